From an optimization exercise on the open Yosys and OpenROAD flow, aimed at small area, a short achievable clock period and few clock cycles per item; shortcuts taken in it are not production practice.
Function was checked by simulation only, so behaviour that the tests miss may differ from the original.
Order is by start time. A run may have started before the one above it ended, and the first run may already hold edits.
Not every run is shown, and edits may drop behaviour that the tests do not exercise.
Power figures rest on the tool's default switching activity, not on a simulated workload.

**flow/design.v**
```verilog
module gf_mul #(
    parameter W    = 8,
    parameter POLY = 'h11B
) (
    input  wire [W-1:0] a,
    input  wire [W-1:0] b,
    output wire [W-1:0] p
);
    wire [W-1:0] acc [0:W];
    wire [W-1:0] sh  [0:W];
    assign acc[0] = {W{1'b0}};
    assign sh[0]  = a;
    genvar i;
    generate
        for (i = 0; i < W; i = i + 1) begin : g_step
            wire [W:0] wide = {sh[i], 1'b0};
            assign acc[i+1] = b[i] ? (acc[i] ^ sh[i]) : acc[i];
            assign sh[i+1]  = wide[W] ? (wide[W-1:0] ^ POLY[W-1:0]) : wide[W-1:0];
        end
    endgenerate
    assign p = acc[W];
endmodule
module gf8_exp_rom (
    input  wire [7:0] addr,
    output reg  [7:0] data
);
    always @(*) begin
        case (addr)
            8'h00: data = 8'h01;
            8'h01: data = 8'h03;
            8'h02: data = 8'h05;
            8'h03: data = 8'h0F;
            8'h04: data = 8'h11;
            8'h05: data = 8'h33;
            8'h06: data = 8'h55;
            8'h07: data = 8'hFF;
            8'h08: data = 8'h1A;
            8'h09: data = 8'h2E;
            8'h0A: data = 8'h72;
            8'h0B: data = 8'h96;
            8'h0C: data = 8'hA1;
            8'h0D: data = 8'hF8;
            8'h0E: data = 8'h13;
            8'h0F: data = 8'h35;
            8'h10: data = 8'h5F;
            8'h11: data = 8'hE1;
            8'h12: data = 8'h38;
            8'h13: data = 8'h48;
            8'h14: data = 8'hD8;
            8'h15: data = 8'h73;
            8'h16: data = 8'h95;
            8'h17: data = 8'hA4;
            8'h18: data = 8'hF7;
            8'h19: data = 8'h02;
            8'h1A: data = 8'h06;
            8'h1B: data = 8'h0A;
            8'h1C: data = 8'h1E;
            8'h1D: data = 8'h22;
            8'h1E: data = 8'h66;
            8'h1F: data = 8'hAA;
            8'h20: data = 8'hE5;
            8'h21: data = 8'h34;
            8'h22: data = 8'h5C;
            8'h23: data = 8'hE4;
            8'h24: data = 8'h37;
            8'h25: data = 8'h59;
            8'h26: data = 8'hEB;
            8'h27: data = 8'h26;
            8'h28: data = 8'h6A;
            8'h29: data = 8'hBE;
            8'h2A: data = 8'hD9;
            8'h2B: data = 8'h70;
            8'h2C: data = 8'h90;
            8'h2D: data = 8'hAB;
            8'h2E: data = 8'hE6;
            8'h2F: data = 8'h31;
            8'h30: data = 8'h53;
            8'h31: data = 8'hF5;
            8'h32: data = 8'h04;
            8'h33: data = 8'h0C;
            8'h34: data = 8'h14;
            8'h35: data = 8'h3C;
            8'h36: data = 8'h44;
            8'h37: data = 8'hCC;
            8'h38: data = 8'h4F;
            8'h39: data = 8'hD1;
            8'h3A: data = 8'h68;
            8'h3B: data = 8'hB8;
            8'h3C: data = 8'hD3;
            8'h3D: data = 8'h6E;
            8'h3E: data = 8'hB2;
            8'h3F: data = 8'hCD;
            8'h40: data = 8'h4C;
            8'h41: data = 8'hD4;
            8'h42: data = 8'h67;
            8'h43: data = 8'hA9;
            8'h44: data = 8'hE0;
            8'h45: data = 8'h3B;
            8'h46: data = 8'h4D;
            8'h47: data = 8'hD7;
            8'h48: data = 8'h62;
            8'h49: data = 8'hA6;
            8'h4A: data = 8'hF1;
            8'h4B: data = 8'h08;
            8'h4C: data = 8'h18;
            8'h4D: data = 8'h28;
            8'h4E: data = 8'h78;
            8'h4F: data = 8'h88;
            8'h50: data = 8'h83;
            8'h51: data = 8'h9E;
            8'h52: data = 8'hB9;
            8'h53: data = 8'hD0;
            8'h54: data = 8'h6B;
            8'h55: data = 8'hBD;
            8'h56: data = 8'hDC;
            8'h57: data = 8'h7F;
            8'h58: data = 8'h81;
            8'h59: data = 8'h98;
            8'h5A: data = 8'hB3;
            8'h5B: data = 8'hCE;
            8'h5C: data = 8'h49;
            8'h5D: data = 8'hDB;
            8'h5E: data = 8'h76;
            8'h5F: data = 8'h9A;
            8'h60: data = 8'hB5;
            8'h61: data = 8'hC4;
            8'h62: data = 8'h57;
            8'h63: data = 8'hF9;
            8'h64: data = 8'h10;
            8'h65: data = 8'h30;
            8'h66: data = 8'h50;
            8'h67: data = 8'hF0;
            8'h68: data = 8'h0B;
            8'h69: data = 8'h1D;
            8'h6A: data = 8'h27;
            8'h6B: data = 8'h69;
            8'h6C: data = 8'hBB;
            8'h6D: data = 8'hD6;
            8'h6E: data = 8'h61;
            8'h6F: data = 8'hA3;
            8'h70: data = 8'hFE;
            8'h71: data = 8'h19;
            8'h72: data = 8'h2B;
            8'h73: data = 8'h7D;
            8'h74: data = 8'h87;
            8'h75: data = 8'h92;
            8'h76: data = 8'hAD;
            8'h77: data = 8'hEC;
            8'h78: data = 8'h2F;
            8'h79: data = 8'h71;
            8'h7A: data = 8'h93;
            8'h7B: data = 8'hAE;
            8'h7C: data = 8'hE9;
            8'h7D: data = 8'h20;
            8'h7E: data = 8'h60;
            8'h7F: data = 8'hA0;
            8'h80: data = 8'hFB;
            8'h81: data = 8'h16;
            8'h82: data = 8'h3A;
            8'h83: data = 8'h4E;
            8'h84: data = 8'hD2;
            8'h85: data = 8'h6D;
            8'h86: data = 8'hB7;
            8'h87: data = 8'hC2;
            8'h88: data = 8'h5D;
            8'h89: data = 8'hE7;
            8'h8A: data = 8'h32;
            8'h8B: data = 8'h56;
            8'h8C: data = 8'hFA;
            8'h8D: data = 8'h15;
            8'h8E: data = 8'h3F;
            8'h8F: data = 8'h41;
            8'h90: data = 8'hC3;
            8'h91: data = 8'h5E;
            8'h92: data = 8'hE2;
            8'h93: data = 8'h3D;
            8'h94: data = 8'h47;
            8'h95: data = 8'hC9;
            8'h96: data = 8'h40;
            8'h97: data = 8'hC0;
            8'h98: data = 8'h5B;
            8'h99: data = 8'hED;
            8'h9A: data = 8'h2C;
            8'h9B: data = 8'h74;
            8'h9C: data = 8'h9C;
            8'h9D: data = 8'hBF;
            8'h9E: data = 8'hDA;
            8'h9F: data = 8'h75;
            8'hA0: data = 8'h9F;
            8'hA1: data = 8'hBA;
            8'hA2: data = 8'hD5;
            8'hA3: data = 8'h64;
            8'hA4: data = 8'hAC;
            8'hA5: data = 8'hEF;
            8'hA6: data = 8'h2A;
            8'hA7: data = 8'h7E;
            8'hA8: data = 8'h82;
            8'hA9: data = 8'h9D;
            8'hAA: data = 8'hBC;
            8'hAB: data = 8'hDF;
            8'hAC: data = 8'h7A;
            8'hAD: data = 8'h8E;
            8'hAE: data = 8'h89;
            8'hAF: data = 8'h80;
            8'hB0: data = 8'h9B;
            8'hB1: data = 8'hB6;
            8'hB2: data = 8'hC1;
            8'hB3: data = 8'h58;
            8'hB4: data = 8'hE8;
            8'hB5: data = 8'h23;
            8'hB6: data = 8'h65;
            8'hB7: data = 8'hAF;
            8'hB8: data = 8'hEA;
            8'hB9: data = 8'h25;
            8'hBA: data = 8'h6F;
            8'hBB: data = 8'hB1;
            8'hBC: data = 8'hC8;
            8'hBD: data = 8'h43;
            8'hBE: data = 8'hC5;
            8'hBF: data = 8'h54;
            8'hC0: data = 8'hFC;
            8'hC1: data = 8'h1F;
            8'hC2: data = 8'h21;
            8'hC3: data = 8'h63;
            8'hC4: data = 8'hA5;
            8'hC5: data = 8'hF4;
            8'hC6: data = 8'h07;
            8'hC7: data = 8'h09;
            8'hC8: data = 8'h1B;
            8'hC9: data = 8'h2D;
            8'hCA: data = 8'h77;
            8'hCB: data = 8'h99;
            8'hCC: data = 8'hB0;
            8'hCD: data = 8'hCB;
            8'hCE: data = 8'h46;
            8'hCF: data = 8'hCA;
            8'hD0: data = 8'h45;
            8'hD1: data = 8'hCF;
            8'hD2: data = 8'h4A;
            8'hD3: data = 8'hDE;
            8'hD4: data = 8'h79;
            8'hD5: data = 8'h8B;
            8'hD6: data = 8'h86;
            8'hD7: data = 8'h91;
            8'hD8: data = 8'hA8;
            8'hD9: data = 8'hE3;
            8'hDA: data = 8'h3E;
            8'hDB: data = 8'h42;
            8'hDC: data = 8'hC6;
            8'hDD: data = 8'h51;
            8'hDE: data = 8'hF3;
            8'hDF: data = 8'h0E;
            8'hE0: data = 8'h12;
            8'hE1: data = 8'h36;
            8'hE2: data = 8'h5A;
            8'hE3: data = 8'hEE;
            8'hE4: data = 8'h29;
            8'hE5: data = 8'h7B;
            8'hE6: data = 8'h8D;
            8'hE7: data = 8'h8C;
            8'hE8: data = 8'h8F;
            8'hE9: data = 8'h8A;
            8'hEA: data = 8'h85;
            8'hEB: data = 8'h94;
            8'hEC: data = 8'hA7;
            8'hED: data = 8'hF2;
            8'hEE: data = 8'h0D;
            8'hEF: data = 8'h17;
            8'hF0: data = 8'h39;
            8'hF1: data = 8'h4B;
            8'hF2: data = 8'hDD;
            8'hF3: data = 8'h7C;
            8'hF4: data = 8'h84;
            8'hF5: data = 8'h97;
            8'hF6: data = 8'hA2;
            8'hF7: data = 8'hFD;
            8'hF8: data = 8'h1C;
            8'hF9: data = 8'h24;
            8'hFA: data = 8'h6C;
            8'hFB: data = 8'hB4;
            8'hFC: data = 8'hC7;
            8'hFD: data = 8'h52;
            8'hFE: data = 8'hF6;
            8'hFF: data = 8'h01;
            default: data = 8'h00;
        endcase
    end
endmodule
module gf8_log_rom (
    input  wire [7:0] addr,
    output reg  [7:0] data
);
    always @(*) begin
        case (addr)
            8'h00: data = 8'h00;
            8'h01: data = 8'h00;
            8'h02: data = 8'h19;
            8'h03: data = 8'h01;
            8'h04: data = 8'h32;
            8'h05: data = 8'h02;
            8'h06: data = 8'h1A;
            8'h07: data = 8'hC6;
            8'h08: data = 8'h4B;
            8'h09: data = 8'hC7;
            8'h0A: data = 8'h1B;
            8'h0B: data = 8'h68;
            8'h0C: data = 8'h33;
            8'h0D: data = 8'hEE;
            8'h0E: data = 8'hDF;
            8'h0F: data = 8'h03;
            8'h10: data = 8'h64;
            8'h11: data = 8'h04;
            8'h12: data = 8'hE0;
            8'h13: data = 8'h0E;
            8'h14: data = 8'h34;
            8'h15: data = 8'h8D;
            8'h16: data = 8'h81;
            8'h17: data = 8'hEF;
            8'h18: data = 8'h4C;
            8'h19: data = 8'h71;
            8'h1A: data = 8'h08;
            8'h1B: data = 8'hC8;
            8'h1C: data = 8'hF8;
            8'h1D: data = 8'h69;
            8'h1E: data = 8'h1C;
            8'h1F: data = 8'hC1;
            8'h20: data = 8'h7D;
            8'h21: data = 8'hC2;
            8'h22: data = 8'h1D;
            8'h23: data = 8'hB5;
            8'h24: data = 8'hF9;
            8'h25: data = 8'hB9;
            8'h26: data = 8'h27;
            8'h27: data = 8'h6A;
            8'h28: data = 8'h4D;
            8'h29: data = 8'hE4;
            8'h2A: data = 8'hA6;
            8'h2B: data = 8'h72;
            8'h2C: data = 8'h9A;
            8'h2D: data = 8'hC9;
            8'h2E: data = 8'h09;
            8'h2F: data = 8'h78;
            8'h30: data = 8'h65;
            8'h31: data = 8'h2F;
            8'h32: data = 8'h8A;
            8'h33: data = 8'h05;
            8'h34: data = 8'h21;
            8'h35: data = 8'h0F;
            8'h36: data = 8'hE1;
            8'h37: data = 8'h24;
            8'h38: data = 8'h12;
            8'h39: data = 8'hF0;
            8'h3A: data = 8'h82;
            8'h3B: data = 8'h45;
            8'h3C: data = 8'h35;
            8'h3D: data = 8'h93;
            8'h3E: data = 8'hDA;
            8'h3F: data = 8'h8E;
            8'h40: data = 8'h96;
            8'h41: data = 8'h8F;
            8'h42: data = 8'hDB;
            8'h43: data = 8'hBD;
            8'h44: data = 8'h36;
            8'h45: data = 8'hD0;
            8'h46: data = 8'hCE;
            8'h47: data = 8'h94;
            8'h48: data = 8'h13;
            8'h49: data = 8'h5C;
            8'h4A: data = 8'hD2;
            8'h4B: data = 8'hF1;
            8'h4C: data = 8'h40;
            8'h4D: data = 8'h46;
            8'h4E: data = 8'h83;
            8'h4F: data = 8'h38;
            8'h50: data = 8'h66;
            8'h51: data = 8'hDD;
            8'h52: data = 8'hFD;
            8'h53: data = 8'h30;
            8'h54: data = 8'hBF;
            8'h55: data = 8'h06;
            8'h56: data = 8'h8B;
            8'h57: data = 8'h62;
            8'h58: data = 8'hB3;
            8'h59: data = 8'h25;
            8'h5A: data = 8'hE2;
            8'h5B: data = 8'h98;
            8'h5C: data = 8'h22;
            8'h5D: data = 8'h88;
            8'h5E: data = 8'h91;
            8'h5F: data = 8'h10;
            8'h60: data = 8'h7E;
            8'h61: data = 8'h6E;
            8'h62: data = 8'h48;
            8'h63: data = 8'hC3;
            8'h64: data = 8'hA3;
            8'h65: data = 8'hB6;
            8'h66: data = 8'h1E;
            8'h67: data = 8'h42;
            8'h68: data = 8'h3A;
            8'h69: data = 8'h6B;
            8'h6A: data = 8'h28;
            8'h6B: data = 8'h54;
            8'h6C: data = 8'hFA;
            8'h6D: data = 8'h85;
            8'h6E: data = 8'h3D;
            8'h6F: data = 8'hBA;
            8'h70: data = 8'h2B;
            8'h71: data = 8'h79;
            8'h72: data = 8'h0A;
            8'h73: data = 8'h15;
            8'h74: data = 8'h9B;
            8'h75: data = 8'h9F;
            8'h76: data = 8'h5E;
            8'h77: data = 8'hCA;
            8'h78: data = 8'h4E;
            8'h79: data = 8'hD4;
            8'h7A: data = 8'hAC;
            8'h7B: data = 8'hE5;
            8'h7C: data = 8'hF3;
            8'h7D: data = 8'h73;
            8'h7E: data = 8'hA7;
            8'h7F: data = 8'h57;
            8'h80: data = 8'hAF;
            8'h81: data = 8'h58;
            8'h82: data = 8'hA8;
            8'h83: data = 8'h50;
            8'h84: data = 8'hF4;
            8'h85: data = 8'hEA;
            8'h86: data = 8'hD6;
            8'h87: data = 8'h74;
            8'h88: data = 8'h4F;
            8'h89: data = 8'hAE;
            8'h8A: data = 8'hE9;
            8'h8B: data = 8'hD5;
            8'h8C: data = 8'hE7;
            8'h8D: data = 8'hE6;
            8'h8E: data = 8'hAD;
            8'h8F: data = 8'hE8;
            8'h90: data = 8'h2C;
            8'h91: data = 8'hD7;
            8'h92: data = 8'h75;
            8'h93: data = 8'h7A;
            8'h94: data = 8'hEB;
            8'h95: data = 8'h16;
            8'h96: data = 8'h0B;
            8'h97: data = 8'hF5;
            8'h98: data = 8'h59;
            8'h99: data = 8'hCB;
            8'h9A: data = 8'h5F;
            8'h9B: data = 8'hB0;
            8'h9C: data = 8'h9C;
            8'h9D: data = 8'hA9;
            8'h9E: data = 8'h51;
            8'h9F: data = 8'hA0;
            8'hA0: data = 8'h7F;
            8'hA1: data = 8'h0C;
            8'hA2: data = 8'hF6;
            8'hA3: data = 8'h6F;
            8'hA4: data = 8'h17;
            8'hA5: data = 8'hC4;
            8'hA6: data = 8'h49;
            8'hA7: data = 8'hEC;
            8'hA8: data = 8'hD8;
            8'hA9: data = 8'h43;
            8'hAA: data = 8'h1F;
            8'hAB: data = 8'h2D;
            8'hAC: data = 8'hA4;
            8'hAD: data = 8'h76;
            8'hAE: data = 8'h7B;
            8'hAF: data = 8'hB7;
            8'hB0: data = 8'hCC;
            8'hB1: data = 8'hBB;
            8'hB2: data = 8'h3E;
            8'hB3: data = 8'h5A;
            8'hB4: data = 8'hFB;
            8'hB5: data = 8'h60;
            8'hB6: data = 8'hB1;
            8'hB7: data = 8'h86;
            8'hB8: data = 8'h3B;
            8'hB9: data = 8'h52;
            8'hBA: data = 8'hA1;
            8'hBB: data = 8'h6C;
            8'hBC: data = 8'hAA;
            8'hBD: data = 8'h55;
            8'hBE: data = 8'h29;
            8'hBF: data = 8'h9D;
            8'hC0: data = 8'h97;
            8'hC1: data = 8'hB2;
            8'hC2: data = 8'h87;
            8'hC3: data = 8'h90;
            8'hC4: data = 8'h61;
            8'hC5: data = 8'hBE;
            8'hC6: data = 8'hDC;
            8'hC7: data = 8'hFC;
            8'hC8: data = 8'hBC;
            8'hC9: data = 8'h95;
            8'hCA: data = 8'hCF;
            8'hCB: data = 8'hCD;
            8'hCC: data = 8'h37;
            8'hCD: data = 8'h3F;
            8'hCE: data = 8'h5B;
            8'hCF: data = 8'hD1;
            8'hD0: data = 8'h53;
            8'hD1: data = 8'h39;
            8'hD2: data = 8'h84;
            8'hD3: data = 8'h3C;
            8'hD4: data = 8'h41;
            8'hD5: data = 8'hA2;
            8'hD6: data = 8'h6D;
            8'hD7: data = 8'h47;
            8'hD8: data = 8'h14;
            8'hD9: data = 8'h2A;
            8'hDA: data = 8'h9E;
            8'hDB: data = 8'h5D;
            8'hDC: data = 8'h56;
            8'hDD: data = 8'hF2;
            8'hDE: data = 8'hD3;
            8'hDF: data = 8'hAB;
            8'hE0: data = 8'h44;
            8'hE1: data = 8'h11;
            8'hE2: data = 8'h92;
            8'hE3: data = 8'hD9;
            8'hE4: data = 8'h23;
            8'hE5: data = 8'h20;
            8'hE6: data = 8'h2E;
            8'hE7: data = 8'h89;
            8'hE8: data = 8'hB4;
            8'hE9: data = 8'h7C;
            8'hEA: data = 8'hB8;
            8'hEB: data = 8'h26;
            8'hEC: data = 8'h77;
            8'hED: data = 8'h99;
            8'hEE: data = 8'hE3;
            8'hEF: data = 8'hA5;
            8'hF0: data = 8'h67;
            8'hF1: data = 8'h4A;
            8'hF2: data = 8'hED;
            8'hF3: data = 8'hDE;
            8'hF4: data = 8'hC5;
            8'hF5: data = 8'h31;
            8'hF6: data = 8'hFE;
            8'hF7: data = 8'h18;
            8'hF8: data = 8'h0D;
            8'hF9: data = 8'h63;
            8'hFA: data = 8'h8C;
            8'hFB: data = 8'h80;
            8'hFC: data = 8'hC0;
            8'hFD: data = 8'hF7;
            8'hFE: data = 8'h70;
            8'hFF: data = 8'h07;
            default: data = 8'h00;
        endcase
    end
endmodule
module gf_alu (
    input  wire        clk,
    input  wire        rst,
    input  wire        start,
    input  wire [7:0]  op,
    input  wire [31:0] a,
    input  wire [31:0] b,
    output wire        ready,
    output reg         done,
    output reg  [31:0] result,
    output reg         err,
    output reg  [7:0]  errcode
);
    localparam [7:0] OP_GF8_ADD  = 8'h10;
    localparam [7:0] OP_GF8_MUL  = 8'h11;
    localparam [7:0] OP_GF8_INV  = 8'h12;
    localparam [7:0] OP_GF8_POW  = 8'h13;
    localparam [7:0] OP_GF8_EXP  = 8'h14;
    localparam [7:0] OP_GF8_LOG  = 8'h15;
    localparam [7:0] OP_GF10_ADD = 8'h20;
    localparam [7:0] OP_GF10_MUL = 8'h21;
    localparam [7:0] OP_GF10_INV = 8'h22;
    localparam [7:0] OP_GF10_POW = 8'h23;
    localparam [7:0] ERR_ILLEGAL_COMMAND = 8'h10;
    localparam [7:0] ERR_ZERO_ELEMENT    = 8'h11;
    wire [7:0] mul8_p;
    wire [9:0] mul10_p;
    wire [7:0] exp8_d;
    wire [7:0] log8_d;
    gf_mul #(.W(8),  .POLY('h11B)) u_mul8  (.a(a[7:0]), .b(b[7:0]), .p(mul8_p));
    gf_mul #(.W(10), .POLY('h409)) u_mul10 (.a(a[9:0]), .b(b[9:0]), .p(mul10_p));
    gf8_exp_rom u_exp8 (.addr(a[7:0]), .data(exp8_d));
    gf8_log_rom u_log8 (.addr(a[7:0]), .data(log8_d));
    reg        busy;        
    reg        fld10;       
    reg [9:0]  base;        
    reg [31:0] expo;        
    reg [5:0]  steps;       
    reg [9:0]  acc;         
    wire [7:0] sq8,  sqm8;
    wire [9:0] sq10, sqm10;
    gf_mul #(.W(8),  .POLY('h11B)) u_sq8   (.a(acc[7:0]), .b(acc[7:0]),  .p(sq8));
    gf_mul #(.W(8),  .POLY('h11B)) u_sqm8  (.a(sq8),      .b(base[7:0]), .p(sqm8));
    gf_mul #(.W(10), .POLY('h409)) u_sq10  (.a(acc),      .b(acc),       .p(sq10));
    gf_mul #(.W(10), .POLY('h409)) u_sqm10 (.a(sq10),     .b(base),      .p(sqm10));
    wire [9:0] step8  = {2'b00, expo[31] ? sqm8 : sq8};
    wire [9:0] step10 = expo[31] ? sqm10 : sq10;
    wire [9:0] acc_next = fld10 ? step10 : step8;
    assign ready = ~busy;
    wire accept = start & ready;
    always @(posedge clk) begin
        if (rst) begin
            busy    <= 1'b0;
            done    <= 1'b0;
            result  <= 32'd0;
            err     <= 1'b0;
            errcode <= 8'd0;
            fld10   <= 1'b0;
            base    <= 10'd0;
            expo    <= 32'd0;
            steps   <= 6'd0;
            acc     <= 10'd0;
        end else begin
            done <= 1'b0;
            if (busy) begin
                acc   <= acc_next;
                expo  <= {expo[30:0], 1'b0};
                steps <= steps - 6'd1;
                if (steps == 6'd1) begin
                    busy    <= 1'b0;
                    done    <= 1'b1;
                    result  <= {22'd0, acc_next};
                    err     <= 1'b0;
                    errcode <= 8'd0;
                end
            end else if (accept) begin
                done    <= 1'b1;
                err     <= 1'b0;
                errcode <= 8'd0;
                result  <= 32'd0;
                case (op)
                    OP_GF8_ADD:  result <= {24'd0, a[7:0] ^ b[7:0]};
                    OP_GF8_MUL:  result <= {24'd0, mul8_p};
                    OP_GF8_EXP:  result <= {24'd0, exp8_d};
                    OP_GF8_LOG: begin
                        if (a[7:0] == 8'd0) begin
                            err     <= 1'b1;
                            errcode <= ERR_ZERO_ELEMENT;
                        end else begin
                            result  <= {24'd0, log8_d};
                        end
                    end
                    OP_GF10_ADD: result <= {22'd0, a[9:0] ^ b[9:0]};
                    OP_GF10_MUL: result <= {22'd0, mul10_p};
                    OP_GF8_INV, OP_GF10_INV: begin
                        if ((op == OP_GF8_INV)  && (a[7:0] == 8'd0) ||
                            (op == OP_GF10_INV) && (a[9:0] == 10'd0)) begin
                            err     <= 1'b1;
                            errcode <= ERR_ZERO_ELEMENT;
                        end else begin
                            done  <= 1'b0;
                            busy  <= 1'b1;
                            fld10 <= (op == OP_GF10_INV);
                            base  <= (op == OP_GF10_INV) ? a[9:0] : {2'b00, a[7:0]};
                            expo  <= (op == OP_GF10_INV) ? 32'd1022 : 32'd254;
                            steps <= 6'd32;
                            acc   <= 10'd1;
                        end
                    end
                    OP_GF8_POW, OP_GF10_POW: begin
                        done  <= 1'b0;
                        busy  <= 1'b1;
                        fld10 <= (op == OP_GF10_POW);
                        base  <= (op == OP_GF10_POW) ? a[9:0] : {2'b00, a[7:0]};
                        expo  <= b;
                        steps <= 6'd32;
                        acc   <= 10'd1;
                    end
                    default: begin
                        err     <= 1'b1;
                        errcode <= ERR_ILLEGAL_COMMAND;
                    end
                endcase
            end
        end
    end
endmodule
```
**flow/run.sh**
```bash
#!/bin/bash
# synth_recipe.tcl (not shown) runs the flow's synth.tcl, then flattens the netlist and writes it again
# the make line also repeats each setting of config.mk as NAME=value (left out here)
make -C /OpenROAD-flow-scripts/flow DESIGN_CONFIG=/design/flow/config.mk WORK_HOME=/design/flow/orfs CLKGATE_MAP_FILE= SYNTH_SCRIPT=/design/flow/synth_recipe.tcl finish
```
**flow/config.mk**
```make
export PLATFORM = sky130hd
export DESIGN_NAME = gf_alu
export DESIGN_NICKNAME = gf_alu
export VERILOG_FILES = /design/flow/design.v
export SDC_FILE = /design/flow/constraint.sdc
export NUM_CORES = 4
export LEC_CHECK = 0
export CAP_MARGIN = 20
export CORE_MARGIN = 2
export CORE_UTILIZATION = 30
export SLEW_MARGIN = 20
```
**flow/constraint.sdc**
```tcl
create_clock -name core_clock -period 7.0 [get_ports {clk}]
set_input_delay 1.4000 -clock core_clock [delete_from_list [all_inputs] [get_ports {clk}]]
set_output_delay 1.4000 -clock core_clock [all_outputs]
set_load 0.01 [all_outputs]
```
==> metrics.log, run 1 <==
INFO  metric result_of_the_run = timing/DRC/antenna clean
INFO  metric timing.fmax = 184 MHz
INFO  metric flop_to_flop_setup_slack = 1.92 ns
INFO  metric min_path_cells = 2
INFO  metric grtUsageMet3 = 0.0430
INFO  metric gr-usage-all-layers = 0.282
INFO  metric initial_utilization = 0.302
INFO  metric edff_count_synth = 0
INFO  metric gr-usage-met1 = 0.388
INFO  metric post_route_cells_drive_above_1_share = 0.0690
INFO  metric die_width = 234 um
INFO  metric floorplan.core_area = 0.0523 mm2
INFO  metric tritoncts = done
INFO  metric worstRegToRegCells = 13
INFO  metric hpwl = 55900 um
INFO  metric drt_drc_violations_left = 0
INFO  metric synth-xor-area-share = 0.220
INFO  metric max-clock-path-buffers = 2
INFO  metric asyncSetResetFlopFracSynth = 0
INFO  metric yosys_warnings = 5
INFO  metric detail_route.first_pass.iterations = 8
INFO  metric worst-setup-path-type = primary input to register
INFO  metric grt_max_degree = 165
INFO  metric htreeDepth = 3
INFO  metric number_of_antenna_violations_at_the_first_check_in_global_routing = 0
INFO  metric grt_overflow = 0
INFO  metric via_per_inst = 6.18
INFO  metric synth_cell_type_count = 87
INFO  metric max_slew_margin = 0.206
INFO  metric clock_latency_at_the_later_pin_of_the_worst_skew_pair = 0.33 ns
INFO  metric synthesis.area = 0.0158 mm2
INFO  metric ys_seq_elements = 73
INFO  metric dominantRegCellSynth = dfxtp_1
INFO  metric final_total_negative_setup_slack = 0 ns
INFO  metric worst_hold_path_type = register to register
INFO  metric gpl.final_weighted_congestion = 1.04
INFO  metric grt_pass1_vias = 17.6k
INFO  metric dr_total_vias = 19.2k
INFO  metric crit_path_max_fanout = 22
INFO  metric drt_wl_total = 79900 um
INFO  metric power-per-cell-area = 117 mW/mm2
INFO  metric antenna_violating_nets_post_route = 0
INFO  metric post_synthesis_mux_area_share = 0.0296
INFO  metric synth.yosys.seq_area_share = 0.0924
INFO  metric ys_top_cells_by_area = xnor2_1 15%, nand2_1 11%, dfxtp_1 9.2%, a21oi_1 6.8%, nor2_1 5.6%
INFO  metric detail_route.iter0.violations = 2984
INFO  metric boundaryPins = 118
INFO  metric total_leakage_power = 5.87 nW
INFO  metric root_buffer_selected_by_cts = clkbuf_16
INFO  metric worst_slew_pin_slew = 1.19 ns
INFO  metric yosys.area_share.adder = 0.0174
INFO  metric worst_setup_hold_path_clk_slew = 0.06 ns
INFO  metric numCtsBuffers = 9
INFO  metric min_to = errcode[0]$_SDFFE_PP0P_
INFO  metric synth_top_cell_by_area = xnor2_1
INFO  metric ir_worst_vdd = 0.000123 V
INFO  metric final_max_slew_viol_count = 0
INFO  metric critPathCaptureType = register
INFO  metric floorplan.die_area = 0.0545 mm2
INFO  metric finalCriticalPeriod = 5.43 ns
INFO  metric wl_per_cell = 25.7 um
INFO  metric global_route_wire_length_before_repair = 117000 um
INFO  metric report.final.setup_viol = 0
INFO  metric post_cts_resize_count = 0
INFO  metric std_cell_rows = 84
INFO  metric critPathArrivalTime = 5.67 ns
INFO  metric globalRoute.busiestLayer = met2
INFO  metric avg_synthesized_cell_area = 6.34 um2
INFO  metric met2_usage = 0.427
INFO  metric worst_hold_start = errcode[0]$_SDFFE_PP0P_
INFO  metric synth-compound-area-share = 0.308
INFO  metric place.port_buffers = 67
INFO  metric syn-instance-count = 2493
INFO  metric area_delta_synth_final = 9.95%
INFO  metric cap_violations = 0
INFO  metric antenna_cells = 0
INFO  metric regToRegStartpoint = acc[1]$_SDFFE_PP0P_
INFO  metric cts.hold.buffers_added = 0
INFO  metric period_share = 0.776
INFO  metric grt_setup_unrepaired = no
INFO  metric synth_comb_area_leader = compound AO/OA/AOI/OAI gates
INFO  metric worst_clock_skew_on_the_final_layout = 0.00737 ns
INFO  metric layout.nets = 2513
INFO  metric r2r_end = result[5]$_SDFFE_PP0P_
INFO  metric worst-endpoint-required = 7.24 ns
INFO  metric clock-sinks = 73
INFO  metric cts_setup_buffers = 0
INFO  metric finish.utilization = 0.332
INFO  metric synthDominantCellAreaShare = 0.146
INFO  metric worst_setup_path_start_kind = primary input
INFO  metric fp.dieH = 234 um
INFO  metric synth_simple_gate_area_frac = 0.247
INFO  metric timing.final.hold_violations = 0
==> placed cells by master (no fill, tap or decap), drive strengths merged, types with 24 or more instances in the layout <==
cell | netlist | final
a211oi | 45 | 45
a21oi | 216 | 216
a31oi | 59 | 59
buf | 99 | 109
clkdlybuf4s50 | 0 | 58
conb | 1 | 28
dfxtp | 73 | 73
inv | 25 | 27
mux2i | 31 | 31
nand2 | 451 | 451
nand2b | 24 | 24
nand3 | 68 | 68
nor2 | 237 | 237
nor3 | 44 | 44
o211ai | 40 | 40
o21ai | 175 | 175
o22ai | 34 | 34
o311ai | 25 | 25
xnor2 | 272 | 272
xor2 | 86 | 86
==> flip-flops by register name (all words and copies together), names as in the netlist <==
signal,cells
steps,6
done,1
acc,10
fld10,1
err,1
expo,32
errcode,1
base,10
result,10
busy,1
==> how the worst max path moves through the flow <==
stage | startpoint | end | slack, ns | depth (start not counted)
after floorplan | a[1] | result[4]$_SDFFE_PP0P_ | 2.49 | 15
after global routing | a[1] | result[4]$_SDFFE_PP0P_ | 1.39 | 17
final | a[1] | result[4]$_SDFFE_PP0P_ | 1.57 | 17
after CTS | a[1] | result[4]$_SDFFE_PP0P_ | 1.77 | 17
after detailed placement | a[1] | result[4]$_SDFFE_PP0P_ | 1.45 | 17
after global placement | a[1] | result[4]$_SDFFE_PP0P_ | 1.36 | 17
==> power by group <==
part | leakage [nW] | total [W] | switching [W] | internal (W)
sequential | 0.590 | 0.000423 | 0.00000377 | 0.000420
clock | 0.183 | 0.000577 | 0.000181 | 0.000396
combinational | 5.09 | 0.00103 | 0.000680 | 0.000352
total | 5.87 | 0.00203 | 0.000865 | 0.00117
==> per-layer routing <==
metal / vias to the layer above / share of wire / wire length [um]
met5: - / 0 / 0
met4: 0 / 0.054 / 4340
met3: 226 / 0.10 / 8090
met2: 1243 / 0.43 / 34200
met1: 9140 / 0.42 / 33200
li1: 8613 / - / -
==> cell type report <==
| type | instances | area (um2) |
|---|---|---|
| clock buffers | 10 | 239 |
| clock inverters | 6 | 138 |
| fillers | 5814 | 35000 |
| inverters | 28 | 105 |
| multi-input cells | 2137 | 13100 |
| flip-flops and latches | 73 | 1460 |
| well taps | 688 | 861 |
| repair buffers | 167 | 1450 |
==> logic make-up (layout without fill, tap and decap cells) <==
family | count (synthesis) | count (layout)
xor+xnor | 368 | 368
simple gates | 916 | 916
flops | 73 | 73
fa+ha+maj | 22 | 22
buf+inv | 310 | 211
mux | 41 | 41
compound gates | 762 | 762
other cells | 1 | 28
==> cells in the mapped netlist, types with 6 or more instances <==
master,n
nand2_1,450
xnor2_1,264
nor2_1,237
a21oi_1,216
clkbuf_1,183
o21ai_0,165
xor2_1,83
dfxtp_1,73
nand3_1,68
a31oi_1,59
buf_1,47
a211oi_1,44
nor3_1,44
o211ai_1,39
buf_4,37
o22ai_1,34
mux2i_1,31
o311ai_0,25
nand2b_1,24
inv_1,23
a222oi_1,22
ha_1,22
a22oi_1,21
nor2b_1,19
o221ai_1,14
a221oi_1,13
a311oi_1,12
buf_2,12
o21ai_1,10
o31ai_1,10
a2111oi_0,9
nand4_1,9
nor4_1,9
and3_1,8
or3_1,8
xnor3_1,8
a21boi_0,7
and2_1,7
o2111ai_1,7
or2_2,7
a311o_1,6
a32oi_1,6
o21a_1,6
==> through the flow <==
step	std cells	setup slack, ns	instance area [um2]	total power (W)	hold WS (ns)
2_1_floorplan	2520	2.49	15900	0.00108	0.441
3_3_place_gp	3092	1.36	17000	0.00143	0.451
3_5_place_dp	3092	1.45	17000	0.00142	0.451
4_1_cts	3108	1.77	17300	0.00200	0.459
5_1_grt	3109	1.39	17400	0.00210	0.483
6_report	3109	1.57	17400	0.00203	0.457
==> worst max-delay path, stage by stage <==
cell and delay, ns:
buf_2 0.34, inv_1 0.11, buf_4 0.30, ha_1 0.49
or2_2 0.50, a21oi_1 0.32, a21oi_1 0.07, o211ai_1 0.18
o21ai_0 0.28, a32o_1 0.32, nor4_1 0.43, buf_4 0.21
a31oi_1 0.06, o22ai_1 0.15, a211oi_1 0.09, o21a_1 0.19
a211oi_1 0.21
Testbench counts, summed over its fixed seeds: cycles 28,384, items 3,200.
==> inputs of run 2 (changes only) <==
==> flow/design.v (replaced) <==
module gf_mul (
    input  wire       f10,
    input  wire [9:0] a,
    input  wire [9:0] b,
    output wire [9:0] p
);
    reg [18:0] c;
    integer i;
    always @(*) begin
        c = 19'd0;
        for (i = 0; i < 10; i = i + 1)
            if (b[i]) c = c ^ ({9'd0, a} << i);
    end
    wire [9:0] r10, r8;
    gf_red10 u_r10 (.c(c),        .r(r10));
    gf_red8  u_r8  (.c(c[14:0]),  .r(r8));
    assign p = f10 ? r10 : r8;
endmodule
module gf_sq (
    input  wire       f10,
    input  wire [9:0] x,
    output wire [9:0] y
);
    reg [18:0] c;
    integer i;
    always @(*) begin
        c = 19'd0;
        for (i = 0; i < 10; i = i + 1)
            c[2 * i] = x[i];
    end
    wire [9:0] r10, r8;
    gf_red10 u_r10 (.c(c),        .r(r10));
    gf_red8  u_r8  (.c(c[14:0]),  .r(r8));
    assign y = f10 ? r10 : r8;
endmodule
module gf_red10 (
    input  wire [18:0] c,
    output wire [9:0]  r
);
    reg [18:0] t;
    integer i;
    always @(*) begin
        t = c;
        for (i = 18; i >= 10; i = i - 1)
            if (t[i]) t = t ^ (19'h409 << (i - 10));
    end
    assign r = t[9:0];
endmodule
module gf_red8 (
    input  wire [14:0] c,
    output wire [9:0]  r
);
    reg [14:0] t;
    integer i;
    always @(*) begin
        t = c;
        for (i = 14; i >= 8; i = i - 1)
            if (t[i]) t = t ^ (15'h11B << (i - 8));
    end
    assign r = {2'b00, t[7:0]};
endmodule
module gf8_exp_lo (
    input  wire [3:0] addr,
    output reg  [7:0] data
);
    always @(*) begin
        case (addr)
            4'h0: data = 8'h01;
            4'h1: data = 8'h03;
            4'h2: data = 8'h05;
            4'h3: data = 8'h0F;
            4'h4: data = 8'h11;
            4'h5: data = 8'h33;
            4'h6: data = 8'h55;
            4'h7: data = 8'hFF;
            4'h8: data = 8'h1A;
            4'h9: data = 8'h2E;
            4'hA: data = 8'h72;
            4'hB: data = 8'h96;
            4'hC: data = 8'hA1;
            4'hD: data = 8'hF8;
            4'hE: data = 8'h13;
            4'hF: data = 8'h35;
            default: data = 8'h00;
        endcase
    end
endmodule
module gf8_exp_hi (
    input  wire [3:0] addr,
    output reg  [7:0] data
);
    always @(*) begin
        case (addr)
            4'h0: data = 8'h01;
            4'h1: data = 8'h5F;
            4'h2: data = 8'hE5;
            4'h3: data = 8'h53;
            4'h4: data = 8'h4C;
            4'h5: data = 8'h83;
            4'h6: data = 8'hB5;
            4'h7: data = 8'hFE;
            4'h8: data = 8'hFB;
            4'h9: data = 8'hC3;
            4'hA: data = 8'h9F;
            4'hB: data = 8'h9B;
            4'hC: data = 8'hFC;
            4'hD: data = 8'h45;
            4'hE: data = 8'h12;
            4'hF: data = 8'h39;
            default: data = 8'h00;
        endcase
    end
endmodule
module gf8_log_rom (
    input  wire [7:0] addr,
    output reg  [7:0] data
);
    always @(*) begin
        case (addr)
            8'h00: data = 8'h00;
            8'h01: data = 8'h00;
            8'h02: data = 8'h19;
            8'h03: data = 8'h01;
            8'h04: data = 8'h32;
            8'h05: data = 8'h02;
            8'h06: data = 8'h1A;
            8'h07: data = 8'hC6;
            8'h08: data = 8'h4B;
            8'h09: data = 8'hC7;
            8'h0A: data = 8'h1B;
            8'h0B: data = 8'h68;
            8'h0C: data = 8'h33;
            8'h0D: data = 8'hEE;
            8'h0E: data = 8'hDF;
            8'h0F: data = 8'h03;
            8'h10: data = 8'h64;
            8'h11: data = 8'h04;
            8'h12: data = 8'hE0;
            8'h13: data = 8'h0E;
            8'h14: data = 8'h34;
            8'h15: data = 8'h8D;
            8'h16: data = 8'h81;
            8'h17: data = 8'hEF;
            8'h18: data = 8'h4C;
            8'h19: data = 8'h71;
            8'h1A: data = 8'h08;
            8'h1B: data = 8'hC8;
            8'h1C: data = 8'hF8;
            8'h1D: data = 8'h69;
            8'h1E: data = 8'h1C;
            8'h1F: data = 8'hC1;
            8'h20: data = 8'h7D;
            8'h21: data = 8'hC2;
            8'h22: data = 8'h1D;
            8'h23: data = 8'hB5;
            8'h24: data = 8'hF9;
            8'h25: data = 8'hB9;
            8'h26: data = 8'h27;
            8'h27: data = 8'h6A;
            8'h28: data = 8'h4D;
            8'h29: data = 8'hE4;
            8'h2A: data = 8'hA6;
            8'h2B: data = 8'h72;
            8'h2C: data = 8'h9A;
            8'h2D: data = 8'hC9;
            8'h2E: data = 8'h09;
            8'h2F: data = 8'h78;
            8'h30: data = 8'h65;
            8'h31: data = 8'h2F;
            8'h32: data = 8'h8A;
            8'h33: data = 8'h05;
            8'h34: data = 8'h21;
            8'h35: data = 8'h0F;
            8'h36: data = 8'hE1;
            8'h37: data = 8'h24;
            8'h38: data = 8'h12;
            8'h39: data = 8'hF0;
            8'h3A: data = 8'h82;
            8'h3B: data = 8'h45;
            8'h3C: data = 8'h35;
            8'h3D: data = 8'h93;
            8'h3E: data = 8'hDA;
            8'h3F: data = 8'h8E;
            8'h40: data = 8'h96;
            8'h41: data = 8'h8F;
            8'h42: data = 8'hDB;
            8'h43: data = 8'hBD;
            8'h44: data = 8'h36;
            8'h45: data = 8'hD0;
            8'h46: data = 8'hCE;
            8'h47: data = 8'h94;
            8'h48: data = 8'h13;
            8'h49: data = 8'h5C;
            8'h4A: data = 8'hD2;
            8'h4B: data = 8'hF1;
            8'h4C: data = 8'h40;
            8'h4D: data = 8'h46;
            8'h4E: data = 8'h83;
            8'h4F: data = 8'h38;
            8'h50: data = 8'h66;
            8'h51: data = 8'hDD;
            8'h52: data = 8'hFD;
            8'h53: data = 8'h30;
            8'h54: data = 8'hBF;
            8'h55: data = 8'h06;
            8'h56: data = 8'h8B;
            8'h57: data = 8'h62;
            8'h58: data = 8'hB3;
            8'h59: data = 8'h25;
            8'h5A: data = 8'hE2;
            8'h5B: data = 8'h98;
            8'h5C: data = 8'h22;
            8'h5D: data = 8'h88;
            8'h5E: data = 8'h91;
            8'h5F: data = 8'h10;
            8'h60: data = 8'h7E;
            8'h61: data = 8'h6E;
            8'h62: data = 8'h48;
            8'h63: data = 8'hC3;
            8'h64: data = 8'hA3;
            8'h65: data = 8'hB6;
            8'h66: data = 8'h1E;
            8'h67: data = 8'h42;
            8'h68: data = 8'h3A;
            8'h69: data = 8'h6B;
            8'h6A: data = 8'h28;
            8'h6B: data = 8'h54;
            8'h6C: data = 8'hFA;
            8'h6D: data = 8'h85;
            8'h6E: data = 8'h3D;
            8'h6F: data = 8'hBA;
            8'h70: data = 8'h2B;
            8'h71: data = 8'h79;
            8'h72: data = 8'h0A;
            8'h73: data = 8'h15;
            8'h74: data = 8'h9B;
            8'h75: data = 8'h9F;
            8'h76: data = 8'h5E;
            8'h77: data = 8'hCA;
            8'h78: data = 8'h4E;
            8'h79: data = 8'hD4;
            8'h7A: data = 8'hAC;
            8'h7B: data = 8'hE5;
            8'h7C: data = 8'hF3;
            8'h7D: data = 8'h73;
            8'h7E: data = 8'hA7;
            8'h7F: data = 8'h57;
            8'h80: data = 8'hAF;
            8'h81: data = 8'h58;
            8'h82: data = 8'hA8;
            8'h83: data = 8'h50;
            8'h84: data = 8'hF4;
            8'h85: data = 8'hEA;
            8'h86: data = 8'hD6;
            8'h87: data = 8'h74;
            8'h88: data = 8'h4F;
            8'h89: data = 8'hAE;
            8'h8A: data = 8'hE9;
            8'h8B: data = 8'hD5;
            8'h8C: data = 8'hE7;
            8'h8D: data = 8'hE6;
            8'h8E: data = 8'hAD;
            8'h8F: data = 8'hE8;
            8'h90: data = 8'h2C;
            8'h91: data = 8'hD7;
            8'h92: data = 8'h75;
            8'h93: data = 8'h7A;
            8'h94: data = 8'hEB;
            8'h95: data = 8'h16;
            8'h96: data = 8'h0B;
            8'h97: data = 8'hF5;
            8'h98: data = 8'h59;
            8'h99: data = 8'hCB;
            8'h9A: data = 8'h5F;
            8'h9B: data = 8'hB0;
            8'h9C: data = 8'h9C;
            8'h9D: data = 8'hA9;
            8'h9E: data = 8'h51;
            8'h9F: data = 8'hA0;
            8'hA0: data = 8'h7F;
            8'hA1: data = 8'h0C;
            8'hA2: data = 8'hF6;
            8'hA3: data = 8'h6F;
            8'hA4: data = 8'h17;
            8'hA5: data = 8'hC4;
            8'hA6: data = 8'h49;
            8'hA7: data = 8'hEC;
            8'hA8: data = 8'hD8;
            8'hA9: data = 8'h43;
            8'hAA: data = 8'h1F;
            8'hAB: data = 8'h2D;
            8'hAC: data = 8'hA4;
            8'hAD: data = 8'h76;
            8'hAE: data = 8'h7B;
            8'hAF: data = 8'hB7;
            8'hB0: data = 8'hCC;
            8'hB1: data = 8'hBB;
            8'hB2: data = 8'h3E;
            8'hB3: data = 8'h5A;
            8'hB4: data = 8'hFB;
            8'hB5: data = 8'h60;
            8'hB6: data = 8'hB1;
            8'hB7: data = 8'h86;
            8'hB8: data = 8'h3B;
            8'hB9: data = 8'h52;
            8'hBA: data = 8'hA1;
            8'hBB: data = 8'h6C;
            8'hBC: data = 8'hAA;
            8'hBD: data = 8'h55;
            8'hBE: data = 8'h29;
            8'hBF: data = 8'h9D;
            8'hC0: data = 8'h97;
            8'hC1: data = 8'hB2;
            8'hC2: data = 8'h87;
            8'hC3: data = 8'h90;
            8'hC4: data = 8'h61;
            8'hC5: data = 8'hBE;
            8'hC6: data = 8'hDC;
            8'hC7: data = 8'hFC;
            8'hC8: data = 8'hBC;
            8'hC9: data = 8'h95;
            8'hCA: data = 8'hCF;
            8'hCB: data = 8'hCD;
            8'hCC: data = 8'h37;
            8'hCD: data = 8'h3F;
            8'hCE: data = 8'h5B;
            8'hCF: data = 8'hD1;
            8'hD0: data = 8'h53;
            8'hD1: data = 8'h39;
            8'hD2: data = 8'h84;
            8'hD3: data = 8'h3C;
            8'hD4: data = 8'h41;
            8'hD5: data = 8'hA2;
            8'hD6: data = 8'h6D;
            8'hD7: data = 8'h47;
            8'hD8: data = 8'h14;
            8'hD9: data = 8'h2A;
            8'hDA: data = 8'h9E;
            8'hDB: data = 8'h5D;
            8'hDC: data = 8'h56;
            8'hDD: data = 8'hF2;
            8'hDE: data = 8'hD3;
            8'hDF: data = 8'hAB;
            8'hE0: data = 8'h44;
            8'hE1: data = 8'h11;
            8'hE2: data = 8'h92;
            8'hE3: data = 8'hD9;
            8'hE4: data = 8'h23;
            8'hE5: data = 8'h20;
            8'hE6: data = 8'h2E;
            8'hE7: data = 8'h89;
            8'hE8: data = 8'hB4;
            8'hE9: data = 8'h7C;
            8'hEA: data = 8'hB8;
            8'hEB: data = 8'h26;
            8'hEC: data = 8'h77;
            8'hED: data = 8'h99;
            8'hEE: data = 8'hE3;
            8'hEF: data = 8'hA5;
            8'hF0: data = 8'h67;
            8'hF1: data = 8'h4A;
            8'hF2: data = 8'hED;
            8'hF3: data = 8'hDE;
            8'hF4: data = 8'hC5;
            8'hF5: data = 8'h31;
            8'hF6: data = 8'hFE;
            8'hF7: data = 8'h18;
            8'hF8: data = 8'h0D;
            8'hF9: data = 8'h63;
            8'hFA: data = 8'h8C;
            8'hFB: data = 8'h80;
            8'hFC: data = 8'hC0;
            8'hFD: data = 8'hF7;
            8'hFE: data = 8'h70;
            8'hFF: data = 8'h07;
            default: data = 8'h00;
        endcase
    end
endmodule
module gf_alu (
    input  wire        clk,
    input  wire        rst,
    input  wire        start,
    input  wire [7:0]  op,
    input  wire [31:0] a,
    input  wire [31:0] b,
    output wire        ready,
    output reg         done,
    output wire [31:0] result,
    output reg         err,
    output wire [7:0]  errcode
);
    localparam [7:0] OP_GF8_ADD  = 8'h10;
    localparam [7:0] OP_GF8_MUL  = 8'h11;
    localparam [7:0] OP_GF8_INV  = 8'h12;
    localparam [7:0] OP_GF8_POW  = 8'h13;
    localparam [7:0] OP_GF8_EXP  = 8'h14;
    localparam [7:0] OP_GF8_LOG  = 8'h15;
    localparam [7:0] OP_GF10_ADD = 8'h20;
    localparam [7:0] OP_GF10_MUL = 8'h21;
    localparam [7:0] OP_GF10_INV = 8'h22;
    localparam [7:0] OP_GF10_POW = 8'h23;
    reg        errz;
    reg  [9:0] res;         
    assign result  = {22'd0, res};
    assign errcode = {3'b000, err, 3'b000, errz};
    reg        busy;        
    reg        eng;         
    reg        fld10;       
    reg  [9:0] x;           
    reg  [9:0] x3;          
    reg  [7:0] rem;         
    reg  [1:0] cnt;         
    assign ready = ~busy;
    wire       f10_in = op[5];                  
    wire [9:0] am = {a[9:8] & {2{f10_in}}, a[7:0]};
    wire [9:0] bm = {b[9:8] & {2{f10_in}}, b[7:0]};
    wire [11:0] s10a = {2'b00, b[9:0]} + {2'b00, b[19:10]} + {2'b00, b[29:20]} + {10'd0, b[31:30]};
    wire [10:0] s10b = {1'b0, s10a[9:0]} + {9'd0, s10a[11:10]};
    wire [9:0]  e10  = s10b[9:0] + {9'd0, s10b[10]};
    wire [9:0]  s8a  = {2'b00, b[7:0]} + {2'b00, b[15:8]} + {2'b00, b[23:16]} + {2'b00, b[31:24]};
    wire [8:0]  s8b  = {1'b0, s8a[7:0]} + {7'd0, s8a[9:8]};
    wire [7:0]  e8   = s8b[7:0] + {7'd0, s8b[8]};
    wire [9:0]  e_in = (op == OP_GF10_INV) ? 10'd1022 : e10;
    wire [7:0] log_d;
    gf8_log_rom u_log (.addr(a[7:0]), .data(log_d));
    wire [7:0] ek = busy ? ~res[7:0] : a[7:0];   
    wire [7:0] exp_lo, exp_hi;
    gf8_exp_lo u_exp_lo (.addr(ek[3:0]), .data(exp_lo));
    gf8_exp_hi u_exp_hi (.addr(ek[7:4]), .data(exp_hi));
    wire [9:0] a2, x2, r2, r4;
    gf_sq u_sqa (.f10(f10_in), .x(am),  .y(a2));
    gf_sq u_sqx (.f10(fld10),  .x(x),   .y(x2));
    gf_sq u_sq1 (.f10(fld10),  .x(res), .y(r2));
    gf_sq u_sq2 (.f10(fld10),  .x(r2),  .y(r4));
    reg [9:0] tx;           
    always @(*) begin
        case (rem[7:6])
            2'd0:    tx = 10'd1;
            2'd1:    tx = x;
            2'd2:    tx = x2;
            default: tx = x3;
        endcase
    end
    wire [9:0] exp_a = {2'b00, exp_lo};
    wire [9:0] exp_b = {2'b00, exp_hi};
    wire [9:0] ma = busy ? (eng ? r4 : exp_a) : (op[2] ? exp_a : am);
    wire [9:0] mb = busy ? (eng ? tx : exp_b) : (op[2] ? exp_b : (op[1] ? a2 : bm));
    wire       mf = busy ? (eng & fld10) : f10_in;
    wire [9:0] mp;
    gf_mul u_mul (.f10(mf), .a(ma), .b(mb), .p(mp));
    wire [1:0] etop = f10_in ? e_in[9:8] : e8[7:6];
    reg  [9:0] t0;
    always @(*) begin
        case (etop)
            2'd0:    t0 = 10'd1;
            2'd1:    t0 = am;
            2'd2:    t0 = a2;
            default: t0 = mp;
        endcase
    end
    always @(posedge clk) begin
        if (rst) begin
            busy <= 1'b0;
            done <= 1'b0;
        end else begin
            done <= 1'b0;
            if (busy) begin
                res <= mp;
                rem <= {rem[5:0], 2'b00};
                cnt <= cnt - 2'd1;
                if (!eng || cnt == 2'd0) begin
                    busy <= 1'b0;
                    done <= 1'b1;
                end
            end else if (start) begin
                done <= 1'b1;
                err  <= 1'b0;
                errz <= 1'b0;
                case (op)
                    OP_GF8_ADD, OP_GF10_ADD:
                        res <= am ^ bm;
                    OP_GF8_MUL, OP_GF10_MUL, OP_GF8_EXP:
                        res <= mp;
                    OP_GF8_LOG, OP_GF8_INV: begin
                        res <= {2'b00, log_d};      
                        if (a[7:0] == 8'd0) begin
                            err  <= 1'b1;
                            errz <= 1'b1;
                        end else if (op == OP_GF8_INV) begin
                            done <= 1'b0;
                            busy <= 1'b1;
                            eng  <= 1'b0;
                        end
                    end
                    OP_GF8_POW, OP_GF10_POW, OP_GF10_INV: begin
                        if (op == OP_GF10_INV && a[9:0] == 10'd0) begin
                            res  <= 10'd0;
                            err  <= 1'b1;
                            errz <= 1'b1;
                        end else begin
                            done  <= 1'b0;
                            busy  <= 1'b1;
                            eng   <= 1'b1;
                            fld10 <= f10_in;
                            x     <= am;
                            x3    <= mp;
                            res   <= t0;
                            rem   <= f10_in ? e_in[7:0] : {e8[5:0], 2'b00};
                            cnt   <= f10_in ? 2'd3 : 2'd2;
                        end
                    end
                    default: begin
                        res <= 10'd0;
                        err <= 1'b1;
                    end
                endcase
            end
        end
    end
endmodule
==> metrics.log, run 2 <==
INFO  metric result_of_the_run = timing/DRC/antenna clean
INFO  metric htreeDepth = 2
INFO  metric synth.yosys.seq_area_share = 0.113
INFO  metric critPathSlowestCell = clkdlybuf4s50_1
INFO  metric synthesis.area = 0.0121 mm2
INFO  metric numCtsBuffers = 5
INFO  metric total_leakage_power = 5.85 nW
INFO  metric timing.fmax = 145 MHz
INFO  metric number_of_antenna_violations_at_the_first_check_in_global_routing = 9
INFO  metric crit_path_max_fanout = 6
INFO  metric drt_wl_total = 46800 um
INFO  metric detail_route.iter0.violations = 1915
INFO  metric detail_route.first_pass.iterations = 6
INFO  metric worst_slew_pin_slew = 1.09 ns
INFO  metric p_sw = 0.00149 W
INFO  metric max-clock-path-buffers = 2
INFO  metric most_common_cell_in_the_netlist = nor2_1
INFO  metric antenna_violating_nets_post_route = 0
INFO  metric gpl.final_weighted_congestion = 0.963
INFO  metric finalCriticalPeriod = 6.90 ns
INFO  metric ir_worst_vdd = 0.000189 V
INFO  metric multi_input_area = 0.0102 mm2
INFO  metric avg_synthesized_cell_area = 7.51 um2
INFO  metric power_frac_clock = 0.076
INFO  metric worst-setup-path-type = primary input to register
INFO  metric die_width = 205 um
INFO  metric wl_per_cell = 20.9 um
INFO  metric asyncSetResetFlopFracSynth = 0
INFO  metric worst_setup_hold_path_clk_slew = 0.07 ns
INFO  metric grt_max_degree = 90
INFO  metric syn-instance-count = 1607
INFO  metric gr-usage-all-layers = 0.218
INFO  metric global_route_wire_length_before_repair = 72000 um
INFO  metric fp.dieH = 205 um
INFO  metric floorplan.core_area = 0.0397 mm2
INFO  metric critPathBufInv = 2
INFO  metric reg_top3 = res (10), x3 (10), x (10)
INFO  metric tritoncts = done
INFO  metric grt_pass1_vias = 12.4k
INFO  metric max_slew_margin = 0.272
INFO  metric area_taken_by_flip_flops_and_latches = 0.00136 mm2
INFO  metric setup_slack = 0.104 ns
INFO  metric hpwl = 34700 um
INFO  metric gr-usage-met1 = 0.289
INFO  metric met2_usage = 0.347
INFO  metric initial_utilization = 0.304
INFO  metric dominantRegCellSynth = edfxtp_1
INFO  metric synthTopCellsByCount = 208 x nor2_1, 122 x nand2_1, 120 x o21ai_0, 114 x a21oi_1, 105 x xnor2_1
INFO  metric edff_count_synth = 44
INFO  metric report.final.setup_viol = 0
INFO  metric worst_setup_path_start_kind = primary input
INFO  metric layout.cells.most_common = nor2_1
INFO  metric timing.critical_path.max_delay_family = adder cells
INFO  metric cap_violations = 0
INFO  metric dr_total_vias = 13.1k
INFO  metric yosys_warnings = 8
INFO  metric final_max_slew_viol_count = 0
INFO  metric place.port_buffers = 67
INFO  metric power.total = 0.00321 W
INFO  metric placement.setup.worst_slack = -0.849 ns
INFO  metric grt_overflow = 0
INFO  metric layout.nets = 1881
INFO  metric clock-sinks = 46
INFO  metric critPathMaxStageDelay = 0.52 ns
INFO  metric critPathArrivalTime = 6.94 ns
INFO  metric drt_drc_violations_left = 0
INFO  metric swShare = 0.465
INFO  metric share_comb_of_total_power = 0.814
INFO  metric worst-endpoint-required = 7.04 ns
INFO  metric timing.final.hold_violations = 0
INFO  metric boundaryPins = 118
INFO  metric root_buffer_selected_by_cts = clkbuf_16
INFO  metric internal-power = 0.00172 W
INFO  metric synth_top_cell_by_area = edfxtp_1
INFO  metric grtUsageMet3 = 0.0480
INFO  metric power-per-cell-area = 221 mW/mm2
INFO  metric fillerInstances = 4164
INFO  metric synthDominantCellAreaShare = 0.110
INFO  metric critPathCaptureType = register
INFO  metric clock_latency_at_the_later_pin_of_the_worst_skew_pair = 0.29 ns
INFO  metric area_delta_synth_final = 20.4%
INFO  metric worst_hold_path_type = register to register
INFO  metric final_total_negative_setup_slack = 0 ns
INFO  metric via_per_inst = 5.83
INFO  metric period_share = 0.985
INFO  metric synth_cell_type_count = 103
INFO  metric top_library_cells_by_usage_in_the_layout_fill_and_taps_aside = 203 x nor2_1, 155 x buf_4, 118 x nand2_1, 106 x a21oi_1, 103 x o21ai_0
INFO  metric pwr-share-seq = 0.110
INFO  metric floorplan.die_area = 0.0418 mm2
INFO  metric ys_top_cells_by_area = edfxtp_1 11%, xnor2_1 7.6%, nor2_1 6.5%, ha_1 6.3%, fa_1 5.0%
INFO  metric worst_clock_skew_on_the_final_layout = 0.00855 ns
INFO  metric globalRoute.busiestLayer = met2
INFO  metric ys_seq_elements = 46
INFO  metric post_route_cells_drive_above_1_share = 0.183
INFO  metric grt_setup_unrepaired = yes
INFO  metric std_cell_rows = 73
run 2: cell count changes in the layout (fill, tap and decap cells not counted), sizes merged, moves of 44 or more:
cell    change
a21oi     -101
nand2     -329
edfxtp     +44
dfxtp      -71
o21ai      -53
buf        +58
xnor2     -164
run 2: metrics by stage:
stage | area, um2 | util | std cells | hold slack, ns
global placement | 13800 | 0.348 | 2213 | 0.515
finish | 14500 | 0.366 | 2243 | 0.543
CTS | 14200 | 0.359 | 2230 | 0.545
floorplan | 12200 | - | 1634 | 0.500
detailed placement | 13800 | 0.348 | 2213 | 0.528
global route | 14500 | 0.366 | 2242 | 0.561
run 2: final cells by class:
type	count	share of cell area
Sequential cell	46	0.0938
Timing Repair Buffer	226	0.130
Multi-Input combinational cell	1378	0.705
Tap cell	525	0.0452
Inverter	58	0.0152
Antenna cell	2	0.000344
Clock buffer	5	0.00861
Clock inverter	3	0.00146
run 2: repair_timing:
action                                  4_1_cts  5_1_grt
gates resized for setup                      59       73
hold buffers                                  0        0
hold endpoints to repair                      0        0
setup buffers                                 9       11
pin swaps                                    37       61
endpoints found under the setup margin       10       10
run 2: kinds of logic (layout without fill, tap and decap cells):
kind of cell	Yosys count	count (layout)	share of synthesized area
and+or+nand+nor	537	537	0.208
AOI/OAI and AO/OA	494	494	0.273
buffers and inverters	210	292	0.0806
xor gates and xnor gates	186	186	0.169
adders and majority gates	92	92	0.114
DFF	46	46	0.113
muxes	41	41	0.0413
other	1	30	0.000311
run 2: tightest hold or removal path, cell delays in order (launching register included):
cell,delay [ns]
edfxtp_1,0.33
nand2_1,0.05
o21ai_0,0.06
run 2: final timing paths:
path	start	to	slack [ns]	cells after the start
setup reg to reg	busy$_SDFF_PP0_	res[2]$_DFFE_PP_	1.86	17
hold reg to reg	rem[2]$_DFFE_PP_	rem[4]$_DFFE_PP_	0.54	2
setup / recovery	b[26]	res[0]$_DFFE_PP_	0.10	30
hold / removal	rem[2]$_DFFE_PP_	rem[4]$_DFFE_PP_	0.54	2
run 2: per-layer routing:
layer | vias up | share of wire
met5 | - | 0.0013
met4 | 10 | 0.038
met3 | 129 | 0.11
met2 | 812 | 0.45
met1 | 6161 | 0.40
li1 | 5962 | -
run 2: power groups by stage:
| stage | clock [W] | sequential [W] | combinational, W |
|---|---|---|---|
| 6_report | 0.000244 | 0.000352 | 0.00261 |
| 5_1_grt | 0.000255 | 0.000353 | 0.00281 |
| 4_1_cts | 0.000245 | 0.000352 | 0.00248 |
| 3_5_place_dp | 0 | 0.000358 | 0.00232 |
| 3_3_place_gp | 0 | 0.000358 | 0.00229 |
| 2_1_floorplan | 0 | 0.000351 | 0.00153 |
Testbench counts for the RTL of run 2, summed over its fixed seeds: cycles 5,154, items 3,200.
==> inputs of run 3 (changes only) <==
==> flow/design.v (replaced) <==
module gf_mul (
    input  wire       f10,
    input  wire [9:0] a,
    input  wire [9:0] b,
    output wire [9:0] p
);
    reg [18:0] c;
    integer i;
    always @(*) begin
        c = 19'd0;
        for (i = 0; i < 10; i = i + 1)
            if (b[i]) c = c ^ ({9'd0, a} << i);
    end
    wire [9:0] r10, r8;
    gf_red10 u_r10 (.c(c),        .r(r10));
    gf_red8  u_r8  (.c(c[14:0]),  .r(r8));
    assign p = f10 ? r10 : r8;
endmodule
module gf_sq (
    input  wire       f10,
    input  wire [9:0] x,
    output wire [9:0] y
);
    reg [18:0] c;
    integer i;
    always @(*) begin
        c = 19'd0;
        for (i = 0; i < 10; i = i + 1)
            c[2 * i] = x[i];
    end
    wire [9:0] r10, r8;
    gf_red10 u_r10 (.c(c),        .r(r10));
    gf_red8  u_r8  (.c(c[14:0]),  .r(r8));
    assign y = f10 ? r10 : r8;
endmodule
module gf_red10 (
    input  wire [18:0] c,
    output wire [9:0]  r
);
    reg [18:0] t;
    integer i;
    always @(*) begin
        t = c;
        for (i = 18; i >= 10; i = i - 1)
            if (t[i]) t = t ^ (19'h409 << (i - 10));
    end
    assign r = t[9:0];
endmodule
module gf_red8 (
    input  wire [14:0] c,
    output wire [9:0]  r
);
    reg [14:0] t;
    integer i;
    always @(*) begin
        t = c;
        for (i = 14; i >= 8; i = i - 1)
            if (t[i]) t = t ^ (15'h11B << (i - 8));
    end
    assign r = {2'b00, t[7:0]};
endmodule
module gf8_exp_lo (
    input  wire [3:0] addr,
    output reg  [7:0] data
);
    always @(*) begin
        case (addr)
            4'h0: data = 8'h01;
            4'h1: data = 8'h03;
            4'h2: data = 8'h05;
            4'h3: data = 8'h0F;
            4'h4: data = 8'h11;
            4'h5: data = 8'h33;
            4'h6: data = 8'h55;
            4'h7: data = 8'hFF;
            4'h8: data = 8'h1A;
            4'h9: data = 8'h2E;
            4'hA: data = 8'h72;
            4'hB: data = 8'h96;
            4'hC: data = 8'hA1;
            4'hD: data = 8'hF8;
            4'hE: data = 8'h13;
            4'hF: data = 8'h35;
            default: data = 8'h00;
        endcase
    end
endmodule
module gf8_exp_hi (
    input  wire [3:0] addr,
    output reg  [7:0] data
);
    always @(*) begin
        case (addr)
            4'h0: data = 8'h01;
            4'h1: data = 8'h5F;
            4'h2: data = 8'hE5;
            4'h3: data = 8'h53;
            4'h4: data = 8'h4C;
            4'h5: data = 8'h83;
            4'h6: data = 8'hB5;
            4'h7: data = 8'hFE;
            4'h8: data = 8'hFB;
            4'h9: data = 8'hC3;
            4'hA: data = 8'h9F;
            4'hB: data = 8'h9B;
            4'hC: data = 8'hFC;
            4'hD: data = 8'h45;
            4'hE: data = 8'h12;
            4'hF: data = 8'h39;
            default: data = 8'h00;
        endcase
    end
endmodule
module gf8_log_rom (
    input  wire [7:0] addr,
    output wire [7:0] data
);
  wire new_n17, new_n18, new_n19, new_n20, new_n21, new_n22, new_n23,
    new_n24, new_n25, new_n26, new_n27, new_n28, new_n29, new_n30, new_n31,
    new_n32, new_n33, new_n34, new_n35, new_n36, new_n37, new_n38, new_n39,
    new_n40, new_n41, new_n42, new_n43, new_n44, new_n45, new_n46, new_n47,
    new_n48, new_n49, new_n50, new_n51, new_n52, new_n53, new_n54, new_n55,
    new_n56, new_n57, new_n58, new_n59, new_n60, new_n61, new_n62, new_n63,
    new_n64, new_n65, new_n66, new_n67, new_n68, new_n69, new_n70, new_n71,
    new_n72, new_n73, new_n74, new_n75, new_n76, new_n77, new_n78, new_n79,
    new_n80, new_n81, new_n82, new_n83, new_n84, new_n85, new_n86, new_n87,
    new_n88, new_n89, new_n90, new_n91, new_n92, new_n93, new_n94, new_n95,
    new_n96, new_n97, new_n98, new_n99, new_n100, new_n101, new_n102,
    new_n103, new_n104, new_n105, new_n106, new_n107, new_n108, new_n109,
    new_n110, new_n111, new_n112, new_n113, new_n114, new_n115, new_n116,
    new_n117, new_n118, new_n119, new_n120, new_n121, new_n122, new_n123,
    new_n124, new_n125, new_n126, new_n127, new_n128, new_n129, new_n130,
    new_n131, new_n132, new_n133, new_n134, new_n135, new_n136, new_n137,
    new_n138, new_n139, new_n140, new_n141, new_n142, new_n143, new_n144,
    new_n145, new_n146, new_n147, new_n148, new_n149, new_n150, new_n151,
    new_n152, new_n154, new_n155, new_n156, new_n157, new_n158, new_n159,
    new_n160, new_n161, new_n162, new_n163, new_n164, new_n165, new_n166,
    new_n167, new_n168, new_n169, new_n170, new_n171, new_n172, new_n173,
    new_n174, new_n175, new_n176, new_n177, new_n178, new_n179, new_n180,
    new_n181, new_n182, new_n183, new_n184, new_n185, new_n186, new_n187,
    new_n188, new_n189, new_n190, new_n191, new_n192, new_n193, new_n194,
    new_n195, new_n196, new_n197, new_n198, new_n199, new_n200, new_n201,
    new_n202, new_n203, new_n204, new_n205, new_n206, new_n207, new_n208,
    new_n209, new_n210, new_n211, new_n212, new_n213, new_n214, new_n215,
    new_n216, new_n217, new_n218, new_n219, new_n220, new_n221, new_n222,
    new_n223, new_n224, new_n225, new_n226, new_n227, new_n228, new_n229,
    new_n230, new_n231, new_n232, new_n233, new_n234, new_n235, new_n236,
    new_n237, new_n238, new_n239, new_n240, new_n241, new_n242, new_n243,
    new_n244, new_n245, new_n246, new_n247, new_n248, new_n249, new_n251,
    new_n252, new_n253, new_n254, new_n255, new_n256, new_n257, new_n258,
    new_n259, new_n260, new_n261, new_n262, new_n263, new_n264, new_n265,
    new_n266, new_n267, new_n268, new_n269, new_n270, new_n271, new_n272,
    new_n273, new_n274, new_n275, new_n276, new_n277, new_n278, new_n279,
    new_n280, new_n281, new_n282, new_n283, new_n284, new_n285, new_n286,
    new_n287, new_n288, new_n289, new_n290, new_n291, new_n292, new_n293,
    new_n294, new_n295, new_n296, new_n297, new_n298, new_n299, new_n300,
    new_n301, new_n302, new_n303, new_n304, new_n305, new_n306, new_n307,
    new_n308, new_n309, new_n310, new_n311, new_n312, new_n313, new_n314,
    new_n315, new_n316, new_n317, new_n318, new_n319, new_n320, new_n321,
    new_n322, new_n323, new_n324, new_n325, new_n326, new_n327, new_n328,
    new_n330, new_n331, new_n332, new_n333, new_n334, new_n335, new_n336,
    new_n337, new_n338, new_n339, new_n340, new_n341, new_n342, new_n343,
    new_n344, new_n345, new_n346, new_n347, new_n348, new_n349, new_n350,
    new_n351, new_n352, new_n353, new_n354, new_n355, new_n356, new_n357,
    new_n358, new_n359, new_n360, new_n361, new_n362, new_n363, new_n364,
    new_n365, new_n366, new_n367, new_n368, new_n369, new_n370, new_n371,
    new_n372, new_n373, new_n374, new_n375, new_n376, new_n377, new_n378,
    new_n379, new_n380, new_n381, new_n382, new_n383, new_n384, new_n385,
    new_n386, new_n387, new_n388, new_n389, new_n390, new_n391, new_n392,
    new_n393, new_n395, new_n396, new_n397, new_n398, new_n399, new_n400,
    new_n401, new_n402, new_n403, new_n404, new_n405, new_n406, new_n407,
    new_n408, new_n409, new_n410, new_n411, new_n412, new_n413, new_n414,
    new_n415, new_n416, new_n417, new_n418, new_n419, new_n420, new_n421,
    new_n422, new_n423, new_n424, new_n425, new_n426, new_n427, new_n428,
    new_n429, new_n430, new_n431, new_n432, new_n433, new_n434, new_n435,
    new_n436, new_n437, new_n438, new_n439, new_n440, new_n441, new_n442,
    new_n443, new_n444, new_n445, new_n446, new_n447, new_n448, new_n449,
    new_n450, new_n451, new_n453, new_n454, new_n455, new_n456, new_n457,
    new_n458, new_n459, new_n460, new_n461, new_n462, new_n463, new_n464,
    new_n465, new_n466, new_n467, new_n468, new_n469, new_n470, new_n471,
    new_n472, new_n473, new_n474, new_n475, new_n476, new_n477, new_n478,
    new_n479, new_n480, new_n481, new_n482, new_n483, new_n484, new_n485,
    new_n486, new_n487, new_n488, new_n489, new_n490, new_n491, new_n492,
    new_n493, new_n494, new_n495, new_n496, new_n497, new_n498, new_n499,
    new_n500, new_n501, new_n502, new_n503, new_n504, new_n505, new_n506,
    new_n507, new_n508, new_n509, new_n510, new_n511, new_n512, new_n513,
    new_n514, new_n516, new_n517, new_n518, new_n519, new_n520, new_n521,
    new_n522, new_n523, new_n524, new_n525, new_n526, new_n527, new_n528,
    new_n529, new_n530, new_n531, new_n532, new_n533, new_n534, new_n535,
    new_n536, new_n537, new_n538, new_n539, new_n540, new_n541, new_n542,
    new_n543, new_n544, new_n545, new_n546, new_n547, new_n548, new_n549,
    new_n550, new_n551, new_n552, new_n553, new_n554, new_n555, new_n556,
    new_n557, new_n558, new_n559, new_n560, new_n561, new_n562, new_n563,
    new_n564, new_n565, new_n566, new_n567, new_n568, new_n569, new_n570,
    new_n571, new_n572, new_n573, new_n574, new_n575, new_n576, new_n578,
    new_n579, new_n580, new_n581, new_n582, new_n583, new_n584, new_n585,
    new_n586, new_n587, new_n588, new_n589, new_n590, new_n591, new_n592,
    new_n593, new_n594, new_n595, new_n596, new_n597, new_n598, new_n599,
    new_n600, new_n601, new_n602, new_n603, new_n604, new_n605, new_n606,
    new_n607, new_n608, new_n609, new_n610, new_n611, new_n612, new_n613,
    new_n614, new_n615, new_n616, new_n617, new_n618, new_n619, new_n620,
    new_n621, new_n622, new_n623, new_n624, new_n625, new_n626, new_n627,
    new_n628, new_n629, new_n630, new_n631, new_n632, new_n633, new_n634;
  assign new_n17 = addr[0] & addr[1];
  assign new_n18 = addr[3] & ~new_n17;
  assign new_n19 = ~addr[1] & addr[2];
  assign new_n20 = new_n18 & ~new_n19;
  assign new_n21 = addr[1] & ~addr[2];
  assign new_n22 = new_n20 & ~new_n21;
  assign new_n23 = ~addr[2] & ~addr[3];
  assign new_n24 = addr[1] & new_n23;
  assign new_n25 = ~addr[3] & ~new_n21;
  assign new_n26 = ~addr[0] & ~addr[2];
  assign new_n27 = addr[0] & addr[2];
  assign new_n28 = ~new_n26 & ~new_n27;
  assign new_n29 = new_n25 & new_n28;
  assign new_n30 = ~new_n24 & ~new_n29;
  assign new_n31 = ~addr[0] & ~addr[1];
  assign new_n32 = ~new_n17 & ~new_n31;
  assign new_n33 = ~addr[0] & addr[2];
  assign new_n34 = ~addr[3] & ~new_n33;
  assign new_n35 = ~new_n32 & new_n34;
  assign new_n36 = ~new_n30 & ~new_n35;
  assign new_n37 = addr[4] & ~new_n36;
  assign new_n38 = ~new_n22 & new_n37;
  assign new_n39 = ~addr[2] & ~new_n31;
  assign new_n40 = new_n20 & ~new_n39;
  assign new_n41 = ~new_n18 & new_n39;
  assign new_n42 = ~addr[4] & ~new_n41;
  assign new_n43 = ~new_n40 & new_n42;
  assign new_n44 = ~addr[5] & ~new_n43;
  assign new_n45 = ~new_n38 & new_n44;
  assign new_n46 = ~addr[3] & ~new_n26;
  assign new_n47 = addr[1] & addr[2];
  assign new_n48 = addr[0] & ~addr[1];
  assign new_n49 = ~new_n47 & ~new_n48;
  assign new_n50 = new_n46 & new_n49;
  assign new_n51 = ~addr[4] & ~new_n50;
  assign new_n52 = addr[3] & ~new_n26;
  assign new_n53 = new_n32 & new_n52;
  assign new_n54 = new_n51 & ~new_n53;
  assign new_n55 = addr[2] & addr[3];
  assign new_n56 = addr[1] & new_n55;
  assign new_n57 = addr[4] & ~new_n56;
  assign new_n58 = addr[2] & ~addr[3];
  assign new_n59 = new_n17 & ~new_n58;
  assign new_n60 = ~addr[2] & addr[3];
  assign new_n61 = ~addr[1] & ~new_n60;
  assign new_n62 = ~new_n59 & ~new_n61;
  assign new_n63 = new_n57 & new_n62;
  assign new_n64 = addr[5] & ~new_n63;
  assign new_n65 = ~new_n54 & new_n64;
  assign new_n66 = ~new_n45 & ~new_n65;
  assign new_n67 = ~addr[7] & ~new_n66;
  assign new_n68 = addr[0] & addr[3];
  assign new_n69 = ~new_n21 & new_n68;
  assign new_n70 = addr[4] & ~new_n69;
  assign new_n71 = ~addr[1] & new_n60;
  assign new_n72 = new_n70 & ~new_n71;
  assign new_n73 = addr[0] & ~addr[2];
  assign new_n74 = ~addr[3] & ~new_n47;
  assign new_n75 = ~new_n73 & new_n74;
  assign new_n76 = new_n72 & ~new_n75;
  assign new_n77 = ~addr[4] & ~new_n55;
  assign new_n78 = addr[2] & new_n32;
  assign new_n79 = new_n46 & ~new_n78;
  assign new_n80 = new_n77 & ~new_n79;
  assign new_n81 = addr[5] & ~new_n80;
  assign new_n82 = ~new_n76 & new_n81;
  assign new_n83 = new_n48 & new_n58;
  assign new_n84 = new_n25 & ~new_n83;
  assign new_n85 = addr[4] & ~new_n84;
  assign new_n86 = addr[1] & addr[3];
  assign new_n87 = ~new_n26 & new_n86;
  assign new_n88 = new_n85 & ~new_n87;
  assign new_n89 = ~addr[0] & new_n74;
  assign new_n90 = ~addr[4] & ~new_n89;
  assign new_n91 = ~new_n52 & ~new_n86;
  assign new_n92 = new_n90 & new_n91;
  assign new_n93 = ~addr[5] & ~new_n92;
  assign new_n94 = ~new_n88 & new_n93;
  assign new_n95 = ~new_n82 & ~new_n94;
  assign new_n96 = addr[7] & ~new_n95;
  assign new_n97 = addr[6] & ~new_n96;
  assign new_n98 = ~new_n67 & new_n97;
  assign new_n99 = addr[3] & ~new_n28;
  assign new_n100 = ~addr[0] & addr[1];
  assign new_n101 = addr[3] & new_n100;
  assign new_n102 = ~new_n99 & ~new_n101;
  assign new_n103 = addr[4] & new_n102;
  assign new_n104 = ~new_n29 & new_n103;
  assign new_n105 = addr[3] & new_n28;
  assign new_n106 = ~new_n31 & new_n105;
  assign new_n107 = ~addr[4] & ~new_n86;
  assign new_n108 = ~addr[3] & ~new_n27;
  assign new_n109 = ~addr[0] & new_n47;
  assign new_n110 = new_n32 & ~new_n109;
  assign new_n111 = new_n108 & ~new_n110;
  assign new_n112 = new_n107 & ~new_n111;
  assign new_n113 = ~new_n106 & new_n112;
  assign new_n114 = ~new_n104 & ~new_n113;
  assign new_n115 = addr[5] & ~new_n114;
  assign new_n116 = ~addr[1] & ~addr[2];
  assign new_n117 = ~addr[3] & ~new_n116;
  assign new_n118 = ~new_n27 & ~new_n48;
  assign new_n119 = ~addr[4] & new_n118;
  assign new_n120 = ~new_n117 & new_n119;
  assign new_n121 = ~addr[5] & ~new_n120;
  assign new_n122 = new_n28 & new_n74;
  assign new_n123 = new_n61 & ~new_n68;
  assign new_n124 = ~new_n122 & new_n123;
  assign new_n125 = addr[4] & ~new_n59;
  assign new_n126 = ~new_n124 & new_n125;
  assign new_n127 = new_n121 & ~new_n126;
  assign new_n128 = addr[7] & ~new_n127;
  assign new_n129 = ~new_n115 & new_n128;
  assign new_n130 = ~new_n19 & ~new_n21;
  assign new_n131 = ~addr[0] & new_n130;
  assign new_n132 = addr[3] & new_n118;
  assign new_n133 = ~new_n130 & ~new_n132;
  assign new_n134 = ~new_n131 & ~new_n133;
  assign new_n135 = ~addr[4] & ~new_n134;
  assign new_n136 = addr[4] & ~new_n20;
  assign new_n137 = addr[1] & ~new_n28;
  assign new_n138 = new_n136 & ~new_n137;
  assign new_n139 = addr[5] & ~new_n138;
  assign new_n140 = ~new_n135 & new_n139;
  assign new_n141 = ~addr[4] & ~new_n24;
  assign new_n142 = new_n68 & ~new_n130;
  assign new_n143 = addr[3] & ~new_n142;
  assign new_n144 = new_n141 & ~new_n143;
  assign new_n145 = ~new_n31 & new_n58;
  assign new_n146 = new_n70 & ~new_n145;
  assign new_n147 = ~new_n144 & ~new_n146;
  assign new_n148 = ~addr[5] & ~new_n147;
  assign new_n149 = ~addr[7] & ~new_n148;
  assign new_n150 = ~new_n140 & new_n149;
  assign new_n151 = ~addr[6] & ~new_n150;
  assign new_n152 = ~new_n129 & new_n151;
  assign data[0] = ~new_n98 & ~new_n152;
  assign new_n154 = ~addr[1] & addr[3];
  assign new_n155 = ~addr[4] & ~new_n154;
  assign new_n156 = ~addr[3] & ~new_n83;
  assign new_n157 = ~new_n131 & new_n156;
  assign new_n158 = ~addr[3] & ~new_n157;
  assign new_n159 = new_n155 & ~new_n158;
  assign new_n160 = new_n18 & new_n39;
  assign new_n161 = addr[4] & ~new_n160;
  assign new_n162 = addr[0] & new_n74;
  assign new_n163 = addr[2] & ~new_n17;
  assign new_n164 = ~addr[3] & new_n163;
  assign new_n165 = ~new_n162 & ~new_n164;
  assign new_n166 = new_n161 & new_n165;
  assign new_n167 = ~addr[5] & ~new_n166;
  assign new_n168 = ~new_n159 & new_n167;
  assign new_n169 = addr[3] & ~new_n100;
  assign new_n170 = new_n49 & new_n169;
  assign new_n171 = ~addr[3] & ~new_n49;
  assign new_n172 = ~new_n170 & ~new_n171;
  assign new_n173 = ~addr[4] & ~new_n172;
  assign new_n174 = ~new_n27 & new_n154;
  assign new_n175 = addr[4] & ~new_n174;
  assign new_n176 = ~new_n157 & new_n175;
  assign new_n177 = addr[5] & ~new_n176;
  assign new_n178 = ~new_n173 & new_n177;
  assign new_n179 = ~addr[6] & ~new_n178;
  assign new_n180 = ~new_n168 & new_n179;
  assign new_n181 = ~new_n21 & ~new_n34;
  assign new_n182 = ~new_n52 & new_n181;
  assign new_n183 = ~new_n41 & ~new_n182;
  assign new_n184 = addr[4] & ~new_n183;
  assign new_n185 = ~new_n17 & new_n34;
  assign new_n186 = ~addr[4] & ~new_n185;
  assign new_n187 = new_n18 & ~new_n116;
  assign new_n188 = new_n186 & ~new_n187;
  assign new_n189 = ~addr[5] & ~new_n188;
  assign new_n190 = ~new_n184 & new_n189;
  assign new_n191 = addr[0] & ~addr[3];
  assign new_n192 = ~addr[2] & new_n191;
  assign new_n193 = ~new_n69 & ~new_n192;
  assign new_n194 = ~addr[0] & ~new_n19;
  assign new_n195 = new_n25 & new_n194;
  assign new_n196 = new_n193 & ~new_n195;
  assign new_n197 = addr[4] & ~new_n196;
  assign new_n198 = ~addr[0] & ~new_n116;
  assign new_n199 = ~addr[3] & ~new_n198;
  assign new_n200 = ~addr[4] & ~new_n71;
  assign new_n201 = ~new_n99 & new_n200;
  assign new_n202 = ~new_n199 & new_n201;
  assign new_n203 = ~new_n197 & ~new_n202;
  assign new_n204 = addr[5] & ~new_n203;
  assign new_n205 = addr[6] & ~new_n204;
  assign new_n206 = ~new_n190 & new_n205;
  assign new_n207 = ~new_n180 & ~new_n206;
  assign new_n208 = addr[7] & ~new_n207;
  assign new_n209 = ~new_n41 & new_n57;
  assign new_n210 = ~new_n69 & new_n209;
  assign new_n211 = new_n52 & ~new_n78;
  assign new_n212 = ~new_n116 & new_n191;
  assign new_n213 = ~addr[4] & ~new_n212;
  assign new_n214 = ~new_n211 & new_n213;
  assign new_n215 = ~addr[5] & ~new_n214;
  assign new_n216 = ~new_n210 & new_n215;
  assign new_n217 = ~addr[3] & ~new_n19;
  assign new_n218 = ~addr[0] & ~new_n25;
  assign new_n219 = new_n217 & ~new_n218;
  assign new_n220 = ~new_n164 & ~new_n174;
  assign new_n221 = new_n27 & ~new_n154;
  assign new_n222 = new_n220 & ~new_n221;
  assign new_n223 = ~new_n219 & new_n222;
  assign new_n224 = ~addr[4] & ~new_n223;
  assign new_n225 = ~new_n73 & new_n161;
  assign new_n226 = addr[5] & ~new_n225;
  assign new_n227 = ~new_n224 & new_n226;
  assign new_n228 = ~new_n216 & ~new_n227;
  assign new_n229 = addr[6] & ~new_n228;
  assign new_n230 = new_n32 & new_n34;
  assign new_n231 = new_n103 & ~new_n230;
  assign new_n232 = ~new_n58 & ~new_n60;
  assign new_n233 = addr[1] & ~new_n232;
  assign new_n234 = ~addr[4] & ~new_n233;
  assign new_n235 = ~addr[1] & new_n28;
  assign new_n236 = new_n232 & new_n235;
  assign new_n237 = new_n234 & ~new_n236;
  assign new_n238 = addr[5] & ~new_n237;
  assign new_n239 = ~new_n231 & new_n238;
  assign new_n240 = ~addr[2] & ~addr[4];
  assign new_n241 = ~new_n18 & new_n240;
  assign new_n242 = addr[1] & new_n191;
  assign new_n243 = addr[4] & ~new_n242;
  assign new_n244 = ~addr[5] & ~new_n243;
  assign new_n245 = ~new_n241 & new_n244;
  assign new_n246 = ~addr[6] & ~new_n245;
  assign new_n247 = ~new_n239 & new_n246;
  assign new_n248 = ~new_n229 & ~new_n247;
  assign new_n249 = ~addr[7] & ~new_n248;
  assign data[1] = ~new_n208 & ~new_n249;
  assign new_n251 = ~new_n58 & new_n137;
  assign new_n252 = ~addr[4] & ~new_n162;
  assign new_n253 = ~new_n251 & new_n252;
  assign new_n254 = ~new_n25 & ~new_n198;
  assign new_n255 = addr[4] & ~new_n254;
  assign new_n256 = new_n33 & ~new_n154;
  assign new_n257 = new_n255 & ~new_n256;
  assign new_n258 = ~addr[5] & ~new_n257;
  assign new_n259 = ~new_n253 & new_n258;
  assign new_n260 = ~new_n109 & new_n200;
  assign new_n261 = ~new_n28 & new_n217;
  assign new_n262 = new_n68 & ~new_n116;
  assign new_n263 = addr[5] & ~new_n262;
  assign new_n264 = ~new_n261 & new_n263;
  assign new_n265 = ~new_n260 & new_n264;
  assign new_n266 = ~new_n259 & ~new_n265;
  assign new_n267 = ~addr[6] & ~new_n266;
  assign new_n268 = addr[0] & new_n25;
  assign new_n269 = ~new_n105 & ~new_n268;
  assign new_n270 = addr[4] & ~new_n269;
  assign new_n271 = ~new_n32 & new_n52;
  assign new_n272 = ~new_n195 & new_n200;
  assign new_n273 = ~new_n271 & new_n272;
  assign new_n274 = addr[5] & ~new_n273;
  assign new_n275 = ~new_n270 & new_n274;
  assign new_n276 = ~addr[4] & ~new_n56;
  assign new_n277 = ~new_n122 & new_n276;
  assign new_n278 = ~addr[1] & ~addr[3];
  assign new_n279 = ~new_n48 & ~new_n278;
  assign new_n280 = new_n57 & new_n279;
  assign new_n281 = ~new_n277 & ~new_n280;
  assign new_n282 = ~addr[5] & ~new_n281;
  assign new_n283 = addr[6] & ~new_n282;
  assign new_n284 = ~new_n275 & new_n283;
  assign new_n285 = ~new_n267 & ~new_n284;
  assign new_n286 = addr[7] & ~new_n285;
  assign new_n287 = new_n47 & new_n191;
  assign new_n288 = ~new_n53 & ~new_n287;
  assign new_n289 = ~addr[4] & ~new_n288;
  assign new_n290 = ~addr[5] & ~new_n289;
  assign new_n291 = ~new_n55 & new_n100;
  assign new_n292 = addr[3] & ~new_n194;
  assign new_n293 = ~new_n291 & ~new_n292;
  assign new_n294 = addr[4] & new_n293;
  assign new_n295 = new_n290 & ~new_n294;
  assign new_n296 = ~new_n199 & ~new_n271;
  assign new_n297 = addr[4] & ~new_n296;
  assign new_n298 = new_n25 & ~new_n194;
  assign new_n299 = addr[1] & new_n68;
  assign new_n300 = new_n77 & ~new_n299;
  assign new_n301 = ~new_n298 & new_n300;
  assign new_n302 = addr[5] & ~new_n301;
  assign new_n303 = ~new_n297 & new_n302;
  assign new_n304 = ~new_n295 & ~new_n303;
  assign new_n305 = ~addr[6] & ~new_n304;
  assign new_n306 = ~addr[0] & new_n19;
  assign new_n307 = ~new_n137 & ~new_n306;
  assign new_n308 = ~new_n71 & new_n141;
  assign new_n309 = new_n307 & new_n308;
  assign new_n310 = new_n25 & ~new_n78;
  assign new_n311 = addr[4] & ~new_n261;
  assign new_n312 = addr[3] & new_n19;
  assign new_n313 = new_n311 & ~new_n312;
  assign new_n314 = ~new_n310 & new_n313;
  assign new_n315 = ~new_n309 & ~new_n314;
  assign new_n316 = addr[5] & ~new_n315;
  assign new_n317 = ~new_n83 & ~new_n218;
  assign new_n318 = new_n107 & new_n317;
  assign new_n319 = ~new_n55 & ~new_n132;
  assign new_n320 = addr[1] & new_n46;
  assign new_n321 = addr[4] & ~new_n320;
  assign new_n322 = new_n319 & new_n321;
  assign new_n323 = ~new_n318 & ~new_n322;
  assign new_n324 = ~addr[5] & ~new_n323;
  assign new_n325 = addr[6] & ~new_n324;
  assign new_n326 = ~new_n316 & new_n325;
  assign new_n327 = ~new_n305 & ~new_n326;
  assign new_n328 = ~addr[7] & ~new_n327;
  assign data[2] = ~new_n286 & ~new_n328;
  assign new_n330 = ~new_n19 & new_n132;
  assign new_n331 = ~addr[4] & ~new_n330;
  assign new_n332 = ~new_n142 & new_n331;
  assign new_n333 = ~new_n100 & new_n332;
  assign new_n334 = addr[4] & ~new_n132;
  assign new_n335 = ~new_n187 & new_n334;
  assign new_n336 = ~new_n212 & new_n335;
  assign new_n337 = ~addr[5] & ~new_n336;
  assign new_n338 = ~new_n333 & new_n337;
  assign new_n339 = addr[1] & ~new_n34;
  assign new_n340 = ~new_n73 & ~new_n339;
  assign new_n341 = new_n77 & ~new_n340;
  assign new_n342 = new_n57 & ~new_n230;
  assign new_n343 = addr[5] & ~new_n342;
  assign new_n344 = ~new_n341 & new_n343;
  assign new_n345 = ~addr[6] & ~new_n344;
  assign new_n346 = ~new_n338 & new_n345;
  assign new_n347 = new_n37 & ~new_n142;
  assign new_n348 = ~addr[4] & ~new_n100;
  assign new_n349 = new_n340 & new_n348;
  assign new_n350 = new_n121 & ~new_n349;
  assign new_n351 = ~new_n347 & new_n350;
  assign new_n352 = ~new_n117 & ~new_n142;
  assign new_n353 = new_n348 & ~new_n352;
  assign new_n354 = addr[4] & ~new_n26;
  assign new_n355 = ~new_n25 & new_n354;
  assign new_n356 = addr[5] & ~new_n355;
  assign new_n357 = ~new_n353 & new_n356;
  assign new_n358 = addr[6] & ~new_n357;
  assign new_n359 = ~new_n351 & new_n358;
  assign new_n360 = ~new_n346 & ~new_n359;
  assign new_n361 = ~addr[7] & ~new_n360;
  assign new_n362 = ~new_n145 & new_n332;
  assign new_n363 = new_n28 & new_n217;
  assign new_n364 = ~new_n299 & ~new_n363;
  assign new_n365 = new_n161 & new_n364;
  assign new_n366 = ~addr[5] & ~new_n365;
  assign new_n367 = ~new_n362 & new_n366;
  assign new_n368 = addr[3] & new_n110;
  assign new_n369 = ~addr[4] & ~new_n368;
  assign new_n370 = ~new_n320 & new_n369;
  assign new_n371 = ~new_n52 & ~new_n100;
  assign new_n372 = ~new_n75 & new_n371;
  assign new_n373 = addr[4] & ~new_n291;
  assign new_n374 = ~new_n372 & new_n373;
  assign new_n375 = addr[5] & ~new_n374;
  assign new_n376 = ~new_n370 & new_n375;
  assign new_n377 = ~new_n367 & ~new_n376;
  assign new_n378 = addr[6] & ~new_n377;
  assign new_n379 = ~new_n111 & ~new_n154;
  assign new_n380 = new_n161 & new_n379;
  assign new_n381 = ~new_n20 & ~new_n56;
  assign new_n382 = new_n186 & new_n381;
  assign new_n383 = ~addr[5] & ~new_n382;
  assign new_n384 = ~new_n380 & new_n383;
  assign new_n385 = ~new_n145 & ~new_n368;
  assign new_n386 = addr[4] & ~new_n385;
  assign new_n387 = ~new_n219 & new_n331;
  assign new_n388 = addr[5] & ~new_n387;
  assign new_n389 = ~new_n386 & new_n388;
  assign new_n390 = ~new_n384 & ~new_n389;
  assign new_n391 = ~addr[6] & ~new_n390;
  assign new_n392 = addr[7] & ~new_n391;
  assign new_n393 = ~new_n378 & new_n392;
  assign data[3] = ~new_n361 & ~new_n393;
  assign new_n395 = addr[3] & new_n163;
  assign new_n396 = ~new_n36 & ~new_n395;
  assign new_n397 = new_n90 & ~new_n396;
  assign new_n398 = new_n31 & ~new_n232;
  assign new_n399 = new_n209 & ~new_n398;
  assign new_n400 = ~new_n397 & ~new_n399;
  assign new_n401 = ~addr[5] & ~new_n400;
  assign new_n402 = ~new_n157 & new_n369;
  assign new_n403 = new_n311 & ~new_n330;
  assign new_n404 = addr[5] & ~new_n403;
  assign new_n405 = ~new_n402 & new_n404;
  assign new_n406 = ~new_n401 & ~new_n405;
  assign new_n407 = ~addr[7] & ~new_n406;
  assign new_n408 = new_n23 & ~new_n100;
  assign new_n409 = new_n335 & ~new_n408;
  assign new_n410 = ~new_n130 & ~new_n191;
  assign new_n411 = new_n77 & new_n410;
  assign new_n412 = ~addr[5] & ~new_n411;
  assign new_n413 = ~new_n409 & new_n412;
  assign new_n414 = ~new_n78 & new_n243;
  assign new_n415 = new_n39 & ~new_n68;
  assign new_n416 = new_n155 & ~new_n415;
  assign new_n417 = addr[5] & ~new_n416;
  assign new_n418 = ~new_n414 & new_n417;
  assign new_n419 = addr[7] & ~new_n418;
  assign new_n420 = ~new_n413 & new_n419;
  assign new_n421 = ~new_n407 & ~new_n420;
  assign new_n422 = addr[6] & ~new_n421;
  assign new_n423 = ~new_n50 & ~new_n75;
  assign new_n424 = ~addr[4] & ~new_n271;
  assign new_n425 = new_n423 & new_n424;
  assign new_n426 = addr[4] & ~new_n154;
  assign new_n427 = ~new_n53 & new_n426;
  assign new_n428 = ~new_n425 & ~new_n427;
  assign new_n429 = addr[5] & ~new_n428;
  assign new_n430 = addr[4] & new_n28;
  assign new_n431 = new_n364 & new_n430;
  assign new_n432 = ~addr[4] & new_n198;
  assign new_n433 = ~addr[5] & ~new_n432;
  assign new_n434 = ~new_n431 & new_n433;
  assign new_n435 = ~new_n429 & ~new_n434;
  assign new_n436 = ~addr[7] & ~new_n435;
  assign new_n437 = new_n30 & new_n72;
  assign new_n438 = new_n90 & new_n102;
  assign new_n439 = addr[5] & ~new_n438;
  assign new_n440 = ~new_n437 & new_n439;
  assign new_n441 = ~new_n48 & new_n58;
  assign new_n442 = ~new_n73 & ~new_n441;
  assign new_n443 = new_n155 & ~new_n442;
  assign new_n444 = ~addr[0] & new_n25;
  assign new_n445 = new_n70 & ~new_n444;
  assign new_n446 = ~new_n443 & ~new_n445;
  assign new_n447 = ~addr[5] & ~new_n446;
  assign new_n448 = addr[7] & ~new_n447;
  assign new_n449 = ~new_n440 & new_n448;
  assign new_n450 = ~new_n436 & ~new_n449;
  assign new_n451 = ~addr[6] & ~new_n450;
  assign data[4] = ~new_n422 & ~new_n451;
  assign new_n453 = ~new_n89 & ~new_n287;
  assign new_n454 = ~new_n26 & new_n154;
  assign new_n455 = new_n453 & ~new_n454;
  assign new_n456 = addr[4] & ~new_n455;
  assign new_n457 = new_n348 & new_n410;
  assign new_n458 = ~new_n456 & ~new_n457;
  assign new_n459 = ~addr[5] & ~new_n458;
  assign new_n460 = ~new_n107 & ~new_n234;
  assign new_n461 = new_n61 & ~new_n193;
  assign new_n462 = ~new_n218 & ~new_n461;
  assign new_n463 = ~new_n460 & ~new_n462;
  assign new_n464 = addr[4] & ~new_n235;
  assign new_n465 = ~new_n84 & new_n464;
  assign new_n466 = addr[5] & ~new_n465;
  assign new_n467 = ~new_n463 & new_n466;
  assign new_n468 = ~new_n459 & ~new_n467;
  assign new_n469 = ~addr[7] & ~new_n468;
  assign new_n470 = new_n243 & ~new_n262;
  assign new_n471 = ~addr[4] & ~new_n183;
  assign new_n472 = ~new_n470 & ~new_n471;
  assign new_n473 = ~addr[5] & ~new_n89;
  assign new_n474 = ~new_n472 & new_n473;
  assign new_n475 = ~new_n191 & new_n232;
  assign new_n476 = ~new_n17 & ~new_n475;
  assign new_n477 = ~addr[4] & ~new_n476;
  assign new_n478 = ~new_n35 & new_n70;
  assign new_n479 = addr[5] & ~new_n478;
  assign new_n480 = ~new_n477 & new_n479;
  assign new_n481 = addr[7] & ~new_n480;
  assign new_n482 = ~new_n474 & new_n481;
  assign new_n483 = ~new_n469 & ~new_n482;
  assign new_n484 = ~addr[6] & ~new_n483;
  assign new_n485 = ~addr[2] & ~new_n455;
  assign new_n486 = addr[4] & ~new_n78;
  assign new_n487 = ~new_n485 & new_n486;
  assign new_n488 = new_n107 & new_n220;
  assign new_n489 = addr[5] & ~new_n488;
  assign new_n490 = ~new_n487 & new_n489;
  assign new_n491 = new_n334 & new_n453;
  assign new_n492 = ~new_n298 & new_n319;
  assign new_n493 = new_n107 & ~new_n492;
  assign new_n494 = ~new_n491 & ~new_n493;
  assign new_n495 = ~addr[5] & ~new_n494;
  assign new_n496 = addr[7] & ~new_n495;
  assign new_n497 = ~new_n490 & new_n496;
  assign new_n498 = addr[4] & ~new_n395;
  assign new_n499 = ~new_n86 & ~new_n278;
  assign new_n500 = ~addr[2] & ~new_n499;
  assign new_n501 = new_n498 & ~new_n500;
  assign new_n502 = ~addr[4] & ~new_n278;
  assign new_n503 = ~new_n143 & new_n502;
  assign new_n504 = addr[5] & ~new_n503;
  assign new_n505 = ~new_n501 & new_n504;
  assign new_n506 = ~new_n48 & ~new_n339;
  assign new_n507 = new_n161 & ~new_n506;
  assign new_n508 = new_n51 & ~new_n299;
  assign new_n509 = ~addr[5] & ~new_n508;
  assign new_n510 = ~new_n507 & new_n509;
  assign new_n511 = ~addr[7] & ~new_n510;
  assign new_n512 = ~new_n505 & new_n511;
  assign new_n513 = addr[6] & ~new_n512;
  assign new_n514 = ~new_n497 & new_n513;
  assign data[5] = new_n484 | new_n514;
  assign new_n516 = ~addr[0] & ~new_n278;
  assign new_n517 = addr[4] & ~new_n47;
  assign new_n518 = ~new_n516 & new_n517;
  assign new_n519 = ~new_n299 & ~new_n306;
  assign new_n520 = ~new_n460 & new_n519;
  assign new_n521 = ~new_n518 & ~new_n520;
  assign new_n522 = ~addr[1] & new_n192;
  assign new_n523 = addr[5] & ~new_n522;
  assign new_n524 = ~new_n521 & new_n523;
  assign new_n525 = new_n136 & ~new_n157;
  assign new_n526 = ~new_n17 & new_n52;
  assign new_n527 = ~new_n108 & ~new_n526;
  assign new_n528 = ~addr[4] & ~new_n19;
  assign new_n529 = ~new_n46 & new_n528;
  assign new_n530 = ~new_n527 & new_n529;
  assign new_n531 = ~addr[5] & ~new_n530;
  assign new_n532 = ~new_n525 & new_n531;
  assign new_n533 = ~addr[6] & ~new_n532;
  assign new_n534 = ~new_n524 & new_n533;
  assign new_n535 = ~new_n36 & ~new_n142;
  assign new_n536 = ~addr[4] & ~new_n535;
  assign new_n537 = addr[5] & ~new_n527;
  assign new_n538 = ~new_n536 & new_n537;
  assign new_n539 = new_n193 & new_n317;
  assign new_n540 = new_n498 & ~new_n539;
  assign new_n541 = new_n107 & ~new_n441;
  assign new_n542 = ~addr[5] & ~new_n541;
  assign new_n543 = ~new_n540 & new_n542;
  assign new_n544 = addr[6] & ~new_n543;
  assign new_n545 = ~new_n538 & new_n544;
  assign new_n546 = ~new_n534 & ~new_n545;
  assign new_n547 = addr[7] & ~new_n546;
  assign new_n548 = addr[3] & new_n307;
  assign new_n549 = ~addr[4] & ~new_n287;
  assign new_n550 = ~new_n548 & new_n549;
  assign new_n551 = ~new_n169 & new_n311;
  assign new_n552 = ~addr[5] & ~new_n551;
  assign new_n553 = ~new_n550 & new_n552;
  assign new_n554 = addr[4] & ~new_n195;
  assign new_n555 = ~new_n106 & new_n554;
  assign new_n556 = ~new_n68 & new_n200;
  assign new_n557 = ~new_n310 & new_n556;
  assign new_n558 = addr[5] & ~new_n557;
  assign new_n559 = ~new_n555 & new_n558;
  assign new_n560 = ~addr[6] & ~new_n559;
  assign new_n561 = ~new_n553 & new_n560;
  assign new_n562 = ~new_n78 & new_n293;
  assign new_n563 = new_n276 & ~new_n562;
  assign new_n564 = ~new_n163 & new_n255;
  assign new_n565 = ~new_n563 & ~new_n564;
  assign new_n566 = ~addr[5] & ~new_n565;
  assign new_n567 = addr[4] & new_n423;
  assign new_n568 = ~addr[4] & ~new_n99;
  assign new_n569 = ~new_n164 & new_n568;
  assign new_n570 = ~new_n567 & ~new_n569;
  assign new_n571 = addr[5] & ~new_n101;
  assign new_n572 = ~new_n570 & new_n571;
  assign new_n573 = addr[6] & ~new_n572;
  assign new_n574 = ~new_n566 & new_n573;
  assign new_n575 = ~new_n561 & ~new_n574;
  assign new_n576 = ~addr[7] & ~new_n575;
  assign data[6] = ~new_n547 & ~new_n576;
  assign new_n578 = new_n141 & ~new_n287;
  assign new_n579 = new_n102 & new_n578;
  assign new_n580 = ~new_n21 & new_n373;
  assign new_n581 = ~new_n410 & new_n580;
  assign new_n582 = addr[5] & ~new_n581;
  assign new_n583 = ~new_n579 & new_n582;
  assign new_n584 = ~new_n31 & new_n442;
  assign new_n585 = addr[4] & ~new_n584;
  assign new_n586 = ~addr[4] & new_n163;
  assign new_n587 = ~new_n171 & new_n586;
  assign new_n588 = ~addr[5] & ~new_n587;
  assign new_n589 = ~new_n585 & new_n588;
  assign new_n590 = ~new_n583 & ~new_n589;
  assign new_n591 = addr[6] & ~new_n590;
  assign new_n592 = addr[3] & ~new_n307;
  assign new_n593 = new_n85 & ~new_n592;
  assign new_n594 = new_n218 & new_n499;
  assign new_n595 = ~addr[4] & ~new_n221;
  assign new_n596 = ~new_n594 & new_n595;
  assign new_n597 = addr[5] & ~new_n596;
  assign new_n598 = ~new_n593 & new_n597;
  assign new_n599 = addr[0] & ~new_n74;
  assign new_n600 = new_n464 & ~new_n599;
  assign new_n601 = ~addr[4] & new_n372;
  assign new_n602 = ~addr[5] & ~new_n601;
  assign new_n603 = ~new_n600 & new_n602;
  assign new_n604 = ~new_n598 & ~new_n603;
  assign new_n605 = ~addr[6] & ~new_n604;
  assign new_n606 = addr[7] & ~new_n605;
  assign new_n607 = ~new_n591 & new_n606;
  assign new_n608 = ~new_n86 & new_n194;
  assign new_n609 = addr[0] & new_n55;
  assign new_n610 = ~new_n23 & ~new_n609;
  assign new_n611 = ~new_n608 & new_n610;
  assign new_n612 = addr[4] & ~new_n611;
  assign new_n613 = ~new_n19 & ~new_n609;
  assign new_n614 = new_n51 & new_n613;
  assign new_n615 = addr[5] & ~new_n614;
  assign new_n616 = ~new_n612 & new_n615;
  assign new_n617 = ~new_n330 & new_n347;
  assign new_n618 = new_n181 & new_n348;
  assign new_n619 = ~addr[5] & ~new_n618;
  assign new_n620 = ~new_n617 & new_n619;
  assign new_n621 = ~new_n616 & ~new_n620;
  assign new_n622 = addr[6] & ~new_n621;
  assign new_n623 = ~new_n516 & ~new_n527;
  assign new_n624 = new_n136 & ~new_n623;
  assign new_n625 = new_n290 & ~new_n624;
  assign new_n626 = new_n70 & ~new_n100;
  assign new_n627 = ~new_n192 & new_n528;
  assign new_n628 = ~new_n160 & new_n627;
  assign new_n629 = ~new_n626 & ~new_n628;
  assign new_n630 = addr[5] & ~new_n629;
  assign new_n631 = ~addr[6] & ~new_n630;
  assign new_n632 = ~new_n625 & new_n631;
  assign new_n633 = ~addr[7] & ~new_n632;
  assign new_n634 = ~new_n622 & new_n633;
  assign data[7] = ~new_n607 & ~new_n634;
endmodule
module gf_alu (
    input  wire        clk,
    input  wire        rst,
    input  wire        start,
    input  wire [7:0]  op,
    input  wire [31:0] a,
    input  wire [31:0] b,
    output wire        ready,
    output reg         done,
    output wire [31:0] result,
    output reg         err,
    output wire [7:0]  errcode
);
    localparam [2:0] C_ADD  = 3'd0;    
    localparam [2:0] C_MUL  = 3'd1;    
    localparam [2:0] C_LOG  = 3'd2;    
    localparam [2:0] C_INV8 = 3'd3;    
    localparam [2:0] C_POW  = 3'd4;    
    localparam [2:0] C_LOOP = 3'd5;    
    localparam [2:0] C_ERRZ = 3'd6;    
    localparam [2:0] C_ILL  = 3'd7;    
    reg        errz;
    reg  [9:0] res;
    assign result  = {22'd0, res};
    assign errcode = {3'b000, err, 3'b000, errz};
    reg        v1;          
    reg  [2:0] cls;
    reg        f10;         
    reg  [9:0] p, q;        
    reg  [9:0] s;           
    reg  [9:0] c;           
    reg  [9:0] x;           
    reg  [1:0] cnt;         
    wire last    = (cls != C_INV8) && (cls != C_POW) && !((cls == C_LOOP) && (cnt != 2'd0));
    assign ready = ~v1 | last;
    wire accept  = start & ready;
    wire       fin = op[5];                     
    wire [9:0] am  = {a[9:8] & {2{fin}}, a[7:0]};
    wire [9:0] bm  = {b[9:8] & {2{fin}}, b[7:0]};
    wire       a8z  = (a[7:0] == 8'd0);
    wire       a10z = a8z & (a[9:8] == 2'd0);
    wire [9:0] a2;
    gf_sq u_sqa (.f10(fin), .x(am), .y(a2));
    wire       inv8 = v1 & (cls == C_INV8);
    wire [7:0] log_p;
    wire [7:0] ek = inv8 ? ~log_p : a[7:0];     
    wire [7:0] exp_lo, exp_hi;
    gf8_exp_lo u_lo (.addr(ek[3:0]), .data(exp_lo));
    gf8_exp_hi u_hi (.addr(ek[7:4]), .data(exp_hi));
    wire [9:0] u10 = b[9:0], v10 = b[19:10], w10 = b[29:20], z10 = {8'd0, b[31:30]};
    wire [9:0] s10a = u10 ^ v10 ^ w10;
    wire [9:0] k10a = (u10 & v10) | (u10 & w10) | (v10 & w10);
    wire [9:0] c10a = {k10a[8:0], k10a[9]};
    wire [9:0] s10  = s10a ^ c10a ^ z10;
    wire [9:0] k10b = (s10a & c10a) | (s10a & z10) | (c10a & z10);
    wire [9:0] c10  = {k10b[8:0], k10b[9]};
    wire [7:0] u8 = b[7:0], v8 = b[15:8], w8 = b[23:16], z8 = b[31:24];
    wire [7:0] s8a = u8 ^ v8 ^ w8;
    wire [7:0] k8a = (u8 & v8) | (u8 & w8) | (v8 & w8);
    wire [7:0] c8a = {k8a[6:0], k8a[7]};
    wire [7:0] s8  = s8a ^ c8a ^ z8;
    wire [7:0] k8b = (s8a & c8a) | (s8a & z8) | (c8a & z8);
    wire [7:0] c8  = {k8b[6:0], k8b[7]};
    reg [2:0] cls_in;
    reg [9:0] p_in, q_in, s_in, c_in;
    always @(*) begin
        p_in = am;
        q_in = bm;
        s_in = fin ? s10 : {s8, 2'b00};
        c_in = fin ? c10 : {c8, 2'b00};
        case (op)
            8'h10, 8'h20: begin cls_in = C_ADD; p_in = am ^ bm; end
            8'h11, 8'h21: cls_in = C_MUL;
            8'h14: begin
                cls_in = C_MUL;
                p_in   = {2'b00, exp_lo};
                q_in   = {2'b00, exp_hi};
            end
            8'h15: cls_in = a8z ? C_ERRZ : C_LOG;
            8'h12: cls_in = a8z ? C_ERRZ : C_INV8;
            8'h13, 8'h23: begin cls_in = C_POW; q_in = a2; end
            8'h22: begin
                cls_in = a10z ? C_ERRZ : C_POW;
                q_in   = a2;
                s_in   = 10'd1022;
                c_in   = 10'd0;
            end
            default: cls_in = C_ILL;
        endcase
    end
    wire       loop = (cls == C_LOOP);
    wire [9:0] p2, p4, x2;
    gf_sq u_sq1 (.f10(f10), .x(p),  .y(p2));
    gf_sq u_sq2 (.f10(f10), .x(p2), .y(p4));
    gf_sq u_sqx (.f10(f10), .x(x),  .y(x2));
    wire [9:0] mp;
    gf_mul u_mul (.f10(f10), .a(loop ? p4 : p), .b(q), .p(mp));
    gf8_log_rom u_log (.addr(p[7:0]), .data(log_p));
    wire [10:0] es = {1'b0, s} + {1'b0, c};
    wire [9:0]  e  = es[9:0] + {7'd0, es[10] & ~f10, 1'b0, es[10] & f10};
    reg [9:0] p_first, q_first;
    always @(*) begin
        case (e[9:8])
            2'd0:    p_first = 10'd1;
            2'd1:    p_first = p;
            2'd2:    p_first = q;
            default: p_first = mp;
        endcase
        case (e[7:6])
            2'd0:    q_first = 10'd1;
            2'd1:    q_first = p;
            2'd2:    q_first = q;
            default: q_first = mp;
        endcase
    end
    reg [9:0] q_loop;
    always @(*) begin
        case (s[9:8])
            2'd0:    q_loop = 10'd1;
            2'd1:    q_loop = x;
            2'd2:    q_loop = x2;
            default: q_loop = c;
        endcase
    end
    always @(posedge clk) begin
        if (rst) begin
            v1   <= 1'b0;
            done <= 1'b0;
        end else begin
            done <= 1'b0;
            if (v1) begin
                if (last) begin
                    v1   <= 1'b0;
                    done <= 1'b1;
                    err  <= (cls == C_ERRZ) || (cls == C_ILL);
                    errz <= (cls == C_ERRZ);
                end
                case (cls)
                    C_ADD:  res <= p;
                    C_MUL:  res <= mp;
                    C_LOG:  res <= {2'b00, log_p};
                    C_INV8: begin
                        p   <= {2'b00, exp_lo};
                        q   <= {2'b00, exp_hi};
                        cls <= C_MUL;
                    end
                    C_POW: begin
                        x   <= p;
                        c   <= mp;
                        p   <= p_first;
                        q   <= q_first;
                        s   <= {e[5:0], 4'd0};
                        cnt <= f10 ? 2'd3 : 2'd2;
                        cls <= C_LOOP;
                    end
                    C_LOOP: begin
                        res <= mp;
                        p   <= mp;
                        q   <= q_loop;
                        s   <= {s[7:0], 2'b00};
                        cnt <= cnt - 2'd1;
                    end
                    default: res <= 10'd0;
                endcase
            end
            if (accept) begin
                v1  <= 1'b1;
                cls <= cls_in;
                f10 <= fin;
                p   <= p_in;
                q   <= q_in;
                s   <= s_in;
                c   <= c_in;
            end
        end
    end
endmodule
==> metrics.log, run 3 <==
INFO  metric worst_hold_path_type = register to register
INFO  metric grt_setup_unrepaired = no
INFO  metric post_cts_resize_count = 0
INFO  metric floorplan.core_area = 0.0377 mm2
INFO  metric avg_synthesized_cell_area = 7.75 um2
INFO  metric wl_per_cell = 22.1 um
INFO  metric r2r_end = q[0]$_DFFE_PP_
INFO  metric top_library_cells_by_usage_in_the_layout_fill_and_taps_aside = 208 x nand2_1, 119 x nor2_1, 110 x a21oi_1, 91 x o21ai_0, 87 x xnor2_1
INFO  metric regToRegStartpoint = p[1]$_DFFE_PP_
INFO  metric power-per-cell-area = 270 mW/mm2
INFO  metric detail_route.first_pass.iterations = 7
INFO  metric synthTopCellsByCount = 208 x nand2_1, 119 x nor2_1, 111 x a21oi_1, 91 x o21ai_0, 88 x clkbuf_1
INFO  metric worst_setup_path_start_kind = register
INFO  metric grt_pass1_vias = 11.2k
INFO  metric dominantRegCellSynth = edfxtp_1
INFO  metric yosys_warnings = 7
INFO  metric die_width = 200 um
INFO  metric critPathArrivalTime = 5.69 ns
INFO  metric critPathSlowestCell = or3b_2
INFO  metric finalCriticalPeriod = 5.61 ns
INFO  metric clock-sinks = 70
INFO  metric worst_clock_skew_on_the_final_layout = 0.0139 ns
INFO  metric worst_setup_hold_path_clk_slew = 0.07 ns
INFO  metric dr_total_vias = 11.8k
INFO  metric flop_to_flop_setup_slack = 1.39 ns
INFO  metric htreeDepth = 3
INFO  metric worst-setup-path-type = register to register
INFO  metric floorplan.die_area = 0.0398 mm2
INFO  metric synth_cell_type_count = 91
INFO  metric max_slew_margin = 0.280
INFO  metric ys_top_cells_by_area = edfxtp_1 18%, nand2_1 6.8%, xnor2_1 6.6%, ha_1 5.5%, fa_1 5.1%
INFO  metric drt_drc_violations_left = 0
INFO  metric crit_path_max_fanout = 29
INFO  metric cts_setup_buffers = 0
INFO  metric clock_latency_at_the_later_pin_of_the_worst_skew_pair = 0.35 ns
INFO  metric number_of_antenna_violations_at_the_first_check_in_global_routing = 0
INFO  metric global_route_wire_length_before_repair = 66000 um
INFO  metric via_per_inst = 5.95
INFO  metric fp.dieH = 200 um
INFO  metric area_delta_synth_final = 10.9%
INFO  metric edff_count_synth = 68
INFO  metric antenna_cells = 0
INFO  metric gr-usage-all-layers = 0.217
INFO  metric syn-instance-count = 1481
INFO  metric synth.yosys.seq_area_share = 0.182
INFO  metric timing.critical_path.depth = 16
INFO  metric worstRegToRegCells = 16
INFO  metric initial_utilization = 0.305
INFO  metric worstSetupStartpoint = p[1]$_DFFE_PP_
INFO  metric hpwl = 32400 um
INFO  metric boundaryPins = 118
INFO  metric detail_route.iter0.violations = 1722
INFO  metric asyncSetResetFlopFracSynth = 0
INFO  metric synthesis.area = 0.0115 mm2
INFO  metric report.final.setup_viol = 0
INFO  metric std_cell_rows = 71
INFO  metric critPathBufInv = 2
INFO  metric tritoncts = done
INFO  metric timing.final.hold_violations = 0
INFO  metric root_buffer_selected_by_cts = clkbuf_16
INFO  metric numCtsBuffers = 9
INFO  metric total_leakage_power = 4.94 nW
INFO  metric worst-endpoint-required = 7.08 ns
INFO  metric most_common_cell_in_the_netlist = nand2_1
INFO  metric place.port_buffers = 67
INFO  metric layout.nets = 1619
INFO  metric cap_violations = 0
INFO  metric synth_top_cell_by_area = edfxtp_1
INFO  metric timing.critical_path.max_delay_family = compound AO/OA/AOI/OAI gates
INFO  metric critPathCaptureType = register
INFO  metric post_route_cells_drive_above_1_share = 0.0490
INFO  metric antenna_violating_nets_post_route = 0
INFO  metric result_of_the_run = timing/DRC/antenna clean
INFO  metric ir_worst_vdd = 0.000152 V
INFO  metric cts.hold.buffers_added = 0
INFO  metric grt_max_degree = 81
INFO  metric drt_wl_total = 43700 um
INFO  metric final_total_negative_setup_slack = 0 ns
INFO  metric worst_slew_pin_slew = 1.07 ns
INFO  metric max-clock-path-buffers = 2
INFO  metric synthDominantCellAreaShare = 0.178
INFO  metric timing_endpoint_of_the_critical_path = q[0]$_DFFE_PP_
INFO  metric power.total = 0.00344 W
INFO  metric crit_chain = buf_12, ha_1, or3b_2, o2bb2ai_1, nand2_1, a21oi_1, mux4_2, nand2_1, o21ai_0, o21ai_0, inv_1, ha_1, nand2_1, o211ai_1, a221oi_1, a21oi_1
INFO  metric timing.fmax = 178 MHz
INFO  metric period_share = 0.801
INFO  metric gpl.final_weighted_congestion = 0.995
INFO  metric grt_overflow = 0
INFO  metric crit_path_frequent_cell = nand2_1
INFO  metric final_max_slew_viol_count = 0
INFO  metric layout.cells.most_common = nand2_1
INFO  metric critPathMaxStageDelay = 0.59 ns
INFO  metric ys_seq_elements = 70
-- run 3: final cells by class --
type / instances / area, um2
inverter: 64 / 240
multi-input combinational: 1230 / 8590
sequential: 70 / 2080
clock buffer: 9 / 225
tap: 511 / 639
clock inverter: 7 / 76.3
timing repair buffer: 90 / 868
fill: 4017 / 24900
-- run 3: cell families (layout without fill, tap and decap cells) --
group | after synthesis | in the layout | synth area share
compound gates | 442 | 442 | 0.257
simple gates | 486 | 486 | 0.190
buf+inv | 208 | 170 | 0.0802
xor+xnor | 157 | 157 | 0.150
flops | 70 | 70 | 0.182
mux | 38 | 38 | 0.0362
fa+ha+maj | 79 | 79 | 0.105
other cells | 1 | 28 | 0.000327
-- run 3: power by group --
part	switching, W	internal [W]	total, W
sequential	0.0000613	0.000538	0.000600
clock	0.000217	0.000254	0.000471
combinational	0.00146	0.000903	0.00237
total	0.00174	0.00170	0.00344
-- run 3: how the worst min path moves through the flow --
stage / slack, ns / startpoint / depth (start not counted) / end
after floorplan: 0.42 / p[4]$_DFFE_PP_ / 0 / x[4]$_DFFE_PP_
after global placement: 0.55 / v1$_SDFF_PP0_ / 2 / v1$_SDFF_PP0_
after detailed placement: 0.59 / v1$_SDFF_PP0_ / 2 / v1$_SDFF_PP0_
after CTS: 0.60 / v1$_SDFF_PP0_ / 2 / v1$_SDFF_PP0_
after global routing: 0.62 / cnt[0]$_DFFE_PP_ / 1 / cnt[0]$_DFFE_PP_
final: 0.58 / v1$_SDFF_PP0_ / 2 / v1$_SDFF_PP0_
-- run 3: tightest hold or removal path: stages (launching register included) --
cell,delay (ns)
dfxtp_1,0.35
a21oi_1,0.14
nor2_1,0.04
-- run 3: per-layer routing --
layer | routed length [um] | global-route usage | up-vias
met5 | 0 | 0 | -
met1 | 17300 | 0.282 | 5587
met4 | 2100 | 0.105 | 0
met2 | 20100 | 0.353 | 808
met3 | 4270 | 0.0292 | 138
li1 | - | - | 5252
-- run 3: per-stage QoR --
stage / cells / setup slack [ns] / hold slack, ns / utilization / instance area, um2
3_3_place_gp: 1965 / 1.70 / 0.545 / 0.329 / 12400
2_1_floorplan: 1508 / 2.48 / 0.421 / - / 11600
3_5_place_dp: 1965 / 1.63 / 0.590 / 0.329 / 12400
5_1_grt: 1981 / 1.26 / 0.620 / 0.338 / 12700
4_1_cts: 1981 / 1.60 / 0.597 / 0.337 / 12700
6_report: 1981 / 1.39 / 0.578 / 0.338 / 12700
Testbench counts for the RTL of run 3, summed over its fixed seeds: cycles 5,162, items 3,200.
==> inputs of run 4 (changes only) <==
--- a/flow/config.mk
+++ b/flow/config.mk
@@ -9,3 +9,4 @@
 export CORE_MARGIN = 2
 export CORE_UTILIZATION = 30
+export SETUP_SLACK_MARGIN = 3.5
 export SLEW_MARGIN = 20
==> metrics.log, run 4 <==
INFO  metric syn-instance-count = 1481
INFO  metric grt_pass1_vias = 11.9k
INFO  metric gpl.final_weighted_congestion = 0.954
INFO  metric boundaryPins = 118
INFO  metric result_of_the_run = timing/DRC/antenna clean
INFO  metric yosys.area_share.adder = 0.105
INFO  metric htreeDepth = 3
INFO  metric die_width = 200 um
INFO  metric synthDominantCellAreaShare = 0.178
INFO  metric hpwl = 33900 um
INFO  metric synthesis.area = 0.0115 mm2
INFO  metric detail_route.first_pass.iterations = 6
INFO  metric worst_setup_hold_path_clk_slew = 0.06 ns
INFO  metric wl_per_cell = 23.5 um
INFO  metric ir_worst_vdd = 0.000213 V
INFO  metric critPathArrivalTime = 4.63 ns
INFO  metric power-per-cell-area = 322 mW/mm2
INFO  metric final_max_slew_viol_count = 0
INFO  metric final_total_negative_setup_slack = 0 ns
INFO  metric dominantRegCellSynth = edfxtp_1
INFO  metric grt_overflow = 0
INFO  metric post_route_cells_drive_above_1_share = 0.267
INFO  metric critPathCaptureType = register
INFO  metric ys_top_cells_by_area = edfxtp_1 18%, nand2_1 6.8%, xnor2_1 6.6%, ha_1 5.5%, fa_1 5.1%
INFO  metric synthTopCellsByCount = 208 x nand2_1, 119 x nor2_1, 111 x a21oi_1, 91 x o21ai_0, 88 x clkbuf_1
INFO  metric edff_count_synth = 68
INFO  metric timing.fmax = 220 MHz
INFO  metric worst-setup-path-type = register to register
INFO  metric via_per_inst = 5.84
INFO  metric grt_max_degree = 47
INFO  metric detail_route.iter0.violations = 1866
INFO  metric drt_wl_total = 50700 um
INFO  metric grt_setup_unrepaired = yes
INFO  metric cap_violations = 0
INFO  metric gr-usage-all-layers = 0.245
INFO  metric period_share = 0.648
INFO  metric floorplan.core_area = 0.0377 mm2
INFO  metric cts.hold.buffers_added = 0
INFO  metric drt_drc_violations_left = 0
INFO  metric clock-sinks = 70
INFO  metric antenna_cells = 0
INFO  metric total_leakage_power = 6.30 nW
INFO  metric layout.nets = 1791
INFO  metric cell_area_after_layout = 0.0160 mm2
INFO  metric tritoncts = done
INFO  metric yosys_warnings = 7
INFO  metric finalCriticalPeriod = 4.54 ns
INFO  metric post_synthesis_mux_area_share = 0.0362
INFO  metric crit_path_max_fanout = 8
INFO  metric top_library_cells_by_usage_in_the_layout_fill_and_taps_aside = 201 x nand2_1, 129 x buf_4, 110 x nor2_1, 91 x a21oi_1, 73 x o21ai_0
INFO  metric synth-xor-area-share = 0.150
INFO  metric max-clock-path-buffers = 2
INFO  metric root_buffer_selected_by_cts = clkbuf_16
INFO  metric avg_synthesized_cell_area = 7.75 um2
INFO  metric worst_hold_path_type = register to register
INFO  metric floorplan.die_area = 0.0398 mm2
INFO  metric max_slew_margin = 0.306
INFO  metric number_of_antenna_violations_at_the_first_check_in_global_routing = 1
INFO  metric fillerInstances = 3729
INFO  metric ys_seq_elements = 70
INFO  metric place.port_buffers = 67
INFO  metric area_delta_synth_final = 39.1%
INFO  metric worst_clock_skew_on_the_final_layout = 0.00754 ns
INFO  metric worst_slew_pin_slew = 1.04 ns
INFO  metric antenna_violating_nets_post_route = 0
INFO  metric synth-compound-area-share = 0.257
INFO  metric synth_top_cell_by_area = edfxtp_1
INFO  metric std_cell_rows = 71
INFO  metric clock_latency_at_the_later_pin_of_the_worst_skew_pair = 0.34 ns
INFO  metric timing.final.hold_violations = 0
INFO  metric fp.dieH = 200 um
INFO  metric synth.yosys.seq_area_share = 0.182
INFO  metric synth_simple_gate_area_frac = 0.190
INFO  metric worst_setup_path_start_kind = register
INFO  metric report.final.setup_viol = 0
INFO  metric most_common_cell_in_the_netlist = nand2_1
INFO  metric initial_utilization = 0.305
INFO  metric asyncSetResetFlopFracSynth = 0
INFO  metric global_route_wire_length_before_repair = 73700 um
INFO  metric synth_cell_type_count = 91
INFO  metric worst-endpoint-required = 7.09 ns
INFO  metric synth_comb_area_leader = compound AO/OA/AOI/OAI gates
INFO  metric layout.cells.most_common = nand2_1
INFO  metric dr_total_vias = 12.6k
INFO  metric numCtsBuffers = 9
INFO  metric detailed_place.area = 0.0126 mm2
## run 4: changes by cell type in the layout (fill, tap and decap cells not counted), moves of 11 or more
cell     previous run  this run
buf_4              21       129
xnor2_2             2        20
inv_1              61        50
xnor2_1            87        58
a21oi_2             1        20
o21ai_0            91        73
buf_12              2        15
nand3_1            43        32
xnor2_4             0        11
a21oi_1           110        91
ha_1               50        38
buf_6               0        40
## run 4: timing repair
item,4_1_cts,5_1_grt
cloned,6,2
gates resized for setup,179,136
endpoints found under the hold margin,0,0
setup buffers,105,60
endpoints found under the setup margin,90,91
pin swaps,69,63
## run 4: kinds of logic after synthesis
group | after synthesis
xor+xnor | 157
buf+inv | 208
compound gates | 442
mux | 38
other cells | 1
fa+ha+maj | 79
flops | 70
simple gates | 486
## run 4: final cells by class
type                    instances  area [um2]  area share
repair buffers                261        2630       0.165
flip-flops and latches         70        2080       0.130
multi-input cells            1231        9980       0.625
clock inverters                 7         120     0.00753
clock buffers                   9         225      0.0141
inverters                      64         280      0.0176
well taps                     511         639      0.0401
## run 4: path summary, 6_finish.rpt
path,slack [ns],start,endpoint,cells past startpoint
worst min-delay path,0.57,v1$_SDFF_PP0_,v1$_SDFF_PP0_,2
worst max-delay path,2.46,p[3]$_DFFE_PP_,p[4]$_DFFE_PP_,13
worst max register to register,2.46,p[3]$_DFFE_PP_,p[4]$_DFFE_PP_,13
worst min register to register,0.57,v1$_SDFF_PP0_,v1$_SDFF_PP0_,2
## run 4: per-stage QoR
step	util	cells	power, W	hold slack (ns)	setup slack (ns)
detailed placement	0.335	1964	0.00298	0.553	1.87
global placement	0.334	1963	0.00298	0.539	1.93
CTS	0.394	2091	0.00460	0.565	2.50
finish	0.424	2153	0.00514	0.568	2.46
global route	0.424	2153	0.00532	0.592	2.26
floorplan	-	1508	0.00221	0.421	2.95
## run 4: report_power, final
part / internal [W] / switching [W] / total (W)
Clock: 0.000349 / 0.000195 / 0.000544
Combinational: 0.00192 / 0.00207 / 0.00399
Sequential: 0.000539 / 0.0000612 / 0.000600
Total: 0.00281 / 0.00233 / 0.00514
## run 4: worst max-delay path: stages, from the launching register on
cell and delay (ns):
edfxtp_1 0.43, buf_12 0.18, xnor3_2 0.42, o31a_1 0.35, or2_4 0.30, nand2_1 0.09
xnor3_1 0.44, xor2_2 0.18, xnor3_2 0.47, xnor3_1 0.39, mux2i_4 0.27, xor2_1 0.21
and2_1 0.22, o32a_1 0.33
## run 4: routing by layer
| metal | global-route usage | routed length, um | vias up |
|---|---|---|---|
| li1 | - | - | 5601 |
| met1 | 0.319 | 19600 | 6031 |
| met2 | 0.404 | 24000 | 798 |
| met3 | 0.0417 | 4890 | 134 |
| met4 | 0.0971 | 2200 | 0 |
| met5 | 0 | 0 | - |
==> inputs of run 5 (changes only) <==
--- a/flow/config.mk
+++ b/flow/config.mk
@@ -9,4 +9,4 @@
 export CORE_MARGIN = 2
 export CORE_UTILIZATION = 30
-export SETUP_SLACK_MARGIN = 3.5
+export SETUP_SLACK_MARGIN = 2.0
 export SLEW_MARGIN = 20
==> metrics.log, run 5 <==
INFO  metric max_slew_margin = 0.296
INFO  metric yosys_warnings = 7
INFO  metric via_per_inst = 5.96
INFO  metric final_total_negative_setup_slack = 0 ns
INFO  metric crit_path_max_fanout = 11
INFO  metric report.final.setup_viol = 0
INFO  metric cts.hold.buffers_added = 0
INFO  metric synthesis.area = 0.0115 mm2
INFO  metric tritoncts = done
INFO  metric multi_input_area = 0.00878 mm2
INFO  metric worst_setup_hold_path_clk_slew = 0.07 ns
INFO  metric grt_max_degree = 81
INFO  metric hpwl = 32400 um
INFO  metric worst_hold_path_type = register to register
INFO  metric fp.dieH = 200 um
INFO  metric worst_setup_path_start_kind = register
INFO  metric result_of_the_run = timing/DRC/antenna clean
INFO  metric ir_worst_vdd = 0.000155 V
INFO  metric number_of_antenna_violations_at_the_first_check_in_global_routing = 0
INFO  metric dominantRegCellSynth = edfxtp_1
INFO  metric wl_met1 = 17100 um
INFO  metric global_route_wire_length_before_repair = 66600 um
INFO  metric top_library_cells_by_usage_in_the_layout_fill_and_taps_aside = 208 x nand2_1, 118 x nor2_1, 105 x a21oi_1, 88 x o21ai_0, 82 x xnor2_1
INFO  metric final_max_slew_viol_count = 0
INFO  metric maxUsedRoutingLayer = met4
INFO  metric synth_top_cell_by_area = edfxtp_1
INFO  metric floorplan.die_area = 0.0398 mm2
INFO  metric syn-instance-count = 1481
INFO  metric clock_latency_at_the_later_pin_of_the_worst_skew_pair = 0.35 ns
INFO  metric area_taken_by_flip_flops_and_latches = 0.00208 mm2
INFO  metric synth.yosys.seq_area_share = 0.182
INFO  metric ys_seq_elements = 70
INFO  metric initial_utilization = 0.305
INFO  metric critPathArrivalTime = 5.00 ns
INFO  metric critPathSlowestCell = or3b_2
INFO  metric boundaryPins = 118
INFO  metric cap_violations = 0
INFO  metric grt_overflow = 0
INFO  metric place.port_buffers = 67
INFO  metric floorplan.core_area = 0.0377 mm2
INFO  metric htreeDepth = 3
INFO  metric worst-setup-path-type = register to register
INFO  metric worst_slew_pin_slew = 1.05 ns
INFO  metric period_share = 0.703
INFO  metric synthTopCellsByCount = 208 x nand2_1, 119 x nor2_1, 111 x a21oi_1, 91 x o21ai_0, 88 x clkbuf_1
INFO  metric ys_top_cells_by_area = edfxtp_1 18%, nand2_1 6.8%, xnor2_1 6.6%, ha_1 5.5%, fa_1 5.1%
INFO  metric total_leakage_power = 5.05 nW
INFO  metric antenna_violating_nets_post_route = 0
INFO  metric critPathCaptureType = register
INFO  metric gr-usage-all-layers = 0.219
INFO  metric fillerInstances = 3996
INFO  metric edff_count_synth = 68
INFO  metric timing.final.hold_violations = 0
INFO  metric root_buffer_selected_by_cts = clkbuf_16
INFO  metric critPathMaxStageDelay = 0.53 ns
INFO  metric grt_setup_unrepaired = no
INFO  metric post_route_cells_drive_above_1_share = 0.0768
INFO  metric finalCriticalPeriod = 4.92 ns
INFO  metric worst_clock_skew_on_the_final_layout = 0.0134 ns
INFO  metric max-clock-path-buffers = 2
INFO  metric wl_met2 = 20000 um
INFO  metric area_delta_synth_final = 13.5%
INFO  metric numCtsBuffers = 9
INFO  metric die_width = 200 um
INFO  metric layout.nets = 1633
INFO  metric antenna_cells = 0
INFO  metric crit_chain = inv_1, ha_1, or3b_2, o2bb2ai_2, nand2_1, a21oi_1, mux4_2, nand2_1, o21ai_1, o21ai_2, inv_1, ha_1, nand2_1, o211ai_1, a221oi_1, a21oi_1
INFO  metric wl_per_cell = 22.2 um
INFO  metric drt_drc_violations_left = 0
INFO  metric power-per-cell-area = 272 mW/mm2
INFO  metric dr_total_vias = 11.9k
INFO  metric synth_cell_type_count = 91
INFO  metric finish.utilization = 0.346
INFO  metric grt_pass1_vias = 11.2k
INFO  metric synthDominantCellAreaShare = 0.178
INFO  metric wl_met3 = 4710 um
INFO  metric worst-endpoint-required = 7.08 ns
INFO  metric crit_path_frequent_cell = nand2_1
INFO  metric detail_route.iter0.violations = 1728
INFO  metric gpl.final_weighted_congestion = 0.995
INFO  metric layout.cells.most_common = nand2_1
INFO  metric clock-sinks = 70
INFO  metric asyncSetResetFlopFracSynth = 0
INFO  metric avg_synthesized_cell_area = 7.75 um2
INFO  metric std_cell_rows = 71
INFO  metric timing.fmax = 203 MHz
INFO  metric detail_route.first_pass.iterations = 8
INFO  metric drt_wl_total = 44200 um
INFO  metric most_common_cell_in_the_netlist = nand2_1
## run 5: cell count changes in the layout (fill, tap and decap cells not counted), moves of 11 or more
cell / before / now
buf_6: 40 / 1
buf_12: 15 / 2
o21ai_0: 73 / 88
a21oi_1: 91 / 105
buf_4: 129 / 32
xnor2_1: 58 / 82
xnor2_2: 20 / 6
inv_1: 50 / 61
a21oi_2: 20 / 6
## run 5: kinds of logic after synthesis
kind of cell / after synthesis / synth area share
other cells: 1 / 0.000327
compound gates: 442 / 0.257
mux: 38 / 0.0362
fa+ha+maj: 79 / 0.105
buf+inv: 208 / 0.0802
flops: 70 / 0.182
simple gates: 486 / 0.190
xor+xnor: 157 / 0.150
## run 5: layout make-up
| class | count | area share |
|---|---|---|
| multi-input combinational | 1230 | 0.674 |
| inverter | 64 | 0.0184 |
| sequential | 70 | 0.160 |
| clock buffer | 9 | 0.0173 |
| timing repair buffer | 104 | 0.0751 |
| clock inverter | 7 | 0.00586 |
| tap | 511 | 0.0491 |
## run 5: report_power, final
part	internal (W)	total (W)	switching, W
Sequential	0.000538	0.000596	0.0000575
Combinational	0.000951	0.00247	0.00152
Clock	0.000254	0.000470	0.000216
Total	0.00174	0.00354	0.00180
## run 5: metal layers
layer / track usage / vias up
li1: - / 5277
met4: 0.108 / 0
met3: 0.0305 / 169
met1: 0.285 / 5581
met2: 0.355 / 856
met5: 0 / -
## run 5: through the flow
stage          area (um2)  worst slack, ns  hold slack (ns)  power, W  std cells
6_report            13000             2.08            0.578   0.00354       1995
5_1_grt             13000             1.96            0.615   0.00368       1995
4_1_cts             12800             1.96            0.597   0.00342       1986
3_5_place_dp        12400             1.63            0.590   0.00292       1965
3_3_place_gp        12400             1.70            0.545   0.00291       1965
2_1_floorplan       11600             2.48            0.421   0.00216       1508
## run 5: worst paths after layout
check,start,endpoint,slack [ns],depth (start not counted)
setup / recovery,p[2]$_DFFE_PP_,q[0]$_DFFE_PP_,2.08,16
hold / removal,v1$_SDFF_PP0_,v1$_SDFF_PP0_,0.58,2
setup reg to reg,p[2]$_DFFE_PP_,q[0]$_DFFE_PP_,2.08,16
hold reg to reg,v1$_SDFF_PP0_,v1$_SDFF_PP0_,0.58,2
## run 5: what timing repair did
item	CTS	global route
gates resized for setup	12	28
setup buffers	5	8
gates cloned	0	1
pin swaps	1	4
setup endpoints to repair	28	43
## run 5: critical path: cells and delay by family, from the launching register on
kind                       cells  cell delay, ns
buffers and inverters          2            0.53
AOI/OAI and AO/OA              7            1.58
muxes                          1            0.47
DFF                            1            0.39
and+or+nand+nor                4            0.88
adders and majority gates      2            0.80
==> inputs of run 6 (changes only) <==
--- a/flow/config.mk
+++ b/flow/config.mk
@@ -9,4 +9,4 @@
 export CORE_MARGIN = 2
 export CORE_UTILIZATION = 30
-export SETUP_SLACK_MARGIN = 2.0
+export SETUP_SLACK_MARGIN = 2.8
 export SLEW_MARGIN = 20
==> metrics.log, run 6 <==
INFO  metric worst_hold_path_type = register to register
INFO  metric synthTopCellsByCount = 208 x nand2_1, 119 x nor2_1, 111 x a21oi_1, 91 x o21ai_0, 88 x clkbuf_1
INFO  metric synth_cell_type_count = 91
INFO  metric timing.fmax = 218 MHz
INFO  metric antenna_cells = 0
INFO  metric worst_clock_skew_on_the_final_layout = 0.0124 ns
INFO  metric numCtsBuffers = 9
INFO  metric antenna_violating_nets_post_route = 0
INFO  metric worst_setup_path_start_kind = register
INFO  metric synthDominantCellAreaShare = 0.178
INFO  metric final_total_negative_setup_slack = 0 ns
INFO  metric worst_slew_pin_slew = 0.997 ns
INFO  metric synthesis.area = 0.0115 mm2
INFO  metric grt_setup_unrepaired = yes
INFO  metric layout.nets = 1716
INFO  metric via_per_inst = 5.96
INFO  metric ys_seq_elements = 70
INFO  metric flop_to_flop_setup_slack = 2.41 ns
INFO  metric asyncSetResetFlopFracSynth = 0
INFO  metric number_of_antenna_violations_at_the_first_check_in_global_routing = 0
INFO  metric syn-instance-count = 1481
INFO  metric grt_overflow = 0
INFO  metric post_route_cells_drive_above_1_share = 0.182
INFO  metric ir_worst_vdd = 0.000258 V
INFO  metric root_buffer_selected_by_cts = clkbuf_16
INFO  metric clock_latency_at_the_later_pin_of_the_worst_skew_pair = 0.35 ns
INFO  metric drt_wl_total = 46700 um
INFO  metric global_route_wire_length_before_repair = 68600 um
INFO  metric worst-endpoint-required = 7.09 ns
INFO  metric cap_violations = 0
INFO  metric most_common_cell_in_the_netlist = nand2_1
INFO  metric power-per-cell-area = 290 mW/mm2
INFO  metric layout.cells.most_common = nand2_1
INFO  metric detail_route.iter0.violations = 1789
INFO  metric period_share = 0.655
INFO  metric dominantRegCellSynth = edfxtp_1
INFO  metric synth.yosys.seq_area_share = 0.182
INFO  metric fp.dieH = 200 um
INFO  metric yosys_warnings = 7
INFO  metric clock-sinks = 70
INFO  metric gr-usage-all-layers = 0.226
INFO  metric ys_top_cells_by_area = edfxtp_1 18%, nand2_1 6.8%, xnor2_1 6.6%, ha_1 5.5%, fa_1 5.1%
INFO  metric edff_count_synth = 68
INFO  metric max_slew_margin = 0.335
INFO  metric avg_synthesized_cell_area = 7.75 um2
INFO  metric dr_total_vias = 12.4k
INFO  metric top_library_cells_by_usage_in_the_layout_fill_and_taps_aside = 205 x nand2_1, 113 x nor2_1, 100 x a21oi_1, 90 x buf_4, 79 x o21ai_0
INFO  metric area_delta_synth_final = 26.8%
INFO  metric initial_utilization = 0.305
INFO  metric grt_pass1_vias = 11.6k
INFO  metric result_of_the_run = timing/DRC/antenna clean
INFO  metric tritoncts = done
INFO  metric place.port_buffers = 67
INFO  metric drt_drc_violations_left = 0
INFO  metric cts.hold.buffers_added = 0
INFO  metric crit_path_max_fanout = 6
INFO  metric gpl.final_weighted_congestion = 1.01
INFO  metric floorplan.die_area = 0.0398 mm2
INFO  metric synth_top_cell_by_area = edfxtp_1
INFO  metric worst-setup-path-type = register to register
INFO  metric wl_per_cell = 22.5 um
INFO  metric die_width = 200 um
INFO  metric report.final.setup_viol = 0
INFO  metric finalCriticalPeriod = 4.59 ns
INFO  metric detail_route.first_pass.iterations = 6
INFO  metric total_leakage_power = 5.63 nW
INFO  metric critPathArrivalTime = 4.68 ns
INFO  metric boundaryPins = 118
INFO  metric critPathCaptureType = register
INFO  metric timing.final.hold_violations = 0
INFO  metric max-clock-path-buffers = 2
INFO  metric grt_max_degree = 53
INFO  metric worst_setup_hold_path_clk_slew = 0.07 ns
INFO  metric floorplan.core_area = 0.0377 mm2
INFO  metric setup_slack = 2.41 ns
INFO  metric placement.setup.worst_slack = 1.79 ns
INFO  metric htreeDepth = 3
INFO  metric final_max_slew_viol_count = 0
INFO  metric std_cell_rows = 71
INFO  metric hpwl = 32200 um
run 6: per-stage QoR:
stage | power (W) | util | instances | hold WS, ns | cell area [um2]
5_1_grt | 0.00438 | 0.386 | 2078 | 0.618 | 14500
3_5_place_dp | 0.00291 | 0.330 | 1965 | 0.593 | 12400
3_3_place_gp | 0.00291 | 0.330 | 1965 | 0.560 | 12400
4_1_cts | 0.00371 | 0.364 | 2034 | 0.603 | 13700
6_report | 0.00422 | 0.386 | 2078 | 0.607 | 14500
2_1_floorplan | 0.00218 | - | 1508 | 0.421 | 11600
run 6: where the power goes:
part	internal (W)	switching, W	leakage, nW
Combinational	0.00136	0.00180	4.83
Sequential	0.000538	0.0000608	0.643
Clock	0.000253	0.000204	0.149
run 6: logic make-up after synthesis:
| family | Yosys count | synth area share |
|---|---|---|
| buf+inv | 208 | 0.0802 |
| xor+xnor | 157 | 0.150 |
| compound gates | 442 | 0.257 |
| fa+ha+maj | 79 | 0.105 |
| flops | 70 | 0.182 |
| simple gates | 486 | 0.190 |
| other cells | 1 | 0.000327 |
| mux | 38 | 0.0362 |
run 6: what timing repair did:
item / 4_1_cts / 5_1_grt
setup buffers: 50 / 43
gates cloned: 3 / 1
pin swaps: 29 / 49
resized for setup: 101 / 95
endpoints found under the setup margin: 63 / 58
run 6: layout make-up:
class                   count  area, um2
clock inverters             7       76.3
well taps                 511        639
clock buffers               9        225
multi-input cells        1231       9450
repair buffers            186       1820
fillers                  3841      23100
inverters                  64        251
flip-flops and latches     70       2080
run 6: layer usage:
metal	share of wire	up-vias	wire, um	global-route usage
met5	0	-	0	0
met4	0.053	0	2500	0.110
met3	0.11	206	5080	0.0464
met2	0.45	883	21200	0.362
met1	0.38	5858	17900	0.288
li1	-	5441	-	-
run 6: final timing paths:
check	from	endpoint	cells past startpoint
worst max-delay path	p[3]$_DFFE_PP_	p[4]$_DFFE_PP_	13
worst min-delay path	v1$_SDFF_PP0_	v1$_SDFF_PP0_	2
worst max register to register	p[3]$_DFFE_PP_	p[4]$_DFFE_PP_	13
worst min register to register	v1$_SDFF_PP0_	v1$_SDFF_PP0_	2
run 6: critical path: stages (launching register included):
cell	delay (ns)
edfxtp_1	0.50
buf_6	0.17
xnor3_2	0.41
o31a_1	0.28
or2_4	0.28
nand2_2	0.07
xor3_1	0.46
xnor3_1	0.28
xor3_2	0.47
xnor3_1	0.39
mux2i_4	0.29
xor2_2	0.17
and2_1	0.21
o32a_1	0.35
==> inputs of run 7 (changes only) <==
--- a/flow/design.v
+++ b/flow/design.v
@@ -837,10 +837,8 @@
     localparam [2:0] C_ADD  = 3'd0;    
     localparam [2:0] C_MUL  = 3'd1;    
-    localparam [2:0] C_LOG  = 3'd2;    
-    localparam [2:0] C_INV8 = 3'd3;    
-    localparam [2:0] C_POW  = 3'd4;    
-    localparam [2:0] C_LOOP = 3'd5;    
-    localparam [2:0] C_ERRZ = 3'd6;    
-    localparam [2:0] C_ILL  = 3'd7;    
+    localparam [2:0] C_POW  = 3'd2;    
+    localparam [2:0] C_LOOP = 3'd3;    
+    localparam [2:0] C_ERRZ = 3'd4;    
+    localparam [2:0] C_ILL  = 3'd5;    
     reg        errz;
     reg  [9:0] res;
@@ -855,5 +853,5 @@
     reg  [9:0] x;           
     reg  [1:0] cnt;         
-    wire last    = (cls != C_INV8) && (cls != C_POW) && !((cls == C_LOOP) && (cnt != 2'd0));
+    wire last    = (cls != C_POW) && !((cls == C_LOOP) && (cnt != 2'd0));
     assign ready = ~v1 | last;
     wire accept  = start & ready;
@@ -865,7 +863,7 @@
     wire [9:0] a2;
     gf_sq u_sqa (.f10(fin), .x(am), .y(a2));
-    wire       inv8 = v1 & (cls == C_INV8);
-    wire [7:0] log_p;
-    wire [7:0] ek = inv8 ? ~log_p : a[7:0];     
+    wire [7:0] log_a;
+    gf8_log_rom u_log (.addr(a[7:0]), .data(log_a));
+    wire [7:0] ek = op[2] ? a[7:0] : ~log_a;    
     wire [7:0] exp_lo, exp_hi;
     gf8_exp_lo u_lo (.addr(ek[3:0]), .data(exp_lo));
@@ -900,6 +898,13 @@
                 q_in   = {2'b00, exp_hi};
             end
-            8'h15: cls_in = a8z ? C_ERRZ : C_LOG;
-            8'h12: cls_in = a8z ? C_ERRZ : C_INV8;
+            8'h15: begin
+                cls_in = a8z ? C_ERRZ : C_ADD;
+                p_in   = {2'b00, log_a};
+            end
+            8'h12: begin
+                cls_in = a8z ? C_ERRZ : C_MUL;
+                p_in   = {2'b00, exp_lo};
+                q_in   = {2'b00, exp_hi};
+            end
             8'h13, 8'h23: begin cls_in = C_POW; q_in = a2; end
             8'h22: begin
@@ -919,5 +924,4 @@
     wire [9:0] mp;
     gf_mul u_mul (.f10(f10), .a(loop ? p4 : p), .b(q), .p(mp));
-    gf8_log_rom u_log (.addr(p[7:0]), .data(log_p));
     wire [10:0] es = {1'b0, s} + {1'b0, c};
     wire [9:0]  e  = es[9:0] + {7'd0, es[10] & ~f10, 1'b0, es[10] & f10};
@@ -962,10 +966,4 @@
                     C_ADD:  res <= p;
                     C_MUL:  res <= mp;
-                    C_LOG:  res <= {2'b00, log_p};
-                    C_INV8: begin
-                        p   <= {2'b00, exp_lo};
-                        q   <= {2'b00, exp_hi};
-                        cls <= C_MUL;
-                    end
                     C_POW: begin
                         x   <= p;
==> metrics.log, run 7 <==
INFO  metric dr_total_vias = 12.2k
INFO  metric dominantRegCellSynth = edfxtp_1
INFO  metric synthDominantCellAreaShare = 0.181
INFO  metric detail_route.iter0.violations = 1334
INFO  metric synthTopCellsByCount = 208 x nand2_1, 119 x nor2_1, 103 x a21oi_1, 103 x xnor2_1, 90 x o21ai_0
INFO  metric grt_overflow = 0
INFO  metric wl_per_cell = 21.8 um
INFO  metric antenna_cells = 0
INFO  metric final_max_slew_viol_count = 0
INFO  metric crit_path_max_fanout = 19
INFO  metric gpl.final_weighted_congestion = 0.983
INFO  metric area_delta_synth_final = 37.1%
INFO  metric max_slew_margin = 0.399
INFO  metric top_library_cells_by_usage_in_the_layout_fill_and_taps_aside = 197 x nand2_1, 159 x buf_4, 99 x nor2_1, 90 x a21oi_1, 84 x xnor2_1
INFO  metric worst_hold_path_type = register to register
INFO  metric global_route_wire_length_before_repair = 67000 um
INFO  metric finalCriticalPeriod = 4.56 ns
INFO  metric number_of_antenna_violations_at_the_first_check_in_global_routing = 0
INFO  metric root_buffer_selected_by_cts = clkbuf_16
INFO  metric floorplan.die_area = 0.0391 mm2
INFO  metric antenna_violating_nets_post_route = 0
INFO  metric synth_top_cell_by_area = edfxtp_1
INFO  metric worst_setup_hold_path_clk_slew = 0.06 ns
INFO  metric layout.nets = 1777
INFO  metric critPathArrivalTime = 4.64 ns
INFO  metric die_width = 198 um
INFO  metric critPathCaptureType = register
INFO  metric avg_synthesized_cell_area = 7.75 um2
INFO  metric report.final.setup_viol = 0
INFO  metric yosys_warnings = 7
INFO  metric syn-instance-count = 1455
INFO  metric place.port_buffers = 67
INFO  metric worst_setup_path_start_kind = primary input
INFO  metric worst_slew_pin_slew = 0.878 ns
INFO  metric detailed_place.area = 0.0124 mm2
INFO  metric max-clock-path-buffers = 2
INFO  metric synthesis.area = 0.0113 mm2
INFO  metric result_of_the_run = timing/DRC/antenna clean
INFO  metric htreeDepth = 3
INFO  metric hpwl = 31000 um
INFO  metric ys_seq_elements = 70
INFO  metric detail_route.first_pass.iterations = 7
INFO  metric final_total_negative_setup_slack = 0 ns
INFO  metric cap_violations = 0
INFO  metric synth_cell_type_count = 82
INFO  metric timing.fmax = 219 MHz
INFO  metric via_per_inst = 5.84
INFO  metric edff_count_synth = 68
INFO  metric gr-usage-all-layers = 0.221
INFO  metric cell_area_after_layout = 0.0154 mm2
INFO  metric period_share = 0.652
INFO  metric drt_wl_total = 45700 um
INFO  metric drt_drc_violations_left = 0
INFO  metric grt_setup_unrepaired = yes
INFO  metric numCtsBuffers = 9
INFO  metric asyncSetResetFlopFracSynth = 0
INFO  metric worst-setup-path-type = primary input to register
INFO  metric post_route_cells_drive_above_1_share = 0.287
INFO  metric grt_max_degree = 47
INFO  metric floorplan.core_area = 0.0368 mm2
INFO  metric initial_utilization = 0.306
INFO  metric layout.cells.most_common = nand2_1
INFO  metric clock_latency_at_the_later_pin_of_the_worst_skew_pair = 0.35 ns
INFO  metric worst_clock_skew_on_the_final_layout = 0.0110 ns
INFO  metric boundaryPins = 118
INFO  metric most_common_cell_in_the_netlist = nand2_1
INFO  metric timing.final.hold_violations = 0
INFO  metric worst-endpoint-required = 7.07 ns
INFO  metric grt_pass1_vias = 11.3k
INFO  metric std_cell_rows = 70
INFO  metric ys_top_cells_by_area = edfxtp_1 18%, xnor2_1 8.0%, nand2_1 6.9%, ha_1 5.7%, fa_1 5.2%
INFO  metric fp.dieH = 198 um
INFO  metric synth.yosys.seq_area_share = 0.185
INFO  metric clock-sinks = 70
INFO  metric tritoncts = done
-- run 7: cell types whose count changed after synthesis, moves of 8 or more --
cell      change
o211ai_1      -8
xnor2_1      +16
xor2_1       -10
o21a_1        -8
a21oi_1       -8
nor2b_1      +12
nor3_1       +11
a22oi_1      +14
a31oi_1      -18
a211oi_1     +19
nand3_1      -17
-- run 7: area by class of cell --
class / instances / area (um2)
fill: 3584 / 21300
multi-input combinational: 1208 / 9780
timing repair buffer: 265 / 2420
sequential: 70 / 2080
tap: 468 / 586
inverter: 68 / 299
clock buffer: 9 / 225
clock inverter: 7 / 48.8
-- run 7: final timing paths --
kind	end	cells after the start	startpoint	slack, ns
min reg2reg	cnt[0]$_DFFE_PP_	1	cnt[0]$_DFFE_PP_	0.59
max reg2reg	p[1]$_DFFE_PP_	14	p[4]$_DFFE_PP_	2.62
min	cnt[0]$_DFFE_PP_	1	cnt[0]$_DFFE_PP_	0.59
max	p[5]$_DFFE_PP_	19	a[2]	2.44
-- run 7: kinds of logic after synthesis --
logic type | synth area share
AND/OR/NAND/NOR | 0.190
multiplexers | 0.0425
buffers and inverters | 0.0807
AO/OA/AOI/OAI | 0.242
adder cells (fa/ha/maj) | 0.108
other | 0.000333
XOR/XNOR | 0.152
flip-flops | 0.185
-- run 7: per-stage QoR --
step / cells / utilization / setup WS (ns) / hold WS, ns
6_report: 2095 / 0.420 / 2.44 / 0.593
5_1_grt: 2095 / 0.420 / 2.34 / 0.626
4_1_cts: 2030 / 0.388 / 2.50 / 0.600
3_5_place_dp: 1913 / 0.338 / 1.01 / 0.590
3_3_place_gp: 1913 / 0.338 / 0.899 / 0.586
2_1_floorplan: 1482 / - / 2.47 / 0.421
-- run 7: layer usage --
layer  track usage  share of wire
met5             0              0
met4        0.0977          0.051
met3        0.0288          0.077
met2         0.369           0.47
met1         0.284           0.40
-- run 7: repair_timing --
action	CTS	global route
resized for setup	187	145
cloned	4	1
hold buffers	0	0
pin swaps	67	70
endpoints found under the setup margin	62	55
setup buffers	97	64
-- run 7: critical path, cell delays in order --
cell and delay, ns:
buf_12 0.11, buf_12 0.16, ha_1 0.22, buf_6 0.18, nor2_1 0.24, a21oi_1 0.14, nand2_1 0.13, o211ai_1 0.13
a31oi_2 0.36, a21o_1 0.22, mux2_4 0.20, inv_4 0.06, ha_4 0.23, mux2i_1 0.12, nor2_1 0.05, a31oi_1 0.14
nor2b_1 0.08, o32ai_2 0.32, a21oi_1 0.13
Testbench counts for the RTL of run 7, summed over its fixed seeds: cycles 4,818, items 3,200.
Power of run 7 is left out: the tool's default activity adds up to more than one toggle a clock period on the data nets, which glitch-free logic cannot reach.
==> inputs of run 8 (changes only) <==
--- a/flow/config.mk
+++ b/flow/config.mk
@@ -9,4 +9,4 @@
 export CORE_MARGIN = 2
 export CORE_UTILIZATION = 30
-export SETUP_SLACK_MARGIN = 2.8
+export SETUP_SLACK_MARGIN = 2.0
 export SLEW_MARGIN = 20
==> metrics.log, run 8 <==
INFO  metric worst-setup-path-type = primary input to register
INFO  metric top_library_cells_by_usage_in_the_layout_fill_and_taps_aside = 203 x nand2_1, 108 x nor2_1, 100 x xnor2_1, 98 x a21oi_1, 84 x o21ai_0
INFO  metric ys_seq_elements = 70
INFO  metric layout.cells.most_common = nand2_1
INFO  metric critPathMaxStageDelay = 0.49 ns
INFO  metric via_per_inst = 5.77
INFO  metric edff_count_synth = 68
INFO  metric post_route_cells_drive_above_1_share = 0.137
INFO  metric grt_setup_unrepaired = yes
INFO  metric layout.nets = 1652
INFO  metric timing.critical_path.max_delay_family = multiplexers
INFO  metric final_total_negative_setup_slack = 0 ns
INFO  metric final_max_slew_viol_count = 0
INFO  metric worstRegToRegCells = 13
INFO  metric number_of_antenna_violations_at_the_first_check_in_global_routing = 0
INFO  metric worst_hold_path_type = register to register
INFO  metric setup_slack = 2.07 ns
INFO  metric result_of_the_run = timing/DRC/antenna clean
INFO  metric grt_overflow = 0
INFO  metric timing.critical_path.depth = 20
INFO  metric antenna_cells = 0
INFO  metric initial_utilization = 0.306
INFO  metric multi_input_area = 0.00878 mm2
INFO  metric global_route_wire_length_before_repair = 62100 um
INFO  metric htreeDepth = 3
INFO  metric numCtsBuffers = 9
INFO  metric antenna_violating_nets_post_route = 0
INFO  metric worst-endpoint-required = 7.06 ns
INFO  metric synth_cell_type_count = 82
INFO  metric synth_top_cell_by_area = edfxtp_1
INFO  metric avg_synthesized_cell_area = 7.75 um2
INFO  metric period_share = 0.704
INFO  metric synthesis.area = 0.0113 mm2
INFO  metric max-clock-path-buffers = 2
INFO  metric floorplan.die_area = 0.0391 mm2
INFO  metric dr_total_vias = 11.4k
INFO  metric clock-sinks = 70
INFO  metric clock_latency_at_the_later_pin_of_the_worst_skew_pair = 0.34 ns
INFO  metric critPathCaptureType = register
INFO  metric synthDominantCellAreaShare = 0.181
INFO  metric synth.yosys.seq_area_share = 0.185
INFO  metric boundaryPins = 118
INFO  metric wl_per_cell = 20.6 um
INFO  metric most_common_cell_in_the_netlist = nand2_1
INFO  metric worst_setup_path_start_kind = primary input
INFO  metric grt_pass1_vias = 10.6k
INFO  metric floorplan.core_area = 0.0368 mm2
INFO  metric cts.hold.buffers_added = 0
INFO  metric drt_wl_total = 40600 um
INFO  metric detail_route.first_pass.iterations = 7
INFO  metric critPathArrivalTime = 4.99 ns
INFO  metric crit_chain = clkdlybuf4s15_1, inv_1, buf_6, ha_4, clkinvlp_4, buf_4, buf_4, a21boi_0, o21ai_0, o31ai_1, mux4_2, mux2_4, mux2i_4, inv_1, ha_2, xnor2_1, o21ai_0, nor2_1, a2111oi_2, a311oi_1
INFO  metric tritoncts = done
INFO  metric syn-instance-count = 1455
INFO  metric grt_max_degree = 47
INFO  metric hpwl = 29700 um
INFO  metric gpl.final_weighted_congestion = 0.996
INFO  metric gr-usage-all-layers = 0.202
INFO  metric min_path_cells = 1
INFO  metric finalCriticalPeriod = 4.93 ns
INFO  metric timing.fmax = 203 MHz
INFO  metric fp.dieH = 198 um
INFO  metric area_taken_by_flip_flops_and_latches = 0.00208 mm2
INFO  metric synthTopCellsByCount = 208 x nand2_1, 119 x nor2_1, 103 x a21oi_1, 103 x xnor2_1, 90 x o21ai_0
INFO  metric critPathSlowestCell = mux4_2
INFO  metric yosys_warnings = 7
INFO  metric std_cell_rows = 70
INFO  metric root_buffer_selected_by_cts = clkbuf_16
INFO  metric drt_drc_violations_left = 0
INFO  metric fillerInstances = 3763
INFO  metric cap_violations = 0
INFO  metric report.final.setup_viol = 0
INFO  metric worst_slew_pin_slew = 0.978 ns
INFO  metric detail_route.iter0.violations = 1530
INFO  metric crit_path_max_fanout = 9
INFO  metric critPathBufInv = 7
INFO  metric timing.final.hold_violations = 0
INFO  metric dominantRegCellSynth = edfxtp_1
INFO  metric place.port_buffers = 67
INFO  metric area_delta_synth_final = 18.2%
INFO  metric worst_clock_skew_on_the_final_layout = 0.0108 ns
INFO  metric die_width = 198 um
INFO  metric max_slew_margin = 0.348
INFO  metric placement.setup.worst_slack = 0.840 ns
INFO  metric worst_setup_hold_path_clk_slew = 0.06 ns
INFO  metric asyncSetResetFlopFracSynth = 0
INFO  metric ys_top_cells_by_area = edfxtp_1 18%, xnor2_1 8.0%, nand2_1 6.9%, ha_1 5.7%, fa_1 5.2%
## run 8: cell types whose count changed in the layout (fill, tap and decap cells not counted), moves of 8 or more
| cell | before | now |
|---|---|---|
| a21oi_1 | 90 | 98 |
| nor2_1 | 99 | 108 |
| o21ai_0 | 73 | 84 |
| xnor2_1 | 84 | 100 |
| inv_1 | 51 | 61 |
| xnor2_2 | 17 | 5 |
| buf_4 | 159 | 64 |
| a211oi_1 | 15 | 24 |
| ha_4 | 17 | 7 |
| buf_6 | 28 | 7 |
| ha_1 | 26 | 36 |
| nor2_4 | 11 | 2 |
| a211oi_2 | 11 | 2 |
## run 8: area by class of cell
| type | instances | area share |
|---|---|---|
| well taps | 468 | 0.0440 |
| flip-flops and latches | 70 | 0.156 |
| repair buffers | 143 | 0.0983 |
| clock buffers | 9 | 0.0169 |
| clock inverters | 7 | 0.00545 |
| multi-input cells | 1205 | 0.659 |
| inverters | 68 | 0.0197 |
## run 8: through the flow
step | hold slack, ns | utilization | area, um2 | instances
floorplan | 0.421 | - | 11400 | 1482
global placement | 0.582 | 0.334 | 12300 | 1914
detailed placement | 0.588 | 0.334 | 12300 | 1914
CTS | 0.599 | 0.350 | 12900 | 1941
global route | 0.642 | 0.362 | 13300 | 1970
finish | 0.612 | 0.362 | 13300 | 1970
## run 8: cell families (layout without fill, tap and decap cells)
family | after synthesis | in the layout | share of synthesized area
buf+inv | 207 | 227 | 0.0807
fa+ha+maj | 80 | 80 | 0.108
simple gates | 481 | 481 | 0.190
compound gates | 413 | 413 | 0.242
xor+xnor | 160 | 160 | 0.152
flops | 70 | 70 | 0.185
mux | 43 | 43 | 0.0425
other cells | 1 | 28 | 0.000333
## run 8: worst register-to-register path: cells and delay by family, from the launching register on
kind | cells | cell delay [ns]
simple gates | 1 | 0.15
xor+xnor | 8 | 2.68
compound gates | 4 | 1.07
flops | 1 | 0.71
## run 8: repair_timing
action | 4_1_cts | 5_1_grt
setup buffers | 11 | 29
setup endpoints to repair | 21 | 43
pin swaps | 6 | 18
resized for setup | 68 | 54
## run 8: final timing paths
| path | startpoint | endpoint | slack [ns] |
|---|---|---|---|
| setup / recovery | a[2] | q[7]$_DFFE_PP_ | 2.07 |
| hold / removal | cnt[0]$_DFFE_PP_ | cnt[0]$_DFFE_PP_ | 0.61 |
| setup reg to reg | p[7]$_DFFE_PP_ | q[4]$_DFFE_PP_ | 2.19 |
| hold reg to reg | cnt[0]$_DFFE_PP_ | cnt[0]$_DFFE_PP_ | 0.61 |
## run 8: routing by layer
layer  GRT usage  wire length [um]
met1       0.267             16800
met2       0.326             18300
met3      0.0308              3480
met4      0.0911              2010
met5           0                 0
Power of run 8 is not shown: the default activity estimate is doubtful for this run.
==> inputs of run 9 (changes only) <==
--- a/flow/design.v
+++ b/flow/design.v
@@ -62,53 +62,15 @@
 module gf8_exp_lo (
     input  wire [3:0] addr,
-    output reg  [7:0] data
+    output wire [7:0] data
 );
-    always @(*) begin
-        case (addr)
-            4'h0: data = 8'h01;
-            4'h1: data = 8'h03;
-            4'h2: data = 8'h05;
-            4'h3: data = 8'h0F;
-            4'h4: data = 8'h11;
-            4'h5: data = 8'h33;
-            4'h6: data = 8'h55;
-            4'h7: data = 8'hFF;
-            4'h8: data = 8'h1A;
-            4'h9: data = 8'h2E;
-            4'hA: data = 8'h72;
-            4'hB: data = 8'h96;
-            4'hC: data = 8'hA1;
-            4'hD: data = 8'hF8;
-            4'hE: data = 8'h13;
-            4'hF: data = 8'h35;
-            default: data = 8'h00;
-        endcase
-    end
+    wire [127:0] tab = 128'h3513F8A196722E1AFF5533110F050301;
+    assign data = tab[8 * addr +: 8];
 endmodule
 module gf8_exp_hi (
     input  wire [3:0] addr,
-    output reg  [7:0] data
+    output wire [7:0] data
 );
-    always @(*) begin
-        case (addr)
-            4'h0: data = 8'h01;
-            4'h1: data = 8'h5F;
-            4'h2: data = 8'hE5;
-            4'h3: data = 8'h53;
-            4'h4: data = 8'h4C;
-            4'h5: data = 8'h83;
-            4'h6: data = 8'hB5;
-            4'h7: data = 8'hFE;
-            4'h8: data = 8'hFB;
-            4'h9: data = 8'hC3;
-            4'hA: data = 8'h9F;
-            4'hB: data = 8'h9B;
-            4'hC: data = 8'hFC;
-            4'hD: data = 8'h45;
-            4'hE: data = 8'h12;
-            4'hF: data = 8'h39;
-            default: data = 8'h00;
-        endcase
-    end
+    wire [127:0] tab = 128'h391245FC9B9FC3FBFEB5834C53E55F01;
+    assign data = tab[8 * addr +: 8];
 endmodule
 module gf8_log_rom (
@@ -841,4 +803,5 @@
     localparam [2:0] C_ERRZ = 3'd4;    
     localparam [2:0] C_ILL  = 3'd5;    
+    localparam [2:0] C_EXP  = 3'd6;    
     reg        errz;
     reg  [9:0] res;
@@ -865,8 +828,4 @@
     wire [7:0] log_a;
     gf8_log_rom u_log (.addr(a[7:0]), .data(log_a));
-    wire [7:0] ek = op[2] ? a[7:0] : ~log_a;    
-    wire [7:0] exp_lo, exp_hi;
-    gf8_exp_lo u_lo (.addr(ek[3:0]), .data(exp_lo));
-    gf8_exp_hi u_hi (.addr(ek[7:4]), .data(exp_hi));
     wire [9:0] u10 = b[9:0], v10 = b[19:10], w10 = b[29:20], z10 = {8'd0, b[31:30]};
     wire [9:0] s10a = u10 ^ v10 ^ w10;
@@ -893,9 +852,5 @@
             8'h10, 8'h20: begin cls_in = C_ADD; p_in = am ^ bm; end
             8'h11, 8'h21: cls_in = C_MUL;
-            8'h14: begin
-                cls_in = C_MUL;
-                p_in   = {2'b00, exp_lo};
-                q_in   = {2'b00, exp_hi};
-            end
+            8'h14: cls_in = C_EXP;
             8'h15: begin
                 cls_in = a8z ? C_ERRZ : C_ADD;
@@ -903,7 +858,6 @@
             end
             8'h12: begin
-                cls_in = a8z ? C_ERRZ : C_MUL;
-                p_in   = {2'b00, exp_lo};
-                q_in   = {2'b00, exp_hi};
+                cls_in = a8z ? C_ERRZ : C_EXP;
+                p_in   = {2'b00, ~log_a};
             end
             8'h13, 8'h23: begin cls_in = C_POW; q_in = a2; end
@@ -922,6 +876,12 @@
     gf_sq u_sq2 (.f10(f10), .x(p2), .y(p4));
     gf_sq u_sqx (.f10(f10), .x(x),  .y(x2));
+    wire       texp = (cls == C_EXP);
+    wire [7:0] exp_lo, exp_hi;
+    gf8_exp_lo u_lo (.addr(p[3:0]), .data(exp_lo));
+    gf8_exp_hi u_hi (.addr(p[7:4]), .data(exp_hi));
+    wire [9:0] ma = loop ? p4 : texp ? {2'b00, exp_lo} : p;
+    wire [9:0] mb = texp ? {2'b00, exp_hi} : q;
     wire [9:0] mp;
-    gf_mul u_mul (.f10(f10), .a(loop ? p4 : p), .b(q), .p(mp));
+    gf_mul u_mul (.f10(f10), .a(ma), .b(mb), .p(mp));
     wire [10:0] es = {1'b0, s} + {1'b0, c};
     wire [9:0]  e  = es[9:0] + {7'd0, es[10] & ~f10, 1'b0, es[10] & f10};
@@ -965,5 +925,5 @@
                 case (cls)
                     C_ADD:  res <= p;
-                    C_MUL:  res <= mp;
+                    C_MUL, C_EXP: res <= mp;
                     C_POW: begin
                         x   <= p;
==> metrics.log, run 9 <==
INFO  metric result_of_the_run = timing/DRC/antenna clean
INFO  metric die_width = 198 um
INFO  metric boundaryPins = 118
INFO  metric finish.utilization = 0.349
INFO  metric max_slew_margin = 0.300
INFO  metric tritoncts = done
INFO  metric period_share = 0.683
INFO  metric worst_slew_pin_slew = 1.02 ns
INFO  metric area_delta_synth_final = 15.4%
INFO  metric via_per_inst = 5.75
INFO  metric synthesis.area = 0.0113 mm2
INFO  metric detail_route.first_pass.iterations = 6
INFO  metric finalCriticalPeriod = 4.78 ns
INFO  metric final_max_slew_viol_count = 0
INFO  metric detail_route.iter0.violations = 1690
INFO  metric floorplan.core_area = 0.0374 mm2
INFO  metric ys_seq_elements = 70
INFO  metric global_route_wire_length_before_repair = 63900 um
INFO  metric floorplan.die_area = 0.0393 mm2
INFO  metric htreeDepth = 3
INFO  metric hpwl = 31100 um
INFO  metric clock_latency_at_the_later_pin_of_the_worst_skew_pair = 0.33 ns
INFO  metric worst_setup_path_start_kind = primary input
INFO  metric antenna_violating_nets_post_route = 0
INFO  metric grt_pass1_vias = 10.7k
INFO  metric number_of_antenna_violations_at_the_first_check_in_global_routing = 0
INFO  metric worst-endpoint-required = 7.08 ns
INFO  metric syn-instance-count = 1461
INFO  metric synth_cell_type_count = 88
INFO  metric yosys_warnings = 5
INFO  metric worst_hold_path_type = register to register
INFO  metric cap_violations = 0
INFO  metric timing.final.hold_violations = 0
INFO  metric grt_overflow = 0
INFO  metric dominantRegCellSynth = edfxtp_1
INFO  metric critPathArrivalTime = 4.86 ns
INFO  metric synth.yosys.seq_area_share = 0.184
INFO  metric final_total_negative_setup_slack = 0 ns
INFO  metric max-clock-path-buffers = 2
INFO  metric worst_clock_skew_on_the_final_layout = 0.00628 ns
INFO  metric top_library_cells_by_usage_in_the_layout_fill_and_taps_aside = 168 x nor2_1, 145 x nand2_1, 111 x a21oi_1, 108 x o21ai_0, 97 x xnor2_1
INFO  metric std_cell_rows = 71
INFO  metric asyncSetResetFlopFracSynth = 0
INFO  metric flop_to_flop_setup_slack = 2.23 ns
INFO  metric worst-setup-path-type = primary input to register
INFO  metric gr-usage-all-layers = 0.210
INFO  metric synthDominantCellAreaShare = 0.180
INFO  metric timing.fmax = 209 MHz
INFO  metric dr_total_vias = 11.5k
INFO  metric worst_hold_slack = 0.594 ns
INFO  metric grt_setup_unrepaired = yes
INFO  metric layout.cells.most_common = nor2_1
INFO  metric grt_max_degree = 53
INFO  metric worst_setup_hold_path_clk_slew = 0.06 ns
INFO  metric synthTopCellsByCount = 169 x nor2_1, 145 x nand2_1, 117 x a21oi_1, 110 x o21ai_0, 105 x xnor2_1
INFO  metric numCtsBuffers = 9
INFO  metric layout.nets = 1649
INFO  metric root_buffer_selected_by_cts = clkbuf_16
INFO  metric initial_utilization = 0.303
INFO  metric fp.dieH = 198 um
INFO  metric drt_wl_total = 42300 um
INFO  metric antenna_cells = 0
INFO  metric post_route_cells_drive_above_1_share = 0.0922
INFO  metric fillerInstances = 3897
INFO  metric clock-sinks = 70
INFO  metric drt_drc_violations_left = 0
INFO  metric synth_top_cell_by_area = edfxtp_1
INFO  metric crit_path_max_fanout = 29
INFO  metric most_common_cell_in_the_netlist = nor2_1
INFO  metric ys_top_cells_by_area = edfxtp_1 18%, xnor2_1 8.1%, ha_1 5.7%, nor2_1 5.6%, a21oi_1 5.2%
INFO  metric avg_synthesized_cell_area = 7.75 um2
INFO  metric edff_count_synth = 68
INFO  metric critPathCaptureType = register
INFO  metric place.port_buffers = 67
INFO  metric gpl.final_weighted_congestion = 1.02
INFO  metric report.final.setup_viol = 0
INFO  metric wl_per_cell = 21.1 um
## run 9: cell count changes after synthesis, moves of 13 or more
cell,before,now
clkbuf_1,84,71
nor2_1,119,169
nand2_1,208,145
nand3_1,26,41
a21oi_1,103,117
a22oi_1,24,8
o21ai_0,90,110
## run 9: path summary, 6_finish.rpt
path | startpoint | end | cells past startpoint
hold / removal | cnt[0]$_DFFE_PP_ | cnt[0]$_DFFE_PP_ | 1
setup / recovery | a[3] | p[1]$_DFFE_PP_ | 9
hold reg to reg | cnt[0]$_DFFE_PP_ | cnt[0]$_DFFE_PP_ | 1
setup reg to reg | p[6]$_DFFE_PP_ | q[1]$_DFFE_PP_ | 16
## run 9: per-stage QoR
stage / area (um2) / std cells / setup WS [ns]
final: 13100 / 2008 / 2.22
after global routing: 13100 / 2008 / 1.95
after CTS: 12800 / 1986 / 2.01
after detailed placement: 12300 / 1961 / 1.41
after global placement: 12300 / 1961 / 1.33
after floorplan: 11400 / 1488 / 2.12
## run 9: logic make-up after synthesis
family	count (synthesis)	share of synthesized area
buffers and inverters	196	0.0792
XOR/XNOR	156	0.147
other	1	0.000331
AO/OA/AOI/OAI	432	0.247
flip-flops	70	0.184
adder cells (fa/ha/maj)	81	0.109
multiplexers	34	0.0366
AND/OR/NAND/NOR	491	0.198
## run 9: layout make-up
cell class / count / area, um2 / area share
multi-input cells: 1222 / 8610 / 0.659
flip-flops and latches: 70 / 2080 / 0.159
repair buffers: 127 / 1160 / 0.0889
well taps: 511 / 639 / 0.0489
inverters: 63 / 240 / 0.0184
clock buffers: 9 / 225 / 0.0172
clock inverters: 6 / 111 / 0.00852
## run 9: routing by layer
layer	wire [um]	vias up	global-route usage
met5	0	-	0
met4	1750	0	0.0774
met3	3480	128	0.0276
met2	19100	692	0.337
met1	17900	5488	0.289
li1	-	5235	-
## run 9: critical path, stage by stage
cell and delay [ns]:
buf_2 0.47, inv_1 0.53, ha_1 0.48, a211oi_1 0.52
o22ai_1 0.18, mux4_2 0.50, mux2i_1 0.35, mux2i_1 0.14
o31a_1 0.26
## run 9: what timing repair did
action                                  4_1_cts  5_1_grt
hold buffers                                  0        0
endpoints found under the hold margin         0        0
gates resized for setup                      16       15
setup buffers                                10       22
gates cloned                                  0        0
endpoints found under the setup margin       44       50
pin swaps                                     1        6
Testbench counts for the RTL of run 9, summed over its fixed seeds: cycles 4,818, items 3,200.
Power of run 9 is not shown: the default activity estimate is doubtful for this run.
==> inputs of run 10 (changes only) <==
--- a/flow/config.mk
+++ b/flow/config.mk
@@ -9,4 +9,4 @@
 export CORE_MARGIN = 2
 export CORE_UTILIZATION = 30
-export SETUP_SLACK_MARGIN = 2.0
+export SETUP_SLACK_MARGIN = 2.4
 export SLEW_MARGIN = 20
==> metrics.log, run 10 <==
INFO  metric worst_hold_start = cnt[0]$_DFFE_PP_
INFO  metric worst_clock_skew_on_the_final_layout = 0.00923 ns
INFO  metric placement.setup.worst_slack = 1.40 ns
INFO  metric worst-setup-path-type = register to register
INFO  metric result_of_the_run = timing/DRC/antenna clean
INFO  metric r2r_end = p[8]$_DFFE_PP_
INFO  metric place.port_buffers = 67
INFO  metric numCtsBuffers = 9
INFO  metric ys_top_cells_by_area = edfxtp_1 18%, xnor2_1 8.1%, ha_1 5.7%, nor2_1 5.6%, a21oi_1 5.2%
INFO  metric synthTopCellsByCount = 169 x nor2_1, 145 x nand2_1, 117 x a21oi_1, 110 x o21ai_0, 105 x xnor2_1
INFO  metric die_width = 198 um
INFO  metric layout.cells.most_common = nor2_1
INFO  metric edff_count_synth = 68
INFO  metric critPathMaxStageDelay = 0.44 ns
INFO  metric critPathCaptureType = register
INFO  metric drt_wl_total = 43600 um
INFO  metric max-clock-path-buffers = 2
INFO  metric detail_route.first_pass.iterations = 6
INFO  metric boundaryPins = 118
INFO  metric floorplan.core_area = 0.0374 mm2
INFO  metric worst-endpoint-required = 7.04 ns
INFO  metric wl_per_cell = 21.4 um
INFO  metric std_cell_rows = 71
INFO  metric cts.hold.buffers_added = 0
INFO  metric grt_max_degree = 54
INFO  metric synth.yosys.seq_area_share = 0.184
INFO  metric post_route_cells_drive_above_1_share = 0.136
INFO  metric detail_route.iter0.violations = 1501
INFO  metric synth_cell_type_count = 88
INFO  metric fp.dieH = 198 um
INFO  metric final_total_negative_setup_slack = 0 ns
INFO  metric worstRegToRegCells = 22
INFO  metric grt_overflow = 0
INFO  metric crit_path_max_fanout = 8
INFO  metric flop_to_flop_setup_slack = 2.41 ns
INFO  metric report.final.setup_viol = 0
INFO  metric timing.critical_path.max_delay_family = compound AO/OA/AOI/OAI gates
INFO  metric htreeDepth = 3
INFO  metric worst_hold_path_type = register to register
INFO  metric setup_slack = 2.41 ns
INFO  metric number_of_antenna_violations_at_the_first_check_in_global_routing = 0
INFO  metric floorplan.die_area = 0.0393 mm2
INFO  metric globalRoute.busiestLayer = met2
INFO  metric synthDominantCellAreaShare = 0.180
INFO  metric via_per_inst = 5.72
INFO  metric root_buffer_selected_by_cts = clkbuf_16
INFO  metric timing.fmax = 218 MHz
INFO  metric synth_top_cell_by_area = edfxtp_1
INFO  metric period_share = 0.655
INFO  metric crit_chain = ha_4, fa_2, a21o_1, a21oi_2, o21bai_1, a21oi_2, o21bai_1, a21oi_2, o21bai_1, a21oi_2, nor2_2, ha_4, a31oi_4, nor3b_2, nand3_1, nand3b_1, xnor2_2, xnor2_2, buf_12, buf_8, a31oi_4, o22ai_2
INFO  metric finalCriticalPeriod = 4.59 ns
INFO  metric syn-instance-count = 1461
INFO  metric worst_slew_pin_slew = 1.23 ns
INFO  metric worst_setup_path_start_kind = register
INFO  metric ys_seq_elements = 70
INFO  metric regToRegStartpoint = c[0]$_DFFE_PP_
INFO  metric antenna_cells = 0
INFO  metric area_delta_synth_final = 19.6%
INFO  metric gr-usage-all-layers = 0.215
INFO  metric grtUsageMet3 = 0.0336
INFO  metric critPathSlowestCell = edfxtp_1
INFO  metric most_common_cell_in_the_netlist = nor2_1
INFO  metric clock-sinks = 70
INFO  metric global_route_wire_length_before_repair = 65300 um
INFO  metric layout.nets = 1676
INFO  metric gr-usage-met1 = 0.287
INFO  metric grt_pass1_vias = 11.0k
INFO  metric asyncSetResetFlopFracSynth = 0
INFO  metric antenna_violating_nets_post_route = 0
INFO  metric met2_usage = 0.348
INFO  metric initial_utilization = 0.303
INFO  metric clock_latency_at_the_later_pin_of_the_worst_skew_pair = 0.33 ns
INFO  metric critPathBufInv = 2
INFO  metric min_to = cnt[0]$_DFFE_PP_
INFO  metric avg_synthesized_cell_area = 7.75 um2
INFO  metric crit_path_frequent_cell = a21oi_2
INFO  metric hpwl = 31700 um
INFO  metric tritoncts = done
INFO  metric top_library_cells_by_usage_in_the_layout_fill_and_taps_aside = 164 x nor2_1, 145 x nand2_1, 108 x a21oi_1, 106 x o21ai_0, 92 x xnor2_1
INFO  metric yosys_warnings = 5
INFO  metric synthesis.area = 0.0113 mm2
INFO  metric drt_drc_violations_left = 0
INFO  metric timing.final.hold_violations = 0
INFO  metric cap_violations = 0
INFO  metric dr_total_vias = 11.7k
INFO  metric max_slew_margin = 0.175
INFO  metric final_max_slew_viol_count = 0
INFO  metric dominantRegCellSynth = edfxtp_1
INFO  metric gpl.final_weighted_congestion = 1.04
INFO  metric grt_setup_unrepaired = yes
INFO  metric critPathArrivalTime = 4.63 ns
INFO  metric fillerInstances = 3892
INFO  metric min_path_cells = 1
INFO  metric worst_setup_hold_path_clk_slew = 0.06 ns
run 10: cell counts after synthesis:
No cell type changed its count.
run 10: kinds of logic after synthesis:
group / share of synthesized area
AO/OA/AOI/OAI: 0.247
XOR/XNOR: 0.147
adder cells (fa/ha/maj): 0.109
buffers and inverters: 0.0792
flip-flops: 0.184
multiplexers: 0.0366
other: 0.000331
AND/OR/NAND/NOR: 0.198
run 10: worst max path at each step:
| stage | slack [ns] | startpoint | cells past startpoint | end |
|---|---|---|---|---|
| floorplan | 2.42 | c[0]$_DFFE_PP_ | 20 | q[0]$_DFFE_PP_ |
| global placement | 1.43 | c[0]$_DFFE_PP_ | 19 | p[1]$_DFFE_PP_ |
| detailed placement | 1.40 | c[0]$_DFFE_PP_ | 19 | p[1]$_DFFE_PP_ |
| CTS | 2.34 | a[0] | 13 | p[3]$_DFFE_PP_ |
| global route | 2.20 | c[0]$_DFFE_PP_ | 22 | p[8]$_DFFE_PP_ |
| finish | 2.41 | c[0]$_DFFE_PP_ | 22 | p[8]$_DFFE_PP_ |
run 10: metrics by stage:
step | area (um2) | hold slack [ns] | utilization | cells
after CTS | 13100 | 0.602 | 0.349 | 2015
after detailed placement | 12300 | 0.594 | 0.330 | 1967
after global placement | 12300 | 0.587 | 0.330 | 1967
after floorplan | 11400 | 0.421 | - | 1488
after global routing | 13500 | 0.659 | 0.362 | 2036
final | 13500 | 0.603 | 0.362 | 2036
run 10: cell type report:
cell class / instances / area [um2] / share of cell area
Timing Repair Buffer: 154 / 1390 / 0.103
Clock inverter: 5 / 26.3 / 0.00194
Clock buffer: 11 / 233 / 0.0172
Inverter: 63 / 244 / 0.0180
Sequential cell: 70 / 2080 / 0.154
Tap cell: 511 / 639 / 0.0472
Multi-Input combinational cell: 1222 / 8930 / 0.659
run 10: routing by layer:
| layer | wire length [um] | vias to the layer above |
|---|---|---|
| li1 | - | 5293 |
| met1 | 17800 | 5541 |
| met2 | 19900 | 692 |
| met3 | 4110 | 128 |
| met4 | 1790 | 0 |
| met5 | 0 | - |
run 10: repair_timing:
item | CTS | global route
setup buffers | 32 | 21
gates cloned | 0 | 0
endpoints found under the hold margin | 0 | 0
pin swaps | 12 | 28
setup endpoints to repair | 60 | 51
gates resized for setup | 39 | 62
Power of run 10 is not shown: the default activity estimate is doubtful for this run.
==> inputs of run 11 (changes only) <==
--- a/flow/config.mk
+++ b/flow/config.mk
@@ -9,4 +9,4 @@
 export CORE_MARGIN = 2
 export CORE_UTILIZATION = 30
-export SETUP_SLACK_MARGIN = 2.4
+export SETUP_SLACK_MARGIN = 2.8
 export SLEW_MARGIN = 20
==> metrics.log, run 11 <==
INFO  metric final_max_slew_viol_count = 0
INFO  metric cell_area_after_layout = 0.0145 mm2
INFO  metric global_route_wire_length_before_repair = 67100 um
INFO  metric gpl.final_weighted_congestion = 1.04
INFO  metric numCtsBuffers = 9
INFO  metric synthTopCellsByCount = 169 x nor2_1, 145 x nand2_1, 117 x a21oi_1, 110 x o21ai_0, 105 x xnor2_1
INFO  metric ys_seq_elements = 70
INFO  metric grt_pass1_vias = 11.3k
INFO  metric cts.hold.buffers_added = 0
INFO  metric detailed_place.area = 0.0123 mm2
INFO  metric detail_route.iter0.violations = 1882
INFO  metric synth_cell_type_count = 88
INFO  metric drt_drc_violations_left = 0
INFO  metric edff_count_synth = 68
INFO  metric grt_max_degree = 48
INFO  metric synth.yosys.seq_area_share = 0.184
INFO  metric critPathSlowestCell = clkdlybuf4s50_1
INFO  metric wl_per_cell = 21.6 um
INFO  metric synthDominantCellAreaShare = 0.180
INFO  metric number_of_antenna_violations_at_the_first_check_in_global_routing = 0
INFO  metric initial_utilization = 0.303
INFO  metric r2r_end = p[3]$_DFFE_PP_
INFO  metric max-clock-path-buffers = 2
INFO  metric synth_top_cell_by_area = edfxtp_1
INFO  metric clock_latency_at_the_later_pin_of_the_worst_skew_pair = 0.34 ns
INFO  metric antenna_violating_nets_post_route = 0
INFO  metric gr-usage-all-layers = 0.221
INFO  metric tritoncts = done
INFO  metric multi_input_area = 0.00924 mm2
INFO  metric regToRegStartpoint = s[0]$_SDFFCE_PP0P_
INFO  metric worst_hold_start = cnt[0]$_DFFE_PP_
INFO  metric layout.cells.most_common = nor2_1
INFO  metric area_taken_by_flip_flops_and_latches = 0.00208 mm2
INFO  metric flop_to_flop_setup_slack = 2.57 ns
INFO  metric boundaryPins = 118
INFO  metric antenna_cells = 0
INFO  metric worst_slew_pin_slew = 1.29 ns
INFO  metric timing.fmax = 221 MHz
INFO  metric report.final.setup_viol = 0
INFO  metric floorplan.die_area = 0.0393 mm2
INFO  metric timing.final.hold_violations = 0
INFO  metric result_of_the_run = timing/DRC/antenna clean
INFO  metric finish.utilization = 0.388
INFO  metric detail_route.first_pass.iterations = 6
INFO  metric max_slew_margin = 0.119
INFO  metric die_width = 198 um
INFO  metric critPathCaptureType = register
INFO  metric period_share = 0.647
INFO  metric avg_synthesized_cell_area = 7.75 um2
INFO  metric via_per_inst = 5.80
INFO  metric htreeDepth = 3
INFO  metric place.port_buffers = 67
INFO  metric worst_setup_path_start_kind = primary input
INFO  metric worst_hold_path_type = register to register
INFO  metric yosys_warnings = 5
INFO  metric crit_chain = clkdlybuf4s50_1, clkinvlp_4, ha_1, nor2_1, a211oi_1, o22ai_1, mux4_2, mux2i_2, mux2i_1, o31a_1
INFO  metric finalCriticalPeriod = 4.53 ns
INFO  metric dominantRegCellSynth = edfxtp_1
INFO  metric root_buffer_selected_by_cts = clkbuf_16
INFO  metric ys_top_cells_by_area = edfxtp_1 18%, xnor2_1 8.1%, ha_1 5.7%, nor2_1 5.6%, a21oi_1 5.2%
INFO  metric layout.cells.non_filler = 2104
INFO  metric worstRegToRegCells = 22
INFO  metric fp.dieH = 198 um
INFO  metric floorplan.core_area = 0.0374 mm2
INFO  metric grt_setup_unrepaired = yes
INFO  metric area_delta_synth_final = 28.1%
INFO  metric most_common_cell_in_the_netlist = nor2_1
INFO  metric hpwl = 31400 um
INFO  metric syn-instance-count = 1461
INFO  metric worst_setup_hold_path_clk_slew = 0.06 ns
INFO  metric synthesis.area = 0.0113 mm2
INFO  metric worst-setup-path-type = primary input to register
INFO  metric layout.nets = 1744
INFO  metric min_path_cells = 1
INFO  metric clock-sinks = 70
INFO  metric number_of_instances_in_the_placed_design = 1960
INFO  metric cap_violations = 0
INFO  metric critPathArrivalTime = 4.62 ns
INFO  metric min_to = cnt[0]$_DFFE_PP_
INFO  metric worst-endpoint-required = 7.09 ns
INFO  metric post_route_cells_drive_above_1_share = 0.206
INFO  metric worst_clock_skew_on_the_final_layout = 0.00700 ns
INFO  metric crit_path_max_fanout = 6
INFO  metric critPathMaxStageDelay = 0.55 ns
INFO  metric drt_wl_total = 45300 um
INFO  metric grt_overflow = 0
INFO  metric fillerInstances = 3688
INFO  metric top_library_cells_by_usage_in_the_layout_fill_and_taps_aside = 165 x nor2_1, 139 x nand2_1, 129 x buf_4, 106 x a21oi_1, 100 x o21ai_0
INFO  metric asyncSetResetFlopFracSynth = 0
INFO  metric dr_total_vias = 12.2k
INFO  metric std_cell_rows = 71
INFO  metric final_total_negative_setup_slack = 0 ns
==> run 11: cell counts after synthesis <==
No cell type changed its count.
==> run 11: kinds of logic (layout without fill, tap and decap cells) <==
| kind of cell | count (synthesis) | after routing | synth area share |
|---|---|---|---|
| compound gates | 432 | 433 | 0.247 |
| buf+inv | 196 | 297 | 0.0792 |
| fa+ha+maj | 81 | 81 | 0.109 |
| xor+xnor | 156 | 156 | 0.147 |
| mux | 34 | 34 | 0.0366 |
| flops | 70 | 70 | 0.184 |
| simple gates | 491 | 494 | 0.198 |
| other cells | 1 | 28 | 0.000331 |
==> run 11: layer usage <==
metal  routed length (um)  share of wire  vias up  track usage
met3                 4540           0.10      145       0.0385
met1                18400           0.40     5773        0.299
met2                20700           0.46      838        0.354
met5                    0              0        -            0
li1                     -              -     5440            -
met4                 1750          0.039        0       0.0791
==> run 11: worst max-delay path by stage <==
stage,startpoint,endpoint,slack [ns],depth (start not counted)
after detailed placement,p[5]$_DFFE_PP_,p[2]$_DFFE_PP_,1.57,15
final,a[1],p[1]$_DFFE_PP_,2.47,10
after global placement,p[5]$_DFFE_PP_,p[2]$_DFFE_PP_,1.61,15
after global routing,s[0]$_SDFFCE_PP0P_,p[1]$_DFFE_PP_,2.33,22
after CTS,s[0]$_SDFFCE_PP0P_,p[3]$_DFFE_PP_,2.56,22
after floorplan,a[0],p[4]$_DFFE_PP_,2.81,13
==> run 11: critical path: cells and delay by family <==
family	cells	cell delay, ns
buffers and inverters	2	0.81
muxes	3	0.91
AOI/OAI and AO/OA	3	0.93
adders and majority gates	1	0.47
and+or+nand+nor	1	0.09
==> run 11: final cells by class <==
| type | count | share of cell area |
|---|---|---|
| sequential | 70 | 0.143 |
| tap | 511 | 0.0441 |
| multi-input combinational | 1226 | 0.636 |
| clock buffer | 9 | 0.0155 |
| clock inverter | 7 | 0.00776 |
| inverter | 63 | 0.0176 |
| timing repair buffer | 218 | 0.135 |
==> run 11: through the flow <==
| stage | hold WS (ns) | worst slack (ns) |
|---|---|---|
| floorplan | 0.421 | 2.81 |
| global placement | 0.581 | 1.61 |
| detailed placement | 0.587 | 1.57 |
| CTS | 0.599 | 2.56 |
| global route | 0.637 | 2.33 |
| finish | 0.595 | 2.47 |
==> run 11: repair_timing <==
action	4_1_cts	5_1_grt
setup buffers	91	32
pin swaps	34	30
gates cloned	2	3
setup endpoints to repair	60	60
resized for setup	114	55
Power of run 11 is not shown: the default activity estimate is doubtful for this run.
==> inputs of run 12 (changes only) <==
--- a/flow/config.mk
+++ b/flow/config.mk
@@ -9,4 +9,4 @@
 export CORE_MARGIN = 2
 export CORE_UTILIZATION = 30
-export SETUP_SLACK_MARGIN = 2.8
+export SETUP_SLACK_MARGIN = 3.2
 export SLEW_MARGIN = 20
==> metrics.log, run 12 <==
INFO  metric result_of_the_run = timing/DRC/antenna clean
INFO  metric post_route_cells_drive_above_1_share = 0.247
INFO  metric worst_clock_skew_on_the_final_layout = 0.00499 ns
INFO  metric global_route_wire_length_before_repair = 70500 um
INFO  metric initial_utilization = 0.303
INFO  metric min_to = cnt[0]$_DFFE_PP_
INFO  metric critPathSlowestCell = mux4_2
INFO  metric synth_top_cell_by_area = edfxtp_1
INFO  metric synthesis.area = 0.0113 mm2
INFO  metric grt_pass1_vias = 11.6k
INFO  metric flop_to_flop_setup_slack = 2.54 ns
INFO  metric most_common_cell_in_the_netlist = nor2_1
INFO  metric worst_hold_slack = 0.607 ns
INFO  metric r2r_end = p[3]$_DFFE_PP_
INFO  metric area_taken_by_flip_flops_and_latches = 0.00208 mm2
INFO  metric asyncSetResetFlopFracSynth = 0
INFO  metric worst_hold_path_type = register to register
INFO  metric clock-sinks = 70
INFO  metric crit_path_frequent_cell = o21ai_0
INFO  metric cap_violations = 0
INFO  metric worst_slew_pin_slew = 0.973 ns
INFO  metric edff_count_synth = 68
INFO  metric area_delta_synth_final = 34.0%
INFO  metric synth_cell_type_count = 88
INFO  metric gr-usage-all-layers = 0.235
INFO  metric final_max_slew_viol_count = 0
INFO  metric timing.fmax = 220 MHz
INFO  metric floorplan.die_area = 0.0393 mm2
INFO  metric ys_seq_elements = 70
INFO  metric yosys_warnings = 5
INFO  metric layout.cells.most_common = nor2_1
INFO  metric period_share = 0.650
INFO  metric crit_chain = buf_2, buf_4, ha_1, inv_1, o22ai_1, mux2_2, o21ai_0, nand2_1, o21ai_0, mux4_2, mux2i_1, o31a_1
INFO  metric avg_synthesized_cell_area = 7.75 um2
INFO  metric clock_latency_at_the_later_pin_of_the_worst_skew_pair = 0.35 ns
INFO  metric timing.critical_path.max_delay_family = buffers and inverters
INFO  metric min_path_cells = 1
INFO  metric worst_setup_path_start_kind = primary input
INFO  metric ys_top_cells_by_area = edfxtp_1 18%, xnor2_1 8.1%, ha_1 5.7%, nor2_1 5.6%, a21oi_1 5.2%
INFO  metric layout.cells.non_filler = 2140
INFO  metric syn-instance-count = 1461
INFO  metric worst-setup-path-type = primary input to register
INFO  metric antenna_cells = 0
INFO  metric htreeDepth = 3
INFO  metric grt_overflow = 0
INFO  metric dominantRegCellSynth = edfxtp_1
INFO  metric hpwl = 32500 um
INFO  metric worstRegToRegCells = 23
INFO  metric numCtsBuffers = 9
INFO  metric timing.final.hold_violations = 0
INFO  metric floorplan.core_area = 0.0374 mm2
INFO  metric max-clock-path-buffers = 2
INFO  metric finish.utilization = 0.406
INFO  metric antenna_violating_nets_post_route = 0
INFO  metric top_library_cells_by_usage_in_the_layout_fill_and_taps_aside = 163 x nor2_1, 148 x buf_4, 136 x nand2_1, 98 x a21oi_1, 96 x o21ai_0
INFO  metric critPathMaxStageDelay = 0.53 ns
INFO  metric critPathCaptureType = register
INFO  metric root_buffer_selected_by_cts = clkbuf_16
INFO  metric synthTopCellsByCount = 169 x nor2_1, 145 x nand2_1, 117 x a21oi_1, 110 x o21ai_0, 105 x xnor2_1
INFO  metric detail_route.iter0.violations = 1477
INFO  metric detail_route.first_pass.iterations = 6
INFO  metric layout.nets = 1780
INFO  metric report.final.setup_viol = 0
INFO  metric worst-endpoint-required = 7.09 ns
INFO  metric drt_wl_total = 47800 um
INFO  metric place.port_buffers = 67
INFO  metric final_total_negative_setup_slack = 0 ns
INFO  metric critPathBufInv = 3
INFO  metric critPathArrivalTime = 4.64 ns
INFO  metric max_slew_margin = 0.352
INFO  metric multi_input_area = 0.00963 mm2
INFO  metric wl_per_cell = 22.3 um
INFO  metric synth.yosys.seq_area_share = 0.184
INFO  metric regToRegStartpoint = c[2]$_DFFE_PP_
INFO  metric boundaryPins = 118
INFO  metric finalCriticalPeriod = 4.55 ns
INFO  metric tritoncts = done
INFO  metric die_width = 198 um
INFO  metric number_of_antenna_violations_at_the_first_check_in_global_routing = 2
INFO  metric synthDominantCellAreaShare = 0.180
INFO  metric gpl.final_weighted_congestion = 1.02
INFO  metric via_per_inst = 5.77
INFO  metric number_of_instances_in_the_placed_design = 1966
INFO  metric drt_drc_violations_left = 0
INFO  metric grt_max_degree = 48
INFO  metric grt_setup_unrepaired = yes
INFO  metric fillerInstances = 3634
INFO  metric dr_total_vias = 12.4k
INFO  metric fp.dieH = 198 um
INFO  metric worst_setup_hold_path_clk_slew = 0.06 ns
INFO  metric worst_hold_start = cnt[0]$_DFFE_PP_
INFO  metric std_cell_rows = 71
INFO  metric crit_path_max_fanout = 37
-- run 12: cell counts after synthesis --
No cell type changed its count.
-- run 12: layer usage --
metal | up-vias | GRT usage | wire length, um
li1 | 5509 | - | -
met1 | 5918 | 0.306 | 19100
met2 | 749 | 0.383 | 21900
met3 | 174 | 0.0366 | 4210
met4 | 2 | 0.106 | 2550
met5 | - | 0 | 9
-- run 12: through the flow --
| step | area [um2] | setup WS [ns] |
|---|---|---|
| 5_1_grt | 15200 | 2.33 |
| 3_5_place_dp | 12500 | 1.69 |
| 2_1_floorplan | 11600 | 2.91 |
| 6_report | 15200 | 2.45 |
| 3_3_place_gp | 12500 | 1.64 |
| 4_1_cts | 14300 | 2.58 |
-- run 12: cell families (layout without fill, tap and decap cells) --
family	Yosys count	count (layout)	synth area share
other	1	28	0.000331
multiplexers	34	34	0.0366
AND/OR/NAND/NOR	491	494	0.198
adder cells (fa/ha/maj)	81	81	0.109
AO/OA/AOI/OAI	432	433	0.247
XOR/XNOR	156	157	0.147
flip-flops	70	70	0.184
buffers and inverters	196	332	0.0792
-- run 12: layout make-up --
type | instances | area share
clock inverters | 7 | 0.00371
repair buffers | 253 | 0.151
flip-flops and latches | 70 | 0.137
well taps | 511 | 0.0421
clock buffers | 9 | 0.0148
multi-input cells | 1227 | 0.634
inverters | 63 | 0.0170
-- run 12: what timing repair did --
action,4_1_cts,5_1_grt
cloned,7,0
hold buffers,0,0
pin swaps,43,61
gates resized for setup,119,114
setup buffers,106,45
setup endpoints to repair,66,66
-- run 12: worst max-delay path by stage --
stage                             startpoint             end  cells after the start
final                                   a[3]  p[5]$_DFFE_PP_                     12
after global routing          c[0]$_DFFE_PP_  p[6]$_DFFE_PP_                     22
after CTS                 s[0]$_SDFFCE_PP0P_  p[4]$_DFFE_PP_                     22
after detailed placement      p[5]$_DFFE_PP_  p[2]$_DFFE_PP_                     15
after global placement                  a[0]  p[3]$_DFFE_PP_                     15
after floorplan               c[0]$_DFFE_PP_  q[0]$_DFFE_PP_                     20
Power of run 12 is left out: the tool's default activity adds up to more than one toggle a clock period on the data nets, which glitch-free logic cannot reach.
==> inputs of run 13 (changes only) <==
--- a/flow/design.v
+++ b/flow/design.v
@@ -60,4 +60,32 @@
     assign r = {2'b00, t[7:0]};
 endmodule
+module eac_add10 (
+    input  wire [9:0] s,
+    input  wire [9:0] c,
+    output wire [9:0] e
+);
+    wire [9:0] g0 = s & c;
+    wire [9:0] p0 = s ^ c;
+    reg [9:0] g [0:4];
+    reg [9:0] p [0:4];
+    integer i, k;
+    always @(*) begin
+        g[0] = g0;
+        p[0] = p0;
+        for (k = 0; k < 4; k = k + 1) begin
+            for (i = 0; i < 10; i = i + 1) begin
+                if (i >= (1 << k)) begin
+                    g[k + 1][i] = g[k][i] | (p[k][i] & g[k][i - (1 << k)]);
+                    p[k + 1][i] = p[k][i] & p[k][i - (1 << k)];
+                end else begin
+                    g[k + 1][i] = g[k][i];
+                    p[k + 1][i] = p[k][i];
+                end
+            end
+        end
+    end
+    wire       gall = g[4][9];
+    assign e = s + c + {9'd0, gall};
+endmodule
 module gf8_exp_lo (
     input  wire [3:0] addr,
@@ -847,5 +875,5 @@
         p_in = am;
         q_in = bm;
-        s_in = fin ? s10 : {s8, 2'b00};
+        s_in = fin ? s10 : {s8, 2'b11};      
         c_in = fin ? c10 : {c8, 2'b00};
         case (op)
@@ -884,6 +912,6 @@
     wire [9:0] mp;
     gf_mul u_mul (.f10(f10), .a(ma), .b(mb), .p(mp));
-    wire [10:0] es = {1'b0, s} + {1'b0, c};
-    wire [9:0]  e  = es[9:0] + {7'd0, es[10] & ~f10, 1'b0, es[10] & f10};
+    wire [9:0] e;
+    eac_add10 u_eac (.s(s), .c(c), .e(e));
     reg [9:0] p_first, q_first;
     always @(*) begin
@@ -911,4 +939,13 @@
     end
     always @(posedge clk) begin
+        err  <= (cls == C_ERRZ) || (cls == C_ILL);
+        errz <= (cls == C_ERRZ);
+        case (cls)
+            C_ADD:                  res <= p;
+            C_ERRZ, C_ILL:          res <= 10'd0;
+            default:                res <= mp;
+        endcase
+    end
+    always @(posedge clk) begin
         if (rst) begin
             v1   <= 1'b0;
@@ -920,10 +957,6 @@
                     v1   <= 1'b0;
                     done <= 1'b1;
-                    err  <= (cls == C_ERRZ) || (cls == C_ILL);
-                    errz <= (cls == C_ERRZ);
                 end
                 case (cls)
-                    C_ADD:  res <= p;
-                    C_MUL, C_EXP: res <= mp;
                     C_POW: begin
                         x   <= p;
@@ -936,5 +969,4 @@
                     end
                     C_LOOP: begin
-                        res <= mp;
                         p   <= mp;
                         q   <= q_loop;
@@ -942,5 +974,5 @@
                         cnt <= cnt - 2'd1;
                     end
-                    default: res <= 10'd0;
+                    default: ;
                 endcase
             end
--- a/flow/config.mk
+++ b/flow/config.mk
@@ -9,4 +9,4 @@
 export CORE_MARGIN = 2
 export CORE_UTILIZATION = 30
-export SETUP_SLACK_MARGIN = 3.2
+export SETUP_SLACK_MARGIN = 2.4
 export SLEW_MARGIN = 20
==> metrics.log, run 13 <==
INFO  metric result_of_the_run = timing/DRC/antenna clean
INFO  metric global_route_wire_length_before_repair = 65100 um
INFO  metric layout.cells.most_common = nor2_1
INFO  metric most_common_cell_in_the_netlist = nor2_1
INFO  metric numCtsBuffers = 9
INFO  metric tritoncts = done
INFO  metric detail_route.iter0.violations = 1378
INFO  metric gr-usage-all-layers = 0.216
INFO  metric worst_slew_pin_slew = 0.996 ns
INFO  metric ys_top_cells_by_area = edfxtp_1 15%, xnor2_1 7.2%, nor2_1 6.2%, fa_1 5.3%, ha_1 5.3%
INFO  metric synth-xor-area-share = 0.149
INFO  metric dr_total_vias = 11.6k
INFO  metric worst_setup_path_start_kind = primary input
INFO  metric r2r_end = q[3]$_DFFE_PP_
INFO  metric max-clock-path-buffers = 2
INFO  metric min_to = done$_SDFF_PP0_
INFO  metric critPathCaptureType = register
INFO  metric gpl.final_weighted_congestion = 0.989
INFO  metric synth.yosys.seq_area_share = 0.174
INFO  metric dominantRegCellSynth = edfxtp_1
INFO  metric via_per_inst = 5.80
INFO  metric cap_violations = 0
INFO  metric synthDominantCellAreaShare = 0.149
INFO  metric root_buffer_selected_by_cts = clkbuf_16
INFO  metric drt_drc_violations_left = 0
INFO  metric floorplan.core_area = 0.0373 mm2
INFO  metric period_share = 0.641
INFO  metric crit_path_max_fanout = 19
INFO  metric initial_utilization = 0.302
INFO  metric die_width = 198 um
INFO  metric worst_hold_path_type = register to register
INFO  metric boundaryPins = 118
INFO  metric floorplan.die_area = 0.0392 mm2
INFO  metric std_cell_rows = 71
INFO  metric synth_cell_type_count = 93
INFO  metric worst-setup-path-type = primary input to register
INFO  metric edff_count_synth = 56
INFO  metric grt_max_degree = 68
INFO  metric synth_top_cell_by_area = edfxtp_1
INFO  metric worst_clock_skew_on_the_final_layout = 0.0107 ns
INFO  metric cts.hold.buffers_added = 0
INFO  metric number_of_antenna_violations_at_the_first_check_in_global_routing = 2
INFO  metric synth-compound-area-share = 0.255
INFO  metric layout.nets = 1670
INFO  metric report.final.setup_viol = 0
INFO  metric asyncSetResetFlopFracSynth = 0
INFO  metric max_slew_margin = 0.319
INFO  metric final_total_negative_setup_slack = 0 ns
INFO  metric htreeDepth = 3
INFO  metric post_synthesis_mux_area_share = 0.0368
INFO  metric fillerInstances = 3861
INFO  metric fp.dieH = 198 um
INFO  metric worstRegToRegCells = 15
INFO  metric regToRegStartpoint = p[6]$_DFFE_PP_
INFO  metric top_library_cells_by_usage_in_the_layout_fill_and_taps_aside = 184 x nor2_1, 138 x nand2_1, 105 x a21oi_1, 99 x o21ai_0, 86 x xnor2_1
INFO  metric timing.fmax = 223 MHz
INFO  metric synth_comb_area_leader = compound AO/OA/AOI/OAI gates
INFO  metric post_route_cells_drive_above_1_share = 0.132
INFO  metric worst_hold_slack = 0.506 ns
INFO  metric yosys_warnings = 8
INFO  metric ys_seq_elements = 70
INFO  metric worst_hold_start = v1$_SDFF_PP0_
INFO  metric timing.final.hold_violations = 0
INFO  metric syn-instance-count = 1480
INFO  metric placement.setup.worst_slack = 1.58 ns
INFO  metric synth_simple_gate_area_frac = 0.188
INFO  metric antenna_violating_nets_post_route = 0
INFO  metric finalCriticalPeriod = 4.49 ns
INFO  metric grt_pass1_vias = 10.8k
INFO  metric worst-endpoint-required = 7.11 ns
INFO  metric grt_overflow = 0
INFO  metric avg_synthesized_cell_area = 7.62 um2
INFO  metric clock-sinks = 70
INFO  metric wl_per_cell = 21.7 um
INFO  metric place.port_buffers = 67
INFO  metric synthesis.area = 0.0113 mm2
INFO  metric clock_latency_at_the_later_pin_of_the_worst_skew_pair = 0.35 ns
INFO  metric worst_setup_hold_path_clk_slew = 0.06 ns
INFO  metric critPathArrivalTime = 4.59 ns
INFO  metric yosys.area_share.adder = 0.107
INFO  metric final_max_slew_viol_count = 0
INFO  metric grt_setup_unrepaired = no
INFO  metric area_delta_synth_final = 18.0%
INFO  metric min_path_cells = 1
INFO  metric synthTopCellsByCount = 187 x nor2_1, 138 x nand2_1, 109 x a21oi_1, 105 x o21ai_0, 93 x xnor2_1
INFO  metric setup_slack = 2.51 ns
INFO  metric detail_route.first_pass.iterations = 6
INFO  metric drt_wl_total = 43400 um
INFO  metric hpwl = 30500 um
INFO  metric flop_to_flop_setup_slack = 2.58 ns
-- run 13: cell types whose count changed in the layout (fill, tap and decap cells not counted), moves of 11 or more --
cell	previous run	this run
buf_4	148	74
o21ai_1	8	20
dfxtp_1	2	14
buf_6	27	4
edfxtp_1	68	56
nor2_1	163	184
nand2b_1	24	13
inv_1	52	64
a31oi_1	16	32
-- run 13: logic make-up (layout without fill, tap and decap cells) --
kind of cell	Yosys count	count (layout)
AO/OA/AOI/OAI	448	448
XOR/XNOR	152	152
adder cells (fa/ha/maj)	78	78
buffers and inverters	221	236
flip-flops	70	70
multiplexers	35	35
other	1	30
AND/OR/NAND/NOR	475	475
-- run 13: critical path, stage by stage --
cell and delay, ns:
clkdlybuf4s50_1 0.49, buf_8 0.22, clkinvlp_4 0.18, buf_4 0.17, ha_4 0.20, nor2_1 0.13, nand2_1 0.14, nand2_1 0.13
o21ai_0 0.15, o211ai_1 0.13, o21ai_0 0.12, o21ai_0 0.18, nor2_1 0.08, a21oi_2 0.18, a21oi_1 0.12, mux2i_1 0.20
a311oi_2 0.27, o21ai_2 0.07
-- run 13: metal layers --
metal  routed length [um]  global-route usage  up-vias
li1                     -                   -     5290
met1                18100               0.291     5521
met2                19700               0.340      630
met3                 3420              0.0281      140
met4                 2180               0.110        0
met5                    0                   0        -
-- run 13: layout make-up --
type | instances | area [um2] | share of cell area
Antenna cell | 2 | 5.00 | 0.000376
Clock buffer | 10 | 239 | 0.0180
Clock inverter | 6 | 68.8 | 0.00517
Inverter | 71 | 277 | 0.0208
Multi-Input combinational cell | 1216 | 8830 | 0.664
Sequential cell | 70 | 1960 | 0.147
Tap cell | 474 | 593 | 0.0446
Timing Repair Buffer | 149 | 1320 | 0.0995
-- run 13: what timing repair did --
action | CTS | global route
cloned | 1 | 0
setup buffers | 29 | 30
gates resized for setup | 36 | 58
pin swaps | 7 | 12
setup endpoints to repair | 56 | 51
hold endpoints to repair | 0 | 0
-- run 13: worst max path at each step --
stage                   startpoint              to  slack, ns  cells past startpoint
finish                        a[2]  p[0]$_DFFE_PP_       2.51                     18
detailed placement            a[0]  p[3]$_DFFE_PP_       1.58                     11
floorplan           c[3]$_DFFE_PP_  p[0]$_DFFE_PP_       2.50                     23
global route        c[3]$_DFFE_PP_  q[9]$_DFFE_PP_       2.36                     20
CTS                           a[0]  p[3]$_DFFE_PP_       2.39                     13
global placement              a[0]  p[3]$_DFFE_PP_       1.57                     11
-- run 13: stage by stage --
| step | cell area [um2] | util | cells |
|---|---|---|---|
| 5_1_grt | 13300 | 0.356 | 1996 |
| 2_1_floorplan | 11400 | - | 1507 |
| 3_3_place_gp | 12000 | 0.323 | 1920 |
| 4_1_cts | 12800 | 0.342 | 1966 |
| 6_report | 13300 | 0.357 | 1998 |
| 3_5_place_dp | 12000 | 0.323 | 1920 |
Testbench counts for the RTL of run 13, summed over its fixed seeds: cycles 4,818, items 3,200.
Power of run 13 is not shown: the default activity estimate is doubtful for this run.
==> inputs of run 14 (changes only) <==
--- a/flow/config.mk
+++ b/flow/config.mk
@@ -11,2 +11,3 @@
 export SETUP_SLACK_MARGIN = 2.4
 export SLEW_MARGIN = 20
+export TNS_END_PERCENT = 0
==> metrics.log, run 14 <==
INFO  metric worst_slew_pin_slew = 0.995 ns
INFO  metric gpl.final_weighted_congestion = 0.989
INFO  metric period_share = 0.643
INFO  metric finalCriticalPeriod = 4.50 ns
INFO  metric gr-usage-all-layers = 0.215
INFO  metric critPathCaptureType = register
INFO  metric critPathSlowestCell = clkdlybuf4s50_1
INFO  metric grt_max_degree = 68
INFO  metric worst_hold_path_type = register to register
INFO  metric via_per_inst = 5.81
INFO  metric dominantRegCellSynth = edfxtp_1
INFO  metric drt_wl_total = 43400 um
INFO  metric post_route_cells_drive_above_1_share = 0.123
INFO  metric tritoncts = done
INFO  metric layout.nets = 1667
INFO  metric number_of_instances_in_the_placed_design = 1920
INFO  metric clock-sinks = 70
INFO  metric boundaryPins = 118
INFO  metric yosys_warnings = 8
INFO  metric layout.cells.non_filler = 1994
INFO  metric floorplan.die_area = 0.0392 mm2
INFO  metric worst_setup_path_start_kind = primary input
INFO  metric critPathBufInv = 5
INFO  metric worst_hold_start = v1$_SDFF_PP0_
INFO  metric root_buffer_selected_by_cts = clkbuf_16
INFO  metric worst_clock_skew_on_the_final_layout = 0.00991 ns
INFO  metric antenna_violating_nets_post_route = 0
INFO  metric hpwl = 30500 um
INFO  metric synth_cell_type_count = 93
INFO  metric timing.critical_path.max_delay_family = buffers and inverters
INFO  metric cap_violations = 0
INFO  metric asyncSetResetFlopFracSynth = 0
INFO  metric area_taken_by_flip_flops_and_latches = 0.00196 mm2
INFO  metric crit_chain = clkdlybuf4s50_1, buf_8, clkinvlp_4, buf_4, buf_4, ha_1, nor3_1, or3_1, nor2_1, a311oi_1, a211oi_1, nor3_1, a31o_2, mux2i_1, nor3_1, a31oi_1
INFO  metric fillerInstances = 3880
INFO  metric avg_synthesized_cell_area = 7.62 um2
INFO  metric max_slew_margin = 0.320
INFO  metric grt_setup_unrepaired = yes
INFO  metric floorplan.core_area = 0.0373 mm2
INFO  metric drt_drc_violations_left = 0
INFO  metric final_max_slew_viol_count = 0
INFO  metric flop_to_flop_setup_slack = 2.56 ns
INFO  metric worst_setup_hold_path_clk_slew = 0.06 ns
INFO  metric result_of_the_run = timing/DRC/antenna clean
INFO  metric regToRegStartpoint = p[6]$_DFFE_PP_
INFO  metric r2r_end = res[5]$_DFF_P_
INFO  metric clock_latency_at_the_later_pin_of_the_worst_skew_pair = 0.35 ns
INFO  metric critPathArrivalTime = 4.60 ns
INFO  metric syn-instance-count = 1480
INFO  metric synth_top_cell_by_area = edfxtp_1
INFO  metric place.port_buffers = 67
INFO  metric worst-setup-path-type = primary input to register
INFO  metric area_delta_synth_final = 16.9%
INFO  metric detail_route.first_pass.iterations = 6
INFO  metric crit_path_frequent_cell = nor3_1
INFO  metric synthTopCellsByCount = 187 x nor2_1, 138 x nand2_1, 109 x a21oi_1, 105 x o21ai_0, 93 x xnor2_1
INFO  metric timing.fmax = 222 MHz
INFO  metric fp.dieH = 198 um
INFO  metric multi_input_area = 0.00875 mm2
INFO  metric final_total_negative_setup_slack = 0 ns
INFO  metric detail_route.iter0.violations = 1339
INFO  metric grt_pass1_vias = 10.7k
INFO  metric number_of_antenna_violations_at_the_first_check_in_global_routing = 2
INFO  metric worst-endpoint-required = 7.10 ns
INFO  metric max-clock-path-buffers = 2
INFO  metric worstRegToRegCells = 14
INFO  metric ys_seq_elements = 70
INFO  metric global_route_wire_length_before_repair = 64800 um
INFO  metric edff_count_synth = 56
INFO  metric synthesis.area = 0.0113 mm2
INFO  metric timing.final.hold_violations = 0
INFO  metric layout.cells.most_common = nor2_1
INFO  metric report.final.setup_viol = 0
INFO  metric ys_top_cells_by_area = edfxtp_1 15%, xnor2_1 7.2%, nor2_1 6.2%, fa_1 5.3%, ha_1 5.3%
INFO  metric std_cell_rows = 71
INFO  metric min_path_cells = 1
INFO  metric dr_total_vias = 11.6k
INFO  metric wl_per_cell = 21.8 um
INFO  metric die_width = 198 um
INFO  metric min_to = done$_SDFF_PP0_
INFO  metric numCtsBuffers = 9
INFO  metric initial_utilization = 0.302
INFO  metric synthDominantCellAreaShare = 0.149
INFO  metric htreeDepth = 3
INFO  metric crit_path_max_fanout = 19
INFO  metric most_common_cell_in_the_netlist = nor2_1
INFO  metric critPathMaxStageDelay = 0.49 ns
INFO  metric synth.yosys.seq_area_share = 0.174
INFO  metric grt_overflow = 0
INFO  metric top_library_cells_by_usage_in_the_layout_fill_and_taps_aside = 184 x nor2_1, 138 x nand2_1, 105 x a21oi_1, 99 x o21ai_0, 87 x xnor2_1
[run 14: final cells by class]
cell class / count / area share
Clock buffer: 10 / 0.0181
Tap cell: 474 / 0.0450
Multi-Input combinational cell: 1216 / 0.664
Inverter: 71 / 0.0210
Sequential cell: 70 / 0.149
Clock inverter: 6 / 0.00522
Antenna cell: 1 / 0.000190
Timing Repair Buffer: 146 / 0.0981
[run 14: layer usage]
metal	global-route usage	share of wire	vias up
met1	0.289	0.42	5541
li1	-	-	5269
met3	0.0278	0.081	132
met2	0.341	0.46	650
met4	0.107	0.048	2
met5	0	0.00030	-
[run 14: logic make-up after synthesis]
group | share of synthesized area
AOI/OAI and AO/OA | 0.255
buffers and inverters | 0.0904
DFF | 0.174
adders and majority gates | 0.107
other | 0.000332
and+or+nand+nor | 0.188
muxes | 0.0368
xor gates and xnor gates | 0.149
[run 14: what timing repair did]
item | CTS | global route
cloned | 0 | 1
hold buffers | 0 | 0
gates resized for setup | 22 | 60
setup endpoints to repair | 56 | 55
pin swaps | 7 | 9
setup buffers | 25 | 31
[run 14: worst max path at each step]
stage                           endpoint  slack [ns]  cells after the start           start
final                     p[7]$_DFFE_PP_        2.50                     16            a[2]
after global routing      p[2]$_DFFE_PP_        2.38                     14            a[2]
after CTS                 p[9]$_DFFE_PP_        2.32                     23  c[3]$_DFFE_PP_
after detailed placement  p[3]$_DFFE_PP_        1.58                     11            a[0]
after global placement    p[3]$_DFFE_PP_        1.57                     11            a[0]
after floorplan           p[0]$_DFFE_PP_        2.50                     23  c[3]$_DFFE_PP_
[run 14: per-stage QoR]
step / util / instance area, um2 / setup slack, ns / hold slack (ns)
2_1_floorplan: - / 11400 / 2.50 / 0.421
3_3_place_gp: 0.323 / 12000 / 1.57 / 0.485
3_5_place_dp: 0.323 / 12000 / 1.58 / 0.488
4_1_cts: 0.340 / 12700 / 2.32 / 0.503
5_1_grt: 0.353 / 13200 / 2.38 / 0.515
6_report: 0.353 / 13200 / 2.50 / 0.505
Power of run 14 is not shown: the default activity estimate is doubtful for this run.
==> inputs of run 15 (changes only) <==
--- a/flow/config.mk
+++ b/flow/config.mk
@@ -9,5 +9,5 @@
 export CORE_MARGIN = 2
 export CORE_UTILIZATION = 30
-export SETUP_SLACK_MARGIN = 2.4
+export SETUP_SLACK_MARGIN = 2.8
 export SLEW_MARGIN = 20
 export TNS_END_PERCENT = 0
==> metrics.log, run 15 <==
INFO  metric result_of_the_run = timing/DRC/antenna clean
INFO  metric numCtsBuffers = 9
INFO  metric tritoncts = done
INFO  metric crit_path_frequent_cell = a21oi_1
INFO  metric gpl.final_weighted_congestion = 0.999
INFO  metric worst_clock_skew_on_the_final_layout = 0.00893 ns
INFO  metric gr-usage-all-layers = 0.228
INFO  metric boundaryPins = 118
INFO  metric worst-setup-path-type = primary input to register
INFO  metric period_share = 0.639
INFO  metric avg_synthesized_cell_area = 7.62 um2
INFO  metric grt_max_degree = 55
INFO  metric timing.critical_path.max_delay_family = buffers and inverters
INFO  metric top_library_cells_by_usage_in_the_layout_fill_and_taps_aside = 181 x nor2_1, 136 x nand2_1, 100 x a21oi_1, 96 x o21ai_0, 85 x xnor2_1
INFO  metric syn-instance-count = 1480
INFO  metric worst_slew_pin_slew = 1.08 ns
INFO  metric max_slew_margin = 0.281
INFO  metric most_common_cell_in_the_netlist = nor2_1
INFO  metric critPathArrivalTime = 4.56 ns
INFO  metric htreeDepth = 3
INFO  metric root_buffer_selected_by_cts = clkbuf_16
INFO  metric detail_route.iter0.violations = 1692
INFO  metric flop_to_flop_setup_slack = 2.62 ns
INFO  metric synth_top_cell_by_area = edfxtp_1
INFO  metric layout.nets = 1681
INFO  metric drt_drc_violations_left = 0
INFO  metric crit_chain = clkdlybuf4s50_1, buf_8, ha_2, nor2b_1, a21oi_1, o21ai_0, a21oi_1, mux4_2, mux2i_1, nor3_1, a21oi_1
INFO  metric edff_count_synth = 56
INFO  metric worst_setup_path_start_kind = primary input
INFO  metric hpwl = 31500 um
INFO  metric antenna_violating_nets_post_route = 0
INFO  metric area_delta_synth_final = 19.2%
INFO  metric layout.cells.most_common = nor2_1
INFO  metric via_per_inst = 5.94
INFO  metric synthTopCellsByCount = 187 x nor2_1, 138 x nand2_1, 109 x a21oi_1, 105 x o21ai_0, 93 x xnor2_1
INFO  metric synthesis.area = 0.0113 mm2
INFO  metric synthDominantCellAreaShare = 0.149
INFO  metric clock-sinks = 70
INFO  metric critPathBufInv = 2
INFO  metric crit_path_max_fanout = 27
INFO  metric ys_seq_elements = 70
INFO  metric clock_latency_at_the_later_pin_of_the_worst_skew_pair = 0.35 ns
INFO  metric global_route_wire_length_before_repair = 68700 um
INFO  metric dr_total_vias = 11.9k
INFO  metric floorplan.core_area = 0.0373 mm2
INFO  metric timing.fmax = 224 MHz
INFO  metric worst_hold_path_type = register to register
INFO  metric place.port_buffers = 67
INFO  metric wl_per_cell = 22.6 um
INFO  metric final_max_slew_viol_count = 0
INFO  metric critPathCaptureType = register
INFO  metric final_total_negative_setup_slack = 0 ns
INFO  metric critPathSlowestCell = clkdlybuf4s50_1
INFO  metric drt_wl_total = 45400 um
INFO  metric cap_violations = 0
INFO  metric report.final.setup_viol = 0
INFO  metric detail_route.first_pass.iterations = 7
INFO  metric max-clock-path-buffers = 2
INFO  metric cts.hold.buffers_added = 0
INFO  metric worst_setup_hold_path_clk_slew = 0.07 ns
INFO  metric grt_setup_unrepaired = yes
INFO  metric dominantRegCellSynth = edfxtp_1
INFO  metric post_route_cells_drive_above_1_share = 0.143
INFO  metric critPathMaxStageDelay = 0.56 ns
INFO  metric ys_top_cells_by_area = edfxtp_1 15%, xnor2_1 7.2%, nor2_1 6.2%, fa_1 5.3%, ha_1 5.3%
INFO  metric floorplan.die_area = 0.0392 mm2
INFO  metric worst-endpoint-required = 7.09 ns
INFO  metric grt_pass1_vias = 11.3k
INFO  metric yosys_warnings = 8
INFO  metric initial_utilization = 0.302
INFO  metric finalCriticalPeriod = 4.47 ns
INFO  metric timing.final.hold_violations = 0
INFO  metric grt_overflow = 0
INFO  metric number_of_antenna_violations_at_the_first_check_in_global_routing = 1
INFO  metric synth.yosys.seq_area_share = 0.174
INFO  metric std_cell_rows = 71
INFO  metric synth_cell_type_count = 93
INFO  metric antenna_cells = 0
INFO  metric die_width = 198 um
INFO  metric fp.dieH = 198 um
INFO  metric asyncSetResetFlopFracSynth = 0
run 15: cell families after synthesis:
group | Yosys count | share of synthesized area
buffers and inverters | 221 | 0.0904
and+or+nand+nor | 475 | 0.188
AOI/OAI and AO/OA | 448 | 0.255
other | 1 | 0.000332
adders and majority gates | 78 | 0.107
muxes | 35 | 0.0368
DFF | 70 | 0.174
xor gates and xnor gates | 152 | 0.149
run 15: path summary, 6_finish.rpt:
path / startpoint / depth (start not counted) / to
worst max-delay path: a[1] / 11 / p[2]$_DFFE_PP_
worst min-delay path: v1$_SDFF_PP0_ / 1 / done$_SDFF_PP0_
worst max register to register: s[3]$_DFFE_PP_ / 23 / p[8]$_DFFE_PP_
worst min register to register: v1$_SDFF_PP0_ / 1 / done$_SDFF_PP0_
run 15: repair_timing:
item | 4_1_cts | 5_1_grt
gates resized for setup | 78 | 28
setup endpoints to repair | 60 | 55
pin swaps | 20 | 23
setup buffers | 60 | 8
gates cloned | 1 | 1
run 15: final cells by class:
cell class	count	area [um2]
Clock buffer	9	225
Clock inverter	7	72.6
Fill cell	3871	23900
Inverter	71	279
Multi-Input combinational cell	1216	8850
Sequential cell	70	1960
Tap cell	474	593
Timing Repair Buffer	160	1450
run 15: worst register-to-register path: stages (launching register included):
cell       delay [ns]
edfxtp_1         0.43
ha_4             0.27
a21o_1           0.17
a21oi_2          0.14
o21ai_1          0.10
a21oi_1          0.13
o21bai_1         0.09
a21oi_1          0.15
o21bai_1         0.11
a21oi_2          0.19
fa_2             0.24
nor2b_1          0.05
o21ai_1          0.17
a21oi_1          0.10
o21ai_1          0.23
a21oi_2          0.10
o21ai_1          0.15
nand2b_1         0.12
a21o_1           0.18
a21oi_2          0.16
xnor2_2          0.21
inv_1            0.13
a31oi_4          0.28
clkbuf_16        0.20
run 15: stage by stage:
stage	util	cell area (um2)	cells	worst slack (ns)	hold slack [ns]
2_1_floorplan	-	11400	1507	2.79	0.421
3_3_place_gp	0.323	12100	1920	1.33	0.498
3_5_place_dp	0.323	12100	1920	1.38	0.494
4_1_cts	0.354	13200	1997	2.66	0.502
5_1_grt	0.360	13400	2007	2.42	0.517
6_report	0.360	13400	2007	2.53	0.511
run 15: routing by layer:
metal  vias up  part of all wire  track usage
met5         -           0.00024            0
met3       157             0.087       0.0319
met1      5719              0.41        0.303
li1       5299                 -            -
met2       751              0.45        0.363
met4         2             0.052        0.114
Power of run 15 is not shown: the default activity estimate is doubtful for this run.
==> inputs of run 16 (changes only) <==
--- a/flow/config.mk
+++ b/flow/config.mk
@@ -9,5 +9,5 @@
 export CORE_MARGIN = 2
 export CORE_UTILIZATION = 30
-export SETUP_SLACK_MARGIN = 2.8
+export SETUP_SLACK_MARGIN = 3.2
 export SLEW_MARGIN = 20
 export TNS_END_PERCENT = 0
==> metrics.log, run 16 <==
INFO  metric result_of_the_run = timing/DRC/antenna clean
INFO  metric crit_path_max_fanout = 5
INFO  metric grt_max_degree = 47
INFO  metric timing.final.hold_violations = 0
INFO  metric r2r_end = p[3]$_DFFE_PP_
INFO  metric std_cell_rows = 71
INFO  metric synth_cell_type_count = 93
INFO  metric synth_top_cell_by_area = edfxtp_1
INFO  metric via_per_inst = 5.89
INFO  metric numCtsBuffers = 9
INFO  metric area_delta_synth_final = 22.4%
INFO  metric worstRegToRegCells = 23
INFO  metric synth.yosys.seq_area_share = 0.174
INFO  metric worst_slew_pin_slew = 1.07 ns
INFO  metric cap_violations = 0
INFO  metric antenna_violating_nets_post_route = 0
INFO  metric floorplan.die_area = 0.0392 mm2
INFO  metric ys_top_cells_by_area = edfxtp_1 15%, xnor2_1 7.2%, nor2_1 6.2%, fa_1 5.3%, ha_1 5.3%
INFO  metric drt_drc_violations_left = 0
INFO  metric worst-endpoint-required = 7.07 ns
INFO  metric root_buffer_selected_by_cts = clkbuf_16
INFO  metric global_route_wire_length_before_repair = 69800 um
INFO  metric antenna_cells = 0
INFO  metric edff_count_synth = 56
INFO  metric grt_pass1_vias = 11.5k
INFO  metric initial_utilization = 0.302
INFO  metric grt_setup_unrepaired = yes
INFO  metric avg_synthesized_cell_area = 7.62 um2
INFO  metric synthDominantCellAreaShare = 0.149
INFO  metric floorplan.core_area = 0.0373 mm2
INFO  metric layout.cells.most_common = nor2_1
INFO  metric die_width = 198 um
INFO  metric dr_total_vias = 11.9k
INFO  metric critPathBufInv = 2
INFO  metric detail_route.first_pass.iterations = 6
INFO  metric worst-setup-path-type = register to register
INFO  metric worst_clock_skew_on_the_final_layout = 0.0147 ns
INFO  metric worst_hold_path_type = register to register
INFO  metric final_total_negative_setup_slack = 0 ns
INFO  metric yosys_warnings = 8
INFO  metric boundaryPins = 118
INFO  metric timing.fmax = 228 MHz
INFO  metric critPathArrivalTime = 4.45 ns
INFO  metric hpwl = 31500 um
INFO  metric period_share = 0.626
INFO  metric top_library_cells_by_usage_in_the_layout_fill_and_taps_aside = 179 x nor2_1, 134 x nand2_1, 101 x buf_4, 97 x a21oi_1, 94 x o21ai_0
INFO  metric critPathCaptureType = register
INFO  metric layout.nets = 1702
INFO  metric worst_setup_hold_path_clk_slew = 0.06 ns
INFO  metric clock-sinks = 70
INFO  metric cts.hold.buffers_added = 0
INFO  metric syn-instance-count = 1480
INFO  metric grt_overflow = 0
INFO  metric synthTopCellsByCount = 187 x nor2_1, 138 x nand2_1, 109 x a21oi_1, 105 x o21ai_0, 93 x xnor2_1
INFO  metric finalCriticalPeriod = 4.38 ns
INFO  metric crit_chain = ha_4, a21o_1, a21oi_2, o21ai_2, a21oi_2, o21bai_1, a21oi_1, o21bai_1, a21oi_2, fa_2, nor2b_1, o21ai_2, a21oi_2, o21ai_2, a21oi_2, o21ai_1, nand2b_1, a21o_1, a21oi_4, xnor2_4, inv_2, a31oi_4, clkbuf_16
INFO  metric number_of_antenna_violations_at_the_first_check_in_global_routing = 0
INFO  metric dominantRegCellSynth = edfxtp_1
INFO  metric critPathMaxStageDelay = 0.44 ns
INFO  metric regToRegStartpoint = c[3]$_DFFE_PP_
INFO  metric gpl.final_weighted_congestion = 0.953
INFO  metric drt_wl_total = 45800 um
INFO  metric synthesis.area = 0.0113 mm2
INFO  metric crit_path_frequent_cell = a21oi_2
INFO  metric fp.dieH = 198 um
INFO  metric timing.critical_path.max_delay_family = compound AO/OA/AOI/OAI gates
INFO  metric clock_latency_at_the_later_pin_of_the_worst_skew_pair = 0.36 ns
INFO  metric report.final.setup_viol = 0
INFO  metric critPathSlowestCell = edfxtp_1
INFO  metric worst_hold_start = v1$_SDFF_PP0_
INFO  metric asyncSetResetFlopFracSynth = 0
INFO  metric worst_setup_path_start_kind = register
INFO  metric ys_seq_elements = 70
INFO  metric post_route_cells_drive_above_1_share = 0.174
INFO  metric flop_to_flop_setup_slack = 2.62 ns
INFO  metric detail_route.iter0.violations = 1676
INFO  metric most_common_cell_in_the_netlist = nor2_1
INFO  metric tritoncts = done
INFO  metric max_slew_margin = 0.268
INFO  metric gr-usage-all-layers = 0.232
INFO  metric final_max_slew_viol_count = 0
INFO  metric wl_per_cell = 22.6 um
INFO  metric htreeDepth = 3
INFO  metric max-clock-path-buffers = 2
INFO  metric min_path_cells = 1
INFO  metric min_to = done$_SDFF_PP0_
INFO  metric place.port_buffers = 67
[run 16: metal layers]
metal | vias up | part of all wire | GRT usage
met5 | - | 0 | 0
met4 | 0 | 0.052 | 0.103
met3 | 165 | 0.095 | 0.0412
met2 | 741 | 0.44 | 0.356
met1 | 5680 | 0.41 | 0.318
li1 | 5351 | - | -
[run 16: how the worst max path moves through the flow]
stage	from	end	cells past startpoint
after global placement	a[1]	p[3]$_DFFE_PP_	11
after global routing	c[3]$_DFFE_PP_	p[3]$_DFFE_PP_	23
final	c[3]$_DFFE_PP_	p[3]$_DFFE_PP_	23
after floorplan	p[4]$_DFFE_PP_	q[0]$_DFFE_PP_	16
after CTS	s[3]$_DFFE_PP_	p[5]$_DFFE_PP_	23
after detailed placement	a[1]	p[0]$_DFFE_PP_	13
[run 16: metrics by stage]
| step | area (um2) | worst slack (ns) | hold slack (ns) | cells | utilization |
|---|---|---|---|---|---|
| 2_1_floorplan | 11500 | 3.09 | 0.421 | 1507 | - |
| 5_1_grt | 13800 | 2.44 | 0.532 | 2028 | 0.370 |
| 4_1_cts | 13600 | 2.83 | 0.508 | 2016 | 0.365 |
| 3_5_place_dp | 12100 | 1.67 | 0.495 | 1918 | 0.325 |
| 6_report | 13800 | 2.62 | 0.510 | 2028 | 0.370 |
| 3_3_place_gp | 12100 | 1.60 | 0.499 | 1918 | 0.325 |
[run 16: layout make-up]
cell class | count | area (um2)
clock buffer | 9 | 225
clock inverter | 7 | 73.8
fill | 3821 | 23500
inverter | 71 | 285
multi-input combinational | 1217 | 9080
sequential | 70 | 1960
tap | 474 | 593
timing repair buffer | 180 | 1580
[run 16: cells by family after synthesis]
| group | Yosys count | synth area share |
|---|---|---|
| simple gates | 475 | 0.188 |
| fa+ha+maj | 78 | 0.107 |
| compound gates | 448 | 0.255 |
| other cells | 1 | 0.000332 |
| buf+inv | 221 | 0.0904 |
| flops | 70 | 0.174 |
| xor+xnor | 152 | 0.149 |
| mux | 35 | 0.0368 |
[run 16: timing repair]
| action | 4_1_cts | 5_1_grt |
|---|---|---|
| setup buffers | 81 | 11 |
| pin swaps | 30 | 22 |
| resized for setup | 113 | 19 |
| endpoints found under the setup margin | 65 | 67 |
| cloned | 1 | 1 |
Power of run 16 is not shown: the default activity estimate is doubtful for this run.
==> inputs of run 17 (changes only) <==
--- a/flow/design.v
+++ b/flow/design.v
@@ -67,24 +67,20 @@
     wire [9:0] g0 = s & c;
     wire [9:0] p0 = s ^ c;
-    reg [9:0] g [0:4];
-    reg [9:0] p [0:4];
-    integer i, k;
+    reg [9:0] g, p;
+    integer i, j, k;
     always @(*) begin
-        g[0] = g0;
-        p[0] = p0;
-        for (k = 0; k < 4; k = k + 1) begin
-            for (i = 0; i < 10; i = i + 1) begin
-                if (i >= (1 << k)) begin
-                    g[k + 1][i] = g[k][i] | (p[k][i] & g[k][i - (1 << k)]);
-                    p[k + 1][i] = p[k][i] & p[k][i - (1 << k)];
-                end else begin
-                    g[k + 1][i] = g[k][i];
-                    p[k + 1][i] = p[k][i];
+        g = g0;
+        p = p0;
+        for (k = 0; k < 4; k = k + 1)
+            for (i = 0; i < 10; i = i + 1)
+                if ((i >> k) & 1) begin
+                    j = ((i >> k) << k) - 1;
+                    g[i] = g[i] | (p[i] & g[j]);
+                    p[i] = p[i] & p[j];
                 end
-            end
-        end
     end
-    wire       gall = g[4][9];
-    assign e = s + c + {9'd0, gall};
+    wire       gall = g[9];
+    wire [9:0] cin  = {g[8:0] | (p[8:0] & {9{gall}}), gall};
+    assign e = p0 ^ cin;
 endmodule
 module gf8_exp_lo (
--- a/flow/config.mk
+++ b/flow/config.mk
@@ -9,5 +9,5 @@
 export CORE_MARGIN = 2
 export CORE_UTILIZATION = 30
-export SETUP_SLACK_MARGIN = 3.2
+export SETUP_SLACK_MARGIN = 2.4
 export SLEW_MARGIN = 20
 export TNS_END_PERCENT = 0
==> metrics.log, run 17 <==
INFO  metric worst-endpoint-required = 7.09 ns
INFO  metric layout.nets = 1651
INFO  metric synthTopCellsByCount = 164 x nor2_1, 150 x nand2_1, 122 x a21oi_1, 100 x o21ai_0, 92 x xnor2_1
INFO  metric critPathCaptureType = register
INFO  metric r2r_end = p[1]$_DFFE_PP_
INFO  metric min_path_cells = 1
INFO  metric result_of_the_run = timing/DRC/antenna clean
INFO  metric top_library_cells_by_usage_in_the_layout_fill_and_taps_aside = 160 x nor2_1, 148 x nand2_1, 120 x a21oi_1, 95 x o21ai_0, 86 x xnor2_1
INFO  metric max_slew_margin = 0.350
INFO  metric grt_pass1_vias = 11.1k
INFO  metric cts.hold.buffers_added = 0
INFO  metric finalCriticalPeriod = 4.63 ns
INFO  metric htreeDepth = 3
INFO  metric boundaryPins = 118
INFO  metric period_share = 0.662
INFO  metric number_of_instances_in_the_placed_design = 1928
INFO  metric tritoncts = done
INFO  metric flop_to_flop_setup_slack = 2.41 ns
INFO  metric most_common_cell_in_the_netlist = nor2_1
INFO  metric ys_top_cells_by_area = edfxtp_1 15%, xnor2_1 7.2%, nor2_1 5.5%, a21oi_1 5.4%, ha_1 5.4%
INFO  metric asyncSetResetFlopFracSynth = 0
INFO  metric critPathArrivalTime = 4.73 ns
INFO  metric grt_max_degree = 53
INFO  metric timing.fmax = 216 MHz
INFO  metric floorplan.die_area = 0.0389 mm2
INFO  metric drt_drc_violations_left = 0
INFO  metric dr_total_vias = 11.6k
INFO  metric hpwl = 31100 um
INFO  metric clock_latency_at_the_later_pin_of_the_worst_skew_pair = 0.34 ns
INFO  metric worst_setup_hold_path_clk_slew = 0.06 ns
INFO  metric dominantRegCellSynth = edfxtp_1
INFO  metric synth_top_cell_by_area = edfxtp_1
INFO  metric std_cell_rows = 70
INFO  metric edff_count_synth = 56
INFO  metric synthDominantCellAreaShare = 0.150
INFO  metric clock-sinks = 70
INFO  metric fp.dieH = 197 um
INFO  metric crit_path_max_fanout = 7
INFO  metric worst_clock_skew_on_the_final_layout = 0.00591 ns
INFO  metric report.final.setup_viol = 0
INFO  metric regToRegStartpoint = p[4]$_DFFE_PP_
INFO  metric via_per_inst = 5.88
INFO  metric detail_route.first_pass.iterations = 6
INFO  metric post_route_cells_drive_above_1_share = 0.114
INFO  metric critPathSlowestCell = clkdlybuf4s50_1
INFO  metric wl_per_cell = 21.7 um
INFO  metric ys_seq_elements = 70
INFO  metric cap_violations = 0
INFO  metric worst_hold_start = v1$_SDFF_PP0_
INFO  metric max-clock-path-buffers = 2
INFO  metric final_total_negative_setup_slack = 0 ns
INFO  metric yosys_warnings = 6
INFO  metric timing.final.hold_violations = 0
INFO  metric worst_slew_pin_slew = 0.972 ns
INFO  metric layout.cells.non_filler = 1974
INFO  metric grt_overflow = 0
INFO  metric final_max_slew_viol_count = 0
INFO  metric synth.yosys.seq_area_share = 0.175
INFO  metric critPathMaxStageDelay = 0.55 ns
INFO  metric crit_chain = clkdlybuf4s50_1, clkinvlp_4, buf_4, ha_1, inv_1, nand2_1, a311oi_1, a31oi_1, mux4_2, mux2_2, a31oi_1, a221o_1
INFO  metric syn-instance-count = 1471
INFO  metric gpl.final_weighted_congestion = 0.986
INFO  metric worst-setup-path-type = primary input to register
INFO  metric grt_setup_unrepaired = yes
INFO  metric gr-usage-all-layers = 0.216
INFO  metric worstRegToRegCells = 14
INFO  metric synth_cell_type_count = 88
INFO  metric antenna_violating_nets_post_route = 0
INFO  metric root_buffer_selected_by_cts = clkbuf_16
INFO  metric layout.cells.most_common = nor2_1
INFO  metric worst_setup_path_start_kind = primary input
INFO  metric detail_route.iter0.violations = 1267
INFO  metric place.port_buffers = 67
INFO  metric floorplan.core_area = 0.0367 mm2
INFO  metric initial_utilization = 0.306
INFO  metric global_route_wire_length_before_repair = 65400 um
INFO  metric avg_synthesized_cell_area = 7.62 um2
INFO  metric crit_path_frequent_cell = a31oi_1
INFO  metric area_delta_synth_final = 16.1%
INFO  metric drt_wl_total = 42800 um
INFO  metric number_of_antenna_violations_at_the_first_check_in_global_routing = 2
INFO  metric synthesis.area = 0.0112 mm2
INFO  metric min_to = done$_SDFF_PP0_
INFO  metric die_width = 197 um
INFO  metric worst_hold_path_type = register to register
INFO  metric fillerInstances = 3804
INFO  metric numCtsBuffers = 9
==> run 17: cell count changes in the layout (fill, tap and decap cells not counted), moves of 11 or more <==
cell	delta
buf_4	-37
a21oi_1	+23
nor2_1	-19
nand2_1	+14
a31oi_1	-11
ha_1	+11
==> run 17: layer usage <==
metal / part of all wire / track usage
met5: 0 / 0
met4: 0.042 / 0.101
met3: 0.076 / 0.0251
met2: 0.46 / 0.350
met1: 0.42 / 0.286
==> run 17: cells by family (layout without fill, tap and decap cells) <==
kind of cell    Yosys count  count (layout)  share of synthesized area
compound gates          449             449                      0.258
xor+xnor                145             145                      0.138
fa+ha+maj                77              77                      0.105
buf+inv                 208             214                     0.0835
flops                    70              70                      0.175
mux                      39              39                     0.0417
other cells               1              30                   0.000334
simple gates            482             482                      0.198
==> run 17: how the worst max path moves through the flow <==
stage | slack (ns) | start | endpoint
final | 2.37 | a[1] | p[2]$_DFFE_PP_
after floorplan | 2.52 | p[4]$_DFFE_PP_ | p[1]$_DFFE_PP_
after global routing | 2.26 | a[1] | p[3]$_DFFE_PP_
after global placement | 1.53 | p[4]$_DFFE_PP_ | q[2]$_DFFE_PP_
after CTS | 2.29 | p[6]$_DFFE_PP_ | p[1]$_DFFE_PP_
after detailed placement | 1.43 | p[4]$_DFFE_PP_ | q[2]$_DFFE_PP_
==> run 17: metrics by stage <==
stage               hold WS [ns]  worst slack (ns)  utilization  cell area, um2
CTS                        0.505              2.29        0.347           12700
global route               0.519              2.26        0.355           13000
finish                     0.508              2.37        0.355           13000
floorplan                  0.421              2.52            -           11300
global placement           0.488              1.53        0.331           12100
detailed placement         0.496              1.43        0.331           12200
==> run 17: what timing repair did <==
item | in CTS | in global routing
pin swaps | 2 | 9
gates cloned | 0 | 0
setup buffers | 15 | 13
resized for setup | 28 | 45
setup endpoints to repair | 40 | 39
endpoints found under the hold margin | 0 | 0
==> run 17: cell type report <==
class                      instances  area (um2)  share of cell area
antenna                            2        5.00            0.000384
clock buffer                      14         328              0.0252
clock inverter                     2        12.5            0.000961
inverter                          64         244              0.0187
multi-input combinational       1220        8710               0.669
sequential                        70        1960               0.151
tap                              468         586              0.0450
timing repair buffer             134        1180              0.0903
==> run 17: critical path: cells and delay by family <==
family,cells,cell delay (ns)
buffers and inverters,4,1.19
adders and majority gates,1,0.33
muxes,2,0.74
and+or+nand+nor,1,0.10
AOI/OAI and AO/OA,4,0.96
Testbench counts for the RTL of run 17, summed over its fixed seeds: cycles 4,818, items 3,200.
Power of run 17 is not shown: the default activity estimate is doubtful for this run.
==> inputs of run 18 (changes only) <==
--- a/flow/config.mk
+++ b/flow/config.mk
@@ -9,5 +9,5 @@
 export CORE_MARGIN = 2
 export CORE_UTILIZATION = 30
-export SETUP_SLACK_MARGIN = 2.4
+export SETUP_SLACK_MARGIN = 2.8
 export SLEW_MARGIN = 20
 export TNS_END_PERCENT = 0
==> metrics.log, run 18 <==
INFO  metric grt_pass1_vias = 11.0k
INFO  metric initial_utilization = 0.306
INFO  metric wl_per_cell = 21.7 um
INFO  metric result_of_the_run = timing/DRC/antenna clean
INFO  metric post_route_cells_drive_above_1_share = 0.157
INFO  metric detail_route.first_pass.iterations = 5
INFO  metric floorplan.die_area = 0.0389 mm2
INFO  metric worst_hold_path_type = register to register
INFO  metric gr-usage-all-layers = 0.217
INFO  metric asyncSetResetFlopFracSynth = 0
INFO  metric floorplan.core_area = 0.0367 mm2
INFO  metric hpwl = 30700 um
INFO  metric detail_route.iter0.violations = 1396
INFO  metric final_max_slew_viol_count = 0
INFO  metric boundaryPins = 118
INFO  metric clock_latency_at_the_later_pin_of_the_worst_skew_pair = 0.33 ns
INFO  metric cap_violations = 0
INFO  metric gpl.final_weighted_congestion = 0.974
INFO  metric synth-compound-area-share = 0.258
INFO  metric worst_hold_slack = 0.512 ns
INFO  metric global_route_wire_length_before_repair = 65800 um
INFO  metric antenna_violating_nets_post_route = 0
INFO  metric numCtsBuffers = 9
INFO  metric synth_top_cell_by_area = edfxtp_1
INFO  metric grt_max_degree = 53
INFO  metric timing.final.hold_violations = 0
INFO  metric dr_total_vias = 11.8k
INFO  metric critPathCaptureType = register
INFO  metric layout.nets = 1687
INFO  metric drt_wl_total = 43600 um
INFO  metric top_library_cells_by_usage_in_the_layout_fill_and_taps_aside = 158 x nor2_1, 148 x nand2_1, 119 x a21oi_1, 96 x buf_4, 94 x o21ai_0
INFO  metric max-clock-path-buffers = 2
INFO  metric cell_area_after_layout = 0.0136 mm2
INFO  metric crit_path_max_fanout = 5
INFO  metric synthDominantCellAreaShare = 0.150
INFO  metric root_buffer_selected_by_cts = clkbuf_16
INFO  metric cts.hold.buffers_added = 0
INFO  metric critPathArrivalTime = 4.43 ns
INFO  metric clock-sinks = 70
INFO  metric worst_setup_hold_path_clk_slew = 0.06 ns
INFO  metric ys_seq_elements = 70
INFO  metric synth_simple_gate_area_frac = 0.198
INFO  metric place.port_buffers = 67
INFO  metric fillerInstances = 3789
INFO  metric htreeDepth = 3
INFO  metric multi_input_area = 0.00897 mm2
INFO  metric synth-xor-area-share = 0.138
INFO  metric most_common_cell_in_the_netlist = nor2_1
INFO  metric area_delta_synth_final = 21.0%
INFO  metric final_total_negative_setup_slack = 0 ns
INFO  metric via_per_inst = 5.88
INFO  metric report.final.setup_viol = 0
INFO  metric tritoncts = done
INFO  metric worst_clock_skew_on_the_final_layout = 0.00753 ns
INFO  metric worst-setup-path-type = register to register
INFO  metric edff_count_synth = 56
INFO  metric syn-instance-count = 1471
INFO  metric worst_setup_path_start_kind = register
INFO  metric max_slew_margin = 0.437
INFO  metric post_synthesis_mux_area_share = 0.0417
INFO  metric dominantRegCellSynth = edfxtp_1
INFO  metric worst-endpoint-required = 7.05 ns
INFO  metric worst_slew_pin_slew = 0.845 ns
INFO  metric detailed_place.area = 0.0121 mm2
INFO  metric ys_top_cells_by_area = edfxtp_1 15%, xnor2_1 7.2%, nor2_1 5.5%, a21oi_1 5.4%, ha_1 5.4%
INFO  metric yosys.area_share.adder = 0.105
INFO  metric synth_comb_area_leader = compound AO/OA/AOI/OAI gates
INFO  metric fp.dieH = 197 um
INFO  metric synth_cell_type_count = 88
INFO  metric timing.fmax = 228 MHz
INFO  metric std_cell_rows = 70
INFO  metric grt_overflow = 0
INFO  metric avg_synthesized_cell_area = 7.62 um2
INFO  metric synthesis.area = 0.0112 mm2
INFO  metric die_width = 197 um
INFO  metric number_of_antenna_violations_at_the_first_check_in_global_routing = 1
INFO  metric finalCriticalPeriod = 4.38 ns
INFO  metric period_share = 0.626
INFO  metric yosys_warnings = 6
INFO  metric layout.cells.most_common = nor2_1
INFO  metric finish.utilization = 0.370
INFO  metric synthTopCellsByCount = 164 x nor2_1, 150 x nand2_1, 122 x a21oi_1, 100 x o21ai_0, 92 x xnor2_1
INFO  metric grt_setup_unrepaired = yes
INFO  metric synth.yosys.seq_area_share = 0.175
INFO  metric drt_drc_violations_left = 0
INFO  metric area_taken_by_flip_flops_and_latches = 0.00196 mm2
==> run 18: cell count changes in the layout (fill, tap and decap cells not counted), sizes merged <==
| cell | previous run | this run |
|---|---|---|
| clkbuf | 17 | 15 |
| dlygate4sd2 | 0 | 3 |
| buf | 68 | 105 |
| clkdlybuf4s50 | 63 | 60 |
| clkinvlp | 1 | 2 |
| diode | 2 | 1 |
==> run 18: logic make-up after synthesis <==
logic type	count (synthesis)
flops	70
compound gates	449
mux	39
other cells	1
simple gates	482
xor+xnor	145
buf+inv	208
fa+ha+maj	77
==> run 18: worst paths after layout <==
kind,slack (ns),end,depth (start not counted),from
max,2.62,q[9]$_DFFE_PP_,16,p[4]$_DFFE_PP_
max reg2reg,2.62,q[9]$_DFFE_PP_,16,p[4]$_DFFE_PP_
min reg2reg,0.51,done$_SDFF_PP0_,1,v1$_SDFF_PP0_
min,0.51,done$_SDFF_PP0_,1,v1$_SDFF_PP0_
==> run 18: what timing repair did <==
action | CTS | global route
pin swaps | 26 | 13
gates resized for setup | 105 | 22
setup buffers | 50 | 22
endpoints found under the hold margin | 0 | 0
setup endpoints to repair | 40 | 50
==> run 18: final cells by class <==
class                      instances  area share
timing repair buffer             170       0.110
tap                              468      0.0431
antenna                            1    0.000184
sequential                        70       0.145
clock buffer                      13      0.0210
clock inverter                     3     0.00157
multi-input combinational       1220       0.661
inverter                          64      0.0190
==> run 18: metal layers <==
| metal | share of wire | routed length [um] | up-vias | GRT usage |
|---|---|---|---|---|
| met3 | 0.076 | 3290 | 137 | 0.0230 |
| met4 | 0.043 | 1890 | 0 | 0.0821 |
| met2 | 0.46 | 20100 | 657 | 0.358 |
| li1 | - | - | 5329 | - |
| met1 | 0.42 | 18300 | 5692 | 0.293 |
| met5 | 0 | 0 | - | 0 |
==> run 18: worst max-delay path, cell delays in order, from the launching register on <==
cell and delay, ns:
edfxtp_1 0.48, inv_4 0.12, ha_4 0.22, xor2_2 0.16, o21a_1 0.19, o211ai_1 0.42, and3_4 0.31, nor2_2 0.05
xnor3_1 0.36, xnor3_1 0.36, xnor3_2 0.31, buf_4 0.18, buf_4 0.13, xor2_1 0.24, nor2_4 0.11, a221oi_1 0.34
o32ai_1 0.12
==> run 18: through the flow <==
stage,setup WS [ns],std cells
finish,2.62,2009
detailed placement,1.56,1920
floorplan,2.80,1498
global route,2.49,2009
global placement,1.60,1920
CTS,2.65,1986
Power of run 18 is left out: the tool's default activity adds up to more than one toggle a clock period on the data nets, which glitch-free logic cannot reach.
==> inputs of run 19 (changes only) <==
--- a/flow/design.v
+++ b/flow/design.v
@@ -67,20 +67,24 @@
     wire [9:0] g0 = s & c;
     wire [9:0] p0 = s ^ c;
-    reg [9:0] g, p;
-    integer i, j, k;
+    reg [9:0] g [0:4];
+    reg [9:0] p [0:4];
+    integer i, k;
     always @(*) begin
-        g = g0;
-        p = p0;
-        for (k = 0; k < 4; k = k + 1)
-            for (i = 0; i < 10; i = i + 1)
-                if ((i >> k) & 1) begin
-                    j = ((i >> k) << k) - 1;
-                    g[i] = g[i] | (p[i] & g[j]);
-                    p[i] = p[i] & p[j];
+        g[0] = g0;
+        p[0] = p0;
+        for (k = 0; k < 4; k = k + 1) begin
+            for (i = 0; i < 10; i = i + 1) begin
+                if (i >= (1 << k)) begin
+                    g[k + 1][i] = g[k][i] | (p[k][i] & g[k][i - (1 << k)]);
+                    p[k + 1][i] = p[k][i] & p[k][i - (1 << k)];
+                end else begin
+                    g[k + 1][i] = g[k][i];
+                    p[k + 1][i] = p[k][i];
                 end
+            end
+        end
     end
-    wire       gall = g[9];
-    wire [9:0] cin  = {g[8:0] | (p[8:0] & {9{gall}}), gall};
-    assign e = p0 ^ cin;
+    wire       gall = g[4][9];
+    assign e = s + c + {9'd0, gall};
 endmodule
 module gf8_exp_lo (
--- a/flow/config.mk
+++ b/flow/config.mk
@@ -8,6 +8,6 @@
 export CAP_MARGIN = 20
 export CORE_MARGIN = 2
-export CORE_UTILIZATION = 30
-export SETUP_SLACK_MARGIN = 2.8
+export CORE_UTILIZATION = 50
+export SETUP_SLACK_MARGIN = 2.4
 export SLEW_MARGIN = 20
 export TNS_END_PERCENT = 0
==> metrics.log, run 19 <==
INFO  metric cell_area_after_layout = 0.0128 mm2
INFO  metric min_path_cells = 1
INFO  metric htreeDepth = 3
INFO  metric finalCriticalPeriod = 4.55 ns
INFO  metric drt_wl_total = 40900 um
INFO  metric edff_count_synth = 56
INFO  metric worst_hold_path_type = register to register
INFO  metric syn-instance-count = 1480
INFO  metric critPathCaptureType = register
INFO  metric tritoncts = done
INFO  metric std_cell_rows = 54
INFO  metric initial_utilization = 0.514
INFO  metric via_per_inst = 6.50
INFO  metric top_library_cells_by_usage_in_the_layout_fill_and_taps_aside = 183 x nor2_1, 138 x nand2_1, 105 x a21oi_1, 98 x o21ai_0, 88 x xnor2_1
INFO  metric synth_cell_type_count = 93
INFO  metric grt_pass1_vias = 10.7k
INFO  metric synth_top_cell_by_area = edfxtp_1
INFO  metric fp.dieH = 154 um
INFO  metric grt_max_degree = 52
INFO  metric final_max_slew_viol_count = 0
INFO  metric synth.yosys.seq_area_share = 0.174
INFO  metric grt_setup_unrepaired = yes
INFO  metric cts.hold.buffers_added = 0
INFO  metric wl_per_cell = 22.8 um
INFO  metric number_of_antenna_violations_at_the_first_check_in_global_routing = 0
INFO  metric detailed_place.area = 0.0118 mm2
INFO  metric synthesis.area = 0.0113 mm2
INFO  metric global_route_wire_length_before_repair = 62900 um
INFO  metric critPathArrivalTime = 4.64 ns
INFO  metric flop_to_flop_setup_slack = 2.45 ns
INFO  metric boundaryPins = 118
INFO  metric timing.fmax = 220 MHz
INFO  metric ys_top_cells_by_area = edfxtp_1 15%, xnor2_1 7.2%, nor2_1 6.2%, fa_1 5.3%, ha_1 5.3%
INFO  metric worst-endpoint-required = 7.08 ns
INFO  metric final_total_negative_setup_slack = 0 ns
INFO  metric worst_hold_start = v1$_SDFF_PP0_
INFO  metric r2r_end = c[3]$_DFFE_PP_
INFO  metric detail_route.first_pass.iterations = 8
INFO  metric crit_path_max_fanout = 6
INFO  metric worst_setup_hold_path_clk_slew = 0.06 ns
INFO  metric antenna_violating_nets_post_route = 0
INFO  metric place.port_buffers = 67
INFO  metric detail_route.iter0.violations = 1580
INFO  metric yosys_warnings = 8
INFO  metric drt_drc_violations_left = 0
INFO  metric dominantRegCellSynth = edfxtp_1
INFO  metric area_delta_synth_final = 13.7%
INFO  metric worst_slew_pin_slew = 1.01 ns
INFO  metric gpl.final_weighted_congestion = 0.996
INFO  metric grt_overflow = 0
INFO  metric root_buffer_selected_by_cts = clkbuf_16
INFO  metric asyncSetResetFlopFracSynth = 0
INFO  metric max_slew_margin = 0.324
INFO  metric worst_clock_skew_on_the_final_layout = 0.0103 ns
INFO  metric min_to = done$_SDFF_PP0_
INFO  metric regToRegStartpoint = p[4]$_DFFE_PP_
INFO  metric avg_synthesized_cell_area = 7.62 um2
INFO  metric worst-setup-path-type = register to register
INFO  metric hpwl = 28800 um
INFO  metric cap_violations = 0
INFO  metric max-clock-path-buffers = 2
INFO  metric result_of_the_run = timing/DRC/antenna clean
INFO  metric floorplan.die_area = 0.0238 mm2
INFO  metric worst_setup_path_start_kind = register
INFO  metric floorplan.core_area = 0.0220 mm2
INFO  metric most_common_cell_in_the_netlist = nor2_1
INFO  metric ys_seq_elements = 70
INFO  metric die_width = 154 um
INFO  metric clock-sinks = 70
INFO  metric synthTopCellsByCount = 187 x nor2_1, 138 x nand2_1, 109 x a21oi_1, 105 x o21ai_0, 93 x xnor2_1
INFO  metric synthDominantCellAreaShare = 0.149
INFO  metric worstRegToRegCells = 15
INFO  metric layout.nets = 1659
INFO  metric gr-usage-all-layers = 0.339
INFO  metric timing.final.hold_violations = 0
INFO  metric layout.cells.most_common = nor2_1
INFO  metric numCtsBuffers = 9
INFO  metric period_share = 0.650
INFO  metric clock_latency_at_the_later_pin_of_the_worst_skew_pair = 0.35 ns
INFO  metric dr_total_vias = 11.6k
INFO  metric post_route_cells_drive_above_1_share = 0.115
INFO  metric report.final.setup_viol = 0
INFO  metric antenna_cells = 0
-- run 19: logic make-up (layout without fill, tap and decap cells) --
kind of cell | count (synthesis) | in the layout | synth area share
buffers and inverters | 221 | 225 | 0.0904
multiplexers | 35 | 35 | 0.0368
flip-flops | 70 | 70 | 0.174
AND/OR/NAND/NOR | 475 | 475 | 0.188
XOR/XNOR | 152 | 152 | 0.149
AO/OA/AOI/OAI | 448 | 448 | 0.255
other | 1 | 28 | 0.000332
adder cells (fa/ha/maj) | 78 | 78 | 0.107
-- run 19: routing by layer --
| metal | vias up | GRT usage | wire length, um |
|---|---|---|---|
| li1 | 5272 | - | - |
| met1 | 5453 | 0.482 | 17300 |
| met2 | 767 | 0.513 | 17600 |
| met3 | 144 | 0.0614 | 4290 |
| met4 | 0 | 0.132 | 1750 |
| met5 | - | 0 | 0 |
-- run 19: final cells by class --
| cell class | count | area, um2 |
|---|---|---|
| fill | 2097 | 9140 |
| sequential | 70 | 1960 |
| inverter | 71 | 274 |
| clock buffer | 11 | 275 |
| timing repair buffer | 138 | 1210 |
| multi-input combinational | 1216 | 8710 |
| clock inverter | 5 | 41.3 |
| tap | 280 | 350 |
-- run 19: worst max-delay path, stage by stage (launching register included) --
cell and delay, ns:
edfxtp_1 0.40, inv_1 0.14, ha_2 0.43, xor3_1 0.47, xnor2_1 0.14, o311a_1 0.37, a21oi_2 0.16, xnor2_1 0.13
xnor3_1 0.41, xnor3_2 0.33, xor2_4 0.25, xnor3_1 0.34, o21a_2 0.24, xnor2_4 0.21, buf_4 0.17, o21ai_1 0.08
-- run 19: worst max-delay path by stage --
stage | slack [ns] | startpoint | to | cells past startpoint
global route | 2.27 | c[3]$_DFFE_PP_ | p[0]$_DFFE_PP_ | 23
floorplan | 2.50 | c[3]$_DFFE_PP_ | p[0]$_DFFE_PP_ | 23
detailed placement | 1.52 | p[4]$_DFFE_PP_ | p[4]$_DFFE_PP_ | 15
global placement | 1.52 | p[4]$_DFFE_PP_ | p[4]$_DFFE_PP_ | 15
finish | 2.45 | p[4]$_DFFE_PP_ | c[3]$_DFFE_PP_ | 15
CTS | 2.33 | p[4]$_DFFE_PP_ | q[3]$_DFFE_PP_ | 15
-- run 19: repair_timing --
item,4_1_cts,5_1_grt
gates cloned,0,1
gates resized for setup,32,37
setup endpoints to repair,59,54
pin swaps,3,8
setup buffers,22,22
-- run 19: metrics by stage --
| step | setup slack, ns | instances | hold slack [ns] | utilization |
|---|---|---|---|---|
| global route | 2.27 | 1791 | 0.524 | 0.584 |
| global placement | 1.52 | 1730 | 0.491 | 0.539 |
| detailed placement | 1.52 | 1730 | 0.490 | 0.539 |
| CTS | 2.33 | 1768 | 0.503 | 0.568 |
| finish | 2.45 | 1791 | 0.501 | 0.584 |
| floorplan | 2.50 | 1507 | 0.421 | - |
Testbench counts for the RTL of run 19, summed over its fixed seeds: cycles 4,818, items 3,200.
Power of run 19 is left out for the same reason.
==> inputs of run 20 (changes only) <==
--- a/flow/design.v
+++ b/flow/design.v
@@ -67,24 +67,20 @@
     wire [9:0] g0 = s & c;
     wire [9:0] p0 = s ^ c;
-    reg [9:0] g [0:4];
-    reg [9:0] p [0:4];
-    integer i, k;
+    reg [9:0] g, p;
+    integer i, j, k;
     always @(*) begin
-        g[0] = g0;
-        p[0] = p0;
-        for (k = 0; k < 4; k = k + 1) begin
-            for (i = 0; i < 10; i = i + 1) begin
-                if (i >= (1 << k)) begin
-                    g[k + 1][i] = g[k][i] | (p[k][i] & g[k][i - (1 << k)]);
-                    p[k + 1][i] = p[k][i] & p[k][i - (1 << k)];
-                end else begin
-                    g[k + 1][i] = g[k][i];
-                    p[k + 1][i] = p[k][i];
+        g = g0;
+        p = p0;
+        for (k = 0; k < 4; k = k + 1)
+            for (i = 0; i < 10; i = i + 1)
+                if ((i >> k) & 1) begin
+                    j = ((i >> k) << k) - 1;
+                    g[i] = g[i] | (p[i] & g[j]);
+                    p[i] = p[i] & p[j];
                 end
-            end
-        end
     end
-    wire       gall = g[4][9];
-    assign e = s + c + {9'd0, gall};
+    wire       gall = g[9];
+    wire [9:0] cin  = {g[8:0] | (p[8:0] & {9{gall}}), gall};
+    assign e = p0 ^ cin;
 endmodule
 module gf8_exp_lo (
==> metrics.log, run 20 <==
INFO  metric asyncSetResetFlopFracSynth = 0
INFO  metric worstRegToRegCells = 13
INFO  metric hpwl = 29400 um
INFO  metric root_buffer_selected_by_cts = clkbuf_16
INFO  metric post_route_cells_drive_above_1_share = 0.107
INFO  metric r2r_end = p[1]$_DFFE_PP_
INFO  metric layout.cells.non_filler = 1778
INFO  metric result_of_the_run = timing/DRC/antenna clean
INFO  metric worst_setup_hold_path_clk_slew = 0.06 ns
INFO  metric drt_drc_violations_left = 0
INFO  metric initial_utilization = 0.512
INFO  metric most_common_cell_in_the_netlist = nor2_1
INFO  metric antenna_cells = 0
INFO  metric floorplan.die_area = 0.0236 mm2
INFO  metric report.final.setup_viol = 0
INFO  metric number_of_antenna_violations_at_the_first_check_in_global_routing = 0
INFO  metric detail_route.iter0.violations = 1599
INFO  metric worst_clock_skew_on_the_final_layout = 0.00877 ns
INFO  metric number_of_instances_in_the_placed_design = 1734
INFO  metric wl_per_cell = 23.1 um
INFO  metric final_max_slew_viol_count = 0
INFO  metric gr-usage-all-layers = 0.341
INFO  metric cap_violations = 0
INFO  metric globalRoute.busiestLayer = met2
INFO  metric worst_hold_slack = 0.500 ns
INFO  metric grtUsageMet3 = 0.0519
INFO  metric dominantRegCellSynth = edfxtp_1
INFO  metric critPathCaptureType = register
INFO  metric synthTopCellsByCount = 164 x nor2_1, 150 x nand2_1, 122 x a21oi_1, 100 x o21ai_0, 92 x xnor2_1
INFO  metric worstSetupStartpoint = a[2]
INFO  metric layout.nets = 1645
INFO  metric gr-usage-met1 = 0.483
INFO  metric global_route_wire_length_before_repair = 63200 um
INFO  metric timing_endpoint_of_the_critical_path = p[6]$_DFFE_PP_
INFO  metric tritoncts = done
INFO  metric yosys_warnings = 6
INFO  metric max-clock-path-buffers = 2
INFO  metric grt_max_degree = 49
INFO  metric worst_slew_pin_slew = 0.903 ns
INFO  metric worst-setup-path-type = primary input to register
INFO  metric critPathArrivalTime = 4.71 ns
INFO  metric fp.dieH = 154 um
INFO  metric finalCriticalPeriod = 4.62 ns
INFO  metric floorplan.core_area = 0.0219 mm2
INFO  metric synthDominantCellAreaShare = 0.150
INFO  metric timing.final.hold_violations = 0
INFO  metric regToRegStartpoint = p[3]$_DFFE_PP_
INFO  metric ys_top_cells_by_area = edfxtp_1 15%, xnor2_1 7.2%, nor2_1 5.5%, a21oi_1 5.4%, ha_1 5.4%
INFO  metric die_width = 154 um
INFO  metric flop_to_flop_setup_slack = 2.43 ns
INFO  metric top_library_cells_by_usage_in_the_layout_fill_and_taps_aside = 161 x nor2_1, 150 x nand2_1, 121 x a21oi_1, 96 x o21ai_0, 86 x xnor2_1
INFO  metric worst_setup_path_start_kind = primary input
INFO  metric met2_usage = 0.516
INFO  metric area_delta_synth_final = 13.1%
INFO  metric finish.utilization = 0.579
INFO  metric std_cell_rows = 54
INFO  metric timing.fmax = 216 MHz
INFO  metric grt_overflow = 0
INFO  metric worst-endpoint-required = 7.08 ns
INFO  metric clock-sinks = 70
INFO  metric antenna_violating_nets_post_route = 0
INFO  metric grt_pass1_vias = 10.9k
INFO  metric dr_total_vias = 11.6k
INFO  metric max_slew_margin = 0.396
INFO  metric htreeDepth = 3
INFO  metric final_total_negative_setup_slack = 0 ns
INFO  metric numCtsBuffers = 9
INFO  metric boundaryPins = 118
INFO  metric syn-instance-count = 1471
INFO  metric drt_wl_total = 41200 um
INFO  metric grt_setup_unrepaired = yes
INFO  metric synth_cell_type_count = 88
INFO  metric edff_count_synth = 56
INFO  metric detail_route.first_pass.iterations = 6
INFO  metric layout.cells.most_common = nor2_1
INFO  metric via_per_inst = 6.51
INFO  metric clock_latency_at_the_later_pin_of_the_worst_skew_pair = 0.34 ns
INFO  metric period_share = 0.660
INFO  metric ys_seq_elements = 70
INFO  metric synth.yosys.seq_area_share = 0.175
INFO  metric synth_top_cell_by_area = edfxtp_1
INFO  metric worst_hold_path_type = register to register
INFO  metric place.port_buffers = 67
INFO  metric avg_synthesized_cell_area = 7.62 um2
INFO  metric gpl.final_weighted_congestion = 1.08
INFO  metric synthesis.area = 0.0112 mm2
INFO  metric crit_path_max_fanout = 18
==> run 20: changes by cell type after synthesis, sizes merged, moves of 7 or more <==
| cell | previous run | this run |
|---|---|---|
| nor2 | 188 | 164 |
| a31oi | 35 | 23 |
| a21oi | 113 | 124 |
| o21ai | 122 | 111 |
| nand2 | 140 | 150 |
| mux2 | 2 | 9 |
| o211ai | 20 | 27 |
==> run 20: final cells by class <==
| cell class | count | area (um2) |
|---|---|---|
| clock inverter | 4 | 35.0 |
| sequential | 70 | 1960 |
| inverter | 64 | 246 |
| multi-input combinational | 1220 | 8690 |
| timing repair buffer | 128 | 1120 |
| fill | 2091 | 9210 |
| clock buffer | 12 | 279 |
| tap | 280 | 350 |
==> run 20: worst min path at each step <==
stage                   startpoint               to  cells past startpoint
finish               v1$_SDFF_PP0_  done$_SDFF_PP0_                      1
global route         v1$_SDFF_PP0_  done$_SDFF_PP0_                      1
CTS                  v1$_SDFF_PP0_  done$_SDFF_PP0_                      1
detailed placement   v1$_SDFF_PP0_  done$_SDFF_PP0_                      1
global placement     v1$_SDFF_PP0_  done$_SDFF_PP0_                      1
floorplan           p[2]$_DFFE_PP_   x[2]$_DFFE_PP_                      0
==> run 20: metrics by stage <==
| stage | instance area, um2 | worst slack, ns |
|---|---|---|
| final | 12700 | 2.38 |
| after global routing | 12700 | 2.27 |
| after CTS | 12400 | 2.25 |
| after detailed placement | 11900 | 1.65 |
| after global placement | 11900 | 1.61 |
| after floorplan | 11300 | 2.52 |
==> run 20: cells by family (layout without fill, tap and decap cells) <==
logic type / Yosys count / after routing / share of synthesized area
other cells: 1 / 28 / 0.000334
buf+inv: 208 / 208 / 0.0835
compound gates: 449 / 449 / 0.258
mux: 39 / 39 / 0.0417
simple gates: 482 / 482 / 0.198
fa+ha+maj: 77 / 77 / 0.105
xor+xnor: 145 / 145 / 0.138
flops: 70 / 70 / 0.175
==> run 20: what timing repair did <==
action | in CTS | in global routing
cloned | 0 | 0
setup buffers | 15 | 13
endpoints found under the setup margin | 38 | 31
hold buffers | 0 | 0
pin swaps | 1 | 4
gates resized for setup | 25 | 38
==> run 20: routing by layer <==
layer	up-vias	routed length [um]
li1	5264	-
met1	5405	17200
met2	764	17900
met3	143	4270
met4	0	1830
met5	-	0
==> run 20: critical path, cell delays in order <==
cell and delay [ns]:
clkdlybuf4s50_1 0.49, buf_4 0.33, ha_1 0.39, or2_2 0.23, nor2_1 0.07, or2_4 0.30
and2_1 0.22, o211ai_1 0.19, o311ai_0 0.16, o211ai_1 0.22, o21ai_1 0.15, mux2i_1 0.17
o21ai_2 0.26, nand3_1 0.10
Testbench counts for the RTL of run 20, summed over its fixed seeds: cycles 4,818, items 3,200.
Power of run 20 is left out for the same reason.
==> inputs of run 21 (changes only) <==
--- a/flow/design.v
+++ b/flow/design.v
@@ -84,4 +84,26 @@
     assign e = p0 ^ cin;
 endmodule
+module gf_pow4 (
+    input  wire       f10,
+    input  wire [9:0] x,
+    output wire [9:0] y
+);
+    reg [36:0] c10;
+    reg [28:0] c8;
+    integer i;
+    always @(*) begin
+        c10 = 37'd0;
+        c8  = 29'd0;
+        for (i = 0; i < 10; i = i + 1)
+            c10[4 * i] = x[i];
+        for (i = 0; i < 8; i = i + 1)
+            c8[4 * i] = x[i];
+        for (i = 36; i >= 10; i = i - 1)
+            if (c10[i]) c10 = c10 ^ (37'h409 << (i - 10));
+        for (i = 28; i >= 8; i = i - 1)
+            if (c8[i]) c8 = c8 ^ (29'h11B << (i - 8));
+    end
+    assign y = f10 ? c10[9:0] : {2'b00, c8[7:0]};
+endmodule
 module gf8_exp_lo (
     input  wire [3:0] addr,
@@ -896,8 +918,7 @@
     end
     wire       loop = (cls == C_LOOP);
-    wire [9:0] p2, p4, x2;
-    gf_sq u_sq1 (.f10(f10), .x(p),  .y(p2));
-    gf_sq u_sq2 (.f10(f10), .x(p2), .y(p4));
-    gf_sq u_sqx (.f10(f10), .x(x),  .y(x2));
+    wire [9:0] p4, x2;
+    gf_pow4 u_p4  (.f10(f10), .x(p),  .y(p4));
+    gf_sq   u_sqx (.f10(f10), .x(x),  .y(x2));
     wire       texp = (cls == C_EXP);
     wire [7:0] exp_lo, exp_hi;
--- a/flow/config.mk
+++ b/flow/config.mk
@@ -8,5 +8,5 @@
 export CAP_MARGIN = 20
 export CORE_MARGIN = 2
-export CORE_UTILIZATION = 50
+export CORE_UTILIZATION = 30
 export SETUP_SLACK_MARGIN = 2.4
 export SLEW_MARGIN = 20
==> metrics.log, run 21 <==
INFO  metric gr-usage-all-layers = 0.208
INFO  metric final_max_slew_viol_count = 0
INFO  metric root_buffer_selected_by_cts = clkbuf_16
INFO  metric flop_to_flop_setup_slack = 2.58 ns
INFO  metric grtUsageMet3 = 0.0205
INFO  metric max-clock-path-buffers = 2
INFO  metric area_taken_by_flip_flops_and_latches = 0.00196 mm2
INFO  metric area_delta_synth_final = 16.3%
INFO  metric most_common_cell_in_the_netlist = nor2_1
INFO  metric cts.hold.buffers_added = 0
INFO  metric timing.final.hold_violations = 0
INFO  metric edff_count_synth = 56
INFO  metric hpwl = 30400 um
INFO  metric drt_wl_total = 41900 um
INFO  metric avg_synthesized_cell_area = 7.72 um2
INFO  metric synthTopCellsByCount = 175 x nor2_1, 156 x nand2_1, 112 x a21oi_1, 101 x o21ai_0, 88 x xnor2_1
INFO  metric layout.nets = 1630
INFO  metric asyncSetResetFlopFracSynth = 0
INFO  metric timing.fmax = 221 MHz
INFO  metric crit_path_max_fanout = 17
INFO  metric number_of_antenna_violations_at_the_first_check_in_global_routing = 0
INFO  metric synth.yosys.seq_area_share = 0.176
INFO  metric detail_route.first_pass.iterations = 8
INFO  metric htreeDepth = 3
INFO  metric worst-endpoint-required = 7.08 ns
INFO  metric boundaryPins = 118
INFO  metric via_per_inst = 5.81
INFO  metric period_share = 0.645
INFO  metric grt_overflow = 0
INFO  metric gr-usage-met1 = 0.293
INFO  metric wl_per_cell = 21.5 um
INFO  metric cell_area_after_layout = 0.0130 mm2
INFO  metric synthesis.area = 0.0112 mm2
INFO  metric tritoncts = done
INFO  metric final_total_negative_setup_slack = 0 ns
INFO  metric floorplan.die_area = 0.0387 mm2
INFO  metric drt_drc_violations_left = 0
INFO  metric clock_latency_at_the_later_pin_of_the_worst_skew_pair = 0.34 ns
INFO  metric max_slew_margin = 0.323
INFO  metric critPathSlowestCell = ha_1
INFO  metric timing.critical_path.max_delay_family = compound AO/OA/AOI/OAI gates
INFO  metric place.port_buffers = 67
INFO  metric worst_hold_path_type = register to register
INFO  metric multi_input_area = 0.00867 mm2
INFO  metric worst-setup-path-type = primary input to register
INFO  metric synth_top_cell_by_area = edfxtp_1
INFO  metric antenna_violating_nets_post_route = 0
INFO  metric worst_clock_skew_on_the_final_layout = 0.00689 ns
INFO  metric report.final.setup_viol = 0
INFO  metric critPathArrivalTime = 4.60 ns
INFO  metric antenna_cells = 0
INFO  metric fillerInstances = 3800
INFO  metric dr_total_vias = 11.3k
INFO  metric critPathMaxStageDelay = 0.52 ns
INFO  metric grt_setup_unrepaired = yes
INFO  metric gpl.final_weighted_congestion = 0.989
INFO  metric fp.dieH = 197 um
INFO  metric globalRoute.busiestLayer = met2
INFO  metric detail_route.iter0.violations = 1544
INFO  metric die_width = 197 um
INFO  metric dominantRegCellSynth = edfxtp_1
INFO  metric result_of_the_run = timing/DRC/antenna clean
INFO  metric initial_utilization = 0.305
INFO  metric grt_max_degree = 63
INFO  metric global_route_wire_length_before_repair = 63100 um
INFO  metric finalCriticalPeriod = 4.52 ns
INFO  metric critPathCaptureType = register
INFO  metric detailed_place.area = 0.0120 mm2
INFO  metric ys_seq_elements = 70
INFO  metric post_route_cells_drive_above_1_share = 0.130
INFO  metric finish.utilization = 0.354
INFO  metric clock-sinks = 70
INFO  metric syn-instance-count = 1444
INFO  metric top_library_cells_by_usage_in_the_layout_fill_and_taps_aside = 171 x nor2_1, 154 x nand2_1, 104 x a21oi_1, 93 x o21ai_0, 87 x xnor2_1
INFO  metric synth_cell_type_count = 86
INFO  metric worst_setup_path_start_kind = primary input
INFO  metric worst_slew_pin_slew = 1.01 ns
INFO  metric met2_usage = 0.331
INFO  metric grt_pass1_vias = 10.6k
INFO  metric std_cell_rows = 70
INFO  metric setup_slack = 2.48 ns
INFO  metric floorplan.core_area = 0.0366 mm2
INFO  metric critPathBufInv = 3
INFO  metric numCtsBuffers = 9
INFO  metric layout.cells.most_common = nor2_1
INFO  metric yosys_warnings = 7
INFO  metric cap_violations = 0
INFO  metric crit_chain = clkdlybuf4s50_1, inv_1, buf_4, ha_1, a22oi_2, nor2_2, nor2_1, o21ai_1, o21ai_0, a21oi_1, a21oi_1, o21ai_2, mux2i_1, a2111oi_4, nor2_1
INFO  metric synthDominantCellAreaShare = 0.151
INFO  metric ys_top_cells_by_area = edfxtp_1 15%, xnor2_1 6.9%, nor2_1 5.9%, ha_1 5.6%, nand2_1 5.3%
INFO  metric placement.setup.worst_slack = 1.12 ns
INFO  metric worst_setup_hold_path_clk_slew = 0.06 ns
[run 21: cell count changes after synthesis, moves of 7 or more]
cell / previous run / this run
or3_1: 11 / 2
clkbuf_1: 80 / 62
a21oi_1: 122 / 112
xor2_1: 32 / 39
o21ai_1: 11 / 3
o211ai_1: 26 / 15
nor2_1: 164 / 175
[run 21: through the flow]
stage,std cells,hold WS [ns]
6_report,1949,0.481
5_1_grt,1949,0.498
3_5_place_dp,1898,0.471
3_3_place_gp,1898,0.469
2_1_floorplan,1471,0.421
4_1_cts,1928,0.483
[run 21: kinds of logic after synthesis]
kind of cell,after synthesis,share of synthesized area
flops,70,0.176
simple gates,487,0.196
mux,36,0.0421
buf+inv,200,0.0826
fa+ha+maj,79,0.108
other cells,1,0.000336
xor+xnor,154,0.151
compound gates,417,0.245
[run 21: area by class of cell]
class	count	area share
clock inverters	6	0.00328
flip-flops and latches	70	0.151
inverters	66	0.0200
clock buffers	10	0.0184
well taps	468	0.0452
multi-input cells	1202	0.668
repair buffers	127	0.0935
[run 21: what timing repair did]
action | in CTS | in global routing
cloned | 1 | 1
resized for setup | 57 | 34
setup buffers | 13 | 20
setup endpoints to repair | 31 | 21
pin swaps | 3 | 4
[run 21: worst paths after layout]
path	end	start	depth (start not counted)
worst max-delay path	p[7]$_DFFE_PP_	a[3]	15
worst min register to register	done$_SDFF_PP0_	v1$_SDFF_PP0_	1
worst min-delay path	done$_SDFF_PP0_	v1$_SDFF_PP0_	1
worst max register to register	q[2]$_DFFE_PP_	p[5]$_DFFE_PP_	14
[run 21: per-layer routing]
| metal | wire length (um) | part of all wire | up-vias |
|---|---|---|---|
| met4 | 1700 | 0.041 | 0 |
| met2 | 18700 | 0.45 | 701 |
| met3 | 3550 | 0.085 | 116 |
| met5 | 0 | 0 | - |
| met1 | 17900 | 0.43 | 5358 |
| li1 | - | - | 5142 |
Testbench counts for the RTL of run 21, summed over its fixed seeds: cycles 4,818, items 3,200.
Power of run 21 is not shown: the default activity estimate is doubtful for this run.
==> inputs of run 22 (changes only) <==
--- a/flow/config.mk
+++ b/flow/config.mk
@@ -9,5 +9,5 @@
 export CORE_MARGIN = 2
 export CORE_UTILIZATION = 30
-export SETUP_SLACK_MARGIN = 2.4
+export SETUP_SLACK_MARGIN = 2.8
 export SLEW_MARGIN = 20
 export TNS_END_PERCENT = 0
==> metrics.log, run 22 <==
INFO  metric gpl.final_weighted_congestion = 0.996
INFO  metric layout.nets = 1670
INFO  metric floorplan.core_area = 0.0366 mm2
INFO  metric crit_path_max_fanout = 9
INFO  metric fp.dieH = 197 um
INFO  metric cap_violations = 0
INFO  metric worst_slew_pin_slew = 0.810 ns
INFO  metric floorplan.die_area = 0.0387 mm2
INFO  metric critPathCaptureType = register
INFO  metric max_slew_margin = 0.456
INFO  metric ys_seq_elements = 70
INFO  metric hpwl = 30300 um
INFO  metric period_share = 0.596
INFO  metric max-clock-path-buffers = 2
INFO  metric tritoncts = done
INFO  metric timing.final.hold_violations = 0
INFO  metric worst_clock_skew_on_the_final_layout = 0.00914 ns
INFO  metric antenna_violating_nets_post_route = 0
INFO  metric dominantRegCellSynth = edfxtp_1
INFO  metric grt_overflow = 0
INFO  metric grt_pass1_vias = 10.8k
INFO  metric antenna_cells = 0
INFO  metric clock_latency_at_the_later_pin_of_the_worst_skew_pair = 0.33 ns
INFO  metric numCtsBuffers = 9
INFO  metric asyncSetResetFlopFracSynth = 0
INFO  metric synthDominantCellAreaShare = 0.151
INFO  metric report.final.setup_viol = 0
INFO  metric detailed_place.area = 0.0121 mm2
INFO  metric critPathArrivalTime = 4.25 ns
INFO  metric synth_top_cell_by_area = edfxtp_1
INFO  metric yosys_warnings = 7
INFO  metric area_taken_by_flip_flops_and_latches = 0.00196 mm2
INFO  metric finalCriticalPeriod = 4.17 ns
INFO  metric clock-sinks = 70
INFO  metric synthTopCellsByCount = 175 x nor2_1, 156 x nand2_1, 112 x a21oi_1, 101 x o21ai_0, 88 x xnor2_1
INFO  metric most_common_cell_in_the_netlist = nor2_1
INFO  metric drt_drc_violations_left = 0
INFO  metric worst-setup-path-type = register to register
INFO  metric worst_hold_path_type = register to register
INFO  metric detail_route.iter0.violations = 1424
INFO  metric std_cell_rows = 70
INFO  metric synthesis.area = 0.0112 mm2
INFO  metric root_buffer_selected_by_cts = clkbuf_16
INFO  metric final_total_negative_setup_slack = 0 ns
INFO  metric final_max_slew_viol_count = 0
INFO  metric htreeDepth = 3
INFO  metric place.port_buffers = 67
INFO  metric synth.yosys.seq_area_share = 0.176
INFO  metric drt_wl_total = 43400 um
INFO  metric cell_area_after_layout = 0.0136 mm2
INFO  metric grt_max_degree = 48
INFO  metric top_library_cells_by_usage_in_the_layout_fill_and_taps_aside = 167 x nor2_1, 150 x nand2_1, 104 x a21oi_1, 90 x o21ai_0, 88 x buf_4
INFO  metric timing.fmax = 240 MHz
INFO  metric worst_setup_hold_path_clk_slew = 0.06 ns
INFO  metric global_route_wire_length_before_repair = 65600 um
INFO  metric initial_utilization = 0.305
INFO  metric avg_synthesized_cell_area = 7.72 um2
INFO  metric ys_top_cells_by_area = edfxtp_1 15%, xnor2_1 6.9%, nor2_1 5.9%, ha_1 5.6%, nand2_1 5.3%
INFO  metric via_per_inst = 5.83
INFO  metric syn-instance-count = 1444
INFO  metric synth_cell_type_count = 86
INFO  metric gr-usage-all-layers = 0.217
INFO  metric die_width = 197 um
INFO  metric fillerInstances = 3773
INFO  metric wl_per_cell = 21.8 um
INFO  metric boundaryPins = 118
INFO  metric area_delta_synth_final = 22.1%
INFO  metric grt_setup_unrepaired = yes
INFO  metric number_of_antenna_violations_at_the_first_check_in_global_routing = 0
INFO  metric edff_count_synth = 56
INFO  metric post_route_cells_drive_above_1_share = 0.179
INFO  metric dr_total_vias = 11.6k
INFO  metric layout.cells.most_common = nor2_1
INFO  metric multi_input_area = 0.00899 mm2
INFO  metric worst-endpoint-required = 7.08 ns
INFO  metric worst_setup_path_start_kind = register
INFO  metric detail_route.first_pass.iterations = 5
INFO  metric result_of_the_run = timing/DRC/antenna clean
[run 22: through the flow]
| stage | hold WS, ns | setup WS [ns] | instances | utilization |
|---|---|---|---|---|
| 3_5_place_dp | 0.469 | 1.37 | 1903 | 0.329 |
| 2_1_floorplan | 0.421 | 2.82 | 1471 | - |
| 3_3_place_gp | 0.469 | 1.30 | 1903 | 0.329 |
| 6_report | 0.485 | 2.83 | 1989 | 0.372 |
| 5_1_grt | 0.510 | 2.64 | 1989 | 0.372 |
| 4_1_cts | 0.480 | 2.74 | 1959 | 0.356 |
[run 22: cell families after synthesis]
kind of cell | share of synthesized area
AOI/OAI and AO/OA | 0.245
xor gates and xnor gates | 0.151
adders and majority gates | 0.108
buffers and inverters | 0.0826
DFF | 0.176
muxes | 0.0421
other | 0.000336
and+or+nand+nor | 0.196
[run 22: layer usage]
layer / GRT usage / part of all wire
met1: 0.303 / 0.42
met2: 0.348 / 0.45
met3: 0.0272 / 0.092
met4: 0.0682 / 0.039
met5: 0 / 0
[run 22: cell type report]
| cell class | instances | area share |
|---|---|---|
| Clock buffer | 13 | 0.0216 |
| Clock inverter | 3 | 0.00165 |
| Inverter | 66 | 0.0189 |
| Multi-Input combinational cell | 1203 | 0.661 |
| Sequential cell | 70 | 0.144 |
| Tap cell | 468 | 0.0430 |
| Timing Repair Buffer | 166 | 0.110 |
[run 22: critical path, cell delays in order (launching register included)]
cell and delay, ns:
edfxtp_1 0.47, buf_4 0.18, ha_1 0.27, xor3_2 0.30
xor2_1 0.16, o21ai_1 0.20, and2_4 0.26, nand2_1 0.08
xnor3_1 0.39, xor3_2 0.49, xor2_4 0.20, xor2_1 0.18
o21ai_2 0.24, xnor2_4 0.14, a221oi_2 0.26, nor2_1 0.07
[run 22: final timing paths]
| kind | start | end | slack (ns) | cells after the start |
|---|---|---|---|---|
| worst min register to register | v1$_SDFF_PP0_ | done$_SDFF_PP0_ | 0.49 | 1 |
| worst min-delay path | v1$_SDFF_PP0_ | done$_SDFF_PP0_ | 0.49 | 1 |
| worst max-delay path | p[6]$_DFFE_PP_ | p[3]$_DFFE_PP_ | 2.83 | 15 |
| worst max register to register | p[6]$_DFFE_PP_ | p[3]$_DFFE_PP_ | 2.83 | 15 |
[run 22: repair_timing]
action                                  in CTS  in global routing
pin swaps                                    7                 25
cloned                                       2                  1
resized for setup                           94                 70
endpoints found under the setup margin      49                 46
setup buffers                               38                 29
hold buffers                                 0                  0
Power of run 22 is not shown: the default activity estimate is doubtful for this run.
==> inputs of run 23 (changes only) <==
--- a/flow/design.v
+++ b/flow/design.v
@@ -850,4 +850,5 @@
     localparam [2:0] C_ILL  = 3'd5;    
     localparam [2:0] C_EXP  = 3'd6;    
+    localparam [2:0] C_LOG  = 3'd7;    
     reg        errz;
     reg  [9:0] res;
@@ -898,12 +899,15 @@
             8'h10, 8'h20: begin cls_in = C_ADD; p_in = am ^ bm; end
             8'h11, 8'h21: cls_in = C_MUL;
-            8'h14: cls_in = C_EXP;
+            8'h14: begin
+                cls_in = C_EXP;
+                c_in   = {2'b00, a[7:0]};
+            end
             8'h15: begin
-                cls_in = a8z ? C_ERRZ : C_ADD;
-                p_in   = {2'b00, log_a};
+                cls_in = a8z ? C_ERRZ : C_LOG;
+                c_in   = {2'b00, log_a};
             end
             8'h12: begin
                 cls_in = a8z ? C_ERRZ : C_EXP;
-                p_in   = {2'b00, ~log_a};
+                c_in   = {2'b00, ~log_a};
             end
             8'h13, 8'h23: begin cls_in = C_POW; q_in = a2; end
@@ -923,6 +927,6 @@
     wire       texp = (cls == C_EXP);
     wire [7:0] exp_lo, exp_hi;
-    gf8_exp_lo u_lo (.addr(p[3:0]), .data(exp_lo));
-    gf8_exp_hi u_hi (.addr(p[7:4]), .data(exp_hi));
+    gf8_exp_lo u_lo (.addr(c[3:0]), .data(exp_lo));
+    gf8_exp_hi u_hi (.addr(c[7:4]), .data(exp_hi));
     wire [9:0] ma = loop ? p4 : texp ? {2'b00, exp_lo} : p;
     wire [9:0] mb = texp ? {2'b00, exp_hi} : q;
@@ -960,4 +964,5 @@
         case (cls)
             C_ADD:                  res <= p;
+            C_LOG:                  res <= c;
             C_ERRZ, C_ILL:          res <= 10'd0;
             default:                res <= mp;
--- a/flow/config.mk
+++ b/flow/config.mk
@@ -9,5 +9,5 @@
 export CORE_MARGIN = 2
 export CORE_UTILIZATION = 30
-export SETUP_SLACK_MARGIN = 2.8
+export SETUP_SLACK_MARGIN = 2.4
 export SLEW_MARGIN = 20
 export TNS_END_PERCENT = 0
==> metrics.log, run 23 <==
INFO  metric synthesis.area = 0.0109 mm2
INFO  metric worst_clock_skew_on_the_final_layout = 0.00540 ns
INFO  metric most_common_cell_in_the_netlist = nor2_1
INFO  metric std_cell_rows = 69
INFO  metric grt_setup_unrepaired = yes
INFO  metric boundaryPins = 118
INFO  metric finalCriticalPeriod = 4.70 ns
INFO  metric place.port_buffers = 67
INFO  metric antenna_violating_nets_post_route = 0
INFO  metric wl_per_cell = 22.7 um
INFO  metric grt_pass1_vias = 10.6k
INFO  metric cell_area_after_layout = 0.0126 mm2
INFO  metric flop_to_flop_setup_slack = 2.35 ns
INFO  metric grt_overflow = 0
INFO  metric worstRegToRegCells = 15
INFO  metric antenna_cells = 0
INFO  metric detail_route.first_pass.iterations = 7
INFO  metric dr_total_vias = 11.3k
INFO  metric worst-endpoint-required = 7.07 ns
INFO  metric synth.yosys.seq_area_share = 0.180
INFO  metric global_route_wire_length_before_repair = 65800 um
INFO  metric period_share = 0.671
INFO  metric r2r_end = q[1]$_DFFE_PP_
INFO  metric gr-usage-all-layers = 0.224
INFO  metric area_delta_synth_final = 15.7%
INFO  metric final_max_slew_viol_count = 0
INFO  metric clock-sinks = 70
INFO  metric cap_violations = 0
INFO  metric top_library_cells_by_usage_in_the_layout_fill_and_taps_aside = 176 x nor2_1, 126 x nand2_1, 107 x a21oi_1, 103 x xnor2_1, 94 x o21ai_0
INFO  metric detailed_place.area = 0.0119 mm2
INFO  metric synthTopCellsByCount = 177 x nor2_1, 126 x nand2_1, 110 x a21oi_1, 107 x xnor2_1, 98 x o21ai_0
INFO  metric yosys_warnings = 7
INFO  metric synth_cell_type_count = 86
INFO  metric final_total_negative_setup_slack = 0 ns
INFO  metric asyncSetResetFlopFracSynth = 0
INFO  metric worst_setup_path_start_kind = primary input
INFO  metric regToRegStartpoint = c[4]$_DFFE_PP_
INFO  metric drt_wl_total = 43400 um
INFO  metric floorplan.die_area = 0.0379 mm2
INFO  metric timing.final.hold_violations = 0
INFO  metric layout.nets = 1601
INFO  metric tritoncts = done
INFO  metric post_route_cells_drive_above_1_share = 0.103
INFO  metric finish.utilization = 0.354
INFO  metric max-clock-path-buffers = 2
INFO  metric root_buffer_selected_by_cts = clkbuf_16
INFO  metric crit_path_max_fanout = 16
INFO  metric worst_hold_slack = 0.549 ns
INFO  metric detail_route.iter0.violations = 1480
INFO  metric layout.cells.most_common = nor2_1
INFO  metric die_width = 195 um
INFO  metric critPathArrivalTime = 4.77 ns
INFO  metric worst_slew_pin_slew = 0.945 ns
INFO  metric initial_utilization = 0.306
INFO  metric max_slew_margin = 0.370
INFO  metric clock_latency_at_the_later_pin_of_the_worst_skew_pair = 0.33 ns
INFO  metric via_per_inst = 5.93
INFO  metric worst-setup-path-type = primary input to register
INFO  metric fp.dieH = 195 um
INFO  metric avg_synthesized_cell_area = 7.73 um2
INFO  metric synthDominantCellAreaShare = 0.154
INFO  metric dominantRegCellSynth = edfxtp_1
INFO  metric timing.fmax = 213 MHz
INFO  metric hpwl = 31900 um
INFO  metric timing_endpoint_of_the_critical_path = c[3]$_DFFE_PP_
INFO  metric ys_top_cells_by_area = edfxtp_1 15%, xnor2_1 8.6%, nor2_1 6.1%, ha_1 5.4%, fa_1 5.3%
INFO  metric fillerInstances = 3730
INFO  metric result_of_the_run = timing/DRC/antenna clean
INFO  metric edff_count_synth = 56
INFO  metric report.final.setup_viol = 0
INFO  metric ys_seq_elements = 70
INFO  metric htreeDepth = 3
INFO  metric floorplan.core_area = 0.0357 mm2
INFO  metric numCtsBuffers = 9
INFO  metric grt_max_degree = 48
INFO  metric drt_drc_violations_left = 0
INFO  metric worst_setup_hold_path_clk_slew = 0.05 ns
INFO  metric gpl.final_weighted_congestion = 0.983
INFO  metric synth_top_cell_by_area = edfxtp_1
INFO  metric number_of_antenna_violations_at_the_first_check_in_global_routing = 0
INFO  metric worstSetupStartpoint = a[2]
INFO  metric worst_hold_path_type = register to register
INFO  metric syn-instance-count = 1411
INFO  metric critPathCaptureType = register
[run 23: cell count changes after synthesis, sizes merged, moves of 10 or more]
cell and delta:
xnor2 +17, and2 -11, inv -27, buf -14
o22ai +12, nand2 -30, nor2b +10, nand3 -14
[run 23: layout make-up]
cell class / count / area, um2 / share of cell area
Sequential cell: 70 / 1960 / 0.155
Inverter: 43 / 181 / 0.0144
Multi-Input combinational cell: 1197 / 8510 / 0.673
Timing Repair Buffer: 129 / 1160 / 0.0917
Clock inverter: 2 / 12.5 / 0.000991
Clock buffer: 11 / 233 / 0.0184
Tap cell: 461 / 577 / 0.0457
[run 23: critical path, cell delays in order]
cell and delay (ns):
clkdlybuf4s50_1 0.41, buf_6 0.18, clkinvlp_4 0.13, buf_4 0.23
ha_1 0.45, nor2_1 0.12, nor4_2 0.42, a211o_1 0.17
a21oi_1 0.04, o311ai_0 0.42, o21ai_1 0.22, nand2_1 0.10
o21ai_0 0.11, a21oi_2 0.25, a21oi_1 0.09
[run 23: how the worst min path moves through the flow]
stage                           end  cells after the start            from
global route        done$_SDFF_PP0_                      2   v1$_SDFF_PP0_
finish              done$_SDFF_PP0_                      2   v1$_SDFF_PP0_
global placement    done$_SDFF_PP0_                      2   v1$_SDFF_PP0_
floorplan            x[2]$_DFFE_PP_                      0  p[2]$_DFFE_PP_
CTS                 done$_SDFF_PP0_                      2   v1$_SDFF_PP0_
detailed placement  done$_SDFF_PP0_                      2   v1$_SDFF_PP0_
[run 23: kinds of logic after synthesis]
group | share of synthesized area
other | 0.000344
DFF | 0.180
AOI/OAI and AO/OA | 0.263
xor gates and xnor gates | 0.149
buffers and inverters | 0.0729
adders and majority gates | 0.107
muxes | 0.0412
and+or+nand+nor | 0.187
[run 23: metal layers]
layer  vias to the layer above  GRT usage  wire length [um]
met2                       740      0.347             19100
met3                       169     0.0441              4370
li1                       5114          -                 -
met1                      5315      0.302             17700
met4                         0     0.0977              2310
met5                         -          0                 0
[run 23: timing repair]
action                                  CTS  global route
gates cloned                              1             0
gates resized for setup                  34            27
hold buffers                              0             0
endpoints found under the setup margin   40            42
setup buffers                            18             6
pin swaps                                 3             3
[run 23: metrics by stage]
step / setup WS, ns / instances
finish: 2.30 / 1913
global route: 2.22 / 1913
CTS: 2.36 / 1907
detailed placement: 1.53 / 1875
global placement: 1.48 / 1875
floorplan: 2.44 / 1438
Testbench counts for the RTL of run 23, summed over its fixed seeds: cycles 4,818, items 3,200.
Power of run 23 is not shown: the default activity estimate is doubtful for this run.
==> inputs of run 24 (changes only) <==
--- a/flow/config.mk
+++ b/flow/config.mk
@@ -9,5 +9,5 @@
 export CORE_MARGIN = 2
 export CORE_UTILIZATION = 30
-export SETUP_SLACK_MARGIN = 2.4
+export SETUP_SLACK_MARGIN = 2.8
 export SLEW_MARGIN = 20
 export TNS_END_PERCENT = 0
==> metrics.log, run 24 <==
INFO  metric result_of_the_run = timing/DRC/antenna clean
INFO  metric multi_input_area = 0.00884 mm2
INFO  metric cap_violations = 0
INFO  metric asyncSetResetFlopFracSynth = 0
INFO  metric synthTopCellsByCount = 177 x nor2_1, 126 x nand2_1, 110 x a21oi_1, 107 x xnor2_1, 98 x o21ai_0
INFO  metric max_slew_margin = 0.269
INFO  metric synthDominantCellAreaShare = 0.154
INFO  metric critPathArrivalTime = 4.36 ns
INFO  metric critPathMaxStageDelay = 0.54 ns
INFO  metric gr-usage-all-layers = 0.225
INFO  metric avg_synthesized_cell_area = 7.73 um2
INFO  metric clock_latency_at_the_later_pin_of_the_worst_skew_pair = 0.34 ns
INFO  metric worst-endpoint-required = 7.06 ns
INFO  metric layout.nets = 1693
INFO  metric worst_hold_path_type = register to register
INFO  metric clock-sinks = 70
INFO  metric grt_max_degree = 48
INFO  metric crit_path_max_fanout = 6
INFO  metric max-clock-path-buffers = 2
INFO  metric timing.final.hold_violations = 0
INFO  metric htreeDepth = 3
INFO  metric number_of_antenna_violations_at_the_first_check_in_global_routing = 0
INFO  metric syn-instance-count = 1411
INFO  metric grt_overflow = 0
INFO  metric crit_path_frequent_cell = xnor2_1
INFO  metric ys_top_cells_by_area = edfxtp_1 15%, xnor2_1 8.6%, nor2_1 6.1%, ha_1 5.4%, fa_1 5.3%
INFO  metric place.port_buffers = 67
INFO  metric synthesis.area = 0.0109 mm2
INFO  metric wl_per_cell = 22.8 um
INFO  metric floorplan.die_area = 0.0379 mm2
INFO  metric critPathSlowestCell = xnor3_2
INFO  metric tritoncts = done
INFO  metric grt_setup_unrepaired = yes
INFO  metric die_width = 195 um
INFO  metric number_of_instances_in_the_placed_design = 1873
INFO  metric timing.fmax = 233 MHz
INFO  metric edff_count_synth = 56
INFO  metric layout.cells.non_filler = 2008
INFO  metric worst_clock_skew_on_the_final_layout = 0.00684 ns
INFO  metric finalCriticalPeriod = 4.29 ns
INFO  metric period_share = 0.613
INFO  metric area_delta_synth_final = 26.2%
INFO  metric grt_pass1_vias = 10.7k
INFO  metric fp.dieH = 195 um
INFO  metric worst_slew_pin_slew = 1.10 ns
INFO  metric fillerInstances = 3613
INFO  metric drt_drc_violations_left = 0
INFO  metric root_buffer_selected_by_cts = clkbuf_16
INFO  metric worst_setup_path_start_kind = register
INFO  metric area_taken_by_flip_flops_and_latches = 0.00196 mm2
INFO  metric most_common_cell_in_the_netlist = nor2_1
INFO  metric final_total_negative_setup_slack = 0 ns
INFO  metric dominantRegCellSynth = edfxtp_1
INFO  metric yosys_warnings = 7
INFO  metric boundaryPins = 118
INFO  metric gpl.final_weighted_congestion = 1.00
INFO  metric synth.yosys.seq_area_share = 0.180
INFO  metric top_library_cells_by_usage_in_the_layout_fill_and_taps_aside = 172 x nor2_1, 132 x buf_4, 125 x nand2_1, 105 x a21oi_1, 98 x xnor2_1
INFO  metric layout.cells.most_common = nor2_1
INFO  metric dr_total_vias = 11.9k
INFO  metric synth_top_cell_by_area = edfxtp_1
INFO  metric crit_chain = buf_6, ha_2, mux2_2, o32a_1, o211ai_1, buf_4, buf_4, nor2_2, xnor2_1, xnor2_1, xnor3_2, xnor2_1, o21ai_1, xor2_2, o211ai_1, a21boi_0
INFO  metric global_route_wire_length_before_repair = 66200 um
INFO  metric initial_utilization = 0.306
INFO  metric synth_cell_type_count = 86
INFO  metric ys_seq_elements = 70
INFO  metric floorplan.core_area = 0.0357 mm2
INFO  metric critPathCaptureType = register
INFO  metric std_cell_rows = 69
INFO  metric cts.hold.buffers_added = 0
INFO  metric detailed_place.area = 0.0119 mm2
INFO  metric drt_wl_total = 45800 um
INFO  metric detail_route.iter0.violations = 1700
INFO  metric antenna_violating_nets_post_route = 0
INFO  metric final_max_slew_viol_count = 0
INFO  metric finish.utilization = 0.386
INFO  metric worst_setup_hold_path_clk_slew = 0.06 ns
INFO  metric worst-setup-path-type = register to register
INFO  metric hpwl = 31900 um
INFO  metric detail_route.first_pass.iterations = 6
INFO  metric report.final.setup_viol = 0
INFO  metric antenna_cells = 0
INFO  metric cell_area_after_layout = 0.0138 mm2
INFO  metric post_route_cells_drive_above_1_share = 0.186
INFO  metric numCtsBuffers = 9
INFO  metric via_per_inst = 5.93
run 24: cell counts after synthesis:
Identical to the previous run, type by type.
run 24: path summary, 6_finish.rpt:
check             slack, ns      startpoint  depth (start not counted)              end
hold / removal         0.58   v1$_SDFF_PP0_                          2  done$_SDFF_PP0_
setup / recovery       2.71  c[0]$_DFFE_PP_                         16   p[5]$_DFFE_PP_
setup reg to reg       2.71  c[0]$_DFFE_PP_                         16   p[5]$_DFFE_PP_
hold reg to reg        0.58   v1$_SDFF_PP0_                          2  done$_SDFF_PP0_
run 24: routing by layer:
layer,share of wire,global-route usage
met1,0.39,0.301
met2,0.45,0.353
met3,0.11,0.0477
met4,0.047,0.0866
met5,0,0
run 24: layout make-up:
cell class | instances | area share
inverters | 43 | 0.0132
clock inverters | 6 | 0.00273
clock buffers | 10 | 0.0166
flip-flops and latches | 70 | 0.142
multi-input cells | 1198 | 0.642
repair buffers | 220 | 0.141
well taps | 461 | 0.0419
run 24: stage by stage:
step / worst slack, ns / hold slack [ns]
finish: 2.71 / 0.579
global route: 2.57 / 0.637
CTS: 2.50 / 0.578
detailed placement: 1.54 / 0.566
global placement: 1.53 / 0.553
floorplan: 2.74 / 0.421
run 24: logic make-up after synthesis:
| kind of cell | after synthesis | synth area share |
|---|---|---|
| other | 1 | 0.000344 |
| AO/OA/AOI/OAI | 439 | 0.263 |
| adder cells (fa/ha/maj) | 76 | 0.107 |
| multiplexers | 39 | 0.0412 |
| flip-flops | 70 | 0.180 |
| AND/OR/NAND/NOR | 452 | 0.187 |
| XOR/XNOR | 162 | 0.149 |
| buffers and inverters | 172 | 0.0729 |
run 24: timing repair:
item,4_1_cts,5_1_grt
endpoints found under the setup margin,40,40
resized for setup,53,99
gates cloned,1,4
endpoints found under the hold margin,0,0
pin swaps,4,30
setup buffers,22,92
run 24: worst max-delay path, delay by kind of cell, from the launching register on:
kind / cells / cell delay, ns
buffers and inverters: 3 / 0.50
muxes: 1 / 0.26
DFF: 1 / 0.53
xor gates and xnor gates: 5 / 1.47
and+or+nand+nor: 1 / 0.05
adders and majority gates: 1 / 0.19
AOI/OAI and AO/OA: 5 / 1.01
Power of run 24 is not shown: the default activity estimate is doubtful for this run.
==> inputs of run 25 (changes only) <==
--- a/flow/design.v
+++ b/flow/design.v
@@ -850,5 +850,4 @@
     localparam [2:0] C_ILL  = 3'd5;    
     localparam [2:0] C_EXP  = 3'd6;    
-    localparam [2:0] C_LOG  = 3'd7;    
     reg        errz;
     reg  [9:0] res;
@@ -899,15 +898,12 @@
             8'h10, 8'h20: begin cls_in = C_ADD; p_in = am ^ bm; end
             8'h11, 8'h21: cls_in = C_MUL;
-            8'h14: begin
-                cls_in = C_EXP;
-                c_in   = {2'b00, a[7:0]};
-            end
+            8'h14: cls_in = C_EXP;
             8'h15: begin
-                cls_in = a8z ? C_ERRZ : C_LOG;
-                c_in   = {2'b00, log_a};
+                cls_in = a8z ? C_ERRZ : C_ADD;
+                p_in   = {2'b00, log_a};
             end
             8'h12: begin
                 cls_in = a8z ? C_ERRZ : C_EXP;
-                c_in   = {2'b00, ~log_a};
+                p_in   = {2'b00, ~log_a};
             end
             8'h13, 8'h23: begin cls_in = C_POW; q_in = a2; end
@@ -927,6 +923,6 @@
     wire       texp = (cls == C_EXP);
     wire [7:0] exp_lo, exp_hi;
-    gf8_exp_lo u_lo (.addr(c[3:0]), .data(exp_lo));
-    gf8_exp_hi u_hi (.addr(c[7:4]), .data(exp_hi));
+    gf8_exp_lo u_lo (.addr(p[3:0]), .data(exp_lo));
+    gf8_exp_hi u_hi (.addr(p[7:4]), .data(exp_hi));
     wire [9:0] ma = loop ? p4 : texp ? {2'b00, exp_lo} : p;
     wire [9:0] mb = texp ? {2'b00, exp_hi} : q;
@@ -964,5 +960,4 @@
         case (cls)
             C_ADD:                  res <= p;
-            C_LOG:                  res <= c;
             C_ERRZ, C_ILL:          res <= 10'd0;
             default:                res <= mp;
--- a/flow/config.mk
+++ b/flow/config.mk
@@ -9,5 +9,5 @@
 export CORE_MARGIN = 2
 export CORE_UTILIZATION = 30
-export SETUP_SLACK_MARGIN = 2.8
+export SETUP_SLACK_MARGIN = 3.2
 export SLEW_MARGIN = 20
 export TNS_END_PERCENT = 0
==> metrics.log, run 25 <==
INFO  metric min_to = done$_SDFF_PP0_
INFO  metric numCtsBuffers = 9
INFO  metric dominantRegCellSynth = edfxtp_1
INFO  metric result_of_the_run = timing/DRC/antenna clean
INFO  metric avg_synthesized_cell_area = 7.72 um2
INFO  metric synthDominantCellAreaShare = 0.151
INFO  metric detailed_place.area = 0.0120 mm2
INFO  metric initial_utilization = 0.305
INFO  metric synth_simple_gate_area_frac = 0.196
INFO  metric boundaryPins = 118
INFO  metric top_library_cells_by_usage_in_the_layout_fill_and_taps_aside = 167 x nor2_1, 152 x nand2_1, 104 x a21oi_1, 100 x buf_4, 87 x o21ai_0
INFO  metric layout.cells.most_common = nor2_1
INFO  metric most_common_cell_in_the_netlist = nor2_1
INFO  metric worstRegToRegCells = 15
INFO  metric synth-xor-area-share = 0.151
INFO  metric number_of_instances_in_the_placed_design = 1892
INFO  metric area_delta_synth_final = 23.2%
INFO  metric critPathArrivalTime = 4.30 ns
INFO  metric ys_top_cells_by_area = edfxtp_1 15%, xnor2_1 6.9%, nor2_1 5.9%, ha_1 5.6%, nand2_1 5.3%
INFO  metric synth_top_cell_by_area = edfxtp_1
INFO  metric grt_setup_unrepaired = yes
INFO  metric worst-setup-path-type = register to register
INFO  metric cts.hold.buffers_added = 0
INFO  metric crit_path_max_fanout = 4
INFO  metric die_width = 197 um
INFO  metric via_per_inst = 5.81
INFO  metric worst_hold_path_type = register to register
INFO  metric std_cell_rows = 70
INFO  metric period_share = 0.602
INFO  metric final_max_slew_viol_count = 0
INFO  metric worst_slew_pin_slew = 0.803 ns
INFO  metric timing.final.hold_violations = 0
INFO  metric yosys.area_share.adder = 0.108
INFO  metric clock_latency_at_the_later_pin_of_the_worst_skew_pair = 0.34 ns
INFO  metric dr_total_vias = 11.6k
INFO  metric final_total_negative_setup_slack = 0 ns
INFO  metric critPathSlowestCell = edfxtp_1
INFO  metric finish.utilization = 0.375
INFO  metric yosys_warnings = 7
INFO  metric crit_path_frequent_cell = o21ai_2
INFO  metric detail_route.iter0.violations = 1645
INFO  metric cap_violations = 0
INFO  metric grt_max_degree = 50
INFO  metric worst_setup_path_start_kind = register
INFO  metric crit_chain = inv_2, ha_1, xor3_2, xor2_1, o21ai_2, and2_4, and3_1, xnor3_1, xnor3_2, xor2_2, xnor2_2, o21ai_2, xnor2_4, a221oi_2, nor2_1
INFO  metric timing.fmax = 237 MHz
INFO  metric global_route_wire_length_before_repair = 64500 um
INFO  metric synthesis.area = 0.0112 mm2
INFO  metric fp.dieH = 197 um
INFO  metric gr-usage-all-layers = 0.213
INFO  metric flop_to_flop_setup_slack = 2.78 ns
INFO  metric critPathMaxStageDelay = 0.49 ns
INFO  metric antenna_cells = 0
INFO  metric timing.critical_path.max_delay_family = XOR/XNOR gates
INFO  metric asyncSetResetFlopFracSynth = 0
INFO  metric critPathCaptureType = register
INFO  metric detail_route.first_pass.iterations = 7
INFO  metric worst_clock_skew_on_the_final_layout = 0.00934 ns
INFO  metric floorplan.die_area = 0.0387 mm2
INFO  metric grt_overflow = 0
INFO  metric syn-instance-count = 1444
INFO  metric fillerInstances = 3792
INFO  metric synth_cell_type_count = 86
INFO  metric ys_seq_elements = 70
INFO  metric synth.yosys.seq_area_share = 0.176
INFO  metric htreeDepth = 3
INFO  metric clock-sinks = 70
INFO  metric max-clock-path-buffers = 2
INFO  metric gpl.final_weighted_congestion = 1.05
INFO  metric worst_hold_start = v1$_SDFF_PP0_
INFO  metric finalCriticalPeriod = 4.22 ns
INFO  metric place.port_buffers = 67
INFO  metric wl_per_cell = 21.4 um
INFO  metric min_path_cells = 1
INFO  metric report.final.setup_viol = 0
INFO  metric layout.cells.non_filler = 2002
INFO  metric drt_drc_violations_left = 0
INFO  metric worst_setup_hold_path_clk_slew = 0.06 ns
INFO  metric max_slew_margin = 0.461
INFO  metric r2r_end = p[1]$_DFFE_PP_
INFO  metric cell_area_after_layout = 0.0137 mm2
INFO  metric worst-endpoint-required = 7.09 ns
INFO  metric post_synthesis_mux_area_share = 0.0421
INFO  metric synth_comb_area_leader = compound AO/OA/AOI/OAI gates
INFO  metric root_buffer_selected_by_cts = clkbuf_16
INFO  metric drt_wl_total = 42800 um
INFO  metric layout.nets = 1683
INFO  metric edff_count_synth = 56
INFO  metric number_of_antenna_violations_at_the_first_check_in_global_routing = 0
INFO  metric grt_pass1_vias = 10.8k
INFO  metric post_route_cells_drive_above_1_share = 0.192
INFO  metric critPathBufInv = 1
INFO  metric antenna_violating_nets_post_route = 0
INFO  metric regToRegStartpoint = p[4]$_DFFE_PP_
INFO  metric floorplan.core_area = 0.0366 mm2
INFO  metric hpwl = 29800 um
INFO  metric tritoncts = done
INFO  metric synth-compound-area-share = 0.245
INFO  metric synthTopCellsByCount = 175 x nor2_1, 156 x nand2_1, 112 x a21oi_1, 101 x o21ai_0, 88 x xnor2_1
==> run 25: metal layers <==
metal,vias up,part of all wire,track usage
li1,5259,-,-
met1,5495,0.41,0.288
met2,712,0.45,0.339
met3,159,0.096,0.0397
met4,0,0.042,0.0727
met5,-,0,0
==> run 25: worst max path at each step <==
stage / endpoint / start / cells past startpoint
2_1_floorplan: p[2]$_DFFE_PP_ / p[5]$_DFFE_PP_ / 16
3_3_place_gp: p[5]$_DFFE_PP_ / a[0] / 11
3_5_place_dp: p[5]$_DFFE_PP_ / a[0] / 11
4_1_cts: q[4]$_DFFE_PP_ / p[4]$_DFFE_PP_ / 18
5_1_grt: p[1]$_DFFE_PP_ / p[4]$_DFFE_PP_ / 15
6_report: p[1]$_DFFE_PP_ / p[4]$_DFFE_PP_ / 15
==> run 25: what timing repair did <==
action,CTS,global route
gates resized for setup,114,61
pin swaps,26,34
gates cloned,1,1
setup buffers,59,33
setup endpoints to repair,51,51
==> run 25: final cells by class <==
cell class                      count  area, um2  share of cell area
Clock inverter                      5       43.8             0.00319
Inverter                           66        268              0.0195
Multi-Input combinational cell   1202       9020               0.656
Clock buffer                       11        275              0.0200
Timing Repair Buffer              180       1590               0.116
Sequential cell                    70       1960               0.143
Tap cell                          468        586              0.0426
==> run 25: through the flow <==
stage               hold slack, ns  setup WS (ns)
global route                 0.492           2.70
detailed placement           0.471           1.23
floorplan                    0.421           3.13
CTS                          0.486           2.85
global placement             0.467           1.22
finish                       0.483           2.78
==> run 25: kinds of logic after synthesis <==
kind of cell | count (synthesis)
compound gates | 417
xor+xnor | 154
fa+ha+maj | 79
buf+inv | 200
flops | 70
mux | 36
other cells | 1
simple gates | 487
Testbench counts for the RTL of run 25, summed over its fixed seeds: cycles 4,818, items 3,200.
Power of run 25 is not shown: the default activity estimate is doubtful for this run.
==> inputs of run 26 (changes only) <==
--- a/flow/config.mk
+++ b/flow/config.mk
@@ -9,5 +9,5 @@
 export CORE_MARGIN = 2
 export CORE_UTILIZATION = 30
-export SETUP_SLACK_MARGIN = 3.2
+export SETUP_SLACK_MARGIN = 3.0
 export SLEW_MARGIN = 20
 export TNS_END_PERCENT = 0
==> metrics.log, run 26 <==
INFO  metric result_of_the_run = timing/DRC/antenna clean
INFO  metric critPathArrivalTime = 4.20 ns
INFO  metric timing.fmax = 243 MHz
INFO  metric worst_slew_pin_slew = 0.785 ns
INFO  metric htreeDepth = 3
INFO  metric dr_total_vias = 11.8k
INFO  metric synth_comb_area_leader = compound AO/OA/AOI/OAI gates
INFO  metric boundaryPins = 118
INFO  metric synth.yosys.seq_area_share = 0.176
INFO  metric cell_area_after_layout = 0.0138 mm2
INFO  metric avg_synthesized_cell_area = 7.72 um2
INFO  metric worst_setup_path_start_kind = register
INFO  metric tritoncts = done
INFO  metric detail_route.iter0.violations = 1522
INFO  metric synthesis.area = 0.0112 mm2
INFO  metric synth_top_cell_by_area = edfxtp_1
INFO  metric std_cell_rows = 70
INFO  metric number_of_antenna_violations_at_the_first_check_in_global_routing = 1
INFO  metric multi_input_area = 0.00906 mm2
INFO  metric initial_utilization = 0.305
INFO  metric worst_hold_path_type = register to register
INFO  metric floorplan.core_area = 0.0366 mm2
INFO  metric yosys.area_share.adder = 0.108
INFO  metric die_width = 197 um
INFO  metric worst-setup-path-type = register to register
INFO  metric crit_chain = ha_1, xor3_2, nor2_1, a211o_1, a32oi_4, nor2_1, xnor2_1, xnor3_2, xor2_4, xor2_1, o21ai_2, xnor2_4, a221oi_2, nor2_1
INFO  metric final_total_negative_setup_slack = 0 ns
INFO  metric crit_path_frequent_cell = nor2_1
INFO  metric ys_seq_elements = 70
INFO  metric antenna_cells = 0
INFO  metric synth-compound-area-share = 0.245
INFO  metric via_per_inst = 5.90
INFO  metric cap_violations = 0
INFO  metric post_route_cells_drive_above_1_share = 0.188
INFO  metric finalCriticalPeriod = 4.12 ns
INFO  metric floorplan.die_area = 0.0387 mm2
INFO  metric drt_drc_violations_left = 0
INFO  metric synth_cell_type_count = 86
INFO  metric synth-xor-area-share = 0.151
INFO  metric most_common_cell_in_the_netlist = nor2_1
INFO  metric max_slew_margin = 0.475
INFO  metric cts.hold.buffers_added = 0
INFO  metric detailed_place.area = 0.0120 mm2
INFO  metric synth_simple_gate_area_frac = 0.196
INFO  metric period_share = 0.589
INFO  metric grt_overflow = 0
INFO  metric antenna_violating_nets_post_route = 0
INFO  metric numCtsBuffers = 9
INFO  metric post_synthesis_mux_area_share = 0.0421
INFO  metric fp.dieH = 197 um
INFO  metric wl_per_cell = 22.0 um
INFO  metric crit_path_max_fanout = 5
INFO  metric gpl.final_weighted_congestion = 0.963
INFO  metric syn-instance-count = 1444
INFO  metric asyncSetResetFlopFracSynth = 0
INFO  metric hpwl = 30500 um
INFO  metric grt_max_degree = 48
INFO  metric report.final.setup_viol = 0
INFO  metric layout.nets = 1677
INFO  metric timing.final.hold_violations = 0
INFO  metric area_taken_by_flip_flops_and_latches = 0.00196 mm2
INFO  metric fillerInstances = 3776
INFO  metric synthTopCellsByCount = 175 x nor2_1, 156 x nand2_1, 112 x a21oi_1, 101 x o21ai_0, 88 x xnor2_1
INFO  metric layout.cells.most_common = nor2_1
INFO  metric max-clock-path-buffers = 2
INFO  metric yosys_warnings = 7
INFO  metric top_library_cells_by_usage_in_the_layout_fill_and_taps_aside = 167 x nor2_1, 151 x nand2_1, 103 x a21oi_1, 95 x buf_4, 88 x o21ai_0
INFO  metric place.port_buffers = 67
INFO  metric worst_setup_hold_path_clk_slew = 0.06 ns
INFO  metric critPathMaxStageDelay = 0.60 ns
INFO  metric global_route_wire_length_before_repair = 66300 um
INFO  metric clock-sinks = 70
INFO  metric clock_latency_at_the_later_pin_of_the_worst_skew_pair = 0.34 ns
INFO  metric dominantRegCellSynth = edfxtp_1
INFO  metric critPathSlowestCell = xnor3_2
INFO  metric synthDominantCellAreaShare = 0.151
INFO  metric detail_route.first_pass.iterations = 6
INFO  metric root_buffer_selected_by_cts = clkbuf_16
INFO  metric gr-usage-all-layers = 0.220
INFO  metric grt_pass1_vias = 10.9k
INFO  metric drt_wl_total = 43900 um
INFO  metric critPathCaptureType = register
INFO  metric worst_clock_skew_on_the_final_layout = 0.00652 ns
INFO  metric final_max_slew_viol_count = 0
INFO  metric edff_count_synth = 56
INFO  metric ys_top_cells_by_area = edfxtp_1 15%, xnor2_1 6.9%, nor2_1 5.9%, ha_1 5.6%, nand2_1 5.3%
INFO  metric grt_setup_unrepaired = yes
INFO  metric worst_hold_slack = 0.475 ns
INFO  metric area_delta_synth_final = 23.4%
INFO  metric worst-endpoint-required = 7.08 ns
[run 26: changes by cell type in the layout (fill, tap and decap cells not counted), sizes merged]
cell	delta
buf	-7
inv	-3
clkbuf	-2
clkinv	+2
clkinvlp	+2
bufbuf	+1
clkdlybuf4s15	+1
[run 26: area by class of cell]
class	count	area share
multi-input combinational	1202	0.659
sequential	70	0.143
timing repair buffer	174	0.114
tap	468	0.0426
inverter	66	0.0198
clock buffer	10	0.0182
clock inverter	6	0.00382
[run 26: cell families after synthesis]
| group | count (synthesis) |
|---|---|
| xor gates and xnor gates | 154 |
| DFF | 70 |
| other | 1 |
| adders and majority gates | 79 |
| AOI/OAI and AO/OA | 417 |
| muxes | 36 |
| buffers and inverters | 200 |
| and+or+nand+nor | 487 |
[run 26: path summary, 6_finish.rpt]
kind	startpoint	endpoint	slack (ns)	depth (start not counted)
max	p[6]$_DFFE_PP_	p[3]$_DFFE_PP_	2.88	14
min	v1$_SDFF_PP0_	done$_SDFF_PP0_	0.47	1
max reg2reg	p[6]$_DFFE_PP_	p[3]$_DFFE_PP_	2.88	14
min reg2reg	v1$_SDFF_PP0_	done$_SDFF_PP0_	0.47	1
[run 26: worst max-delay path, delay by kind of cell, from the launching register on]
family | cells | cell delay [ns]
xor+xnor | 6 | 1.64
compound gates | 4 | 1.11
flops | 1 | 0.51
fa+ha+maj | 1 | 0.35
simple gates | 3 | 0.24
[run 26: routing by layer]
layer / global-route usage / share of wire / vias up / routed length [um]
met3: 0.0358 / 0.090 / 170 / 3960
met5: 0 / 0.00030 / - / 13
li1: - / - / 5258 / -
met2: 0.349 / 0.45 / 724 / 19700
met4: 0.0869 / 0.049 / 2 / 2140
met1: 0.299 / 0.41 / 5619 / 18100
[run 26: metrics by stage]
step / utilization / cells / worst slack (ns)
final: 0.376 / 1996 / 2.88
after global routing: 0.376 / 1996 / 2.75
after CTS: 0.368 / 1983 / 2.93
after detailed placement: 0.328 / 1895 / 1.38
after global placement: 0.328 / 1895 / 1.38
after floorplan: - / 1471 / 2.96
[run 26: timing repair]
action | CTS | global route
cloned | 2 | 1
setup buffers | 70 | 12
gates resized for setup | 150 | 39
pin swaps | 30 | 15
endpoints found under the setup margin | 50 | 46
Power of run 26 is not shown: the default activity estimate is doubtful for this run.
==> inputs of run 27 (changes only) <==
--- a/flow/config.mk
+++ b/flow/config.mk
@@ -8,5 +8,5 @@
 export CAP_MARGIN = 20
 export CORE_MARGIN = 2
-export CORE_UTILIZATION = 30
+export CORE_UTILIZATION = 40
 export SETUP_SLACK_MARGIN = 3.0
 export SLEW_MARGIN = 20
==> metrics.log, run 27 <==
INFO  metric result_of_the_run = timing/DRC/antenna clean
INFO  metric std_cell_rows = 61
INFO  metric dominantRegCellSynth = edfxtp_1
INFO  metric detail_route.first_pass.iterations = 6
INFO  metric via_per_inst = 6.11
INFO  metric global_route_wire_length_before_repair = 68000 um
INFO  metric layout.nets = 1682
INFO  metric worst_slew_pin_slew = 1.16 ns
INFO  metric post_route_cells_drive_above_1_share = 0.187
INFO  metric die_width = 171 um
INFO  metric critPathArrivalTime = 4.26 ns
INFO  metric finalCriticalPeriod = 4.18 ns
INFO  metric gr-usage-all-layers = 0.305
INFO  metric top_library_cells_by_usage_in_the_layout_fill_and_taps_aside = 165 x nor2_1, 151 x nand2_1, 102 x a21oi_1, 99 x buf_4, 88 x o21ai_0
INFO  metric period_share = 0.597
INFO  metric area_delta_synth_final = 22.9%
INFO  metric worst_setup_path_start_kind = primary input
INFO  metric timing.fmax = 239 MHz
INFO  metric drt_wl_total = 44700 um
INFO  metric gpl.final_weighted_congestion = 0.982
INFO  metric fp.dieH = 171 um
INFO  metric floorplan.core_area = 0.0276 mm2
INFO  metric worst-setup-path-type = primary input to register
INFO  metric crit_path_max_fanout = 14
INFO  metric timing.final.hold_violations = 0
INFO  metric grt_setup_unrepaired = yes
INFO  metric drt_drc_violations_left = 0
INFO  metric avg_synthesized_cell_area = 7.72 um2
INFO  metric syn-instance-count = 1444
INFO  metric synthesis.area = 0.0112 mm2
INFO  metric tritoncts = done
INFO  metric htreeDepth = 3
INFO  metric layout.cells.most_common = nor2_1
INFO  metric final_max_slew_viol_count = 0
INFO  metric clock_latency_at_the_later_pin_of_the_worst_skew_pair = 0.34 ns
INFO  metric synthTopCellsByCount = 175 x nor2_1, 156 x nand2_1, 112 x a21oi_1, 101 x o21ai_0, 88 x xnor2_1
INFO  metric initial_utilization = 0.404
INFO  metric cap_violations = 0
INFO  metric r2r_end = p[3]$_DFFE_PP_
INFO  metric synth_top_cell_by_area = edfxtp_1
INFO  metric hpwl = 30900 um
INFO  metric clock-sinks = 70
INFO  metric floorplan.die_area = 0.0292 mm2
INFO  metric final_total_negative_setup_slack = 0 ns
INFO  metric asyncSetResetFlopFracSynth = 0
INFO  metric worst_hold_start = v1$_SDFF_PP0_
INFO  metric worst-endpoint-required = 7.08 ns
INFO  metric max_slew_margin = 0.223
INFO  metric worst_setup_hold_path_clk_slew = 0.06 ns
INFO  metric synthDominantCellAreaShare = 0.151
INFO  metric worst_hold_path_type = register to register
INFO  metric critPathCaptureType = register
INFO  metric synth_cell_type_count = 86
INFO  metric regToRegStartpoint = p[4]$_DFFE_PP_
INFO  metric antenna_violating_nets_post_route = 0
INFO  metric dr_total_vias = 11.7k
INFO  metric grt_pass1_vias = 11.3k
INFO  metric max-clock-path-buffers = 2
INFO  metric most_common_cell_in_the_netlist = nor2_1
INFO  metric numCtsBuffers = 9
INFO  metric root_buffer_selected_by_cts = clkbuf_16
INFO  metric number_of_antenna_violations_at_the_first_check_in_global_routing = 1
INFO  metric worst_hold_slack = 0.476 ns
INFO  metric detail_route.iter0.violations = 1456
INFO  metric worstRegToRegCells = 16
INFO  metric grt_overflow = 0
INFO  metric place.port_buffers = 67
INFO  metric grt_max_degree = 48
INFO  metric min_to = done$_SDFF_PP0_
INFO  metric ys_seq_elements = 70
INFO  metric ys_top_cells_by_area = edfxtp_1 15%, xnor2_1 6.9%, nor2_1 5.9%, ha_1 5.6%, nand2_1 5.3%
INFO  metric report.final.setup_viol = 0
INFO  metric edff_count_synth = 56
INFO  metric boundaryPins = 118
INFO  metric synth.yosys.seq_area_share = 0.176
INFO  metric flop_to_flop_setup_slack = 2.83 ns
INFO  metric yosys_warnings = 7
INFO  metric worst_clock_skew_on_the_final_layout = 0.00785 ns
INFO  metric cts.hold.buffers_added = 0
INFO  metric min_path_cells = 1
INFO  metric wl_per_cell = 23.4 um
-- run 27: cell type report --
| type | count | area (um2) |
|---|---|---|
| Fill cell | 2724 | 13900 |
| Multi-Input combinational cell | 1202 | 9030 |
| Sequential cell | 70 | 1960 |
| Timing Repair Buffer | 179 | 1670 |
| Tap cell | 378 | 473 |
| Clock buffer | 11 | 275 |
| Inverter | 66 | 258 |
| Clock inverter | 5 | 36.3 |
| Antenna cell | 1 | 2.50 |
-- run 27: metrics by stage --
step / cell area [um2] / setup WS [ns] / utilization / instances
after CTS: 13500 / 2.92 / 0.490 / 1904
after detailed placement: 11900 / 1.32 / 0.431 / 1808
after global placement: 11900 / 1.30 / 0.431 / 1808
after floorplan: 11300 / 2.96 / - / 1471
final: 13700 / 2.82 / 0.496 / 1912
after global routing: 13700 / 2.70 / 0.496 / 1912
-- run 27: worst max path at each step --
stage              startpoint        endpoint  slack (ns)  cells past startpoint
3_5_place_dp             a[1]  p[1]$_DFFE_PP_        1.32                     13
4_1_cts        p[4]$_DFFE_PP_  p[1]$_DFFE_PP_        2.92                     15
2_1_floorplan            a[0]  p[2]$_DFFE_PP_        2.96                     15
6_report                 a[1]  p[0]$_DFFE_PP_        2.82                     14
3_3_place_gp             a[1]  p[1]$_DFFE_PP_        1.30                     13
5_1_grt                  a[1]  p[7]$_DFFE_PP_        2.70                     16
-- run 27: per-layer routing --
layer | up-vias | routed length [um] | global-route usage | share of wire
met5 | - | 0 | 0 | 0
met4 | 0 | 2970 | 0.173 | 0.066
met3 | 200 | 3220 | 0.0331 | 0.072
met2 | 663 | 20700 | 0.506 | 0.46
met1 | 5561 | 17800 | 0.385 | 0.40
li1 | 5252 | - | - | -
-- run 27: critical path: stages --
cell	delay [ns]
clkdlybuf4s15_2	0.26
buf_12	0.19
ha_1	0.26
nor2_4	0.16
buf_4	0.19
a22oi_2	0.09
or2_2	0.32
o211ai_1	0.09
o21ai_0	0.11
mux4_2	0.52
o21ai_2	0.18
mux2i_1	0.11
o21ai_1	0.25
o21ai_1	0.11
-- run 27: cells by family after synthesis --
| logic type | Yosys count | synth area share |
|---|---|---|
| AO/OA/AOI/OAI | 417 | 0.245 |
| XOR/XNOR | 154 | 0.151 |
| adder cells (fa/ha/maj) | 79 | 0.108 |
| buffers and inverters | 200 | 0.0826 |
| flip-flops | 70 | 0.176 |
| multiplexers | 36 | 0.0421 |
| other | 1 | 0.000336 |
| AND/OR/NAND/NOR | 487 | 0.196 |
-- run 27: repair_timing --
item                                    4_1_cts  5_1_grt
hold endpoints to repair                      0        0
gates resized for setup                     155       23
pin swaps                                    29       10
setup buffers                                77        7
gates cloned                                  3        0
endpoints found under the setup margin       50       48
Power of run 27 is not shown: the default activity estimate is doubtful for this run.

==> separate check: timing with driven ports <==
In the flow no input, the clock included, has a driving cell. The finished layouts below were timed again as built, in two steps. Step 1, drivers: a clkbuf_16 drives clk and a buf_2 each remaining input, both assumed. Step 2, shift: input delay + t, output delay - t, t = (earliest + latest rising clock arrival at the registers) / 2. This alone moves slack from input paths to output paths. a / b / c = no drivers / after step 1 / after step 2; a / b = the first two.
run | t (ns) | slack for setup (ns) | hold WS [ns] | worst setup path at the end
run 1 | 0.364 | 1.568 / 1.580 / 1.216 | 0.457 / 0.457 / 0.457 | input to register
run 2 | 0.328 | 0.104 / 0.112 / -0.216 | 0.543 / 0.543 / 0.543 | input to register
run 3 | 0.393 | 1.393 / 1.393 / 1.393 | 0.578 / 0.578 / 0.578 | register to register
run 4 | 0.390 | 2.463 / 2.463 / 2.463 | 0.568 / 0.568 / 0.568 | register to register
run 5 | 0.391 | 2.077 / 2.077 / 2.077 | 0.578 / 0.578 / 0.578 | register to register
run 6 | 0.395 | 2.414 / 2.414 / 2.414 | 0.607 / 0.607 / 0.607 | register to register
run 7 | 0.378 | 2.436 / 2.428 / 2.050 | 0.593 / 0.593 / 0.593 | input to register
run 8 | 0.377 | 2.071 / 2.089 / 1.713 | 0.612 / 0.612 / 0.612 | input to register
run 9 | 0.362 | 2.221 / 2.229 / 1.868 | 0.594 / 0.594 / 0.594 | input to register
run 10 | 0.369 | 2.412 / 2.412 / 2.080 | 0.603 / 0.603 / 0.603 | input to register
run 11 | 0.379 | 2.471 / 2.486 / 2.107 | 0.595 / 0.595 / 0.595 | input to register
run 12 | 0.382 | 2.449 / 2.464 / 2.083 | 0.607 / 0.607 / 0.607 | input to register
run 13 | 0.393 | 2.513 / 2.537 / 2.144 | 0.506 / 0.506 / 0.506 | input to register
run 14 | 0.392 | 2.497 / 2.520 / 2.128 | 0.505 / 0.505 / 0.505 | input to register
run 15 | 0.389 | 2.529 / 2.548 / 2.160 | 0.511 / 0.511 / 0.511 | input to register
run 16 | 0.387 | 2.617 / 2.617 / 2.345 | 0.510 / 0.510 / 0.510 | input to register
run 17 | 0.376 | 2.365 / 2.373 / 1.997 | 0.508 / 0.508 / 0.508 | input to register
run 18 | 0.366 | 2.617 / 2.617 / 2.297 | 0.512 / 0.512 / 0.512 | input to register
run 19 | 0.382 | 2.447 / 2.447 / 2.089 | 0.501 / 0.501 / 0.501 | input to register
run 20 | 0.379 | 2.379 / 2.390 / 2.012 | 0.500 / 0.500 / 0.500 | input to register
run 21 | 0.374 | 2.482 / 2.484 / 2.109 | 0.481 / 0.481 / 0.481 | input to register
run 22 | 0.367 | 2.830 / 2.830 / 2.477 | 0.485 / 0.485 / 0.485 | input to register
run 23 | 0.367 | 2.302 / 2.314 / 1.946 | 0.549 / 0.549 / 0.549 | input to register
run 24 | 0.372 | 2.708 / 2.708 / 2.414 | 0.579 / 0.579 / 0.579 | input to register
run 25 | 0.370 | 2.785 / 2.785 / 2.463 | 0.483 / 0.483 / 0.483 | input to register
run 26 | 0.377 | 2.878 / 2.878 / 2.549 | 0.475 / 0.475 / 0.475 | input to register
run 27 | 0.378 | 2.821 / 2.829 / 2.461 | 0.476 / 0.476 / 0.476 | input to register
Met with ideal ports but missed after step 2: setup timing in run 2. For run 7, which loses most, drivers alone change the setup slack by -0.008 ns; drivers and shift together by -0.386 ns.
